This design comes from an exercise in tuning for small area, a short achievable clock period and few clock cycles on the open sky130 flow, not from production work. Where RTL was checked, it was by simulation tests only, not by an equivalence proof against the original. Order is by start time. A run may have started before the one above it ended, and the first run may already hold edits. Not every run is shown, and edits may drop behaviour that the tests do not exercise. Only the layout flow was run in runs 1 to 11, 13, 14, 21, 27, 29, 30, 34 and 43; the RTL was not checked for function there.

$ cat config.mk
export PLATFORM = sky130hd
export DESIGN_NAME = lsxgt_value_encoder
export DESIGN_NICKNAME = lsxgt_value_encoder
export VERILOG_FILES = /design/flow/design.v
export SDC_FILE = /design/flow/constraint.sdc
export NUM_CORES = 4
export LEC_CHECK = 0
export CAP_MARGIN = 20
export CORE_MARGIN = 2
export CORE_UTILIZATION = 40
export SLEW_MARGIN = 20
$ cat constraint.sdc
create_clock -name core_clock -period 5.0 [get_ports {clk}]
set_input_delay 1.0000 -clock core_clock [delete_from_list [all_inputs] [get_ports {clk}]]
set_output_delay 1.0000 -clock core_clock [all_outputs]
set_load 0.01 [all_outputs]
$ cat design.v
module lsxgt_value_encoder (
    input  wire        clk,
    input  wire        rst,         
    input  wire [2:0]  dt,          
    input  wire        in_valid,
    output wire        in_ready,
    input  wire [7:0]  in_data,     
    input  wire        in_end,      
    output wire        out_valid,
    input  wire        out_ready,
    output wire [7:0]  out_data,    
    output wire        out_end,     
    output wire [1:0]  out_err,     
    output wire [15:0] out_pos      
);
    localparam [1:0] S_IN    = 2'd0,   
                     S_OUT   = 2'd1,   
                     S_END   = 2'd2,   
                     S_DRAIN = 2'd3;   
    localparam [1:0] ERR_NONE    = 2'd0,
                     ERR_BAD     = 2'd1,
                     ERR_UNKNOWN = 2'd2;
    reg [1:0]  state;
    reg [63:0] acc;         
    reg        ovf;         
    reg        bad;         
    reg        nonempty;    
    reg [15:0] pos;         
    reg [79:0] obuf;        
    reg [3:0]  ocnt;        
    reg        end_after;   
    reg [1:0]  err;
    reg [15:0] err_pos;
    reg        drain_after;  
    wire beat_in  = in_valid && in_ready;
    wire beat_out = out_valid && out_ready;
    wire is_comma = (in_data == 8'h2C);
    wire is_digit = (in_data >= 8'h30) && (in_data <= 8'h39);
    wire tok_done = in_end || is_comma;
    wire [67:0] acc_next = ({4'd0, acc} << 3) + ({4'd0, acc} << 1) + {64'd0, in_data[3:0]};
    reg [3:0] nbytes;
    integer k;
    always @(*) begin
        nbytes = 4'd1;
        for (k = 1; k < 8; k = k + 1)
            if (acc[8*k +: 8] != 8'd0)
                nbytes = k[3:0] + 4'd1;
    end
    reg [3:0] npad;
    always @(*) begin
        case (dt)
            3'd1:    npad = nbytes;                               
            3'd2:    npad = {nbytes[3:1] + {2'd0, nbytes[0]}, 1'b0};    
            3'd3:    npad = (nbytes <= 4'd4) ? 4'd4 : 4'd8;      
            default: npad = 4'd8;                                 
        endcase
    end
    wire [3:0] blk_len = (dt == 3'd0) ? 4'd3 : (4'd2 + {npad[3:1], 1'b0});
    wire [79:0] blk = (dt == 3'd0) ? {56'd0, acc[7:0], 8'h00, 8'h01}
                                   : {acc, 8'h00, 8'h20};
    wire dt_unknown = (dt >= 3'd5);
    always @(posedge clk) begin
        if (rst) begin
            state       <= S_IN;
            acc         <= 64'd0;
            ovf         <= 1'b0;
            bad         <= 1'b0;
            nonempty    <= 1'b0;
            pos         <= 16'd0;
            obuf        <= 80'd0;
            ocnt        <= 4'd0;
            end_after   <= 1'b0;
            err         <= ERR_NONE;
            err_pos     <= 16'd0;
            drain_after <= 1'b0;
        end else begin
            case (state)
                S_IN: if (beat_in) begin
                    if (tok_done) begin
                        acc      <= 64'd0;
                        ovf      <= 1'b0;
                        bad      <= 1'b0;
                        nonempty <= 1'b0;
                        pos      <= pos + 16'd1;
                        if (!nonempty) begin
                            if (in_end)
                                state <= S_END;
                        end else if (dt_unknown || bad || ovf) begin
                            err         <= dt_unknown ? ERR_UNKNOWN : ERR_BAD;
                            err_pos     <= pos;
                            drain_after <= !in_end;
                            state       <= S_END;
                        end else begin
                            obuf      <= blk;
                            ocnt      <= blk_len;
                            end_after <= in_end;
                            state     <= S_OUT;
                        end
                    end else begin
                        nonempty <= 1'b1;
                        if (is_digit) begin
                            acc <= acc_next[63:0];
                            if (acc_next[67:64] != 4'd0)
                                ovf <= 1'b1;
                        end else begin
                            bad <= 1'b1;
                        end
                    end
                end
                S_OUT: if (beat_out) begin
                    obuf <= {8'd0, obuf[79:8]};
                    ocnt <= ocnt - 4'd1;
                    if (ocnt == 4'd1)
                        state <= end_after ? S_END : S_IN;
                end
                S_END: if (beat_out) begin
                    err         <= ERR_NONE;
                    err_pos     <= 16'd0;
                    pos         <= 16'd0;
                    drain_after <= 1'b0;
                    state       <= drain_after ? S_DRAIN : S_IN;
                end
                S_DRAIN: if (beat_in && in_end) begin
                    acc      <= 64'd0;
                    ovf      <= 1'b0;
                    bad      <= 1'b0;
                    nonempty <= 1'b0;
                    pos      <= 16'd0;
                    state    <= S_IN;
                end
            endcase
        end
    end
    assign in_ready  = (state == S_IN) || (state == S_DRAIN);
    assign out_valid = (state == S_OUT) || (state == S_END);
    assign out_end   = (state == S_END);
    assign out_data  = (state == S_OUT) ? obuf[7:0] : 8'd0;
    assign out_err   = (state == S_END) ? err : ERR_NONE;
    assign out_pos   = (state == S_END) ? err_pos : 16'd0;
endmodule
$ cat run.sh
#!/bin/bash
# synth_recipe.tcl (not shown) runs the flow's synth.tcl, then flattens the netlist and writes it again
# the make line also repeats each setting of config.mk as NAME=value (left out here)
make -C /OpenROAD-flow-scripts/flow DESIGN_CONFIG=/design/flow/config.mk WORK_HOME=/design/flow/orfs CLKGATE_MAP_FILE= SYNTH_SCRIPT=/design/flow/synth_recipe.tcl finish
==> results of run 1 <==
[cells by family after synthesis]
group | synth area share (%)
fa+ha+maj | 14.1
xor+xnor | 4.81
compound gates | 24.0
buf+inv | 3.89
mux | 1.11
simple gates | 22.1
flops | 30.1
[final cells by class]
class                           count  area [sq um]  area share (%)
Multi-Input combinational cell   1265          8350            59.6
Sequential cell                   189          3780            27.0
Timing Repair Buffer               67           636            4.54
Tap cell                          396           495            3.54
Clock buffer                       18           429            3.07
Clock inverter                     14           175            1.25
Inverter                           36           135           0.965
[layer usage]
layer	wire, um	part of all wire [%]	vias to the layer above
met4	639	1.8	0
met2	16100	46	292
met1	17200	49	5561
li1	-	-	5772
met5	0	0	-
met3	1340	3.8	51
[worst max path at each step]
stage | to | cells after the start
after floorplan | ovf | 15
after detailed placement | acc[52] | 15
after global placement | acc[52] | 15
after global routing | acc[58] | 15
final | acc[52] | 15
after CTS | acc[58] | 15
[tightest hold or removal path, cell delays in order, from the launching register on]
cell and delay [ns]:
dfxtp_1 0.31, nand2_1 0.05, a21oi_1 0.05
[sequential cells by signal, summed over array words and instances (netlist names)]
| name | count |
|---|---|
| obuf | 80 |
| state | 2 |
| bad | 1 |
| end_after | 1 |
| nonempty | 1 |
| pos | 16 |
| ovf | 1 |
| acc | 64 |
| drain_after | 1 |
| ocnt | 4 |
| err | 2 |
| err_pos | 16 |
[stage by stage]
step	hold slack (ns)	setup slack, ns	utilization, %	cell area [sq um]
after floorplan	0.427	0.990	-	12600
after global placement	0.438	0.113	43.6	13400
after detailed placement	0.442	0.0669	43.6	13400
after CTS	0.454	0.517	45.5	14000
after global routing	0.477	0.260	45.5	14000
final	0.448	0.461	45.5	14000
[placed cells by master, fill, tap and decap left out, drive strengths merged, types with 18 or more instances in the layout]
cell           Yosys  routed
a22oi             31      31
o21bai            20      20
nand3             46      46
clkdlybuf4s50      0      43
a21o              33      33
buf                7      24
o21ai             73      73
nand2            133     133
xnor2             39      39
dfxtp            189     189
nor3              76      76
nand4             23      23
a221oi            52      52
inv               36      42
and2              32      32
xor2              30      30
ha               138     138
nor2             193     193
clkbuf            85      18
nor4              20      20
a21oi            152     152
==> metrics.md, run 1 <==
| Metric | Value |
|---|---|
| Setup TNS | `0 ns` |
| Post-synth top area share | `30.1%` |
| CTS buffer count | `17` |
| Worst r2r src | `acc[0]` |
| Worst-case clock buffer depth | `2` |
| CTS H-tree lvls | `4` |
| Share of layout cells above drive strength 1 | `5.16%` |
| Routed WL | `35.2 mm` |
| Die Ht | `181 um` |
| Setup Viol. Count Final | `0` |
| Total GRT Usage | `21.5%` |
| Postcts setup bufs | `0` |
| Clock skew | `0.0172 ns` |
| MaxCap Viol Count | `0` |
| Fin crit period | `4.54 ns` |
| Root buffer cell | `clkbuf_16` |
| Crit-path cells | `clkdlybuf4s50_1 -> inv_1 -> fa_1 -> fa_1 -> nor2b_1 -> o31a_1 -> o311ai_4 -> and4_1 -> nor4_1 -> buf_4 -> or3b_2 -> a21boi_1 -> o21bai_1 -> xnor2_1 -> o21ai_0` |
| Layout fillers | `3,120` |
| Crit-path max FO | `5` |
| Final hold violations | `0` |
| Residual DRC | `0` |
| Library cells used by synthesis | `72` |
| FF-to-FF setup slack | `1.09 ns` |
| Post-DP HPWL | `25.9 mm` |
| Largest net degree at the start of global routing | `76` |
| Buffers & Inverters on Critical Path | `3` |
| P&R area growth vs syn | `11.4%` |
| Reg-to-reg endpoint | `acc[52]` |
| Count of input and output buffers | `44` |
| Arr. time, crit path | `4.84 ns` |
| Die Wd | `181 um` |
| Slew @ Worst Pin | `0.947 ns` |
| FFs w/ async S/R, synth | `0%` |
| Ranking of synthesized cells by area | `dfxtp_1 (30%), ha_1 (14%), a21oi_1 (6.1%), nor2_1 (5.7%), nand2_1 (3.9%)` |
| Initial antenna violation count | `0` |
| Crit path from | `in_data[3]` |
| Commonest cells post-synth | `nor2_1 (191), dfxtp_1 (189), a21oi_1 (152)` |
| CTS tree | `built` |
| Core area | `30,700 sq um` |
| GR Util met3 | `2.56%` |
| Max_slew headroom | `36.9%` |
| Grt total ovfl | `0` |
| Critical path's most frequent cell | `fa_1` |
| Global-route wire length before repair | `58.2 mm` |
| Vias/cell | `5.88` |
| Cell Area, Synth | `12,600 sq um` |
| Max Freq | `0.220 GHz` |
| DP Cell Count | `1,953` |
| Critical setup path kind | `input port to flop` |
| Status | `no timing/DRC/antenna violations` |
| Most instantiated library cell after synthesis | `nor2_1` |
| TritonRoute pass-1 iters | `5` |
| Fin cells | `1,985` |
| # IOs | `45` |
| Synth Flop Type | `dfxtp_1` |
| Clock latency at the later pin of the worst-skew pair | `0.45 ns` |
| R2R depth | `14` |
| RSZ-0062 raised after global routing | `false` |
| Hold Crit Start | `obuf[7]` |
| CP Capture Type | `flop` |
| Seq cells post-synth | `189` |
| Initial core utilization | `40.9%` |
| Post-CTS Hold Buffers | `0` |
| Sequential-to-total area share from yosys stat | `30.1%` |
| Crit path launch type | `input port` |
| M2 GR Usage | `34.8%` |
| Hold Path Depth | `2` |
| GR Util met1 | `30.1%` |
| Most utilized layer in the global route result | `met2` |
| DR vias | `11.7k` |
| Slowest cell delay on critical path | `0.59 ns` |
| Site row count | `64` |
| Fin crit share | `90.8%` |
| Antenna-violating nets left | `0` |
| Hold Path End | `obuf[7]` |
| Clk sinks | `189` |
| Diode count | `0` |
| Crit path required time | `5.30 ns` |
| Worst-path clk slew | `0.08 ns` |
| Gpl congestion | `0.885` |
| Number of global-route vias before repair | `11.1k` |
| Post-Synthesis Cells | `1,582` |
| Starting DRT DRC Count | `876` |
| Worst Hold Class | `flop to flop` |
| Synthesized Nets | `1,738` |
| Nets | `1,732` |
| Post-synth EDFFs | `0` |
| Die area | `32,900 sq um` |
| Cell accounting for the most synthesized area | `dfxtp_1` |
| WL/cell | `17.8 um` |
| Slowest cell on the critical path | `fa_1` |
| Slew Limit Fails | `0` |
| CP top delay family | `compound AO/OA/AOI/OAI gates` |
| Avg Synthesized Cell Area | `7.95 sq um` |
| Post_cts resized | `0` |
| Synth Warn # | `1` |
Power of run 1 is not shown: the default activity estimate is doubtful for this run.
==> run 2: changes to the inputs <==
==> design.v (replaced) <==
module lsxgt_value_encoder (
    input  wire        clk,
    input  wire        rst,         
    input  wire [2:0]  dt,          
    input  wire        in_valid,
    output wire        in_ready,
    input  wire [7:0]  in_data,     
    input  wire        in_end,      
    output wire        out_valid,
    input  wire        out_ready,
    output wire [7:0]  out_data,    
    output wire        out_end,     
    output wire [1:0]  out_err,     
    output wire [15:0] out_pos      
);
    localparam [1:0] K_BLK = 2'd1,    
                     K_END = 2'd2,    
                     K_ERR = 2'd3;    
    reg  [7:0]  ps0;        
    reg  [62:0] psh;        
    reg  [3:0]  dd;         
    reg         fresh;      
    reg         bad;        
    reg         ovf;        
    reg  [2:0]  pdt;        
    reg  [15:0] pos;        
    reg         drain;      
    reg         hold;       
    reg  [1:0]  hkind;
    reg         hend;
    reg  [1:0]  hcode;
    reg  [8:0]  os0;
    reg  [62:0] osh;
    reg         obusy, oH0, oH1, oV, oE;
    reg  [2:0]  oidx;       
    reg         olast;      
    reg         oend;       
    reg  [1:0]  oerr;
    reg  [2:0]  odt;
    reg  [7:0]  ob;         
    wire [8:0] x0 = {1'b0, ps0} + {5'd0, dd};      
    wire [8:0]  v0m = fresh ? 9'd0 : x0;
    wire [11:0] t0  = {v0m, 3'd0} + {2'd0, v0m, 1'd0};
    wire [7:0]  n_ps0 = t0[7:0];
    reg  [62:0] n_psh;
    reg  [3:0]  cy;
    reg         ovf_set;
    integer j;
    always @(*) begin : step
        reg [8:0]  vm;
        reg [11:0] t;
        cy = t0[11:8];
        for (j = 0; j < 7; j = j + 1) begin
            vm = fresh ? 9'd0 : psh[9*j +: 9];
            t  = {vm, 3'd0} + {2'd0, vm, 1'd0};
            n_psh[9*j +: 9] = {1'b0, t[7:0]} + {5'd0, cy};
            cy = t[11:8];
        end
        ovf_set = (cy != 4'd0);
    end
    reg pc;
    always @(*) begin : pcarry
        reg [8:0] v;
        pc = x0[8];
        for (j = 0; j < 7; j = j + 1) begin
            v  = psh[9*j +: 9];
            pc = v[8] | ((&v[7:0]) & pc);
        end
    end
    reg [7:0] oc;
    reg [7:0] onz;
    reg [7:0] ge;
    always @(*) begin : ocarry
        reg [8:0] v;
        reg       any;
        oc[0]  = 1'b0;
        onz[0] = (os0 != 9'd0);
        oc[1]  = os0[8];
        for (j = 1; j < 8; j = j + 1) begin
            v = osh[9*(j-1) +: 9];
            onz[j] = (v != 9'd0);
            if (j < 7) oc[j+1] = v[8] | ((&v[7:0]) & oc[j]);
        end
        any = 1'b0;
        ge[0] = 1'b1;
        for (j = 7; j >= 1; j = j - 1) begin
            any = any | onz[j];
            ge[j] = any | oc[j];
        end
    end
    reg [2:0] lastidx;
    reg       novalue;
    always @(*) begin
        novalue = 1'b0;
        case (odt)
            3'd0: lastidx = 3'd0;
            3'd1: begin
                lastidx = ge[7] ? 3'd7 : ge[5] ? 3'd5 : ge[3] ? 3'd3 : 3'd1;
                novalue = !ge[1];
            end
            3'd2: lastidx = ge[6] ? 3'd7 : ge[4] ? 3'd5 : ge[2] ? 3'd3 : 3'd1;
            3'd3: lastidx = ge[4] ? 3'd7 : 3'd3;
            default: lastidx = 3'd7;
        endcase
    end
    wire [2:0] nidx = oH1 ? 3'd0 : (oidx + 3'd1);
    wire [71:0] oall = {osh, os0};
    wire [7:0] nsel = oall[9*nidx +: 8];
    wire [7:0] nbyte = nsel + {7'd0, oc[nidx]};
    wire beat_in = in_valid && in_ready;
    wire is_comma = (in_data == 8'h2C);
    wire is_digit = (in_data >= 8'h30) && (in_data <= 8'h39);
    wire term = in_end || is_comma;
    wire act = beat_in && term && !drain;
    wire p_unknown = (pdt >= 3'd5);
    wire p_err = p_unknown || bad || ovf || pc;
    wire now_item = act && (!fresh || in_end);
    wire [1:0] now_kind = fresh ? K_END : (p_err ? K_ERR : K_BLK);
    wire [1:0] now_code = p_unknown ? 2'd2 : 2'd1;
    wire ofinal = oE || (olast && !oend);
    wire deliver = obusy && out_ready;
    wire can_load = !obusy || (out_ready && ofinal);
    wire       item  = hold || now_item;
    wire [1:0] ikind = hold ? hkind : now_kind;
    wire       iend  = hold ? hend : in_end;
    wire [1:0] icode = hold ? hcode : now_code;
    wire load = can_load && item;
    wire attach = !hold && now_item && (now_kind == K_END) && !can_load && !oE && !oend;
    wire go_hold = !hold && now_item && !can_load && !attach;
    always @(posedge clk) begin
        if (rst) begin
            fresh <= 1'b1;
            bad   <= 1'b0;
            ovf   <= 1'b0;
            pos   <= 16'd0;
            drain <= 1'b0;
            hold  <= 1'b0;
        end else begin
            if (beat_in && !term) begin
                fresh <= 1'b0;
                if (!is_digit) bad <= 1'b1;
                if (ovf_set) ovf <= 1'b1;
            end
            if (act) begin
                fresh <= 1'b1;
                bad   <= 1'b0;
                ovf   <= 1'b0;
                if (!fresh && p_err)
                    drain <= !in_end;
                else
                    pos <= in_end ? 16'd0 : pos + 16'd1;
            end
            if (beat_in && drain && in_end) begin
                drain <= 1'b0;
                fresh <= 1'b1;
                bad   <= 1'b0;
                ovf   <= 1'b0;
                pos   <= 16'd0;
            end
            if (deliver && oE && (oerr != 2'd0))
                pos <= 16'd0;
            if (go_hold)
                hold <= 1'b1;
            else if (can_load)
                hold <= 1'b0;
        end
        if (beat_in && !term) begin
            ps0 <= n_ps0;
            psh <= n_psh;
            dd  <= in_data[3:0];
            pdt <= dt;
        end
        if (go_hold) begin
            hkind <= now_kind;
            hend  <= in_end;
            hcode <= now_code;
        end
        if (can_load) begin
            os0 <= x0;
            osh <= psh;
            odt <= pdt;
        end
        if (rst) begin
            obusy <= 1'b0;
            oH0 <= 1'b0; oH1 <= 1'b0; oV <= 1'b0; oE <= 1'b0;
            oerr <= 2'd0;
        end else if (can_load) begin
            obusy <= item;
            oH0   <= item && (ikind == K_BLK);
            oH1   <= 1'b0;
            oV    <= 1'b0;
            oE    <= item && (ikind != K_BLK);
            oerr  <= (item && ikind == K_ERR) ? icode : 2'd0;
            oend  <= iend;
            olast <= 1'b0;
            ob    <= (pdt == 3'd0) ? 8'h01 : 8'h20;
        end else begin
            if (attach)
                oend <= 1'b1;
            if (deliver) begin
                if (oH0) begin
                    oH0   <= 1'b0;
                    oH1   <= 1'b1;
                    ob    <= 8'h00;
                    olast <= novalue;
                end
                if (oH1 || oV) begin
                    if (olast) begin
                        oH1 <= 1'b0;
                        oV  <= 1'b0;
                        oE  <= 1'b1;
                    end else begin
                        oH1   <= 1'b0;
                        oV    <= 1'b1;
                        oidx  <= nidx;
                        ob    <= nbyte;
                        olast <= (nidx == lastidx);
                    end
                end
            end
        end
    end
    assign in_ready  = !hold && !(oE && (oerr != 2'd0));
    assign out_valid = obusy;
    assign out_end   = oE;
    assign out_data  = ob;
    assign out_err   = oerr;
    assign out_pos   = (oerr != 2'd0) ? pos : 16'd0;
endmodule
==> metrics.md, run 2 <==
| Metric | Value |
|---|---|
| Status | `no timing/DRC/antenna violations (unchanged)` |
| CTS buffer count | `17 (unchanged)` |
| Crit-path max FO | `5 (unchanged)` |
| Clk sinks | `198 (was 189)` |
| Fin crit share | `87.4% (was 90.8%)` |
| Nets | `1,240 (was 1,732)` |
| Grt total ovfl | `0 (unchanged)` |
| Number of global-route vias before repair | `8,202 (was 11.1k)` |
| Initial core utilization | `40.8% (was 40.9%)` |
| Slowest cell delay on critical path | `0.42 ns (was 0.59 ns)` |
| Commonest cells post-synth | `edfxtp_1 (170), a21oi_1 (93), ha_1 (84) (was nor2_1 (191), dfxtp_1 (189), a21oi_1 (152))` |
| Largest net degree at the start of global routing | `40 (was 76)` |
| Gpl congestion | `0.887 (was 0.885)` |
| Share of layout cells above drive strength 1 | `6.95% (was 5.16%)` |
| Cell accounting for the most synthesized area | `edfxtp_1 (was dfxtp_1)` |
| Sequential Area | `5670 sq um (was 3780 sq um)` |
| Routed WL | `26.9 mm (was 35.2 mm)` |
| Worst Hold Class | `flop to flop (unchanged)` |
| Slew Limit Fails | `0 (unchanged)` |
| Seq cells post-synth | `198 (was 189)` |
| Final hold violations | `0 (unchanged)` |
| Arr. time, crit path | `4.56 ns (was 4.84 ns)` |
| Total GRT Usage | `17.5% (was 21.5%)` |
| # IOs | `45 (unchanged)` |
| Post-DP HPWL | `20.5 mm (was 25.9 mm)` |
| Sequential-to-total area share from yosys stat | `46.6% (was 30.1%)` |
| FFs w/ async S/R, synth | `0% (unchanged)` |
| Critical setup path kind | `flop to flop (was input port to flop)` |
| FF-to-FF setup slack | `0.63 ns (was 1.09 ns)` |
| TritonRoute pass-1 iters | `5 (unchanged)` |
| Regs by FF count | `osh: 63 flops, psh: 63 flops, pos: 16 flops (was obuf: 80 flops, acc: 64 flops)` |
| DR vias | `8,272 (was 11.7k)` |
| P&R area growth vs syn | `12.1% (was 11.4%)` |
| Post_cts resized | `0 (unchanged)` |
| Setup TNS | `0 ns (unchanged)` |
| Postcts setup bufs | `0 (unchanged)` |
| Cell Area, Synth | `12,200 sq um (was 12,600 sq um)` |
| Vias/cell | `5.42 (was 5.88)` |
| Max_slew headroom | `35.9% (was 36.9%)` |
| Crit path required time | `5.19 ns (was 5.30 ns)` |
| Worst-case clock buffer depth | `2 (unchanged)` |
| Avg Synthesized Cell Area | `11.2 sq um (was 7.95 sq um)` |
| Synthesized Nets | `1,201 (was 1,738)` |
| Die Wd | `178 um (was 181 um)` |
| Starting DRT DRC Count | `429 (was 876)` |
| Setup Viol. Count Final | `0 (unchanged)` |
| CP Capture Type | `flop (unchanged)` |
| Most instantiated library cell after synthesis | `edfxtp_1 (was nor2_1)` |
| CTS H-tree lvls | `4 (unchanged)` |
| Crit-path cells | `ha_1 -> a21o_1 -> a21oi_1 -> xnor2_1 -> and2_1 -> ha_1 -> nor2b_1 -> o21ai_0 -> a21boi_0 -> o21ai_0 -> a21boi_0 -> o21ai_0 -> xor2_1 -> nor2_1 -> ha_1 -> a21oi_1 -> nor2b_1 -> nand3_1 -> xnor2_1 (was clkdlybuf4s50_1 -> inv_1 -> fa_1 -> fa_1 -> nor2b_1 -> o31a_1 -> o311ai_4 -> and4_1 -> nor4_1 -> buf_4 -> or3b_2 -> a21boi_1 -> o21bai_1 -> xnor2_1 -> o21ai_0)` |
| Initial antenna violation count | `0 (unchanged)` |
| Post-synth EDFFs | `170 (was 0)` |
| Library cells used by synthesis | `83 (was 72)` |
| CP top delay family | `compound AO/OA/AOI/OAI gates (unchanged)` |
| Diode count | `0 (unchanged)` |
| Multi-input logic area | `6210 sq um (was 8350 sq um)` |
| Site row count | `63 (was 64)` |
| Commonest non-fill, non-tap cell in the layout | `edfxtp_1` |
| Slew @ Worst Pin | `0.960 ns (was 0.947 ns)` |
| Fin crit period | `4.37 ns (was 4.54 ns)` |
| Synth Warn # | `1 (unchanged)` |
| Residual DRC | `0 (unchanged)` |
| Core area | `29,800 sq um (was 30,700 sq um)` |
| WL/cell | `17.6 um (was 17.8 um)` |
| Post-CTS Hold Buffers | `0 (unchanged)` |
| RSZ-0062 raised after global routing | `false (unchanged)` |
| Worst-path clk slew | `0.08 ns (about the same)` |
| Antenna-violating nets left | `0 (unchanged)` |
| MaxCap Viol Count | `0 (unchanged)` |
| Global-route wire length before repair | `43.3 mm (was 58.2 mm)` |
| Crit path launch type | `flop (was input port)` |
| Post-synth top area share | `42.0% (was 30.1%)` |
| Count of input and output buffers | `44 (unchanged)` |
| Max Freq | `0.229 GHz (was 0.220 GHz)` |
| Clock skew | `0.0147 ns (was 0.0172 ns)` |
| Ranking of synthesized cells by area | `edfxtp_1 (42%), ha_1 (8.6%), dfxtp_1 (4.6%), xnor2_1 (4.6%), nor2b_1 (4.0%) (was dfxtp_1 (30%), ha_1 (14%), a21oi_1 (6.1%), nor2_1 (5.7%), nand2_1 (3.9%))` |
| Layout fillers | `2,739 (was 3,120)` |
| Die Ht | `178 um (was 181 um)` |
| Clock latency at the later pin of the worst-skew pair | `0.44 ns (was 0.45 ns)` |
| Post-Synthesis Cells | `1,085 (was 1,582)` |
| Synth Flop Type | `edfxtp_1 (was dfxtp_1)` |
| Slowest cell on the critical path | `edfxtp_1 (was fa_1)` |
| Commonest non-fill, non-tap cells in the layout | `edfxtp_1 (170), a21oi_1 (93), ha_1 (84) (was nor2_1 (189), dfxtp_1 (189), a21oi_1 (152))` |
| CTS tree | `built (unchanged)` |
| Root buffer cell | `clkbuf_16 (unchanged)` |
| Die area | `31,800 sq um (was 32,900 sq um)` |
| Buffers & Inverters on Critical Path | `0 (was 3)` |
==> run 2: changes by cell type after synthesis, moves of 59 or more <==
cell and change:
a21oi_1 -59, clkbuf_1 -61, dfxtp_1 -161, edfxtp_1 +170
nand2_1 -79, nor2_1 -125, nor2b_1 +67, nor3_1 -64
==> run 2: final timing paths <==
| kind | startpoint | endpoint | cells past startpoint |
|---|---|---|---|
| min reg2reg | oerr[1] | oerr[1] | 2 |
| max reg2reg | ps0[2] | psh[7] | 19 |
| max | ps0[2] | psh[7] | 19 |
| min | oerr[1] | oerr[1] | 2 |
==> run 2: cells by family after synthesis <==
logic type | after synthesis | synth area share, %
AND/OR/NAND/NOR | 369 | 17.3
AO/OA/AOI/OAI | 225 | 11.7
flip-flops | 198 | 46.6
adder cells (fa/ha/maj) | 100 | 11.3
XOR/XNOR | 97 | 6.99
buffers and inverters | 71 | 2.38
multiplexers | 25 | 3.76
==> run 2: routing by layer <==
layer  vias to the layer above  track usage (%)  wire (um)
li1                       4101                -          -
met1                      3979             23.4      12600
met2                       160             28.9      12600
met3                        32             3.41       1130
met4                         0             5.22        538
met5                         -                0          0
==> run 2: final cells by class <==
| type | count | share of cell area (%) |
|---|---|---|
| well taps | 390 | 3.58 |
| clock inverters | 14 | 1.17 |
| inverters | 39 | 1.07 |
| clock buffers | 18 | 3.15 |
| multi-input cells | 816 | 45.6 |
| flip-flops and latches | 198 | 41.6 |
| repair buffers | 52 | 3.86 |
==> run 2: per-stage QoR <==
stage          util [%]  setup WS [ns]  instance area [sq um]  cells  hold WS [ns]
2_1_floorplan         -          0.339                  12200   1085         0.418
5_1_grt            45.7          0.199                  13600   1527         0.484
3_5_place_dp       43.7          0.610                  13000   1495         0.449
4_1_cts            45.7          0.572                  13600   1527         0.466
3_3_place_gp       43.7          0.784                  13000   1495         0.441
6_report           45.7          0.632                  13600   1527         0.462
==> run 2: tightest hold or removal path, delay by kind of cell, from the launching register on <==
kind	cells	cell delay, ns
AO/OA/AOI/OAI	1	0.05
flip-flops	1	0.32
AND/OR/NAND/NOR	1	0.05
Power of run 2 is not shown: the default activity estimate is doubtful for this run.
==> run 3: changes to the inputs <==
--- a/config.mk
+++ b/config.mk
@@ -5,7 +5,9 @@
 export SDC_FILE = /design/flow/constraint.sdc
 export NUM_CORES = 4
 export LEC_CHECK = 0
+export ABC_CLOCK_PERIOD_IN_PS = 2000
 export CAP_MARGIN = 20
 export CORE_MARGIN = 2
 export CORE_UTILIZATION = 40
+export SETUP_SLACK_MARGIN = 2.8
 export SLEW_MARGIN = 20
==> metrics.md, run 3 <==
| Metric | Value |
|---|---|
| Clock skew | `0.0149 ns (was 0.0147 ns)` |
| CP Capture Type | `flop (unchanged)` |
| Grt total ovfl | `0 (unchanged)` |
| Worst Hold Class | `flop to flop (unchanged)` |
| Slew @ Worst Pin | `0.752 ns (was 0.960 ns)` |
| FFs w/ async S/R, synth | `0% (unchanged)` |
| Slew Limit Fails | `0 (unchanged)` |
| Die Ht | `178 um (unchanged)` |
| Sequential Area | `5670 sq um (about the same)` |
| Regs by FF count | `osh: 63 flops, psh: 63 flops, pos: 16 flops (unchanged)` |
| Status | `no timing/DRC/antenna violations (unchanged)` |
| Post-DP HPWL | `20.8 mm (was 20.5 mm)` |
| Fin crit share | `79.2% (was 87.4%)` |
| Die area | `31,800 sq um (unchanged)` |
| CTS H-tree lvls | `4 (unchanged)` |
| Worst path depth | `19 (unchanged)` |
| Setup TNS | `0 ns (unchanged)` |
| Commonest non-fill, non-tap cells in the layout | `edfxtp_1 (170), buf_4 (165), buf_6 (65) (was edfxtp_1 (170), a21oi_1 (93), ha_1 (84))` |
| Crit path required time | `5.20 ns (was 5.19 ns)` |
| DR vias | `9,683 (was 8,272)` |
| Post-synth top area share | `42.0% (unchanged)` |
| Worst-path clk slew | `0.07 ns (was 0.08 ns)` |
| Layout fillers | `2,373 (was 2,739)` |
| Vias/cell | `5.50 (was 5.42)` |
| Synth Flop Type | `edfxtp_1 (unchanged)` |
| Post-synth EDFFs | `170 (unchanged)` |
| Commonest cells post-synth | `edfxtp_1 (170), a21oi_1 (93), ha_1 (84) (unchanged)` |
| Final hold violations | `0 (unchanged)` |
| Arr. time, crit path | `4.16 ns (was 4.56 ns)` |
| Core area | `29,800 sq um (unchanged)` |
| CTS tree | `built (unchanged)` |
| Synth Warn # | `1 (unchanged)` |
| Initial core utilization | `40.8% (unchanged)` |
| Post-Synthesis Cells | `1,085 (unchanged)` |
| Diode count | `0 (unchanged)` |
| Share of layout cells above drive strength 1 | `42.7% (was 6.95%)` |
| Nets | `1,474 (was 1,240)` |
| Crit-path cells | `ha_2 -> fa_2 -> nor2b_4 -> ha_4 -> inv_2 -> fa_2 -> nor2b_4 -> o21ai_2 -> a21boi_2 -> o21ai_2 -> a21boi_2 -> o21ai_1 -> xor2_1 -> nor2_1 -> ha_1 -> a21oi_2 -> nor2b_1 -> nand3_1 -> xnor2_1 (was ha_1 -> a21o_1 -> a21oi_1 -> xnor2_1 -> and2_1 -> ha_1 -> nor2b_1 -> o21ai_0 -> a21boi_0 -> o21ai_0 -> a21boi_0 -> o21ai_0 -> xor2_1 -> nor2_1 -> ha_1 -> a21oi_1 -> nor2b_1 -> nand3_1 -> xnor2_1)` |
| Site row count | `63 (unchanged)` |
| Count of input and output buffers | `44 (unchanged)` |
| # IOs | `45 (unchanged)` |
| Crit-path max FO | `3 (was 5)` |
| Final Worst Setup Slack | `1.04 ns (was 0.632 ns)` |
| Dpl ws | `1.02 ns (was 0.610 ns)` |
| P&R area growth vs syn | `43.6% (was 12.1%)` |
| Crit path from | `dd[1] (was ps0[2])` |
| Clk sinks | `198 (unchanged)` |
| CP top delay family | `adder cells (was compound AO/OA/AOI/OAI gates)` |
| Starting DRT DRC Count | `773 (was 429)` |
| Routed WL | `34.1 mm (was 26.9 mm)` |
| Global-route wire length before repair | `51.9 mm (was 43.3 mm)` |
| MaxCap Viol Count | `0 (unchanged)` |
| Cell accounting for the most synthesized area | `edfxtp_1 (unchanged)` |
| Commonest non-fill, non-tap cell in the layout | `edfxtp_1 (unchanged)` |
| Dpl cell area | `13,600 sq um (was 13,000 sq um)` |
| Max_slew headroom | `49.5% (was 35.9%)` |
| Initial antenna violation count | `0 (unchanged)` |
| WL/cell | `19.4 um (was 17.6 um)` |
| Library cells used by synthesis | `83 (unchanged)` |
| Avg Synthesized Cell Area | `11.2 sq um (unchanged)` |
| Worst r2r src | `dd[1] (was ps0[2])` |
| Slowest cell delay on critical path | `0.54 ns (was 0.42 ns)` |
| Sequential-to-total area share from yosys stat | `46.6% (unchanged)` |
| Largest net degree at the start of global routing | `63 (was 40)` |
| Fin crit period | `3.96 ns (was 4.37 ns)` |
| TritonRoute pass-1 iters | `5 (unchanged)` |
| Max Freq | `0.253 GHz (was 0.229 GHz)` |
| Cell Area, Synth | `12,200 sq um (unchanged)` |
| Most instantiated library cell after synthesis | `edfxtp_1 (unchanged)` |
| Setup crit end | `psh[7] (unchanged)` |
| Critical setup path kind | `flop to flop (unchanged)` |
| Worst-case clock buffer depth | `2 (unchanged)` |
| R2R depth | `19 (unchanged)` |
| Clock latency at the later pin of the worst-skew pair | `0.44 ns (about the same)` |
| FF-to-FF setup slack | `1.04 ns (was 0.63 ns)` |
| Residual DRC | `0 (unchanged)` |
| RSZ-0062 raised after global routing | `true (was false)` |
| Setup Viol. Count Final | `0 (unchanged)` |
| Total GRT Usage | `21.2% (was 17.5%)` |
| CTS buffer count | `17 (unchanged)` |
| Ranking of synthesized cells by area | `edfxtp_1 (42%), ha_1 (8.6%), dfxtp_1 (4.6%), xnor2_1 (4.6%), nor2b_1 (4.0%) (unchanged)` |
| Gpl congestion | `0.910 (was 0.887)` |
| Multi-input logic area | `7670 sq um (was 6210 sq um)` |
| Seq cells post-synth | `198 (unchanged)` |
| Die Wd | `178 um (unchanged)` |
| Antenna-violating nets left | `0 (unchanged)` |
| Reg-to-reg endpoint | `psh[7] (unchanged)` |
| Synthesized Nets | `1,201 (unchanged)` |
| Number of global-route vias before repair | `9,636 (was 8,202)` |
| Crit path launch type | `flop (unchanged)` |
| Root buffer cell | `clkbuf_16 (unchanged)` |
| Slowest cell on the critical path | `fa_2 (was edfxtp_1)` |
| Buffers & Inverters on Critical Path | `1 (was 0)` |
| Post-route design area | `17,500 sq um (was 13,600 sq um)` |
[run 3: cell counts after synthesis]
No cell type changed its count.
[run 3: timing repair]
item,CTS,global route
setup buffers,168,52
cloned,11,4
setup endpoints to repair,287,207
hold buffers,0,0
pin swaps,130,136
gates resized for setup,266,119
[run 3: kinds of logic (layout without fill, tap and decap cells)]
kind of cell / after synthesis / after routing / synth area share, %
simple gates: 369 / 370 / 17.3
buf+inv: 71 / 356 / 2.38
flops: 198 / 198 / 46.6
xor+xnor: 97 / 97 / 6.99
compound gates: 225 / 225 / 11.7
fa+ha+maj: 100 / 100 / 11.3
mux: 25 / 25 / 3.76
[run 3: final cells by class]
cell class,count,area share (%)
multi-input cells,817,43.9
flip-flops and latches,198,32.5
repair buffers,285,16.5
inverters,39,0.910
well taps,390,2.80
clock inverters,11,0.566
clock buffers,21,2.82
[run 3: how the worst min path moves through the flow]
stage | start | end | depth (start not counted)
after CTS | dd[0] | os0[0] | 0
after detailed placement | dd[0] | os0[0] | 0
after global routing | dd[0] | os0[0] | 0
after global placement | psh[40] | osh[40] | 0
after floorplan | dd[0] | os0[0] | 0
final | dd[0] | os0[0] | 0
[run 3: routing by layer]
metal	vias up	global-route usage (%)	part of all wire (%)
met5	-	0	0
li1	4570	-	-
met2	274	35.0	50
met1	4797	27.8	43
met3	42	3.94	4.7
met4	0	8.10	2.4
[run 3: metrics by stage]
stage | hold slack (ns) | std cells | util, %
floorplan | 0.418 | 1085 | -
global placement | 0.453 | 1493 | 45.5
detailed placement | 0.445 | 1494 | 45.5
CTS | 0.459 | 1705 | 55.0
global route | 0.462 | 1761 | 58.6
finish | 0.456 | 1761 | 58.6
[run 3: worst register-to-register path: stages, from the launching register on]
cell	delay, ns
edfxtp_1	0.39
ha_2	0.22
fa_2	0.54
nor2b_4	0.17
ha_4	0.15
inv_2	0.04
fa_2	0.39
nor2b_4	0.13
o21ai_2	0.07
a21boi_2	0.20
o21ai_2	0.09
a21boi_2	0.15
o21ai_1	0.11
xor2_1	0.16
nor2_1	0.07
ha_1	0.34
a21oi_2	0.06
nor2b_1	0.16
nand3_1	0.12
xnor2_1	0.15
Power of run 3 is not shown: the default activity estimate is doubtful for this run.
==> run 4: changes to the inputs <==
==> flow/run.sh (new file) <==
#!/bin/bash
# Standard layout, but with Yosys's adder cell mapping (ADDER_MAP_FILE) turned
# off so that ABC maps the arithmetic for speed itself.
set -euo pipefail
bash standard.sh ADDER_MAP_FILE= finish > standard_flow.log 2>&1
==> standard.sh (new file) <==
#!/bin/bash
# synth_recipe.tcl (not shown) runs the flow's synth.tcl, then flattens the netlist and writes it again
# the make line also repeats each setting of config.mk as NAME=value (left out here)
make -C /OpenROAD-flow-scripts/flow DESIGN_CONFIG=/design/flow/config.mk WORK_HOME=/design/flow/orfs CLKGATE_MAP_FILE= SYNTH_SCRIPT=/design/flow/synth_recipe.tcl "${@:-finish}"
--- a/config.mk
+++ b/config.mk
@@ -5,9 +5,7 @@
 export SDC_FILE = /design/flow/constraint.sdc
 export NUM_CORES = 4
 export LEC_CHECK = 0
-export ABC_CLOCK_PERIOD_IN_PS = 2000
 export CAP_MARGIN = 20
 export CORE_MARGIN = 2
 export CORE_UTILIZATION = 40
-export SETUP_SLACK_MARGIN = 2.8
 export SLEW_MARGIN = 20
removed: run.sh
==> metrics.md, run 4 <==
| Metric | Value |
|---|---|
| FFs w/ async S/R, synth | `0% (unchanged)` |
| Worst-path clk slew | `0.08 ns (was 0.07 ns)` |
| Post-synth top area share | `40.3% (was 42.0%)` |
| Nets | `1,324 (was 1,474)` |
| Hold Crit Start | `ovf (was dd[0])` |
| Regs by FF count | `osh: 63 flops, psh: 63 flops, pos: 16 flops (unchanged)` |
| Grt total ovfl | `0 (unchanged)` |
| Largest net degree at the start of global routing | `47 (was 63)` |
| Worst-case clock buffer depth | `2 (unchanged)` |
| Max_slew headroom | `39.5% (was 49.5%)` |
| Slew @ Worst Pin | `0.903 ns (was 0.752 ns)` |
| Seq cells post-synth | `198 (unchanged)` |
| CTS H-tree lvls | `4 (unchanged)` |
| Critical setup path kind | `flop to flop (unchanged)` |
| Sequential-to-total area share from yosys stat | `44.8% (was 46.6%)` |
| Diode count | `0 (unchanged)` |
| Clock latency at the later pin of the worst-skew pair | `0.44 ns (about the same)` |
| Post-CTS Hold Buffers | `0 (unchanged)` |
| Most instantiated library cell after synthesis | `edfxtp_1 (unchanged)` |
| Clk sinks | `198 (unchanged)` |
| P&R area growth vs syn | `10.3% (was 43.6%)` |
| Die area | `33,100 sq um (was 31,800 sq um)` |
| Final hold violations | `0 (unchanged)` |
| Root buffer cell | `clkbuf_16 (unchanged)` |
| Starting DRT DRC Count | `839 (was 773)` |
| Worst Hold Class | `flop to flop (unchanged)` |
| Fin crit period | `3.99 ns (was 3.96 ns)` |
| Total GRT Usage | `17.9% (was 21.2%)` |
| TritonRoute pass-1 iters | `7 (was 5)` |
| Initial antenna violation count | `0 (unchanged)` |
| DR vias | `9,723 (was 9,683)` |
| Commonest non-fill, non-tap cells in the layout | `edfxtp_1 (170), nor2_1 (144), xnor2_1 (119) (was edfxtp_1 (170), buf_4 (165), buf_6 (65))` |
| Layout fillers | `2,999 (was 2,373)` |
| Slowest cell delay on critical path | `0.70 ns (was 0.54 ns)` |
| Cell Area, Synth | `12,700 sq um (was 12,200 sq um)` |
| Crit path launch type | `flop (unchanged)` |
| Die Wd | `182 um (was 178 um)` |
| Commonest non-fill, non-tap cell in the layout | `edfxtp_1 (unchanged)` |
| Site row count | `65 (was 63)` |
| Critical path's most frequent cell | `a21oi_1` |
| RSZ-0062 raised after global routing | `false (was true)` |
| CTS tree | `built (unchanged)` |
| Post-Synthesis Cells | `1,311 (was 1,085)` |
| Post_cts resized | `0 (was 266)` |
| Setup TNS | `0 ns (unchanged)` |
| Avg Synthesized Cell Area | `9.65 sq um (was 11.2 sq um)` |
| Postcts setup bufs | `0 (was 168)` |
| Crit path required time | `5.37 ns (was 5.20 ns)` |
| Fin crit share | `79.7% (was 79.2%)` |
| # IOs | `45 (unchanged)` |
| Slew Limit Fails | `0 (unchanged)` |
| WL/cell | `17.0 um (was 19.4 um)` |
| Clock skew | `0.0150 ns (was 0.0149 ns)` |
| Worst r2r src | `psh[6] (was dd[1])` |
| Synth Flop Type | `edfxtp_1 (unchanged)` |
| Post-DP HPWL | `20.8 mm (about the same)` |
| Setup Viol. Count Final | `0 (unchanged)` |
| Crit-path cells | `nand2_1 -> nor4_1 -> nand4_1 -> a21oi_1 -> o21ai_0 -> a2111oi_0 -> o211ai_1 -> or3b_1 -> nand3_1 -> a311o_1 -> a21oi_1 (was ha_2 -> fa_2 -> nor2b_4 -> ha_4 -> inv_2 -> fa_2 -> nor2b_4 -> o21ai_2 -> a21boi_2 -> o21ai_2 -> a21boi_2 -> o21ai_1 -> xor2_1 -> nor2_1 -> ha_1 -> a21oi_2 -> nor2b_1 -> nand3_1 -> xnor2_1)` |
| Synthesized Nets | `1,327 (was 1,201)` |
| Share of layout cells above drive strength 1 | `7.04% (was 42.7%)` |
| CTS buffer count | `17 (unchanged)` |
| Die Ht | `182 um (was 178 um)` |
| Antenna-violating nets left | `0 (unchanged)` |
| Cell accounting for the most synthesized area | `edfxtp_1 (unchanged)` |
| Routed WL | `29.4 mm (was 34.1 mm)` |
| Gpl congestion | `0.882 (was 0.910)` |
| Crit path from | `psh[6] (was dd[1])` |
| CP Capture Type | `flop (unchanged)` |
| Library cells used by synthesis | `87 (was 83)` |
| Count of input and output buffers | `44 (unchanged)` |
| Slowest cell on the critical path | `a2111oi_0 (was fa_2)` |
| Core area | `31,400 sq um (was 29,800 sq um)` |
| Arr. time, crit path | `4.35 ns (was 4.16 ns)` |
| Global-route wire length before repair | `48.1 mm (was 51.9 mm)` |
| Max Freq | `0.251 GHz (was 0.253 GHz)` |
| Synth Warn # | `1 (unchanged)` |
| Number of global-route vias before repair | `9,105 (was 9,636)` |
| Initial core utilization | `40.3% (was 40.8%)` |
| Status | `no timing/DRC/antenna violations (unchanged)` |
| Vias/cell | `5.64 (was 5.50)` |
| Commonest cells post-synth | `edfxtp_1 (170), nor2_1 (145), xnor2_1 (119) (was edfxtp_1 (170), a21oi_1 (93), ha_1 (84))` |
| MaxCap Viol Count | `0 (unchanged)` |
| Ranking of synthesized cells by area | `edfxtp_1 (40%), xnor2_1 (8.2%), dfxtp_1 (4.4%), nor2_1 (4.3%), o21ai_0 (3.1%) (was edfxtp_1 (42%), ha_1 (8.6%), dfxtp_1 (4.6%), xnor2_1 (4.6%), nor2b_1 (4.0%))` |
| Residual DRC | `0 (unchanged)` |
| Crit-path max FO | `16 (was 3)` |
| Post-synth EDFFs | `170 (unchanged)` |
[run 4: changes by cell type in the layout (fill, tap and decap cells not counted), sizes merged, moves of 34 or more]
cell	delta
clkdlybuf4s50	+39
ha	-84
nor2b	-69
xnor2	+56
o21ai	+34
nor2	+75
nand2	+45
buf	-240
[run 4: cell type report]
| type | instances | area (sq um) | share of cell area [%] |
|---|---|---|---|
| multi-input combinational | 984 | 6490 | 46.5 |
| tap | 402 | 503 | 3.60 |
| inverter | 47 | 179 | 1.28 |
| clock inverter | 12 | 113 | 0.806 |
| clock buffer | 20 | 437 | 3.13 |
| timing repair buffer | 60 | 571 | 4.09 |
| sequential | 198 | 5670 | 40.6 |
[run 4: through the flow]
| stage | setup slack [ns] | hold WS, ns | area (sq um) | util [%] | cells |
|---|---|---|---|---|---|
| 5_1_grt | 0.638 | 0.505 | 14000 | 44.5 | 1723 |
| 6_report | 1.01 | 0.479 | 14000 | 44.5 | 1723 |
| 2_1_floorplan | 0.651 | 0.424 | 12700 | - | 1311 |
| 4_1_cts | 0.986 | 0.482 | 14000 | 44.5 | 1722 |
| 3_3_place_gp | 0.832 | 0.446 | 13400 | 42.7 | 1690 |
| 3_5_place_dp | 0.742 | 0.464 | 13400 | 42.7 | 1690 |
[run 4: cells by family after synthesis]
group	after synthesis	synth area share, %
adder cells (fa/ha/maj)	18	1.42
AND/OR/NAND/NOR	454	17.5
multiplexers	40	4.22
AO/OA/AOI/OAI	309	16.5
flip-flops	198	44.8
buffers and inverters	129	3.97
XOR/XNOR	163	11.5
[run 4: metal layers]
| layer | track usage (%) | share of wire, % |
|---|---|---|
| met3 | 2.67 | 2.7 |
| met1 | 25.4 | 49 |
| met5 | 0 | 0 |
| met2 | 29.1 | 47 |
| met4 | 4.16 | 1.1 |
[run 4: worst paths after layout]
kind	to	slack, ns	depth (start not counted)
min reg2reg	ovf	0.48	2
max reg2reg	pos[12]	1.01	11
max	pos[12]	1.01	11
min	ovf	0.48	2
[run 4: critical path: cells and delay by family (launching register included)]
kind	cells	cell delay, ns
AOI/OAI and AO/OA	6	2.10
and+or+nand+nor	5	1.21
DFF	1	0.60
Power of run 4 is not shown: the default activity estimate is doubtful for this run.
==> run 5: changes to the inputs <==
--- a/design.v
+++ b/design.v
@@ -16,9 +16,7 @@
     localparam [1:0] K_BLK = 2'd1,    
                      K_END = 2'd2,    
                      K_ERR = 2'd3;    
-    reg  [7:0]  ps0;        
-    reg  [62:0] psh;        
-    reg  [3:0]  dd;         
+    reg  [71:0] ps;         
     reg         fresh;      
     reg         bad;        
     reg         ovf;        
@@ -29,8 +27,9 @@
     reg  [1:0]  hkind;
     reg         hend;
     reg  [1:0]  hcode;
-    reg  [8:0]  os0;
-    reg  [62:0] osh;
+    reg  [71:0] os;         
+    reg  [7:1]  oc;         
+    reg  [2:0]  olastidx;   
     reg         obusy, oH0, oH1, oV, oE;
     reg  [2:0]  oidx;       
     reg         olast;      
@@ -38,54 +37,65 @@
     reg  [1:0]  oerr;
     reg  [2:0]  odt;
     reg  [7:0]  ob;         
-    wire [8:0] x0 = {1'b0, ps0} + {5'd0, dd};      
-    wire [8:0]  v0m = fresh ? 9'd0 : x0;
-    wire [11:0] t0  = {v0m, 3'd0} + {2'd0, v0m, 1'd0};
-    wire [7:0]  n_ps0 = t0[7:0];
-    reg  [62:0] n_psh;
-    reg  [3:0]  cy;
-    reg         ovf_set;
+    function [3:0] carry10;
+        input [8:0] x;
+        begin
+            carry10[3] = (x >= 9'd205);
+            carry10[2] = (x >= 9'd103) && (x < 9'd205);
+            carry10[1] = ((x >= 9'd52) && (x < 9'd103)) || ((x >= 9'd154) && (x < 9'd205)) ||
+                         (x >= 9'd256);
+            carry10[0] = ((x >= 9'd26) && (x < 9'd52)) || ((x >= 9'd77) && (x < 9'd103)) ||
+                         ((x >= 9'd128) && (x < 9'd154)) || ((x >= 9'd180) && (x < 9'd205)) ||
+                         ((x >= 9'd231) && (x < 9'd256));
+        end
+    endfunction
+    reg [71:0] n_ps;
+    reg        ovf_set;
     integer j;
     always @(*) begin : step
-        reg [8:0]  vm;
-        reg [11:0] t;
-        cy = t0[11:8];
-        for (j = 0; j < 7; j = j + 1) begin
-            vm = fresh ? 9'd0 : psh[9*j +: 9];
-            t  = {vm, 3'd0} + {2'd0, vm, 1'd0};
-            n_psh[9*j +: 9] = {1'b0, t[7:0]} + {5'd0, cy};
-            cy = t[11:8];
-        end
-        ovf_set = (cy != 4'd0);
-    end
-    reg pc;
+        reg [8:0]  v, vp;
+        reg [3:0]  b;
+        reg [8:0]  s;
+        reg        h0;
+        for (j = 0; j < 8; j = j + 1) begin
+            v  = fresh ? 9'd0 : ps[9*j +: 9];
+            vp = (fresh || j == 0) ? 9'd0 : ps[9*(j-1) +: 9];
+            b  = (j == 0) ? in_data[3:0] : carry10(vp);
+            s  = {v[5:0], 3'd0} + {v[7:0], 1'd0} + {5'd0, b};
+            h0 = v[5] ^ v[7] ^ (({1'b0, v[4:0]} + {1'b0, v[6:2]}) >> 5);
+            n_ps[9*j +: 9] = {s[8] ^ h0, s[7:0]};
+        end
+        ovf_set = !fresh && (ps[71:63] >= 9'd26);
+    end
+    reg [8:0] pcy;
     always @(*) begin : pcarry
         reg [8:0] v;
-        pc = x0[8];
-        for (j = 0; j < 7; j = j + 1) begin
-            v  = psh[9*j +: 9];
-            pc = v[8] | ((&v[7:0]) & pc);
-        end
-    end
-    reg [7:0] oc;
+        pcy[0] = 1'b0;
+        for (j = 0; j < 8; j = j + 1) begin
+            v = ps[9*j +: 9];
+            pcy[j+1] = v[8] | ((&v[7:0]) & pcy[j]);
+        end
+    end
+    wire pc = pcy[8];
     reg [7:0] onz;
     reg [7:0] ge;
+    reg [7:1] ocn;
     always @(*) begin : ocarry
         reg [8:0] v;
         reg       any;
-        oc[0]  = 1'b0;
-        onz[0] = (os0 != 9'd0);
-        oc[1]  = os0[8];
-        for (j = 1; j < 8; j = j + 1) begin
-            v = osh[9*(j-1) +: 9];
+        reg       c;
+        c = 1'b0;
+        for (j = 0; j < 8; j = j + 1) begin
+            v = os[9*j +: 9];
             onz[j] = (v != 9'd0);
-            if (j < 7) oc[j+1] = v[8] | ((&v[7:0]) & oc[j]);
+            if (j > 0) ocn[j] = c;
+            c = v[8] | ((&v[7:0]) & c);
         end
         any = 1'b0;
         ge[0] = 1'b1;
         for (j = 7; j >= 1; j = j - 1) begin
             any = any | onz[j];
-            ge[j] = any | oc[j];
+            ge[j] = any | ocn[j];
         end
     end
     reg [2:0] lastidx;
@@ -104,9 +114,9 @@
         endcase
     end
     wire [2:0] nidx = oH1 ? 3'd0 : (oidx + 3'd1);
-    wire [71:0] oall = {osh, os0};
-    wire [7:0] nsel = oall[9*nidx +: 8];
-    wire [7:0] nbyte = nsel + {7'd0, oc[nidx]};
+    wire [7:0] nsel = os[9*nidx +: 8];
+    wire [7:0] ocx = {oc, 1'b0};
+    wire [7:0] nbyte = nsel + {7'd0, ocx[nidx]};
     wire beat_in = in_valid && in_ready;
     wire is_comma = (in_data == 8'h2C);
     wire is_digit = (in_data >= 8'h30) && (in_data <= 8'h39);
@@ -165,9 +175,7 @@
                 hold <= 1'b0;
         end
         if (beat_in && !term) begin
-            ps0 <= n_ps0;
-            psh <= n_psh;
-            dd  <= in_data[3:0];
+            ps  <= n_ps;
             pdt <= dt;
         end
         if (go_hold) begin
@@ -176,8 +184,7 @@
             hcode <= now_code;
         end
         if (can_load) begin
-            os0 <= x0;
-            osh <= psh;
+            os  <= ps;
             odt <= pdt;
         end
         if (rst) begin
@@ -203,6 +210,8 @@
                     oH1   <= 1'b1;
                     ob    <= 8'h00;
                     olast <= novalue;
+                    oc    <= ocn;
+                    olastidx <= lastidx;
                 end
                 if (oH1 || oV) begin
                     if (olast) begin
@@ -214,7 +223,7 @@
                         oV    <= 1'b1;
                         oidx  <= nidx;
                         ob    <= nbyte;
-                        olast <= (nidx == lastidx);
+                        olast <= (nidx == olastidx);
                     end
                 end
             end
==> run.sh (new file) <==
#!/bin/bash
# synth_recipe.tcl (not shown) runs the flow's synth.tcl, then flattens the netlist and writes it again
# the make line also repeats each setting of config.mk as NAME=value (left out here)
make -C /OpenROAD-flow-scripts/flow DESIGN_CONFIG=/design/flow/config.mk WORK_HOME=/design/flow/orfs CLKGATE_MAP_FILE= SYNTH_SCRIPT=/design/flow/synth_recipe.tcl finish
removed: flow/run.sh
removed: standard.sh
==> metrics.md, run 5 <==
| Metric | Value |
|---|---|
| Number of global-route vias before repair | `9,276 (was 9,105)` |
| Postcts setup bufs | `0 (unchanged)` |
| Root buffer cell | `clkbuf_16 (unchanged)` |
| Post-synthesis adder-cell area fraction | `14.6% (was 1.42%)` |
| Max_slew headroom | `31.6% (was 39.5%)` |
| CP Capture Type | `flop (unchanged)` |
| MaxCap Viol Count | `0 (unchanged)` |
| Post-route design area | `14,900 sq um (was 14,000 sq um)` |
| Post-DP HPWL | `22.2 mm (was 20.8 mm)` |
| FFs w/ async S/R, synth | `0% (unchanged)` |
| Arr. time, crit path | `4.16 ns (was 4.35 ns)` |
| Avg Synthesized Cell Area | `10.8 sq um (was 9.65 sq um)` |
| P&R area growth vs syn | `13.5% (was 10.3%)` |
| Share of layout cells above drive strength 1 | `7.14% (was 7.04%)` |
| Cell accounting for the most synthesized area | `edfxtp_1 (unchanged)` |
| Starting DRT DRC Count | `838 (was 839)` |
| Ranking of synthesized cells by area | `edfxtp_1 (41%), ha_1 (9.7%), fa_1 (4.9%), dfxtp_1 (4.3%), a21oi_1 (3.2%) (was edfxtp_1 (40%), xnor2_1 (8.2%), dfxtp_1 (4.4%), nor2_1 (4.3%), o21ai_0 (3.1%))` |
| Clock latency at the later pin of the worst-skew pair | `0.52 ns (was 0.44 ns)` |
| Largest net degree at the start of global routing | `54 (was 47)` |
| Seq cells post-synth | `206 (was 198)` |
| Site row count | `66 (was 65)` |
| Grt total ovfl | `0 (unchanged)` |
| Regs by FF count | `os: 72 flops, ps: 72 flops, pos: 16 flops (was osh: 63 flops, psh: 63 flops, pos: 16 flops)` |
| Dpl cell area | `14,000 sq um (was 13,400 sq um)` |
| Clock skew | `0.0152 ns (was 0.0150 ns)` |
| Status | `no timing/DRC/antenna violations (unchanged)` |
| Most instantiated library cell after synthesis | `edfxtp_1 (unchanged)` |
| Global-route wire length before repair | `49.8 mm (was 48.1 mm)` |
| Post-Synthesis Cells | `1,209 (was 1,311)` |
| Slew Limit Fails | `0 (unchanged)` |
| DR vias | `9,562 (was 9,723)` |
| Crit path required time | `5.26 ns (was 5.37 ns)` |
| TritonRoute pass-1 iters | `5 (was 7)` |
| CTS tree | `built (unchanged)` |
| Final hold violations | `0 (unchanged)` |
| Post-synthesis compound-gate area fraction | `14.9% (was 16.5%)` |
| Sequential-to-total area share from yosys stat | `45.1% (was 44.8%)` |
| WL/cell | `17.5 um (was 17.0 um)` |
| Worst-case clock buffer depth | `3 (was 2)` |
| Synth Warn # | `2 (was 1)` |
| Die Ht | `185 um (was 182 um)` |
| Nets | `1,408 (was 1,324)` |
| Simple-gate share of the synthesized area | `15.5% (was 17.5%)` |
| Routed WL | `30.0 mm (was 29.4 mm)` |
| RSZ-0062 raised after global routing | `false (unchanged)` |
| Synthesized Nets | `1,359 (was 1,327)` |
| Critical setup path kind | `flop to flop (unchanged)` |
| Crit path launch type | `flop (unchanged)` |
| CTS buffer count | `24 (was 17)` |
| Cell Area, Synth | `13,100 sq um (was 12,700 sq um)` |
| Commonest non-fill, non-tap cell in the layout | `edfxtp_1 (unchanged)` |
| Fin crit share | `77.9% (was 79.7%)` |
| CTS H-tree lvls | `1 (was 4)` |
| Post-synthesis xor/xnor area fraction | `3.99% (was 11.5%)` |
| Antenna-violating nets left | `0 (unchanged)` |
| Worst Hold Class | `flop to flop (unchanged)` |
| Post-CTS Hold Buffers | `0 (unchanged)` |
| Die area | `34,200 sq um (was 33,100 sq um)` |
| Largest family of logic cells by synthesized area | `simple AND/OR/NAND/NOR gates (unchanged)` |
| Post-synth top area share | `40.8% (was 40.3%)` |
| Slew @ Worst Pin | `1.02 ns (was 0.903 ns)` |
| Fin crit period | `3.90 ns (was 3.99 ns)` |
| Worst-path clk slew | `0.06 ns (was 0.08 ns)` |
| Diode count | `0 (unchanged)` |
| Crit-path max FO | `29 (was 16)` |
| Initial antenna violation count | `0 (unchanged)` |
| Post-synthesis mux area share | `2.45% (was 4.22%)` |
| Die Wd | `185 um (was 182 um)` |
| Clk sinks | `206 (was 198)` |
| Vias/cell | `5.57 (was 5.64)` |
| Library cells used by synthesis | `85 (was 87)` |
| Max Freq | `0.257 GHz (was 0.251 GHz)` |
| Initial core utilization | `40.5% (was 40.3%)` |
| Setup TNS | `0 ns (unchanged)` |
| Core area | `32,400 sq um (was 31,400 sq um)` |
| Synth Flop Type | `edfxtp_1 (unchanged)` |
| Post-synth EDFFs | `178 (was 170)` |
| Setup Viol. Count Final | `0 (unchanged)` |
| Post_cts resized | `0 (unchanged)` |
| # IOs | `45 (unchanged)` |
| Commonest non-fill, non-tap cells in the layout | `edfxtp_1 (178), ha_1 (102), nor2_1 (92) (was edfxtp_1 (170), nor2_1 (144), xnor2_1 (119))` |
| Total GRT Usage | `18.1% (was 17.9%)` |
| Commonest cells post-synth | `edfxtp_1 (178), ha_1 (102), nor2_1 (92) (was edfxtp_1 (170), nor2_1 (145), xnor2_1 (119))` |
| Count of input and output buffers | `44 (unchanged)` |
| Residual DRC | `0 (unchanged)` |
| Gpl congestion | `0.922 (was 0.882)` |
-- run 5: changes by cell type after synthesis, sizes merged, moves of 18 or more --
cell    change
maj3       -18
ha        +102
nand2      -36
inv        +30
xnor2      -72
nor2b      +45
and2       -18
o21ai      -31
clkbuf     -49
a21oi      +18
nor2       -51
fa         +32
xor2       -32
-- run 5: cell type report --
| type | count | area, sq um |
|---|---|---|
| multi-input combinational | 892 | 6750 |
| fill | 3004 | 17500 |
| tap | 442 | 553 |
| inverter | 77 | 289 |
| sequential | 206 | 5910 |
| clock inverter | 17 | 201 |
| clock buffer | 25 | 626 |
| timing repair buffer | 57 | 538 |
-- run 5: stage by stage --
stage | hold WS [ns] | util [%] | setup WS, ns | cells
3_5_place_dp | 0.448 | 43.4 | 1.16 | 1674
3_3_place_gp | 0.444 | 43.4 | 1.27 | 1674
6_report | 0.460 | 45.9 | 1.10 | 1716
5_1_grt | 0.470 | 45.9 | 0.871 | 1716
4_1_cts | 0.456 | 45.9 | 1.13 | 1716
2_1_floorplan | 0.436 | - | 0.640 | 1209
-- run 5: metal layers --
metal	GRT usage, %	up-vias	part of all wire, %
li1	-	4633	-
met1	25.9	4664	48
met2	29.4	224	46
met3	1.95	41	4.5
met4	4.51	0	1.8
met5	0	-	0
-- run 5: path summary, 6_finish.rpt --
path	start	to	slack (ns)	depth (start not counted)
max	fresh	ps[71]	1.10	14
max reg2reg	fresh	ps[71]	1.10	14
min reg2reg	oV	oV	0.46	2
min	oV	oV	0.46	2
-- run 5: cells by family after synthesis --
kind of cell	Yosys count
buffers and inverters	111
flip-flops	206
multiplexers	23
AND/OR/NAND/NOR	382
AO/OA/AOI/OAI	295
XOR/XNOR	58
adder cells (fa/ha/maj)	134
-- run 5: critical path, cell delays in order, from the launching register on --
cell and delay (ns):
dfxtp_2 0.41, buf_4 0.26, buf_4 0.21, nor2b_1 0.38, o31ai_1 0.22, nor2_1 0.12, o21ai_0 0.17, fa_1 0.53
inv_1 0.06, fa_1 0.46, a21o_1 0.20, a21oi_1 0.24, o21bai_1 0.11, a21oi_1 0.18, xnor2_1 0.08
Power of run 5 is not shown: the default activity estimate is doubtful for this run.
==> run 6: changes to the inputs <==
--- a/design.v
+++ b/design.v
@@ -58,12 +58,15 @@
         reg [8:0]  s;
         reg        h0;
         for (j = 0; j < 8; j = j + 1) begin
-            v  = fresh ? 9'd0 : ps[9*j +: 9];
-            vp = (fresh || j == 0) ? 9'd0 : ps[9*(j-1) +: 9];
+            v  = ps[9*j +: 9];
+            vp = (j == 0) ? 9'd0 : ps[9*(j-1) +: 9];
             b  = (j == 0) ? in_data[3:0] : carry10(vp);
             s  = {v[5:0], 3'd0} + {v[7:0], 1'd0} + {5'd0, b};
             h0 = v[5] ^ v[7] ^ (({1'b0, v[4:0]} + {1'b0, v[6:2]}) >> 5);
-            n_ps[9*j +: 9] = {s[8] ^ h0, s[7:0]};
+            if (fresh)
+                n_ps[9*j +: 9] = (j == 0) ? {5'd0, in_data[3:0]} : 9'd0;
+            else
+                n_ps[9*j +: 9] = {s[8] ^ h0, s[7:0]};
         end
         ovf_set = !fresh && (ps[71:63] >= 9'd26);
     end
==> metrics.md, run 6 <==
| Metric | Value |
|---|---|
| Status | `no timing/DRC/antenna violations (unchanged)` |
| Core area | `31,700 sq um (was 32,400 sq um)` |
| Commonest cells post-synth | `edfxtp_1 (178), nor2_1 (115), ha_1 (107) (was edfxtp_1 (178), ha_1 (102), nor2_1 (92))` |
| Ranking of synthesized cells by area | `edfxtp_1 (41%), ha_1 (10%), fa_1 (4.9%), dfxtp_1 (4.3%), nor2_1 (3.3%) (was edfxtp_1 (41%), ha_1 (9.7%), fa_1 (4.9%), dfxtp_1 (4.3%), a21oi_1 (3.2%))` |
| Top Metal Used | `met4 (unchanged)` |
| FFs w/ async S/R, synth | `0% (unchanged)` |
| Initial antenna violation count | `0 (unchanged)` |
| Regs by FF count | `os: 72 flops, ps: 72 flops, pos: 16 flops (unchanged)` |
| Cell accounting for the most synthesized area | `edfxtp_1 (unchanged)` |
| Nets | `1,367 (was 1,408)` |
| DP Cell Count | `1,585 (was 1,674)` |
| Slew Limit Fails | `0 (unchanged)` |
| Die Ht | `184 um (was 185 um)` |
| Synth Warn # | `1 (was 2)` |
| Fin crit period | `3.60 ns (was 3.90 ns)` |
| Slowest cell on the critical path | `edfxtp_1 (was fa_1)` |
| Initial core utilization | `40.8% (was 40.5%)` |
| Dpl ws | `1.27 ns (was 1.16 ns)` |
| Final hold violations | `0 (unchanged)` |
| Post_cts resized | `0 (unchanged)` |
| DRT met1 WL | `13.9 mm (was 14.4 mm)` |
| Max Freq | `0.278 GHz (was 0.257 GHz)` |
| Dpl cell area | `13,900 sq um (was 14,000 sq um)` |
| MaxCap Viol Count | `0 (unchanged)` |
| Antenna-violating nets left | `0 (unchanged)` |
| Diode count | `0 (unchanged)` |
| Setup TNS | `0 ns (unchanged)` |
| Worst Hold Class | `flop to flop (unchanged)` |
| Grt total ovfl | `0 (unchanged)` |
| Post-synth top area share | `41.3% (was 40.8%)` |
| CTS H-tree lvls | `1 (unchanged)` |
| Avg Synthesized Cell Area | `11.1 sq um (was 10.8 sq um)` |
| Sequential-to-total area share from yosys stat | `45.6% (was 45.1%)` |
| Number of global-route vias before repair | `9,005 (was 9,276)` |
| Clock skew | `0.0118 ns (was 0.0152 ns)` |
| Critical path's most frequent cell | `a21o_1` |
| Total GRT Usage | `17.3% (was 18.1%)` |
| Post-route design area | `14,700 sq um (was 14,900 sq um)` |
| Gpl congestion | `0.888 (was 0.922)` |
| Worst-path clk slew | `0.06 ns (about the same)` |
| Post-Synthesis Cells | `1,162 (was 1,209)` |
| Seq cells post-synth | `206 (unchanged)` |
| DR vias | `9,215 (was 9,562)` |
| Most instantiated library cell after synthesis | `edfxtp_1 (unchanged)` |
| Met2 Wirelength | `13.1 mm (was 13.8 mm)` |
| Fin crit share | `72.0% (was 77.9%)` |
| Post-synth EDFFs | `178 (unchanged)` |
| Starting DRT DRC Count | `495 (was 838)` |
| Crit path launch type | `flop (unchanged)` |
| Postcts setup bufs | `0 (unchanged)` |
| CTS tree | `built (unchanged)` |
| Clk sinks | `206 (unchanged)` |
| Post-DP HPWL | `20.8 mm (was 22.2 mm)` |
| Synth Flop Type | `edfxtp_1 (unchanged)` |
| Global-route wire length before repair | `47.5 mm (was 49.8 mm)` |
| Root buffer cell | `clkbuf_16 (unchanged)` |
| Slew @ Worst Pin | `0.919 ns (was 1.02 ns)` |
| Post-CTS Hold Buffers | `0 (unchanged)` |
| Routed WL | `28.8 mm (was 30.0 mm)` |
| Arr. time, crit path | `3.85 ns (was 4.16 ns)` |
| # IOs | `45 (unchanged)` |
| Final Worst Setup Slack | `1.40 ns (was 1.10 ns)` |
| Die area | `33,800 sq um (was 34,200 sq um)` |
| TritonRoute pass-1 iters | `7 (was 5)` |
| Residual DRC | `0 (unchanged)` |
| Crit-path cells | `o211a_1 -> nor3_1 -> inv_1 -> a31oi_1 -> o31a_1 -> ha_1 -> ha_1 -> fa_1 -> a21o_1 -> a21o_1 -> a21o_1 -> a21oi_1 -> xnor2_1 -> nor2_1 (was buf_4 -> buf_4 -> nor2b_1 -> o31ai_1 -> nor2_1 -> o21ai_0 -> fa_1 -> inv_1 -> fa_1 -> a21o_1 -> a21oi_1 -> o21bai_1 -> a21oi_1 -> xnor2_1)` |
| Commonest non-fill, non-tap cell in the layout | `edfxtp_1 (unchanged)` |
| RSZ-0062 raised after global routing | `false (unchanged)` |
| Clock latency at the later pin of the worst-skew pair | `0.52 ns (about the same)` |
| Synthesized Nets | `1,317 (was 1,359)` |
| Cell Area, Synth | `13,000 sq um (was 13,100 sq um)` |
| Fin cells | `1,634 (was 1,716)` |
| WL/cell | `17.6 um (was 17.5 um)` |
| CP Capture Type | `flop (unchanged)` |
| Worst-case clock buffer depth | `3 (unchanged)` |
| Commonest non-fill, non-tap cells in the layout | `edfxtp_1 (178), nor2_1 (115), ha_1 (107) (was edfxtp_1 (178), ha_1 (102), nor2_1 (92))` |
| Crit-path max FO | `7 (was 29)` |
| Vias/cell | `5.64 (was 5.57)` |
| Slowest cell delay on critical path | `0.49 ns (was 0.53 ns)` |
| Library cells used by synthesis | `75 (was 85)` |
| Max_slew headroom | `38.8% (was 31.6%)` |
| CTS buffer count | `26 (was 24)` |
| Count of input and output buffers | `44 (unchanged)` |
| Site row count | `65 (was 66)` |
| Layout fillers | `2,911 (was 3,004)` |
| Die Wd | `184 um (was 185 um)` |
| Share of layout cells above drive strength 1 | `7.87% (was 7.14%)` |
| Largest net degree at the start of global routing | `44 (was 54)` |
| Critical setup path kind | `flop to flop (unchanged)` |
| P&R area growth vs syn | `13.7% (was 13.5%)` |
| Setup Viol. Count Final | `0 (unchanged)` |
| Crit path required time | `5.25 ns (was 5.26 ns)` |
| Routed wl met3 | `1.24 mm (was 1.36 mm)` |
==> run 6: cell types whose count changed after synthesis, sizes merged, moves of 15 or more <==
cell | before | now
inv | 76 | 54
nor2 | 94 | 115
a21oi | 84 | 63
nand2 | 63 | 42
a21o | 16 | 49
o21ai | 48 | 21
o21bai | 20 | 5
nor2b | 54 | 36
nand3 | 31 | 16
==> run 6: layout make-up <==
class	instances	area (sq um)	share of cell area, %
Clock buffer	32	704	4.78
Clock inverter	16	156	1.06
Inverter	54	203	1.38
Multi-Input combinational cell	869	6720	45.6
Sequential cell	206	5910	40.1
Tap cell	402	503	3.42
Timing Repair Buffer	55	536	3.64
==> run 6: kinds of logic (layout without fill, tap and decap cells) <==
family                     Yosys count  in the layout  share of synthesized area [%]
AOI/OAI and AO/OA                  280            280                           15.4
xor gates and xnor gates            61             61                           4.12
adders and majority gates          139            139                           15.3
buffers and inverters               87            157                           2.71
DFF                                206            206                           45.6
muxes                               30             30                           2.52
and+or+nand+nor                    359            359                           14.4
==> run 6: path summary, 6_finish.rpt <==
path / start / to / slack (ns) / cells past startpoint
worst max-delay path: ps[28] / ps[44] / 1.40 / 14
worst min-delay path: oV / oV / 0.46 / 2
worst max register to register: ps[28] / ps[44] / 1.40 / 14
worst min register to register: oV / oV / 0.46 / 2
==> run 6: critical path: cells and delay by family (launching register included) <==
family	cells	cell delay (ns)
xor+xnor	1	0.13
fa+ha+maj	3	0.85
buf+inv	1	0.08
simple gates	2	0.31
compound gates	7	1.48
flops	1	0.49
==> run 6: metrics by stage <==
stage	util (%)	hold WS [ns]
CTS	46.4	0.458
finish	46.4	0.456
detailed placement	43.7	0.450
floorplan	-	0.424
global placement	43.7	0.448
global route	46.4	0.486
==> run 6: routing by layer <==
metal | vias to the layer above | track usage, %
li1 | 4509 | -
met2 | 183 | 28.1
met5 | - | 0
met1 | 4487 | 24.5
met3 | 36 | 2.40
met4 | 0 | 4.45
Power of run 6 is not shown: the default activity estimate is doubtful for this run.
==> run 7: changes to the inputs <==
==> flow/run.sh (new file) <==
#!/bin/bash
# Standard layout, but with Yosys's adder cell mapping (ADDER_MAP_FILE) turned
# off so that ABC maps the arithmetic for speed itself.
set -euo pipefail
bash standard.sh ADDER_MAP_FILE= finish > standard_flow.log 2>&1
==> standard.sh (new file) <==
#!/bin/bash
# synth_recipe.tcl (not shown) runs the flow's synth.tcl, then flattens the netlist and writes it again
# the make line also repeats each setting of config.mk as NAME=value (left out here)
make -C /OpenROAD-flow-scripts/flow DESIGN_CONFIG=/design/flow/config.mk WORK_HOME=/design/flow/orfs CLKGATE_MAP_FILE= SYNTH_SCRIPT=/design/flow/synth_recipe.tcl "${@:-finish}"
--- a/config.mk
+++ b/config.mk
@@ -5,6 +5,7 @@
 export SDC_FILE = /design/flow/constraint.sdc
 export NUM_CORES = 4
 export LEC_CHECK = 0
+export ABC_CLOCK_PERIOD_IN_PS = 1500
 export CAP_MARGIN = 20
 export CORE_MARGIN = 2
 export CORE_UTILIZATION = 40
removed: run.sh
==> metrics.md, run 7 <==
| Metric | Value |
|---|---|
| Status | `no timing/DRC/antenna violations (unchanged)` |
| Met2 Wirelength | `15.8 mm (was 13.1 mm)` |
| Commonest non-fill, non-tap cells in the layout | `edfxtp_1 (178), nor2_1 (167), nand2_1 (120) (was edfxtp_1 (178), nor2_1 (115), ha_1 (107))` |
| Worst r2r src | `oidx[1] (was ps[28])` |
| FFs w/ async S/R, synth | `0% (unchanged)` |
| Commonest cells post-synth | `edfxtp_1 (178), nor2_1 (167), nand2_1 (120) (was edfxtp_1 (178), nor2_1 (115), ha_1 (107))` |
| Hold Crit Start | `bad (was oV)` |
| Total GRT Usage | `18.4% (was 17.3%)` |
| Hold Path Depth | `2 (unchanged)` |
| Clock latency at the later pin of the worst-skew pair | `0.52 ns (about the same)` |
| Share of layout cells above drive strength 1 | `6.83% (was 7.87%)` |
| CTS buffer count | `25 (was 26)` |
| Clk sinks | `206 (unchanged)` |
| TritonRoute pass-1 iters | `5 (was 7)` |
| Initial antenna violation count | `0 (unchanged)` |
| Arr. time, crit path | `3.81 ns (was 3.85 ns)` |
| Slew @ Worst Pin | `1.07 ns (was 0.919 ns)` |
| Crit-path max FO | `26 (was 7)` |
| Antenna-violating nets left | `0 (unchanged)` |
| Crit path launch type | `flop (unchanged)` |
| RSZ-0062 raised after global routing | `false (unchanged)` |
| Final Util | `44.9% (was 46.4%)` |
| Ranking of synthesized cells by area | `edfxtp_1 (38%), xnor2_1 (4.7%), nor2_1 (4.4%), dfxtp_1 (4.0%), a21oi_1 (3.4%) (was edfxtp_1 (41%), ha_1 (10%), fa_1 (4.9%), dfxtp_1 (4.3%), nor2_1 (3.3%))` |
| Sequential-to-total area share from yosys stat | `41.7% (was 45.6%)` |
| Nets | `1,520 (was 1,367)` |
| Crit path required time | `5.26 ns (was 5.25 ns)` |
| Worst-path clk slew | `0.06 ns (about the same)` |
| Gpl congestion | `0.860 (was 0.888)` |
| Dpl ws | `1.06 ns (was 1.27 ns)` |
| Final hold violations | `0 (unchanged)` |
| Vias/cell | `5.92 (was 5.64)` |
| Die Ht | `192 um (was 184 um)` |
| Fin crit period | `3.55 ns (was 3.60 ns)` |
| Regs by FF count | `os: 72 flops, ps: 72 flops, pos: 16 flops (unchanged)` |
| Post_cts resized | `0 (unchanged)` |
| Global-route wire length before repair | `56.6 mm (was 47.5 mm)` |
| Number of global-route vias before repair | `10.7k (was 9,005)` |
| Initial core utilization | `40.8% (about the same)` |
| Commonest non-fill, non-tap cell in the layout | `edfxtp_1 (unchanged)` |
| Post-CTS Hold Buffers | `0 (unchanged)` |
| Synth Warn # | `1 (unchanged)` |
| Setup TNS | `0 ns (unchanged)` |
| Hold Path End | `bad (was oV)` |
| Die Wd | `192 um (was 184 um)` |
| WL/cell | `17.5 um (was 17.6 um)` |
| Fin crit share | `70.9% (was 72.0%)` |
| Max Freq | `0.282 GHz (was 0.278 GHz)` |
| Largest net degree at the start of global routing | `91 (was 44)` |
| Library cells used by synthesis | `103 (was 75)` |
| Seq cells post-synth | `206 (unchanged)` |
| Post-synth EDFFs | `178 (unchanged)` |
| Routed WL | `34.7 mm (was 28.8 mm)` |
| Cell Area, Synth | `14,200 sq um (was 13,000 sq um)` |
| Cell accounting for the most synthesized area | `edfxtp_1 (unchanged)` |
| CTS tree | `built (unchanged)` |
| Post-synth top area share | `37.7% (was 41.3%)` |
| Worst Hold Class | `flop to flop (unchanged)` |
| Site row count | `68 (was 65)` |
| DR vias | `11.7k (was 9,215)` |
| R2R depth | `9 (was 14)` |
| Count of input and output buffers | `44 (unchanged)` |
| Reg-to-reg endpoint | `ob[7] (was ps[44])` |
| Residual DRC | `0 (unchanged)` |
| Synth Flop Type | `edfxtp_1 (unchanged)` |
| Setup Viol. Count Final | `0 (unchanged)` |
| Worst-case clock buffer depth | `3 (unchanged)` |
| Routed wl met3 | `2.04 mm (was 1.24 mm)` |
| Avg Synthesized Cell Area | `9.16 sq um (was 11.1 sq um)` |
| # IOs | `45 (unchanged)` |
| Critical setup path kind | `flop to flop (unchanged)` |
| Grt total ovfl | `0 (unchanged)` |
| Top Metal Used | `met4 (unchanged)` |
| Max_slew headroom | `28.5% (was 38.8%)` |
| CTS H-tree lvls | `1 (unchanged)` |
| Final Worst Setup Slack | `1.45 ns (was 1.40 ns)` |
| Die area | `37,000 sq um (was 33,800 sq um)` |
| Core area | `34,700 sq um (was 31,700 sq um)` |
| Post-Synthesis Cells | `1,548 (was 1,162)` |
| Clock skew | `0.0118 ns (about the same)` |
| P&R area growth vs syn | `10.1% (was 13.7%)` |
| DRT met1 WL | `16.4 mm (was 13.9 mm)` |
| Slew Limit Fails | `0 (unchanged)` |
| FF-to-FF setup slack | `1.45 ns (was 1.40 ns)` |
| Starting DRT DRC Count | `1,193 (was 495)` |
| Post-DP HPWL | `23.1 mm (was 20.8 mm)` |
| Synthesized Nets | `1,564 (was 1,317)` |
| CP Capture Type | `flop (unchanged)` |
| Postcts setup bufs | `0 (unchanged)` |
| MaxCap Viol Count | `0 (unchanged)` |
| Diode count | `0 (unchanged)` |
| Most instantiated library cell after synthesis | `edfxtp_1 (unchanged)` |
| Root buffer cell | `clkbuf_16 (unchanged)` |
| Layout fillers | `3,303 (was 2,911)` |
-- run 7: cell count changes after synthesis, sizes merged, moves of 25 or more --
cell | before | now
ha | 107 | 0
a21oi | 63 | 97
nand2 | 42 | 120
nor2 | 115 | 167
a21o | 49 | 16
nand3 | 16 | 41
clkbuf | 22 | 67
fa | 32 | 0
buf | 11 | 56
o21ai | 21 | 92
xnor2 | 43 | 76
-- run 7: cell families (layout without fill, tap and decap cells) --
group	count (synthesis)	count (layout)	share of synthesized area, %
AO/OA/AOI/OAI	450	450	22.6
buffers and inverters	175	150	5.17
AND/OR/NAND/NOR	562	562	19.7
flip-flops	206	206	41.7
multiplexers	26	26	2.69
XOR/XNOR	118	118	7.29
adder cells (fa/ha/maj)	11	11	0.803
-- run 7: layout make-up --
| class | instances | area [sq um] | share of cell area, % |
|---|---|---|---|
| Clock inverter | 15 | 161 | 1.03 |
| Sequential cell | 206 | 5910 | 37.9 |
| Clock buffer | 31 | 712 | 4.56 |
| Tap cell | 455 | 569 | 3.65 |
| Timing Repair Buffer | 52 | 513 | 3.29 |
| Multi-Input combinational cell | 1167 | 7540 | 48.3 |
| Inverter | 52 | 196 | 1.26 |
-- run 7: layer usage --
layer | vias to the layer above | track usage [%]
li1 | 5708 | -
met1 | 5649 | 27.1
met2 | 320 | 29.4
met3 | 39 | 2.10
met4 | 0 | 3.46
met5 | - | 0
-- run 7: critical path: stages (launching register included) --
cell      delay [ns]
edfxtp_1        0.98
nand2b_1        0.24
a21oi_1         0.19
buf_4           0.24
a311o_1         0.33
a221oi_4        0.43
nand4_4         0.19
nor4_4          0.35
nor3_1          0.09
a211o_1         0.23
-- run 7: worst max path at each step --
stage,startpoint,end,slack (ns),cells past startpoint
3_3_place_gp,in_data[3],hcode[0],1.11,7
5_1_grt,oidx[0],ob[7],1.24,8
3_5_place_dp,in_data[3],hkind[0],1.06,7
6_report,oidx[1],ob[7],1.45,9
2_1_floorplan,out_ready,oend,0.79,5
4_1_cts,ps[10],pos[12],1.51,8
-- run 7: per-stage QoR --
| step | instances | cell area, sq um | hold slack [ns] |
|---|---|---|---|
| final | 1978 | 15600 | 0.464 |
| after global routing | 1978 | 15600 | 0.495 |
| after CTS | 1978 | 15600 | 0.466 |
| after detailed placement | 1932 | 14700 | 0.453 |
| after global placement | 1932 | 14700 | 0.449 |
| after floorplan | 1548 | 14200 | 0.421 |
Power of run 7 is not shown: the default activity estimate is doubtful for this run.
==> run 8: changes to the inputs <==
--- a/config.mk
+++ b/config.mk
@@ -9,4 +9,5 @@
 export CAP_MARGIN = 20
 export CORE_MARGIN = 2
 export CORE_UTILIZATION = 40
+export SETUP_SLACK_MARGIN = 1.8
 export SLEW_MARGIN = 20
==> metrics.md, run 8 <==
| Metric | Value |
|---|---|
| Post-CTS Hold Buffers | `0 (unchanged)` |
| Post-synthesis adder-cell area fraction | `0.803% (unchanged)` |
| # IOs | `45 (unchanged)` |
| TritonRoute pass-1 iters | `5 (unchanged)` |
| Commonest non-fill, non-tap cell in the layout | `edfxtp_1 (unchanged)` |
| Crit-path max FO | `14 (was 26)` |
| Post-synth EDFFs | `178 (unchanged)` |
| Buffers & Inverters on Critical Path | `1 (unchanged)` |
| CP top delay family | `buffers and inverters (was compound AO/OA/AOI/OAI gates)` |
| Core area | `34,700 sq um (unchanged)` |
| Avg Synthesized Cell Area | `9.16 sq um (unchanged)` |
| Cell accounting for the most synthesized area | `edfxtp_1 (unchanged)` |
| Die area | `37,000 sq um (unchanged)` |
| DP Cell Count | `1,934 (was 1,932)` |
| Starting DRT DRC Count | `1,015 (was 1,193)` |
| Slowest cell on the critical path | `clkdlybuf4s50_1 (was edfxtp_1)` |
| Slew @ Worst Pin | `1.08 ns (was 1.07 ns)` |
| Post-Synthesis Cells | `1,548 (unchanged)` |
| Fin crit period | `3.10 ns (was 3.55 ns)` |
| Regs by FF count | `os: 72 flops, ps: 72 flops, pos: 16 flops (unchanged)` |
| Hold Crit Start | `bad (unchanged)` |
| RSZ-0062 raised after global routing | `true (was false)` |
| Diode count | `0 (unchanged)` |
| Initial core utilization | `40.8% (unchanged)` |
| Total GRT Usage | `19.1% (was 18.4%)` |
| Setup TNS | `0 ns (unchanged)` |
| Largest net degree at the start of global routing | `91 (unchanged)` |
| Post-DP HPWL | `23.1 mm (about the same)` |
| Grt total ovfl | `0 (unchanged)` |
| Crit path launch type | `flop (unchanged)` |
| Setup Viol. Count Final | `0 (unchanged)` |
| Die Ht | `192 um (unchanged)` |
| Clock latency at the later pin of the worst-skew pair | `0.54 ns (was 0.52 ns)` |
| Die Wd | `192 um (unchanged)` |
| Fin cells | `2,035 (was 1,978)` |
| Share of layout cells above drive strength 1 | `10.9% (was 6.83%)` |
| Fin crit share | `61.9% (was 70.9%)` |
| Synthesized Nets | `1,564 (unchanged)` |
| Post-route design area | `16,100 sq um (was 15,600 sq um)` |
| Crit path from | `oerr[1] (was oidx[1])` |
| Clk sinks | `206 (unchanged)` |
| Post-synthesis mux area share | `2.69% (unchanged)` |
| DR vias | `12.0k (was 11.7k)` |
| Slew Limit Fails | `0 (unchanged)` |
| Crit path required time | `4.00 ns (was 5.26 ns)` |
| Nets | `1,580 (was 1,520)` |
| Simple-gate share of the synthesized area | `19.7% (unchanged)` |
| CTS H-tree lvls | `1 (unchanged)` |
| Synth Flop Type | `edfxtp_1 (unchanged)` |
| Initial antenna violation count | `0 (unchanged)` |
| Routed WL | `36.1 mm (was 34.7 mm)` |
| CP Capture Type | `output port (was flop)` |
| Post-synthesis compound-gate area fraction | `22.6% (unchanged)` |
| Sequential-to-total area share from yosys stat | `41.7% (unchanged)` |
| Library cells used by synthesis | `103 (unchanged)` |
| Site row count | `68 (unchanged)` |
| Number of global-route vias before repair | `11.0k (was 10.7k)` |
| Seq cells post-synth | `206 (unchanged)` |
| Ranking of synthesized cells by area | `edfxtp_1 (38%), xnor2_1 (4.7%), nor2_1 (4.4%), dfxtp_1 (4.0%), a21oi_1 (3.4%) (unchanged)` |
| FFs w/ async S/R, synth | `0% (unchanged)` |
| Slowest cell delay on critical path | `0.56 ns (was 0.98 ns)` |
| Worst Hold Class | `flop to flop (unchanged)` |
| Dpl cell area | `14,700 sq um (about the same)` |
| Worst-case clock buffer depth | `3 (unchanged)` |
| Worst r2r src | `ps[9] (was oidx[1])` |
| Status | `no timing/DRC/antenna violations (unchanged)` |
| MaxCap Viol Count | `0 (unchanged)` |
| Max_slew headroom | `27.7% (was 28.5%)` |
| WL/cell | `17.7 um (was 17.5 um)` |
| Largest family of logic cells by synthesized area | `compound AO/OA/AOI/OAI gates (unchanged)` |
| Root buffer cell | `clkbuf_16 (unchanged)` |
| Count of input and output buffers | `44 (unchanged)` |
| Critical setup path kind | `flop to output port (was flop to flop)` |
| Residual DRC | `0 (unchanged)` |
| Worst-path clk slew | `0.06 ns (about the same)` |
| Vias/cell | `5.90 (was 5.92)` |
| Gpl congestion | `0.875 (was 0.860)` |
| Arr. time, crit path | `2.10 ns (was 3.81 ns)` |
| Clock skew | `0.0215 ns (was 0.0118 ns)` |
| Post-synth top area share | `37.7% (unchanged)` |
| Post-synthesis xor/xnor area fraction | `7.29% (unchanged)` |
| Max Freq | `0.323 GHz (was 0.282 GHz)` |
| Cell Area, Synth | `14,200 sq um (unchanged)` |
| Most instantiated library cell after synthesis | `edfxtp_1 (unchanged)` |
| Synth Warn # | `1 (unchanged)` |
| CTS tree | `built (unchanged)` |
| Crit-path cells | `or2_2 -> a21oi_4 -> clkdlybuf4s50_1 (was nand2b_1 -> a21oi_1 -> buf_4 -> a311o_1 -> a221oi_4 -> nand4_4 -> nor4_4 -> nor3_1 -> a211o_1)` |
| Final hold violations | `0 (unchanged)` |
| Commonest non-fill, non-tap cells in the layout | `edfxtp_1 (178), nor2_1 (165), nand2_1 (120) (was edfxtp_1 (178), nor2_1 (167), nand2_1 (120))` |
| P&R area growth vs syn | `13.4% (was 10.1%)` |
| Commonest cells post-synth | `edfxtp_1 (178), nor2_1 (167), nand2_1 (120) (unchanged)` |
| Global-route wire length before repair | `58.2 mm (was 56.6 mm)` |
| Antenna-violating nets left | `0 (unchanged)` |
| CTS buffer count | `24 (was 25)` |
## run 8: cell families after synthesis
logic type / count (synthesis)
and+or+nand+nor: 562
AOI/OAI and AO/OA: 450
DFF: 206
buffers and inverters: 175
xor gates and xnor gates: 118
muxes: 26
adders and majority gates: 11
## run 8: stage by stage
step	worst slack [ns]	hold WS (ns)	utilization [%]
5_1_grt	1.71	0.494	46.3
3_5_place_dp	1.09	0.452	42.5
6_report	1.90	0.463	46.3
2_1_floorplan	1.99	0.421	-
3_3_place_gp	1.12	0.448	42.5
4_1_cts	1.76	0.466	45.2
## run 8: worst paths after layout
kind                            endpoint  slack, ns  depth (start not counted)
worst max-delay path            in_ready       1.90                          3
worst max register to register   pos[15]       1.95                          8
worst min-delay path                 bad       0.46                          2
worst min register to register       bad       0.46                          2
## run 8: timing repair
action	CTS	global route
setup endpoints to repair	33	28
setup buffers	17	42
pin swaps	0	0
gates resized for setup	6	14
## run 8: metal layers
metal,global-route usage [%],vias to the layer above,share of wire (%),routed length (um)
met4,4.23,0,1.6,589
met3,1.88,39,5.1,1840
li1,-,5846,-,-
met5,0,-,0,0
met1,28.3,5801,47,17100
met2,30.1,325,46,16500
## run 8: layout make-up
cell class	instances	area (sq um)
clock buffer	26	608
clock inverter	16	199
fill	3269	18600
inverter	52	196
multi-input combinational	1167	7620
sequential	206	5910
tap	455	569
timing repair buffer	113	973
## run 8: worst min-delay path, delay by kind of cell (launching register included)
kind / cells / cell delay (ns)
simple gates: 1 / 0.07
compound gates: 1 / 0.04
flops: 1 / 0.32
Power of run 8 is not shown: the default activity estimate is doubtful for this run.
==> run 9: changes to the inputs <==
==> run.sh (new file) <==
#!/bin/bash
# synth_recipe.tcl (not shown) runs the flow's synth.tcl, then flattens the netlist and writes it again
# the make line also repeats each setting of config.mk as NAME=value (left out here)
make -C /OpenROAD-flow-scripts/flow DESIGN_CONFIG=/design/flow/config.mk WORK_HOME=/design/flow/orfs CLKGATE_MAP_FILE= SYNTH_SCRIPT=/design/flow/synth_recipe.tcl finish
--- a/config.mk
+++ b/config.mk
@@ -5,7 +5,6 @@
 export SDC_FILE = /design/flow/constraint.sdc
 export NUM_CORES = 4
 export LEC_CHECK = 0
-export ABC_CLOCK_PERIOD_IN_PS = 1500
 export CAP_MARGIN = 20
 export CORE_MARGIN = 2
 export CORE_UTILIZATION = 40
removed: flow/run.sh
removed: standard.sh
==> metrics.md, run 9 <==
| Metric | Value |
|---|---|
| Initial core utilization | `40.8% (about the same)` |
| Commonest non-fill, non-tap cells in the layout | `edfxtp_1 (178), buf_4 (144), nor2_1 (111) (was edfxtp_1 (178), nor2_1 (165), nand2_1 (120))` |
| Fin crit share | `64.5% (was 61.9%)` |
| Routed WL | `31.7 mm (was 36.1 mm)` |
| Hold Worst Slack | `0.462 ns (was 0.463 ns)` |
| Crit path launch type | `flop (unchanged)` |
| Worst path depth | `14 (was 3)` |
| Commonest cells post-synth | `edfxtp_1 (178), nor2_1 (115), ha_1 (107) (was edfxtp_1 (178), nor2_1 (167), nand2_1 (120))` |
| Max Freq | `0.310 GHz (was 0.323 GHz)` |
| Crit-path max FO | `4 (was 14)` |
| Setup Viol. Count Final | `0 (unchanged)` |
| RSZ-0062 raised after global routing | `true (unchanged)` |
| Dpl cell area | `13,900 sq um (was 14,700 sq um)` |
| Crit-path cells | `buf_4 -> o211a_1 -> nor2_1 -> nor2_1 -> a221o_1 -> ha_1 -> ha_1 -> fa_2 -> a21o_1 -> a21o_1 -> a21o_1 -> a21oi_2 -> xnor2_1 -> nor2_1 (was or2_2 -> a21oi_4 -> clkdlybuf4s50_1)` |
| CTS buffer count | `25 (was 24)` |
| Slew @ Worst Pin | `0.905 ns (was 1.08 ns)` |
| Library cells used by synthesis | `75 (was 103)` |
| Largest net degree at the start of global routing | `79 (was 91)` |
| Post-synth EDFFs | `178 (unchanged)` |
| # IOs | `45 (unchanged)` |
| Final hold violations | `0 (unchanged)` |
| Arr. time, crit path | `3.48 ns (was 2.10 ns)` |
| Global-route wire length before repair | `50.3 mm (was 58.2 mm)` |
| DR vias | `9,850 (was 12.0k)` |
| CTS H-tree lvls | `1 (unchanged)` |
| R2R depth | `14 (was 8)` |
| Post-CTS Hold Buffers | `0 (unchanged)` |
| Synthesized Nets | `1,317 (was 1,564)` |
| Critical setup path kind | `flop to flop (was flop to output port)` |
| Core area | `31,700 sq um (was 34,700 sq um)` |
| Post-synth top area share | `41.3% (was 37.7%)` |
| Count of input and output buffers | `44 (unchanged)` |
| Nets | `1,510 (was 1,580)` |
| Hold Path Depth | `2 (unchanged)` |
| Largest family of logic cells by synthesized area | `compound AO/OA/AOI/OAI gates (unchanged)` |
| Cell Area, Synth | `13,000 sq um (was 14,200 sq um)` |
| Slowest cell delay on critical path | `0.45 ns (was 0.56 ns)` |
| Synth Warn # | `1 (unchanged)` |
| Max_slew headroom | `39.0% (was 27.7%)` |
| Post-Synthesis Cells | `1,162 (was 1,548)` |
| Vias/cell | `5.55 (was 5.90)` |
| DP Cell Count | `1,585 (was 1,934)` |
| Cell accounting for the most synthesized area | `edfxtp_1 (unchanged)` |
| Status | `no timing/DRC/antenna violations (unchanged)` |
| Antenna-violating nets left | `0 (unchanged)` |
| Worst-path clk slew | `0.06 ns (about the same)` |
| P&R area growth vs syn | `25.6% (was 13.4%)` |
| Grt total ovfl | `0 (unchanged)` |
| TritonRoute pass-1 iters | `6 (was 5)` |
| Fin cells | `1,774 (was 2,035)` |
| WL/cell | `17.9 um (was 17.7 um)` |
| FFs w/ async S/R, synth | `0% (unchanged)` |
| CTS tree | `built (unchanged)` |
| Seq cells post-synth | `206 (unchanged)` |
| Post-DP HPWL | `20.6 mm (was 23.1 mm)` |
| Initial antenna violation count | `0 (unchanged)` |
| Number of global-route vias before repair | `9,645 (was 11.0k)` |
| Clk sinks | `206 (unchanged)` |
| Most instantiated library cell after synthesis | `edfxtp_1 (unchanged)` |
| Setup TNS | `0 ns (unchanged)` |
| Sequential-to-total area share from yosys stat | `45.6% (was 41.7%)` |
| Regs by FF count | `os: 72 flops, ps: 72 flops, pos: 16 flops (unchanged)` |
| Buffers & Inverters on Critical Path | `1 (unchanged)` |
| Share of layout cells above drive strength 1 | `23.0% (was 10.9%)` |
| Post-route design area | `16,300 sq um (was 16,100 sq um)` |
| Die Wd | `184 um (was 192 um)` |
| Total GRT Usage | `18.4% (was 19.1%)` |
| MaxCap Viol Count | `0 (unchanged)` |
| Layout fillers | `2,795 (was 3,269)` |
| Die area | `33,800 sq um (was 37,000 sq um)` |
| Slowest cell on the critical path | `edfxtp_1 (was clkdlybuf4s50_1)` |
| Starting DRT DRC Count | `621 (was 1,015)` |
| CP top delay family | `compound AO/OA/AOI/OAI gates (was buffers and inverters)` |
| Site row count | `65 (was 68)` |
| Clock skew | `0.0178 ns (was 0.0215 ns)` |
| Slew Limit Fails | `0 (unchanged)` |
| Fin crit period | `3.22 ns (was 3.10 ns)` |
| CP Capture Type | `flop (was output port)` |
| Clock latency at the later pin of the worst-skew pair | `0.53 ns (was 0.54 ns)` |
| Synth Flop Type | `edfxtp_1 (unchanged)` |
| Simple-gate share of the synthesized area | `14.4% (was 19.7%)` |
| Post-synthesis adder-cell area fraction | `15.3% (was 0.803%)` |
| Avg Synthesized Cell Area | `11.1 sq um (was 9.16 sq um)` |
| Residual DRC | `0 (unchanged)` |
| Post-synthesis compound-gate area fraction | `15.4% (was 22.6%)` |
| Worst Hold Class | `flop to flop (unchanged)` |
| Root buffer cell | `clkbuf_16 (unchanged)` |
| Crit path required time | `5.26 ns (was 4.00 ns)` |
| Post-synthesis mux area share | `2.52% (was 2.69%)` |
| Post-synthesis xor/xnor area fraction | `4.12% (was 7.29%)` |
| Die Ht | `184 um (was 192 um)` |
| Ranking of synthesized cells by area | `edfxtp_1 (41%), ha_1 (10%), fa_1 (4.9%), dfxtp_1 (4.3%), nor2_1 (3.3%) (was edfxtp_1 (38%), xnor2_1 (4.7%), nor2_1 (4.4%), dfxtp_1 (4.0%), a21oi_1 (3.4%))` |
| Commonest non-fill, non-tap cell in the layout | `edfxtp_1 (unchanged)` |
| Diode count | `0 (unchanged)` |
| Worst-case clock buffer depth | `3 (unchanged)` |
| Gpl congestion | `0.876 (was 0.875)` |
## run 9: per-stage QoR
stage          utilization, %  setup WS, ns
2_1_floorplan               -          1.25
4_1_cts                  49.3          1.68
3_3_place_gp             43.9          1.29
6_report                 51.3          1.78
5_1_grt                  51.3          1.62
3_5_place_dp             43.9          1.29
## run 9: cell families after synthesis
family | count (synthesis)
xor gates and xnor gates | 61
adders and majority gates | 139
buffers and inverters | 87
AOI/OAI and AO/OA | 280
DFF | 206
and+or+nand+nor | 359
muxes | 30
## run 9: final timing paths
check / slack [ns] / to / from
setup / recovery: 1.78 / ps[62] / ps[47]
hold / removal: 0.46 / oV / oV
setup reg to reg: 1.78 / ps[62] / ps[47]
hold reg to reg: 0.46 / oV / oV
## run 9: per-layer routing
layer  up-vias  share of wire, %  track usage [%]
met2       167                47             30.9
met5         -                 0                0
li1       4804                 -                -
met4         0               1.8             4.00
met1      4843                47             25.7
met3        36               3.9             2.08
## run 9: final cells by class
type | count | area (sq um) | area share, %
multi-input cells | 869 | 7250 | 44.5
inverters | 54 | 203 | 1.25
repair buffers | 199 | 1650 | 10.1
clock inverters | 15 | 126 | 0.777
flip-flops and latches | 206 | 5910 | 36.3
well taps | 402 | 503 | 3.09
clock buffers | 29 | 641 | 3.94
## run 9: worst reg2reg max path: cells and delay by family (launching register included)
family,cells,cell delay [ns]
flops,1,0.45
buf+inv,1,0.18
simple gates,3,0.19
xor+xnor,1,0.12
compound gates,6,1.26
fa+ha+maj,3,0.75
## run 9: repair_timing
item | 4_1_cts | 5_1_grt
cloned | 0 | 1
gates resized for setup | 43 | 63
pin swaps | 45 | 90
setup endpoints to repair | 36 | 36
setup buffers | 102 | 42
Power of run 9 is not shown: the default activity estimate is doubtful for this run.
==> run 10: changes to the inputs <==
--- a/config.mk
+++ b/config.mk
@@ -8,5 +8,5 @@
 export CAP_MARGIN = 20
 export CORE_MARGIN = 2
 export CORE_UTILIZATION = 40
-export SETUP_SLACK_MARGIN = 1.8
+export SETUP_SLACK_MARGIN = 2.5
 export SLEW_MARGIN = 20
==> metrics.md, run 10 <==
| Metric | Value |
|---|---|
| DP Cell Count | `1,580 (was 1,585)` |
| Worst path depth | `13 (was 14)` |
| Hold Worst Slack | `0.460 ns (was 0.462 ns)` |
| Post-synthesis compound-gate area fraction | `15.4% (unchanged)` |
| Worst-case clock buffer depth | `3 (unchanged)` |
| Multi-input logic area | `7680 sq um (was 7250 sq um)` |
| Fin cells | `1,835 (was 1,774)` |
| CP top delay family | `compound AO/OA/AOI/OAI gates (unchanged)` |
| DR vias | `10.2k (was 9,850)` |
| Arr. time, crit path | `3.43 ns (was 3.48 ns)` |
| Synth Flop Type | `edfxtp_1 (unchanged)` |
| Clk sinks | `206 (unchanged)` |
| P&R area growth vs syn | `34.8% (was 25.6%)` |
| Die area | `33,800 sq um (unchanged)` |
| Synth Warn # | `1 (unchanged)` |
| Clock latency at the later pin of the worst-skew pair | `0.52 ns (was 0.53 ns)` |
| Library cells used by synthesis | `75 (unchanged)` |
| Initial core utilization | `40.8% (unchanged)` |
| FF-to-FF setup slack | `1.82 ns (was 1.78 ns)` |
| Global-route wire length before repair | `53.0 mm (was 50.3 mm)` |
| Core area | `31,700 sq um (unchanged)` |
| Worst r2r src | `ps[11] (was ps[47])` |
| Dpl ws | `1.06 ns (was 1.29 ns)` |
| R2R depth | `13 (was 14)` |
| Grt total ovfl | `0 (unchanged)` |
| Fin crit period | `3.18 ns (was 3.22 ns)` |
| Max_slew headroom | `54.1% (was 39.0%)` |
| Gpl congestion | `0.886 (was 0.876)` |
| Post-synthesis adder-cell area fraction | `15.3% (unchanged)` |
| Routed WL | `33.1 mm (was 31.7 mm)` |
| Cell accounting for the most synthesized area | `edfxtp_1 (unchanged)` |
| Count of input and output buffers | `44 (unchanged)` |
| Simple-gate share of the synthesized area | `14.4% (unchanged)` |
| Reg-to-reg endpoint | `ps[26] (was ps[62])` |
| Slowest cell on the critical path | `edfxtp_1 (unchanged)` |
| Nets | `1,570 (was 1,510)` |
| Slowest cell delay on critical path | `0.51 ns (was 0.45 ns)` |
| Layout fillers | `2,650 (was 2,795)` |
| Root buffer cell | `clkbuf_16 (unchanged)` |
| Setup crit end | `ps[26] (was ps[62])` |
| CP Capture Type | `flop (unchanged)` |
| Synthesized Nets | `1,317 (unchanged)` |
| TritonRoute pass-1 iters | `5 (was 6)` |
| Critical setup path kind | `flop to flop (unchanged)` |
| Initial antenna violation count | `0 (unchanged)` |
| Die Wd | `184 um (unchanged)` |
| RSZ-0062 raised after global routing | `true (unchanged)` |
| Clock skew | `0.00963 ns (was 0.0178 ns)` |
| Final hold violations | `0 (unchanged)` |
| Crit path launch type | `flop (unchanged)` |
| CTS tree | `built (unchanged)` |
| Slew @ Worst Pin | `0.684 ns (was 0.905 ns)` |
| Post-CTS Hold Buffers | `0 (unchanged)` |
| Crit path from | `ps[11] (was ps[47])` |
| Regs by FF count | `os: 72 flops, ps: 72 flops, pos: 16 flops (unchanged)` |
| Post-DP HPWL | `20.6 mm (about the same)` |
| Worst Hold Class | `flop to flop (unchanged)` |
| Largest family of logic cells by synthesized area | `compound AO/OA/AOI/OAI gates (unchanged)` |
| Worst-path clk slew | `0.06 ns (about the same)` |
| Antenna-violating nets left | `0 (unchanged)` |
| Status | `no timing/DRC/antenna violations (unchanged)` |
| CTS H-tree lvls | `1 (unchanged)` |
| FFs w/ async S/R, synth | `0% (unchanged)` |
| Fin crit share | `63.6% (was 64.5%)` |
| Residual DRC | `0 (unchanged)` |
| Hold Path Depth | `2 (unchanged)` |
| Sequential Area | `5920 sq um (was 5910 sq um)` |
| Slew Limit Fails | `0 (unchanged)` |
| Crit-path max FO | `6 (was 4)` |
| Setup TNS | `0 ns (unchanged)` |
| Starting DRT DRC Count | `599 (was 621)` |
| Sequential-to-total area share from yosys stat | `45.6% (unchanged)` |
| Vias/cell | `5.54 (was 5.55)` |
| Buffers & Inverters on Critical Path | `0 (was 1)` |
| WL/cell | `18.0 um (was 17.9 um)` |
| Post-Synthesis Cells | `1,162 (unchanged)` |
| Ranking of synthesized cells by area | `edfxtp_1 (41%), ha_1 (10%), fa_1 (4.9%), dfxtp_1 (4.3%), nor2_1 (3.3%) (unchanged)` |
| Commonest cells post-synth | `edfxtp_1 (178), nor2_1 (115), ha_1 (107) (unchanged)` |
| Die Ht | `184 um (unchanged)` |
| Post-synth top area share | `41.3% (unchanged)` |
| # IOs | `45 (unchanged)` |
| Post-synth EDFFs | `178 (unchanged)` |
| Post-synthesis xor/xnor area fraction | `4.12% (unchanged)` |
| CTS buffer count | `25 (unchanged)` |
| Site row count | `65 (unchanged)` |
| Crit-path cells | `o211ai_1 -> nor2b_2 -> nor3_1 -> a311o_1 -> ha_2 -> ha_4 -> fa_2 -> a21o_1 -> a21o_1 -> a21o_1 -> a21oi_2 -> xnor2_1 -> nor2_1 (was buf_4 -> o211a_1 -> nor2_1 -> nor2_1 -> a221o_1 -> ha_1 -> ha_1 -> fa_2 -> a21o_1 -> a21o_1 -> a21o_1 -> a21oi_2 -> xnor2_1 -> nor2_1)` |
| Crit path required time | `5.25 ns (was 5.26 ns)` |
| Most instantiated library cell after synthesis | `edfxtp_1 (unchanged)` |
| Largest net degree at the start of global routing | `79 (unchanged)` |
| Number of global-route vias before repair | `10.1k (was 9,645)` |
| Diode count | `0 (unchanged)` |
| Share of layout cells above drive strength 1 | `32.6% (was 23.0%)` |
| Final Worst Setup Slack | `1.82 ns (was 1.78 ns)` |
| Total GRT Usage | `19.4% (was 18.4%)` |
| Post-synthesis mux area share | `2.52% (unchanged)` |
| Setup Viol. Count Final | `0 (unchanged)` |
| Max Freq | `0.314 GHz (was 0.310 GHz)` |
| Commonest non-fill, non-tap cells in the layout | `edfxtp_1 (178), buf_4 (175), nor2_1 (110) (was edfxtp_1 (178), buf_4 (144), nor2_1 (111))` |
| Cell Area, Synth | `13,000 sq um (unchanged)` |
| Critical path's most frequent cell | `a21o_1` |
| Avg Synthesized Cell Area | `11.1 sq um (unchanged)` |
| Commonest non-fill, non-tap cell in the layout | `edfxtp_1 (unchanged)` |
| Seq cells post-synth | `206 (unchanged)` |
| MaxCap Viol Count | `0 (unchanged)` |
==> run 10: worst reg2reg max path, cell delays in order (launching register included) <==
cell      delay [ns]
edfxtp_1        0.51
o211ai_1        0.27
nor2b_2         0.21
nor3_1          0.07
a311o_1         0.29
ha_2            0.20
ha_4            0.16
fa_2            0.39
a21o_1          0.18
a21o_1          0.17
a21o_1          0.16
a21oi_2         0.13
xnor2_1         0.13
nor2_1          0.05
==> run 10: cell type report <==
type	count	share of cell area [%]
repair buffers	259	12.5
clock buffers	33	4.29
flip-flops and latches	206	33.9
well taps	402	2.88
multi-input cells	869	44.0
inverters	54	1.33
clock inverters	12	1.11
==> run 10: per-stage QoR <==
| step | util (%) | instance area, sq um |
|---|---|---|
| 2_1_floorplan | - | 13500 |
| 3_3_place_gp | 45.1 | 14300 |
| 3_5_place_dp | 45.1 | 14300 |
| 4_1_cts | 53.2 | 16900 |
| 5_1_grt | 55.1 | 17500 |
| 6_report | 55.1 | 17500 |
==> run 10: worst min-delay path by stage <==
stage,start,endpoint,slack [ns]
global route,pos[12],pos[12],0.49
global placement,oV,oV,0.44
CTS,oV,oV,0.46
finish,oV,oV,0.46
detailed placement,oV,oV,0.45
floorplan,ps[16],os[16],0.42
==> run 10: routing by layer <==
layer | vias to the layer above | GRT usage [%] | share of wire (%)
met5 | - | 0 | 0
met4 | 0 | 4.64 | 2.0
met3 | 43 | 2.61 | 4.4
met2 | 223 | 33.2 | 48
met1 | 4962 | 26.2 | 46
li1 | 4932 | - | -
==> run 10: what timing repair did <==
item / 4_1_cts / 5_1_grt
endpoints found under the setup margin: 162 / 110
gates resized for setup: 116 / 82
gates cloned: 1 / 1
setup buffers: 163 / 45
pin swaps: 63 / 39
==> run 10: cells by family after synthesis <==
family / after synthesis
flip-flops: 206
adder cells (fa/ha/maj): 139
buffers and inverters: 87
multiplexers: 30
AO/OA/AOI/OAI: 280
AND/OR/NAND/NOR: 359
XOR/XNOR: 61
Power of run 10 is not shown: the default activity estimate is doubtful for this run.
==> run 11: changes to the inputs <==
==> flow/run.sh (new file) <==
#!/bin/bash
# Standard layout, but with Yosys's adder cell mapping (ADDER_MAP_FILE) turned
# off so that ABC maps the arithmetic for speed itself.
set -euo pipefail
bash standard.sh ADDER_MAP_FILE= finish > standard_flow.log 2>&1
==> standard.sh (new file) <==
#!/bin/bash
# synth_recipe.tcl (not shown) runs the flow's synth.tcl, then flattens the netlist and writes it again
# the make line also repeats each setting of config.mk as NAME=value (left out here)
make -C /OpenROAD-flow-scripts/flow DESIGN_CONFIG=/design/flow/config.mk WORK_HOME=/design/flow/orfs CLKGATE_MAP_FILE= SYNTH_SCRIPT=/design/flow/synth_recipe.tcl "${@:-finish}"
--- a/config.mk
+++ b/config.mk
@@ -5,6 +5,7 @@
 export SDC_FILE = /design/flow/constraint.sdc
 export NUM_CORES = 4
 export LEC_CHECK = 0
+export ABC_CLOCK_PERIOD_IN_PS = 1500
 export CAP_MARGIN = 20
 export CORE_MARGIN = 2
 export CORE_UTILIZATION = 40
removed: run.sh
==> metrics.md, run 11 <==
| Metric | Value |
|---|---|
| MaxCap Viol Count | `0 (unchanged)` |
| Final hold violations | `0 (unchanged)` |
| DR vias | `13.9k (was 10.2k)` |
| Die Ht | `192 um (was 184 um)` |
| CTS tree | `built (unchanged)` |
| Core area | `34,700 sq um (was 31,700 sq um)` |
| Crit-path cells | `o211a_1 -> o41a_1 -> buf_6 -> nor3_4 -> and3_4 -> buf_4 -> o311ai_1 -> a22oi_1 -> o211a_1 -> mux2i_1 (was o211ai_1 -> nor2b_2 -> nor3_1 -> a311o_1 -> ha_2 -> ha_4 -> fa_2 -> a21o_1 -> a21o_1 -> a21o_1 -> a21oi_2 -> xnor2_1 -> nor2_1)` |
| Crit-path max FO | `6 (unchanged)` |
| Total GRT Usage | `22.3% (was 19.4%)` |
| Cell Area, Synth | `14,200 sq um (was 13,000 sq um)` |
| Regs by FF count | `os: 72 flops, ps: 72 flops, pos: 16 flops (unchanged)` |
| Largest net degree at the start of global routing | `50 (was 79)` |
| RSZ-0062 raised after global routing | `true (unchanged)` |
| Slew Limit Fails | `0 (unchanged)` |
| Die area | `37,000 sq um (was 33,800 sq um)` |
| CTS H-tree lvls | `1 (unchanged)` |
| TritonRoute pass-1 iters | `6 (was 5)` |
| Ranking of synthesized cells by area | `edfxtp_1 (38%), xnor2_1 (4.7%), nor2_1 (4.4%), dfxtp_1 (4.0%), a21oi_1 (3.4%) (was edfxtp_1 (41%), ha_1 (10%), fa_1 (4.9%), dfxtp_1 (4.3%), nor2_1 (3.3%))` |
| Commonest non-fill, non-tap cell in the layout | `buf_4 (was edfxtp_1)` |
| Initial core utilization | `40.8% (about the same)` |
| Post-DP HPWL | `23.5 mm (was 20.6 mm)` |
| Setup Viol. Count Final | `0 (unchanged)` |
| Crit path required time | `5.37 ns (was 5.25 ns)` |
| Post-CTS Hold Buffers | `0 (unchanged)` |
| Worst-path clk slew | `0.06 ns (about the same)` |
| Seq cells post-synth | `206 (unchanged)` |
| Commonest non-fill, non-tap cells in the layout | `buf_4 (268), edfxtp_1 (178), nor2_1 (152) (was edfxtp_1 (178), buf_4 (175), nor2_1 (110))` |
| Status | `no timing/DRC/antenna violations (unchanged)` |
| Share of layout cells above drive strength 1 | `34.7% (was 32.6%)` |
| Max Freq | `0.340 GHz (was 0.314 GHz)` |
| Starting DRT DRC Count | `1,341 (was 599)` |
| Count of input and output buffers | `44 (unchanged)` |
| Global-route wire length before repair | `67.0 mm (was 53.0 mm)` |
| Slowest cell delay on critical path | `0.50 ns (was 0.51 ns)` |
| Gpl congestion | `0.867 (was 0.886)` |
| Commonest cells post-synth | `edfxtp_1 (178), nor2_1 (167), nand2_1 (120) (was edfxtp_1 (178), nor2_1 (115), ha_1 (107))` |
| Max_slew headroom | `33.6% (was 54.1%)` |
| Avg Synthesized Cell Area | `9.16 sq um (was 11.1 sq um)` |
| Nets | `1,846 (was 1,570)` |
| Clock latency at the later pin of the worst-skew pair | `0.53 ns (was 0.52 ns)` |
| Cell accounting for the most synthesized area | `edfxtp_1 (unchanged)` |
| Library cells used by synthesis | `103 (was 75)` |
| Fin crit share | `58.9% (was 63.6%)` |
| CP Capture Type | `flop (unchanged)` |
| Synth Flop Type | `edfxtp_1 (unchanged)` |
| Routed WL | `45.3 mm (was 33.1 mm)` |
| WL/cell | `19.7 um (was 18.0 um)` |
| CP top delay family | `compound AO/OA/AOI/OAI gates (unchanged)` |
| Slew @ Worst Pin | `0.995 ns (was 0.684 ns)` |
| Synth Warn # | `1 (unchanged)` |
| Site row count | `68 (was 65)` |
| CTS buffer count | `25 (unchanged)` |
| Buffers & Inverters on Critical Path | `2 (was 0)` |
| Die Wd | `192 um (was 184 um)` |
| Diode count | `0 (unchanged)` |
| Residual DRC | `0 (unchanged)` |
| Initial antenna violation count | `0 (unchanged)` |
| Post-Synthesis Cells | `1,548 (was 1,162)` |
| Grt total ovfl | `0 (unchanged)` |
| Worst-case clock buffer depth | `3 (unchanged)` |
| Vias/cell | `6.02 (was 5.54)` |
| Antenna-violating nets left | `0 (unchanged)` |
| Post-synth EDFFs | `178 (unchanged)` |
| Clock skew | `0.0156 ns (was 0.00963 ns)` |
| P&R area growth vs syn | `39.8% (was 34.8%)` |
| Most instantiated library cell after synthesis | `edfxtp_1 (unchanged)` |
| Sequential-to-total area share from yosys stat | `41.7% (was 45.6%)` |
| Worst Hold Class | `flop to flop (unchanged)` |
| Number of global-route vias before repair | `12.4k (was 10.1k)` |
| Critical setup path kind | `flop to flop (unchanged)` |
| Arr. time, crit path | `3.31 ns (was 3.43 ns)` |
| Critical path's most frequent cell | `o211a_1 (was a21o_1)` |
| Clk sinks | `206 (unchanged)` |
| Setup TNS | `0 ns (unchanged)` |
| Post-synth top area share | `37.7% (was 41.3%)` |
| Slowest cell on the critical path | `edfxtp_1 (unchanged)` |
| # IOs | `45 (unchanged)` |
| Fin crit period | `2.94 ns (was 3.18 ns)` |
| Crit path launch type | `flop (unchanged)` |
| FFs w/ async S/R, synth | `0% (unchanged)` |
| Synthesized Nets | `1,564 (was 1,317)` |
| Root buffer cell | `clkbuf_16 (unchanged)` |
[run 11: cell count changes after synthesis, sizes merged, moves of 24 or more]
cell,change
clkbuf,+45
a21o,-33
a21oi,+34
o21ai,+71
ha,-107
xnor2,+33
nor2,+52
nand3,+25
nand2,+78
fa,-32
buf,+45
xor2,+24
[run 11: metrics by stage]
step | std cells | area, sq um | utilization, % | setup WS, ns | hold slack (ns)
5_1_grt | 2303 | 19800 | 57.1 | 1.95 | 0.497
6_report | 2303 | 19800 | 57.1 | 2.06 | 0.471
3_3_place_gp | 1937 | 14900 | 42.9 | 1.22 | 0.449
2_1_floorplan | 1548 | 14400 | - | 2.22 | 0.421
4_1_cts | 2195 | 18100 | 52.2 | 2.07 | 0.473
3_5_place_dp | 1937 | 14900 | 43.0 | 1.20 | 0.460
[run 11: worst register-to-register path: cells and delay by family, from the launching register on]
kind	cells	cell delay, ns
compound gates	5	1.28
flops	1	0.50
simple gates	2	0.47
buf+inv	2	0.30
mux	1	0.22
[run 11: layout make-up]
class                           instances  area, sq um
Fill cell                            2845        14900
Multi-Input combinational cell       1170         8980
Sequential cell                       206         5920
Timing Repair Buffer                  375         3260
Clock buffer                           31          701
Tap cell                              455          569
Inverter                               52          196
Clock inverter                         14          180
[run 11: cell families after synthesis]
kind of cell,Yosys count,synth area share (%)
multiplexers,26,2.69
AND/OR/NAND/NOR,562,19.7
XOR/XNOR,118,7.29
buffers and inverters,175,5.17
AO/OA/AOI/OAI,450,22.6
flip-flops,206,41.7
adder cells (fa/ha/maj),11,0.803
[run 11: repair_timing]
action / in CTS / in global routing
endpoints found under the hold margin: 0 / 0
cloned: 3 / 4
endpoints found under the setup margin: 152 / 107
pin swaps: 98 / 138
gates resized for setup: 249 / 165
setup buffers: 210 / 104
[run 11: layer usage]
layer	part of all wire, %	vias to the layer above	track usage (%)
met5	0	-	0
met4	3.0	0	5.73
met3	6.7	132	2.67
met2	47	582	37.0
met1	43	6765	30.9
li1	-	6389	-
[run 11: final timing paths]
path	start	slack, ns	to	cells after the start
worst max register to register	ps[1]	2.06	ps[16]	10
worst min-delay path	bad	0.47	bad	2
worst max-delay path	ps[1]	2.06	ps[16]	10
worst min register to register	bad	0.47	bad	2
Power of run 11 is not shown: the default activity estimate is doubtful for this run.
==> run 12: changes to the inputs <==
==> design.v (replaced) <==
module lsxgt_value_encoder (
    input  wire        clk,
    input  wire        rst,         
    input  wire [2:0]  dt,          
    input  wire        in_valid,
    output wire        in_ready,
    input  wire [7:0]  in_data,     
    input  wire        in_end,      
    output wire        out_valid,
    input  wire        out_ready,
    output wire [7:0]  out_data,    
    output wire        out_end,     
    output wire [1:0]  out_err,     
    output wire [15:0] out_pos      
);
    reg  [71:0] ps;         
    reg         fresh;      
    reg         bad;        
    reg         ovf;        
    reg  [2:0]  pdt;        
    reg  [15:0] pos;        
    reg         drain;      
    reg         hold;       
    reg         hend;       
    reg         stall;      
    reg         obusy, oH0, oH1, oV, oE;
    reg         olast;      
    reg         onov;       
    reg         oend;       
    reg  [1:0]  oerr;
    reg  [7:0]  ob;         
    reg  [7:0]  nb;         
    reg  [7:1]  oc;         
    reg  [7:1]  own;        
    function [3:0] carry10;
        input [8:0] x;
        begin
            carry10[3] = (x >= 9'd205);
            carry10[2] = (x >= 9'd103) && (x < 9'd205);
            carry10[1] = ((x >= 9'd52) && (x < 9'd103)) || ((x >= 9'd154) && (x < 9'd205)) ||
                         (x >= 9'd256);
            carry10[0] = ((x >= 9'd26) && (x < 9'd52)) || ((x >= 9'd77) && (x < 9'd103)) ||
                         ((x >= 9'd128) && (x < 9'd154)) || ((x >= 9'd180) && (x < 9'd205)) ||
                         ((x >= 9'd231) && (x < 9'd256));
        end
    endfunction
    wire [7:0] own0 = {own, 1'b0};           
    reg [71:0] n_ps;
    integer j;
    always @(*) begin : step
        reg [8:0]  v, vp;
        reg [3:0]  b;
        reg [8:0]  s;
        reg        h0;
        for (j = 0; j < 8; j = j + 1) begin
            v  = ps[9*j +: 9];
            vp = (j == 0) ? 9'd0 : ps[9*(j-1) +: 9];
            b  = (j == 0) ? in_data[3:0] : (own0[j-1] ? 4'd0 : carry10(vp));
            s  = {v[5:0], 3'd0} + {v[7:0], 1'd0} + {5'd0, b};
            h0 = v[5] ^ v[7] ^ (({1'b0, v[4:0]} + {1'b0, v[6:2]}) >> 5);
            if (fresh)
                n_ps[9*j +: 9] = (j == 0) ? {5'd0, in_data[3:0]} : 9'd0;
            else
                n_ps[9*j +: 9] = {s[8] ^ h0, s[7:0]};
        end
    end
    wire ovf_set = !fresh && !own[7] && (ps[71:63] >= 9'd26);
    reg [8:0] pcy;
    reg [7:0] ge;
    always @(*) begin : resolve
        reg [8:0] v;
        reg       any;
        pcy[0] = 1'b0;
        for (j = 0; j < 8; j = j + 1) begin
            v = ps[9*j +: 9];
            pcy[j+1] = v[8] | ((&v[7:0]) & pcy[j]);
        end
        any = 1'b0;
        ge[0] = 1'b1;
        for (j = 7; j >= 1; j = j - 1) begin
            any = any | (ps[9*j +: 9] != 9'd0);
            ge[j] = any | pcy[j];
        end
    end
    reg [7:1] bown;
    reg       novalue;
    always @(*) begin
        novalue = 1'b0;
        case (pdt)
            3'd0: bown = 7'b0000000;
            3'd1: begin
                bown = ge[7] ? 7'b1111111 : ge[5] ? 7'b0011111 : ge[3] ? 7'b0000111 : 7'b0000001;
                novalue = !ge[1];
                if (!ge[1]) bown = 7'b0000000;
            end
            3'd2: bown = ge[6] ? 7'b1111111 : ge[4] ? 7'b0011111 : ge[2] ? 7'b0000111 : 7'b0000001;
            3'd3: bown = ge[4] ? 7'b1111111 : 7'b0000111;
            default: bown = 7'b1111111;
        endcase
    end
    wire [7:1] rd = own & ~own0[6:0];
    reg  [7:0] rsel;
    reg        rcy;
    always @(*) begin
        rsel = 8'd0;
        rcy  = 1'b0;
        for (j = 1; j < 8; j = j + 1) begin
            rsel = rsel | ({8{rd[j]}} & ps[9*j +: 8]);
            rcy  = rcy | (rd[j] & oc[j]);
        end
    end
    wire [7:0] rbyte = rsel + {7'd0, rcy};
    wire beat_in  = in_valid && in_ready;
    wire is_comma = (in_data == 8'h2C);
    wire is_digit = (in_data >= 8'h30) && (in_data <= 8'h39);
    wire term     = in_end || is_comma;
    wire digit_in = beat_in && !term;
    wire act      = beat_in && term && !drain;
    wire p_unknown = (pdt >= 3'd5);
    wire p_err     = p_unknown || bad || ovf || pcy[8];
    wire [1:0] p_code = p_unknown ? 2'd2 : 2'd1;
    wire ofinal   = oE || (olast && !oend);
    wire deliver  = obusy && out_ready;
    wire can_load = !obusy || (out_ready && ofinal);
    wire step_v   = deliver && (oH1 || oV) && !olast;    
    wire [7:1] rel = {7{step_v}} & rd;
    wire now_item = act && (!fresh || in_end);
    wire attach   = !hold && now_item && fresh && !can_load && !oE && !oend;
    wire go_hold  = !hold && now_item && !can_load && !attach;
    wire load     = can_load && (hold || now_item);
    wire iend     = hold ? hend : in_end;
    wire blk      = !fresh && !p_err;
    wire errk     = !fresh && p_err;
    wire fin      = (act && !go_hold && !hold) || (hold && can_load);
    wire [7:1] own_n = own & ~rel;
    wire       fresh_n = fin || (fresh && !digit_in) || (beat_in && drain && in_end);
    reg        stall_n;
    always @(*) begin
        stall_n = 1'b0;
        for (j = 1; j < 8; j = j + 1)
            if (own_n[j] && !(j > 1 && own_n[j-1]) && !own0[j-1] &&
                (ps[9*(j-1) +: 9] >= 9'd2))
                stall_n = 1'b1;
        if (fresh || fresh_n)
            stall_n = 1'b0;
    end
    always @(posedge clk) begin
        if (rst) begin
            fresh <= 1'b1;
            bad   <= 1'b0;
            ovf   <= 1'b0;
            pos   <= 16'd0;
            drain <= 1'b0;
            hold  <= 1'b0;
            stall <= 1'b0;
        end else begin
            stall <= stall_n;
            if (digit_in) begin
                fresh <= 1'b0;
                if (!is_digit) bad <= 1'b1;
                if (ovf_set) ovf <= 1'b1;
            end
            if (fin) begin
                fresh <= 1'b1;
                bad   <= 1'b0;
                ovf   <= 1'b0;
                if (load && errk)
                    drain <= !iend;
                else
                    pos <= iend ? 16'd0 : pos + 16'd1;
            end
            if (beat_in && drain && in_end) begin
                drain <= 1'b0;
                fresh <= 1'b1;
                bad   <= 1'b0;
                ovf   <= 1'b0;
                pos   <= 16'd0;
            end
            if (deliver && oE && (oerr != 2'd0))
                pos <= 16'd0;
            if (go_hold)
                hold <= 1'b1;
            else if (can_load)
                hold <= 1'b0;
        end
        if (go_hold)
            hend <= in_end;
        if (digit_in) begin
            ps[8:0] <= n_ps[8:0];
            pdt     <= dt;
        end
        for (j = 1; j < 8; j = j + 1)
            if (rel[j])
                ps[9*j +: 9] <= 9'd0;
            else if (digit_in && !own[j])
                ps[9*j +: 9] <= n_ps[9*j +: 9];
        if (rst) begin
            obusy <= 1'b0;
            oH0 <= 1'b0; oH1 <= 1'b0; oV <= 1'b0; oE <= 1'b0;
            oerr <= 2'd0;
            own  <= 7'd0;
        end else if (can_load) begin
            obusy <= load;
            oH0   <= load && blk;
            oH1   <= 1'b0;
            oV    <= 1'b0;
            oE    <= load && !blk;
            oerr  <= (load && errk) ? p_code : 2'd0;
            oend  <= iend;
            olast <= 1'b0;
            onov  <= novalue;
            own   <= (load && blk) ? bown : 7'd0;
            oc    <= pcy[7:1];
            ob    <= (pdt == 3'd0) ? 8'h01 : 8'h20;
            nb    <= ps[7:0];
        end else begin
            if (attach)
                oend <= 1'b1;
            own <= own_n;
            if (deliver) begin
                if (oH0) begin
                    oH0   <= 1'b0;
                    oH1   <= 1'b1;
                    ob    <= 8'h00;
                    olast <= onov;
                end
                if (oH1 || oV) begin
                    oH1 <= 1'b0;
                    if (olast) begin
                        oV  <= 1'b0;
                        oE  <= 1'b1;
                    end else begin
                        oV    <= 1'b1;
                        ob    <= nb;
                        nb    <= rbyte;
                        olast <= (own == 7'd0);
                    end
                end
            end
        end
    end
    assign in_ready  = !hold && !stall && !(oE && (oerr != 2'd0));
    assign out_valid = obusy;
    assign out_end   = oE;
    assign out_data  = ob;
    assign out_err   = oerr;
    assign out_pos   = (oerr != 2'd0) ? pos : 16'd0;
endmodule
--- a/config.mk
+++ b/config.mk
@@ -9,5 +9,5 @@
 export CAP_MARGIN = 20
 export CORE_MARGIN = 2
 export CORE_UTILIZATION = 40
-export SETUP_SLACK_MARGIN = 2.5
+export SETUP_SLACK_MARGIN = 1.8
 export SLEW_MARGIN = 20
==> metrics.md, run 12 <==
| Metric | Value |
|---|---|
| Setup TNS | `0 ns (unchanged)` |
| Die Wd | `176 um (was 192 um)` |
| Most instantiated library cell after synthesis | `nor2_1 (was edfxtp_1)` |
| Ranking of synthesized cells by area | `dfxtp_1 (17%), edfxtp_1 (9.8%), xnor2_1 (6.5%), a21oi_1 (5.2%), nor2_1 (5.2%) (was edfxtp_1 (38%), xnor2_1 (4.7%), nor2_1 (4.4%), dfxtp_1 (4.0%), a21oi_1 (3.4%))` |
| Root buffer cell | `clkbuf_16 (unchanged)` |
| CTS tree | `built (unchanged)` |
| Diode count | `0 (unchanged)` |
| P&R area growth vs syn | `14.9% (was 39.8%)` |
| Seq cells post-synth | `138 (was 206)` |
| Initial antenna violation count | `0 (unchanged)` |
| Post-synth EDFFs | `39 (was 178)` |
| Crit path launch type | `flop (unchanged)` |
| Crit-path max FO | `6 (unchanged)` |
| Setup Viol. Count Final | `0 (unchanged)` |
| RSZ-0062 raised after global routing | `true (unchanged)` |
| Largest net degree at the start of global routing | `32 (was 50)` |
| Max Freq | `0.324 GHz (was 0.340 GHz)` |
| Arr. time, crit path | `3.41 ns (was 3.31 ns)` |
| MaxCap Viol Count | `0 (unchanged)` |
| Worst Hold Class | `flop to flop (unchanged)` |
| Die area | `31,100 sq um (was 37,000 sq um)` |
| Cell Area, Synth | `11,900 sq um (was 14,200 sq um)` |
| WL/cell | `18.3 um (was 19.7 um)` |
| CTS buffer count | `17 (was 25)` |
| Largest Register | `ps` |
| Number of global-route vias before repair | `11.3k (was 12.4k)` |
| Grt total ovfl | `0 (unchanged)` |
| Avg Synthesized Cell Area | `7.31 sq um (was 9.16 sq um)` |
| Final hold violations | `0 (unchanged)` |
| Sequential-to-total area share from yosys stat | `26.5% (was 41.7%)` |
| Worst-path clk slew | `0.07 ns (was 0.06 ns)` |
| Slew Limit Fails | `0 (unchanged)` |
| Site row count | `63 (was 68)` |
| TritonRoute pass-1 iters | `7 (was 6)` |
| Worst r2r src | `ps[46] (was ps[1])` |
| Gpl congestion | `0.887 (was 0.867)` |
| Clk sinks | `138 (was 206)` |
| Routed WL | `36.7 mm (was 45.3 mm)` |
| Post-synth top area share | `16.7% (was 37.7%)` |
| Crit path from | `ps[46] (was ps[1])` |
| Residual DRC | `0 (unchanged)` |
| Clock latency at the later pin of the worst-skew pair | `0.44 ns (was 0.53 ns)` |
| Post-Synthesis Cells | `1,626 (was 1,548)` |
| Antenna-violating nets left | `0 (unchanged)` |
| Count of input and output buffers | `44 (unchanged)` |
| Post-CTS Hold Buffers | `0 (unchanged)` |
| Starting DRT DRC Count | `1,362 (was 1,341)` |
| Crit path required time | `5.32 ns (was 5.37 ns)` |
| CP Capture Type | `flop (unchanged)` |
| Core area | `29,500 sq um (was 34,700 sq um)` |
| Cell accounting for the most synthesized area | `dfxtp_1 (was edfxtp_1)` |
| Worst-case clock buffer depth | `2 (was 3)` |
| Clock skew | `0.0147 ns (was 0.0156 ns)` |
| Layout fillers | `2,924 (was 2,845)` |
| Total GRT Usage | `22.8% (was 22.3%)` |
| Slew @ Worst Pin | `0.994 ns (was 0.995 ns)` |
| Fin crit period | `3.09 ns (was 2.94 ns)` |
| Max reg flops | `72` |
| Status | `no timing/DRC/antenna violations (unchanged)` |
| Global-route wire length before repair | `58.5 mm (was 67.0 mm)` |
| Initial core utilization | `40.3% (was 40.8%)` |
| DR vias | `12.3k (was 13.9k)` |
| Commonest cells post-synth | `nor2_1 (165), nand2_1 (152), a21oi_1 (124) (was edfxtp_1 (178), nor2_1 (167), nand2_1 (120))` |
| Commonest non-fill, non-tap cells in the layout | `nor2_1 (155), nand2_1 (150), a21oi_1 (121) (was buf_4 (268), edfxtp_1 (178), nor2_1 (152))` |
| Critical setup path kind | `flop to flop (unchanged)` |
| # IOs | `45 (unchanged)` |
| Vias/cell | `6.14 (was 6.02)` |
| Max_slew headroom | `33.5% (was 33.6%)` |
| Synth Warn # | `2 (was 1)` |
| FF-to-FF setup slack | `1.91 ns (was 2.06 ns)` |
| CTS H-tree lvls | `4 (was 1)` |
| Hold Crit Start | `bad (unchanged)` |
| Post-DP HPWL | `24.9 mm (was 23.5 mm)` |
| Die Ht | `176 um (was 192 um)` |
| Synth Flop Type | `dfxtp_1 (was edfxtp_1)` |
| Library cells used by synthesis | `85 (was 103)` |
| Synthesized Nets | `1,642 (was 1,564)` |
| Share of layout cells above drive strength 1 | `12.6% (was 34.7%)` |
| Nets | `1,621 (was 1,846)` |
| Commonest non-fill, non-tap cell in the layout | `nor2_1 (was buf_4)` |
| Regs by FF count | `ps: 72 flops, pos: 16 flops (was os: 72 flops, ps: 72 flops, pos: 16 flops)` |
| Fin crit share | `61.8% (was 58.9%)` |
| FFs w/ async S/R, synth | `0% (unchanged)` |
run 12: changes by cell type after synthesis, sizes merged, moves of 28 or more:
cell and delta:
edfxtp -139, dfxtp +71, a22oi +53, clkbuf +50, nand2 +33, buf -32, a21oi +28
run 12: worst paths after layout:
kind,end,depth (start not counted)
max,own[2],10
min,bad,2
max reg2reg,own[2],10
min reg2reg,bad,2
run 12: kinds of logic after synthesis:
kind of cell               Yosys count  share of synthesized area [%]
DFF                                138                           26.5
muxes                                7                          0.621
AOI/OAI and AO/OA                  543                           31.2
xor gates and xnor gates           126                           9.28
adders and majority gates           13                           1.09
buffers and inverters              193                           6.20
and+or+nand+nor                    606                           25.1
run 12: final cells by class:
cell class,instances,area (sq um),share of cell area (%)
clock inverter,15,158,1.15
timing repair buffer,101,888,6.50
clock buffer,17,425,3.11
tap,390,488,3.57
multi-input combinational,1295,8290,60.6
inverter,52,196,1.44
sequential,138,3220,23.6
run 12: critical path: stages, from the launching register on:
cell and delay [ns]:
dfxtp_2 0.37, or4_1 0.52, or4_4 0.45, or4_4 0.47, nor3_4 0.16, nand2_2 0.13
o41ai_4 0.21, buf_4 0.19, a21oi_1 0.05, o31a_1 0.25, a31o_1 0.18
run 12: what timing repair did:
item,4_1_cts,5_1_grt
pin swaps,2,15
resized for setup,57,54
setup endpoints to repair,97,56
setup buffers,7,28
run 12: stage by stage:
stage               hold WS [ns]  instances  worst slack, ns  instance area (sq um)  utilization (%)
floorplan                  0.430       1626             1.95                  11900                -
global placement           0.454       1941            0.915                  12400             42.2
detailed placement         0.467       1941            0.878                  12400             42.2
CTS                        0.490       1980             1.74                  13300             45.0
global route               0.527       2008             1.76                  13700             46.4
finish                     0.486       2008             1.91                  13700             46.4
run 12: layer usage:
layer / GRT usage (%) / vias to the layer above / part of all wire [%]
met4: 6.75 / 0 / 1.8
met3: 2.50 / 46 / 5.1
met1: 31.8 / 5935 / 47
met2: 37.2 / 360 / 47
met5: 0 / - / 0
li1: - / 5979 / -
Testbench counts for the RTL of run 12, summed over its fixed seeds: cycles 28,132.
Power of run 12 is not shown: the default activity estimate is doubtful for this run.
==> run 13: changes to the inputs <==
--- a/design.v
+++ b/design.v
@@ -50,18 +50,26 @@
     always @(*) begin : step
         reg [8:0]  v, vp;
         reg [3:0]  b;
-        reg [8:0]  s;
-        reg        h0;
+        reg [4:0]  x;
+        reg [5:0]  x1, x2, hi;
+        reg [3:0]  lo;
         for (j = 0; j < 8; j = j + 1) begin
             v  = ps[9*j +: 9];
             vp = (j == 0) ? 9'd0 : ps[9*(j-1) +: 9];
             b  = (j == 0) ? in_data[3:0] : (own0[j-1] ? 4'd0 : carry10(vp));
-            s  = {v[5:0], 3'd0} + {v[7:0], 1'd0} + {5'd0, b};
-            h0 = v[5] ^ v[7] ^ (({1'b0, v[4:0]} + {1'b0, v[6:2]}) >> 5);
+            x  = v[4:0] + v[6:2];
+            x1 = {1'b0, x} + 6'd1;
+            x2 = {1'b0, x} + 6'd2;
+            lo = {1'b0, v[1:0], 1'b0} + {1'b0, b[2:0]};
+            case ({1'b0, b[3]} + {1'b0, lo[3]})
+                2'd0:    hi = {1'b0, x};
+                2'd1:    hi = x1;
+                default: hi = x2;
+            endcase
             if (fresh)
                 n_ps[9*j +: 9] = (j == 0) ? {5'd0, in_data[3:0]} : 9'd0;
             else
-                n_ps[9*j +: 9] = {s[8] ^ h0, s[7:0]};
+                n_ps[9*j +: 9] = {hi, lo[2:0]};
         end
     end
     wire ovf_set = !fresh && !own[7] && (ps[71:63] >= 9'd26);
==> run.sh (new file) <==
#!/bin/bash
# synth_recipe.tcl (not shown) runs the flow's synth.tcl, then flattens the netlist and writes it again
# the make line also repeats each setting of config.mk as NAME=value (left out here)
make -C /OpenROAD-flow-scripts/flow DESIGN_CONFIG=/design/flow/config.mk WORK_HOME=/design/flow/orfs CLKGATE_MAP_FILE= SYNTH_SCRIPT=/design/flow/synth_recipe.tcl finish
--- a/config.mk
+++ b/config.mk
@@ -5,7 +5,6 @@
 export SDC_FILE = /design/flow/constraint.sdc
 export NUM_CORES = 4
 export LEC_CHECK = 0
-export ABC_CLOCK_PERIOD_IN_PS = 1500
 export CAP_MARGIN = 20
 export CORE_MARGIN = 2
 export CORE_UTILIZATION = 40
removed: flow/run.sh
removed: standard.sh
==> metrics.md, run 13 <==
| Metric | Value |
|---|---|
| Synthesized Nets | `1,541 (was 1,642)` |
| Cell Area, Synth | `11,400 sq um (was 11,900 sq um)` |
| Critical path's most frequent cell | `nor3_1 (was or4_4)` |
| Max_slew headroom | `39.5% (was 33.5%)` |
| Final Util | `47.4% (was 46.4%)` |
| Synth Flop Type | `dfxtp_1 (unchanged)` |
| TritonRoute pass-1 iters | `5 (was 7)` |
| Fin crit share | `62.8% (was 61.8%)` |
| RSZ-0062 raised after global routing | `true (unchanged)` |
| Library cells used by synthesis | `86 (was 85)` |
| Slew @ Worst Pin | `0.906 ns (was 0.994 ns)` |
| Fin crit period | `3.14 ns (was 3.09 ns)` |
| Status | `no timing/DRC/antenna violations (unchanged)` |
| Crit path launch type | `flop (unchanged)` |
| Arr. time, crit path | `3.46 ns (was 3.41 ns)` |
| Cell accounting for the most synthesized area | `dfxtp_1 (unchanged)` |
| Number of global-route vias before repair | `10.1k (was 11.3k)` |
| Share of layout cells above drive strength 1 | `13.7% (was 12.6%)` |
| Slew Limit Fails | `0 (unchanged)` |
| P&R area growth vs syn | `15.8% (was 14.9%)` |
| WL/cell | `17.5 um (was 18.3 um)` |
| Post-CTS Hold Buffers | `0 (unchanged)` |
| Most instantiated library cell after synthesis | `a21oi_1 (was nor2_1)` |
| Initial core utilization | `40.9% (was 40.3%)` |
| Residual DRC | `0 (unchanged)` |
| Grt total ovfl | `0 (unchanged)` |
| DR vias | `10.9k (was 12.3k)` |
| Routed WL | `32.0 mm (was 36.7 mm)` |
| Commonest non-fill, non-tap cells in the layout | `nor2_1 (142), a21oi_1 (142), nand2_1 (100) (was nor2_1 (155), nand2_1 (150), a21oi_1 (121))` |
| Worst-path clk slew | `0.07 ns (about the same)` |
| Clock skew | `0.0101 ns (was 0.0147 ns)` |
| Post-synth EDFFs | `39 (unchanged)` |
| Starting DRT DRC Count | `980 (was 1,362)` |
| Worst Hold Class | `flop to flop (unchanged)` |
| CTS buffer count | `17 (unchanged)` |
| Final hold violations | `0 (unchanged)` |
| Post-Synthesis Cells | `1,434 (was 1,626)` |
| Clk sinks | `138 (unchanged)` |
| Core area | `27,900 sq um (was 29,500 sq um)` |
| Slowest cell delay on critical path | `0.42 ns (was 0.52 ns)` |
| MaxCap Viol Count | `0 (unchanged)` |
| Vias/cell | `5.99 (was 6.14)` |
| Post-synth top area share | `17.3% (was 16.7%)` |
| Largest net degree at the start of global routing | `67 (was 32)` |
| Regs by FF count | `ps: 72 flops, pos: 16 flops (unchanged)` |
| FFs w/ async S/R, synth | `0% (unchanged)` |
| Hold Worst Slack | `0.495 ns (was 0.486 ns)` |
| Seq cells post-synth | `138 (unchanged)` |
| Post-DP HPWL | `22.3 mm (was 24.9 mm)` |
| Die area | `29,900 sq um (was 31,100 sq um)` |
| Global-route wire length before repair | `52.1 mm (was 58.5 mm)` |
| Dpl ws | `1.24 ns (was 0.878 ns)` |
| Root buffer cell | `clkbuf_16 (unchanged)` |
| Crit path required time | `5.31 ns (was 5.32 ns)` |
| Crit-path max FO | `6 (unchanged)` |
| Die Ht | `173 um (was 176 um)` |
| CTS H-tree lvls | `4 (unchanged)` |
| Avg Synthesized Cell Area | `7.97 sq um (was 7.31 sq um)` |
| Sequential-to-total area share from yosys stat | `27.6% (was 26.5%)` |
| Commonest cells post-synth | `a21oi_1 (148), nor2_1 (144), nand2_1 (101) (was nor2_1 (165), nand2_1 (152), a21oi_1 (124))` |
| Site row count | `61 (was 63)` |
| Max reg flops | `72 (unchanged)` |
| Max Freq | `0.318 GHz (was 0.324 GHz)` |
| Total GRT Usage | `20.7% (was 22.8%)` |
| # IOs | `45 (unchanged)` |
| Antenna-violating nets left | `0 (unchanged)` |
| Synth Warn # | `2 (unchanged)` |
| Count of input and output buffers | `44 (unchanged)` |
| Nets | `1,544 (was 1,621)` |
| CTS tree | `built (unchanged)` |
| Slowest cell on the critical path | `edfxtp_1 (was or4_1)` |
| Initial antenna violation count | `0 (unchanged)` |
| Critical setup path kind | `flop to flop (unchanged)` |
| CP Capture Type | `flop (unchanged)` |
| Die Wd | `173 um (was 176 um)` |
| Largest Register | `ps (unchanged)` |
| Ranking of synthesized cells by area | `dfxtp_1 (17%), edfxtp_1 (10%), ha_1 (8.2%), a21oi_1 (6.5%), nor2_1 (4.7%) (was dfxtp_1 (17%), edfxtp_1 (9.8%), xnor2_1 (6.5%), a21oi_1 (5.2%), nor2_1 (5.2%))` |
| Setup Viol. Count Final | `0 (unchanged)` |
| Final Worst Setup Slack | `1.86 ns (was 1.91 ns)` |
| Gpl congestion | `0.860 (was 0.887)` |
| Crit-path cells | `or2_1 -> a311oi_2 -> nor3_1 -> a311o_1 -> ha_2 -> fa_2 -> inv_2 -> ha_4 -> nor2b_4 -> o21ai_2 -> o211ai_1 -> o21ai_1 -> nor3_1 -> a21oi_1 -> nor2_1 (was or4_1 -> or4_4 -> or4_4 -> nor3_4 -> nand2_2 -> o41ai_4 -> buf_4 -> a21oi_1 -> o31a_1 -> a31o_1)` |
| Worst-case clock buffer depth | `2 (unchanged)` |
| Setup TNS | `0 ns (unchanged)` |
| Clock latency at the later pin of the worst-skew pair | `0.43 ns (was 0.44 ns)` |
| Diode count | `0 (unchanged)` |
-- run 13: cell count changes in the layout (fill, tap and decap cells not counted), moves of 13 or more --
cell     change
a21oi_1     +21
a22o_1      -17
a22oi_1     -20
buf_4       -21
ha_1        +64
nand2_1     -50
nor2_1      -13
nor2b_1     +23
nor3_1      -16
nor3b_1     +21
o21ai_0     -62
o21ai_1     +21
xnor2_1     -58
-- run 13: per-layer routing --
layer | wire [um] | track usage [%] | vias to the layer above
li1 | - | - | 5318
met1 | 15300 | 28.9 | 5289
met2 | 14900 | 33.5 | 306
met3 | 1430 | 2.73 | 29
met4 | 416 | 5.65 | 0
met5 | 0 | 0 | -
-- run 13: path summary, 6_finish.rpt --
kind	endpoint	startpoint	slack, ns	cells past startpoint
worst max-delay path	ps[14]	ps[2]	1.86	15
worst min-delay path	pos[15]	pos[15]	0.49	2
worst max register to register	ps[14]	ps[2]	1.86	15
worst min register to register	pos[15]	pos[15]	0.49	2
-- run 13: through the flow --
step | area [sq um] | instances
after floorplan | 11400 | 1434
after global placement | 12000 | 1768
after detailed placement | 12000 | 1768
after CTS | 12700 | 1803
after global routing | 13200 | 1828
final | 13200 | 1828
-- run 13: logic make-up after synthesis --
group / synth area share [%]
buf+inv: 5.11
compound gates: 24.9
simple gates: 25.1
xor+xnor: 4.75
fa+ha+maj: 11.0
mux: 1.53
flops: 27.6
-- run 13: critical path, delay by kind of cell, from the launching register on --
family	cells	cell delay [ns]
AND/OR/NAND/NOR	5	0.64
flip-flops	1	0.42
buffers and inverters	1	0.08
AO/OA/AOI/OAI	6	1.10
adder cells (fa/ha/maj)	3	0.76
-- run 13: layout make-up --
| class | instances | area, sq um |
|---|---|---|
| Tap cell | 378 | 473 |
| Inverter | 48 | 180 |
| Timing Repair Buffer | 79 | 716 |
| Fill cell | 2789 | 14700 |
| Clock buffer | 17 | 425 |
| Sequential cell | 138 | 3240 |
| Multi-Input combinational cell | 1153 | 8010 |
| Clock inverter | 15 | 198 |
-- run 13: timing repair --
item                       4_1_cts  5_1_grt
pin swaps                        2       28
setup endpoints to repair       43       53
gates resized for setup         36       93
setup buffers                    3       25
Power of run 13 is not shown: the default activity estimate is doubtful for this run.
==> run 14: changes to the inputs <==
--- a/design.v
+++ b/design.v
@@ -22,12 +22,13 @@
     reg         drain;      
     reg         hold;       
     reg         hend;       
-    reg         stall;      
+    reg         rdy;        
     reg         obusy, oH0, oH1, oV, oE;
     reg         olast;      
     reg         onov;       
     reg         oend;       
     reg  [1:0]  oerr;
+    reg         oerrv;      
     reg  [7:0]  ob;         
     reg  [7:0]  nb;         
     reg  [7:1]  oc;         
@@ -142,6 +143,7 @@
     wire fin      = (act && !go_hold && !hold) || (hold && can_load);
     wire [7:1] own_n = own & ~rel;
     wire       fresh_n = fin || (fresh && !digit_in) || (beat_in && drain && in_end);
+    wire       errv_n = can_load ? (load && errk) : oerrv;
     reg        stall_n;
     always @(*) begin
         stall_n = 1'b0;
@@ -160,9 +162,9 @@
             pos   <= 16'd0;
             drain <= 1'b0;
             hold  <= 1'b0;
-            stall <= 1'b0;
+            rdy   <= 1'b1;
         end else begin
-            stall <= stall_n;
+            rdy   <= !(go_hold || (hold && !can_load) || errv_n || stall_n);
             if (digit_in) begin
                 fresh <= 1'b0;
                 if (!is_digit) bad <= 1'b1;
@@ -184,7 +186,7 @@
                 ovf   <= 1'b0;
                 pos   <= 16'd0;
             end
-            if (deliver && oE && (oerr != 2'd0))
+            if (deliver && oerrv)
                 pos <= 16'd0;
             if (go_hold)
                 hold <= 1'b1;
@@ -206,6 +208,7 @@
             obusy <= 1'b0;
             oH0 <= 1'b0; oH1 <= 1'b0; oV <= 1'b0; oE <= 1'b0;
             oerr <= 2'd0;
+            oerrv <= 1'b0;
             own  <= 7'd0;
         end else if (can_load) begin
             obusy <= load;
@@ -214,6 +217,7 @@
             oV    <= 1'b0;
             oE    <= load && !blk;
             oerr  <= (load && errk) ? p_code : 2'd0;
+            oerrv <= load && errk;
             oend  <= iend;
             olast <= 1'b0;
             onov  <= novalue;
@@ -247,10 +251,10 @@
             end
         end
     end
-    assign in_ready  = !hold && !stall && !(oE && (oerr != 2'd0));
+    assign in_ready  = rdy;
     assign out_valid = obusy;
     assign out_end   = oE;
     assign out_data  = ob;
     assign out_err   = oerr;
-    assign out_pos   = (oerr != 2'd0) ? pos : 16'd0;
+    assign out_pos   = oerrv ? pos : 16'd0;
 endmodule
==> metrics.md, run 14 <==
| Metric | Value |
|---|---|
| Die Ht | `172 um (was 173 um)` |
| Largest net degree at the start of global routing | `53 (was 67)` |
| Crit path launch type | `input port (was flop)` |
| Slowest cell delay on critical path | `0.51 ns (was 0.42 ns)` |
| Routed WL | `32.5 mm (was 32.0 mm)` |
| Largest Register | `ps (unchanged)` |
| Clk sinks | `139 (was 138)` |
| Crit path required time | `5.35 ns (was 5.31 ns)` |
| Status | `no timing/DRC/antenna violations (unchanged)` |
| Commonest cells post-synth | `nor2_1 (144), a21oi_1 (137), nand2_1 (105) (was a21oi_1 (148), nor2_1 (144), nand2_1 (101))` |
| CP Capture Type | `flop (unchanged)` |
| Core area | `27,900 sq um (about the same)` |
| Clock skew | `0.0123 ns (was 0.0101 ns)` |
| Final Util | `47.6% (was 47.4%)` |
| Synth Flop Type | `dfxtp_1 (unchanged)` |
| Slew Limit Fails | `0 (unchanged)` |
| Total GRT Usage | `21.6% (was 20.7%)` |
| P&R area growth vs syn | `16.9% (was 15.8%)` |
| RSZ-0062 raised after global routing | `true (unchanged)` |
| Seq cells post-synth | `139 (was 138)` |
| Avg Synthesized Cell Area | `8.03 sq um (was 7.97 sq um)` |
| Grt total ovfl | `0 (unchanged)` |
| Clock latency at the later pin of the worst-skew pair | `0.43 ns (about the same)` |
| Commonest non-fill, non-tap cell in the layout | `nor2_1` |
| Fin crit period | `3.14 ns (about the same)` |
| Max reg flops | `72 (unchanged)` |
| Slew @ Worst Pin | `1.00 ns (was 0.906 ns)` |
| Critical setup path kind | `input port to flop (was flop to flop)` |
| Synth Warn # | `2 (unchanged)` |
| GR Util met3 | `3.62% (was 2.73%)` |
| Post-DP HPWL | `22.7 mm (was 22.3 mm)` |
| CTS H-tree lvls | `4 (unchanged)` |
| Vias/cell | `5.98 (was 5.99)` |
| Cell Area, Synth | `11,300 sq um (was 11,400 sq um)` |
| Initial antenna violation count | `0 (unchanged)` |
| Worst Hold Class | `flop to flop (unchanged)` |
| FFs w/ async S/R, synth | `0% (unchanged)` |
| Site row count | `61 (unchanged)` |
| Slowest cell on the critical path | `or4_1 (was edfxtp_1)` |
| Root buffer cell | `clkbuf_16 (unchanged)` |
| Count of input and output buffers | `44 (unchanged)` |
| Nets | `1,534 (was 1,544)` |
| Share of layout cells above drive strength 1 | `15.0% (was 13.7%)` |
| Post-synth top area share | `17.7% (was 17.3%)` |
| Cell accounting for the most synthesized area | `dfxtp_1 (unchanged)` |
| Ranking of synthesized cells by area | `dfxtp_1 (18%), edfxtp_1 (10%), ha_1 (8.3%), a21oi_1 (6.0%), nor2_1 (4.8%) (was dfxtp_1 (17%), edfxtp_1 (10%), ha_1 (8.2%), a21oi_1 (6.5%), nor2_1 (4.7%))` |
| Sequential-to-total area share from yosys stat | `28.0% (was 27.6%)` |
| Setup Viol. Count Final | `0 (unchanged)` |
| DR vias | `10.9k (about the same)` |
| Residual DRC | `0 (unchanged)` |
| Arr. time, crit path | `3.48 ns (was 3.46 ns)` |
| Synthesized Nets | `1,520 (was 1,541)` |
| Number of global-route vias before repair | `9,742 (was 10.1k)` |
| # IOs | `45 (unchanged)` |
| Regs by FF count | `ps: 72 flops, pos: 16 flops (unchanged)` |
| Antenna-violating nets left | `0 (unchanged)` |
| Post-Synthesis Cells | `1,413 (was 1,434)` |
| Crit-path cells | `clkdlybuf4s50_1 -> nor4b_2 -> nand3_2 -> o31a_1 -> or4_1 -> or3_1 -> o211ai_1 (was or2_1 -> a311oi_2 -> nor3_1 -> a311o_1 -> ha_2 -> fa_2 -> inv_2 -> ha_4 -> nor2b_4 -> o21ai_2 -> o211ai_1 -> o21ai_1 -> nor3_1 -> a21oi_1 -> nor2_1)` |
| Library cells used by synthesis | `84 (was 86)` |
| Max Freq | `0.319 GHz (was 0.318 GHz)` |
| M2 GR Usage | `33.9% (was 33.5%)` |
| Global-route wire length before repair | `51.4 mm (was 52.1 mm)` |
| Max_slew headroom | `33.1% (was 39.5%)` |
| Setup TNS | `0 ns (unchanged)` |
| MaxCap Viol Count | `0 (unchanged)` |
| Fin crit share | `62.7% (was 62.8%)` |
| Die area | `29,700 sq um (was 29,900 sq um)` |
| WL/cell | `17.9 um (was 17.5 um)` |
| Gpl congestion | `0.888 (was 0.860)` |
| TritonRoute pass-1 iters | `5 (unchanged)` |
| Final hold violations | `0 (unchanged)` |
| Post-CTS Hold Buffers | `0 (unchanged)` |
| Initial core utilization | `40.7% (was 40.9%)` |
| CTS buffer count | `17 (unchanged)` |
| Starting DRT DRC Count | `795 (was 980)` |
| Diode count | `0 (unchanged)` |
| Worst-path clk slew | `0.06 ns (was 0.07 ns)` |
| GR Util met1 | `30.5% (was 28.9%)` |
| Die Wd | `172 um (was 173 um)` |
| Most utilized layer in the global route result | `met2 (unchanged)` |
| Worst-case clock buffer depth | `2 (unchanged)` |
| Commonest non-fill, non-tap cells in the layout | `nor2_1 (144), a21oi_1 (134), nand2_1 (105) (was nor2_1 (142), a21oi_1 (142), nand2_1 (100))` |
| Crit-path max FO | `7 (was 6)` |
| CTS tree | `built (unchanged)` |
| Most instantiated library cell after synthesis | `nor2_1 (was a21oi_1)` |
| Post-synth EDFFs | `39 (unchanged)` |
run 14: metal layers:
layer  vias up  routed length, um
met5         -                  0
met4         0                573
met3        50               1660
met2       286              14800
met1      5248              15400
li1       5290                  -
run 14: timing repair:
| item | in CTS | in global routing |
|---|---|---|
| resized for setup | 49 | 88 |
| endpoints found under the setup margin | 80 | 58 |
| pin swaps | 0 | 7 |
| setup buffers | 7 | 31 |
| gates cloned | 0 | 1 |
run 14: path summary, 6_finish.rpt:
kind               from  endpoint  slack, ns  cells past startpoint
max          in_data[1]    own[6]       1.86                      7
min                 oH1       oH1       0.47                      2
max reg2reg      ps[51]    ps[59]       1.88                     15
min reg2reg         oH1       oH1       0.47                      2
run 14: cells by family (layout without fill, tap and decap cells):
kind of cell | count (synthesis) | in the layout | synth area share (%)
xor+xnor | 54 | 54 | 4.17
buf+inv | 144 | 170 | 5.03
simple gates | 545 | 545 | 25.1
fa+ha+maj | 91 | 91 | 11.1
flops | 139 | 139 | 28.0
mux | 18 | 18 | 1.63
compound gates | 422 | 423 | 25.0
run 14: worst max-delay path: cells and delay by family:
family / cells / cell delay (ns)
AO/OA/AOI/OAI: 2 / 0.60
buffers and inverters: 1 / 0.47
AND/OR/NAND/NOR: 4 / 1.42
run 14: final cells by class:
cell class	count	area [sq um]
Clock inverter	14	206
Inverter	48	188
Clock buffer	18	450
Sequential cell	139	3280
Tap cell	378	473
Fill cell	2748	14600
Multi-Input combinational cell	1131	7890
Timing Repair Buffer	90	786
run 14: per-stage QoR:
stage / hold WS [ns] / std cells / setup slack, ns / instance area, sq um
6_report: 0.470 / 1818 / 1.86 / 13300
5_1_grt: 0.517 / 1818 / 1.66 / 13300
4_1_cts: 0.474 / 1785 / 1.80 / 12700
3_5_place_dp: 0.466 / 1746 / 0.757 / 11900
3_3_place_gp: 0.453 / 1746 / 0.883 / 11900
2_1_floorplan: 0.438 / 1413 / 1.92 / 11300
Power of run 14 is not shown: the default activity estimate is doubtful for this run.
==> run 15: changes to the inputs <==
==> design.v: back to that of run 12 <==
--- a/config.mk
+++ b/config.mk
@@ -7,6 +7,6 @@
 export LEC_CHECK = 0
 export CAP_MARGIN = 20
 export CORE_MARGIN = 2
-export CORE_UTILIZATION = 40
+export CORE_UTILIZATION = 60
 export SETUP_SLACK_MARGIN = 1.8
 export SLEW_MARGIN = 20
==> metrics.md, run 15 <==
| Metric | Value |
|---|---|
| Hold Path Depth | `2 (unchanged)` |
| Initial core utilization | `61.4% (was 40.7%)` |
| Largest net degree at the start of global routing | `48 (was 53)` |
| R2R depth | `16 (was 15)` |
| Layout fillers | `1,447 (was 2,748)` |
| Number of global-route vias before repair | `9,321 (was 9,742)` |
| Nets | `1,484 (was 1,534)` |
| Initial antenna violation count | `0 (unchanged)` |
| Worst-path clk slew | `0.06 ns (about the same)` |
| Gpl congestion | `0.895 (was 0.888)` |
| Clock skew | `0.00806 ns (was 0.0123 ns)` |
| Crit path required time | `5.36 ns (was 5.35 ns)` |
| MaxCap Viol Count | `0 (unchanged)` |
| Share of layout cells above drive strength 1 | `15.2% (was 15.0%)` |
| Status | `no timing/DRC/antenna violations (unchanged)` |
| Commonest cells post-synth | `nor2_1 (133), ha_1 (106), a21oi_1 (99), dfxtp_1 (99), nand2_1 (84) (was nor2_1 (144), a21oi_1 (137), nand2_1 (105))` |
| Antenna-violating nets left | `0 (unchanged)` |
| Ranking of synthesized cells by area | `dfxtp_1 (18%), ha_1 (12%), edfxtp_1 (11%), fa_1 (5.8%), nor2_1 (4.5%) (was dfxtp_1 (18%), edfxtp_1 (10%), ha_1 (8.3%), a21oi_1 (6.0%), nor2_1 (4.8%))` |
| Arr. time, crit path | `3.55 ns (was 3.48 ns)` |
| Regs by FF count | `ps: 72 flops, pos: 16 flops (unchanged)` |
| Synth Warn # | `2 (unchanged)` |
| Die Ht | `140 um (was 172 um)` |
| Max reg flops | `72 (unchanged)` |
| Worst r2r src | `ps[48] (was ps[51])` |
| Fin crit share | `63.8% (was 62.7%)` |
| Root buffer cell | `clkbuf_16 (unchanged)` |
| Site row count | `49 (was 61)` |
| Max Freq | `0.314 GHz (was 0.319 GHz)` |
| Sequential-to-total area share from yosys stat | `28.5% (was 28.0%)` |
| Vias/cell | `6.52 (was 5.98)` |
| FF-to-FF setup slack | `1.81 ns (was 1.88 ns)` |
| Multi-input logic area | `7710 sq um (was 7890 sq um)` |
| Synth Flop Type | `dfxtp_1 (unchanged)` |
| Worst Hold Class | `flop to flop (unchanged)` |
| Crit-path cells | `or2_2 -> a31oi_4 -> nor2_1 -> a221oi_2 -> nor2_1 -> ha_1 -> ha_1 -> inv_1 -> fa_2 -> inv_1 -> a21oi_1 -> o21bai_1 -> a21o_1 -> a21oi_2 -> mux2_2 -> a21oi_1 (was clkdlybuf4s50_1 -> nor4b_2 -> nand3_2 -> o31a_1 -> or4_1 -> or3_1 -> o211ai_1)` |
| Hold Crit Start | `ovf (was oH1)` |
| Global-route wire length before repair | `47.5 mm (was 51.4 mm)` |
| Fin crit period | `3.19 ns (was 3.14 ns)` |
| Residual DRC | `0 (unchanged)` |
| Slowest cell on the critical path | `dfxtp_2 (was or4_1)` |
| CTS buffer count | `17 (unchanged)` |
| Most instantiated library cell after synthesis | `nor2_1 (unchanged)` |
| CP top delay family | `compound AO/OA/AOI/OAI gates (was simple AND/OR/NAND/NOR gates)` |
| Synthesized Nets | `1,452 (was 1,520)` |
| Avg Synthesized Cell Area | `8.53 sq um (was 8.03 sq um)` |
| CTS H-tree lvls | `4 (unchanged)` |
| Routed WL | `29.5 mm (was 32.5 mm)` |
| Slew Limit Fails | `0 (unchanged)` |
| FFs w/ async S/R, synth | `0% (unchanged)` |
| DR vias | `10.3k (was 10.9k)` |
| Worst-case clock buffer depth | `2 (unchanged)` |
| Cell Area, Synth | `11,100 sq um (was 11,300 sq um)` |
| Grt total ovfl | `0 (unchanged)` |
| Post-DP HPWL | `20.8 mm (was 22.7 mm)` |
| Slowest cell delay on critical path | `0.39 ns (was 0.51 ns)` |
| Post-synth top area share | `17.9% (was 17.7%)` |
| Die Wd | `140 um (was 172 um)` |
| P&R area growth vs syn | `15.6% (was 16.9%)` |
| Critical setup path kind | `flop to flop (was input port to flop)` |
| CP Capture Type | `flop (unchanged)` |
| # IOs | `45 (unchanged)` |
| Crit path launch type | `flop (was input port)` |
| Buffers & Inverters on Critical Path | `2 (was 1)` |
| Hold Path End | `ovf (was oH1)` |
| Seq cells post-synth | `138 (was 139)` |
| Core area | `18,000 sq um (was 27,900 sq um)` |
| Diode count | `0 (unchanged)` |
| Max_slew headroom | `36.5% (was 33.1%)` |
| Largest Register | `ps (unchanged)` |
| Library cells used by synthesis | `78 (was 84)` |
| Final hold violations | `0 (unchanged)` |
| Cell accounting for the most synthesized area | `dfxtp_1 (unchanged)` |
| Sequential Area | `3240 sq um (was 3280 sq um)` |
| Setup TNS | `0 ns (unchanged)` |
| CTS tree | `built (unchanged)` |
| Post-synth EDFFs | `39 (unchanged)` |
| Clk sinks | `138 (was 139)` |
| Commonest non-fill, non-tap cells in the layout | `nor2_1 (129), ha_1 (104), a21oi_1 (89) (was nor2_1 (144), a21oi_1 (134), nand2_1 (105))` |
| Crit-path max FO | `10 (was 7)` |
| TritonRoute pass-1 iters | `8 (was 5)` |
| Reg-to-reg endpoint | `ps[62] (was ps[59])` |
| Count of input and output buffers | `44 (unchanged)` |
| Slew @ Worst Pin | `0.950 ns (was 1.00 ns)` |
| Clock latency at the later pin of the worst-skew pair | `0.43 ns (about the same)` |
| RSZ-0062 raised after global routing | `true (unchanged)` |
| Total GRT Usage | `29.5% (was 21.6%)` |
| Setup Viol. Count Final | `0 (unchanged)` |
| Commonest non-fill, non-tap cell in the layout | `nor2_1 (unchanged)` |
| Die area | `19,600 sq um (was 29,700 sq um)` |
| Post-Synthesis Cells | `1,298 (was 1,413)` |
| Hold Worst Slack | `0.483 ns (was 0.470 ns)` |
| Starting DRT DRC Count | `1,022 (was 795)` |
| WL/cell | `18.8 um (was 17.9 um)` |
run 15: changes by cell type in the layout (fill, tap and decap cells not counted), moves of 11 or more:
cell / delta
a221oi_1: -13
ha_1: +36
a211oi_1: -12
nor3_1: +13
fa_1: +16
a21oi_1: -45
nand2_1: -21
nor2_1: -15
and2_1: -16
mux2i_1: -11
run 15: area by class of cell:
| cell class | count | area share [%] |
|---|---|---|
| Clock inverter | 9 | 0.860 |
| Timing Repair Buffer | 88 | 6.02 |
| Inverter | 47 | 1.42 |
| Tap cell | 229 | 2.24 |
| Sequential cell | 138 | 25.3 |
| Multi-Input combinational cell | 1038 | 60.3 |
| Clock buffer | 23 | 3.85 |
run 15: cells by family (layout without fill, tap and decap cells):
logic type | after synthesis | count (layout) | share of synthesized area [%]
xor+xnor | 51 | 51 | 4.03
simple gates | 483 | 483 | 22.6
mux | 7 | 7 | 0.678
fa+ha+maj | 138 | 138 | 17.8
buf+inv | 122 | 167 | 4.45
flops | 138 | 138 | 28.5
compound gates | 359 | 359 | 22.0
run 15: how the worst max path moves through the flow:
| stage | startpoint | end | slack (ns) | depth (start not counted) |
|---|---|---|---|---|
| 3_5_place_dp | in_data[3] | ps[54] | 0.96 | 9 |
| 3_3_place_gp | in_data[3] | ps[54] | 1.05 | 9 |
| 2_1_floorplan | ps[47] | ps[62] | 1.88 | 15 |
| 6_report | ps[48] | ps[62] | 1.81 | 16 |
| 5_1_grt | ps[48] | ps[62] | 1.64 | 16 |
| 4_1_cts | ps[47] | ps[62] | 1.72 | 16 |
run 15: what timing repair did:
action | 4_1_cts | 5_1_grt
setup buffers | 1 | 35
hold buffers | 0 | 0
cloned | 0 | 0
gates resized for setup | 33 | 93
pin swaps | 1 | 24
endpoints found under the setup margin | 89 | 35
run 15: stage by stage:
step,setup WS [ns],cell area (sq um),instances,utilization [%]
5_1_grt,1.64,12800,1572,71.0
3_3_place_gp,1.05,11500,1503,64.0
4_1_cts,1.72,12200,1536,67.8
2_1_floorplan,1.88,11100,1298,-
3_5_place_dp,0.965,11500,1503,64.0
6_report,1.81,12800,1572,71.0
run 15: worst reg2reg max path: cells and delay by family (launching register included):
kind | cells | cell delay [ns]
buf+inv | 2 | 0.13
simple gates | 3 | 0.47
flops | 1 | 0.39
mux | 1 | 0.33
compound gates | 7 | 1.18
fa+ha+maj | 3 | 0.62
run 15: routing by layer:
layer	vias up	part of all wire, %	GRT usage, %	wire length (um)
met5	-	0	0	0
met4	0	2.8	9.11	827
met3	74	6.7	5.06	1980
met2	429	47	48.4	13900
met1	4889	43	40.1	12800
li1	4861	-	-	-
Testbench counts for the RTL of run 15, summed over its fixed seeds: cycles 28,132.
Power of run 15 is not shown: the default activity estimate is doubtful for this run.
==> run 16: changes to the inputs <==
--- a/config.mk
+++ b/config.mk
@@ -7,6 +7,6 @@
 export LEC_CHECK = 0
 export CAP_MARGIN = 20
 export CORE_MARGIN = 2
-export CORE_UTILIZATION = 60
-export SETUP_SLACK_MARGIN = 1.8
+export CORE_UTILIZATION = 40
+export SETUP_SLACK_MARGIN = 2.2
 export SLEW_MARGIN = 20
==> metrics.md, run 16 <==
| Metric | Value |
|---|---|
| Synth Warn # | `2 (unchanged)` |
| Die Wd | `170 um (was 140 um)` |
| MaxCap Viol Count | `0 (unchanged)` |
| Global-route wire length before repair | `53.4 mm (was 47.5 mm)` |
| Largest family of logic cells by synthesized area | `simple AND/OR/NAND/NOR gates (unchanged)` |
| CTS tree | `built (unchanged)` |
| # IOs | `45 (unchanged)` |
| Post-DP HPWL | `21.7 mm (was 20.8 mm)` |
| CP Capture Type | `flop (unchanged)` |
| Clk sinks | `138 (unchanged)` |
| DP Cell Count | `1,648 (was 1,503)` |
| Final hold violations | `0 (unchanged)` |
| Antenna-violating nets left | `0 (unchanged)` |
| Arr. time, crit path | `3.37 ns (was 3.55 ns)` |
| Crit path launch type | `flop (unchanged)` |
| FF-to-FF setup slack | `1.99 ns (was 1.81 ns)` |
| Worst Hold Class | `flop to flop (unchanged)` |
| Site row count | `60 (was 49)` |
| Crit-path max FO | `4 (was 10)` |
| Setup Viol. Count Final | `0 (unchanged)` |
| Number of global-route vias before repair | `10.2k (was 9,321)` |
| Routed WL | `33.7 mm (was 29.5 mm)` |
| Max_slew headroom | `31.6% (was 36.5%)` |
| Final Worst Setup Slack | `1.99 ns (was 1.81 ns)` |
| Max Freq | `0.332 GHz (was 0.314 GHz)` |
| Post-synth EDFFs | `39 (unchanged)` |
| Slew Limit Fails | `0 (unchanged)` |
| Root buffer cell | `clkbuf_16 (unchanged)` |
| Grt total ovfl | `0 (unchanged)` |
| Die Ht | `170 um (was 140 um)` |
| CTS H-tree lvls | `4 (unchanged)` |
| FFs w/ async S/R, synth | `0% (unchanged)` |
| CTS buffer count | `17 (unchanged)` |
| Crit path required time | `5.36 ns (about the same)` |
| Slew @ Worst Pin | `1.02 ns (was 0.950 ns)` |
| Max reg flops | `72 (unchanged)` |
| Count of input and output buffers | `44 (unchanged)` |
| Dpl ws | `1.21 ns (was 0.965 ns)` |
| Status | `no timing/DRC/antenna violations (unchanged)` |
| Ranking of synthesized cells by area | `dfxtp_1 (18%), ha_1 (12%), edfxtp_1 (11%), fa_1 (5.8%), nor2_1 (4.5%) (unchanged)` |
| Post-synthesis mux area share | `0.678% (unchanged)` |
| Post-synthesis compound-gate area fraction | `22.0% (unchanged)` |
| Post-synthesis adder-cell area fraction | `17.8% (unchanged)` |
| Final Util | `54.0% (was 71.0%)` |
| DR vias | `10.8k (was 10.3k)` |
| Library cells used by synthesis | `78 (unchanged)` |
| Most instantiated library cell after synthesis | `nor2_1 (unchanged)` |
| Core area | `27,100 sq um (was 18,000 sq um)` |
| Synthesized Nets | `1,452 (unchanged)` |
| Fin crit share | `60.2% (was 63.8%)` |
| Post-synth top area share | `17.9% (unchanged)` |
| Critical setup path kind | `flop to flop (unchanged)` |
| Commonest non-fill, non-tap cell in the layout | `buf_4 (was nor2_1)` |
| Worst-case clock buffer depth | `2 (unchanged)` |
| Starting DRT DRC Count | `1,047 (was 1,022)` |
| TritonRoute pass-1 iters | `7 (was 8)` |
| Initial antenna violation count | `0 (unchanged)` |
| Clock latency at the later pin of the worst-skew pair | `0.44 ns (was 0.43 ns)` |
| Residual DRC | `0 (unchanged)` |
| Vias/cell | `5.85 (was 6.52)` |
| Total GRT Usage | `22.9% (was 29.5%)` |
| Initial core utilization | `40.9% (was 61.4%)` |
| Fin crit period | `3.01 ns (was 3.19 ns)` |
| WL/cell | `18.3 um (was 18.8 um)` |
| Share of layout cells above drive strength 1 | `30.1% (was 15.2%)` |
| P&R area growth vs syn | `32.3% (was 15.6%)` |
| Post-synthesis xor/xnor area fraction | `4.03% (unchanged)` |
| Seq cells post-synth | `138 (unchanged)` |
| Diode count | `0 (unchanged)` |
| RSZ-0062 raised after global routing | `true (unchanged)` |
| Die area | `29,000 sq um (was 19,600 sq um)` |
| Worst-path clk slew | `0.06 ns (about the same)` |
| Gpl congestion | `0.862 (was 0.895)` |
| Simple-gate share of the synthesized area | `22.6% (unchanged)` |
| Largest Register | `ps (unchanged)` |
| Fin cells | `1,839 (was 1,572)` |
| Avg Synthesized Cell Area | `8.53 sq um (unchanged)` |
| Commonest non-fill, non-tap cells in the layout | `buf_4 (144), nor2_1 (126), ha_1 (89) (was nor2_1 (129), ha_1 (104), a21oi_1 (89))` |
| Clock skew | `0.0127 ns (was 0.00806 ns)` |
| Commonest cells post-synth | `nor2_1 (133), ha_1 (106), a21oi_1 (99), dfxtp_1 (99), nand2_1 (84) (unchanged)` |
| Synth Flop Type | `dfxtp_1 (unchanged)` |
| Sequential-to-total area share from yosys stat | `28.5% (unchanged)` |
| Cell accounting for the most synthesized area | `dfxtp_1 (unchanged)` |
| Setup TNS | `0 ns (unchanged)` |
| Regs by FF count | `ps: 72 flops, pos: 16 flops (unchanged)` |
| Cell Area, Synth | `11,100 sq um (unchanged)` |
| Largest net degree at the start of global routing | `43 (was 48)` |
| Nets | `1,608 (was 1,484)` |
| Post-Synthesis Cells | `1,298 (unchanged)` |
## run 16: cell count changes in the layout (fill, tap and decap cells not counted), moves of 9 or more
cell / delta
ha_1: -15
a21oi_2: +25
dfxtp_4: +22
buf_6: +18
buf_4: +100
o21ai_0: -11
nor2b_1: -9
dfxtp_2: -18
a21oi_1: -25
## run 16: final cells by class
cell class	count	area, sq um
well taps	372	465
repair inverters	2	17.5
multi-input cells	1040	8280
flip-flops and latches	138	3300
inverters	47	189
clock buffers	20	489
clock inverters	12	155
repair buffers	208	1750
fillers	2396	12500
## run 16: critical path: stages (launching register included)
cell      delay (ns)
dfxtp_4         0.35
and3_4          0.19
o311ai_4        0.25
nor2b_4         0.21
nor3b_2         0.05
ha_1            0.34
ha_4            0.15
inv_2           0.04
fa_2            0.39
inv_2           0.06
a21oi_2         0.04
o21bai_1        0.19
a21o_1          0.17
a21oi_2         0.08
mux2_4          0.32
a21oi_2         0.12
## run 16: path summary, 6_finish.rpt
kind / startpoint / endpoint / cells after the start
setup reg to reg: ps[46] / ps[62] / 15
hold / removal: bad / bad / 2
hold reg to reg: bad / bad / 2
setup / recovery: ps[46] / ps[62] / 15
## run 16: what timing repair did
item | in CTS | in global routing
setup buffers | 108 | 47
gates cloned | 3 | 1
setup endpoints to repair | 108 | 89
gates resized for setup | 201 | 100
hold endpoints to repair | 0 | 0
pin swaps | 101 | 93
hold buffers | 0 | 0
## run 16: per-layer routing
layer / vias up / global-route usage [%] / share of wire (%) / wire [um]
met3: 82 / 3.12 / 4.9 / 1640
met2: 375 / 38.1 / 48 / 16000
met1: 5181 / 30.4 / 45 / 15100
met5: - / 0 / 0 / 0
li1: 5123 / - / - / -
met4: 0 / 8.40 / 2.8 / 955
## run 16: logic make-up (layout without fill, tap and decap cells)
kind of cell / after synthesis / after routing
buffers and inverters: 122 / 289
AND/OR/NAND/NOR: 483 / 484
flip-flops: 138 / 138
multiplexers: 7 / 7
adder cells (fa/ha/maj): 138 / 138
AO/OA/AOI/OAI: 359 / 360
XOR/XNOR: 51 / 51
## run 16: metrics by stage
step           area, sq um  hold slack (ns)
6_report             14600            0.475
5_1_grt              14600            0.506
4_1_cts              13900            0.478
3_5_place_dp         11800            0.463
3_3_place_gp         11800            0.447
2_1_floorplan        11200            0.430
Power of run 16 is not shown: the default activity estimate is doubtful for this run.
==> run 17: changes to the inputs <==
--- a/config.mk
+++ b/config.mk
@@ -8,5 +8,5 @@
 export CAP_MARGIN = 20
 export CORE_MARGIN = 2
 export CORE_UTILIZATION = 40
-export SETUP_SLACK_MARGIN = 2.2
+export SETUP_SLACK_MARGIN = 1.8
 export SLEW_MARGIN = 20
==> metrics.md, run 17 <==
| Metric | Value |
|---|---|
| MaxCap Viol Count | `0 (unchanged)` |
| Worst-path clk slew | `0.07 ns (was 0.06 ns)` |
| Clock skew | `0.0120 ns (was 0.0127 ns)` |
| Synthesized Nets | `1,452 (unchanged)` |
| Commonest non-fill, non-tap cells in the layout | `nor2_1 (129), ha_1 (105), a21oi_1 (87) (was buf_4 (144), nor2_1 (126), ha_1 (89))` |
| Antenna-violating nets left | `0 (unchanged)` |
| Arr. time, crit path | `3.42 ns (was 3.37 ns)` |
| Setup Viol. Count Final | `0 (unchanged)` |
| # IOs | `45 (unchanged)` |
| Die Wd | `170 um (unchanged)` |
| CP Capture Type | `flop (unchanged)` |
| RSZ-0062 raised after global routing | `true (unchanged)` |
| CTS H-tree lvls | `4 (unchanged)` |
| Seq cells post-synth | `138 (unchanged)` |
| Core area | `27,100 sq um (unchanged)` |
| Reg-to-reg endpoint | `ps[43] (was ps[62])` |
| Crit-path cells | `o211a_1 -> o31ai_4 -> inv_2 -> a21oi_2 -> nor2_2 -> fa_1 -> buf_4 -> ha_1 -> a21o_1 -> a21oi_2 -> o21bai_1 -> a21oi_1 -> xor2_1 -> o31ai_1 (was and3_4 -> o311ai_4 -> nor2b_4 -> nor3b_2 -> ha_1 -> ha_4 -> inv_2 -> fa_2 -> inv_2 -> a21oi_2 -> o21bai_1 -> a21o_1 -> a21oi_2 -> mux2_4 -> a21oi_2)` |
| Worst path depth | `14 (was 15)` |
| Clk sinks | `138 (unchanged)` |
| Starting DRT DRC Count | `713 (was 1,047)` |
| Largest net degree at the start of global routing | `60 (was 43)` |
| Gpl congestion | `0.893 (was 0.862)` |
| Setup TNS | `0 ns (unchanged)` |
| DR vias | `10.1k (was 10.8k)` |
| Number of global-route vias before repair | `9,324 (was 10.2k)` |
| Initial core utilization | `40.9% (unchanged)` |
| Critical setup path kind | `flop to flop (unchanged)` |
| Post-Synthesis Cells | `1,298 (unchanged)` |
| R2R depth | `14 (was 15)` |
| Slowest cell delay on critical path | `0.51 ns (was 0.39 ns)` |
| Synth Flop Type | `dfxtp_1 (unchanged)` |
| CP top delay family | `compound AO/OA/AOI/OAI gates (was adder cells)` |
| Root buffer cell | `clkbuf_16 (unchanged)` |
| Slowest cell on the critical path | `fa_1 (was fa_2)` |
| Max reg flops | `72 (unchanged)` |
| Share of layout cells above drive strength 1 | `16.6% (was 30.1%)` |
| Commonest cells post-synth | `nor2_1 (133), ha_1 (106), a21oi_1 (99), dfxtp_1 (99), nand2_1 (84) (unchanged)` |
| Die Ht | `170 um (unchanged)` |
| Diode count | `0 (unchanged)` |
| Synth Warn # | `2 (unchanged)` |
| WL/cell | `17.3 um (was 18.3 um)` |
| Crit-path max FO | `5 (was 4)` |
| Clock latency at the later pin of the worst-skew pair | `0.44 ns (about the same)` |
| Cell Area, Synth | `11,100 sq um (unchanged)` |
| FFs w/ async S/R, synth | `0% (unchanged)` |
| Largest family of logic cells by synthesized area | `simple AND/OR/NAND/NOR gates (unchanged)` |
| Vias/cell | `5.81 (was 5.85)` |
| FF-to-FF setup slack | `1.87 ns (was 1.99 ns)` |
| Commonest non-fill, non-tap cell in the layout | `nor2_1 (was buf_4)` |
| Slew @ Worst Pin | `1.03 ns (was 1.02 ns)` |
| Post-synthesis adder-cell area fraction | `17.8% (unchanged)` |
| Simple-gate share of the synthesized area | `22.6% (unchanged)` |
| Crit path launch type | `flop (unchanged)` |
| Global-route wire length before repair | `48.4 mm (was 53.4 mm)` |
| Sequential-to-total area share from yosys stat | `28.5% (unchanged)` |
| Post-synthesis compound-gate area fraction | `22.0% (unchanged)` |
| Most instantiated library cell after synthesis | `nor2_1 (unchanged)` |
| Worst-case clock buffer depth | `2 (unchanged)` |
| Critical path's most frequent cell | `a21oi_2 (unchanged)` |
| Grt total ovfl | `0 (unchanged)` |
| Avg Synthesized Cell Area | `8.53 sq um (unchanged)` |
| Slew Limit Fails | `0 (unchanged)` |
| Total GRT Usage | `20.6% (was 22.9%)` |
| Site row count | `60 (unchanged)` |
| Count of input and output buffers | `44 (unchanged)` |
| CTS buffer count | `17 (unchanged)` |
| Buffers & Inverters on Critical Path | `2 (unchanged)` |
| Max Freq | `0.319 GHz (was 0.332 GHz)` |
| P&R area growth vs syn | `18.2% (was 32.3%)` |
| Post-synth EDFFs | `39 (unchanged)` |
| Fin crit period | `3.13 ns (was 3.01 ns)` |
| Regs by FF count | `ps: 72 flops, pos: 16 flops (unchanged)` |
| Routed WL | `30.0 mm (was 33.7 mm)` |
| Die area | `29,000 sq um (unchanged)` |
| Ranking of synthesized cells by area | `dfxtp_1 (18%), ha_1 (12%), edfxtp_1 (11%), fa_1 (5.8%), nor2_1 (4.5%) (unchanged)` |
| CTS tree | `built (unchanged)` |
| Crit path from | `ps[28] (was ps[46])` |
| Nets | `1,499 (was 1,608)` |
| Fin crit share | `62.6% (was 60.2%)` |
| Worst r2r src | `ps[28] (was ps[46])` |
| Library cells used by synthesis | `78 (unchanged)` |
| Crit path required time | `5.29 ns (was 5.36 ns)` |
| Setup crit end | `ps[43] (was ps[62])` |
| Worst Hold Class | `flop to flop (unchanged)` |
| Status | `no timing/DRC/antenna violations (unchanged)` |
| Post-synthesis mux area share | `0.678% (unchanged)` |
| Largest Register | `ps (unchanged)` |
| TritonRoute pass-1 iters | `7 (unchanged)` |
| Layout fillers | `2,584 (was 2,396)` |
| Post-synthesis xor/xnor area fraction | `4.03% (unchanged)` |
| Post-synth top area share | `17.9% (unchanged)` |
| Post-DP HPWL | `21.4 mm (was 21.7 mm)` |
| Initial antenna violation count | `0 (unchanged)` |
| Residual DRC | `0 (unchanged)` |
| Max_slew headroom | `31.4% (was 31.6%)` |
| Cell accounting for the most synthesized area | `dfxtp_1 (unchanged)` |
| Final hold violations | `0 (unchanged)` |
run 17: cell counts after synthesis:
Identical to the previous run, type by type.
run 17: area by class of cell:
class | count | area (sq um) | area share (%)
clock inverter | 12 | 135 | 1.03
timing repair inverter | 1 | 5.00 | 0.0383
tap | 372 | 465 | 3.56
multi-input combinational | 1038 | 7700 | 58.8
inverter | 47 | 181 | 1.39
clock buffer | 20 | 467 | 3.57
sequential | 138 | 3250 | 24.9
timing repair buffer | 102 | 876 | 6.69
run 17: how the worst min path moves through the flow:
stage / startpoint / end / slack [ns] / cells after the start
3_5_place_dp: bad / bad / 0.46 / 2
2_1_floorplan: ovf / ovf / 0.43 / 2
5_1_grt: bad / bad / 0.51 / 2
4_1_cts: bad / bad / 0.48 / 2
6_report: bad / bad / 0.48 / 2
3_3_place_gp: ovf / ovf / 0.45 / 2
run 17: cell families (layout without fill, tap and decap cells):
family	after synthesis	after routing
and+or+nand+nor	483	483
adders and majority gates	138	138
DFF	138	138
AOI/OAI and AO/OA	359	359
xor gates and xnor gates	51	51
buffers and inverters	122	182
muxes	7	7
run 17: per-stage QoR:
| stage | area (sq um) | std cells | setup WS [ns] | hold slack, ns | util [%] |
|---|---|---|---|---|---|
| finish | 13100 | 1730 | 1.87 | 0.484 | 48.3 |
| global route | 13100 | 1730 | 1.65 | 0.511 | 48.3 |
| CTS | 12400 | 1683 | 1.70 | 0.479 | 45.8 |
| detailed placement | 11800 | 1651 | 0.952 | 0.460 | 43.4 |
| global placement | 11800 | 1651 | 1.04 | 0.453 | 43.4 |
| floorplan | 11100 | 1298 | 1.88 | 0.430 | - |
run 17: worst reg2reg max path: cells and delay by family, from the launching register on:
family	cells	cell delay, ns
AO/OA/AOI/OAI	8	1.36
XOR/XNOR	1	0.20
adder cells (fa/ha/maj)	2	0.78
buffers and inverters	2	0.22
flip-flops	1	0.36
AND/OR/NAND/NOR	1	0.07
run 17: what timing repair did:
item / 4_1_cts / 5_1_grt
endpoints found under the setup margin: 71 / 43
setup buffers: 0 / 46
pin swaps: 1 / 29
resized for setup: 34 / 103
gates cloned: 0 / 1
hold buffers: 0 / 0
run 17: layer usage:
metal	up-vias	GRT usage [%]	routed length, um
met5	-	0	0
met4	0	6.39	538
met3	51	2.49	1430
met2	294	33.3	13600
met1	4808	28.8	14400
li1	4903	-	-
Power of run 17 is not shown: the default activity estimate is doubtful for this run.
==> run 18: changes to the inputs <==
--- a/design.v
+++ b/design.v
@@ -50,18 +50,16 @@
     always @(*) begin : step
         reg [8:0]  v, vp;
         reg [3:0]  b;
-        reg [8:0]  s;
-        reg        h0;
+        reg [7:0]  m;
         for (j = 0; j < 8; j = j + 1) begin
             v  = ps[9*j +: 9];
             vp = (j == 0) ? 9'd0 : ps[9*(j-1) +: 9];
             b  = (j == 0) ? in_data[3:0] : (own0[j-1] ? 4'd0 : carry10(vp));
-            s  = {v[5:0], 3'd0} + {v[7:0], 1'd0} + {5'd0, b};
-            h0 = v[5] ^ v[7] ^ (({1'b0, v[4:0]} + {1'b0, v[6:2]}) >> 5);
+            m  = {v[4:0], 3'd0} + {v[6:0], 1'd0};       
             if (fresh)
                 n_ps[9*j +: 9] = (j == 0) ? {5'd0, in_data[3:0]} : 9'd0;
             else
-                n_ps[9*j +: 9] = {s[8] ^ h0, s[7:0]};
+                n_ps[9*j +: 9] = {1'b0, m} + {5'd0, b};
         end
     end
     wire ovf_set = !fresh && !own[7] && (ps[71:63] >= 9'd26);
--- a/config.mk
+++ b/config.mk
@@ -8,5 +8,5 @@
 export CAP_MARGIN = 20
 export CORE_MARGIN = 2
 export CORE_UTILIZATION = 40
-export SETUP_SLACK_MARGIN = 1.8
+export SETUP_SLACK_MARGIN = 2.1
 export SLEW_MARGIN = 20
==> metrics.md, run 18 <==
| Metric | Value |
|---|---|
| Crit path required time | `5.37 ns (was 5.29 ns)` |
| Diode count | `0 (unchanged)` |
| Dpl ws | `1.10 ns (was 0.952 ns)` |
| DR vias | `9,392 (was 10.1k)` |
| Nets | `1,373 (was 1,499)` |
| Ranking of synthesized cells by area | `dfxtp_1 (19%), edfxtp_1 (11%), ha_1 (7.1%), a21oi_1 (6.0%), nor2_1 (5.7%) (was dfxtp_1 (18%), ha_1 (12%), edfxtp_1 (11%), fa_1 (5.8%), nor2_1 (4.5%))` |
| Multi-input logic area | `7130 sq um (was 7700 sq um)` |
| Site row count | `59 (was 60)` |
| Status | `no timing/DRC/antenna violations (unchanged)` |
| Synth Warn # | `2 (unchanged)` |
| Seq cells post-synth | `138 (unchanged)` |
| CP top delay family | `simple AND/OR/NAND/NOR gates (was compound AO/OA/AOI/OAI gates)` |
| Grt total ovfl | `0 (unchanged)` |
| Vias/cell | `5.76 (was 5.81)` |
| Final Worst Setup Slack | `2.19 ns (was 1.87 ns)` |
| Setup Viol. Count Final | `0 (unchanged)` |
| Max reg flops | `72 (unchanged)` |
| Commonest non-fill, non-tap cells in the layout | `nor2_1 (155), a21oi_1 (119), nand2_1 (114) (was nor2_1 (129), ha_1 (105), a21oi_1 (87))` |
| Gpl congestion | `0.852 (was 0.893)` |
| Post-Synthesis Cells | `1,273 (was 1,298)` |
| Core area | `25,800 sq um (was 27,100 sq um)` |
| Slowest cell delay on critical path | `0.41 ns (was 0.51 ns)` |
| Routed WL | `27.6 mm (was 30.0 mm)` |
| Buffers & Inverters on Critical Path | `0 (was 2)` |
| Global-route wire length before repair | `45.5 mm (was 48.4 mm)` |
| Worst-path clk slew | `0.06 ns (was 0.07 ns)` |
| Regs by FF count | `ps: 72 flops, pos: 16 flops (unchanged)` |
| Layout fillers | `2,516 (was 2,584)` |
| TritonRoute pass-1 iters | `5 (was 7)` |
| Die area | `27,300 sq um (was 29,000 sq um)` |
| Largest net degree at the start of global routing | `67 (was 60)` |
| Total GRT Usage | `20.8% (was 20.6%)` |
| CP Capture Type | `flop (unchanged)` |
| Fin crit period | `2.81 ns (was 3.13 ns)` |
| Die Ht | `165 um (was 170 um)` |
| Clk sinks | `138 (unchanged)` |
| Clock latency at the later pin of the worst-skew pair | `0.44 ns (about the same)` |
| CTS tree | `built (unchanged)` |
| Critical setup path kind | `flop to flop (unchanged)` |
| Critical path's most frequent cell | `nor2_1 (was a21oi_2)` |
| CTS buffer count | `17 (unchanged)` |
| Crit path launch type | `flop (unchanged)` |
| Number of global-route vias before repair | `8,704 (was 9,324)` |
| Sequential Area | `3220 sq um (was 3250 sq um)` |
| Worst Hold Class | `flop to flop (unchanged)` |
| RSZ-0062 raised after global routing | `true (unchanged)` |
| Crit-path cells | `or2_2 -> a31oi_1 -> nor2_1 -> a221oi_2 -> nor2_1 -> ha_1 -> fa_1 -> a21o_1 -> nand2_1 -> nor2_1 -> nand2_1 -> xnor2_1 -> or3_1 -> a21oi_1 (was o211a_1 -> o31ai_4 -> inv_2 -> a21oi_2 -> nor2_2 -> fa_1 -> buf_4 -> ha_1 -> a21o_1 -> a21oi_2 -> o21bai_1 -> a21oi_1 -> xor2_1 -> o31ai_1)` |
| Max_slew headroom | `33.1% (was 31.4%)` |
| Synth Flop Type | `dfxtp_1 (unchanged)` |
| CTS H-tree lvls | `4 (unchanged)` |
| Commonest non-fill, non-tap cell in the layout | `nor2_1 (unchanged)` |
| Max Freq | `0.355 GHz (was 0.319 GHz)` |
| WL/cell | `17.0 um (was 17.3 um)` |
| FFs w/ async S/R, synth | `0% (unchanged)` |
| MaxCap Viol Count | `0 (unchanged)` |
| Residual DRC | `0 (unchanged)` |
| Sequential-to-total area share from yosys stat | `30.3% (was 28.5%)` |
| Slew @ Worst Pin | `0.999 ns (was 1.03 ns)` |
| Largest Register | `ps (unchanged)` |
| # IOs | `45 (unchanged)` |
| Post-synth top area share | `19.0% (was 17.9%)` |
| Starting DRT DRC Count | `810 (was 713)` |
| Post-DP HPWL | `19.5 mm (was 21.4 mm)` |
| Post-synth EDFFs | `39 (unchanged)` |
| Worst-case clock buffer depth | `2 (unchanged)` |
| Slew Limit Fails | `0 (unchanged)` |
| Post-CTS Hold Buffers | `0 (unchanged)` |
| Hold Worst Slack | `0.493 ns (was 0.484 ns)` |
| Synthesized Nets | `1,364 (was 1,452)` |
| Cell Area, Synth | `10,400 sq um (was 11,100 sq um)` |
| Most instantiated library cell after synthesis | `nor2_1 (unchanged)` |
| P&R area growth vs syn | `16.2% (was 18.2%)` |
| Crit-path max FO | `11 (was 5)` |
| Share of layout cells above drive strength 1 | `14.5% (was 16.6%)` |
| Count of input and output buffers | `44 (unchanged)` |
| Setup TNS | `0 ns (unchanged)` |
| Slowest cell on the critical path | `fa_1 (unchanged)` |
| Library cells used by synthesis | `85 (was 78)` |
| Die Wd | `165 um (was 170 um)` |
| Antenna-violating nets left | `0 (unchanged)` |
| Fin crit share | `56.3% (was 62.6%)` |
| Commonest cells post-synth | `nor2_1 (158), a21oi_1 (125), nand2_1 (115) (was nor2_1 (133), ha_1 (106), a21oi_1 (99), dfxtp_1 (99), nand2_1 (84))` |
| Initial core utilization | `40.3% (was 40.9%)` |
| Avg Synthesized Cell Area | `8.18 sq um (was 8.53 sq um)` |
| Initial antenna violation count | `0 (unchanged)` |
| Root buffer cell | `clkbuf_16 (unchanged)` |
| Arr. time, crit path | `3.18 ns (was 3.42 ns)` |
| Clock skew | `0.0136 ns (was 0.0120 ns)` |
| Cell accounting for the most synthesized area | `dfxtp_1 (unchanged)` |
| Final hold violations | `0 (unchanged)` |
[run 18: changes by cell type after synthesis, sizes merged, moves of 10 or more]
| cell | delta |
|---|---|
| nor2 | +25 |
| or2 | +10 |
| buf | +31 |
| o21ai | -12 |
| nor3b | +11 |
| ha | -47 |
| nand3 | -11 |
| nand2b | -13 |
| clkbuf | -20 |
| xnor2 | +27 |
| fa | -16 |
| nand2 | +32 |
| inv | -29 |
| a21oi | +29 |
[run 18: worst reg2reg max path, delay by kind of cell (launching register included)]
family / cells / cell delay [ns]
xor gates and xnor gates: 1 / 0.05
AOI/OAI and AO/OA: 4 / 0.73
and+or+nand+nor: 7 / 0.94
DFF: 1 / 0.39
adders and majority gates: 2 / 0.63
[run 18: routing by layer]
| metal | up-vias | share of wire (%) | wire length [um] | global-route usage, % |
|---|---|---|---|---|
| met5 | - | 0 | 0 | 0 |
| met4 | 0 | 1.6 | 448 | 6.50 |
| met3 | 38 | 5.5 | 1510 | 3.90 |
| met2 | 239 | 46 | 12600 | 33.4 |
| met1 | 4456 | 47 | 13100 | 28.4 |
| li1 | 4659 | - | - | - |
[run 18: layout make-up]
cell class,instances,share of cell area [%]
Clock inverter,15,1.13
Inverter,18,0.558
Sequential cell,138,26.6
Multi-Input combinational cell,1031,58.9
Tap cell,335,3.46
Timing Repair Buffer,76,5.81
Clock buffer,17,3.52
[run 18: cell families after synthesis]
kind of cell / count (synthesis) / synth area share, %
mux: 7 / 0.709
compound gates: 339 / 21.9
flops: 138 / 30.3
simple gates: 534 / 26.2
xor+xnor: 76 / 6.39
buf+inv: 104 / 4.44
fa+ha+maj: 75 / 10.2
[run 18: path summary, 6_finish.rpt]
| check | slack [ns] | depth (start not counted) | start | to |
|---|---|---|---|---|
| setup / recovery | 2.19 | 14 | ps[30] | ps[43] |
| hold / removal | 0.49 | 2 | pos[1] | pos[1] |
| setup reg to reg | 2.19 | 14 | ps[30] | ps[43] |
| hold reg to reg | 0.49 | 2 | pos[1] | pos[1] |
[run 18: repair_timing]
action	CTS	global route
setup buffers	10	14
cloned	0	0
endpoints found under the setup margin	74	70
gates resized for setup	34	89
pin swaps	4	11
[run 18: stage by stage]
step                      utilization [%]  instances  instance area, sq um
after floorplan                         -       1273                 10400
after global placement               42.3       1574                 10900
after detailed placement             42.3       1574                 10900
after CTS                            45.2       1616                 11700
after global routing                 46.8       1630                 12100
final                                46.8       1630                 12100
Testbench counts for the RTL of run 18, summed over its fixed seeds: cycles 28,132.
Power of run 18 is not shown: the default activity estimate is doubtful for this run.
==> run 19: changes to the inputs <==
--- a/config.mk
+++ b/config.mk
@@ -8,5 +8,5 @@
 export CAP_MARGIN = 20
 export CORE_MARGIN = 2
 export CORE_UTILIZATION = 40
-export SETUP_SLACK_MARGIN = 2.1
+export SETUP_SLACK_MARGIN = 1.8
 export SLEW_MARGIN = 20
==> metrics.md, run 19 <==
| Metric | Value |
|---|---|
| Synth Warn # | `2 (unchanged)` |
| Commonest non-fill, non-tap cells in the layout | `nor2_1 (157), a21oi_1 (123), nand2_1 (114) (was nor2_1 (155), a21oi_1 (119), nand2_1 (114))` |
| TritonRoute pass-1 iters | `6 (was 5)` |
| Clock latency at the later pin of the worst-skew pair | `0.44 ns (about the same)` |
| Die Wd | `165 um (unchanged)` |
| DR vias | `9,333 (was 9,392)` |
| Simple-gate share of the synthesized area | `26.2% (unchanged)` |
| Largest net degree at the start of global routing | `67 (unchanged)` |
| Total GRT Usage | `20.7% (was 20.8%)` |
| Largest family of logic cells by synthesized area | `simple AND/OR/NAND/NOR gates (unchanged)` |
| Commonest non-fill, non-tap cell in the layout | `nor2_1 (unchanged)` |
| Share of layout cells above drive strength 1 | `8.22% (was 14.5%)` |
| Avg Synthesized Cell Area | `8.18 sq um (unchanged)` |
| # IOs | `45 (unchanged)` |
| Setup Viol. Count Final | `0 (unchanged)` |
| Root buffer cell | `clkbuf_16 (unchanged)` |
| Seq cells post-synth | `138 (unchanged)` |
| CP Capture Type | `flop (unchanged)` |
| Crit path required time | `5.37 ns (about the same)` |
| CTS H-tree lvls | `4 (unchanged)` |
| Count of input and output buffers | `44 (unchanged)` |
| Fin crit period | `3.09 ns (was 2.81 ns)` |
| Worst-case clock buffer depth | `2 (unchanged)` |
| Crit path launch type | `input port (was flop)` |
| P&R area growth vs syn | `11.4% (was 16.2%)` |
| Met2 Wirelength | `12.5 mm (was 12.6 mm)` |
| Diode count | `0 (unchanged)` |
| Top Metal Used | `met4 (unchanged)` |
| Clock skew | `0.0138 ns (was 0.0136 ns)` |
| Critical setup path kind | `input port to flop (was flop to flop)` |
| WL/cell | `16.9 um (was 17.0 um)` |
| Slew Limit Fails | `0 (unchanged)` |
| Initial antenna violation count | `0 (unchanged)` |
| Final hold violations | `0 (unchanged)` |
| FFs w/ async S/R, synth | `0% (unchanged)` |
| Synth Flop Type | `dfxtp_1 (unchanged)` |
| Post-Synthesis Cells | `1,273 (unchanged)` |
| Max_slew headroom | `27.2% (was 33.1%)` |
| Slew @ Worst Pin | `1.08 ns (was 0.999 ns)` |
| Post-CTS Hold Buffers | `0 (unchanged)` |
| Sequential Area | `3160 sq um (was 3220 sq um)` |
| Status | `no timing/DRC/antenna violations (unchanged)` |
| Die Ht | `165 um (unchanged)` |
| Commonest cells post-synth | `nor2_1 (158), a21oi_1 (125), nand2_1 (115) (unchanged)` |
| Initial core utilization | `40.3% (unchanged)` |
| Number of global-route vias before repair | `8,632 (was 8,704)` |
| Crit-path max FO | `18 (was 11)` |
| Residual DRC | `0 (unchanged)` |
| Sequential-to-total area share from yosys stat | `30.3% (unchanged)` |
| Library cells used by synthesis | `85 (unchanged)` |
| Largest Register | `ps (unchanged)` |
| Post-synthesis compound-gate area fraction | `21.8% (unchanged)` |
| Starting DRT DRC Count | `815 (was 810)` |
| Site row count | `59 (unchanged)` |
| Max reg flops | `72 (unchanged)` |
| DRT met1 WL | `12.9 mm (was 13.1 mm)` |
| Clk sinks | `138 (unchanged)` |
| Post-synth EDFFs | `39 (unchanged)` |
| Post-synth top area share | `19.0% (unchanged)` |
| Fin crit share | `61.9% (was 56.3%)` |
| Synthesized Nets | `1,364 (unchanged)` |
| Post-synthesis adder-cell area fraction | `10.2% (unchanged)` |
| Grt total ovfl | `0 (unchanged)` |
| Post-synthesis mux area share | `0.709% (unchanged)` |
| Setup TNS | `0 ns (unchanged)` |
| Global-route wire length before repair | `45.2 mm (was 45.5 mm)` |
| Gpl congestion | `0.852 (unchanged)` |
| Worst-path clk slew | `0.07 ns (was 0.06 ns)` |
| Worst Hold Class | `flop to flop (unchanged)` |
| Ranking of synthesized cells by area | `dfxtp_1 (19%), edfxtp_1 (11%), ha_1 (7.1%), a21oi_1 (6.0%), nor2_1 (5.7%) (unchanged)` |
| Arr. time, crit path | `3.46 ns (was 3.18 ns)` |
| Regs by FF count | `ps: 72 flops, pos: 16 flops (unchanged)` |
| Die area | `27,300 sq um (unchanged)` |
| Cell Area, Synth | `10,400 sq um (unchanged)` |
| Vias/cell | `5.79 (was 5.76)` |
| Antenna-violating nets left | `0 (unchanged)` |
| Nets | `1,356 (was 1,373)` |
| Cell accounting for the most synthesized area | `dfxtp_1 (unchanged)` |
| RSZ-0062 raised after global routing | `true (unchanged)` |
| Multi-input logic area | `6840 sq um (was 7130 sq um)` |
| MaxCap Viol Count | `0 (unchanged)` |
| Layout fillers | `2,576 (was 2,516)` |
| CTS buffer count | `17 (unchanged)` |
| Core area | `25,800 sq um (unchanged)` |
| Max Freq | `0.323 GHz (was 0.355 GHz)` |
| Most instantiated library cell after synthesis | `nor2_1 (unchanged)` |
| Routed WL | `27.3 mm (was 27.6 mm)` |
| Post-synthesis xor/xnor area fraction | `6.39% (unchanged)` |
| Routed wl met3 | `1.57 mm (was 1.51 mm)` |
| CTS tree | `built (unchanged)` |
| Post-DP HPWL | `19.5 mm (unchanged)` |
-- run 19: cell counts after synthesis --
Identical to the previous run, type by type.
-- run 19: path summary, 6_finish.rpt --
| path | start | endpoint | slack, ns | depth (start not counted) |
|---|---|---|---|---|
| hold / removal | pos[15] | pos[15] | 0.50 | 2 |
| setup reg to reg | ps[31] | ps[43] | 2.02 | 14 |
| hold reg to reg | pos[15] | pos[15] | 0.50 | 2 |
| setup / recovery | in_data[3] | ps[9] | 1.91 | 7 |
-- run 19: timing repair --
| action | 4_1_cts | 5_1_grt |
|---|---|---|
| setup endpoints to repair | 30 | 31 |
| setup buffers | 2 | 5 |
| resized for setup | 5 | 16 |
| pin swaps | 1 | 2 |
-- run 19: layout make-up --
type / instances / share of cell area, %
Inverter: 18 / 0.582
Timing Repair Buffer: 59 / 4.76
Clock buffer: 17 / 3.66
Tap cell: 335 / 3.61
Sequential cell: 138 / 27.3
Clock inverter: 15 / 1.17
Multi-Input combinational cell: 1031 / 59.0
-- run 19: metrics by stage --
stage | instance area [sq um] | worst slack (ns) | std cells | util (%) | hold WS [ns]
after CTS | 11500 | 1.82 | 1608 | 44.6 | 0.503
after detailed placement | 10900 | 1.10 | 1574 | 42.3 | 0.490
after floorplan | 10400 | 2.16 | 1273 | - | 0.447
final | 11600 | 1.91 | 1613 | 44.9 | 0.505
after global placement | 10900 | 1.15 | 1574 | 42.3 | 0.476
after global routing | 11600 | 1.71 | 1613 | 44.9 | 0.536
-- run 19: routing by layer --
| layer | track usage, % | up-vias |
|---|---|---|
| met4 | 6.50 | 0 |
| met5 | 0 | - |
| met2 | 33.0 | 260 |
| met1 | 28.4 | 4427 |
| met3 | 3.67 | 25 |
| li1 | - | 4621 |
-- run 19: critical path, stage by stage --
cell,delay [ns]
clkdlybuf4s50_1,0.47
nor4b_2,0.20
a31oi_1,0.37
nand2_2,0.26
or2_1,0.48
or4_1,0.54
a21oi_1,0.14
-- run 19: cells by family (layout without fill, tap and decap cells) --
logic type               Yosys count  after routing
AND/OR/NAND/NOR                  534            534
XOR/XNOR                          76             76
flip-flops                       138            138
adder cells (fa/ha/maj)           75             75
buffers and inverters            104            109
AO/OA/AOI/OAI                    339            339
multiplexers                       7              7
Power of run 19 is not shown: the default activity estimate is doubtful for this run.
==> run 20: changes to the inputs <==
--- a/config.mk
+++ b/config.mk
@@ -8,5 +8,5 @@
 export CAP_MARGIN = 20
 export CORE_MARGIN = 2
 export CORE_UTILIZATION = 40
-export SETUP_SLACK_MARGIN = 1.8
+export SETUP_SLACK_MARGIN = 2.4
 export SLEW_MARGIN = 20
==> metrics.md, run 20 <==
| Metric | Value |
|---|---|
| CTS buffer count | `17 (unchanged)` |
| Largest Register | `ps (unchanged)` |
| Worst-case clock buffer depth | `2 (unchanged)` |
| Post-synth top area share | `19.0% (unchanged)` |
| Fin crit period | `2.68 ns (was 3.09 ns)` |
| Initial core utilization | `40.3% (unchanged)` |
| Cell Area, Synth | `10,400 sq um (unchanged)` |
| Count of input and output buffers | `44 (unchanged)` |
| Synth Flop Type | `dfxtp_1 (unchanged)` |
| Max_slew headroom | `32.4% (was 27.2%)` |
| Max reg flops | `72 (unchanged)` |
| # IOs | `45 (unchanged)` |
| Setup Viol. Count Final | `0 (unchanged)` |
| Gpl congestion | `0.865 (was 0.852)` |
| Synth Warn # | `2 (unchanged)` |
| Final Worst Setup Slack | `2.32 ns (was 1.91 ns)` |
| Post-Synthesis Cells | `1,273 (unchanged)` |
| Clk sinks | `138 (unchanged)` |
| Antenna-violating nets left | `0 (unchanged)` |
| Cell accounting for the most synthesized area | `dfxtp_1 (unchanged)` |
| Seq cells post-synth | `138 (unchanged)` |
| Critical path's most frequent cell | `nand2_1` |
| Arr. time, crit path | `3.04 ns (was 3.46 ns)` |
| Status | `no timing/DRC/antenna violations (unchanged)` |
| Buffers & Inverters on Critical Path | `0 (was 1)` |
| Die area | `27,300 sq um (unchanged)` |
| Starting DRT DRC Count | `816 (was 815)` |
| Library cells used by synthesis | `85 (unchanged)` |
| Layout fillers | `2,385 (was 2,576)` |
| Commonest non-fill, non-tap cells in the layout | `nor2_1 (138), nand2_1 (109), a21oi_1 (105) (was nor2_1 (157), a21oi_1 (123), nand2_1 (114))` |
| Setup TNS | `0 ns (unchanged)` |
| WL/cell | `17.4 um (was 16.9 um)` |
| Final Util | `51.1% (was 44.9%)` |
| Number of global-route vias before repair | `9,335 (was 8,632)` |
| Fin crit share | `53.5% (was 61.9%)` |
| Post-CTS Hold Buffers | `0 (unchanged)` |
| Crit-path max FO | `4 (was 18)` |
| Share of layout cells above drive strength 1 | `26.3% (was 8.22%)` |
| FFs w/ async S/R, synth | `0% (unchanged)` |
| Crit path launch type | `flop (was input port)` |
| Post-synth EDFFs | `39 (unchanged)` |
| Sequential-to-total area share from yosys stat | `30.3% (unchanged)` |
| Global-route wire length before repair | `48.0 mm (was 45.2 mm)` |
| Worst-path clk slew | `0.07 ns (about the same)` |
| Avg Synthesized Cell Area | `8.18 sq um (unchanged)` |
| Site row count | `59 (unchanged)` |
| TritonRoute pass-1 iters | `6 (unchanged)` |
| Crit-path cells | `or2_4 -> a31oi_4 -> nor2_1 -> a32oi_1 -> a21oi_1 -> ha_2 -> fa_2 -> a21o_1 -> nand2_1 -> nor2_2 -> nand2_1 -> xnor2_1 -> or3_1 -> a21oi_2 (was clkdlybuf4s50_1 -> nor4b_2 -> a31oi_1 -> nand2_2 -> or2_1 -> or4_1 -> a21oi_1)` |
| Sequential Area | `3300 sq um (was 3160 sq um)` |
| Diode count | `0 (unchanged)` |
| Slew @ Worst Pin | `1.01 ns (was 1.08 ns)` |
| Die Ht | `165 um (unchanged)` |
| Nets | `1,457 (was 1,356)` |
| Regs by FF count | `ps: 72 flops, pos: 16 flops (unchanged)` |
| MaxCap Viol Count | `0 (unchanged)` |
| Fin cells | `1,714 (was 1,613)` |
| Worst Hold Class | `flop to flop (unchanged)` |
| Clock skew | `0.0130 ns (was 0.0138 ns)` |
| Slowest cell on the critical path | `fa_2 (was or4_1)` |
| Max Freq | `0.374 GHz (was 0.323 GHz)` |
| DP Cell Count | `1,571 (was 1,574)` |
| Grt total ovfl | `0 (unchanged)` |
| Routed WL | `29.8 mm (was 27.3 mm)` |
| Die Wd | `165 um (unchanged)` |
| Vias/cell | `5.75 (was 5.79)` |
| P&R area growth vs syn | `26.8% (was 11.4%)` |
| Residual DRC | `0 (unchanged)` |
| Largest net degree at the start of global routing | `67 (unchanged)` |
| CTS tree | `built (unchanged)` |
| CP Capture Type | `flop (unchanged)` |
| Core area | `25,800 sq um (unchanged)` |
| Dpl ws | `1.03 ns (was 1.10 ns)` |
| Most instantiated library cell after synthesis | `nor2_1 (unchanged)` |
| Initial antenna violation count | `0 (unchanged)` |
| Crit path required time | `5.37 ns (about the same)` |
| RSZ-0062 raised after global routing | `true (unchanged)` |
| CTS H-tree lvls | `4 (unchanged)` |
| Root buffer cell | `clkbuf_16 (unchanged)` |
| Ranking of synthesized cells by area | `dfxtp_1 (19%), edfxtp_1 (11%), ha_1 (7.1%), a21oi_1 (6.0%), nor2_1 (5.7%) (unchanged)` |
| Commonest non-fill, non-tap cell in the layout | `nor2_1 (unchanged)` |
| Total GRT Usage | `21.9% (was 20.7%)` |
| Commonest cells post-synth | `nor2_1 (158), a21oi_1 (125), nand2_1 (115) (unchanged)` |
| CP top delay family | `simple AND/OR/NAND/NOR gates (unchanged)` |
| Synthesized Nets | `1,364 (unchanged)` |
| Slew Limit Fails | `0 (unchanged)` |
| Final hold violations | `0 (unchanged)` |
| Clock latency at the later pin of the worst-skew pair | `0.44 ns (about the same)` |
| Multi-input logic area | `7500 sq um (was 6840 sq um)` |
| Slowest cell delay on critical path | `0.37 ns (was 0.54 ns)` |
| Post-DP HPWL | `19.4 mm (was 19.5 mm)` |
| DR vias | `9,847 (was 9,333)` |
| Critical setup path kind | `flop to flop (was input port to flop)` |
## run 20: cell type report
type,count,area share (%)
clock inverters,15,0.986
inverters,18,0.512
flip-flops and latches,138,25.0
repair buffers,159,10.3
well taps,335,3.17
clock buffers,17,3.22
multi-input cells,1032,56.8
## run 20: worst min-delay path: cells and delay by family (launching register included)
family	cells	cell delay (ns)
flip-flops	1	0.33
AO/OA/AOI/OAI	2	0.13
## run 20: stage by stage
step / hold WS, ns / instance area [sq um]
2_1_floorplan: 0.447 / 10400
3_3_place_gp: 0.476 / 10900
3_5_place_dp: 0.482 / 10900
4_1_cts: 0.493 / 12500
5_1_grt: 0.523 / 13200
6_report: 0.499 / 13200
## run 20: final timing paths
kind,start,endpoint,slack (ns),depth (start not counted)
max,ps[39],ps[52],2.32,14
min,pos[15],pos[15],0.50,2
max reg2reg,ps[39],ps[52],2.32,14
min reg2reg,pos[15],pos[15],0.50,2
## run 20: metal layers
layer  GRT usage, %  routed length [um]  up-vias
li1               -                   -     4839
met5              0                   0        -
met1           28.4               13600     4698
met3           3.85                1530       41
met4           6.97                 595        0
met2           37.0               14000      269
## run 20: cell families (layout without fill, tap and decap cells)
| group | Yosys count | count (layout) | synth area share [%] |
|---|---|---|---|
| compound gates | 339 | 340 | 21.9 |
| xor+xnor | 76 | 76 | 6.39 |
| fa+ha+maj | 75 | 75 | 10.2 |
| buf+inv | 104 | 209 | 4.44 |
| flops | 138 | 138 | 30.3 |
| mux | 7 | 7 | 0.709 |
| simple gates | 534 | 534 | 26.2 |
## run 20: repair_timing
action                                  in CTS  in global routing
cloned                                       1                  0
endpoints found under the setup margin     135                 70
resized for setup                          182                121
hold endpoints to repair                     0                  0
pin swaps                                   42                 71
setup buffers                               77                 33
Power of run 20 is not shown: the default activity estimate is doubtful for this run.
==> run 21: changes to the inputs <==
--- a/design.v
+++ b/design.v
@@ -13,6 +13,13 @@
     output wire [1:0]  out_err,     
     output wire [15:0] out_pos      
 );
+    reg         rdy;        
+    reg         r_valid;
+    reg  [3:0]  r_d;        
+    reg         r_digit;    
+    reg         r_comma;
+    reg         r_end;
+    reg  [2:0]  r_dt;
     reg  [71:0] ps;         
     reg         fresh;      
     reg         bad;        
@@ -28,6 +35,7 @@
     reg         onov;       
     reg         oend;       
     reg  [1:0]  oerr;
+    reg         oerrv;      
     reg  [7:0]  ob;         
     reg  [7:0]  nb;         
     reg  [7:1]  oc;         
@@ -54,10 +62,10 @@
         for (j = 0; j < 8; j = j + 1) begin
             v  = ps[9*j +: 9];
             vp = (j == 0) ? 9'd0 : ps[9*(j-1) +: 9];
-            b  = (j == 0) ? in_data[3:0] : (own0[j-1] ? 4'd0 : carry10(vp));
+            b  = (j == 0) ? r_d : (own0[j-1] ? 4'd0 : carry10(vp));
             m  = {v[4:0], 3'd0} + {v[6:0], 1'd0};       
             if (fresh)
-                n_ps[9*j +: 9] = (j == 0) ? {5'd0, in_data[3:0]} : 9'd0;
+                n_ps[9*j +: 9] = (j == 0) ? {5'd0, r_d} : 9'd0;
             else
                 n_ps[9*j +: 9] = {1'b0, m} + {5'd0, b};
         end
@@ -108,10 +116,11 @@
         end
     end
     wire [7:0] rbyte = rsel + {7'd0, rcy};
-    wire beat_in  = in_valid && in_ready;
-    wire is_comma = (in_data == 8'h2C);
-    wire is_digit = (in_data >= 8'h30) && (in_data <= 8'h39);
-    wire term     = in_end || is_comma;
+    wire blocked  = hold || stall || oerrv;
+    wire beat_in  = r_valid && !blocked;       
+    wire in_end_r = r_end;
+    wire is_digit = r_digit;
+    wire term     = r_end || r_comma;
     wire digit_in = beat_in && !term;
     wire act      = beat_in && term && !drain;
     wire p_unknown = (pdt >= 3'd5);
@@ -122,16 +131,18 @@
     wire can_load = !obusy || (out_ready && ofinal);
     wire step_v   = deliver && (oH1 || oV) && !olast;    
     wire [7:1] rel = {7{step_v}} & rd;
-    wire now_item = act && (!fresh || in_end);
+    wire now_item = act && (!fresh || in_end_r);
     wire attach   = !hold && now_item && fresh && !can_load && !oE && !oend;
     wire go_hold  = !hold && now_item && !can_load && !attach;
     wire load     = can_load && (hold || now_item);
-    wire iend     = hold ? hend : in_end;
+    wire iend     = hold ? hend : in_end_r;
     wire blk      = !fresh && !p_err;
     wire errk     = !fresh && p_err;
     wire fin      = (act && !go_hold && !hold) || (hold && can_load);
     wire [7:1] own_n = own & ~rel;
-    wire       fresh_n = fin || (fresh && !digit_in) || (beat_in && drain && in_end);
+    wire       fresh_n = fin || (fresh && !digit_in) || (beat_in && drain && in_end_r);
+    wire       errv_n = can_load ? (load && errk) : oerrv;
+    wire       r_valid_n = rdy ? in_valid : (r_valid && !beat_in);
     reg        stall_n;
     always @(*) begin
         stall_n = 1'b0;
@@ -143,6 +154,20 @@
             stall_n = 1'b0;
     end
     always @(posedge clk) begin
+        if (rdy) begin
+            r_d     <= in_data[3:0];
+            r_digit <= (in_data >= 8'h30) && (in_data <= 8'h39);
+            r_comma <= (in_data == 8'h2C);
+            r_end   <= in_end;
+            r_dt    <= dt;
+        end
+        if (rst) begin
+            rdy     <= 1'b1;
+            r_valid <= 1'b0;
+        end else begin
+            rdy     <= !(r_valid_n && (go_hold || (hold && !can_load) || errv_n || stall_n));
+            r_valid <= r_valid_n;
+        end
         if (rst) begin
             fresh <= 1'b1;
             bad   <= 1'b0;
@@ -167,14 +192,14 @@
                 else
                     pos <= iend ? 16'd0 : pos + 16'd1;
             end
-            if (beat_in && drain && in_end) begin
+            if (beat_in && drain && in_end_r) begin
                 drain <= 1'b0;
                 fresh <= 1'b1;
                 bad   <= 1'b0;
                 ovf   <= 1'b0;
                 pos   <= 16'd0;
             end
-            if (deliver && oE && (oerr != 2'd0))
+            if (deliver && oerrv)
                 pos <= 16'd0;
             if (go_hold)
                 hold <= 1'b1;
@@ -182,10 +207,10 @@
                 hold <= 1'b0;
         end
         if (go_hold)
-            hend <= in_end;
+            hend <= in_end_r;
         if (digit_in) begin
             ps[8:0] <= n_ps[8:0];
-            pdt     <= dt;
+            pdt     <= r_dt;
         end
         for (j = 1; j < 8; j = j + 1)
             if (rel[j])
@@ -196,6 +221,7 @@
             obusy <= 1'b0;
             oH0 <= 1'b0; oH1 <= 1'b0; oV <= 1'b0; oE <= 1'b0;
             oerr <= 2'd0;
+            oerrv <= 1'b0;
             own  <= 7'd0;
         end else if (can_load) begin
             obusy <= load;
@@ -204,6 +230,7 @@
             oV    <= 1'b0;
             oE    <= load && !blk;
             oerr  <= (load && errk) ? p_code : 2'd0;
+            oerrv <= load && errk;
             oend  <= iend;
             olast <= 1'b0;
             onov  <= novalue;
@@ -237,10 +264,10 @@
             end
         end
     end
-    assign in_ready  = !hold && !stall && !(oE && (oerr != 2'd0));
+    assign in_ready  = rdy;
     assign out_valid = obusy;
     assign out_end   = oE;
     assign out_data  = ob;
     assign out_err   = oerr;
-    assign out_pos   = (oerr != 2'd0) ? pos : 16'd0;
+    assign out_pos   = oerrv ? pos : 16'd0;
 endmodule
--- a/config.mk
+++ b/config.mk
@@ -8,5 +8,5 @@
 export CAP_MARGIN = 20
 export CORE_MARGIN = 2
 export CORE_UTILIZATION = 40
-export SETUP_SLACK_MARGIN = 2.4
+export SETUP_SLACK_MARGIN = 2.1
 export SLEW_MARGIN = 20
==> metrics.md, run 21 <==
| Metric | Value |
|---|---|
| CP Capture Type | `output port (was flop)` |
| Largest net degree at the start of global routing | `39 (was 67)` |
| Post-CTS Hold Buffers | `0 (unchanged)` |
| DP Cell Count | `1,565 (was 1,571)` |
| Synth Warn # | `2 (unchanged)` |
| Crit-path cells | `clkdlybuf4s50_1 (was or2_4 -> a31oi_4 -> nor2_1 -> a32oi_1 -> a21oi_1 -> ha_2 -> fa_2 -> a21o_1 -> nand2_1 -> nor2_2 -> nand2_1 -> xnor2_1 -> or3_1 -> a21oi_2)` |
| Avg Synthesized Cell Area | `8.33 sq um (was 8.18 sq um)` |
| Initial core utilization | `40.6% (was 40.3%)` |
| Slowest cell delay on critical path | `0.69 ns (was 0.37 ns)` |
| CTS tree | `built (unchanged)` |
| Cell Area, Synth | `10,500 sq um (was 10,400 sq um)` |
| Synth Flop Type | `dfxtp_1 (unchanged)` |
| Worst-path clk slew | `0.08 ns (was 0.07 ns)` |
| Gpl congestion | `0.895 (was 0.865)` |
| Fin crit period | `2.78 ns (was 2.68 ns)` |
| Nets | `1,380 (was 1,457)` |
| Max_slew headroom | `40.3% (was 32.4%)` |
| FFs w/ async S/R, synth | `0% (unchanged)` |
| Crit-path max FO | `13 (was 4)` |
| RSZ-0062 raised after global routing | `true (unchanged)` |
| Root buffer cell | `clkbuf_16 (unchanged)` |
| Count of input and output buffers | `44 (unchanged)` |
| Clock latency at the later pin of the worst-skew pair | `0.45 ns (was 0.44 ns)` |
| Buffers & Inverters on Critical Path | `1 (was 0)` |
| Post-synth EDFFs | `49 (was 39)` |
| Slew @ Worst Pin | `0.886 ns (was 1.01 ns)` |
| Synthesized Nets | `1,356 (was 1,364)` |
| Residual DRC | `0 (unchanged)` |
| CTS H-tree lvls | `4 (unchanged)` |
| Fin crit share | `55.6% (was 53.5%)` |
| # IOs | `45 (unchanged)` |
| Worst-case clock buffer depth | `2 (unchanged)` |
| Share of layout cells above drive strength 1 | `14.5% (was 26.3%)` |
| Library cells used by synthesis | `74 (was 85)` |
| Die Ht | `166 um (was 165 um)` |
| Commonest non-fill, non-tap cell in the layout | `nor2_1 (unchanged)` |
| Antenna-violating nets left | `0 (unchanged)` |
| Clock skew | `0.0176 ns (was 0.0130 ns)` |
| CTS buffer count | `17 (unchanged)` |
| Worst Hold Class | `flop to flop (unchanged)` |
| Setup Viol. Count Final | `0 (unchanged)` |
| Grt total ovfl | `0 (unchanged)` |
| Setup TNS | `0 ns (unchanged)` |
| Most instantiated library cell after synthesis | `nor2_1 (unchanged)` |
| Post-DP HPWL | `20.8 mm (was 19.4 mm)` |
| Status | `no timing/DRC/antenna violations (unchanged)` |
| DR vias | `9,622 (was 9,847)` |
| Arr. time, crit path | `1.78 ns (was 3.04 ns)` |
| Vias/cell | `5.88 (was 5.75)` |
| Total GRT Usage | `20.7% (was 21.9%)` |
| Max reg flops | `72 (unchanged)` |
| TritonRoute pass-1 iters | `5 (was 6)` |
| Regs by FF count | `ps: 72 flops, pos: 16 flops (unchanged)` |
| Slew Limit Fails | `0 (unchanged)` |
| Final hold violations | `0 (unchanged)` |
| Fin cells | `1,637 (was 1,714)` |
| MaxCap Viol Count | `0 (unchanged)` |
| Post-synth top area share | `19.4% (was 19.0%)` |
| Die area | `27,700 sq um (was 27,300 sq um)` |
| Hold Worst Slack | `0.424 ns (was 0.499 ns)` |
| Diode count | `0 (unchanged)` |
| Crit path launch type | `flop (unchanged)` |
| CP top delay family | `flip-flops (was simple AND/OR/NAND/NOR gates)` |
| Critical setup path kind | `flop to output port (was flop to flop)` |
| Post-route design area | `12,300 sq um (was 13,200 sq um)` |
| WL/cell | `18.1 um (was 17.4 um)` |
| Die Wd | `166 um (was 165 um)` |
| Commonest cells post-synth | `nor2_1 (168), a21oi_1 (121), dfxtp_1 (102) (was nor2_1 (158), a21oi_1 (125), nand2_1 (115))` |
| Slowest cell on the critical path | `dfxtp_1 (was fa_2)` |
| Core area | `26,000 sq um (was 25,800 sq um)` |
| Post-Synthesis Cells | `1,265 (was 1,273)` |
| Commonest non-fill, non-tap cells in the layout | `nor2_1 (166), a21oi_1 (116), nand2_1 (98) (was nor2_1 (138), nand2_1 (109), a21oi_1 (105))` |
| Routed WL | `29.6 mm (was 29.8 mm)` |
| Site row count | `59 (unchanged)` |
| Global-route wire length before repair | `46.4 mm (was 48.0 mm)` |
| Number of global-route vias before repair | `8,695 (was 9,335)` |
| Largest Register | `ps (unchanged)` |
| Sequential-to-total area share from yosys stat | `33.3% (was 30.3%)` |
| Seq cells post-synth | `151 (was 138)` |
| Max Freq | `0.360 GHz (was 0.374 GHz)` |
| Initial antenna violation count | `0 (unchanged)` |
| P&R area growth vs syn | `17.0% (was 26.8%)` |
| Crit path required time | `4.00 ns (was 5.37 ns)` |
| Starting DRT DRC Count | `759 (was 816)` |
| Ranking of synthesized cells by area | `dfxtp_1 (19%), edfxtp_1 (14%), ha_1 (7.0%), nor2_1 (6.0%), a21oi_1 (5.7%) (was dfxtp_1 (19%), edfxtp_1 (11%), ha_1 (7.1%), a21oi_1 (6.0%), nor2_1 (5.7%))` |
| Dpl cell area | `11,100 sq um (was 10,900 sq um)` |
| Clk sinks | `151 (was 138)` |
| Cell accounting for the most synthesized area | `dfxtp_1 (unchanged)` |
[run 21: cell types whose count changed after synthesis, sizes merged, moves of 10 or more]
cell,change
nor2b,-13
a22oi,+21
nor2,+11
nand2,-17
nor3,-18
buf,-26
and2,+16
edfxtp,+10
clkbuf,+22
[run 21: what timing repair did]
| item | in CTS | in global routing |
|---|---|---|
| pin swaps | 1 | 12 |
| resized for setup | 23 | 73 |
| setup buffers | 6 | 33 |
| cloned | 1 | 0 |
| endpoints found under the setup margin | 46 | 55 |
[run 21: metal layers]
metal  share of wire, %  up-vias  wire length (um)  track usage [%]
met5                  0        -                 0                0
met4                2.0        0               588             5.58
met3                4.7       46              1380             3.38
met2                 47      266             13800             33.7
met1                 47     4645             13800             28.6
li1                   -     4665                 -                -
[run 21: cell type report]
| cell class | count | area [sq um] |
|---|---|---|
| clock buffers | 17 | 425 |
| clock inverters | 15 | 199 |
| fillers | 2522 | 13700 |
| inverters | 23 | 86.3 |
| multi-input cells | 1010 | 6840 |
| flip-flops and latches | 151 | 3570 |
| well taps | 335 | 419 |
| repair buffers | 86 | 787 |
[run 21: cells by family after synthesis]
group / count (synthesis) / synth area share [%]
flip-flops: 151 / 33.3
multiplexers: 7 / 0.712
AO/OA/AOI/OAI: 345 / 21.5
XOR/XNOR: 77 / 6.40
buffers and inverters: 105 / 4.06
AND/OR/NAND/NOR: 505 / 23.9
adder cells (fa/ha/maj): 75 / 10.0
[run 21: final timing paths]
path,slack [ns],start,to,cells past startpoint
hold reg to reg,0.42,r_dt[1],pdt[1],0
setup / recovery,2.22,rdy,in_ready,1
setup reg to reg,2.23,hold,pos[5],6
hold / removal,0.42,r_dt[1],pdt[1],0
[run 21: through the flow]
| step | setup slack, ns | util (%) |
|---|---|---|
| 2_1_floorplan | 2.18 | - |
| 3_3_place_gp | 1.05 | 42.6 |
| 3_5_place_dp | 1.30 | 42.6 |
| 4_1_cts | 2.10 | 45.5 |
| 5_1_grt | 2.07 | 47.5 |
| 6_report | 2.22 | 47.5 |
Power of run 21 is not shown: the default activity estimate is doubtful for this run.
==> run 22: changes to the inputs <==
==> design.v: back to that of run 18 <==
--- a/config.mk
+++ b/config.mk
@@ -8,5 +8,6 @@
 export CAP_MARGIN = 20
 export CORE_MARGIN = 2
 export CORE_UTILIZATION = 40
+export GPL_TIMING_DRIVEN = 1
 export SETUP_SLACK_MARGIN = 2.1
 export SLEW_MARGIN = 20
==> metrics.md, run 22 <==
| Metric | Value |
|---|---|
| Antenna-violating nets left | `0 (unchanged)` |
| Post-CTS Hold Buffers | `0 (unchanged)` |
| Fin crit share | `56.3% (was 55.6%)` |
| Global-route wire length before repair | `45.5 mm (was 46.4 mm)` |
| Core area | `25,800 sq um (was 26,000 sq um)` |
| Die Ht | `165 um (was 166 um)` |
| Grt total ovfl | `0 (unchanged)` |
| Post-synthesis compound-gate area fraction | `21.8% (was 21.5%)` |
| Critical path's most frequent cell | `nor2_1` |
| Commonest cells post-synth | `nor2_1 (158), a21oi_1 (125), nand2_1 (115) (was nor2_1 (168), a21oi_1 (121), dfxtp_1 (102))` |
| Routed WL | `27.6 mm (was 29.6 mm)` |
| P&R area growth vs syn | `16.2% (was 17.0%)` |
| Status | `no timing/DRC/antenna violations (unchanged)` |
| Cell Area, Synth | `10,400 sq um (was 10,500 sq um)` |
| Fin crit period | `2.81 ns (was 2.78 ns)` |
| Arr. time, crit path | `3.18 ns (was 1.78 ns)` |
| Post-DP HPWL | `19.5 mm (was 20.8 mm)` |
| Library cells used by synthesis | `85 (was 74)` |
| Slowest cell on the critical path | `fa_1 (was dfxtp_1)` |
| Crit path required time | `5.37 ns (was 4.00 ns)` |
| Max_slew headroom | `33.1% (was 40.3%)` |
| Setup Viol. Count Final | `0 (unchanged)` |
| Clock skew | `0.0136 ns (was 0.0176 ns)` |
| RSZ-0062 raised after global routing | `true (unchanged)` |
| Post-synthesis adder-cell area fraction | `10.2% (was 10.0%)` |
| Clock latency at the later pin of the worst-skew pair | `0.44 ns (was 0.45 ns)` |
| Max reg flops | `72 (unchanged)` |
| Largest family of logic cells by synthesized area | `simple AND/OR/NAND/NOR gates (unchanged)` |
| Regs by FF count | `ps: 72 flops, pos: 16 flops (unchanged)` |
| Worst-case clock buffer depth | `2 (unchanged)` |
| Share of layout cells above drive strength 1 | `14.5% (about the same)` |
| TritonRoute pass-1 iters | `5 (unchanged)` |
| Diode count | `0 (unchanged)` |
| CTS H-tree lvls | `4 (unchanged)` |
| Initial antenna violation count | `0 (unchanged)` |
| Largest net degree at the start of global routing | `67 (was 39)` |
| CP top delay family | `simple AND/OR/NAND/NOR gates (was flip-flops)` |
| Worst-path clk slew | `0.06 ns (was 0.08 ns)` |
| Synthesized Nets | `1,364 (was 1,356)` |
| CTS buffer count | `17 (unchanged)` |
| Clk sinks | `138 (was 151)` |
| Synth Warn # | `2 (unchanged)` |
| Crit-path max FO | `11 (was 13)` |
| DR vias | `9,392 (was 9,622)` |
| Number of global-route vias before repair | `8,704 (was 8,695)` |
| Total GRT Usage | `20.8% (was 20.7%)` |
| FFs w/ async S/R, synth | `0% (unchanged)` |
| Slew @ Worst Pin | `0.999 ns (was 0.886 ns)` |
| Final hold violations | `0 (unchanged)` |
| Initial core utilization | `40.3% (was 40.6%)` |
| Max Freq | `0.355 GHz (was 0.360 GHz)` |
| Worst Hold Class | `flop to flop (unchanged)` |
| Commonest non-fill, non-tap cell in the layout | `nor2_1 (unchanged)` |
| Most instantiated library cell after synthesis | `nor2_1 (unchanged)` |
| Post-synth top area share | `19.0% (was 19.4%)` |
| Post-synthesis xor/xnor area fraction | `6.39% (was 6.40%)` |
| WL/cell | `17.0 um (was 18.1 um)` |
| Gpl congestion | `0.852 (was 0.895)` |
| Critical setup path kind | `flop to flop (was flop to output port)` |
| R2R depth | `14 (was 6)` |
| Vias/cell | `5.76 (was 5.88)` |
| Slew Limit Fails | `0 (unchanged)` |
| Worst path depth | `14 (was 1)` |
| Starting DRT DRC Count | `810 (was 759)` |
| Setup TNS | `0 ns (unchanged)` |
| Nets | `1,373 (was 1,380)` |
| Crit path launch type | `flop (unchanged)` |
| Post-Synthesis Cells | `1,273 (was 1,265)` |
| Count of input and output buffers | `44 (unchanged)` |
| Layout fillers | `2,516 (was 2,522)` |
| Root buffer cell | `clkbuf_16 (unchanged)` |
| Seq cells post-synth | `138 (was 151)` |
| Ranking of synthesized cells by area | `dfxtp_1 (19%), edfxtp_1 (11%), ha_1 (7.1%), a21oi_1 (6.0%), nor2_1 (5.7%) (was dfxtp_1 (19%), edfxtp_1 (14%), ha_1 (7.0%), nor2_1 (6.0%), a21oi_1 (5.7%))` |
| Residual DRC | `0 (unchanged)` |
| # IOs | `45 (unchanged)` |
| CP Capture Type | `flop (was output port)` |
| Synth Flop Type | `dfxtp_1 (unchanged)` |
| Cell accounting for the most synthesized area | `dfxtp_1 (unchanged)` |
| Site row count | `59 (unchanged)` |
| Crit-path cells | `or2_2 -> a31oi_1 -> nor2_1 -> a221oi_2 -> nor2_1 -> ha_1 -> fa_1 -> a21o_1 -> nand2_1 -> nor2_1 -> nand2_1 -> xnor2_1 -> or3_1 -> a21oi_1 (was clkdlybuf4s50_1)` |
| Avg Synthesized Cell Area | `8.18 sq um (was 8.33 sq um)` |
| Slowest cell delay on critical path | `0.41 ns (was 0.69 ns)` |
| Largest Register | `ps (unchanged)` |
| Sequential-to-total area share from yosys stat | `30.3% (was 33.3%)` |
| CTS tree | `built (unchanged)` |
| Buffers & Inverters on Critical Path | `0 (was 1)` |
| FF-to-FF setup slack | `2.19 ns (was 2.23 ns)` |
| Die area | `27,300 sq um (was 27,700 sq um)` |
| Die Wd | `165 um (was 166 um)` |
| MaxCap Viol Count | `0 (unchanged)` |
| Commonest non-fill, non-tap cells in the layout | `nor2_1 (155), a21oi_1 (119), nand2_1 (114) (was nor2_1 (166), a21oi_1 (116), nand2_1 (98))` |
| Post-synthesis mux area share | `0.709% (was 0.712%)` |
| Hold Path Depth | `2 (was 0)` |
| Post-synth EDFFs | `39 (was 49)` |
| Simple-gate share of the synthesized area | `26.2% (was 23.9%)` |
run 22: per-stage QoR:
step	utilization [%]	cells	hold WS (ns)	setup WS [ns]	area (sq um)
5_1_grt	46.8	1630	0.536	1.97	12100
2_1_floorplan	-	1273	0.447	2.16	10400
6_report	46.8	1630	0.493	2.19	12100
3_3_place_gp	42.3	1574	0.476	1.15	10900
4_1_cts	45.2	1616	0.503	2.09	11700
3_5_place_dp	42.3	1574	0.490	1.10	10900
run 22: routing by layer:
layer  vias up  wire [um]  track usage, %
met3        38       1510            3.90
met2       239      12600            33.4
met4         0        448            6.50
met1      4456      13100            28.4
li1       4659          -               -
met5         -          0               0
run 22: layout make-up:
class,instances,area [sq um],share of cell area [%]
Clock buffer,17,425,3.52
Clock inverter,15,136,1.13
Inverter,18,67.6,0.558
Multi-Input combinational cell,1031,7130,58.9
Sequential cell,138,3220,26.6
Tap cell,335,419,3.46
Timing Repair Buffer,76,703,5.81
run 22: path summary, 6_finish.rpt:
path | start | end
setup / recovery | ps[30] | ps[43]
hold / removal | pos[1] | pos[1]
setup reg to reg | ps[30] | ps[43]
hold reg to reg | pos[1] | pos[1]
run 22: timing repair:
action,CTS,global route
pin swaps,4,11
setup buffers,10,14
resized for setup,34,89
endpoints found under the setup margin,74,70
run 22: kinds of logic (layout without fill, tap and decap cells):
logic type,after synthesis,count (layout)
compound gates,339,339
simple gates,534,534
buf+inv,104,126
mux,7,7
fa+ha+maj,75,75
xor+xnor,76,76
flops,138,138
run 22: worst register-to-register path, stage by stage (launching register included):
cell and delay [ns]:
dfxtp_4 0.39, or2_2 0.28, a31oi_1 0.21, nor2_1 0.08
a221oi_2 0.22, nor2_1 0.07, ha_1 0.22, fa_1 0.41
a21o_1 0.17, nand2_1 0.08, nor2_1 0.05, nand2_1 0.08
xnor2_1 0.05, or3_1 0.30, a21oi_1 0.13
Testbench counts for the RTL of run 22, summed over its fixed seeds: cycles 28,132.
Power of run 22 is not shown: the default activity estimate is doubtful for this run.
==> run 23: changes to the inputs <==
--- a/config.mk
+++ b/config.mk
@@ -8,6 +8,6 @@
 export CAP_MARGIN = 20
 export CORE_MARGIN = 2
 export CORE_UTILIZATION = 40
-export GPL_TIMING_DRIVEN = 1
+export CTS_BUF_LIST = sky130_fd_sc_hd__clkbuf_8
 export SETUP_SLACK_MARGIN = 2.1
 export SLEW_MARGIN = 20
==> metrics.md, run 23 <==
| Metric | Value |
|---|---|
| Dpl ws | `1.10 ns (unchanged)` |
| Slew Limit Fails | `0 (unchanged)` |
| Setup TNS | `0 ns (unchanged)` |
| Layout fillers | `2,539 (was 2,516)` |
| Commonest non-fill, non-tap cells in the layout | `nor2_1 (155), a21oi_1 (119), nand2_1 (114) (unchanged)` |
| WL/cell | `16.9 um (was 17.0 um)` |
| Post-Synthesis Cells | `1,273 (unchanged)` |
| Die area | `27,300 sq um (unchanged)` |
| Global-route wire length before repair | `44.9 mm (was 45.5 mm)` |
| Core area | `25,800 sq um (unchanged)` |
| Setup Viol. Count Final | `0 (unchanged)` |
| CP Capture Type | `flop (unchanged)` |
| Cell accounting for the most synthesized area | `dfxtp_1 (unchanged)` |
| Fin crit period | `2.85 ns (was 2.81 ns)` |
| Synth Warn # | `2 (unchanged)` |
| CTS buffer count | `17 (unchanged)` |
| Number of global-route vias before repair | `8,573 (was 8,704)` |
| Clk sinks | `138 (unchanged)` |
| Residual DRC | `0 (unchanged)` |
| Die Wd | `165 um (unchanged)` |
| Total GRT Usage | `20.5% (was 20.8%)` |
| FFs w/ async S/R, synth | `0% (unchanged)` |
| Initial core utilization | `40.3% (unchanged)` |
| TritonRoute pass-1 iters | `5 (unchanged)` |
| Worst-path clk slew | `0.08 ns (was 0.06 ns)` |
| Reg-to-reg endpoint | `ps[52] (was ps[43])` |
| Critical setup path kind | `flop to flop (unchanged)` |
| Library cells used by synthesis | `85 (unchanged)` |
| # IOs | `45 (unchanged)` |
| Largest net degree at the start of global routing | `67 (unchanged)` |
| Ranking of synthesized cells by area | `dfxtp_1 (19%), edfxtp_1 (11%), ha_1 (7.1%), a21oi_1 (6.0%), nor2_1 (5.7%) (unchanged)` |
| Die Ht | `165 um (unchanged)` |
| CTS tree | `built (unchanged)` |
| Post-synth top area share | `19.0% (unchanged)` |
| Routed WL | `27.6 mm (about the same)` |
| DP Cell Count | `1,574 (unchanged)` |
| RSZ-0062 raised after global routing | `true (unchanged)` |
| Site row count | `59 (unchanged)` |
| Crit path required time | `5.38 ns (was 5.37 ns)` |
| Final Worst Setup Slack | `2.15 ns (was 2.19 ns)` |
| Vias/cell | `5.74 (was 5.76)` |
| Crit-path max FO | `10 (was 11)` |
| Nets | `1,374 (was 1,373)` |
| Antenna-violating nets left | `0 (unchanged)` |
| Hold Path Depth | `2 (unchanged)` |
| Seq cells post-synth | `138 (unchanged)` |
| Fin cells | `1,631 (was 1,630)` |
| Cell Area, Synth | `10,400 sq um (unchanged)` |
| Sequential-to-total area share from yosys stat | `30.3% (unchanged)` |
| FF-to-FF setup slack | `2.15 ns (was 2.19 ns)` |
| Final hold violations | `0 (unchanged)` |
| Clock latency at the later pin of the worst-skew pair | `0.47 ns (was 0.44 ns)` |
| Synthesized Nets | `1,364 (unchanged)` |
| Commonest non-fill, non-tap cell in the layout | `nor2_1 (unchanged)` |
| Largest Register | `ps (unchanged)` |
| Crit path from | `ps[38] (was ps[30])` |
| P&R area growth vs syn | `13.6% (was 16.2%)` |
| Hold Path End | `pos[1] (unchanged)` |
| Hold Worst Slack | `0.502 ns (was 0.493 ns)` |
| Commonest cells post-synth | `nor2_1 (158), a21oi_1 (125), nand2_1 (115) (unchanged)` |
| DR vias | `9,369 (was 9,392)` |
| Worst-case clock buffer depth | `2 (unchanged)` |
| Post-DP HPWL | `19.5 mm (unchanged)` |
| Arr. time, crit path | `3.23 ns (was 3.18 ns)` |
| Worst r2r src | `ps[38] (was ps[30])` |
| Avg Synthesized Cell Area | `8.18 sq um (unchanged)` |
| Fin crit share | `57.0% (was 56.3%)` |
| Clock skew | `0.0208 ns (was 0.0136 ns)` |
| MaxCap Viol Count | `0 (unchanged)` |
| Hold Crit Start | `pos[1] (unchanged)` |
| Most instantiated library cell after synthesis | `nor2_1 (unchanged)` |
| Max reg flops | `72 (unchanged)` |
| Count of input and output buffers | `44 (unchanged)` |
| Diode count | `0 (unchanged)` |
| Initial antenna violation count | `0 (unchanged)` |
| Crit path launch type | `flop (unchanged)` |
| Worst Hold Class | `flop to flop (unchanged)` |
| Root buffer cell | `clkbuf_8 (was clkbuf_16)` |
| Gpl congestion | `0.852 (unchanged)` |
| Regs by FF count | `ps: 72 flops, pos: 16 flops (unchanged)` |
| Grt total ovfl | `0 (unchanged)` |
| Post-synth EDFFs | `39 (unchanged)` |
| Slew @ Worst Pin | `0.994 ns (was 0.999 ns)` |
| Max_slew headroom | `33.5% (was 33.1%)` |
| Share of layout cells above drive strength 1 | `13.9% (was 14.5%)` |
| Max Freq | `0.351 GHz (was 0.355 GHz)` |
| R2R depth | `14 (unchanged)` |
| CTS H-tree lvls | `4 (unchanged)` |
| Status | `no timing/DRC/antenna violations (unchanged)` |
| Starting DRT DRC Count | `772 (was 810)` |
| Synth Flop Type | `dfxtp_1 (unchanged)` |
==> run 23: per-layer routing <==
metal | vias up | track usage [%] | part of all wire [%] | wire (um)
li1 | 4663 | - | - | -
met1 | 4437 | 28.4 | 48 | 13200
met2 | 236 | 32.9 | 45 | 12600
met3 | 33 | 3.47 | 5.4 | 1480
met4 | 0 | 5.96 | 1.5 | 410
met5 | - | 0 | 0 | 0
==> run 23: worst max-delay path, stage by stage (launching register included) <==
cell	delay (ns)
dfxtp_2	0.40
or2_2	0.31
a31oi_1	0.21
nor2_1	0.06
a32oi_1	0.16
a21oi_1	0.09
ha_1	0.23
fa_1	0.42
a21o_1	0.18
nand2_1	0.08
nor2_1	0.05
nand2_1	0.09
xnor2_1	0.06
or3_1	0.30
a21oi_1	0.14
==> run 23: area by class of cell <==
cell class	instances	area, sq um	area share (%)
clock buffer	17	234	1.98
inverter	18	67.6	0.571
clock inverter	15	136	1.15
multi-input combinational	1031	7060	59.6
tap	335	419	3.54
sequential	138	3220	27.2
timing repair buffer	77	701	5.92
==> run 23: worst max path at each step <==
stage / end / slack, ns / depth (start not counted)
4_1_cts: ps[58] / 2.04 / 7
3_3_place_gp: pos[12] / 1.15 / 8
6_report: ps[52] / 2.15 / 14
5_1_grt: nb[4] / 1.95 / 8
2_1_floorplan: ps[43] / 2.16 / 15
3_5_place_dp: pos[7] / 1.10 / 8
==> run 23: repair_timing <==
action	CTS	global route
resized for setup	31	74
setup buffers	4	21
hold buffers	0	0
setup endpoints to repair	71	77
pin swaps	2	9
==> run 23: cell families (layout without fill, tap and decap cells) <==
logic type / Yosys count / count (layout) / share of synthesized area [%]
AO/OA/AOI/OAI: 339 / 339 / 21.9
flip-flops: 138 / 138 / 30.3
multiplexers: 7 / 7 / 0.709
adder cells (fa/ha/maj): 75 / 75 / 10.2
buffers and inverters: 104 / 127 / 4.44
AND/OR/NAND/NOR: 534 / 534 / 26.2
XOR/XNOR: 76 / 76 / 6.39
==> run 23: metrics by stage <==
| step | instance area (sq um) | util (%) |
|---|---|---|
| global placement | 10900 | 42.3 |
| finish | 11800 | 45.8 |
| global route | 11800 | 45.8 |
| detailed placement | 10900 | 42.3 |
| floorplan | 10400 | - |
| CTS | 11400 | 44.2 |
Power of run 23 is not shown: the default activity estimate is doubtful for this run.
==> run 24: changes to the inputs <==
--- a/design.v
+++ b/design.v
@@ -13,6 +13,13 @@
     output wire [1:0]  out_err,     
     output wire [15:0] out_pos      
 );
+    reg         rdy;        
+    reg         r_valid;
+    reg  [3:0]  r_d;        
+    reg         r_digit;    
+    reg         r_comma;
+    reg         r_end;
+    reg  [2:0]  r_dt;
     reg  [71:0] ps;         
     reg         fresh;      
     reg         bad;        
@@ -28,6 +35,7 @@
     reg         onov;       
     reg         oend;       
     reg  [1:0]  oerr;
+    reg         oerrv;      
     reg  [7:0]  ob;         
     reg  [7:0]  nb;         
     reg  [7:1]  oc;         
@@ -54,10 +62,10 @@
         for (j = 0; j < 8; j = j + 1) begin
             v  = ps[9*j +: 9];
             vp = (j == 0) ? 9'd0 : ps[9*(j-1) +: 9];
-            b  = (j == 0) ? in_data[3:0] : (own0[j-1] ? 4'd0 : carry10(vp));
+            b  = (j == 0) ? r_d : (own0[j-1] ? 4'd0 : carry10(vp));
             m  = {v[4:0], 3'd0} + {v[6:0], 1'd0};       
             if (fresh)
-                n_ps[9*j +: 9] = (j == 0) ? {5'd0, in_data[3:0]} : 9'd0;
+                n_ps[9*j +: 9] = (j == 0) ? {5'd0, r_d} : 9'd0;
             else
                 n_ps[9*j +: 9] = {1'b0, m} + {5'd0, b};
         end
@@ -108,10 +116,12 @@
         end
     end
     wire [7:0] rbyte = rsel + {7'd0, rcy};
-    wire beat_in  = in_valid && in_ready;
-    wire is_comma = (in_data == 8'h2C);
-    wire is_digit = (in_data >= 8'h30) && (in_data <= 8'h39);
-    wire term     = in_end || is_comma;
+    wire blocked  = hold || stall || oerrv;
+    wire r_free   = !(r_valid && blocked);
+    wire beat_in  = r_valid && !blocked;       
+    wire in_end_r = r_end;
+    wire is_digit = r_digit;
+    wire term     = r_end || r_comma;
     wire digit_in = beat_in && !term;
     wire act      = beat_in && term && !drain;
     wire p_unknown = (pdt >= 3'd5);
@@ -122,16 +132,18 @@
     wire can_load = !obusy || (out_ready && ofinal);
     wire step_v   = deliver && (oH1 || oV) && !olast;    
     wire [7:1] rel = {7{step_v}} & rd;
-    wire now_item = act && (!fresh || in_end);
+    wire now_item = act && (!fresh || in_end_r);
     wire attach   = !hold && now_item && fresh && !can_load && !oE && !oend;
     wire go_hold  = !hold && now_item && !can_load && !attach;
     wire load     = can_load && (hold || now_item);
-    wire iend     = hold ? hend : in_end;
+    wire iend     = hold ? hend : in_end_r;
     wire blk      = !fresh && !p_err;
     wire errk     = !fresh && p_err;
     wire fin      = (act && !go_hold && !hold) || (hold && can_load);
     wire [7:1] own_n = own & ~rel;
-    wire       fresh_n = fin || (fresh && !digit_in) || (beat_in && drain && in_end);
+    wire       fresh_n = fin || (fresh && !digit_in) || (beat_in && drain && in_end_r);
+    wire       errv_n = can_load ? (load && errk) : oerrv;
+    wire       r_valid_n = r_free ? in_valid : r_valid;
     reg        stall_n;
     always @(*) begin
         stall_n = 1'b0;
@@ -143,6 +155,20 @@
             stall_n = 1'b0;
     end
     always @(posedge clk) begin
+        if (r_free) begin
+            r_d     <= in_data[3:0];
+            r_digit <= (in_data >= 8'h30) && (in_data <= 8'h39);
+            r_comma <= (in_data == 8'h2C);
+            r_end   <= in_end;
+            r_dt    <= dt;
+        end
+        if (rst) begin
+            rdy     <= 1'b1;
+            r_valid <= 1'b0;
+        end else begin
+            rdy     <= !(r_valid_n && (go_hold || (hold && !can_load) || errv_n || stall_n));
+            r_valid <= r_valid_n;
+        end
         if (rst) begin
             fresh <= 1'b1;
             bad   <= 1'b0;
@@ -167,14 +193,14 @@
                 else
                     pos <= iend ? 16'd0 : pos + 16'd1;
             end
-            if (beat_in && drain && in_end) begin
+            if (beat_in && drain && in_end_r) begin
                 drain <= 1'b0;
                 fresh <= 1'b1;
                 bad   <= 1'b0;
                 ovf   <= 1'b0;
                 pos   <= 16'd0;
             end
-            if (deliver && oE && (oerr != 2'd0))
+            if (deliver && oerrv)
                 pos <= 16'd0;
             if (go_hold)
                 hold <= 1'b1;
@@ -182,10 +208,10 @@
                 hold <= 1'b0;
         end
         if (go_hold)
-            hend <= in_end;
+            hend <= in_end_r;
         if (digit_in) begin
             ps[8:0] <= n_ps[8:0];
-            pdt     <= dt;
+            pdt     <= r_dt;
         end
         for (j = 1; j < 8; j = j + 1)
             if (rel[j])
@@ -196,6 +222,7 @@
             obusy <= 1'b0;
             oH0 <= 1'b0; oH1 <= 1'b0; oV <= 1'b0; oE <= 1'b0;
             oerr <= 2'd0;
+            oerrv <= 1'b0;
             own  <= 7'd0;
         end else if (can_load) begin
             obusy <= load;
@@ -204,6 +231,7 @@
             oV    <= 1'b0;
             oE    <= load && !blk;
             oerr  <= (load && errk) ? p_code : 2'd0;
+            oerrv <= load && errk;
             oend  <= iend;
             olast <= 1'b0;
             onov  <= novalue;
@@ -237,10 +265,10 @@
             end
         end
     end
-    assign in_ready  = !hold && !stall && !(oE && (oerr != 2'd0));
+    assign in_ready  = rdy;
     assign out_valid = obusy;
     assign out_end   = oE;
     assign out_data  = ob;
     assign out_err   = oerr;
-    assign out_pos   = (oerr != 2'd0) ? pos : 16'd0;
+    assign out_pos   = oerrv ? pos : 16'd0;
 endmodule
==> metrics.md, run 24 <==
| Metric | Value |
|---|---|
| Dpl ws | `0.968 ns (was 1.10 ns)` |
| Residual DRC | `0 (unchanged)` |
| Final Worst Setup Slack | `2.17 ns (was 2.15 ns)` |
| Ranking of synthesized cells by area | `dfxtp_1 (19%), edfxtp_1 (14%), ha_1 (6.9%), a21oi_1 (5.8%), nor2_1 (5.6%) (was dfxtp_1 (19%), edfxtp_1 (11%), ha_1 (7.1%), a21oi_1 (6.0%), nor2_1 (5.7%))` |
| Fin crit share | `56.6% (was 57.0%)` |
| Commonest non-fill, non-tap cell in the layout | `nor2_1 (unchanged)` |
| Clk sinks | `151 (was 138)` |
| Grt total ovfl | `0 (unchanged)` |
| Largest net degree at the start of global routing | `39 (was 67)` |
| CTS tree | `built (unchanged)` |
| Cell Area, Synth | `10,600 sq um (was 10,400 sq um)` |
| Post-synthesis mux area share | `0.789% (was 0.709%)` |
| # IOs | `45 (unchanged)` |
| Max reg flops | `72 (unchanged)` |
| P&R area growth vs syn | `12.8% (was 13.6%)` |
| Slowest cell delay on critical path | `0.52 ns (was 0.42 ns)` |
| Post-synth EDFFs | `49 (was 39)` |
| Crit path launch type | `flop (unchanged)` |
| TritonRoute pass-1 iters | `8 (was 5)` |
| Max Freq | `0.353 GHz (was 0.351 GHz)` |
| Library cells used by synthesis | `65 (was 85)` |
| Most instantiated library cell after synthesis | `nor2_1 (unchanged)` |
| WL/cell | `17.6 um (was 16.9 um)` |
| Die Ht | `167 um (was 165 um)` |
| MaxCap Viol Count | `0 (unchanged)` |
| Synthesized Nets | `1,369 (was 1,364)` |
| Initial antenna violation count | `0 (unchanged)` |
| Post-synth top area share | `19.2% (was 19.0%)` |
| Crit path required time | `5.35 ns (was 5.38 ns)` |
| Cell accounting for the most synthesized area | `dfxtp_1 (unchanged)` |
| Worst-path clk slew | `0.10 ns (was 0.08 ns)` |
| Commonest cells post-synth | `nor2_1 (158), a21oi_1 (123), dfxtp_1 (102) (was nor2_1 (158), a21oi_1 (125), nand2_1 (115))` |
| Commonest non-fill, non-tap cells in the layout | `nor2_1 (156), a21oi_1 (115), nand2_1 (78) (was nor2_1 (155), a21oi_1 (119), nand2_1 (114))` |
| Post-synthesis compound-gate area fraction | `21.7% (was 21.8%)` |
| Regs by FF count | `ps: 72 flops, pos: 16 flops (unchanged)` |
| Nets | `1,380 (was 1,374)` |
| Gpl congestion | `0.879 (was 0.852)` |
| Post-DP HPWL | `20.9 mm (was 19.5 mm)` |
| Total GRT Usage | `20.6% (was 20.5%)` |
| Antenna-violating nets left | `0 (unchanged)` |
| Site row count | `59 (unchanged)` |
| Top Metal Used | `met4 (unchanged)` |
| DR vias | `9,628 (was 9,369)` |
| RSZ-0062 raised after global routing | `true (unchanged)` |
| Routed wl met3 | `1.68 mm (was 1.48 mm)` |
| FFs w/ async S/R, synth | `0% (unchanged)` |
| Slew @ Worst Pin | `0.779 ns (was 0.994 ns)` |
| Clock latency at the later pin of the worst-skew pair | `0.47 ns (about the same)` |
| DRT met1 WL | `13.6 mm (was 13.2 mm)` |
| Synth Flop Type | `dfxtp_1 (unchanged)` |
| Largest family of logic cells by synthesized area | `simple AND/OR/NAND/NOR gates (unchanged)` |
| Layout fillers | `2,546 (was 2,539)` |
| Sequential-to-total area share from yosys stat | `33.1% (was 30.3%)` |
| Slew Limit Fails | `0 (unchanged)` |
| Crit-path max FO | `11 (was 10)` |
| Die Wd | `167 um (was 165 um)` |
| Share of layout cells above drive strength 1 | `10.9% (was 13.9%)` |
| Critical path's most frequent cell | `a21oi_1` |
| Avg Synthesized Cell Area | `8.31 sq um (was 8.18 sq um)` |
| Critical setup path kind | `flop to flop (unchanged)` |
| Largest Register | `ps (unchanged)` |
| Arr. time, crit path | `3.18 ns (was 3.23 ns)` |
| Setup Viol. Count Final | `0 (unchanged)` |
| Synth Warn # | `2 (unchanged)` |
| Vias/cell | `5.88 (was 5.74)` |
| Die area | `27,900 sq um (was 27,300 sq um)` |
| Seq cells post-synth | `151 (was 138)` |
| Diode count | `0 (unchanged)` |
| Root buffer cell | `clkbuf_8 (unchanged)` |
| Starting DRT DRC Count | `764 (was 772)` |
| Met2 Wirelength | `13.0 mm (was 12.6 mm)` |
| Slowest cell on the critical path | `dfxtp_2 (was fa_1)` |
| Post-synthesis adder-cell area fraction | `9.96% (was 10.2%)` |
| Clock skew | `0.0140 ns (was 0.0208 ns)` |
| Status | `no timing/DRC/antenna violations (unchanged)` |
| Worst-case clock buffer depth | `2 (unchanged)` |
| Global-route wire length before repair | `47.1 mm (was 44.9 mm)` |
| Initial core utilization | `40.8% (was 40.3%)` |
| Post-Synthesis Cells | `1,278 (was 1,273)` |
| Routed WL | `28.8 mm (was 27.6 mm)` |
| Simple-gate share of the synthesized area | `23.9% (was 26.2%)` |
| Core area | `26,100 sq um (was 25,800 sq um)` |
| Worst Hold Class | `flop to flop (unchanged)` |
| Fin crit period | `2.83 ns (was 2.85 ns)` |
| CP Capture Type | `flop (unchanged)` |
| Max_slew headroom | `48.0% (was 33.5%)` |
| Final hold violations | `0 (unchanged)` |
| Number of global-route vias before repair | `8,833 (was 8,573)` |
| Crit-path cells | `o211ai_1 -> a21boi_0 -> o32a_1 -> a21oi_1 -> ha_1 -> fa_1 -> a21oi_1 -> nor2b_1 -> and2_1 -> a21oi_1 -> nor4b_1 -> a21oi_1 -> nor2_1 (was or2_2 -> a31oi_1 -> nor2_1 -> a32oi_1 -> a21oi_1 -> ha_1 -> fa_1 -> a21o_1 -> nand2_1 -> nor2_1 -> nand2_1 -> xnor2_1 -> or3_1 -> a21oi_1)` |
| Setup TNS | `0 ns (unchanged)` |
| Post-synthesis xor/xnor area fraction | `6.51% (was 6.39%)` |
| CTS H-tree lvls | `4 (unchanged)` |
| CTS buffer count | `17 (unchanged)` |
| Count of input and output buffers | `44 (unchanged)` |
run 24: cell types whose count changed after synthesis, sizes merged, moves of 8 or more:
cell and delta:
xnor2 -9, nand4 +8, and2 +19, nor4 -11
a32o -8, nor3b -9, edfxtp +10, nand2 -38
buf -25, nor2b -8, xor2 +12, o21a +8
clkbuf +28, nand3 +9
run 24: per-layer routing:
| metal | global-route usage, % | vias to the layer above |
|---|---|---|
| met3 | 3.14 | 40 |
| met5 | 0 | - |
| li1 | - | 4712 |
| met1 | 29.7 | 4583 |
| met4 | 5.81 | 0 |
| met2 | 32.0 | 293 |
run 24: path summary, 6_finish.rpt:
check / slack, ns / to / depth (start not counted) / startpoint
max reg2reg: 2.17 / ps[61] / 13 / ps[46]
max: 2.17 / ps[61] / 13 / ps[46]
min reg2reg: 0.43 / ps[0] / 0 / r_d[0]
min: 0.43 / ps[0] / 0 / r_d[0]
run 24: layout make-up:
| type | instances | area (sq um) | share of cell area (%) |
|---|---|---|---|
| inverter | 20 | 75.1 | 0.626 |
| sequential | 151 | 3570 | 29.8 |
| clock buffer | 17 | 234 | 1.95 |
| clock inverter | 15 | 135 | 1.13 |
| multi-input combinational | 1018 | 6820 | 56.9 |
| tap | 335 | 419 | 3.50 |
| timing repair buffer | 81 | 729 | 6.09 |
run 24: critical path: cells and delay by family, from the launching register on:
family | cells | cell delay, ns
AO/OA/AOI/OAI | 7 | 1.20
adder cells (fa/ha/maj) | 2 | 0.64
flip-flops | 1 | 0.52
AND/OR/NAND/NOR | 4 | 0.38
run 24: cell families (layout without fill, tap and decap cells):
group | Yosys count | after routing
AOI/OAI and AO/OA | 354 | 354
xor gates and xnor gates | 79 | 79
adders and majority gates | 75 | 75
buffers and inverters | 109 | 133
DFF | 151 | 151
muxes | 8 | 8
and+or+nand+nor | 502 | 502
run 24: stage by stage:
step                      hold WS [ns]  std cells  util (%)  area, sq um
after floorplan                  0.400       1278         -        10600
after global placement           0.406       1576      43.0        11200
after detailed placement         0.407       1576      43.0        11200
after CTS                        0.432       1614      44.7        11700
after global routing             0.442       1637      46.0        12000
final                            0.430       1637      46.0        12000
run 24: repair_timing:
item	4_1_cts	5_1_grt
setup buffers	6	23
pin swaps	1	4
hold buffers	0	0
setup endpoints to repair	43	45
gates resized for setup	14	49
Testbench counts for the RTL of run 24, summed over its fixed seeds: cycles 28,140.
Power of run 24 is not shown: the default activity estimate is doubtful for this run.
==> run 25: changes to the inputs <==
--- a/config.mk
+++ b/config.mk
@@ -9,5 +9,5 @@
 export CORE_MARGIN = 2
 export CORE_UTILIZATION = 40
 export CTS_BUF_LIST = sky130_fd_sc_hd__clkbuf_8
-export SETUP_SLACK_MARGIN = 2.1
+export SETUP_SLACK_MARGIN = 2.5
 export SLEW_MARGIN = 20
==> metrics.md, run 25 <==
| Metric | Value |
|---|---|
| Sequential-to-total area share from yosys stat | `33.1% (unchanged)` |
| CTS tree | `built (unchanged)` |
| Diode count | `0 (unchanged)` |
| Crit path launch type | `flop (unchanged)` |
| FF-to-FF setup slack | `2.43 ns (was 2.17 ns)` |
| Gpl congestion | `0.862 (was 0.879)` |
| Dpl cell area | `11,200 sq um (about the same)` |
| Ranking of synthesized cells by area | `dfxtp_1 (19%), edfxtp_1 (14%), ha_1 (6.9%), a21oi_1 (5.8%), nor2_1 (5.6%) (unchanged)` |
| Crit path required time | `5.36 ns (was 5.35 ns)` |
| Fin crit period | `2.57 ns (was 2.83 ns)` |
| Die Ht | `167 um (unchanged)` |
| Die Wd | `167 um (unchanged)` |
| DR vias | `10.2k (was 9,628)` |
| Share of layout cells above drive strength 1 | `25.6% (was 10.9%)` |
| Count of input and output buffers | `44 (unchanged)` |
| CTS H-tree lvls | `4 (unchanged)` |
| Post-synth EDFFs | `49 (unchanged)` |
| Largest Register | `ps (unchanged)` |
| Avg Synthesized Cell Area | `8.31 sq um (unchanged)` |
| WL/cell | `18.1 um (was 17.6 um)` |
| Clk sinks | `151 (unchanged)` |
| Initial core utilization | `40.8% (unchanged)` |
| Number of global-route vias before repair | `9,433 (was 8,833)` |
| Routed WL | `31.3 mm (was 28.8 mm)` |
| Max reg flops | `72 (unchanged)` |
| Setup Viol. Count Final | `0 (unchanged)` |
| Global-route wire length before repair | `49.8 mm (was 47.1 mm)` |
| Worst-path clk slew | `0.10 ns (about the same)` |
| Post-route design area | `13,400 sq um (was 12,000 sq um)` |
| Post-CTS Hold Buffers | `0 (unchanged)` |
| Most instantiated library cell after synthesis | `nor2_1 (unchanged)` |
| Hold Crit Start | `r_d[0] (unchanged)` |
| Max Freq | `0.390 GHz (was 0.353 GHz)` |
| Worst Hold Class | `flop to flop (unchanged)` |
| Antenna-violating nets left | `0 (unchanged)` |
| Die area | `27,900 sq um (unchanged)` |
| Slew Limit Fails | `0 (unchanged)` |
| # IOs | `45 (unchanged)` |
| MaxCap Viol Count | `0 (unchanged)` |
| Worst r2r src | `ps[46] (unchanged)` |
| Commonest cells post-synth | `nor2_1 (158), a21oi_1 (123), dfxtp_1 (102) (unchanged)` |
| Regs by FF count | `ps: 72 flops, pos: 16 flops (unchanged)` |
| CP Capture Type | `flop (unchanged)` |
| RSZ-0062 raised after global routing | `true (unchanged)` |
| Total GRT Usage | `21.9% (was 20.6%)` |
| Seq cells post-synth | `151 (unchanged)` |
| Grt total ovfl | `0 (unchanged)` |
| Residual DRC | `0 (unchanged)` |
| Library cells used by synthesis | `65 (unchanged)` |
| Vias/cell | `5.90 (was 5.88)` |
| Commonest non-fill, non-tap cell in the layout | `nor2_1 (unchanged)` |
| Slew @ Worst Pin | `0.714 ns (was 0.779 ns)` |
| P&R area growth vs syn | `26.0% (was 12.8%)` |
| Layout fillers | `2,387 (was 2,546)` |
| Site row count | `59 (unchanged)` |
| Post-DP HPWL | `20.6 mm (was 20.9 mm)` |
| Final hold violations | `0 (unchanged)` |
| Worst-case clock buffer depth | `2 (unchanged)` |
| Largest net degree at the start of global routing | `30 (was 39)` |
| Synthesized Nets | `1,369 (unchanged)` |
| Commonest non-fill, non-tap cells in the layout | `nor2_1 (143), buf_4 (115), a21oi_1 (97) (was nor2_1 (156), a21oi_1 (115), nand2_1 (78))` |
| Core area | `26,100 sq um (unchanged)` |
| Post-synth top area share | `19.2% (unchanged)` |
| Fin crit share | `51.3% (was 56.6%)` |
| FFs w/ async S/R, synth | `0% (unchanged)` |
| Clock skew | `0.0219 ns (was 0.0140 ns)` |
| Root buffer cell | `clkbuf_8 (unchanged)` |
| Crit-path max FO | `6 (was 11)` |
| Setup TNS | `0 ns (unchanged)` |
| Arr. time, crit path | `2.93 ns (was 3.18 ns)` |
| Critical setup path kind | `flop to flop (unchanged)` |
| Status | `no timing/DRC/antenna violations (unchanged)` |
| Cell accounting for the most synthesized area | `dfxtp_1 (unchanged)` |
| Max_slew headroom | `51.0% (was 48.0%)` |
| Reg-to-reg endpoint | `ps[59] (was ps[61])` |
| R2R depth | `15 (was 13)` |
| Nets | `1,471 (was 1,380)` |
| Cell Area, Synth | `10,600 sq um (unchanged)` |
| Hold Path End | `ps[0] (unchanged)` |
| Post-Synthesis Cells | `1,278 (unchanged)` |
| Initial antenna violation count | `0 (unchanged)` |
| Clock latency at the later pin of the worst-skew pair | `0.49 ns (was 0.47 ns)` |
| Hold Path Depth | `0 (unchanged)` |
| Synth Flop Type | `dfxtp_1 (unchanged)` |
| CTS buffer count | `17 (unchanged)` |
| Starting DRT DRC Count | `978 (was 764)` |
| TritonRoute pass-1 iters | `7 (was 8)` |
| Synth Warn # | `2 (unchanged)` |
==> run 25: worst max path at each step <==
stage               cells past startpoint  endpoint  slack (ns)       from
floorplan                               9   pos[10]        2.06  out_ready
global placement                        8   pos[10]        0.98  out_ready
detailed placement                      8   pos[10]        0.90  out_ready
CTS                                     6   pos[10]        2.40      oerrv
global route                           13    ps[61]        2.30     ps[46]
finish                                 15    ps[59]        2.43     ps[46]
==> run 25: cell families after synthesis <==
| logic type | count (synthesis) | share of synthesized area [%] |
|---|---|---|
| adders and majority gates | 75 | 9.96 |
| muxes | 8 | 0.789 |
| xor gates and xnor gates | 79 | 6.51 |
| DFF | 151 | 33.1 |
| buffers and inverters | 109 | 4.05 |
| and+or+nand+nor | 502 | 23.9 |
| AOI/OAI and AO/OA | 354 | 21.7 |
==> run 25: area by class of cell <==
type                       count  area (sq um)  area share (%)
sequential                   151          3680            27.5
clock buffer                  17           234            1.75
timing repair buffer         170          1420            10.6
clock inverter                15           179            1.34
multi-input combinational   1020          7390            55.2
inverter                      20          75.1           0.561
tap                          335           419            3.13
==> run 25: metrics by stage <==
step | instances | hold slack (ns) | worst slack (ns) | utilization (%)
3_5_place_dp | 1574 | 0.407 | 0.901 | 43.1
3_3_place_gp | 1574 | 0.406 | 0.982 | 43.1
4_1_cts | 1652 | 0.430 | 2.40 | 47.6
5_1_grt | 1728 | 0.465 | 2.30 | 51.4
2_1_floorplan | 1278 | 0.400 | 2.06 | -
6_report | 1728 | 0.431 | 2.43 | 51.4
==> run 25: repair_timing <==
item / 4_1_cts / 5_1_grt
resized for setup: 154 / 109
setup buffers: 45 / 74
pin swaps: 24 / 73
endpoints found under the setup margin: 120 / 82
gates cloned: 1 / 1
==> run 25: worst max-delay path, stage by stage, from the launching register on <==
cell	delay [ns]
dfxtp_4	0.37
buf_4	0.17
o211ai_1	0.17
nand2_1	0.10
nand2_1	0.07
o32a_1	0.16
a21oi_2	0.07
ha_2	0.19
fa_2	0.35
a21oi_2	0.15
nor2b_2	0.06
buf_4	0.12
buf_4	0.12
xor2_1	0.13
a22oi_1	0.15
nor2_1	0.05
==> run 25: routing by layer <==
layer	track usage, %	vias up	share of wire [%]
met1	29.6	4891	45
met3	3.80	59	5.6
met4	8.28	0	2.3
met5	0	-	0
met2	34.9	317	47
li1	-	4922	-
Power of run 25 is not shown: the default activity estimate is doubtful for this run.
==> run 26: changes to the inputs <==
==> design.v: back to that of run 18 <==
--- a/config.mk
+++ b/config.mk
@@ -9,5 +9,5 @@
 export CORE_MARGIN = 2
 export CORE_UTILIZATION = 40
 export CTS_BUF_LIST = sky130_fd_sc_hd__clkbuf_8
-export SETUP_SLACK_MARGIN = 2.5
+export SETUP_SLACK_MARGIN = 2.3
 export SLEW_MARGIN = 20
==> metrics.md, run 26 <==
| Metric | Value |
|---|---|
| CP Capture Type | `flop (unchanged)` |
| Crit path from | `own[5] (was ps[46])` |
| Routed WL | `29.4 mm (was 31.3 mm)` |
| Reg-to-reg endpoint | `nb[4] (was ps[59])` |
| P&R area growth vs syn | `21.5% (was 26.0%)` |
| Grt total ovfl | `0 (unchanged)` |
| Initial antenna violation count | `0 (unchanged)` |
| Largest Register | `ps (unchanged)` |
| Die Ht | `165 um (was 167 um)` |
| Commonest non-fill, non-tap cell in the layout | `nor2_1 (unchanged)` |
| Post-synth top area share | `19.0% (was 19.2%)` |
| Largest net degree at the start of global routing | `67 (was 30)` |
| Global-route wire length before repair | `46.6 mm (was 49.8 mm)` |
| TritonRoute pass-1 iters | `5 (was 7)` |
| Clock skew | `0.0192 ns (was 0.0219 ns)` |
| Setup crit end | `nb[4] (was ps[59])` |
| Crit path required time | `5.23 ns (was 5.36 ns)` |
| Final Util | `49.0% (was 51.4%)` |
| Final hold violations | `0 (unchanged)` |
| Post-route design area | `12,700 sq um (was 13,400 sq um)` |
| Root buffer cell | `clkbuf_8 (unchanged)` |
| Hold Crit Start | `pos[1] (was r_d[0])` |
| Initial core utilization | `40.3% (was 40.8%)` |
| Nets | `1,436 (was 1,471)` |
| Fin crit period | `2.72 ns (was 2.57 ns)` |
| Regs by FF count | `ps: 72 flops, pos: 16 flops (unchanged)` |
| Residual DRC | `0 (unchanged)` |
| Commonest non-fill, non-tap cells in the layout | `nor2_1 (139), nand2_1 (107), a21oi_1 (107) (was nor2_1 (143), buf_4 (115), a21oi_1 (97))` |
| Setup TNS | `0 ns (unchanged)` |
| Worst r2r src | `own[5] (was ps[46])` |
| Setup Viol. Count Final | `0 (unchanged)` |
| Cell Area, Synth | `10,400 sq um (was 10,600 sq um)` |
| DR vias | `9,784 (was 10.2k)` |
| # IOs | `45 (unchanged)` |
| Clk sinks | `138 (was 151)` |
| CTS H-tree lvls | `4 (unchanged)` |
| Max Freq | `0.367 GHz (was 0.390 GHz)` |
| CTS tree | `built (unchanged)` |
| Post-Synthesis Cells | `1,273 (was 1,278)` |
| Commonest cells post-synth | `nor2_1 (158), a21oi_1 (125), nand2_1 (115) (was nor2_1 (158), a21oi_1 (123), dfxtp_1 (102))` |
| Site row count | `59 (unchanged)` |
| Worst-path clk slew | `0.10 ns (about the same)` |
| Antenna-violating nets left | `0 (unchanged)` |
| MaxCap Viol Count | `0 (unchanged)` |
| Share of layout cells above drive strength 1 | `23.2% (was 25.6%)` |
| Max reg flops | `72 (unchanged)` |
| Vias/cell | `5.78 (was 5.90)` |
| Crit-path max FO | `12 (was 6)` |
| Synth Warn # | `2 (unchanged)` |
| Worst-case clock buffer depth | `2 (unchanged)` |
| Starting DRT DRC Count | `794 (was 978)` |
| Avg Synthesized Cell Area | `8.18 sq um (was 8.31 sq um)` |
| Die Wd | `165 um (was 167 um)` |
| FFs w/ async S/R, synth | `0% (unchanged)` |
| Seq cells post-synth | `138 (was 151)` |
| Library cells used by synthesis | `85 (was 65)` |
| Most instantiated library cell after synthesis | `nor2_1 (unchanged)` |
| Layout fillers | `2,469 (was 2,387)` |
| WL/cell | `17.3 um (was 18.1 um)` |
| Crit path launch type | `flop (unchanged)` |
| Slew Limit Fails | `0 (unchanged)` |
| Arr. time, crit path | `2.95 ns (was 2.93 ns)` |
| Gpl congestion | `0.873 (was 0.862)` |
| Post-CTS Hold Buffers | `0 (unchanged)` |
| FF-to-FF setup slack | `2.28 ns (was 2.43 ns)` |
| Core area | `25,800 sq um (was 26,100 sq um)` |
| Number of global-route vias before repair | `8,938 (was 9,433)` |
| Critical setup path kind | `flop to flop (unchanged)` |
| Worst Hold Class | `flop to flop (unchanged)` |
| Slew @ Worst Pin | `1.01 ns (was 0.714 ns)` |
| Dpl cell area | `10,900 sq um (was 11,200 sq um)` |
| Synth Flop Type | `dfxtp_1 (unchanged)` |
| Die area | `27,300 sq um (was 27,900 sq um)` |
| CTS buffer count | `17 (unchanged)` |
| Count of input and output buffers | `44 (unchanged)` |
| Status | `no timing/DRC/antenna violations (unchanged)` |
| Hold Worst Slack | `0.501 ns (was 0.431 ns)` |
| Max_slew headroom | `32.2% (was 51.0%)` |
| Synthesized Nets | `1,364 (was 1,369)` |
| RSZ-0062 raised after global routing | `true (unchanged)` |
| Diode count | `0 (unchanged)` |
| Sequential-to-total area share from yosys stat | `30.3% (was 33.1%)` |
| Total GRT Usage | `21.3% (was 21.9%)` |
| R2R depth | `8 (was 15)` |
| Ranking of synthesized cells by area | `dfxtp_1 (19%), edfxtp_1 (11%), ha_1 (7.1%), a21oi_1 (6.0%), nor2_1 (5.7%) (was dfxtp_1 (19%), edfxtp_1 (14%), ha_1 (6.9%), a21oi_1 (5.8%), nor2_1 (5.6%))` |
| Cell accounting for the most synthesized area | `dfxtp_1 (unchanged)` |
| Clock latency at the later pin of the worst-skew pair | `0.47 ns (was 0.49 ns)` |
| Post-synth EDFFs | `39 (was 49)` |
| Fin crit share | `54.5% (was 51.3%)` |
| Post-DP HPWL | `19.4 mm (was 20.6 mm)` |
[run 26: cell count changes in the layout (fill, tap and decap cells not counted), sizes merged, moves of 11 or more]
cell / before / now
nand2: 78 / 116
xor2: 33 / 21
and2: 30 / 11
buf: 124 / 92
nor4: 12 / 23
[run 26: critical path, stage by stage (launching register included)]
cell and delay (ns):
dfxtp_1 0.62, nor2b_2 0.56, a22oi_1 0.22, nand4_1 0.16, ha_1 0.18, ha_1 0.21
nor3b_1 0.26, xor2_1 0.19, o21ai_0 0.09
[run 26: worst min path at each step]
stage	endpoint	slack [ns]	depth (start not counted)
final	pos[1]	0.50	2
after global routing	pos[15]	0.55	2
after CTS	pos[15]	0.50	2
after detailed placement	pos[15]	0.48	2
after global placement	pos[1]	0.48	2
after floorplan	pos[15]	0.45	2
[run 26: layer usage]
metal	vias to the layer above	track usage, %	wire (um)
met1	4669	28.6	13500
li1	4785	-	-
met5	-	0	0
met4	0	6.35	566
met2	290	34.4	13600
met3	40	4.42	1760
[run 26: kinds of logic after synthesis]
family	Yosys count	synth area share [%]
simple gates	534	26.2
compound gates	339	21.9
flops	138	30.3
buf+inv	104	4.44
xor+xnor	76	6.39
fa+ha+maj	75	10.2
mux	7	0.709
[run 26: through the flow]
stage,worst slack [ns],instances
detailed placement,1.12,1572
global placement,1.18,1572
global route,2.13,1693
floorplan,2.25,1273
CTS,2.28,1652
finish,2.28,1693
[run 26: what timing repair did]
item / CTS / global route
cloned: 0 / 1
gates resized for setup: 129 / 112
pin swaps: 23 / 40
endpoints found under the hold margin: 0 / 0
endpoints found under the setup margin: 131 / 84
setup buffers: 48 / 40
[run 26: layout make-up]
cell class	count	area (sq um)	share of cell area, %
multi-input cells	1031	7340	58.0
flip-flops and latches	138	3280	25.9
repair buffers	139	1200	9.46
well taps	335	419	3.31
clock buffers	17	234	1.85
clock inverters	15	119	0.939
inverters	18	67.6	0.534
Testbench counts for the RTL of run 26, summed over its fixed seeds: cycles 28,132.
Power of run 26 is not shown: the default activity estimate is doubtful for this run.
==> run 27: changes to the inputs <==
--- a/design.v
+++ b/design.v
@@ -13,12 +13,21 @@
     output wire [1:0]  out_err,     
     output wire [15:0] out_pos      
 );
+    reg         rdy;        
+    reg         r_valid;
+    reg  [3:0]  r_d;        
+    reg         r_digit;    
+    reg         r_comma;
+    reg         r_end;
+    reg  [2:0]  r_dt;
     reg  [71:0] ps;         
     reg         fresh;      
     reg         bad;        
     reg         ovf;        
     reg  [2:0]  pdt;        
     reg  [15:0] pos;        
+    reg         pinc;       
+    reg         pclr;       
     reg         drain;      
     reg         hold;       
     reg         hend;       
@@ -28,6 +37,7 @@
     reg         onov;       
     reg         oend;       
     reg  [1:0]  oerr;
+    reg         oerrv;      
     reg  [7:0]  ob;         
     reg  [7:0]  nb;         
     reg  [7:1]  oc;         
@@ -54,10 +64,10 @@
         for (j = 0; j < 8; j = j + 1) begin
             v  = ps[9*j +: 9];
             vp = (j == 0) ? 9'd0 : ps[9*(j-1) +: 9];
-            b  = (j == 0) ? in_data[3:0] : (own0[j-1] ? 4'd0 : carry10(vp));
+            b  = (j == 0) ? r_d : (own0[j-1] ? 4'd0 : carry10(vp));
             m  = {v[4:0], 3'd0} + {v[6:0], 1'd0};       
             if (fresh)
-                n_ps[9*j +: 9] = (j == 0) ? {5'd0, in_data[3:0]} : 9'd0;
+                n_ps[9*j +: 9] = (j == 0) ? {5'd0, r_d} : 9'd0;
             else
                 n_ps[9*j +: 9] = {1'b0, m} + {5'd0, b};
         end
@@ -108,10 +118,12 @@
         end
     end
     wire [7:0] rbyte = rsel + {7'd0, rcy};
-    wire beat_in  = in_valid && in_ready;
-    wire is_comma = (in_data == 8'h2C);
-    wire is_digit = (in_data >= 8'h30) && (in_data <= 8'h39);
-    wire term     = in_end || is_comma;
+    wire blocked  = hold || stall || oerrv;
+    wire r_free   = !(r_valid && blocked);
+    wire beat_in  = r_valid && !blocked;       
+    wire in_end_r = r_end;
+    wire is_digit = r_digit;
+    wire term     = r_end || r_comma;
     wire digit_in = beat_in && !term;
     wire act      = beat_in && term && !drain;
     wire p_unknown = (pdt >= 3'd5);
@@ -122,16 +134,18 @@
     wire can_load = !obusy || (out_ready && ofinal);
     wire step_v   = deliver && (oH1 || oV) && !olast;    
     wire [7:1] rel = {7{step_v}} & rd;
-    wire now_item = act && (!fresh || in_end);
+    wire now_item = act && (!fresh || in_end_r);
     wire attach   = !hold && now_item && fresh && !can_load && !oE && !oend;
     wire go_hold  = !hold && now_item && !can_load && !attach;
     wire load     = can_load && (hold || now_item);
-    wire iend     = hold ? hend : in_end;
+    wire iend     = hold ? hend : in_end_r;
     wire blk      = !fresh && !p_err;
     wire errk     = !fresh && p_err;
     wire fin      = (act && !go_hold && !hold) || (hold && can_load);
     wire [7:1] own_n = own & ~rel;
-    wire       fresh_n = fin || (fresh && !digit_in) || (beat_in && drain && in_end);
+    wire       fresh_n = fin || (fresh && !digit_in) || (beat_in && drain && in_end_r);
+    wire       errv_n = can_load ? (load && errk) : oerrv;
+    wire       r_valid_n = r_free ? in_valid : r_valid;
     reg        stall_n;
     always @(*) begin
         stall_n = 1'b0;
@@ -143,11 +157,27 @@
             stall_n = 1'b0;
     end
     always @(posedge clk) begin
+        if (r_free) begin
+            r_d     <= in_data[3:0];
+            r_digit <= (in_data >= 8'h30) && (in_data <= 8'h39);
+            r_comma <= (in_data == 8'h2C);
+            r_end   <= in_end;
+            r_dt    <= dt;
+        end
+        if (rst) begin
+            rdy     <= 1'b1;
+            r_valid <= 1'b0;
+        end else begin
+            rdy     <= !(r_valid_n && (go_hold || (hold && !can_load) || errv_n || stall_n));
+            r_valid <= r_valid_n;
+        end
         if (rst) begin
             fresh <= 1'b1;
             bad   <= 1'b0;
             ovf   <= 1'b0;
             pos   <= 16'd0;
+            pinc  <= 1'b0;
+            pclr  <= 1'b0;
             drain <= 1'b0;
             hold  <= 1'b0;
             stall <= 1'b0;
@@ -164,28 +194,34 @@
                 ovf   <= 1'b0;
                 if (load && errk)
                     drain <= !iend;
-                else
-                    pos <= iend ? 16'd0 : pos + 16'd1;
-            end
-            if (beat_in && drain && in_end) begin
+            end
+            if (beat_in && !drain && (pinc || pclr)) begin
+                pos  <= pclr ? 16'd0 : pos + 16'd1;
+                pinc <= 1'b0;
+                pclr <= 1'b0;
+            end
+            if (act) begin
+                pinc <= !in_end_r;
+                pclr <= in_end_r;
+            end
+            if (beat_in && drain && in_end_r) begin
                 drain <= 1'b0;
                 fresh <= 1'b1;
                 bad   <= 1'b0;
                 ovf   <= 1'b0;
-                pos   <= 16'd0;
-            end
-            if (deliver && oE && (oerr != 2'd0))
-                pos <= 16'd0;
+                pinc  <= 1'b0;
+                pclr  <= 1'b1;
+            end
             if (go_hold)
                 hold <= 1'b1;
             else if (can_load)
                 hold <= 1'b0;
         end
         if (go_hold)
-            hend <= in_end;
+            hend <= in_end_r;
         if (digit_in) begin
             ps[8:0] <= n_ps[8:0];
-            pdt     <= dt;
+            pdt     <= r_dt;
         end
         for (j = 1; j < 8; j = j + 1)
             if (rel[j])
@@ -196,6 +232,7 @@
             obusy <= 1'b0;
             oH0 <= 1'b0; oH1 <= 1'b0; oV <= 1'b0; oE <= 1'b0;
             oerr <= 2'd0;
+            oerrv <= 1'b0;
             own  <= 7'd0;
         end else if (can_load) begin
             obusy <= load;
@@ -204,6 +241,7 @@
             oV    <= 1'b0;
             oE    <= load && !blk;
             oerr  <= (load && errk) ? p_code : 2'd0;
+            oerrv <= load && errk;
             oend  <= iend;
             olast <= 1'b0;
             onov  <= novalue;
@@ -237,10 +275,10 @@
             end
         end
     end
-    assign in_ready  = !hold && !stall && !(oE && (oerr != 2'd0));
+    assign in_ready  = rdy;
     assign out_valid = obusy;
     assign out_end   = oE;
     assign out_data  = ob;
     assign out_err   = oerr;
-    assign out_pos   = (oerr != 2'd0) ? pos : 16'd0;
+    assign out_pos   = oerrv ? pos : 16'd0;
 endmodule
==> metrics.md, run 27 <==
| Metric | Value |
|---|---|
| Synth Warn # | `2 (unchanged)` |
| Global-route wire length before repair | `48.1 mm (was 46.6 mm)` |
| Clk sinks | `153 (was 138)` |
| Initial antenna violation count | `1 (was 0)` |
| Die Wd | `167 um (was 165 um)` |
| Largest net degree at the start of global routing | `37 (was 67)` |
| Post-DP HPWL | `20.8 mm (was 19.4 mm)` |
| Crit path required time | `5.41 ns (was 5.23 ns)` |
| Cell accounting for the most synthesized area | `dfxtp_1 (unchanged)` |
| MaxCap Viol Count | `0 (unchanged)` |
| Vias/cell | `5.76 (was 5.78)` |
| RSZ-0062 raised after global routing | `true (unchanged)` |
| Seq cells post-synth | `153 (was 138)` |
| Crit-path max FO | `4 (was 12)` |
| Worst-case clock buffer depth | `2 (unchanged)` |
| Gpl congestion | `1.00 (was 0.873)` |
| P&R area growth vs syn | `21.4% (was 21.5%)` |
| Status | `no timing/DRC/antenna violations (unchanged)` |
| Commonest cells post-synth | `nor2_1 (154), a21oi_1 (123), nand2_1 (114) (was nor2_1 (158), a21oi_1 (125), nand2_1 (115))` |
| Core area | `26,100 sq um (was 25,800 sq um)` |
| Total GRT Usage | `21.2% (was 21.3%)` |
| CTS buffer count | `17 (unchanged)` |
| Post-Synthesis Cells | `1,259 (was 1,273)` |
| Post-CTS Hold Buffers | `0 (unchanged)` |
| Clock latency at the later pin of the worst-skew pair | `0.48 ns (was 0.47 ns)` |
| Crit path launch type | `flop (unchanged)` |
| Final hold violations | `0 (unchanged)` |
| Grt total ovfl | `0 (unchanged)` |
| Nets | `1,421 (was 1,436)` |
| Initial core utilization | `40.7% (was 40.3%)` |
| Root buffer cell | `clkbuf_8 (unchanged)` |
| TritonRoute pass-1 iters | `7 (was 5)` |
| Synthesized Nets | `1,350 (was 1,364)` |
| Worst Hold Class | `flop to flop (unchanged)` |
| Sequential-to-total area share from yosys stat | `33.5% (was 30.3%)` |
| Clock skew | `0.0188 ns (was 0.0192 ns)` |
| Site row count | `59 (unchanged)` |
| Largest Register | `ps (unchanged)` |
| # IOs | `45 (unchanged)` |
| Die Ht | `167 um (was 165 um)` |
| Starting DRT DRC Count | `884 (was 794)` |
| Ranking of synthesized cells by area | `dfxtp_1 (20%), edfxtp_1 (14%), ha_1 (7.0%), a21oi_1 (5.8%), nor2_1 (5.5%) (was dfxtp_1 (19%), edfxtp_1 (11%), ha_1 (7.1%), a21oi_1 (6.0%), nor2_1 (5.7%))` |
| Die area | `27,800 sq um (was 27,300 sq um)` |
| Library cells used by synthesis | `76 (was 85)` |
| Routed WL | `30.3 mm (was 29.4 mm)` |
| Count of input and output buffers | `44 (unchanged)` |
| Commonest non-fill, non-tap cell in the layout | `nor2_1 (unchanged)` |
| Post-synth EDFFs | `49 (was 39)` |
| Number of global-route vias before repair | `9,236 (was 8,938)` |
| Commonest non-fill, non-tap cells in the layout | `nor2_1 (142), a21oi_1 (109), nand2_1 (106) (was nor2_1 (139), nand2_1 (107), a21oi_1 (107))` |
| Avg Synthesized Cell Area | `8.42 sq um (was 8.18 sq um)` |
| CTS H-tree lvls | `4 (unchanged)` |
| Share of layout cells above drive strength 1 | `21.9% (was 23.2%)` |
| Final Worst Setup Slack | `2.19 ns (was 2.28 ns)` |
| Post-synth top area share | `19.6% (was 19.0%)` |
| Arr. time, crit path | `3.21 ns (was 2.95 ns)` |
| FFs w/ async S/R, synth | `0% (unchanged)` |
| Slew Limit Fails | `0 (unchanged)` |
| Regs by FF count | `ps: 72 flops, pos: 16 flops (unchanged)` |
| DR vias | `9,669 (was 9,784)` |
| Max Freq | `0.356 GHz (was 0.367 GHz)` |
| Setup TNS | `0 ns (unchanged)` |
| Antenna-violating nets left | `0 (unchanged)` |
| Cell Area, Synth | `10,600 sq um (was 10,400 sq um)` |
| Fin crit share | `56.1% (was 54.5%)` |
| Max reg flops | `72 (unchanged)` |
| Fin crit period | `2.81 ns (was 2.72 ns)` |
| Residual DRC | `0 (unchanged)` |
| CTS tree | `built (unchanged)` |
| Setup Viol. Count Final | `0 (unchanged)` |
| Max_slew headroom | `44.1% (was 32.2%)` |
| Synth Flop Type | `dfxtp_1 (unchanged)` |
| CP Capture Type | `flop (unchanged)` |
| Slew @ Worst Pin | `0.835 ns (was 1.01 ns)` |
| Dpl ws | `1.64 ns (was 1.12 ns)` |
| Critical setup path kind | `flop to flop (unchanged)` |
| WL/cell | `18.0 um (was 17.3 um)` |
| Most instantiated library cell after synthesis | `nor2_1 (unchanged)` |
| Worst-path clk slew | `0.10 ns (about the same)` |
## run 27: changes by cell type after synthesis, sizes merged, moves of 6 or more
| cell | previous run | this run |
|---|---|---|
| a32o | 8 | 0 |
| a21boi | 8 | 1 |
| xor2 | 21 | 36 |
| nor2b | 27 | 11 |
| buf | 44 | 14 |
| nor3b | 34 | 28 |
| inv | 18 | 28 |
| a211oi | 1 | 9 |
| edfxtp | 39 | 49 |
| and2 | 11 | 23 |
| clkbuf | 42 | 64 |
| nand3 | 31 | 24 |
## run 27: area by class of cell
class	instances	area, sq um
fill	2486	13200
clock inverter	15	164
timing repair buffer	130	1170
sequential	153	3690
multi-input combinational	1000	7090
inverter	28	105
tap	335	419
clock buffer	17	234
antenna	1	2.50
## run 27: path summary, 6_finish.rpt
| path | to | slack (ns) | startpoint | cells past startpoint |
|---|---|---|---|---|
| min | pdt[0] | 0.43 | r_dt[0] | 0 |
| max | ps[16] | 2.19 | ps[2] | 13 |
| min reg2reg | pdt[0] | 0.43 | r_dt[0] | 0 |
| max reg2reg | ps[16] | 2.19 | ps[2] | 13 |
## run 27: routing by layer
metal	vias up	share of wire (%)	GRT usage [%]
met1	4578	46	28.8
met5	-	0	0
met3	73	5.5	3.75
met4	0	2.4	6.82
li1	4708	-	-
met2	310	46	34.2
## run 27: worst max-delay path, stage by stage (launching register included)
cell,delay (ns)
edfxtp_1,0.48
buf_6,0.16
o211ai_1,0.22
nand2_1,0.09
a311o_1,0.33
ha_2,0.20
fa_2,0.39
a21o_1,0.17
nand2_2,0.08
nor2_2,0.04
nand2_1,0.09
xnor2_1,0.06
or3_1,0.31
a21oi_1,0.12
## run 27: cell families (layout without fill, tap and decap cells)
group / Yosys count / count (layout) / synth area share [%]
adders and majority gates: 75 / 75 / 9.98
other: 0 / 1 / 0
and+or+nand+nor: 509 / 509 / 24.5
DFF: 153 / 153 / 33.5
AOI/OAI and AO/OA: 324 / 324 / 19.9
xor gates and xnor gates: 87 / 87 / 7.19
buffers and inverters: 106 / 190 / 4.41
muxes: 5 / 5 / 0.484
## run 27: stage by stage
step	utilization, %	instances	hold slack [ns]	area, sq um
after floorplan	-	1259	0.400	10600
after global placement	42.9	1565	0.401	11200
after detailed placement	42.9	1565	0.405	11200
after CTS	46.9	1649	0.427	12200
after global routing	49.4	1678	0.434	12900
final	49.4	1679	0.426	12900
## run 27: repair_timing
action / in CTS / in global routing
setup endpoints to repair: 62 / 68
gates resized for setup: 102 / 104
pin swaps: 22 / 44
setup buffers: 52 / 29
Power of run 27 is not shown: the default activity estimate is doubtful for this run.
==> run 28: changes to the inputs <==
--- a/design.v
+++ b/design.v
@@ -26,8 +26,6 @@
     reg         ovf;        
     reg  [2:0]  pdt;        
     reg  [15:0] pos;        
-    reg         pinc;       
-    reg         pclr;       
     reg         drain;      
     reg         hold;       
     reg         hend;       
@@ -176,8 +174,6 @@
             bad   <= 1'b0;
             ovf   <= 1'b0;
             pos   <= 16'd0;
-            pinc  <= 1'b0;
-            pclr  <= 1'b0;
             drain <= 1'b0;
             hold  <= 1'b0;
             stall <= 1'b0;
@@ -194,24 +190,18 @@
                 ovf   <= 1'b0;
                 if (load && errk)
                     drain <= !iend;
-            end
-            if (beat_in && !drain && (pinc || pclr)) begin
-                pos  <= pclr ? 16'd0 : pos + 16'd1;
-                pinc <= 1'b0;
-                pclr <= 1'b0;
-            end
-            if (act) begin
-                pinc <= !in_end_r;
-                pclr <= in_end_r;
+                else
+                    pos <= iend ? 16'd0 : pos + 16'd1;
             end
             if (beat_in && drain && in_end_r) begin
                 drain <= 1'b0;
                 fresh <= 1'b1;
                 bad   <= 1'b0;
                 ovf   <= 1'b0;
-                pinc  <= 1'b0;
-                pclr  <= 1'b1;
-            end
+                pos   <= 16'd0;
+            end
+            if (deliver && oerrv)
+                pos <= 16'd0;
             if (go_hold)
                 hold <= 1'b1;
             else if (can_load)
==> metrics.md, run 28 <==
| Metric | Value |
|---|---|
| Post-synth top area share | `19.2% (was 19.6%)` |
| Ranking of synthesized cells by area | `dfxtp_1 (19%), edfxtp_1 (14%), ha_1 (6.9%), a21oi_1 (5.8%), nor2_1 (5.6%) (was dfxtp_1 (20%), edfxtp_1 (14%), ha_1 (7.0%), a21oi_1 (5.8%), nor2_1 (5.5%))` |
| Status | `no timing/DRC/antenna violations (unchanged)` |
| Slew @ Worst Pin | `0.768 ns (was 0.835 ns)` |
| Largest Register | `ps (unchanged)` |
| Critical setup path kind | `flop to output port (was flop to flop)` |
| Die Ht | `167 um (about the same)` |
| FFs w/ async S/R, synth | `0% (unchanged)` |
| MaxCap Viol Count | `0 (unchanged)` |
| Fin crit period | `2.64 ns (was 2.81 ns)` |
| Site row count | `59 (unchanged)` |
| CTS buffer count | `17 (unchanged)` |
| Total GRT Usage | `20.9% (was 21.2%)` |
| Die area | `27,900 sq um (was 27,800 sq um)` |
| Largest net degree at the start of global routing | `38 (was 37)` |
| Number of global-route vias before repair | `9,098 (was 9,236)` |
| Layout fillers | `2,519 (was 2,486)` |
| Nets | `1,410 (was 1,421)` |
| Max Freq | `0.378 GHz (was 0.356 GHz)` |
| Arr. time, crit path | `1.64 ns (was 3.21 ns)` |
| Residual DRC | `0 (unchanged)` |
| Share of layout cells above drive strength 1 | `17.0% (was 21.9%)` |
| Post-CTS Hold Buffers | `0 (unchanged)` |
| Synth Warn # | `2 (unchanged)` |
| Commonest non-fill, non-tap cell in the layout | `nor2_1 (unchanged)` |
| Initial antenna violation count | `0 (was 1)` |
| GR Util met3 | `3.37% (was 3.75%)` |
| Library cells used by synthesis | `65 (was 76)` |
| Vias/cell | `5.90 (was 5.76)` |
| Crit path launch type | `flop (unchanged)` |
| Global-route wire length before repair | `47.8 mm (was 48.1 mm)` |
| Sequential-to-total area share from yosys stat | `33.1% (was 33.5%)` |
| Diode count | `0 (was 1)` |
| Seq cells post-synth | `151 (was 153)` |
| Initial core utilization | `40.8% (was 40.7%)` |
| Root buffer cell | `clkbuf_8 (unchanged)` |
| Grt total ovfl | `0 (unchanged)` |
| Hold Worst Slack | `0.433 ns (was 0.426 ns)` |
| Commonest non-fill, non-tap cells in the layout | `nor2_1 (151), a21oi_1 (108), nand2_1 (78) (was nor2_1 (142), a21oi_1 (109), nand2_1 (106))` |
| DR vias | `9,834 (was 9,669)` |
| Cell accounting for the most synthesized area | `dfxtp_1 (unchanged)` |
| Post-DP HPWL | `21.0 mm (was 20.8 mm)` |
| Count of input and output buffers | `44 (unchanged)` |
| RSZ-0062 raised after global routing | `true (unchanged)` |
| Synthesized Nets | `1,369 (was 1,350)` |
| Post-Synthesis Cells | `1,278 (was 1,259)` |
| Fin crit share | `52.9% (was 56.1%)` |
| WL/cell | `18.0 um (about the same)` |
| Final hold violations | `0 (unchanged)` |
| Worst-case clock buffer depth | `2 (unchanged)` |
| Clock skew | `0.0214 ns (was 0.0188 ns)` |
| Die Wd | `167 um (about the same)` |
| Crit path required time | `4.00 ns (was 5.41 ns)` |
| TritonRoute pass-1 iters | `6 (was 7)` |
| Worst-path clk slew | `0.11 ns (was 0.10 ns)` |
| M2 GR Usage | `33.5% (was 34.2%)` |
| Most utilized layer in the global route result | `met2 (unchanged)` |
| Cell Area, Synth | `10,600 sq um (about the same)` |
| Post-synth EDFFs | `49 (unchanged)` |
| Setup Viol. Count Final | `0 (unchanged)` |
| Starting DRT DRC Count | `960 (was 884)` |
| Antenna-violating nets left | `0 (unchanged)` |
| Clk sinks | `151 (was 153)` |
| Max reg flops | `72 (unchanged)` |
| Avg Synthesized Cell Area | `8.31 sq um (was 8.42 sq um)` |
| Clock latency at the later pin of the worst-skew pair | `0.47 ns (was 0.48 ns)` |
| Synth Flop Type | `dfxtp_1 (unchanged)` |
| Worst Hold Class | `flop to flop (unchanged)` |
| Max_slew headroom | `48.6% (was 44.1%)` |
| CTS H-tree lvls | `4 (unchanged)` |
| Slew Limit Fails | `0 (unchanged)` |
| CTS tree | `built (unchanged)` |
| CP Capture Type | `output port (was flop)` |
| Commonest cells post-synth | `nor2_1 (158), a21oi_1 (123), dfxtp_1 (102) (was nor2_1 (154), a21oi_1 (123), nand2_1 (114))` |
| GR Util met1 | `29.3% (was 28.8%)` |
| P&R area growth vs syn | `17.6% (was 21.4%)` |
| # IOs | `45 (unchanged)` |
| Core area | `26,100 sq um (unchanged)` |
| Routed WL | `30.0 mm (was 30.3 mm)` |
| Crit-path max FO | `11 (was 4)` |
| Most instantiated library cell after synthesis | `nor2_1 (unchanged)` |
| Regs by FF count | `ps: 72 flops, pos: 16 flops (unchanged)` |
| Gpl congestion | `0.914 (was 1.00)` |
| Setup TNS | `0 ns (unchanged)` |
run 28: cell type report:
| cell class | count | area, sq um | share of cell area (%) |
|---|---|---|---|
| Tap cell | 335 | 419 | 3.35 |
| Clock inverter | 15 | 160 | 1.28 |
| Sequential cell | 151 | 3610 | 28.9 |
| Inverter | 20 | 75.1 | 0.601 |
| Clock buffer | 17 | 234 | 1.87 |
| Multi-Input combinational cell | 1019 | 7010 | 56.1 |
| Timing Repair Buffer | 110 | 985 | 7.88 |
run 28: worst max-delay path, stage by stage (launching register included):
cell and delay, ns:
dfxtp_4 0.39, buf_8 0.15, and2_1 0.13, clkdlybuf4s50_1 0.52
run 28: repair_timing:
action / in CTS / in global routing
gates cloned: 1 / 0
setup buffers: 21 / 39
endpoints found under the setup margin: 78 / 87
pin swaps: 4 / 17
resized for setup: 62 / 85
run 28: metrics by stage:
stage,worst slack (ns),utilization (%),instances,instance area (sq um)
after floorplan,2.06,-,1278,10600
after detailed placement,0.868,43.0,1574,11200
after global placement,1.00,43.0,1574,11200
final,2.36,48.0,1667,12500
after global routing,2.27,48.0,1667,12500
after CTS,2.25,45.7,1628,11900
run 28: final timing paths:
path,startpoint,endpoint,slack [ns],depth (start not counted)
worst min-delay path,r_d[0],ps[0],0.43,0
worst max register to register,own[4],nb[4],2.36,9
worst max-delay path,oerrv,out_pos[4],2.36,3
worst min register to register,r_d[0],ps[0],0.43,0
run 28: logic make-up (layout without fill, tap and decap cells):
kind of cell               Yosys count  after routing  synth area share, %
xor gates and xnor gates            79             79                 6.51
buffers and inverters              109            162                 4.05
muxes                                8              8                0.789
adders and majority gates           75             75                 9.96
and+or+nand+nor                    502            503                 23.9
AOI/OAI and AO/OA                  354            354                 21.7
DFF                                151            151                 33.1
run 28: layer usage:
metal / wire (um) / up-vias / part of all wire (%)
li1: - / 4781 / -
met2: 14100 / 296 / 47
met4: 431 / 0 / 1.4
met1: 13800 / 4722 / 46
met5: 0 / - / 0
met3: 1760 / 35 / 5.9
Testbench counts for the RTL of run 28, summed over its fixed seeds: cycles 28,140.
Power of run 28 is not shown: the default activity estimate is doubtful for this run.
==> run 29: changes to the inputs <==
--- a/design.v
+++ b/design.v
@@ -26,6 +26,8 @@
     reg         ovf;        
     reg  [2:0]  pdt;        
     reg  [15:0] pos;        
+    reg         pinc;       
+    reg         pclr;       
     reg         drain;      
     reg         hold;       
     reg         hend;       
@@ -174,6 +176,8 @@
             bad   <= 1'b0;
             ovf   <= 1'b0;
             pos   <= 16'd0;
+            pinc  <= 1'b0;
+            pclr  <= 1'b0;
             drain <= 1'b0;
             hold  <= 1'b0;
             stall <= 1'b0;
@@ -190,18 +194,24 @@
                 ovf   <= 1'b0;
                 if (load && errk)
                     drain <= !iend;
-                else
-                    pos <= iend ? 16'd0 : pos + 16'd1;
+            end
+            if (beat_in && !drain && (pinc || pclr)) begin
+                pos  <= pclr ? 16'd0 : pos + 16'd1;
+                pinc <= 1'b0;
+                pclr <= 1'b0;
+            end
+            if (act) begin
+                pinc <= !in_end_r;
+                pclr <= in_end_r;
             end
             if (beat_in && drain && in_end_r) begin
                 drain <= 1'b0;
                 fresh <= 1'b1;
                 bad   <= 1'b0;
                 ovf   <= 1'b0;
-                pos   <= 16'd0;
-            end
-            if (deliver && oerrv)
-                pos <= 16'd0;
+                pinc  <= 1'b0;
+                pclr  <= 1'b1;
+            end
             if (go_hold)
                 hold <= 1'b1;
             else if (can_load)
==> flow/run.sh (new file) <==
#!/bin/bash
# The standard layout (standard.sh), with one change: the port buffers
# that global placement inserts are sky130_fd_sc_hd__buf_2 instead of the cell
# buffer_ports picks by default (the delay cell clkdlybuf4s50_1).
set -euo pipefail
bash standard.sh "BUFFER_PORTS_ARGS=-buffer_cell sky130_fd_sc_hd__buf_2" finish > standard_flow.log 2>&1
==> standard.sh (new file) <==
#!/bin/bash
# synth_recipe.tcl (not shown) runs the flow's synth.tcl, then flattens the netlist and writes it again
# the make line also repeats each setting of config.mk as NAME=value (left out here)
make -C /OpenROAD-flow-scripts/flow DESIGN_CONFIG=/design/flow/config.mk WORK_HOME=/design/flow/orfs CLKGATE_MAP_FILE= SYNTH_SCRIPT=/design/flow/synth_recipe.tcl "${@:-finish}"
removed: run.sh
==> metrics.md, run 29 <==
| Metric | Value |
|---|---|
| Commonest non-fill, non-tap cell in the layout | `nor2_1 (unchanged)` |
| Most instantiated library cell after synthesis | `nor2_1 (unchanged)` |
| Starting DRT DRC Count | `709 (was 960)` |
| Crit-path cells | `or2_4 -> a31oi_4 -> o32ai_1 -> nor2_1 -> nor2_1 -> ha_2 -> fa_2 -> a21o_1 -> nand2_1 -> nor2_1 -> and3_1 -> or4_1 -> a21oi_2 (was buf_8 -> and2_1 -> clkdlybuf4s50_1)` |
| Critical setup path kind | `flop to flop (was flop to output port)` |
| P&R area growth vs syn | `15.8% (was 17.6%)` |
| Gpl congestion | `0.950 (was 0.914)` |
| Avg Synthesized Cell Area | `8.42 sq um (was 8.31 sq um)` |
| Setup crit end | `ps[70] (was out_pos[4])` |
| Commonest non-fill, non-tap cells in the layout | `nor2_1 (142), a21oi_1 (109), nand2_1 (109) (was nor2_1 (151), a21oi_1 (108), nand2_1 (78))` |
| Library cells used by synthesis | `76 (was 65)` |
| Synth Flop Type | `dfxtp_1 (unchanged)` |
| Largest net degree at the start of global routing | `55 (was 38)` |
| Number of global-route vias before repair | `8,792 (was 9,098)` |
| Root buffer cell | `clkbuf_8 (unchanged)` |
| WL/cell | `17.6 um (was 18.0 um)` |
| Max_slew headroom | `39.1% (was 48.6%)` |
| Fin crit period | `2.82 ns (was 2.64 ns)` |
| Clock skew | `0.0170 ns (was 0.0214 ns)` |
| Initial core utilization | `40.7% (was 40.8%)` |
| Core area | `26,100 sq um (unchanged)` |
| Post-synth top area share | `19.6% (was 19.2%)` |
| Critical path's most frequent cell | `nor2_1` |
| Initial antenna violation count | `1 (was 0)` |
| Crit path required time | `5.40 ns (was 4.00 ns)` |
| Share of layout cells above drive strength 1 | `22.7% (was 17.0%)` |
| MaxCap Viol Count | `0 (unchanged)` |
| Residual DRC | `0 (unchanged)` |
| Cell accounting for the most synthesized area | `dfxtp_1 (unchanged)` |
| Worst r2r src | `ps[56] (was own[4])` |
| Synthesized Nets | `1,350 (was 1,369)` |
| Largest Register | `ps (unchanged)` |
| CTS buffer count | `17 (unchanged)` |
| Total GRT Usage | `20.5% (was 20.9%)` |
| Slew Limit Fails | `0 (unchanged)` |
| Seq cells post-synth | `153 (was 151)` |
| Die Wd | `167 um (about the same)` |
| Slowest cell on the critical path | `or4_1 (was clkdlybuf4s50_1)` |
| Nets | `1,395 (was 1,410)` |
| Crit path launch type | `flop (unchanged)` |
| Setup TNS | `0 ns (unchanged)` |
| # IOs | `45 (unchanged)` |
| Worst path depth | `13 (was 3)` |
| TritonRoute pass-1 iters | `7 (was 6)` |
| Arr. time, crit path | `3.23 ns (was 1.64 ns)` |
| Cell Area, Synth | `10,600 sq um (about the same)` |
| Routed WL | `29.1 mm (was 30.0 mm)` |
| Setup Viol. Count Final | `0 (unchanged)` |
| Slowest cell delay on critical path | `0.48 ns (was 0.52 ns)` |
| Final hold violations | `0 (unchanged)` |
| Sequential-to-total area share from yosys stat | `33.5% (was 33.1%)` |
| CP top delay family | `simple AND/OR/NAND/NOR gates (was buffers and inverters)` |
| Max reg flops | `72 (unchanged)` |
| Global-route wire length before repair | `46.5 mm (was 47.8 mm)` |
| Post-Synthesis Cells | `1,259 (was 1,278)` |
| DR vias | `9,475 (was 9,834)` |
| Die Ht | `167 um (about the same)` |
| Grt total ovfl | `0 (unchanged)` |
| Worst Hold Class | `flop to flop (unchanged)` |
| FFs w/ async S/R, synth | `0% (unchanged)` |
| Crit path from | `ps[56] (was oerrv)` |
| CTS tree | `built (unchanged)` |
| RSZ-0062 raised after global routing | `true (unchanged)` |
| Post-synth EDFFs | `49 (unchanged)` |
| Max Freq | `0.354 GHz (was 0.378 GHz)` |
| Commonest cells post-synth | `nor2_1 (154), a21oi_1 (123), nand2_1 (114) (was nor2_1 (158), a21oi_1 (123), dfxtp_1 (102))` |
| Count of input and output buffers | `44 (unchanged)` |
| Synth Warn # | `2 (unchanged)` |
| Worst-path clk slew | `0.10 ns (was 0.11 ns)` |
| Regs by FF count | `ps: 72 flops, pos: 16 flops (unchanged)` |
| FF-to-FF setup slack | `2.18 ns (was 2.36 ns)` |
| Status | `no timing/DRC/antenna violations (unchanged)` |
| Clock latency at the later pin of the worst-skew pair | `0.47 ns (about the same)` |
| Clk sinks | `153 (was 151)` |
| Crit-path max FO | `7 (was 11)` |
| CP Capture Type | `flop (was output port)` |
| CTS H-tree lvls | `4 (unchanged)` |
| Site row count | `59 (unchanged)` |
| Buffers & Inverters on Critical Path | `0 (was 2)` |
| Antenna-violating nets left | `0 (unchanged)` |
| Post-DP HPWL | `20.9 mm (was 21.0 mm)` |
| Worst-case clock buffer depth | `2 (unchanged)` |
| Ranking of synthesized cells by area | `dfxtp_1 (20%), edfxtp_1 (14%), ha_1 (7.0%), a21oi_1 (5.8%), nor2_1 (5.5%) (was dfxtp_1 (19%), edfxtp_1 (14%), ha_1 (6.9%), a21oi_1 (5.8%), nor2_1 (5.6%))` |
| Reg-to-reg endpoint | `ps[70] (was nb[4])` |
| Die area | `27,800 sq um (was 27,900 sq um)` |
| Fin crit share | `56.5% (was 52.9%)` |
| Layout fillers | `2,513 (was 2,519)` |
| Slew @ Worst Pin | `0.910 ns (was 0.768 ns)` |
| R2R depth | `13 (was 9)` |
| Vias/cell | `5.73 (was 5.90)` |
run 29: final cells by class:
| cell class | count | area, sq um | area share [%] |
|---|---|---|---|
| Antenna cell | 1 | 2.50 | 0.0204 |
| Clock buffer | 17 | 234 | 1.91 |
| Clock inverter | 15 | 136 | 1.11 |
| Inverter | 28 | 105 | 0.856 |
| Multi-Input combinational cell | 1000 | 7010 | 57.1 |
| Sequential cell | 153 | 3690 | 30.1 |
| Tap cell | 335 | 419 | 3.41 |
| Timing Repair Buffer | 104 | 674 | 5.49 |
run 29: how the worst min path moves through the flow:
stage	startpoint	endpoint	slack, ns	cells after the start
final	r_dt[1]	pdt[1]	0.43	0
after global placement	r_dt[0]	pdt[0]	0.40	0
after CTS	r_dt[1]	pdt[1]	0.43	0
after global routing	r_dt[0]	pdt[0]	0.44	0
after detailed placement	r_d[0]	ps[0]	0.40	0
after floorplan	r_dt[0]	pdt[0]	0.40	0
run 29: per-stage QoR:
stage / setup slack (ns) / hold slack (ns) / std cells / cell area (sq um) / util (%)
final: 2.18 / 0.428 / 1653 / 12300 / 47.1
after floorplan: 2.27 / 0.400 / 1259 / 10600 / -
after global routing: 2.01 / 0.436 / 1652 / 12300 / 47.1
after global placement: 1.90 / 0.404 / 1565 / 11000 / 42.1
after CTS: 2.15 / 0.429 / 1625 / 11700 / 45.1
after detailed placement: 1.84 / 0.405 / 1565 / 11000 / 42.1
run 29: repair_timing:
item,in CTS,in global routing
setup buffers,28,27
resized for setup,79,90
setup endpoints to repair,41,48
pin swaps,7,24
hold buffers,0,0
run 29: worst reg2reg max path: stages (launching register included):
cell and delay, ns:
dfxtp_4 0.38, or2_4 0.26, a31oi_4 0.21, o32ai_1 0.10
nor2_1 0.10, nor2_1 0.05, ha_2 0.19, fa_2 0.35
a21o_1 0.17, nand2_1 0.08, nor2_1 0.06, and3_1 0.18
or4_1 0.48, a21oi_2 0.14
run 29: kinds of logic after synthesis:
kind of cell             after synthesis  synth area share (%)
AND/OR/NAND/NOR                      509                  24.5
AO/OA/AOI/OAI                        324                  19.9
flip-flops                           153                  33.5
buffers and inverters                106                  4.41
XOR/XNOR                              87                  7.19
adder cells (fa/ha/maj)               75                  9.98
multiplexers                           5                 0.484
run 29: routing by layer:
layer	part of all wire, %	routed length [um]	GRT usage, %	vias to the layer above
met5	0	0	0	-
met3	4.7	1370	3.28	41
met1	47	13700	28.8	4563
met4	1.8	525	5.47	0
li1	-	-	-	4646
met2	46	13500	32.9	225
Power of run 29 is not shown: the default activity estimate is doubtful for this run.
==> run 30: changes to the inputs <==
--- a/config.mk
+++ b/config.mk
@@ -9,5 +9,5 @@
 export CORE_MARGIN = 2
 export CORE_UTILIZATION = 40
 export CTS_BUF_LIST = sky130_fd_sc_hd__clkbuf_8
-export SETUP_SLACK_MARGIN = 2.3
+export SETUP_SLACK_MARGIN = 2.6
 export SLEW_MARGIN = 20
==> metrics.md, run 30 <==
| Metric | Value |
|---|---|
| Commonest cells post-synth | `nor2_1 (154), a21oi_1 (123), nand2_1 (114) (unchanged)` |
| Hold Path End | `pdt[2] (was pdt[1])` |
| Worst-path clk slew | `0.12 ns (was 0.10 ns)` |
| Routed WL | `31.4 mm (was 29.1 mm)` |
| Cell Area, Synth | `10,600 sq um (unchanged)` |
| # IOs | `45 (unchanged)` |
| Clk sinks | `153 (unchanged)` |
| Worst Hold Class | `flop to flop (unchanged)` |
| Share of layout cells above drive strength 1 | `32.9% (was 22.7%)` |
| Buffers & Inverters on Critical Path | `0 (unchanged)` |
| Largest Register | `ps (unchanged)` |
| Fin crit period | `2.80 ns (was 2.82 ns)` |
| Fin cells | `1,727 (was 1,653)` |
| Post-DP HPWL | `21.1 mm (was 20.9 mm)` |
| Synth Flop Type | `dfxtp_1 (unchanged)` |
| Grt total ovfl | `0 (unchanged)` |
| Final hold violations | `0 (unchanged)` |
| Final Util | `51.6% (was 47.1%)` |
| Gpl congestion | `0.946 (was 0.950)` |
| Nets | `1,469 (was 1,395)` |
| Hold Worst Slack | `0.434 ns (was 0.428 ns)` |
| Crit path launch type | `flop (unchanged)` |
| Post-synthesis mux area share | `0.484% (unchanged)` |
| Hold Path Depth | `0 (unchanged)` |
| CTS H-tree lvls | `4 (unchanged)` |
| Reg-to-reg endpoint | `ps[16] (was ps[70])` |
| Post-synth top area share | `19.6% (unchanged)` |
| Largest net degree at the start of global routing | `64 (was 55)` |
| Commonest non-fill, non-tap cell in the layout | `nor2_1 (unchanged)` |
| Crit-path max FO | `5 (was 7)` |
| R2R depth | `13 (unchanged)` |
| GR Util met3 | `4.61% (was 3.28%)` |
| P&R area growth vs syn | `26.8% (was 15.8%)` |
| Crit path required time | `5.42 ns (was 5.40 ns)` |
| Cell accounting for the most synthesized area | `dfxtp_1 (unchanged)` |
| Crit-path cells | `a311oi_2 -> nor2_1 -> nor3_2 -> a311o_1 -> ha_2 -> fa_2 -> a21o_1 -> nand2_1 -> nor2_1 -> nand2_1 -> xnor2_1 -> or3_1 -> a21oi_1 (was or2_4 -> a31oi_4 -> o32ai_1 -> nor2_1 -> nor2_1 -> ha_2 -> fa_2 -> a21o_1 -> nand2_1 -> nor2_1 -> and3_1 -> or4_1 -> a21oi_2)` |
| Slowest cell delay on critical path | `0.50 ns (was 0.48 ns)` |
| CTS buffer count | `17 (unchanged)` |
| Die Wd | `167 um (unchanged)` |
| Critical setup path kind | `flop to flop (unchanged)` |
| FFs w/ async S/R, synth | `0% (unchanged)` |
| CP top delay family | `simple AND/OR/NAND/NOR gates (unchanged)` |
| Count of input and output buffers | `44 (unchanged)` |
| Status | `no timing/DRC/antenna violations (unchanged)` |
| Avg Synthesized Cell Area | `8.42 sq um (unchanged)` |
| CTS tree | `built (unchanged)` |
| Worst-case clock buffer depth | `2 (unchanged)` |
| Site row count | `59 (unchanged)` |
| CP Capture Type | `flop (unchanged)` |
| GR Util met1 | `29.5% (was 28.8%)` |
| Max Freq | `0.358 GHz (was 0.354 GHz)` |
| Clock skew | `0.0257 ns (was 0.0170 ns)` |
| DP Cell Count | `1,564 (was 1,565)` |
| Antenna-violating nets left | `0 (unchanged)` |
| Residual DRC | `0 (unchanged)` |
| Starting DRT DRC Count | `855 (was 709)` |
| Die Ht | `167 um (unchanged)` |
| RSZ-0062 raised after global routing | `true (unchanged)` |
| Seq cells post-synth | `153 (unchanged)` |
| Vias/cell | `5.79 (was 5.73)` |
| Slew @ Worst Pin | `0.811 ns (was 0.910 ns)` |
| TritonRoute pass-1 iters | `6 (was 7)` |
| Max reg flops | `72 (unchanged)` |
| WL/cell | `18.2 um (was 17.6 um)` |
| Total GRT Usage | `21.9% (was 20.5%)` |
| Die area | `27,800 sq um (unchanged)` |
| Arr. time, crit path | `3.21 ns (was 3.23 ns)` |
| Number of global-route vias before repair | `9,298 (was 8,792)` |
| Post-synthesis adder-cell area fraction | `9.98% (unchanged)` |
| Synthesized Nets | `1,350 (unchanged)` |
| Fin crit share | `55.9% (was 56.5%)` |
| Post-Synthesis Cells | `1,259 (unchanged)` |
| Root buffer cell | `clkbuf_8 (unchanged)` |
| Slew Limit Fails | `0 (unchanged)` |
| Sequential-to-total area share from yosys stat | `33.5% (unchanged)` |
| Setup TNS | `0 ns (unchanged)` |
| Worst r2r src | `ps[2] (was ps[56])` |
| Commonest non-fill, non-tap cells in the layout | `nor2_1 (126), buf_4 (115), nand2_1 (107) (was nor2_1 (142), a21oi_1 (109), nand2_1 (109))` |
| Core area | `26,100 sq um (unchanged)` |
| MaxCap Viol Count | `0 (unchanged)` |
| Hold Crit Start | `r_dt[2] (was r_dt[1])` |
| Clock latency at the later pin of the worst-skew pair | `0.48 ns (was 0.47 ns)` |
| Initial antenna violation count | `1 (unchanged)` |
| Simple-gate share of the synthesized area | `24.5% (unchanged)` |
| Most instantiated library cell after synthesis | `nor2_1 (unchanged)` |
| Most utilized layer in the global route result | `met2 (unchanged)` |
| Max_slew headroom | `46.0% (was 39.1%)` |
| Initial core utilization | `40.7% (unchanged)` |
| Post-synthesis compound-gate area fraction | `19.9% (unchanged)` |
| Post-CTS Hold Buffers | `0 (unchanged)` |
| Regs by FF count | `ps: 72 flops, pos: 16 flops (unchanged)` |
| Synth Warn # | `2 (unchanged)` |
| Largest family of logic cells by synthesized area | `simple AND/OR/NAND/NOR gates (unchanged)` |
| FF-to-FF setup slack | `2.20 ns (was 2.18 ns)` |
| M2 GR Usage | `35.0% (was 32.9%)` |
| Post-synth EDFFs | `49 (unchanged)` |
| Library cells used by synthesis | `76 (unchanged)` |
| Slowest cell on the critical path | `edfxtp_1 (was or4_1)` |
| Ranking of synthesized cells by area | `dfxtp_1 (20%), edfxtp_1 (14%), ha_1 (7.0%), a21oi_1 (5.8%), nor2_1 (5.5%) (unchanged)` |
| Global-route wire length before repair | `49.5 mm (was 46.5 mm)` |
| Setup Viol. Count Final | `0 (unchanged)` |
| DR vias | `10.0k (was 9,475)` |
| Post-synthesis xor/xnor area fraction | `7.19% (unchanged)` |
## run 30: cell counts after synthesis
Identical to the previous run, type by type.
## run 30: kinds of logic (layout without fill, tap and decap cells)
group | count (synthesis) | count (layout)
simple gates | 509 | 509
xor+xnor | 87 | 87
fa+ha+maj | 75 | 75
buf+inv | 106 | 238
mux | 5 | 5
flops | 153 | 153
other cells | 0 | 1
compound gates | 324 | 324
## run 30: how the worst max path moves through the flow
stage	start	endpoint	slack (ns)	cells past startpoint
3_5_place_dp	out_ready	rdy	1.99	6
4_1_cts	ps[47]	ps[61]	2.26	14
6_report	ps[2]	ps[16]	2.20	13
3_3_place_gp	out_ready	own[7]	2.05	5
5_1_grt	ps[37]	ps[52]	2.07	14
2_1_floorplan	ps[3]	ps[16]	2.30	13
## run 30: layout make-up
type / instances / area [sq um]
Tap cell: 335 / 419
Multi-Input combinational cell: 1000 / 7460
Timing Repair Buffer: 178 / 1280
Clock inverter: 15 / 186
Fill cell: 2434 / 12600
Inverter: 28 / 105
Sequential cell: 153 / 3750
Clock buffer: 17 / 234
Antenna cell: 1 / 2.50
## run 30: what timing repair did
item / in CTS / in global routing
setup endpoints to repair: 108 / 88
pin swaps: 65 / 93
setup buffers: 78 / 52
gates cloned: 0 / 0
resized for setup: 162 / 95
hold endpoints to repair: 0 / 0
## run 30: metal layers
metal	wire length, um	share of wire [%]	up-vias
met2	14600	46	313
met4	729	2.3	0
met1	14100	45	4798
met5	0	0	-
li1	-	-	4820
met3	1960	6.3	71
## run 30: through the flow
stage	cell area, sq um	setup WS [ns]
global route	13400	2.07
finish	13400	2.20
detailed placement	11100	1.99
global placement	11100	2.05
CTS	12600	2.26
floorplan	10800	2.30
## run 30: worst reg2reg max path: stages (launching register included)
cell and delay [ns]:
edfxtp_1 0.50, a311oi_2 0.38, nor2_1 0.13, nor3_2 0.23
a311o_1 0.17, ha_2 0.19, fa_2 0.20, a21o_1 0.11
nand2_1 0.06, nor2_1 0.14, nand2_1 0.08, xnor2_1 0.13
or3_1 0.30, a21oi_1 0.11
Power of run 30 is not shown: the default activity estimate is doubtful for this run.
==> run 31: changes to the inputs <==
--- a/design.v
+++ b/design.v
@@ -54,24 +54,8 @@
                          ((x >= 9'd231) && (x < 9'd256));
         end
     endfunction
+    integer j;
     wire [7:0] own0 = {own, 1'b0};           
-    reg [71:0] n_ps;
-    integer j;
-    always @(*) begin : step
-        reg [8:0]  v, vp;
-        reg [3:0]  b;
-        reg [7:0]  m;
-        for (j = 0; j < 8; j = j + 1) begin
-            v  = ps[9*j +: 9];
-            vp = (j == 0) ? 9'd0 : ps[9*(j-1) +: 9];
-            b  = (j == 0) ? r_d : (own0[j-1] ? 4'd0 : carry10(vp));
-            m  = {v[4:0], 3'd0} + {v[6:0], 1'd0};       
-            if (fresh)
-                n_ps[9*j +: 9] = (j == 0) ? {5'd0, r_d} : 9'd0;
-            else
-                n_ps[9*j +: 9] = {1'b0, m} + {5'd0, b};
-        end
-    end
     wire ovf_set = !fresh && !own[7] && (ps[71:63] >= 9'd26);
     reg [8:0] pcy;
     reg [7:0] ge;
@@ -134,6 +118,7 @@
     wire can_load = !obusy || (out_ready && ofinal);
     wire step_v   = deliver && (oH1 || oV) && !olast;    
     wire [7:1] rel = {7{step_v}} & rd;
+    wire [7:0] rel0 = {rel, 1'b0};
     wire now_item = act && (!fresh || in_end_r);
     wire attach   = !hold && now_item && fresh && !can_load && !oE && !oend;
     wire go_hold  = !hold && now_item && !can_load && !attach;
@@ -150,11 +135,29 @@
     always @(*) begin
         stall_n = 1'b0;
         for (j = 1; j < 8; j = j + 1)
-            if (own_n[j] && !(j > 1 && own_n[j-1]) && !own0[j-1] &&
+            if (own_n[j] && !own0[j-1] &&
                 (ps[9*(j-1) +: 9] >= 9'd2))
                 stall_n = 1'b1;
         if (fresh || fresh_n)
             stall_n = 1'b0;
+    end
+    reg [71:0] d_ps;
+    always @(*) begin : step
+        reg [8:0]  v, vp, n;
+        reg [3:0]  b;
+        reg [7:0]  m;
+        reg        take, keep;
+        for (j = 0; j < 8; j = j + 1) begin
+            v  = ps[9*j +: 9];
+            vp = (j == 0) ? 9'd0 : ps[9*(j-1) +: 9];
+            b  = (j == 0) ? r_d : (own0[j-1] ? 4'd0 : carry10(vp));
+            m  = {v[4:0], 3'd0} + {v[6:0], 1'd0};       
+            n  = {1'b0, m} + {5'd0, b};
+            take = digit_in && !own0[j];
+            keep = !take && !rel0[j];
+            d_ps[9*j +: 9] = ({9{take && !fresh}} & n) | ({9{keep}} & v) |
+                             ((j == 0 && take && fresh) ? {5'd0, r_d} : 9'd0);
+        end
     end
     always @(posedge clk) begin
         if (r_free) begin
@@ -219,15 +222,9 @@
         end
         if (go_hold)
             hend <= in_end_r;
-        if (digit_in) begin
-            ps[8:0] <= n_ps[8:0];
-            pdt     <= r_dt;
-        end
-        for (j = 1; j < 8; j = j + 1)
-            if (rel[j])
-                ps[9*j +: 9] <= 9'd0;
-            else if (digit_in && !own[j])
-                ps[9*j +: 9] <= n_ps[9*j +: 9];
+        if (digit_in)
+            pdt <= r_dt;
+        ps <= d_ps;
         if (rst) begin
             obusy <= 1'b0;
             oH0 <= 1'b0; oH1 <= 1'b0; oV <= 1'b0; oE <= 1'b0;
--- a/config.mk
+++ b/config.mk
@@ -9,5 +9,5 @@
 export CORE_MARGIN = 2
 export CORE_UTILIZATION = 40
 export CTS_BUF_LIST = sky130_fd_sc_hd__clkbuf_8
-export SETUP_SLACK_MARGIN = 2.6
+export SETUP_SLACK_MARGIN = 2.3
 export SLEW_MARGIN = 20
==> metrics.md, run 31 <==
| Metric | Value |
|---|---|
| Status | `no timing/DRC/antenna violations (unchanged)` |
| Slew @ Worst Pin | `0.877 ns (was 0.811 ns)` |
| Post-DP HPWL | `18.9 mm (was 21.1 mm)` |
| Slew Limit Fails | `0 (unchanged)` |
| Initial antenna violation count | `0 (was 1)` |
| Clock skew | `0.0227 ns (was 0.0257 ns)` |
| Max_slew headroom | `41.3% (was 46.0%)` |
| CTS tree | `built (unchanged)` |
| Avg Synthesized Cell Area | `8.70 sq um (was 8.42 sq um)` |
| Post-synth EDFFs | `40 (was 49)` |
| Total GRT Usage | `20.0% (was 21.9%)` |
| Synth Warn # | `1 (was 2)` |
| Library cells used by synthesis | `72 (was 76)` |
| Initial core utilization | `40.4% (was 40.7%)` |
| Most instantiated library cell after synthesis | `nor2_1 (unchanged)` |
| Root buffer cell | `clkbuf_8 (unchanged)` |
| Max Freq | `0.369 GHz (was 0.358 GHz)` |
| WL/cell | `17.2 um (was 18.2 um)` |
| GR Util met3 | `3.31% (was 4.61%)` |
| Crit-path max FO | `2 (was 5)` |
| Starting DRT DRC Count | `681 (was 855)` |
| Synthesized Nets | `1,250 (was 1,350)` |
| Gpl congestion | `0.889 (was 0.946)` |
| Number of global-route vias before repair | `8,193 (was 9,298)` |
| Worst Hold Class | `flop to flop (unchanged)` |
| Ranking of synthesized cells by area | `dfxtp_1 (22%), edfxtp_1 (12%), ha_1 (7.3%), nor2_1 (4.4%), a22o_1 (4.3%) (was dfxtp_1 (20%), edfxtp_1 (14%), ha_1 (7.0%), a21oi_1 (5.8%), nor2_1 (5.5%))` |
| CTS buffer count | `17 (unchanged)` |
| Core area | `25,000 sq um (was 26,100 sq um)` |
| Die area | `26,500 sq um (was 27,800 sq um)` |
| Setup Viol. Count Final | `0 (unchanged)` |
| Commonest cells post-synth | `nor2_1 (119), dfxtp_1 (113), nand2_1 (106) (was nor2_1 (154), a21oi_1 (123), nand2_1 (114))` |
| Fin crit period | `2.71 ns (was 2.80 ns)` |
| Critical setup path kind | `flop to flop (unchanged)` |
| Worst-path clk slew | `0.10 ns (was 0.12 ns)` |
| Crit path required time | `5.35 ns (was 5.42 ns)` |
| FFs w/ async S/R, synth | `0% (unchanged)` |
| Regs by FF count | `ps: 72 flops, pos: 16 flops (unchanged)` |
| Count of input and output buffers | `44 (unchanged)` |
| Largest Register | `ps (unchanged)` |
| Commonest non-fill, non-tap cell in the layout | `nor2_1 (unchanged)` |
| Largest net degree at the start of global routing | `23 (was 64)` |
| Final hold violations | `0 (unchanged)` |
| Clock latency at the later pin of the worst-skew pair | `0.46 ns (was 0.48 ns)` |
| Residual DRC | `0 (unchanged)` |
| Die Ht | `163 um (was 167 um)` |
| # IOs | `45 (unchanged)` |
| MaxCap Viol Count | `0 (unchanged)` |
| Nets | `1,282 (was 1,469)` |
| Cell accounting for the most synthesized area | `dfxtp_1 (unchanged)` |
| Seq cells post-synth | `153 (unchanged)` |
| Site row count | `58 (was 59)` |
| Vias/cell | `5.81 (was 5.79)` |
| Clk sinks | `153 (unchanged)` |
| DP Cell Count | `1,473 (was 1,564)` |
| Post-CTS Hold Buffers | `0 (unchanged)` |
| Share of layout cells above drive strength 1 | `19.7% (was 32.9%)` |
| Worst-case clock buffer depth | `2 (unchanged)` |
| Setup TNS | `0 ns (unchanged)` |
| Max reg flops | `72 (unchanged)` |
| M2 GR Usage | `31.4% (was 35.0%)` |
| Grt total ovfl | `0 (unchanged)` |
| Cell Area, Synth | `10,100 sq um (was 10,600 sq um)` |
| Die Wd | `163 um (was 167 um)` |
| Fin crit share | `54.2% (was 55.9%)` |
| Post-Synthesis Cells | `1,159 (was 1,259)` |
| Antenna-violating nets left | `0 (unchanged)` |
| Routed WL | `26.4 mm (was 31.4 mm)` |
| DR vias | `8,912 (was 10.0k)` |
| Diode count | `0 (was 1)` |
| Synth Flop Type | `dfxtp_1 (unchanged)` |
| CP Capture Type | `flop (unchanged)` |
| Crit path launch type | `flop (unchanged)` |
| Fin cells | `1,534 (was 1,727)` |
| TritonRoute pass-1 iters | `5 (was 6)` |
| Most utilized layer in the global route result | `met2 (unchanged)` |
| Arr. time, crit path | `3.07 ns (was 3.21 ns)` |
| P&R area growth vs syn | `14.0% (was 26.8%)` |
| CTS H-tree lvls | `4 (unchanged)` |
| Commonest non-fill, non-tap cells in the layout | `nor2_1 (111), nand2_1 (102), a21oi_1 (78) (was nor2_1 (126), buf_4 (115), nand2_1 (107))` |
| Global-route wire length before repair | `42.9 mm (was 49.5 mm)` |
| Sequential-to-total area share from yosys stat | `34.3% (was 33.5%)` |
| RSZ-0062 raised after global routing | `true (unchanged)` |
| Post-synth top area share | `22.4% (was 19.6%)` |
| GR Util met1 | `28.4% (was 29.5%)` |
-- run 31: cell count changes in the layout (fill, tap and decap cells not counted), sizes merged, moves of 9 or more --
cell	before	now
or2	14	5
nor3b	28	17
buf	177	77
edfxtp	49	40
nor4	21	12
nor3	48	21
a21oi	123	87
dfxtp	104	113
a22oi	37	26
a22o	2	50
nor2	154	123
-- run 31: worst max-delay path, cell delays in order (launching register included) --
cell and delay, ns:
dfxtp_4 0.36, and3_4 0.17, o31a_1 0.29, and2_4 0.17, or3b_4 0.36, a21oi_2 0.13, ha_2 0.20, fa_2 0.22
a21oi_2 0.05, nor2b_1 0.17, nand3_1 0.11, xnor2_1 0.15, a22o_1 0.21
-- run 31: repair_timing --
action	4_1_cts	5_1_grt
pin swaps	5	35
setup endpoints to repair	71	55
setup buffers	12	17
gates resized for setup	71	80
-- run 31: final timing paths --
kind | to | slack [ns] | startpoint | cells past startpoint
worst min-delay path | ps[0] | 0.45 | r_d[0] | 2
worst max register to register | ps[25] | 2.29 | ps[9] | 12
worst max-delay path | ps[25] | 2.29 | ps[9] | 12
worst min register to register | ps[0] | 0.45 | r_d[0] | 2
-- run 31: cell families (layout without fill, tap and decap cells) --
| group | count (synthesis) | count (layout) | synth area share, % |
|---|---|---|---|
| AND/OR/NAND/NOR | 408 | 408 | 19.8 |
| AO/OA/AOI/OAI | 345 | 345 | 23.8 |
| flip-flops | 153 | 153 | 34.3 |
| XOR/XNOR | 88 | 88 | 7.64 |
| buffers and inverters | 85 | 130 | 3.44 |
| adder cells (fa/ha/maj) | 75 | 75 | 10.5 |
| multiplexers | 5 | 5 | 0.509 |
-- run 31: per-stage QoR --
step	instance area (sq um)	hold slack, ns	worst slack (ns)	util (%)
floorplan	10100	0.400	2.32	-
global placement	10500	0.419	1.94	42.0
detailed placement	10500	0.423	1.86	42.0
CTS	11100	0.448	2.29	44.5
global route	11500	0.455	2.18	46.0
finish	11500	0.447	2.29	46.0
-- run 31: routing by layer --
layer | part of all wire [%] | wire [um] | vias to the layer above
met2 | 46 | 12200 | 243
li1 | - | - | 4358
met3 | 4.9 | 1300 | 34
met5 | 0 | 0 | -
met4 | 1.7 | 450 | 0
met1 | 47 | 12400 | 4277
-- run 31: layout make-up --
type	count	area (sq um)
fill	2480	13500
multi-input combinational	921	6590
sequential	153	3570
timing repair buffer	77	479
tap	330	413
clock buffer	17	234
clock inverter	15	130
inverter	21	78.8
Testbench counts for the RTL of run 31, summed over its fixed seeds: cycles 28,140.
Power of run 31 is not shown: the default activity estimate is doubtful for this run.
==> run 32: changes to the inputs <==
--- a/config.mk
+++ b/config.mk
@@ -9,5 +9,5 @@
 export CORE_MARGIN = 2
 export CORE_UTILIZATION = 40
 export CTS_BUF_LIST = sky130_fd_sc_hd__clkbuf_8
-export SETUP_SLACK_MARGIN = 2.3
+export SETUP_SLACK_MARGIN = 2.5
 export SLEW_MARGIN = 20
==> metrics.md, run 32 <==
| Metric | Value |
|---|---|
| Final Util | `48.8% (was 46.0%)` |
| Die Ht | `163 um (unchanged)` |
| CP Capture Type | `flop (unchanged)` |
| Worst Hold Class | `flop to flop (unchanged)` |
| Crit-path max FO | `2 (unchanged)` |
| WL/cell | `17.1 um (was 17.2 um)` |
| CTS tree | `built (unchanged)` |
| CTS H-tree lvls | `4 (unchanged)` |
| Clock skew | `0.0193 ns (was 0.0227 ns)` |
| TritonRoute pass-1 iters | `8 (was 5)` |
| Total GRT Usage | `19.9% (was 20.0%)` |
| Fin crit share | `52.7% (was 54.2%)` |
| Count of input and output buffers | `44 (unchanged)` |
| Max reg flops | `72 (unchanged)` |
| Post-synth EDFFs | `40 (unchanged)` |
| Residual DRC | `0 (unchanged)` |
| Die Wd | `163 um (unchanged)` |
| Critical setup path kind | `flop to flop (unchanged)` |
| CTS buffer count | `17 (unchanged)` |
| Share of layout cells above drive strength 1 | `25.7% (was 19.7%)` |
| Global-route wire length before repair | `42.6 mm (was 42.9 mm)` |
| FFs w/ async S/R, synth | `0% (unchanged)` |
| Post-DP HPWL | `18.8 mm (was 18.9 mm)` |
| Fin crit period | `2.64 ns (was 2.71 ns)` |
| Dpl cell area | `10,500 sq um (about the same)` |
| MaxCap Viol Count | `0 (unchanged)` |
| Clk sinks | `153 (unchanged)` |
| Seq cells post-synth | `153 (unchanged)` |
| Slew Limit Fails | `0 (unchanged)` |
| Clock latency at the later pin of the worst-skew pair | `0.46 ns (about the same)` |
| Crit path launch type | `flop (unchanged)` |
| Commonest non-fill, non-tap cell in the layout | `nor2_1 (unchanged)` |
| Worst-path clk slew | `0.10 ns (about the same)` |
| Status | `no timing/DRC/antenna violations (unchanged)` |
| Slew @ Worst Pin | `0.793 ns (was 0.877 ns)` |
| Synth Flop Type | `dfxtp_1 (unchanged)` |
| Max Freq | `0.379 GHz (was 0.369 GHz)` |
| Die area | `26,500 sq um (unchanged)` |
| Vias/cell | `5.76 (was 5.81)` |
| Library cells used by synthesis | `72 (unchanged)` |
| Crit path required time | `5.36 ns (was 5.35 ns)` |
| Ranking of synthesized cells by area | `dfxtp_1 (22%), edfxtp_1 (12%), ha_1 (7.3%), nor2_1 (4.4%), a22o_1 (4.3%) (unchanged)` |
| # IOs | `45 (unchanged)` |
| P&R area growth vs syn | `20.7% (was 14.0%)` |
| Antenna-violating nets left | `0 (unchanged)` |
| Setup TNS | `0 ns (unchanged)` |
| Site row count | `58 (unchanged)` |
| Worst-case clock buffer depth | `2 (unchanged)` |
| Cell accounting for the most synthesized area | `dfxtp_1 (unchanged)` |
| Initial antenna violation count | `0 (unchanged)` |
| Commonest cells post-synth | `nor2_1 (119), dfxtp_1 (113), nand2_1 (106) (unchanged)` |
| Gpl congestion | `0.878 (was 0.889)` |
| Initial core utilization | `40.4% (unchanged)` |
| Nets | `1,333 (was 1,282)` |
| Post-synth top area share | `22.4% (unchanged)` |
| Arr. time, crit path | `3.00 ns (was 3.07 ns)` |
| DR vias | `9,133 (was 8,912)` |
| Largest net degree at the start of global routing | `27 (was 23)` |
| Synthesized Nets | `1,250 (unchanged)` |
| Regs by FF count | `ps: 72 flops, pos: 16 flops (unchanged)` |
| Number of global-route vias before repair | `8,298 (was 8,193)` |
| Cell Area, Synth | `10,100 sq um (unchanged)` |
| Grt total ovfl | `0 (unchanged)` |
| Most instantiated library cell after synthesis | `nor2_1 (unchanged)` |
| Root buffer cell | `clkbuf_8 (unchanged)` |
| Starting DRT DRC Count | `816 (was 681)` |
| Post-Synthesis Cells | `1,159 (unchanged)` |
| Setup Viol. Count Final | `0 (unchanged)` |
| Core area | `25,000 sq um (unchanged)` |
| Synth Warn # | `1 (unchanged)` |
| Avg Synthesized Cell Area | `8.70 sq um (unchanged)` |
| Final hold violations | `0 (unchanged)` |
| Sequential-to-total area share from yosys stat | `34.3% (unchanged)` |
| Commonest non-fill, non-tap cells in the layout | `nor2_1 (108), nand2_1 (98), a21oi_1 (74) (was nor2_1 (111), nand2_1 (102), a21oi_1 (78))` |
| Largest Register | `ps (unchanged)` |
| Post-route design area | `12,200 sq um (was 11,500 sq um)` |
| Max_slew headroom | `46.8% (was 41.3%)` |
| Diode count | `0 (unchanged)` |
| Routed WL | `27.2 mm (was 26.4 mm)` |
| RSZ-0062 raised after global routing | `true (unchanged)` |
==> run 32: cell counts after synthesis <==
No cell type changed its count.
==> run 32: layer usage <==
layer,GRT usage (%),share of wire [%],wire [um],up-vias
li1,-,-,-,4464
met1,27.5,46,12500,4335
met3,3.59,5.5,1510,49
met5,0,0,0,-
met2,31.3,46,12600,285
met4,6.88,2.2,611,0
==> run 32: layout make-up <==
cell class | count | area, sq um
Clock inverter | 15 | 163
Clock buffer | 17 | 234
Inverter | 21 | 78.8
Multi-Input combinational cell | 921 | 6760
Fill cell | 2415 | 12800
Sequential cell | 153 | 3610
Timing Repair Buffer | 128 | 910
Tap cell | 330 | 413
==> run 32: worst paths after layout <==
path            from     end  slack, ns  cells after the start
min reg2reg  r_dt[1]  pdt[1]       0.46                      0
min          r_dt[1]  pdt[1]       0.46                      0
max reg2reg   ps[10]  ps[25]       2.36                     12
max           ps[10]  ps[25]       2.36                     12
==> run 32: timing repair <==
| item | CTS | global route |
|---|---|---|
| endpoints found under the setup margin | 93 | 77 |
| setup buffers | 44 | 36 |
| endpoints found under the hold margin | 0 | 0 |
| resized for setup | 118 | 84 |
| hold buffers | 0 | 0 |
| pin swaps | 30 | 54 |
==> run 32: worst max-delay path: stages (launching register included) <==
cell and delay [ns]:
dfxtp_4 0.38, and3_4 0.17, o31a_1 0.25, and2_4 0.17, or3b_4 0.37, a21oi_2 0.13, ha_2 0.22, fa_2 0.23
a21oi_2 0.06, nor2b_2 0.12, nand3_1 0.10, xnor2_1 0.14, a22o_1 0.20
==> run 32: logic make-up (layout without fill, tap and decap cells) <==
family / count (synthesis) / in the layout / synth area share [%]
fa+ha+maj: 75 / 75 / 10.5
simple gates: 408 / 408 / 19.8
mux: 5 / 5 / 0.509
compound gates: 345 / 345 / 23.8
xor+xnor: 88 / 88 / 7.64
buf+inv: 85 / 181 / 3.44
flops: 153 / 153 / 34.3
==> run 32: per-stage QoR <==
| stage | instances | hold WS (ns) | worst slack (ns) |
|---|---|---|---|
| detailed placement | 1473 | 0.447 | 1.95 |
| global route | 1585 | 0.465 | 2.22 |
| finish | 1585 | 0.462 | 2.36 |
| CTS | 1549 | 0.471 | 2.39 |
| global placement | 1473 | 0.429 | 2.05 |
| floorplan | 1159 | 0.400 | 2.38 |
Power of run 32 is not shown: the default activity estimate is doubtful for this run.
==> run 33: changes to the inputs <==
==> run.sh (new file) <==
#!/bin/bash
# synth_recipe.tcl (not shown) runs the flow's synth.tcl, then flattens the netlist and writes it again
# the make line also repeats each setting of config.mk as NAME=value (left out here)
make -C /OpenROAD-flow-scripts/flow DESIGN_CONFIG=/design/flow/config.mk WORK_HOME=/design/flow/orfs CLKGATE_MAP_FILE= SYNTH_SCRIPT=/design/flow/synth_recipe.tcl finish
--- a/config.mk
+++ b/config.mk
@@ -9,5 +9,5 @@
 export CORE_MARGIN = 2
 export CORE_UTILIZATION = 40
 export CTS_BUF_LIST = sky130_fd_sc_hd__clkbuf_8
-export SETUP_SLACK_MARGIN = 2.5
+export SETUP_SLACK_MARGIN = 2.3
 export SLEW_MARGIN = 20
removed: flow/run.sh
removed: standard.sh
==> metrics.md, run 33 <==
| Metric | Value |
|---|---|
| Hold Crit Start | `r_dt[2] (was r_dt[1])` |
| CTS H-tree lvls | `4 (unchanged)` |
| Post-synth top area share | `22.4% (unchanged)` |
| Crit path required time | `5.36 ns (about the same)` |
| GR Util met3 | `3.77% (was 3.59%)` |
| Commonest non-fill, non-tap cell in the layout | `nor2_1 (unchanged)` |
| DP Cell Count | `1,475 (was 1,473)` |
| Setup Viol. Count Final | `0 (unchanged)` |
| Commonest non-fill, non-tap cells in the layout | `nor2_1 (114), nand2_1 (104), a21oi_1 (72) (was nor2_1 (108), nand2_1 (98), a21oi_1 (74))` |
| Clock latency at the later pin of the worst-skew pair | `0.47 ns (was 0.46 ns)` |
| Gpl congestion | `0.890 (was 0.878)` |
| Setup TNS | `0 ns (unchanged)` |
| Arr. time, crit path | `3.08 ns (was 3.00 ns)` |
| CTS buffer count | `17 (unchanged)` |
| Diode count | `0 (unchanged)` |
| GR Util met1 | `28.1% (was 27.5%)` |
| Clk sinks | `153 (unchanged)` |
| FF-to-FF setup slack | `2.27 ns (was 2.36 ns)` |
| Most utilized layer in the global route result | `met2 (unchanged)` |
| Largest Register | `ps (unchanged)` |
| Cell Area, Synth | `10,100 sq um (unchanged)` |
| P&R area growth vs syn | `17.1% (was 20.7%)` |
| Seq cells post-synth | `153 (unchanged)` |
| Post-CTS Hold Buffers | `0 (unchanged)` |
| TritonRoute pass-1 iters | `8 (unchanged)` |
| CP top delay family | `simple AND/OR/NAND/NOR gates (unchanged)` |
| Sequential-to-total area share from yosys stat | `34.3% (unchanged)` |
| Hold Path End | `pdt[2] (was pdt[1])` |
| Status | `no timing/DRC/antenna violations (unchanged)` |
| CP Capture Type | `flop (unchanged)` |
| Initial antenna violation count | `0 (unchanged)` |
| Crit-path max FO | `2 (unchanged)` |
| Root buffer cell | `clkbuf_8 (unchanged)` |
| Largest net degree at the start of global routing | `23 (was 27)` |
| Commonest cells post-synth | `nor2_1 (119), dfxtp_1 (113), nand2_1 (106) (unchanged)` |
| Routed WL | `26.7 mm (was 27.2 mm)` |
| Hold Path Depth | `0 (unchanged)` |
| Layout fillers | `2,446 (was 2,415)` |
| Number of global-route vias before repair | `8,447 (was 8,298)` |
| Cell accounting for the most synthesized area | `dfxtp_1 (unchanged)` |
| Post-Synthesis Cells | `1,159 (unchanged)` |
| Max Freq | `0.367 GHz (was 0.379 GHz)` |
| Buffers & Inverters on Critical Path | `0 (unchanged)` |
| Reg-to-reg endpoint | `ps[25] (unchanged)` |
| Crit path launch type | `flop (unchanged)` |
| Slowest cell delay on critical path | `0.37 ns (was 0.38 ns)` |
| Nets | `1,286 (was 1,333)` |
| DR vias | `8,850 (was 9,133)` |
| Site row count | `58 (unchanged)` |
| Die area | `26,500 sq um (unchanged)` |
| Total GRT Usage | `20.2% (was 19.9%)` |
| Fin crit period | `2.73 ns (was 2.64 ns)` |
| Avg Synthesized Cell Area | `8.70 sq um (unchanged)` |
| Initial core utilization | `40.4% (unchanged)` |
| Fin crit share | `54.6% (was 52.7%)` |
| Count of input and output buffers | `44 (unchanged)` |
| Global-route wire length before repair | `43.4 mm (was 42.6 mm)` |
| Die Ht | `163 um (unchanged)` |
| Core area | `25,000 sq um (unchanged)` |
| CTS tree | `built (unchanged)` |
| Most instantiated library cell after synthesis | `nor2_1 (unchanged)` |
| Worst-case clock buffer depth | `2 (unchanged)` |
| Critical setup path kind | `flop to flop (unchanged)` |
| MaxCap Viol Count | `0 (unchanged)` |
| Residual DRC | `0 (unchanged)` |
| Critical path's most frequent cell | `a21oi_2 (unchanged)` |
| Library cells used by synthesis | `72 (unchanged)` |
| # IOs | `45 (unchanged)` |
| Max reg flops | `72 (unchanged)` |
| Synthesized Nets | `1,250 (unchanged)` |
| Worst Hold Class | `flop to flop (unchanged)` |
| Synth Warn # | `1 (unchanged)` |
| M2 GR Usage | `32.4% (was 31.3%)` |
| Final hold violations | `0 (unchanged)` |
| RSZ-0062 raised after global routing | `true (unchanged)` |
| Post-synth EDFFs | `40 (unchanged)` |
| Crit-path cells | `and3_4 -> o31a_1 -> and2_4 -> or3b_4 -> a21oi_2 -> ha_2 -> fa_2 -> a21oi_2 -> nor2b_1 -> nand3_1 -> xnor2_1 -> a22o_1 (was and3_4 -> o31a_1 -> and2_4 -> or3b_4 -> a21oi_2 -> ha_2 -> fa_2 -> a21oi_2 -> nor2b_2 -> nand3_1 -> xnor2_1 -> a22o_1)` |
| Fin cells | `1,538 (was 1,585)` |
| Ranking of synthesized cells by area | `dfxtp_1 (22%), edfxtp_1 (12%), ha_1 (7.3%), nor2_1 (4.4%), a22o_1 (4.3%) (unchanged)` |
| Die Wd | `163 um (unchanged)` |
| Grt total ovfl | `0 (unchanged)` |
| Slew Limit Fails | `0 (unchanged)` |
| Slew @ Worst Pin | `0.655 ns (was 0.793 ns)` |
| Antenna-violating nets left | `0 (unchanged)` |
| Post-DP HPWL | `19.0 mm (was 18.8 mm)` |
| Worst r2r src | `ps[9] (was ps[10])` |
| Starting DRT DRC Count | `595 (was 816)` |
| Max_slew headroom | `55.9% (was 46.8%)` |
| Share of layout cells above drive strength 1 | `16.0% (was 25.7%)` |
| Slowest cell on the critical path | `dfxtp_4 (unchanged)` |
| Vias/cell | `5.75 (was 5.76)` |
| R2R depth | `12 (unchanged)` |
| Regs by FF count | `ps: 72 flops, pos: 16 flops (unchanged)` |
| Synth Flop Type | `dfxtp_1 (unchanged)` |
| WL/cell | `17.3 um (was 17.1 um)` |
| Worst-path clk slew | `0.10 ns (about the same)` |
| FFs w/ async S/R, synth | `0% (unchanged)` |
| Clock skew | `0.0150 ns (was 0.0193 ns)` |
-- run 33: what timing repair did --
action                     in CTS  in global routing
gates resized for setup        77                 78
setup endpoints to repair     108                 84
hold endpoints to repair        0                  0
setup buffers                  19                 12
pin swaps                      10                 18
-- run 33: final cells by class --
cell class                 instances  area (sq um)  share of cell area (%)
timing repair buffer              81           744                    6.31
multi-input combinational        921          6610                    56.0
inverter                          21          78.8                   0.668
clock buffer                      17           234                    1.98
clock inverter                    15           153                    1.29
tap                              330           413                    3.50
sequential                       153          3570                    30.3
-- run 33: how the worst max path moves through the flow --
| stage | from | to | cells past startpoint |
|---|---|---|---|
| 6_report | ps[9] | ps[25] | 12 |
| 5_1_grt | ps[1] | ps[16] | 12 |
| 4_1_cts | ps[9] | ps[25] | 12 |
| 3_5_place_dp | out_ready | own[5] | 8 |
| 3_3_place_gp | out_ready | own[4] | 8 |
| 2_1_floorplan | ps[10] | ps[25] | 12 |
-- run 33: per-stage QoR --
| stage | area [sq um] | hold slack, ns | worst slack [ns] | utilization [%] |
|---|---|---|---|---|
| detailed placement | 10700 | 0.411 | 1.64 | 42.9 |
| global placement | 10700 | 0.410 | 1.67 | 42.9 |
| global route | 11800 | 0.453 | 2.14 | 47.3 |
| finish | 11800 | 0.445 | 2.27 | 47.3 |
| CTS | 11400 | 0.434 | 2.25 | 45.8 |
| floorplan | 10100 | 0.400 | 2.32 | - |
-- run 33: kinds of logic after synthesis --
family	after synthesis	share of synthesized area, %
mux	5	0.509
buf+inv	85	3.44
fa+ha+maj	75	10.5
simple gates	408	19.8
flops	153	34.3
xor+xnor	88	7.64
compound gates	345	23.8
-- run 33: worst reg2reg max path, stage by stage, from the launching register on --
cell,delay [ns]
dfxtp_4,0.37
and3_4,0.18
o31a_1,0.30
and2_4,0.17
or3b_4,0.37
a21oi_2,0.14
ha_2,0.20
fa_2,0.21
a21oi_2,0.06
nor2b_1,0.15
nand3_1,0.11
xnor2_1,0.16
a22o_1,0.21
-- run 33: routing by layer --
| layer | part of all wire, % | wire, um |
|---|---|---|
| met2 | 46 | 12300 |
| met4 | 1.4 | 378 |
| met3 | 5.9 | 1570 |
| met1 | 47 | 12500 |
| met5 | 0 | 0 |
Power of run 33 is not shown: the default activity estimate is doubtful for this run.
==> run 34: changes to the inputs <==
--- a/design.v
+++ b/design.v
@@ -145,14 +145,16 @@
     always @(*) begin : step
         reg [8:0]  v, vp, n;
         reg [3:0]  b;
-        reg [7:0]  m;
+        reg [4:0]  x, xp, lo;
         reg        take, keep;
         for (j = 0; j < 8; j = j + 1) begin
             v  = ps[9*j +: 9];
             vp = (j == 0) ? 9'd0 : ps[9*(j-1) +: 9];
             b  = (j == 0) ? r_d : (own0[j-1] ? 4'd0 : carry10(vp));
-            m  = {v[4:0], 3'd0} + {v[6:0], 1'd0};       
-            n  = {1'b0, m} + {5'd0, b};
+            x  = v[4:0] + v[6:2];
+            xp = v[4:0] + v[6:2] + 5'd2;
+            lo = {1'b0, x[0], v[1:0], 1'b0} + {1'b0, b};
+            n  = lo[4] ? {(&x[4:1]), xp[4:1], lo[3:0]} : {1'b0, x[4:1], lo[3:0]};
             take = digit_in && !own0[j];
             keep = !take && !rel0[j];
             d_ps[9*j +: 9] = ({9{take && !fresh}} & n) | ({9{keep}} & v) |
==> flow/run.sh (new file) <==
#!/bin/bash
# The standard layout (standard.sh), with one change: the port buffers
# that global placement inserts are sky130_fd_sc_hd__buf_2 instead of the cell
# buffer_ports picks by default (the delay cell clkdlybuf4s50_1).
set -euo pipefail
bash standard.sh "BUFFER_PORTS_ARGS=-buffer_cell sky130_fd_sc_hd__buf_2" finish > standard_flow.log 2>&1
==> standard.sh (new file) <==
#!/bin/bash
# synth_recipe.tcl (not shown) runs the flow's synth.tcl, then flattens the netlist and writes it again
# the make line also repeats each setting of config.mk as NAME=value (left out here)
make -C /OpenROAD-flow-scripts/flow DESIGN_CONFIG=/design/flow/config.mk WORK_HOME=/design/flow/orfs CLKGATE_MAP_FILE= SYNTH_SCRIPT=/design/flow/synth_recipe.tcl "${@:-finish}"
removed: run.sh
==> metrics.md, run 34 <==
| Metric | Value |
|---|---|
| Diode count | `0 (unchanged)` |
| Cell accounting for the most synthesized area | `dfxtp_1 (unchanged)` |
| Hold Path Depth | `0 (unchanged)` |
| Die Ht | `165 um (was 163 um)` |
| Gpl congestion | `0.928 (was 0.890)` |
| Slew @ Worst Pin | `0.850 ns (was 0.655 ns)` |
| Clock latency at the later pin of the worst-skew pair | `0.48 ns (was 0.47 ns)` |
| Die area | `27,200 sq um (was 26,500 sq um)` |
| Max_slew headroom | `43.2% (was 55.9%)` |
| Crit-path max FO | `9 (was 2)` |
| # IOs | `45 (unchanged)` |
| Setup TNS | `0 ns (unchanged)` |
| Final hold violations | `0 (unchanged)` |
| CP top delay family | `compound AO/OA/AOI/OAI gates (was simple AND/OR/NAND/NOR gates)` |
| Dpl cell area | `10,700 sq um (about the same)` |
| TritonRoute pass-1 iters | `6 (was 8)` |
| Ranking of synthesized cells by area | `dfxtp_1 (22%), edfxtp_1 (12%), ha_1 (8.1%), a22o_1 (4.5%), nor2_1 (4.2%) (was dfxtp_1 (22%), edfxtp_1 (12%), ha_1 (7.3%), nor2_1 (4.4%), a22o_1 (4.3%))` |
| Count of input and output buffers | `44 (unchanged)` |
| Grt total ovfl | `0 (unchanged)` |
| Crit path required time | `5.36 ns (about the same)` |
| Clock skew | `0.0184 ns (was 0.0150 ns)` |
| R2R depth | `8 (was 12)` |
| Initial core utilization | `41.0% (was 40.4%)` |
| Synthesized Nets | `1,264 (was 1,250)` |
| Max Freq | `0.387 GHz (was 0.367 GHz)` |
| Reg-to-reg endpoint | `ps[71] (was ps[25])` |
| Routed WL | `26.0 mm (was 26.7 mm)` |
| Post-Synthesis Cells | `1,165 (was 1,159)` |
| MaxCap Viol Count | `0 (unchanged)` |
| Regs by FF count | `ps: 72 flops, pos: 16 flops (unchanged)` |
| Starting DRT DRC Count | `686 (was 595)` |
| DR vias | `8,804 (was 8,850)` |
| Synth Flop Type | `dfxtp_1 (unchanged)` |
| Seq cells post-synth | `153 (unchanged)` |
| Max reg flops | `72 (unchanged)` |
| Critical setup path kind | `flop to flop (unchanged)` |
| WL/cell | `17.2 um (was 17.3 um)` |
| RSZ-0062 raised after global routing | `true (unchanged)` |
| Nets | `1,264 (was 1,286)` |
| FF-to-FF setup slack | `2.41 ns (was 2.27 ns)` |
| Slowest cell on the critical path | `dfxtp_1 (was dfxtp_4)` |
| DP Cell Count | `1,472 (was 1,475)` |
| CTS H-tree lvls | `4 (unchanged)` |
| Worst-case clock buffer depth | `2 (unchanged)` |
| Slew Limit Fails | `0 (unchanged)` |
| Post-synth EDFFs | `40 (unchanged)` |
| Slowest cell delay on critical path | `0.54 ns (was 0.37 ns)` |
| Largest net degree at the start of global routing | `28 (was 23)` |
| Post-route design area | `11,400 sq um (was 11,800 sq um)` |
| Clk sinks | `153 (unchanged)` |
| Vias/cell | `5.84 (was 5.75)` |
| Total GRT Usage | `19.5% (was 20.2%)` |
| Most instantiated library cell after synthesis | `nor2_1 (unchanged)` |
| Crit path launch type | `flop (unchanged)` |
| Final Util | `45.0% (was 47.3%)` |
| Antenna-violating nets left | `0 (unchanged)` |
| Fin cells | `1,508 (was 1,538)` |
| Fin crit share | `51.7% (was 54.6%)` |
| Avg Synthesized Cell Area | `8.88 sq um (was 8.70 sq um)` |
| Worst Hold Class | `flop to flop (unchanged)` |
| Global-route wire length before repair | `42.4 mm (was 43.4 mm)` |
| CTS buffer count | `17 (unchanged)` |
| FFs w/ async S/R, synth | `0% (unchanged)` |
| P&R area growth vs syn | `9.92% (was 17.1%)` |
| Commonest non-fill, non-tap cells in the layout | `nor2_1 (110), nand2_1 (91), dfxtp_1 (80) (was nor2_1 (114), nand2_1 (104), a21oi_1 (72))` |
| Sequential-to-total area share from yosys stat | `33.5% (was 34.3%)` |
| Number of global-route vias before repair | `8,111 (was 8,447)` |
| Commonest cells post-synth | `nor2_1 (117), dfxtp_1 (113), nand2_1 (92) (was nor2_1 (119), dfxtp_1 (113), nand2_1 (106))` |
| Critical path's most frequent cell | `a21o_1 (was a21oi_2)` |
| Hold Crit Start | `r_dt[1] (was r_dt[2])` |
| Site row count | `58 (unchanged)` |
| Status | `no timing/DRC/antenna violations (unchanged)` |
| Hold Path End | `pdt[1] (was pdt[2])` |
| Cell Area, Synth | `10,300 sq um (was 10,100 sq um)` |
| Post-DP HPWL | `19.3 mm (was 19.0 mm)` |
| Buffers & Inverters on Critical Path | `0 (unchanged)` |
| Root buffer cell | `clkbuf_8 (unchanged)` |
| CP Capture Type | `flop (unchanged)` |
| Library cells used by synthesis | `79 (was 72)` |
| Commonest non-fill, non-tap cell in the layout | `nor2_1 (unchanged)` |
| Fin crit period | `2.59 ns (was 2.73 ns)` |
| Share of layout cells above drive strength 1 | `14.9% (was 16.0%)` |
| Arr. time, crit path | `2.95 ns (was 3.08 ns)` |
| Post-synth top area share | `21.9% (was 22.4%)` |
| Synth Warn # | `1 (unchanged)` |
| Worst r2r src | `ps[59] (was ps[9])` |
| Residual DRC | `0 (unchanged)` |
| Crit-path cells | `a21boi_0 -> a21oi_1 -> a2111oi_4 -> ha_1 -> a21o_1 -> a21o_1 -> and3_1 -> a32o_1 (was and3_4 -> o31a_1 -> and2_4 -> or3b_4 -> a21oi_2 -> ha_2 -> fa_2 -> a21oi_2 -> nor2b_1 -> nand3_1 -> xnor2_1 -> a22o_1)` |
| CTS tree | `built (unchanged)` |
| Setup Viol. Count Final | `0 (unchanged)` |
| Die Wd | `165 um (was 163 um)` |
| Worst-path clk slew | `0.10 ns (about the same)` |
| Largest Register | `ps (unchanged)` |
| Initial antenna violation count | `0 (unchanged)` |
| Core area | `25,300 sq um (was 25,000 sq um)` |
==> run 34: stage by stage <==
stage	worst slack, ns	hold WS, ns
after global routing	2.26	0.453
after detailed placement	1.75	0.416
after CTS	2.28	0.442
after global placement	1.87	0.410
after floorplan	2.38	0.400
final	2.41	0.437
==> run 34: how the worst max path moves through the flow <==
stage | start | endpoint | slack (ns) | cells after the start
floorplan | ps[55] | ps[68] | 2.38 | 9
finish | ps[59] | ps[71] | 2.41 | 8
CTS | oerrv | ovf | 2.28 | 6
global route | ps[59] | ps[70] | 2.26 | 9
detailed placement | oerrv | ovf | 1.75 | 6
global placement | oerrv | ovf | 1.87 | 6
==> run 34: final cells by class <==
class	count	area [sq um]
Fill cell	2475	13900
Tap cell	330	413
Multi-Input combinational cell	924	6670
Clock buffer	17	234
Sequential cell	153	3510
Inverter	19	71.3
Clock inverter	15	203
Timing Repair Buffer	50	265
==> run 34: kinds of logic after synthesis <==
logic type	synth area share, %
AND/OR/NAND/NOR	20.0
AO/OA/AOI/OAI	23.2
flip-flops	33.5
buffers and inverters	3.58
XOR/XNOR	7.03
adder cells (fa/ha/maj)	11.2
multiplexers	1.57
==> run 34: routing by layer <==
metal | global-route usage, % | up-vias | part of all wire [%]
li1 | - | 4331 | -
met4 | 6.17 | 0 | 1.8
met2 | 30.2 | 190 | 46
met5 | 0 | - | 0
met1 | 27.5 | 4249 | 48
met3 | 3.24 | 34 | 4.3
==> run 34: what timing repair did <==
item                                    CTS  global route
hold buffers                              0             0
endpoints found under the setup margin   72            66
setup buffers                             0             3
pin swaps                                 0             5
gates resized for setup                  26            49
Power of run 34 is not shown: the default activity estimate is doubtful for this run.
==> run 35: changes to the inputs <==
--- a/design.v
+++ b/design.v
@@ -145,16 +145,14 @@
     always @(*) begin : step
         reg [8:0]  v, vp, n;
         reg [3:0]  b;
-        reg [4:0]  x, xp, lo;
+        reg [7:0]  m;
         reg        take, keep;
         for (j = 0; j < 8; j = j + 1) begin
             v  = ps[9*j +: 9];
             vp = (j == 0) ? 9'd0 : ps[9*(j-1) +: 9];
             b  = (j == 0) ? r_d : (own0[j-1] ? 4'd0 : carry10(vp));
-            x  = v[4:0] + v[6:2];
-            xp = v[4:0] + v[6:2] + 5'd2;
-            lo = {1'b0, x[0], v[1:0], 1'b0} + {1'b0, b};
-            n  = lo[4] ? {(&x[4:1]), xp[4:1], lo[3:0]} : {1'b0, x[4:1], lo[3:0]};
+            m  = {v[4:0], 3'd0} + {v[6:0], 1'd0};       
+            n  = {1'b0, m} + {5'd0, b};
             take = digit_in && !own0[j];
             keep = !take && !rel0[j];
             d_ps[9*j +: 9] = ({9{take && !fresh}} & n) | ({9{keep}} & v) |
--- a/config.mk
+++ b/config.mk
@@ -7,7 +7,7 @@
 export LEC_CHECK = 0
 export CAP_MARGIN = 20
 export CORE_MARGIN = 2
-export CORE_UTILIZATION = 40
+export CORE_UTILIZATION = 50
 export CTS_BUF_LIST = sky130_fd_sc_hd__clkbuf_8
 export SETUP_SLACK_MARGIN = 2.3
 export SLEW_MARGIN = 20
==> metrics.md, run 35 <==
| Metric | Value |
|---|---|
| Share of layout cells above drive strength 1 | `19.2% (was 14.9%)` |
| P&R area growth vs syn | `13.5% (was 9.92%)` |
| CTS H-tree lvls | `4 (unchanged)` |
| Hold Path Depth | `2 (was 0)` |
| Diode count | `0 (unchanged)` |
| Global-route wire length before repair | `42.5 mm (was 42.4 mm)` |
| Fin crit period | `2.70 ns (was 2.59 ns)` |
| Worst Hold Class | `flop to flop (unchanged)` |
| Clock latency at the later pin of the worst-skew pair | `0.47 ns (was 0.48 ns)` |
| Post-DP HPWL | `18.7 mm (was 19.3 mm)` |
| Grt total ovfl | `0 (unchanged)` |
| Residual DRC | `0 (unchanged)` |
| Slew Limit Fails | `0 (unchanged)` |
| Fin crit share | `54.0% (was 51.7%)` |
| Die area | `21,300 sq um (was 27,200 sq um)` |
| Total GRT Usage | `24.2% (was 19.5%)` |
| R2R depth | `9 (was 8)` |
| Cell Area, Synth | `10,100 sq um (was 10,300 sq um)` |
| Count of input and output buffers | `44 (unchanged)` |
| Initial antenna violation count | `0 (unchanged)` |
| Fin cells | `1,470 (was 1,508)` |
| Crit path required time | `5.22 ns (was 5.36 ns)` |
| Post-Synthesis Cells | `1,159 (was 1,165)` |
| Top Metal Used | `met4 (unchanged)` |
| Antenna-violating nets left | `0 (unchanged)` |
| DR vias | `8,882 (was 8,804)` |
| Gpl congestion | `0.856 (was 0.928)` |
| RSZ-0062 raised after global routing | `true (unchanged)` |
| Sequential-to-total area share from yosys stat | `34.3% (was 33.5%)` |
| Synthesized Nets | `1,250 (was 1,264)` |
| Final hold violations | `0 (unchanged)` |
| DRT met1 WL | `12.3 mm (was 12.5 mm)` |
| # IOs | `45 (unchanged)` |
| TritonRoute pass-1 iters | `7 (was 6)` |
| Crit-path max FO | `11 (was 9)` |
| Commonest non-fill, non-tap cells in the layout | `nor2_1 (114), nand2_1 (102), a21oi_1 (77) (was nor2_1 (110), nand2_1 (91), dfxtp_1 (80))` |
| Dpl cell area | `10,400 sq um (was 10,700 sq um)` |
| Root buffer cell | `clkbuf_8 (unchanged)` |
| Post-route design area | `11,400 sq um (about the same)` |
| Avg Synthesized Cell Area | `8.70 sq um (was 8.88 sq um)` |
| Seq cells post-synth | `153 (unchanged)` |
| Routed wl met3 | `1.52 mm (was 1.12 mm)` |
| Nets | `1,283 (was 1,264)` |
| Crit path launch type | `flop (unchanged)` |
| Initial core utilization | `51.3% (was 41.0%)` |
| Layout fillers | `1,850 (was 2,475)` |
| Library cells used by synthesis | `72 (was 79)` |
| Clk sinks | `153 (unchanged)` |
| Die Ht | `146 um (was 165 um)` |
| CTS buffer count | `17 (unchanged)` |
| Critical setup path kind | `flop to flop (unchanged)` |
| Post-synth EDFFs | `40 (unchanged)` |
| Max_slew headroom | `35.8% (was 43.2%)` |
| Setup TNS | `0 ns (unchanged)` |
| Post-CTS Hold Buffers | `0 (unchanged)` |
| FFs w/ async S/R, synth | `0% (unchanged)` |
| Starting DRT DRC Count | `742 (was 686)` |
| MaxCap Viol Count | `0 (unchanged)` |
| Met2 Wirelength | `11.8 mm (was 11.9 mm)` |
| Site row count | `51 (was 58)` |
| Worst-case clock buffer depth | `2 (unchanged)` |
| Cell accounting for the most synthesized area | `dfxtp_1 (unchanged)` |
| Worst-path clk slew | `0.10 ns (about the same)` |
| Max Freq | `0.370 GHz (was 0.387 GHz)` |
| Setup Viol. Count Final | `0 (unchanged)` |
| CTS tree | `built (unchanged)` |
| Max reg flops | `72 (unchanged)` |
| Largest net degree at the start of global routing | `27 (was 28)` |
| Ranking of synthesized cells by area | `dfxtp_1 (22%), edfxtp_1 (12%), ha_1 (7.3%), nor2_1 (4.4%), a22o_1 (4.3%) (was dfxtp_1 (22%), edfxtp_1 (12%), ha_1 (8.1%), a22o_1 (4.5%), nor2_1 (4.2%))` |
| Arr. time, crit path | `2.92 ns (was 2.95 ns)` |
| Number of global-route vias before repair | `8,262 (was 8,111)` |
| Commonest cells post-synth | `nor2_1 (119), dfxtp_1 (113), nand2_1 (106) (was nor2_1 (117), dfxtp_1 (113), nand2_1 (92))` |
| Commonest non-fill, non-tap cell in the layout | `nor2_1 (unchanged)` |
| Largest Register | `ps (unchanged)` |
| DP Cell Count | `1,408 (was 1,472)` |
| Regs by FF count | `ps: 72 flops, pos: 16 flops (unchanged)` |
| CP Capture Type | `flop (unchanged)` |
| Core area | `19,700 sq um (was 25,300 sq um)` |
| WL/cell | `17.7 um (was 17.2 um)` |
| Synth Warn # | `1 (unchanged)` |
| Die Wd | `146 um (was 165 um)` |
| Status | `no timing/DRC/antenna violations (unchanged)` |
| Synth Flop Type | `dfxtp_1 (unchanged)` |
| Post-synth top area share | `22.4% (was 21.9%)` |
| Clock skew | `0.0142 ns (was 0.0184 ns)` |
| Slew @ Worst Pin | `0.963 ns (was 0.850 ns)` |
| Most instantiated library cell after synthesis | `nor2_1 (unchanged)` |
| Vias/cell | `6.04 (was 5.84)` |
| Routed WL | `26.1 mm (was 26.0 mm)` |
## run 35: timing repair
action	in CTS	in global routing
resized for setup	64	78
pin swaps	5	28
cloned	0	0
setup endpoints to repair	67	68
endpoints found under the hold margin	0	0
setup buffers	12	18
## run 35: path summary, 6_finish.rpt
kind           from  endpoint  slack [ns]
min reg2reg      oV        oV        0.48
min              oV        oV        0.48
max          own[5]     nb[6]        2.30
max reg2reg  own[5]     nb[6]        2.30
## run 35: cell families (layout without fill, tap and decap cells)
family | count (synthesis) | count (layout) | share of synthesized area, %
flops | 153 | 153 | 34.3
compound gates | 345 | 345 | 23.8
simple gates | 408 | 408 | 19.8
fa+ha+maj | 75 | 75 | 10.5
xor+xnor | 88 | 88 | 7.64
buf+inv | 85 | 131 | 3.44
mux | 5 | 5 | 0.509
## run 35: area by class of cell
class	instances	area [sq um]	share of cell area [%]
Clock inverter	15	194	1.69
Inverter	21	78.8	0.689
Timing Repair Buffer	78	487	4.25
Tap cell	265	332	2.90
Clock buffer	17	234	2.04
Sequential cell	153	3570	31.2
Multi-Input combinational cell	921	6550	57.2
## run 35: through the flow
step | hold WS [ns] | util, % | setup WS [ns]
detailed placement | 0.454 | 52.9 | 1.92
global placement | 0.456 | 52.9 | 2.00
global route | 0.488 | 58.2 | 2.18
CTS | 0.483 | 56.3 | 2.30
floorplan | 0.400 | - | 2.32
finish | 0.481 | 58.2 | 2.30
## run 35: routing by layer
metal	global-route usage, %	vias up
met3	4.50	37
met2	37.0	263
met5	0	-
met4	7.38	0
li1	-	4346
met1	34.8	4236
## run 35: critical path: stages (launching register included)
cell and delay [ns]:
dfxtp_1 0.66, nor2b_2 0.20, a222oi_1 0.53, nand3_1 0.16, ha_1 0.24, ha_1 0.21
nand2_1 0.08, nor2b_1 0.07, xnor2_1 0.18, o21ai_0 0.12
Testbench counts for the RTL of run 35, summed over its fixed seeds: cycles 28,140.
Power of run 35 is not shown: the default activity estimate is doubtful for this run.
==> run 36: changes to the inputs <==
--- a/design.v
+++ b/design.v
@@ -40,7 +40,7 @@
     reg         oerrv;      
     reg  [7:0]  ob;         
     reg  [7:0]  nb;         
-    reg  [7:1]  oc;         
+    reg         ocy;        
     reg  [7:1]  own;        
     function [3:0] carry10;
         input [8:0] x;
@@ -91,17 +91,14 @@
         endcase
     end
     wire [7:1] rd = own & ~own0[6:0];
-    reg  [7:0] rsel;
-    reg        rcy;
+    reg  [8:0] rsel;
     always @(*) begin
-        rsel = 8'd0;
-        rcy  = 1'b0;
-        for (j = 1; j < 8; j = j + 1) begin
-            rsel = rsel | ({8{rd[j]}} & ps[9*j +: 8]);
-            rcy  = rcy | (rd[j] & oc[j]);
-        end
-    end
-    wire [7:0] rbyte = rsel + {7'd0, rcy};
+        rsel = 9'd0;
+        for (j = 1; j < 8; j = j + 1)
+            rsel = rsel | ({9{rd[j]}} & ps[9*j +: 9]);
+    end
+    wire [7:0] rbyte = rsel[7:0] + {7'd0, ocy};
+    wire       rcout = rsel[8] | ((&rsel[7:0]) & ocy);
     wire blocked  = hold || stall || oerrv;
     wire r_free   = !(r_valid && blocked);
     wire beat_in  = r_valid && !blocked;       
@@ -145,14 +142,16 @@
     always @(*) begin : step
         reg [8:0]  v, vp, n;
         reg [3:0]  b;
-        reg [7:0]  m;
+        reg [4:0]  x, xp, lo;
         reg        take, keep;
         for (j = 0; j < 8; j = j + 1) begin
             v  = ps[9*j +: 9];
             vp = (j == 0) ? 9'd0 : ps[9*(j-1) +: 9];
             b  = (j == 0) ? r_d : (own0[j-1] ? 4'd0 : carry10(vp));
-            m  = {v[4:0], 3'd0} + {v[6:0], 1'd0};       
-            n  = {1'b0, m} + {5'd0, b};
+            x  = v[4:0] + v[6:2];
+            xp = v[4:0] + v[6:2] + 5'd2;
+            lo = {1'b0, x[0], v[1:0], 1'b0} + {1'b0, b};
+            n  = lo[4] ? {(&x[4:1]), xp[4:1], lo[3:0]} : {1'b0, x[4:1], lo[3:0]};
             take = digit_in && !own0[j];
             keep = !take && !rel0[j];
             d_ps[9*j +: 9] = ({9{take && !fresh}} & n) | ({9{keep}} & v) |
@@ -243,7 +242,7 @@
             olast <= 1'b0;
             onov  <= novalue;
             own   <= (load && blk) ? bown : 7'd0;
-            oc    <= pcy[7:1];
+            ocy   <= ps[8];
             ob    <= (pdt == 3'd0) ? 8'h01 : 8'h20;
             nb    <= ps[7:0];
         end else begin
@@ -266,6 +265,7 @@
                         oV    <= 1'b1;
                         ob    <= nb;
                         nb    <= rbyte;
+                        ocy   <= rcout;
                         olast <= (own == 7'd0);
                     end
                 end
--- a/config.mk
+++ b/config.mk
@@ -7,7 +7,7 @@
 export LEC_CHECK = 0
 export CAP_MARGIN = 20
 export CORE_MARGIN = 2
-export CORE_UTILIZATION = 50
+export CORE_UTILIZATION = 40
 export CTS_BUF_LIST = sky130_fd_sc_hd__clkbuf_8
-export SETUP_SLACK_MARGIN = 2.3
+export SETUP_SLACK_MARGIN = 2.5
 export SLEW_MARGIN = 20
==> metrics.md, run 36 <==
| Metric | Value |
|---|---|
| Status | `no timing/DRC/antenna violations (unchanged)` |
| Fin crit share | `50.1% (was 54.0%)` |
| Core area | `25,000 sq um (was 19,700 sq um)` |
| WL/cell | `17.3 um (was 17.7 um)` |
| Share of layout cells above drive strength 1 | `20.8% (was 19.2%)` |
| FF-to-FF setup slack | `2.49 ns (was 2.30 ns)` |
| MaxCap Viol Count | `0 (unchanged)` |
| DR vias | `8,862 (was 8,882)` |
| Avg Synthesized Cell Area | `8.67 sq um (was 8.70 sq um)` |
| Commonest cells post-synth | `nor2_1 (122), dfxtp_1 (113), nand2_1 (111) (was nor2_1 (119), dfxtp_1 (113), nand2_1 (106))` |
| Largest Register | `ps (unchanged)` |
| Crit path required time | `5.33 ns (was 5.22 ns)` |
| Total GRT Usage | `20.2% (was 24.2%)` |
| Post-synth top area share | `22.4% (about the same)` |
| # IOs | `45 (unchanged)` |
| Routed WL | `26.6 mm (was 26.1 mm)` |
| CP Capture Type | `flop (unchanged)` |
| Initial antenna violation count | `0 (unchanged)` |
| Die Wd | `163 um (was 146 um)` |
| Critical setup path kind | `flop to flop (unchanged)` |
| Most instantiated library cell after synthesis | `nor2_1 (unchanged)` |
| Grt total ovfl | `0 (unchanged)` |
| Post-DP HPWL | `19.4 mm (was 18.7 mm)` |
| Fin crit period | `2.51 ns (was 2.70 ns)` |
| Crit-path max FO | `8 (was 11)` |
| Post-synth EDFFs | `34 (was 40)` |
| Commonest non-fill, non-tap cell in the layout | `nor2_1 (unchanged)` |
| Residual DRC | `0 (unchanged)` |
| Die area | `26,600 sq um (was 21,300 sq um)` |
| Count of input and output buffers | `44 (unchanged)` |
| Layout fillers | `2,445 (was 1,850)` |
| CP top delay family | `simple AND/OR/NAND/NOR gates (was flip-flops)` |
| Largest net degree at the start of global routing | `29 (was 27)` |
| Site row count | `58 (was 51)` |
| Post-Synthesis Cells | `1,167 (was 1,159)` |
| Commonest non-fill, non-tap cells in the layout | `nor2_1 (115), nand2_1 (108), a21oi_1 (72) (was nor2_1 (114), nand2_1 (102), a21oi_1 (77))` |
| Slew @ Worst Pin | `0.923 ns (was 0.963 ns)` |
| Starting DRT DRC Count | `788 (was 742)` |
| Slowest cell on the critical path | `nor4_4 (was dfxtp_1)` |
| Regs by FF count | `ps: 72 flops, pos: 16 flops (unchanged)` |
| Crit path launch type | `flop (unchanged)` |
| Number of global-route vias before repair | `8,197 (was 8,262)` |
| Max reg flops | `72 (unchanged)` |
| TritonRoute pass-1 iters | `6 (was 7)` |
| Worst-path clk slew | `0.10 ns (about the same)` |
| Arr. time, crit path | `2.84 ns (was 2.92 ns)` |
| CTS buffer count | `17 (unchanged)` |
| Nets | `1,298 (was 1,283)` |
| Synth Flop Type | `dfxtp_1 (unchanged)` |
| CTS tree | `built (unchanged)` |
| Cell Area, Synth | `10,100 sq um (about the same)` |
| Sequential-to-total area share from yosys stat | `32.5% (was 34.3%)` |
| Clock skew | `0.0203 ns (was 0.0142 ns)` |
| Worst-case clock buffer depth | `2 (unchanged)` |
| Worst path depth | `8 (was 9)` |
| Root buffer cell | `clkbuf_8 (unchanged)` |
| Ranking of synthesized cells by area | `dfxtp_1 (22%), edfxtp_1 (10%), ha_1 (8.3%), nor2_1 (4.5%), nand2_1 (4.1%) (was dfxtp_1 (22%), edfxtp_1 (12%), ha_1 (7.3%), nor2_1 (4.4%), a22o_1 (4.3%))` |
| Max_slew headroom | `38.3% (was 35.8%)` |
| Crit-path cells | `buf_4 -> nor4_2 -> nand4b_1 -> nor4_4 -> a41o_1 -> a21oi_1 -> o31ai_2 -> o31ai_1 (was nor2b_2 -> a222oi_1 -> nand3_1 -> ha_1 -> ha_1 -> nand2_1 -> nor2b_1 -> xnor2_1 -> o21ai_0)` |
| Buffers & Inverters on Critical Path | `1 (was 0)` |
| Die Ht | `163 um (was 146 um)` |
| Clock latency at the later pin of the worst-skew pair | `0.47 ns (about the same)` |
| Max Freq | `0.399 GHz (was 0.370 GHz)` |
| Synth Warn # | `1 (unchanged)` |
| Initial core utilization | `40.4% (was 51.3%)` |
| Global-route wire length before repair | `42.9 mm (was 42.5 mm)` |
| Antenna-violating nets left | `0 (unchanged)` |
| Seq cells post-synth | `147 (was 153)` |
| R2R depth | `8 (was 9)` |
| Final hold violations | `0 (unchanged)` |
| RSZ-0062 raised after global routing | `true (unchanged)` |
| Setup Viol. Count Final | `0 (unchanged)` |
| FFs w/ async S/R, synth | `0% (unchanged)` |
| Diode count | `0 (unchanged)` |
| Vias/cell | `5.75 (was 6.04)` |
| Slew Limit Fails | `0 (unchanged)` |
| Worst Hold Class | `flop to flop (unchanged)` |
| Slowest cell delay on critical path | `0.44 ns (was 0.66 ns)` |
| Hold Path Depth | `2 (unchanged)` |
| CTS H-tree lvls | `4 (unchanged)` |
| Library cells used by synthesis | `77 (was 72)` |
| Setup TNS | `0 ns (unchanged)` |
| Synthesized Nets | `1,266 (was 1,250)` |
| Clk sinks | `147 (was 153)` |
| Gpl congestion | `0.885 (was 0.856)` |
| P&R area growth vs syn | `14.9% (was 13.5%)` |
| Cell accounting for the most synthesized area | `dfxtp_1 (unchanged)` |
## run 36: cell count changes after synthesis, moves of 6 or more
cell and change:
a222oi_1 -7, a22o_1 -8, and3_1 -7, clkbuf_1 -9
edfxtp_1 -6, ha_1 +8, inv_1 +6, nand3_1 +8
nand4_1 +6, o21ai_0 +10, o22ai_1 -6, o41ai_2 +7
xor2_1 -7
## run 36: stage by stage
step                cell area [sq um]  worst slack [ns]  hold WS [ns]  std cells  utilization [%]
floorplan                       10100              2.52         0.400       1167                -
global route                    11600              2.39         0.454       1542             46.4
finish                          11600              2.49         0.425       1542             46.4
CTS                             11100              2.50         0.429       1512             44.3
detailed placement              10500              1.94         0.408       1480             41.9
global placement                10500              2.06         0.407       1480             41.9
## run 36: timing repair
| item | 4_1_cts | 5_1_grt |
|---|---|---|
| setup endpoints to repair | 85 | 73 |
| hold buffers | 0 | 0 |
| gates cloned | 0 | 3 |
| setup buffers | 0 | 27 |
| hold endpoints to repair | 0 | 0 |
| pin swaps | 1 | 29 |
| gates resized for setup | 68 | 95 |
## run 36: final cells by class
| type | instances | area (sq um) | area share, % |
|---|---|---|---|
| multi-input combinational | 933 | 6800 | 58.5 |
| sequential | 147 | 3430 | 29.5 |
| timing repair buffer | 72 | 432 | 3.71 |
| tap | 330 | 413 | 3.55 |
| clock buffer | 17 | 234 | 2.01 |
| clock inverter | 15 | 208 | 1.79 |
| inverter | 28 | 105 | 0.904 |
## run 36: metal layers
metal / GRT usage [%] / part of all wire (%)
met5: 0 / 0
met4: 6.84 / 2.3
met3: 3.21 / 4.7
met2: 30.1 / 44
met1: 29.5 / 49
## run 36: cell families (layout without fill, tap and decap cells)
logic type	after synthesis	after routing	share of synthesized area, %
adders and majority gates	83	83	11.5
buffers and inverters	90	132	3.80
and+or+nand+nor	419	422	20.9
muxes	11	11	1.11
AOI/OAI and AO/OA	334	334	23.1
DFF	147	147	32.5
xor gates and xnor gates	83	83	7.19
## run 36: worst min-delay path, stage by stage, from the launching register on
cell and delay, ns:
edfxtp_1 0.33, nand2_1 0.04, nand2_1 0.04
## run 36: path summary, 6_finish.rpt
| path | startpoint | end |
|---|---|---|
| hold / removal | r_d[0] | ps[0] |
| setup / recovery | ps[37] | own[2] |
| setup reg to reg | ps[37] | own[2] |
| hold reg to reg | r_d[0] | ps[0] |
Testbench counts for the RTL of run 36, summed over its fixed seeds: cycles 28,140.
Power of run 36 is not shown: the default activity estimate is doubtful for this run.
==> run 37: changes to the inputs <==
--- a/config.mk
+++ b/config.mk
@@ -9,5 +9,5 @@
 export CORE_MARGIN = 2
 export CORE_UTILIZATION = 40
 export CTS_BUF_LIST = sky130_fd_sc_hd__clkbuf_8
-export SETUP_SLACK_MARGIN = 2.5
+export SETUP_SLACK_MARGIN = 2.3
 export SLEW_MARGIN = 20
==> metrics.md, run 37 <==
| Metric | Value |
|---|---|
| Status | `no timing/DRC/antenna violations (unchanged)` |
| CTS tree | `built (unchanged)` |
| Arr. time, crit path | `2.73 ns (was 2.84 ns)` |
| Initial antenna violation count | `0 (unchanged)` |
| Crit-path max FO | `13 (was 8)` |
| Clk sinks | `147 (unchanged)` |
| Initial core utilization | `40.4% (unchanged)` |
| Global-route wire length before repair | `42.4 mm (was 42.9 mm)` |
| Die Ht | `163 um (unchanged)` |
| Library cells used by synthesis | `77 (unchanged)` |
| Die area | `26,600 sq um (unchanged)` |
| Hold Worst Slack | `0.442 ns (was 0.425 ns)` |
| Worst-path clk slew | `0.09 ns (was 0.10 ns)` |
| Synthesized Nets | `1,266 (unchanged)` |
| MaxCap Viol Count | `0 (unchanged)` |
| Post-CTS Hold Buffers | `0 (unchanged)` |
| Post-Synthesis Cells | `1,167 (unchanged)` |
| Setup Viol. Count Final | `0 (unchanged)` |
| Crit path required time | `5.18 ns (was 5.33 ns)` |
| Slowest cell delay on critical path | `0.55 ns (was 0.44 ns)` |
| Commonest non-fill, non-tap cells in the layout | `nor2_1 (119), nand2_1 (110), dfxtp_1 (81) (was nor2_1 (115), nand2_1 (108), a21oi_1 (72))` |
| Ranking of synthesized cells by area | `dfxtp_1 (22%), edfxtp_1 (10%), ha_1 (8.3%), nor2_1 (4.5%), nand2_1 (4.1%) (unchanged)` |
| Nets | `1,269 (was 1,298)` |
| Gpl congestion | `0.875 (was 0.885)` |
| Crit path launch type | `flop (unchanged)` |
| WL/cell | `16.9 um (was 17.3 um)` |
| Post-synth top area share | `22.4% (unchanged)` |
| DP Cell Count | `1,481 (was 1,480)` |
| Most instantiated library cell after synthesis | `nor2_1 (unchanged)` |
| Slowest cell on the critical path | `dfxtp_2 (was nor4_4)` |
| Core area | `25,000 sq um (unchanged)` |
| Clock latency at the later pin of the worst-skew pair | `0.47 ns (about the same)` |
| Synth Warn # | `1 (unchanged)` |
| Regs by FF count | `ps: 72 flops, pos: 16 flops (unchanged)` |
| Routed WL | `25.6 mm (was 26.6 mm)` |
| Sequential-to-total area share from yosys stat | `32.5% (unchanged)` |
| Largest Register | `ps (unchanged)` |
| Synth Flop Type | `dfxtp_1 (unchanged)` |
| Layout fillers | `2,513 (was 2,445)` |
| Final hold violations | `0 (unchanged)` |
| Commonest cells post-synth | `nor2_1 (122), dfxtp_1 (113), nand2_1 (111) (unchanged)` |
| Slew Limit Fails | `0 (unchanged)` |
| Root buffer cell | `clkbuf_8 (unchanged)` |
| Seq cells post-synth | `147 (unchanged)` |
| Max reg flops | `72 (unchanged)` |
| Cell accounting for the most synthesized area | `dfxtp_1 (unchanged)` |
| Antenna-violating nets left | `0 (unchanged)` |
| Number of global-route vias before repair | `8,181 (was 8,197)` |
| Diode count | `0 (unchanged)` |
| DR vias | `8,616 (was 8,862)` |
| Total GRT Usage | `19.7% (was 20.2%)` |
| Fin crit period | `2.56 ns (was 2.51 ns)` |
| Cell Area, Synth | `10,100 sq um (unchanged)` |
| Worst Hold Class | `flop to flop (unchanged)` |
| Setup TNS | `0 ns (unchanged)` |
| Largest net degree at the start of global routing | `29 (unchanged)` |
| Slew @ Worst Pin | `0.905 ns (was 0.923 ns)` |
| CP Capture Type | `flop (unchanged)` |
| CP top delay family | `simple AND/OR/NAND/NOR gates (unchanged)` |
| Post-synth EDFFs | `34 (unchanged)` |
| Crit-path cells | `nor2b_2 -> a22oi_1 -> and4_1 -> nor4_2 -> nor3b_2 -> xor2_1 -> o21ai_1 (was buf_4 -> nor4_2 -> nand4b_1 -> nor4_4 -> a41o_1 -> a21oi_1 -> o31ai_2 -> o31ai_1)` |
| Fin cells | `1,513 (was 1,542)` |
| Avg Synthesized Cell Area | `8.67 sq um (unchanged)` |
| Critical setup path kind | `flop to flop (unchanged)` |
| Max Freq | `0.391 GHz (was 0.399 GHz)` |
| Commonest non-fill, non-tap cell in the layout | `nor2_1 (unchanged)` |
| Buffers & Inverters on Critical Path | `0 (was 1)` |
| Count of input and output buffers | `44 (unchanged)` |
| CTS H-tree lvls | `4 (unchanged)` |
| RSZ-0062 raised after global routing | `true (unchanged)` |
| # IOs | `45 (unchanged)` |
| FFs w/ async S/R, synth | `0% (unchanged)` |
| Max_slew headroom | `39.4% (was 38.3%)` |
| P&R area growth vs syn | `8.53% (was 14.9%)` |
| Site row count | `58 (unchanged)` |
| Starting DRT DRC Count | `658 (was 788)` |
| Fin crit share | `51.2% (was 50.1%)` |
| CTS buffer count | `17 (unchanged)` |
| Die Wd | `163 um (unchanged)` |
| Post-DP HPWL | `19.3 mm (was 19.4 mm)` |
| Grt total ovfl | `0 (unchanged)` |
| Worst-case clock buffer depth | `2 (unchanged)` |
| Clock skew | `0.0207 ns (was 0.0203 ns)` |
| TritonRoute pass-1 iters | `5 (was 6)` |
| Share of layout cells above drive strength 1 | `13.9% (was 20.8%)` |
| Residual DRC | `0 (unchanged)` |
| Vias/cell | `5.69 (was 5.75)` |
[run 37: cell counts after synthesis]
Identical to the previous run, type by type.
[run 37: final timing paths]
kind / depth (start not counted) / slack (ns) / from / to
worst max-delay path: 7 / 2.44 / own[5] / nb[7]
worst min-delay path: 0 / 0.44 / r_dt[2] / pdt[2]
worst max register to register: 7 / 2.44 / own[5] / nb[7]
worst min register to register: 0 / 0.44 / r_dt[2] / pdt[2]
[run 37: per-stage QoR]
| step | instance area (sq um) | util (%) | setup slack, ns |
|---|---|---|---|
| 6_report | 11000 | 43.8 | 2.44 |
| 5_1_grt | 11000 | 43.8 | 2.23 |
| 4_1_cts | 10900 | 43.5 | 2.30 |
| 3_5_place_dp | 10500 | 41.9 | 1.95 |
| 3_3_place_gp | 10500 | 41.9 | 2.03 |
| 2_1_floorplan | 10100 | - | 2.39 |
[run 37: layout make-up]
class	count	area [sq um]	share of cell area [%]
Timing Repair Buffer	46	235	2.14
Inverter	28	105	0.958
Clock buffer	17	234	2.13
Tap cell	330	413	3.76
Clock inverter	15	123	1.12
Multi-Input combinational cell	930	6540	59.6
Sequential cell	147	3330	30.3
[run 37: kinds of logic (layout without fill, tap and decap cells)]
family,count (synthesis),count (layout),synth area share [%]
AO/OA/AOI/OAI,334,334,23.1
XOR/XNOR,83,83,7.19
adder cells (fa/ha/maj),83,83,11.5
buffers and inverters,90,106,3.80
flip-flops,147,147,32.5
multiplexers,11,11,1.11
AND/OR/NAND/NOR,419,419,20.9
[run 37: worst reg2reg max path, cell delays in order (launching register included)]
cell and delay (ns):
dfxtp_2 0.55, nor2b_2 0.44, a22oi_1 0.17, and4_1 0.25, nor4_2 0.36, nor3b_2 0.24
xor2_1 0.18, o21ai_1 0.08
[run 37: metal layers]
| layer | GRT usage (%) | vias up | routed length, um |
|---|---|---|---|
| met5 | 0 | - | 0 |
| met2 | 30.0 | 234 | 11100 |
| met3 | 2.62 | 33 | 1300 |
| met4 | 5.59 | 0 | 367 |
| li1 | - | 4299 | - |
| met1 | 29.2 | 4050 | 12800 |
[run 37: repair_timing]
action                     4_1_cts  5_1_grt
setup buffers                    0        0
cloned                           0        0
setup endpoints to repair       69       60
resized for setup               19       41
Power of run 37 is not shown: the default activity estimate is doubtful for this run.
==> run 38: changes to the inputs <==
==> run.sh (new file) <==
#!/bin/bash
# synth_recipe.tcl (not shown) runs the flow's synth.tcl, then flattens the netlist and writes it again
# the make line also repeats each setting of config.mk as NAME=value (left out here)
make -C /OpenROAD-flow-scripts/flow DESIGN_CONFIG=/design/flow/config.mk WORK_HOME=/design/flow/orfs CLKGATE_MAP_FILE= SYNTH_SCRIPT=/design/flow/synth_recipe.tcl finish
removed: flow/run.sh
removed: standard.sh
==> metrics.md, run 38 <==
| Metric | Value |
|---|---|
| Status | `no timing/DRC/antenna violations (unchanged)` |
| Commonest non-fill, non-tap cells in the layout | `nor2_1 (119), nand2_1 (110), dfxtp_1 (83) (was nor2_1 (119), nand2_1 (110), dfxtp_1 (81))` |
| Crit-path max FO | `13 (unchanged)` |
| Library cells used by synthesis | `77 (unchanged)` |
| Diode count | `0 (unchanged)` |
| TritonRoute pass-1 iters | `7 (was 5)` |
| P&R area growth vs syn | `12.2% (was 8.53%)` |
| Gpl congestion | `0.924 (was 0.875)` |
| CTS H-tree lvls | `4 (unchanged)` |
| Die Ht | `163 um (unchanged)` |
| Worst Hold Class | `flop to flop (unchanged)` |
| Residual DRC | `0 (unchanged)` |
| Initial antenna violation count | `0 (unchanged)` |
| Global-route wire length before repair | `42.4 mm (about the same)` |
| Commonest non-fill, non-tap cell in the layout | `nor2_1 (unchanged)` |
| Max_slew headroom | `45.0% (was 39.4%)` |
| Routed WL | `25.7 mm (was 25.6 mm)` |
| Most instantiated library cell after synthesis | `nor2_1 (unchanged)` |
| # IOs | `45 (unchanged)` |
| Regs by FF count | `ps: 72 flops, pos: 16 flops (unchanged)` |
| Nets | `1,271 (was 1,269)` |
| MaxCap Viol Count | `0 (unchanged)` |
| Slowest cell on the critical path | `mux2_2 (was dfxtp_2)` |
| Synthesized Nets | `1,266 (unchanged)` |
| Die area | `26,600 sq um (unchanged)` |
| Root buffer cell | `clkbuf_8 (unchanged)` |
| Clock latency at the later pin of the worst-skew pair | `0.48 ns (was 0.47 ns)` |
| Slew @ Worst Pin | `0.824 ns (was 0.905 ns)` |
| Total GRT Usage | `19.8% (was 19.7%)` |
| Synth Warn # | `1 (unchanged)` |
| Post-synth top area share | `22.4% (unchanged)` |
| Cell Area, Synth | `10,100 sq um (unchanged)` |
| Max reg flops | `72 (unchanged)` |
| CP Capture Type | `flop (unchanged)` |
| Slowest cell delay on critical path | `0.61 ns (was 0.55 ns)` |
| Largest Register | `ps (unchanged)` |
| Clock skew | `0.0201 ns (was 0.0207 ns)` |
| CTS buffer count | `17 (unchanged)` |
| Antenna-violating nets left | `0 (unchanged)` |
| Avg Synthesized Cell Area | `8.67 sq um (unchanged)` |
| Post-synth EDFFs | `34 (unchanged)` |
| Slew Limit Fails | `0 (unchanged)` |
| Post-CTS Hold Buffers | `0 (unchanged)` |
| Vias/cell | `5.67 (was 5.69)` |
| Setup TNS | `0 ns (unchanged)` |
| Worst-path clk slew | `0.09 ns (about the same)` |
| Sequential-to-total area share from yosys stat | `32.5% (unchanged)` |
| Initial core utilization | `40.4% (unchanged)` |
| Crit path launch type | `input port (was flop)` |
| Fin crit period | `2.63 ns (was 2.56 ns)` |
| Post-Synthesis Cells | `1,167 (unchanged)` |
| DR vias | `8,597 (was 8,616)` |
| Fin crit share | `52.6% (was 51.2%)` |
| Cell accounting for the most synthesized area | `dfxtp_1 (unchanged)` |
| Critical setup path kind | `input port to flop (was flop to flop)` |
| CTS tree | `built (unchanged)` |
| Grt total ovfl | `0 (unchanged)` |
| DP Cell Count | `1,483 (was 1,481)` |
| Setup Viol. Count Final | `0 (unchanged)` |
| Fin cells | `1,515 (was 1,513)` |
| Synth Flop Type | `dfxtp_1 (unchanged)` |
| Ranking of synthesized cells by area | `dfxtp_1 (22%), edfxtp_1 (10%), ha_1 (8.3%), nor2_1 (4.5%), nand2_1 (4.1%) (unchanged)` |
| Site row count | `58 (unchanged)` |
| Crit path required time | `5.36 ns (was 5.18 ns)` |
| FFs w/ async S/R, synth | `0% (unchanged)` |
| Largest net degree at the start of global routing | `29 (unchanged)` |
| Number of global-route vias before repair | `8,174 (was 8,181)` |
| Max Freq | `0.380 GHz (was 0.391 GHz)` |
| Commonest cells post-synth | `nor2_1 (122), dfxtp_1 (113), nand2_1 (111) (unchanged)` |
| Share of layout cells above drive strength 1 | `10.7% (was 13.9%)` |
| Die Wd | `163 um (unchanged)` |
| Seq cells post-synth | `147 (unchanged)` |
| Starting DRT DRC Count | `696 (was 658)` |
| Post-DP HPWL | `19.0 mm (was 19.3 mm)` |
| Worst-case clock buffer depth | `2 (unchanged)` |
| Final hold violations | `0 (unchanged)` |
| Arr. time, crit path | `2.99 ns (was 2.73 ns)` |
| Buffers & Inverters on Critical Path | `1 (was 0)` |
| WL/cell | `17.0 um (was 16.9 um)` |
| Clk sinks | `147 (unchanged)` |
| Core area | `25,000 sq um (unchanged)` |
| RSZ-0062 raised after global routing | `true (unchanged)` |
| Crit-path cells | `clkdlybuf4s50_1 -> nand3_1 -> mux2_2 -> a22o_1 (was nor2b_2 -> a22oi_1 -> and4_1 -> nor4_2 -> nor3b_2 -> xor2_1 -> o21ai_1)` |
| Count of input and output buffers | `44 (unchanged)` |
| CP top delay family | `multiplexers (was simple AND/OR/NAND/NOR gates)` |
==> run 38: cell counts after synthesis <==
Identical to the previous run, type by type.
==> run 38: repair_timing <==
action | 4_1_cts | 5_1_grt
setup buffers | 0 | 0
endpoints found under the hold margin | 0 | 0
cloned | 0 | 0
endpoints found under the setup margin | 77 | 78
gates resized for setup | 22 | 42
==> run 38: layout make-up <==
class,count,area (sq um)
repair buffers,48,470
clock buffers,17,234
flip-flops and latches,147,3330
clock inverters,15,230
fillers,2442,13700
multi-input cells,930,6560
well taps,330,413
inverters,28,105
==> run 38: worst paths after layout <==
path,from,end,slack [ns],cells after the start
worst max-delay path,out_ready,ps[13],2.37,4
worst min-delay path,r_dt[2],pdt[2],0.42,0
worst max register to register,own[7],nb[7],2.42,7
worst min register to register,r_dt[2],pdt[2],0.42,0
==> run 38: stage by stage <==
step,cell area (sq um),util [%],hold slack [ns],setup WS [ns]
after CTS,11200,44.8,0.427,2.30
after global placement,10700,42.8,0.404,1.64
after global routing,11300,45.3,0.446,2.26
after floorplan,10100,-,0.400,2.39
after detailed placement,10700,42.8,0.405,1.62
final,11300,45.3,0.424,2.37
==> run 38: cells by family (layout without fill, tap and decap cells) <==
logic type               after synthesis  after routing  share of synthesized area, %
AO/OA/AOI/OAI                        334            334                          23.1
XOR/XNOR                              83             83                          7.19
adder cells (fa/ha/maj)               83             83                          11.5
buffers and inverters                 90            108                          3.80
flip-flops                           147            147                          32.5
multiplexers                          11             11                          1.11
AND/OR/NAND/NOR                      419            419                          20.9
==> run 38: worst register-to-register path, cell delays in order, from the launching register on <==
cell and delay (ns):
dfxtp_1 0.55, nor2b_2 0.45, a22oi_1 0.14, and4_1 0.30, nor4_2 0.36, nor3b_2 0.24
xor2_1 0.19, o21ai_1 0.08
==> run 38: routing by layer <==
layer  share of wire (%)  global-route usage, %  vias up
li1                    -                      -     4306
met1                  50                   29.2     4060
met2                  44                   29.8      207
met3                 4.8                   3.06       24
met4                 1.5                   5.79        0
met5                   0                      0        -
Power of run 38 is not shown: the default activity estimate is doubtful for this run.
==> run 39: changes to the inputs <==
==> flow/run.sh (new file) <==
#!/bin/bash
# The standard layout (standard.sh), with one change: the port buffers
# that global placement inserts are sky130_fd_sc_hd__buf_2 instead of the cell
# buffer_ports picks by default (the delay cell clkdlybuf4s50_1).
set -euo pipefail
bash standard.sh "BUFFER_PORTS_ARGS=-buffer_cell sky130_fd_sc_hd__buf_2" finish > standard_flow.log 2>&1
==> standard.sh (new file) <==
#!/bin/bash
# synth_recipe.tcl (not shown) runs the flow's synth.tcl, then flattens the netlist and writes it again
# the make line also repeats each setting of config.mk as NAME=value (left out here)
make -C /OpenROAD-flow-scripts/flow DESIGN_CONFIG=/design/flow/config.mk WORK_HOME=/design/flow/orfs CLKGATE_MAP_FILE= SYNTH_SCRIPT=/design/flow/synth_recipe.tcl "${@:-finish}"
--- a/config.mk
+++ b/config.mk
@@ -9,5 +9,5 @@
 export CORE_MARGIN = 2
 export CORE_UTILIZATION = 40
 export CTS_BUF_LIST = sky130_fd_sc_hd__clkbuf_8
-export SETUP_SLACK_MARGIN = 2.3
+export SETUP_SLACK_MARGIN = 2.2
 export SLEW_MARGIN = 20
removed: run.sh
==> metrics.md, run 39 <==
| Metric | Value |
|---|---|
| Total GRT Usage | `19.9% (was 19.8%)` |
| TritonRoute pass-1 iters | `5 (was 7)` |
| Library cells used by synthesis | `77 (unchanged)` |
| Slew @ Worst Pin | `0.868 ns (was 0.824 ns)` |
| Starting DRT DRC Count | `633 (was 696)` |
| Setup Viol. Count Final | `0 (unchanged)` |
| CP Capture Type | `flop (unchanged)` |
| Ranking of synthesized cells by area | `dfxtp_1 (22%), edfxtp_1 (10%), ha_1 (8.3%), nor2_1 (4.5%), nand2_1 (4.1%) (unchanged)` |
| Cell Area, Synth | `10,100 sq um (unchanged)` |
| Post-DP HPWL | `18.9 mm (was 19.0 mm)` |
| Seq cells post-synth | `147 (unchanged)` |
| Initial core utilization | `40.4% (unchanged)` |
| Post-synth top area share | `22.4% (unchanged)` |
| Crit path required time | `5.36 ns (about the same)` |
| Max Freq | `0.374 GHz (was 0.380 GHz)` |
| Regs by FF count | `ps: 72 flops, pos: 16 flops (unchanged)` |
| WL/cell | `16.9 um (was 17.0 um)` |
| Post-synth EDFFs | `34 (unchanged)` |
| Number of global-route vias before repair | `8,153 (was 8,174)` |
| Fin crit period | `2.67 ns (was 2.63 ns)` |
| Final hold violations | `0 (unchanged)` |
| Synth Flop Type | `dfxtp_1 (unchanged)` |
| Site row count | `58 (unchanged)` |
| Synthesized Nets | `1,266 (unchanged)` |
| RSZ-0062 raised after global routing | `true (unchanged)` |
| Commonest non-fill, non-tap cells in the layout | `nor2_1 (120), nand2_1 (111), dfxtp_1 (92) (was nor2_1 (119), nand2_1 (110), dfxtp_1 (83))` |
| Critical setup path kind | `flop to flop (was input port to flop)` |
| CTS tree | `built (unchanged)` |
| Nets | `1,269 (was 1,271)` |
| Worst-path clk slew | `0.10 ns (was 0.09 ns)` |
| Worst Hold Class | `flop to flop (unchanged)` |
| Fin crit share | `53.5% (was 52.6%)` |
| Die Wd | `163 um (unchanged)` |
| Die area | `26,600 sq um (unchanged)` |
| Commonest cells post-synth | `nor2_1 (122), dfxtp_1 (113), nand2_1 (111) (unchanged)` |
| Post-Synthesis Cells | `1,167 (unchanged)` |
| Max reg flops | `72 (unchanged)` |
| Cell accounting for the most synthesized area | `dfxtp_1 (unchanged)` |
| Vias/cell | `5.66 (was 5.67)` |
| CTS H-tree lvls | `4 (unchanged)` |
| DR vias | `8,570 (was 8,597)` |
| Root buffer cell | `clkbuf_8 (unchanged)` |
| Count of input and output buffers | `44 (unchanged)` |
| Die Ht | `163 um (unchanged)` |
| Grt total ovfl | `0 (unchanged)` |
| Antenna-violating nets left | `0 (unchanged)` |
| P&R area growth vs syn | `8.40% (was 12.2%)` |
| CTS buffer count | `17 (unchanged)` |
| Largest Register | `ps (unchanged)` |
| Max_slew headroom | `42.0% (was 45.0%)` |
| Diode count | `0 (unchanged)` |
| # IOs | `45 (unchanged)` |
| Slew Limit Fails | `0 (unchanged)` |
| Commonest non-fill, non-tap cell in the layout | `nor2_1 (unchanged)` |
| Sequential-to-total area share from yosys stat | `32.5% (unchanged)` |
| Residual DRC | `0 (unchanged)` |
| Global-route wire length before repair | `42.7 mm (was 42.4 mm)` |
| Worst-case clock buffer depth | `2 (unchanged)` |
| Synth Warn # | `1 (unchanged)` |
| Clk sinks | `147 (unchanged)` |
| Share of layout cells above drive strength 1 | `12.5% (was 10.7%)` |
| Initial antenna violation count | `0 (unchanged)` |
| Avg Synthesized Cell Area | `8.67 sq um (unchanged)` |
| Routed WL | `25.6 mm (was 25.7 mm)` |
| FFs w/ async S/R, synth | `0% (unchanged)` |
| Largest net degree at the start of global routing | `29 (unchanged)` |
| Gpl congestion | `0.896 (was 0.924)` |
| Crit-path max FO | `9 (was 13)` |
| Core area | `25,000 sq um (unchanged)` |
| Crit path launch type | `flop (was input port)` |
| MaxCap Viol Count | `0 (unchanged)` |
| Setup TNS | `0 ns (unchanged)` |
| Clock skew | `0.0249 ns (was 0.0201 ns)` |
| Clock latency at the later pin of the worst-skew pair | `0.48 ns (about the same)` |
| Arr. time, crit path | `3.03 ns (was 2.99 ns)` |
| Most instantiated library cell after synthesis | `nor2_1 (unchanged)` |
| Status | `no timing/DRC/antenna violations (unchanged)` |
[run 39: cell counts after synthesis]
No cell type changed its count.
[run 39: layout make-up]
class | count | area [sq um]
Timing Repair Buffer | 46 | 235
Multi-Input combinational cell | 930 | 6500
Tap cell | 330 | 413
Inverter | 28 | 105
Clock buffer | 17 | 234
Fill cell | 2514 | 14100
Clock inverter | 15 | 163
Sequential cell | 147 | 3310
[run 39: path summary, 6_finish.rpt]
check	start	to	slack, ns	cells past startpoint
worst max register to register	ps[1]	ps[16]	2.33	10
worst max-delay path	ps[1]	ps[16]	2.33	10
worst min-delay path	r_dt[0]	pdt[0]	0.43	0
worst min register to register	r_dt[0]	pdt[0]	0.43	0
[run 39: cell families after synthesis]
kind of cell | synth area share (%)
simple gates | 20.9
compound gates | 23.1
flops | 32.5
buf+inv | 3.80
xor+xnor | 7.19
fa+ha+maj | 11.5
mux | 1.11
[run 39: metrics by stage]
| step | area [sq um] | setup WS (ns) | hold slack [ns] | util [%] | instances |
|---|---|---|---|---|---|
| 2_1_floorplan | 10100 | 2.28 | 0.400 | - | 1167 |
| 6_report | 11000 | 2.33 | 0.426 | 43.8 | 1513 |
| 4_1_cts | 10900 | 2.20 | 0.428 | 43.6 | 1513 |
| 3_3_place_gp | 10500 | 1.95 | 0.406 | 41.9 | 1481 |
| 5_1_grt | 11000 | 2.17 | 0.432 | 43.8 | 1513 |
| 3_5_place_dp | 10500 | 1.84 | 0.405 | 41.9 | 1481 |
[run 39: metal layers]
metal  up-vias  track usage (%)  wire (um)
met1      4012             29.0      12700
met5         -                0          0
met4         0             5.63        440
met2       219             30.1      11200
met3        27             3.59       1220
li1       4312                -          -
[run 39: worst max-delay path, cell delays in order, from the launching register on]
cell and delay (ns):
dfxtp_1 0.61, nand3_1 0.16, a21oi_1 0.29, nor3_1 0.08, a311o_1 0.36, ha_1 0.22, a21o_1 0.21, a21o_1 0.22
nand4_1 0.11, xnor2_1 0.07, a22o_1 0.22
[run 39: timing repair]
item                                    4_1_cts  5_1_grt
hold buffers                                  0        0
endpoints found under the setup margin       68       34
setup buffers                                 0        0
resized for setup                            10       28
Power of run 39 is not shown: the default activity estimate is doubtful for this run.
==> run 40: changes to the inputs <==
--- a/config.mk
+++ b/config.mk
@@ -9,5 +9,5 @@
 export CORE_MARGIN = 2
 export CORE_UTILIZATION = 40
 export CTS_BUF_LIST = sky130_fd_sc_hd__clkbuf_8
-export SETUP_SLACK_MARGIN = 2.2
+export SETUP_SLACK_MARGIN = 2.4
 export SLEW_MARGIN = 20
==> metrics.md, run 40 <==
| Metric | Value |
|---|---|
| Nets | `1,270 (was 1,269)` |
| Commonest non-fill, non-tap cell in the layout | `nor2_1 (unchanged)` |
| Antenna-violating nets left | `0 (unchanged)` |
| Fin crit share | `50.2% (was 53.5%)` |
| Synth Warn # | `1 (unchanged)` |
| Slowest cell on the critical path | `dfxtp_2 (was dfxtp_1)` |
| Initial antenna violation count | `0 (unchanged)` |
| Root buffer cell | `clkbuf_8 (unchanged)` |
| Regs by FF count | `ps: 72 flops, pos: 16 flops (unchanged)` |
| Crit-path cells | `a311oi_2 -> nor2b_1 -> inv_1 -> o21ai_0 -> mux2_2 -> a21oi_1 -> ha_2 -> a21o_1 -> a21o_1 -> nand4_1 -> xnor2_1 -> a22o_1 (was nand3_1 -> a21oi_1 -> nor3_1 -> a311o_1 -> ha_1 -> a21o_1 -> a21o_1 -> nand4_1 -> xnor2_1 -> a22o_1)` |
| Number of global-route vias before repair | `8,195 (was 8,153)` |
| Final Worst Setup Slack | `2.49 ns (was 2.33 ns)` |
| MaxCap Viol Count | `0 (unchanged)` |
| Post-DP HPWL | `19.4 mm (was 18.9 mm)` |
| RSZ-0062 raised after global routing | `true (unchanged)` |
| Largest Register | `ps (unchanged)` |
| Worst Hold Class | `flop to flop (unchanged)` |
| Most instantiated library cell after synthesis | `nor2_1 (unchanged)` |
| Die area | `26,600 sq um (unchanged)` |
| Crit path from | `ps[18] (was ps[1])` |
| Worst-path clk slew | `0.10 ns (about the same)` |
| TritonRoute pass-1 iters | `7 (was 5)` |
| Commonest non-fill, non-tap cells in the layout | `nor2_1 (117), nand2_1 (110), a21oi_1 (74) (was nor2_1 (120), nand2_1 (111), dfxtp_1 (92))` |
| Diode count | `0 (unchanged)` |
| Die Ht | `163 um (unchanged)` |
| Clock skew | `0.0215 ns (was 0.0249 ns)` |
| Seq cells post-synth | `147 (unchanged)` |
| Starting DRT DRC Count | `764 (was 633)` |
| Cell accounting for the most synthesized area | `dfxtp_1 (unchanged)` |
| Initial core utilization | `40.4% (unchanged)` |
| Ranking of synthesized cells by area | `dfxtp_1 (22%), edfxtp_1 (10%), ha_1 (8.3%), nor2_1 (4.5%), nand2_1 (4.1%) (unchanged)` |
| Crit path launch type | `flop (unchanged)` |
| Critical path's most frequent cell | `a21o_1 (unchanged)` |
| Core area | `25,000 sq um (unchanged)` |
| Global-route wire length before repair | `42.8 mm (was 42.7 mm)` |
| Commonest cells post-synth | `nor2_1 (122), dfxtp_1 (113), nand2_1 (111) (unchanged)` |
| DR vias | `8,650 (was 8,570)` |
| Die Wd | `163 um (unchanged)` |
| P&R area growth vs syn | `11.1% (was 8.40%)` |
| FF-to-FF setup slack | `2.49 ns (was 2.33 ns)` |
| Grt total ovfl | `0 (unchanged)` |
| Total GRT Usage | `20.1% (was 19.9%)` |
| Worst-case clock buffer depth | `2 (unchanged)` |
| Setup TNS | `0 ns (unchanged)` |
| CTS tree | `built (unchanged)` |
| # IOs | `45 (unchanged)` |
| CTS H-tree lvls | `4 (unchanged)` |
| Max_slew headroom | `38.9% (was 42.0%)` |
| Worst path depth | `12 (was 10)` |
| R2R depth | `12 (was 10)` |
| WL/cell | `17.2 um (was 16.9 um)` |
| Gpl congestion | `0.885 (was 0.896)` |
| Status | `no timing/DRC/antenna violations (unchanged)` |
| Crit-path max FO | `8 (was 9)` |
| Post-synth EDFFs | `34 (unchanged)` |
| Avg Synthesized Cell Area | `8.67 sq um (unchanged)` |
| Final hold violations | `0 (unchanged)` |
| Routed WL | `26.0 mm (was 25.6 mm)` |
| Reg-to-reg endpoint | `ps[34] (was ps[16])` |
| Fin crit period | `2.51 ns (was 2.67 ns)` |
| CP Capture Type | `flop (unchanged)` |
| Sequential-to-total area share from yosys stat | `32.5% (unchanged)` |
| Max reg flops | `72 (unchanged)` |
| CP top delay family | `compound AO/OA/AOI/OAI gates (unchanged)` |
| Largest net degree at the start of global routing | `29 (unchanged)` |
| Synth Flop Type | `dfxtp_1 (unchanged)` |
| Share of layout cells above drive strength 1 | `16.8% (was 12.5%)` |
| Hold Crit Start | `r_d[0] (was r_dt[0])` |
| Slew Limit Fails | `0 (unchanged)` |
| Cell Area, Synth | `10,100 sq um (unchanged)` |
| Post-CTS Hold Buffers | `0 (unchanged)` |
| Buffers & Inverters on Critical Path | `1 (was 0)` |
| Final Util | `44.9% (was 43.8%)` |
| Residual DRC | `0 (unchanged)` |
| Post-synth top area share | `22.4% (unchanged)` |
| CTS buffer count | `17 (unchanged)` |
| Critical setup path kind | `flop to flop (unchanged)` |
| Dpl ws | `1.94 ns (was 1.84 ns)` |
| Post-Synthesis Cells | `1,167 (unchanged)` |
| Slew @ Worst Pin | `0.912 ns (was 0.868 ns)` |
| FFs w/ async S/R, synth | `0% (unchanged)` |
| Count of input and output buffers | `44 (unchanged)` |
| Max Freq | `0.398 GHz (was 0.374 GHz)` |
| Slowest cell delay on critical path | `0.39 ns (was 0.61 ns)` |
| Clock latency at the later pin of the worst-skew pair | `0.47 ns (was 0.48 ns)` |
| Synthesized Nets | `1,266 (unchanged)` |
| Site row count | `58 (unchanged)` |
| Crit path required time | `5.36 ns (about the same)` |
| Arr. time, crit path | `2.87 ns (was 3.03 ns)` |
| Clk sinks | `147 (unchanged)` |
| Setup Viol. Count Final | `0 (unchanged)` |
| Library cells used by synthesis | `77 (unchanged)` |
| Vias/cell | `5.71 (was 5.66)` |
| Setup crit end | `ps[34] (was ps[16])` |
| Worst r2r src | `ps[18] (was ps[1])` |
run 40: cell counts after synthesis:
No cell type changed its count.
run 40: cell type report:
type	instances	area, sq um
clock inverter	15	208
fill	2468	13800
timing repair buffer	47	240
clock buffer	17	234
tap	330	413
multi-input combinational	930	6660
sequential	147	3370
inverter	28	105
run 40: logic make-up after synthesis:
logic type | Yosys count | share of synthesized area, %
flops | 147 | 32.5
fa+ha+maj | 83 | 11.5
compound gates | 334 | 23.1
mux | 11 | 1.11
buf+inv | 90 | 3.80
simple gates | 419 | 20.9
xor+xnor | 83 | 7.19
run 40: layer usage:
| metal | GRT usage [%] | part of all wire (%) |
|---|---|---|
| met5 | 0 | 0 |
| met4 | 6.84 | 2.3 |
| met3 | 3.21 | 4.1 |
| met2 | 30.0 | 43 |
| met1 | 29.5 | 50 |
run 40: how the worst min path moves through the flow:
stage | cells past startpoint | slack [ns] | to
2_1_floorplan | 0 | 0.40 | pdt[0]
3_3_place_gp | 0 | 0.41 | pdt[0]
3_5_place_dp | 0 | 0.41 | pdt[0]
4_1_cts | 2 | 0.43 | ps[0]
5_1_grt | 0 | 0.45 | pdt[0]
6_report | 2 | 0.42 | ps[0]
run 40: repair_timing:
| action | in CTS | in global routing |
|---|---|---|
| gates cloned | 0 | 0 |
| resized for setup | 38 | 73 |
| setup buffers | 0 | 2 |
| endpoints found under the setup margin | 81 | 60 |
| pin swaps | 0 | 1 |
run 40: worst reg2reg max path: stages, from the launching register on:
cell,delay [ns]
dfxtp_2,0.39
a311oi_2,0.30
nor2b_1,0.09
inv_1,0.07
o21ai_0,0.08
mux2_2,0.28
a21oi_1,0.16
ha_2,0.22
a21o_1,0.15
a21o_1,0.16
nand4_1,0.12
xnor2_1,0.17
a22o_1,0.24
run 40: through the flow:
step,cells,area [sq um],hold WS [ns]
after detailed placement,1480,10500,0.408
after CTS,1512,11000,0.429
after global placement,1480,10500,0.407
after floorplan,1167,10100,0.400
after global routing,1514,11200,0.454
final,1514,11200,0.424
Power of run 40 is not shown: the default activity estimate is doubtful for this run.
==> run 41: changes to the inputs <==
--- a/config.mk
+++ b/config.mk
@@ -9,5 +9,6 @@
 export CORE_MARGIN = 2
 export CORE_UTILIZATION = 40
 export CTS_BUF_LIST = sky130_fd_sc_hd__clkbuf_8
-export SETUP_SLACK_MARGIN = 2.4
+export PLACE_DENSITY = 0.8
+export SETUP_SLACK_MARGIN = 2.3
 export SLEW_MARGIN = 20
==> metrics.md, run 41 <==
| Metric | Value |
|---|---|
| Critical path's most frequent cell | `a21o_1 (unchanged)` |
| Worst r2r src | `ps[10] (was ps[18])` |
| Post-DP HPWL | `18.7 mm (was 19.4 mm)` |
| Max_slew headroom | `41.8% (was 38.9%)` |
| Setup Viol. Count Final | `0 (unchanged)` |
| Die Ht | `163 um (unchanged)` |
| Slew @ Worst Pin | `0.869 ns (was 0.912 ns)` |
| Setup TNS | `0 ns (unchanged)` |
| FFs w/ async S/R, synth | `0% (unchanged)` |
| Largest Register | `ps (unchanged)` |
| Cell Area, Synth | `10,100 sq um (unchanged)` |
| Max reg flops | `72 (unchanged)` |
| Root buffer cell | `clkbuf_8 (unchanged)` |
| Routed WL | `25.2 mm (was 26.0 mm)` |
| Commonest non-fill, non-tap cell in the layout | `nor2_1 (unchanged)` |
| Regs by FF count | `ps: 72 flops, pos: 16 flops (unchanged)` |
| Residual DRC | `0 (unchanged)` |
| Final hold violations | `0 (unchanged)` |
| CTS buffer count | `17 (unchanged)` |
| Critical setup path kind | `flop to flop (unchanged)` |
| Die area | `26,600 sq um (unchanged)` |
| Commonest non-fill, non-tap cells in the layout | `nor2_1 (121), nand2_1 (110), dfxtp_1 (87) (was nor2_1 (117), nand2_1 (110), a21oi_1 (74))` |
| Crit path required time | `5.38 ns (was 5.36 ns)` |
| Worst Hold Class | `flop to flop (unchanged)` |
| Fin crit period | `2.64 ns (was 2.51 ns)` |
| Arr. time, crit path | `3.02 ns (was 2.87 ns)` |
| Crit-path cells | `nand3_1 -> a21oi_1 -> nor2_1 -> a2111oi_4 -> ha_1 -> a21o_1 -> a21o_1 -> nand4_1 -> xnor2_1 -> a22o_1 (was a311oi_2 -> nor2b_1 -> inv_1 -> o21ai_0 -> mux2_2 -> a21oi_1 -> ha_2 -> a21o_1 -> a21o_1 -> nand4_1 -> xnor2_1 -> a22o_1)` |
| Slowest cell on the critical path | `dfxtp_2 (unchanged)` |
| Initial antenna violation count | `0 (unchanged)` |
| P&R area growth vs syn | `8.72% (was 11.1%)` |
| Slew Limit Fails | `0 (unchanged)` |
| Crit path from | `ps[10] (was ps[18])` |
| Clock skew | `0.0154 ns (was 0.0215 ns)` |
| Clock latency at the later pin of the worst-skew pair | `0.49 ns (was 0.47 ns)` |
| Total GRT Usage | `19.3% (was 20.1%)` |
| Post-synth EDFFs | `34 (unchanged)` |
| RSZ-0062 raised after global routing | `true (unchanged)` |
| Largest net degree at the start of global routing | `29 (unchanged)` |
| Final Util | `43.9% (was 44.9%)` |
| Worst-path clk slew | `0.09 ns (was 0.10 ns)` |
| Status | `no timing/DRC/antenna violations (unchanged)` |
| Die Wd | `163 um (unchanged)` |
| Sequential-to-total area share from yosys stat | `32.5% (unchanged)` |
| Antenna-violating nets left | `0 (unchanged)` |
| Crit path launch type | `flop (unchanged)` |
| Diode count | `0 (unchanged)` |
| Crit-path max FO | `9 (was 8)` |
| Grt total ovfl | `0 (unchanged)` |
| Site row count | `58 (unchanged)` |
| R2R depth | `10 (was 12)` |
| Starting DRT DRC Count | `914 (was 764)` |
| Library cells used by synthesis | `77 (unchanged)` |
| Number of global-route vias before repair | `8,219 (was 8,195)` |
| Synth Flop Type | `dfxtp_1 (unchanged)` |
| CTS tree | `built (unchanged)` |
| Most instantiated library cell after synthesis | `nor2_1 (unchanged)` |
| Hold Crit Start | `r_dt[2] (was r_d[0])` |
| Avg Synthesized Cell Area | `8.67 sq um (unchanged)` |
| Post-synth top area share | `22.4% (unchanged)` |
| Slowest cell delay on critical path | `0.46 ns (was 0.39 ns)` |
| Cell accounting for the most synthesized area | `dfxtp_1 (unchanged)` |
| Max Freq | `0.379 GHz (was 0.398 GHz)` |
| Initial core utilization | `40.4% (unchanged)` |
| Synthesized Nets | `1,266 (unchanged)` |
| Nets | `1,269 (was 1,270)` |
| Fin crit share | `52.8% (was 50.2%)` |
| Post-CTS Hold Buffers | `0 (unchanged)` |
| CP Capture Type | `flop (unchanged)` |
| Clk sinks | `147 (unchanged)` |
| Core area | `25,000 sq um (unchanged)` |
| WL/cell | `16.7 um (was 17.2 um)` |
| Count of input and output buffers | `44 (unchanged)` |
| DR vias | `8,955 (was 8,650)` |
| Post-Synthesis Cells | `1,167 (unchanged)` |
| Seq cells post-synth | `147 (unchanged)` |
| Share of layout cells above drive strength 1 | `12.8% (was 16.8%)` |
| TritonRoute pass-1 iters | `9 (was 7)` |
| Global-route wire length before repair | `41.7 mm (was 42.8 mm)` |
| Gpl congestion | `0.938 (was 0.885)` |
| Hold Path Depth | `0 (was 2)` |
| Hold Worst Slack | `0.462 ns (was 0.424 ns)` |
| Commonest cells post-synth | `nor2_1 (122), dfxtp_1 (113), nand2_1 (111) (unchanged)` |
| Worst-case clock buffer depth | `2 (unchanged)` |
| Ranking of synthesized cells by area | `dfxtp_1 (22%), edfxtp_1 (10%), ha_1 (8.3%), nor2_1 (4.5%), nand2_1 (4.1%) (unchanged)` |
| Synth Warn # | `1 (unchanged)` |
| CTS H-tree lvls | `4 (unchanged)` |
| # IOs | `45 (unchanged)` |
| Vias/cell | `5.92 (was 5.71)` |
| MaxCap Viol Count | `0 (unchanged)` |
## run 41: routing by layer
layer / vias up / track usage (%) / part of all wire [%]
li1: 4301 / - / -
met4: 0 / 6.96 / 2.6
met5: - / 0 / 0
met2: 354 / 31.1 / 48
met3: 67 / 3.51 / 6.3
met1: 4233 / 26.0 / 43
## run 41: final cells by class
type	count	area [sq um]
multi-input cells	930	6530
well taps	330	413
fillers	2368	14000
inverters	28	105
flip-flops and latches	147	3320
repair buffers	46	235
clock buffers	18	248
clock inverters	14	151
## run 41: path summary, 6_finish.rpt
check	slack [ns]	end
worst min register to register	0.46	pdt[2]
worst max-delay path	2.36	ps[25]
worst max register to register	2.36	ps[25]
worst min-delay path	0.46	pdt[2]
## run 41: per-stage QoR
| step | std cells | area (sq um) | setup slack, ns |
|---|---|---|---|
| after floorplan | 1167 | 10100 | 2.39 |
| after global placement | 1481 | 10500 | 2.06 |
| after CTS | 1513 | 10900 | 2.30 |
| after detailed placement | 1481 | 10500 | 1.91 |
| final | 1513 | 11000 | 2.36 |
| after global routing | 1513 | 11000 | 2.18 |
## run 41: what timing repair did
| action | in CTS | in global routing |
|---|---|---|
| pin swaps | 0 | 0 |
| endpoints found under the setup margin | 63 | 44 |
| resized for setup | 14 | 34 |
| setup buffers | 0 | 0 |
## run 41: cells by family (layout without fill, tap and decap cells)
logic type,after synthesis,count (layout),synth area share (%)
and+or+nand+nor,419,419,20.9
xor gates and xnor gates,83,83,7.19
buffers and inverters,90,106,3.80
DFF,147,147,32.5
adders and majority gates,83,83,11.5
muxes,11,11,1.11
AOI/OAI and AO/OA,334,334,23.1
## run 41: critical path: cells and delay by family, from the launching register on
kind                     cells  cell delay [ns]
flip-flops                   1             0.46
XOR/XNOR                     1             0.07
AO/OA/AOI/OAI                5             1.28
adder cells (fa/ha/maj)      1             0.30
AND/OR/NAND/NOR              3             0.42
Power of run 41 is not shown: the default activity estimate is doubtful for this run.
==> run 42: changes to the inputs <==
--- a/config.mk
+++ b/config.mk
@@ -9,6 +9,6 @@
 export CORE_MARGIN = 2
 export CORE_UTILIZATION = 40
 export CTS_BUF_LIST = sky130_fd_sc_hd__clkbuf_8
-export PLACE_DENSITY = 0.8
+export CTS_CLUSTER_SIZE = 30
 export SETUP_SLACK_MARGIN = 2.3
 export SLEW_MARGIN = 20
==> metrics.md, run 42 <==
| Metric | Value |
|---|---|
| Status | `no timing/DRC/antenna violations (unchanged)` |
| Post-Synthesis Cells | `1,167 (unchanged)` |
| Slew @ Worst Pin | `0.905 ns (was 0.869 ns)` |
| Slowest cell on the critical path | `dfxtp_2 (unchanged)` |
| Worst-case clock buffer depth | `2 (unchanged)` |
| Max reg flops | `72 (unchanged)` |
| Slowest cell delay on critical path | `0.55 ns (was 0.46 ns)` |
| Number of global-route vias before repair | `8,181 (was 8,219)` |
| Site row count | `58 (unchanged)` |
| CTS buffer count | `17 (unchanged)` |
| Setup TNS | `0 ns (unchanged)` |
| Global-route wire length before repair | `42.4 mm (was 41.7 mm)` |
| Cell accounting for the most synthesized area | `dfxtp_1 (unchanged)` |
| Residual DRC | `0 (unchanged)` |
| Clock skew | `0.0207 ns (was 0.0154 ns)` |
| # IOs | `45 (unchanged)` |
| Worst Hold Class | `flop to flop (unchanged)` |
| Post-synth EDFFs | `34 (unchanged)` |
| FFs w/ async S/R, synth | `0% (unchanged)` |
| Final hold violations | `0 (unchanged)` |
| Commonest non-fill, non-tap cell in the layout | `nor2_1 (unchanged)` |
| Hold Path Depth | `0 (unchanged)` |
| Core area | `25,000 sq um (unchanged)` |
| Grt total ovfl | `0 (unchanged)` |
| Largest Register | `ps (unchanged)` |
| Fin crit period | `2.56 ns (was 2.64 ns)` |
| Diode count | `0 (unchanged)` |
| Arr. time, crit path | `2.73 ns (was 3.02 ns)` |
| Count of input and output buffers | `44 (unchanged)` |
| Crit path required time | `5.18 ns (was 5.38 ns)` |
| DR vias | `8,616 (was 8,955)` |
| Slew Limit Fails | `0 (unchanged)` |
| Seq cells post-synth | `147 (unchanged)` |
| Crit-path max FO | `13 (was 9)` |
| Critical setup path kind | `flop to flop (unchanged)` |
| Crit-path cells | `nor2b_2 -> a22oi_1 -> and4_1 -> nor4_2 -> nor3b_2 -> xor2_1 -> o21ai_1 (was nand3_1 -> a21oi_1 -> nor2_1 -> a2111oi_4 -> ha_1 -> a21o_1 -> a21o_1 -> nand4_1 -> xnor2_1 -> a22o_1)` |
| Synthesized Nets | `1,266 (unchanged)` |
| CTS tree | `built (unchanged)` |
| Initial antenna violation count | `0 (unchanged)` |
| Die area | `26,600 sq um (unchanged)` |
| Clk sinks | `147 (unchanged)` |
| Setup Viol. Count Final | `0 (unchanged)` |
| Max Freq | `0.391 GHz (was 0.379 GHz)` |
| CTS H-tree lvls | `4 (unchanged)` |
| WL/cell | `16.9 um (was 16.7 um)` |
| Commonest non-fill, non-tap cells in the layout | `nor2_1 (119), nand2_1 (110), dfxtp_1 (81) (was nor2_1 (121), nand2_1 (110), dfxtp_1 (87))` |
| Initial core utilization | `40.4% (unchanged)` |
| Die Wd | `163 um (unchanged)` |
| Library cells used by synthesis | `77 (unchanged)` |
| Routed WL | `25.6 mm (was 25.2 mm)` |
| P&R area growth vs syn | `8.53% (was 8.72%)` |
| Synth Warn # | `1 (unchanged)` |
| Post-synth top area share | `22.4% (unchanged)` |
| CP Capture Type | `flop (unchanged)` |
| Synth Flop Type | `dfxtp_1 (unchanged)` |
| Starting DRT DRC Count | `658 (was 914)` |
| Share of layout cells above drive strength 1 | `13.9% (was 12.8%)` |
| Antenna-violating nets left | `0 (unchanged)` |
| Avg Synthesized Cell Area | `8.67 sq um (unchanged)` |
| Post-CTS Hold Buffers | `0 (unchanged)` |
| Largest net degree at the start of global routing | `29 (unchanged)` |
| Root buffer cell | `clkbuf_8 (unchanged)` |
| Clock latency at the later pin of the worst-skew pair | `0.47 ns (was 0.49 ns)` |
| Fin crit share | `51.2% (was 52.8%)` |
| Die Ht | `163 um (unchanged)` |
| Worst-path clk slew | `0.09 ns (about the same)` |
| Vias/cell | `5.69 (was 5.92)` |
| RSZ-0062 raised after global routing | `true (unchanged)` |
| Most instantiated library cell after synthesis | `nor2_1 (unchanged)` |
| Post-DP HPWL | `19.3 mm (was 18.7 mm)` |
| Cell Area, Synth | `10,100 sq um (unchanged)` |
| Regs by FF count | `ps: 72 flops, pos: 16 flops (unchanged)` |
| Ranking of synthesized cells by area | `dfxtp_1 (22%), edfxtp_1 (10%), ha_1 (8.3%), nor2_1 (4.5%), nand2_1 (4.1%) (unchanged)` |
| Total GRT Usage | `19.7% (was 19.3%)` |
| Crit path launch type | `flop (unchanged)` |
| Nets | `1,269 (unchanged)` |
| MaxCap Viol Count | `0 (unchanged)` |
| R2R depth | `7 (was 10)` |
| Gpl congestion | `0.875 (was 0.938)` |
| Max_slew headroom | `39.4% (was 41.8%)` |
| TritonRoute pass-1 iters | `5 (was 9)` |
| Sequential-to-total area share from yosys stat | `32.5% (unchanged)` |
| Commonest cells post-synth | `nor2_1 (122), dfxtp_1 (113), nand2_1 (111) (unchanged)` |
run 42: cell count changes in the layout (fill, tap and decap cells not counted), sizes merged:
cell / before / now
bufinv: 2 / 0
clkbuf: 18 / 17
clkinvlp: 0 / 2
clkinv: 7 / 4
inv: 33 / 37
run 42: per-layer routing:
metal | global-route usage, % | wire, um | share of wire (%)
met1 | 29.2 | 12800 | 50
met2 | 30.0 | 11100 | 43
met3 | 2.62 | 1300 | 5.1
met4 | 5.59 | 367 | 1.4
met5 | 0 | 0 | 0
run 42: what timing repair did:
item / in CTS / in global routing
cloned: 0 / 0
setup buffers: 0 / 0
setup endpoints to repair: 69 / 60
resized for setup: 19 / 41
pin swaps: 0 / 0
run 42: final timing paths:
kind | slack (ns) | start | endpoint
max reg2reg | 2.44 | own[5] | nb[7]
max | 2.44 | own[5] | nb[7]
min | 0.44 | r_dt[2] | pdt[2]
min reg2reg | 0.44 | r_dt[2] | pdt[2]
run 42: area by class of cell:
class / count / area, sq um
Fill cell: 2513 / 14100
Multi-Input combinational cell: 930 / 6540
Sequential cell: 147 / 3330
Tap cell: 330 / 413
Timing Repair Buffer: 46 / 235
Clock buffer: 17 / 234
Clock inverter: 15 / 123
Inverter: 28 / 105
run 42: cell families (layout without fill, tap and decap cells):
| logic type | Yosys count | count (layout) | share of synthesized area (%) |
|---|---|---|---|
| AND/OR/NAND/NOR | 419 | 419 | 20.9 |
| AO/OA/AOI/OAI | 334 | 334 | 23.1 |
| flip-flops | 147 | 147 | 32.5 |
| buffers and inverters | 90 | 106 | 3.80 |
| adder cells (fa/ha/maj) | 83 | 83 | 11.5 |
| XOR/XNOR | 83 | 83 | 7.19 |
| multiplexers | 11 | 11 | 1.11 |
run 42: critical path: cells and delay by family, from the launching register on:
kind | cells | cell delay, ns
flip-flops | 1 | 0.55
AND/OR/NAND/NOR | 4 | 1.29
XOR/XNOR | 1 | 0.18
AO/OA/AOI/OAI | 2 | 0.25
run 42: metrics by stage:
| step | hold WS [ns] | util (%) | instances | area (sq um) | setup slack [ns] |
|---|---|---|---|---|---|
| 6_report | 0.442 | 43.8 | 1513 | 11000 | 2.44 |
| 5_1_grt | 0.450 | 43.8 | 1513 | 11000 | 2.23 |
| 4_1_cts | 0.444 | 43.5 | 1513 | 10900 | 2.30 |
| 3_5_place_dp | 0.422 | 41.9 | 1481 | 10500 | 1.95 |
| 3_3_place_gp | 0.426 | 41.9 | 1481 | 10500 | 2.03 |
| 2_1_floorplan | 0.400 | - | 1167 | 10100 | 2.39 |
Power of run 42 is not shown: the default activity estimate is doubtful for this run.
==> run 43: changes to the inputs <==
--- a/design.v
+++ b/design.v
@@ -20,7 +20,8 @@
     reg         r_comma;
     reg         r_end;
     reg  [2:0]  r_dt;
-    reg  [71:0] ps;         
+    reg  [63:0] pa;         
+    reg  [31:0] pb;         
     reg         fresh;      
     reg         bad;        
     reg         ovf;        
@@ -42,21 +43,17 @@
     reg  [7:0]  nb;         
     reg         ocy;        
     reg  [7:1]  own;        
-    function [3:0] carry10;
-        input [8:0] x;
-        begin
-            carry10[3] = (x >= 9'd205);
-            carry10[2] = (x >= 9'd103) && (x < 9'd205);
-            carry10[1] = ((x >= 9'd52) && (x < 9'd103)) || ((x >= 9'd154) && (x < 9'd205)) ||
-                         (x >= 9'd256);
-            carry10[0] = ((x >= 9'd26) && (x < 9'd52)) || ((x >= 9'd77) && (x < 9'd103)) ||
-                         ((x >= 9'd128) && (x < 9'd154)) || ((x >= 9'd180) && (x < 9'd205)) ||
-                         ((x >= 9'd231) && (x < 9'd256));
-        end
-    endfunction
     integer j;
     wire [7:0] own0 = {own, 1'b0};           
-    wire ovf_set = !fresh && !own[7] && (ps[71:63] >= 9'd26);
+    reg [71:0]  sv;
+    reg [95:0]  tv;
+    always @(*) begin
+        for (j = 0; j < 8; j = j + 1) begin
+            sv[9*j +: 9]  = {1'b0, pa[8*j +: 8]} + {5'd0, pb[4*j +: 4]};
+            tv[12*j +: 12] = {sv[9*j +: 9], 3'd0} + {2'd0, sv[9*j +: 9], 1'd0};
+        end
+    end
+    wire ovf_set = !fresh && !own[7] && (tv[95:92] != 4'd0);
     reg [8:0] pcy;
     reg [7:0] ge;
     always @(*) begin : resolve
@@ -64,13 +61,13 @@
         reg       any;
         pcy[0] = 1'b0;
         for (j = 0; j < 8; j = j + 1) begin
-            v = ps[9*j +: 9];
+            v = sv[9*j +: 9];
             pcy[j+1] = v[8] | ((&v[7:0]) & pcy[j]);
         end
         any = 1'b0;
         ge[0] = 1'b1;
         for (j = 7; j >= 1; j = j - 1) begin
-            any = any | (ps[9*j +: 9] != 9'd0);
+            any = any | (sv[9*j +: 9] != 9'd0);
             ge[j] = any | pcy[j];
         end
     end
@@ -91,14 +88,19 @@
         endcase
     end
     wire [7:1] rd = own & ~own0[6:0];
-    reg  [8:0] rsel;
-    always @(*) begin
-        rsel = 9'd0;
-        for (j = 1; j < 8; j = j + 1)
-            rsel = rsel | ({9{rd[j]}} & ps[9*j +: 9]);
-    end
-    wire [7:0] rbyte = rsel[7:0] + {7'd0, ocy};
-    wire       rcout = rsel[8] | ((&rsel[7:0]) & ocy);
+    reg  [7:0] rsa;
+    reg  [3:0] rsb;
+    always @(*) begin
+        rsa = 8'd0;
+        rsb = 4'd0;
+        for (j = 1; j < 8; j = j + 1) begin
+            rsa = rsa | ({8{rd[j]}} & pa[8*j +: 8]);
+            rsb = rsb | ({4{rd[j]}} & pb[4*j +: 4]);
+        end
+    end
+    wire [8:0] rsum  = {1'b0, rsa} + {5'd0, rsb} + {8'd0, ocy};
+    wire [7:0] rbyte = rsum[7:0];
+    wire       rcout = rsum[8];
     wire blocked  = hold || stall || oerrv;
     wire r_free   = !(r_valid && blocked);
     wire beat_in  = r_valid && !blocked;       
@@ -133,29 +135,29 @@
         stall_n = 1'b0;
         for (j = 1; j < 8; j = j + 1)
             if (own_n[j] && !own0[j-1] &&
-                (ps[9*(j-1) +: 9] >= 9'd2))
+                (sv[9*(j-1) +: 9] >= 9'd2))
                 stall_n = 1'b1;
         if (fresh || fresh_n)
             stall_n = 1'b0;
     end
-    reg [71:0] d_ps;
+    reg [63:0] d_pa;
+    reg [31:0] d_pb;
+    reg [31:0] cin;         
     always @(*) begin : step
-        reg [8:0]  v, vp, n;
-        reg [3:0]  b;
-        reg [4:0]  x, xp, lo;
+        reg [3:0]  c;
         reg        take, keep;
+        cin[3:0] = 4'd0;
+        for (j = 1; j < 8; j = j + 1)
+            cin[4*j +: 4] = own0[j-1] ? 4'd0 : tv[12*(j-1)+8 +: 4];
         for (j = 0; j < 8; j = j + 1) begin
-            v  = ps[9*j +: 9];
-            vp = (j == 0) ? 9'd0 : ps[9*(j-1) +: 9];
-            b  = (j == 0) ? r_d : (own0[j-1] ? 4'd0 : carry10(vp));
-            x  = v[4:0] + v[6:2];
-            xp = v[4:0] + v[6:2] + 5'd2;
-            lo = {1'b0, x[0], v[1:0], 1'b0} + {1'b0, b};
-            n  = lo[4] ? {(&x[4:1]), xp[4:1], lo[3:0]} : {1'b0, x[4:1], lo[3:0]};
+            c    = cin[4*j +: 4];
             take = digit_in && !own0[j];
             keep = !take && !rel0[j];
-            d_ps[9*j +: 9] = ({9{take && !fresh}} & n) | ({9{keep}} & v) |
-                             ((j == 0 && take && fresh) ? {5'd0, r_d} : 9'd0);
+            d_pa[8*j +: 8] = ({8{take && !fresh}} & tv[12*j +: 8]) | ({8{keep}} & pa[8*j +: 8]);
+            if (j == 0)
+                d_pb[3:0] = digit_in ? r_d : pb[3:0];
+            else
+                d_pb[4*j +: 4] = ({4{take && !fresh}} & c) | ({4{keep}} & pb[4*j +: 4]);
         end
     end
     always @(posedge clk) begin
@@ -223,7 +225,8 @@
             hend <= in_end_r;
         if (digit_in)
             pdt <= r_dt;
-        ps <= d_ps;
+        pa <= d_pa;
+        pb <= d_pb;
         if (rst) begin
             obusy <= 1'b0;
             oH0 <= 1'b0; oH1 <= 1'b0; oV <= 1'b0; oE <= 1'b0;
@@ -242,9 +245,9 @@
             olast <= 1'b0;
             onov  <= novalue;
             own   <= (load && blk) ? bown : 7'd0;
-            ocy   <= ps[8];
+            ocy   <= sv[8];
             ob    <= (pdt == 3'd0) ? 8'h01 : 8'h20;
-            nb    <= ps[7:0];
+            nb    <= sv[7:0];
         end else begin
             if (attach)
                 oend <= 1'b1;
--- a/config.mk
+++ b/config.mk
@@ -9,6 +9,5 @@
 export CORE_MARGIN = 2
 export CORE_UTILIZATION = 40
 export CTS_BUF_LIST = sky130_fd_sc_hd__clkbuf_8
-export CTS_CLUSTER_SIZE = 30
-export SETUP_SLACK_MARGIN = 2.3
+export SETUP_SLACK_MARGIN = 2.6
 export SLEW_MARGIN = 20
==> metrics.md, run 43 <==
| Metric | Value |
|---|---|
| Sequential-to-total area share from yosys stat | `32.2% (was 32.5%)` |
| Slew @ Worst Pin | `0.889 ns (was 0.905 ns)` |
| MaxCap Viol Count | `0 (unchanged)` |
| CTS H-tree lvls | `4 (unchanged)` |
| Status | `no timing/DRC/antenna violations (unchanged)` |
| Regs by FF count | `pa: 64 flops, pb: 32 flops, pos: 16 flops (was ps: 72 flops, pos: 16 flops)` |
| Starting DRT DRC Count | `920 (was 658)` |
| Arr. time, crit path | `3.68 ns (was 2.73 ns)` |
| Site row count | `62 (was 58)` |
| Antenna-violating nets left | `0 (unchanged)` |
| Post-CTS Hold Buffers | `0 (unchanged)` |
| Count of input and output buffers | `44 (unchanged)` |
| Number of global-route vias before repair | `10.4k (was 8,181)` |
| Fin crit share | `66.5% (was 51.2%)` |
| Worst Hold Class | `flop to flop (unchanged)` |
| Library cells used by synthesis | `87 (was 77)` |
| Routed WL | `37.2 mm (was 25.6 mm)` |
| Hold Path Depth | `0 (unchanged)` |
| Vias/cell | `5.79 (was 5.69)` |
| Nets | `1,616 (was 1,269)` |
| Final Util | `55.4% (was 43.8%)` |
| Largest net degree at the start of global routing | `23 (was 29)` |
| Setup TNS | `0 ns (unchanged)` |
| Die Ht | `176 um (was 163 um)` |
| Post-synth EDFFs | `38 (was 34)` |
| Seq cells post-synth | `171 (was 147)` |
| FF-to-FF setup slack | `1.68 ns (was 2.44 ns)` |
| CP Capture Type | `flop (unchanged)` |
| Crit path launch type | `flop (unchanged)` |
| Avg Synthesized Cell Area | `9.02 sq um (was 8.67 sq um)` |
| Crit path required time | `5.36 ns (was 5.18 ns)` |
| Critical setup path kind | `flop to flop (unchanged)` |
| Commonest non-fill, non-tap cells in the layout | `buf_4 (126), nor2_1 (96), dfxtp_1 (96) (was nor2_1 (119), nand2_1 (110), dfxtp_1 (81))` |
| FFs w/ async S/R, synth | `0% (unchanged)` |
| Die Wd | `176 um (was 163 um)` |
| # IOs | `45 (unchanged)` |
| Post-Synthesis Cells | `1,308 (was 1,167)` |
| RSZ-0062 raised after global routing | `true (unchanged)` |
| Cell accounting for the most synthesized area | `dfxtp_1 (unchanged)` |
| Crit-path max FO | `5 (was 13)` |
| Max Freq | `0.301 GHz (was 0.391 GHz)` |
| Post-synth top area share | `22.6% (was 22.4%)` |
| Final hold violations | `0 (unchanged)` |
| Clk sinks | `171 (was 147)` |
| Global-route wire length before repair | `57.3 mm (was 42.4 mm)` |
| Synth Warn # | `1 (unchanged)` |
| Synthesized Nets | `1,434 (was 1,266)` |
| Slew Limit Fails | `0 (unchanged)` |
| Initial core utilization | `40.9% (was 40.4%)` |
| Initial antenna violation count | `0 (unchanged)` |
| Worst r2r src | `pb[24] (was own[5])` |
| Residual DRC | `0 (unchanged)` |
| Worst-path clk slew | `0.10 ns (was 0.09 ns)` |
| Most instantiated library cell after synthesis | `dfxtp_1 (was nor2_1)` |
| CTS tree | `built (unchanged)` |
| Layout fillers | `2,492 (was 2,513)` |
| Die area | `30,900 sq um (was 26,600 sq um)` |
| Largest Register | `pa (was ps)` |
| Core area | `28,900 sq um (was 25,000 sq um)` |
| Total GRT Usage | `23.5% (was 19.7%)` |
| R2R depth | `13 (was 7)` |
| Commonest cells post-synth | `dfxtp_1 (133), nor2_1 (121), a21oi_1 (95) (was nor2_1 (122), dfxtp_1 (113), nand2_1 (111))` |
| Clock skew | `0.0235 ns (was 0.0207 ns)` |
| Hold Crit Start | `r_dt[1] (was r_dt[2])` |
| Ranking of synthesized cells by area | `dfxtp_1 (23%), ha_1 (9.8%), edfxtp_1 (9.7%), a22o_1 (5.8%), a21oi_1 (4.0%) (was dfxtp_1 (22%), edfxtp_1 (10%), ha_1 (8.3%), nor2_1 (4.5%), nand2_1 (4.1%))` |
| Diode count | `0 (unchanged)` |
| Synth Flop Type | `dfxtp_1 (unchanged)` |
| Fin crit period | `3.32 ns (was 2.56 ns)` |
| DR vias | `10.9k (was 8,616)` |
| CTS buffer count | `17 (unchanged)` |
| Crit path from | `pb[24] (was own[5])` |
| Max reg flops | `64 (was 72)` |
| Max_slew headroom | `40.8% (was 39.4%)` |
| Setup Viol. Count Final | `0 (unchanged)` |
| Root buffer cell | `clkbuf_8 (unchanged)` |
| Reg-to-reg endpoint | `own[5] (was nb[7])` |
| Clock latency at the later pin of the worst-skew pair | `0.49 ns (was 0.47 ns)` |
| Setup crit end | `own[5] (was nb[7])` |
| Cell Area, Synth | `11,800 sq um (was 10,100 sq um)` |
| Gpl congestion | `0.942 (was 0.875)` |
| Share of layout cells above drive strength 1 | `38.1% (was 13.9%)` |
| Commonest non-fill, non-tap cell in the layout | `buf_4 (was nor2_1)` |
| WL/cell | `19.7 um (was 16.9 um)` |
| Worst-case clock buffer depth | `2 (unchanged)` |
| Post-DP HPWL | `25.8 mm (was 19.3 mm)` |
| TritonRoute pass-1 iters | `7 (was 5)` |
| P&R area growth vs syn | `35.5% (was 8.53%)` |
| Grt total ovfl | `0 (unchanged)` |
## run 43: cell count changes in the layout (fill, tap and decap cells not counted), moves of 28 or more
cell     delta
buf_6      +45
a21oi_2    +33
ha_4       +31
buf_4     +124
a22o_1     +36
a21oi_1    -28
nand2_1    -45
## run 43: worst max-delay path, cell delays in order (launching register included)
cell and delay, ns:
dfxtp_4 0.36, ha_4 0.16, fa_2 0.36, a211oi_4 0.36
buf_4 0.17, nor3b_2 0.04, xor2_2 0.18, nor4_2 0.36
nand4b_1 0.25, nor3_4 0.27, buf_6 0.15, nand3b_1 0.11
a221oi_2 0.32, o22ai_1 0.11
## run 43: per-stage QoR
| stage | std cells | hold slack [ns] | area [sq um] | setup WS, ns |
|---|---|---|---|---|
| 4_1_cts | 1843 | 0.429 | 14900 | 1.77 |
| 5_1_grt | 1887 | 0.438 | 16000 | 1.55 |
| 3_5_place_dp | 1685 | 0.405 | 12800 | 1.45 |
| 6_report | 1887 | 0.428 | 16000 | 1.68 |
| 3_3_place_gp | 1685 | 0.411 | 12800 | 1.50 |
| 2_1_floorplan | 1308 | 0.400 | 12400 | 2.08 |
## run 43: cells by family after synthesis
logic type | after synthesis | synth area share [%]
AND/OR/NAND/NOR | 414 | 18.8
AO/OA/AOI/OAI | 402 | 24.2
flip-flops | 171 | 32.2
adder cells (fa/ha/maj) | 110 | 12.8
XOR/XNOR | 106 | 7.87
buffers and inverters | 101 | 3.71
multiplexers | 4 | 0.350
## run 43: what timing repair did
| item | 4_1_cts | 5_1_grt |
|---|---|---|
| gates resized for setup | 180 | 134 |
| setup buffers | 126 | 44 |
| setup endpoints to repair | 130 | 127 |
| pin swaps | 132 | 125 |
## run 43: routing by layer
| metal | global-route usage (%) | share of wire, % |
|---|---|---|
| met5 | 0 | 0 |
| met4 | 9.26 | 3.4 |
| met3 | 3.59 | 6.1 |
| met2 | 37.8 | 47 |
| met1 | 31.7 | 44 |
## run 43: area by class of cell
cell class	count	area (sq um)	share of cell area [%]
Clock inverter	14	95.1	0.595
Clock buffer	18	248	1.55
Multi-Input combinational cell	1036	9380	58.6
Sequential cell	171	3900	24.4
Inverter	47	180	1.13
Timing Repair Buffer	217	1710	10.7
Tap cell	384	480	3.00
## run 43: how the worst min path moves through the flow
stage | end | slack, ns
global placement | pdt[1] | 0.41
CTS | pdt[1] | 0.43
detailed placement | pdt[1] | 0.41
finish | pdt[1] | 0.43
floorplan | pb[0] | 0.40
global route | pdt[1] | 0.44
Power of run 43 is not shown: the default activity estimate is doubtful for this run.
==> run 44: changes to the inputs <==
==> design.v: back to that of run 36 <==
--- a/config.mk
+++ b/config.mk
@@ -5,9 +5,9 @@
 export SDC_FILE = /design/flow/constraint.sdc
 export NUM_CORES = 4
 export LEC_CHECK = 0
-export CAP_MARGIN = 20
+export CAP_MARGIN = 5
 export CORE_MARGIN = 2
 export CORE_UTILIZATION = 40
 export CTS_BUF_LIST = sky130_fd_sc_hd__clkbuf_8
-export SETUP_SLACK_MARGIN = 2.6
-export SLEW_MARGIN = 20
+export SETUP_SLACK_MARGIN = 2.3
+export SLEW_MARGIN = 5
==> metrics.md, run 44 <==
| Metric | Value |
|---|---|
| Clock skew | `0.0207 ns (was 0.0235 ns)` |
| Slew @ Worst Pin | `0.905 ns (was 0.889 ns)` |
| Hold Crit Start | `r_dt[2] (was r_dt[1])` |
| Post_cts resized | `19 (was 180)` |
| Max_slew headroom | `39.4% (was 40.8%)` |
| Commonest non-fill, non-tap cells in the layout | `nor2_1 (119), nand2_1 (110), dfxtp_1 (81) (was buf_4 (126), nor2_1 (96), dfxtp_1 (96))` |
| Final hold violations | `0 (unchanged)` |
| TritonRoute pass-1 iters | `5 (was 7)` |
| Multi-input logic area | `6540 sq um (was 9380 sq um)` |
| Clk sinks | `147 (was 171)` |
| Setup TNS | `0 ns (unchanged)` |
| Most instantiated library cell after synthesis | `nor2_1 (was dfxtp_1)` |
| RSZ-0062 raised after global routing | `true (unchanged)` |
| Vias/cell | `5.69 (was 5.79)` |
| Share of layout cells above drive strength 1 | `13.9% (was 38.1%)` |
| Post-synth EDFFs | `34 (was 38)` |
| DR vias | `8,616 (was 10.9k)` |
| Gpl congestion | `0.875 (was 0.942)` |
| Die Wd | `163 um (was 176 um)` |
| Cell Area, Synth | `10,100 sq um (was 11,800 sq um)` |
| Antenna-violating nets left | `0 (unchanged)` |
| Fin crit period | `2.56 ns (was 3.32 ns)` |
| Post-synth top area share | `22.4% (was 22.6%)` |
| Fin crit share | `51.2% (was 66.5%)` |
| Synth Warn # | `1 (unchanged)` |
| CTS tree | `built (unchanged)` |
| Worst-path clk slew | `0.09 ns (was 0.10 ns)` |
| Slew Limit Fails | `0 (unchanged)` |
| Avg Synthesized Cell Area | `8.67 sq um (was 9.02 sq um)` |
| Max reg flops | `72 (was 64)` |
| Critical setup path kind | `flop to flop (unchanged)` |
| FF-to-FF setup slack | `2.44 ns (was 1.68 ns)` |
| Largest Register | `ps (was pa)` |
| Crit path launch type | `flop (unchanged)` |
| Site row count | `58 (was 62)` |
| Initial antenna violation count | `0 (unchanged)` |
| Hold Path End | `pdt[2] (was pdt[1])` |
| Commonest non-fill, non-tap cell in the layout | `nor2_1 (was buf_4)` |
| Number of global-route vias before repair | `8,181 (was 10.4k)` |
| Postcts setup bufs | `0 (was 126)` |
| FFs w/ async S/R, synth | `0% (unchanged)` |
| Crit-path max FO | `13 (was 5)` |
| Sequential Area | `3330 sq um (was 3900 sq um)` |
| CP Capture Type | `flop (unchanged)` |
| MaxCap Viol Count | `0 (unchanged)` |
| Library cells used by synthesis | `77 (was 87)` |
| Worst r2r src | `own[5] (was pb[24])` |
| Die Ht | `163 um (was 176 um)` |
| Commonest cells post-synth | `nor2_1 (122), dfxtp_1 (113), nand2_1 (111) (was dfxtp_1 (133), nor2_1 (121), a21oi_1 (95))` |
| Arr. time, crit path | `2.73 ns (was 3.68 ns)` |
| WL/cell | `16.9 um (was 19.7 um)` |
| Reg-to-reg endpoint | `nb[7] (was own[5])` |
| Seq cells post-synth | `147 (was 171)` |
| Nets | `1,269 (was 1,616)` |
| Crit path required time | `5.18 ns (was 5.36 ns)` |
| R2R depth | `7 (was 13)` |
| Die area | `26,600 sq um (was 30,900 sq um)` |
| Status | `no timing/DRC/antenna violations (unchanged)` |
| Hold Path Depth | `0 (unchanged)` |
| Cell accounting for the most synthesized area | `dfxtp_1 (unchanged)` |
| Regs by FF count | `ps: 72 flops, pos: 16 flops (was pa: 64 flops, pb: 32 flops, pos: 16 flops)` |
| Root buffer cell | `clkbuf_8 (unchanged)` |
| P&R area growth vs syn | `8.53% (was 35.5%)` |
| Routed WL | `25.6 mm (was 37.2 mm)` |
| Grt total ovfl | `0 (unchanged)` |
| Sequential-to-total area share from yosys stat | `32.5% (was 32.2%)` |
| Clock latency at the later pin of the worst-skew pair | `0.47 ns (was 0.49 ns)` |
| DP Cell Count | `1,481 (was 1,685)` |
| Global-route wire length before repair | `42.4 mm (was 57.3 mm)` |
| Synth Flop Type | `dfxtp_1 (unchanged)` |
| Max Freq | `0.391 GHz (was 0.301 GHz)` |
| Diode count | `0 (unchanged)` |
| CTS H-tree lvls | `4 (unchanged)` |
| Post-Synthesis Cells | `1,167 (was 1,308)` |
| Worst-case clock buffer depth | `2 (unchanged)` |
| Residual DRC | `0 (unchanged)` |
| Layout fillers | `2,513 (was 2,492)` |
| Setup Viol. Count Final | `0 (unchanged)` |
| Initial core utilization | `40.4% (was 40.9%)` |
| Fin cells | `1,513 (was 1,887)` |
| # IOs | `45 (unchanged)` |
| Crit path from | `own[5] (was pb[24])` |
| Worst Hold Class | `flop to flop (unchanged)` |
| Post-DP HPWL | `19.3 mm (was 25.8 mm)` |
| Core area | `25,000 sq um (was 28,900 sq um)` |
| Post-CTS Hold Buffers | `0 (unchanged)` |
| Total GRT Usage | `19.7% (was 23.5%)` |
| Synthesized Nets | `1,266 (was 1,434)` |
| Count of input and output buffers | `44 (unchanged)` |
| CTS buffer count | `17 (unchanged)` |
| Ranking of synthesized cells by area | `dfxtp_1 (22%), edfxtp_1 (10%), ha_1 (8.3%), nor2_1 (4.5%), nand2_1 (4.1%) (was dfxtp_1 (23%), ha_1 (9.8%), edfxtp_1 (9.7%), a22o_1 (5.8%), a21oi_1 (4.0%))` |
| Largest net degree at the start of global routing | `29 (was 23)` |
| Starting DRT DRC Count | `658 (was 920)` |
run 44: critical path, cell delays in order (launching register included):
cell     delay, ns
dfxtp_2       0.55
nor2b_2       0.44
a22oi_1       0.17
and4_1        0.25
nor4_2        0.36
nor3b_2       0.24
xor2_1        0.18
o21ai_1       0.08
run 44: cell families after synthesis:
logic type	share of synthesized area [%]
flops	32.5
simple gates	20.9
fa+ha+maj	11.5
mux	1.11
xor+xnor	7.19
buf+inv	3.80
compound gates	23.1
run 44: worst max-delay path by stage:
| stage | to | depth (start not counted) |
|---|---|---|
| CTS | ps[59] | 9 |
| global placement | ps[62] | 9 |
| finish | nb[7] | 7 |
| floorplan | ps[25] | 10 |
| global route | ps[34] | 12 |
| detailed placement | ps[62] | 9 |
run 44: through the flow:
| step | utilization, % | area, sq um | hold WS [ns] | setup WS, ns |
|---|---|---|---|---|
| CTS | 43.5 | 10900 | 0.444 | 2.30 |
| floorplan | - | 10100 | 0.400 | 2.39 |
| global route | 43.8 | 11000 | 0.450 | 2.23 |
| finish | 43.8 | 11000 | 0.442 | 2.44 |
| detailed placement | 41.9 | 10500 | 0.422 | 1.95 |
| global placement | 41.9 | 10500 | 0.426 | 2.03 |
run 44: layout make-up:
cell class | instances | area share (%)
tap | 330 | 3.76
clock buffer | 17 | 2.13
multi-input combinational | 930 | 59.6
clock inverter | 15 | 1.12
timing repair buffer | 46 | 2.14
sequential | 147 | 30.3
inverter | 28 | 0.958
run 44: routing by layer:
metal  share of wire, %  routed length, um  GRT usage, %
met4                1.4                367          5.59
met1                 50              12800          29.2
met3                5.1               1300          2.62
met5                  0                  0             0
met2                 43              11100          30.0
Testbench counts for the RTL of run 44, summed over its fixed seeds: cycles 28,140.
Power of run 44 is not shown: the default activity estimate is doubtful for this run.
==> run 45: changes to the inputs <==
==> flow/run.sh (replaced) <==
#!/bin/bash
# The standard layout (standard.sh), with one change: the port buffers
# that global placement inserts are sky130_fd_sc_hd__buf_1 instead of the cell
# buffer_ports picks by default (the delay cell clkdlybuf4s50_1).
set -euo pipefail
bash standard.sh "BUFFER_PORTS_ARGS=-buffer_cell sky130_fd_sc_hd__buf_1" finish > standard_flow.log 2>&1
--- a/config.mk
+++ b/config.mk
@@ -5,9 +5,9 @@
 export SDC_FILE = /design/flow/constraint.sdc
 export NUM_CORES = 4
 export LEC_CHECK = 0
-export CAP_MARGIN = 5
+export CAP_MARGIN = 20
 export CORE_MARGIN = 2
 export CORE_UTILIZATION = 40
 export CTS_BUF_LIST = sky130_fd_sc_hd__clkbuf_8
 export SETUP_SLACK_MARGIN = 2.3
-export SLEW_MARGIN = 5
+export SLEW_MARGIN = 20
==> metrics.md, run 45 <==
| Metric | Value |
|---|---|
| Status | `no timing/DRC/antenna violations (unchanged)` |
| Post-route design area | `10,900 sq um (was 11,000 sq um)` |
| Fin crit period | `2.56 ns (about the same)` |
| Ranking of synthesized cells by area | `dfxtp_1 (22%), edfxtp_1 (10%), ha_1 (8.3%), nor2_1 (4.5%), nand2_1 (4.1%) (unchanged)` |
| Regs by FF count | `ps: 72 flops, pos: 16 flops (unchanged)` |
| Post-DP HPWL | `19.3 mm (about the same)` |
| Count of input and output buffers | `44 (unchanged)` |
| Crit path launch type | `flop (unchanged)` |
| Root buffer cell | `clkbuf_8 (unchanged)` |
| Initial core utilization | `40.4% (unchanged)` |
| Synthesized Nets | `1,266 (unchanged)` |
| Initial antenna violation count | `0 (unchanged)` |
| Worst Hold Class | `flop to flop (unchanged)` |
| Number of global-route vias before repair | `8,072 (was 8,181)` |
| Hold Crit Start | `r_dt[0] (was r_dt[2])` |
| Worst r2r src | `ps[14] (was own[5])` |
| Post-synth EDFFs | `34 (unchanged)` |
| Synth Warn # | `1 (unchanged)` |
| Residual DRC | `0 (unchanged)` |
| Commonest non-fill, non-tap cell in the layout | `nor2_1 (unchanged)` |
| Routed WL | `25.6 mm (about the same)` |
| Fin crit share | `51.3% (was 51.2%)` |
| Clock latency at the later pin of the worst-skew pair | `0.46 ns (was 0.47 ns)` |
| DR vias | `8,744 (was 8,616)` |
| Dpl cell area | `10,400 sq um (was 10,500 sq um)` |
| Crit path from | `ps[14] (was own[5])` |
| Slowest cell on the critical path | `o41ai_2 (was dfxtp_2)` |
| P&R area growth vs syn | `8.24% (was 8.53%)` |
| CTS tree | `built (unchanged)` |
| Setup Viol. Count Final | `0 (unchanged)` |
| Cell accounting for the most synthesized area | `dfxtp_1 (unchanged)` |
| Commonest cells post-synth | `nor2_1 (122), dfxtp_1 (113), nand2_1 (111) (unchanged)` |
| CP top delay family | `compound AO/OA/AOI/OAI gates (was simple AND/OR/NAND/NOR gates)` |
| Avg Synthesized Cell Area | `8.67 sq um (unchanged)` |
| TritonRoute pass-1 iters | `9 (was 5)` |
| Clock skew | `0.0172 ns (was 0.0207 ns)` |
| Library cells used by synthesis | `77 (unchanged)` |
| Share of layout cells above drive strength 1 | `10.1% (was 13.9%)` |
| FFs w/ async S/R, synth | `0% (unchanged)` |
| Clk sinks | `147 (unchanged)` |
| Worst-case clock buffer depth | `2 (unchanged)` |
| Post-CTS Hold Buffers | `0 (unchanged)` |
| # IOs | `45 (unchanged)` |
| CTS H-tree lvls | `4 (unchanged)` |
| MaxCap Viol Count | `0 (unchanged)` |
| Cell Area, Synth | `10,100 sq um (unchanged)` |
| Setup TNS | `0 ns (unchanged)` |
| Antenna-violating nets left | `0 (unchanged)` |
| Slew Limit Fails | `0 (unchanged)` |
| Global-route wire length before repair | `42.3 mm (was 42.4 mm)` |
| Critical path's most frequent cell | `nand2_1` |
| Total GRT Usage | `19.8% (was 19.7%)` |
| WL/cell | `16.9 um (about the same)` |
| Crit path required time | `5.35 ns (was 5.18 ns)` |
| CTS buffer count | `17 (unchanged)` |
| Largest net degree at the start of global routing | `29 (unchanged)` |
| Slew @ Worst Pin | `0.917 ns (was 0.905 ns)` |
| Core area | `25,000 sq um (unchanged)` |
| Arr. time, crit path | `2.91 ns (was 2.73 ns)` |
| Crit-path max FO | `7 (was 13)` |
| Post-synth top area share | `22.4% (unchanged)` |
| Diode count | `0 (unchanged)` |
| Die Wd | `163 um (unchanged)` |
| Max reg flops | `72 (unchanged)` |
| Crit-path cells | `nand2_2 -> o41ai_2 -> nor3_1 -> o31a_1 -> nand2_1 -> nand2_1 -> a41o_1 (was nor2b_2 -> a22oi_1 -> and4_1 -> nor4_2 -> nor3b_2 -> xor2_1 -> o21ai_1)` |
| Nets | `1,270 (was 1,269)` |
| Synth Flop Type | `dfxtp_1 (unchanged)` |
| Vias/cell | `5.78 (was 5.69)` |
| Critical setup path kind | `flop to flop (unchanged)` |
| Seq cells post-synth | `147 (unchanged)` |
| Die area | `26,600 sq um (unchanged)` |
| Max_slew headroom | `38.9% (was 39.4%)` |
| Post-Synthesis Cells | `1,167 (unchanged)` |
| Worst-path clk slew | `0.09 ns (about the same)` |
| Gpl congestion | `0.883 (was 0.875)` |
| Slowest cell delay on critical path | `0.58 ns (was 0.55 ns)` |
| Max Freq | `0.390 GHz (was 0.391 GHz)` |
| CP Capture Type | `flop (unchanged)` |
| Die Ht | `163 um (unchanged)` |
| Sequential-to-total area share from yosys stat | `32.5% (unchanged)` |
| Commonest non-fill, non-tap cells in the layout | `nor2_1 (121), nand2_1 (110), a21oi_1 (81) (was nor2_1 (119), nand2_1 (110), dfxtp_1 (81))` |
| Site row count | `58 (unchanged)` |
| RSZ-0062 raised after global routing | `false (was true)` |
| Final hold violations | `0 (unchanged)` |
| Most instantiated library cell after synthesis | `nor2_1 (unchanged)` |
| Buffers & Inverters on Critical Path | `0 (unchanged)` |
| Starting DRT DRC Count | `557 (was 658)` |
| Grt total ovfl | `0 (unchanged)` |
| Largest Register | `ps (unchanged)` |
## run 45: repair_timing
action | CTS | global route
gates resized for setup | 15 | 42
endpoints found under the setup margin | 71 | 61
setup buffers | 0 | 0
## run 45: per-layer routing
layer	wire length, um	track usage [%]	up-vias
met4	488	6.56	0
met2	11000	29.0	243
met5	0	0	-
met1	12800	29.6	4150
met3	1250	2.78	39
li1	-	-	4312
## run 45: cell type report
cell class | count | area [sq um]
fillers | 2516 | 14100
multi-input cells | 930 | 6520
flip-flops and latches | 147 | 3330
well taps | 330 | 413
clock buffers | 18 | 248
repair buffers | 47 | 188
clock inverters | 14 | 145
inverters | 28 | 105
## run 45: worst paths after layout
kind         cells past startpoint  slack, ns     end
min reg2reg                      0       0.45  pdt[0]
min                              0       0.45  pdt[0]
max                              7       2.44     rdy
max reg2reg                      7       2.44     rdy
## run 45: cell families (layout without fill, tap and decap cells)
group | after synthesis | count (layout) | share of synthesized area, %
DFF | 147 | 147 | 32.5
and+or+nand+nor | 419 | 419 | 20.9
muxes | 11 | 11 | 1.11
xor gates and xnor gates | 83 | 83 | 7.19
AOI/OAI and AO/OA | 334 | 334 | 23.1
buffers and inverters | 90 | 107 | 3.80
adders and majority gates | 83 | 83 | 11.5
## run 45: per-stage QoR
step / std cells / setup WS [ns] / hold slack [ns] / util (%)
after global routing: 1514 / 2.29 / 0.462 / 43.7
after CTS: 1514 / 2.30 / 0.449 / 43.4
after floorplan: 1167 / 2.39 / 0.400 / -
after global placement: 1482 / 2.08 / 0.430 / 41.7
final: 1514 / 2.44 / 0.451 / 43.7
after detailed placement: 1482 / 1.98 / 0.427 / 41.7
Power of run 45 is not shown: the default activity estimate is doubtful for this run.

separate check: timing with driven ports:
How much do the figures lean on ideal ports? The routed layouts below were timed once more, with nothing changed but the port constraints.
Step 1 assumes that a clkbuf_16 drives the clock port and a buf_2 every other input.
Step 2, shift: input delay + t, output delay - t, t = (earliest + latest rising clock arrival at the registers) / 2. This alone moves slack from input paths to output paths.
Three values: no drivers, after step 1, after step 2; two values: the first two.
run	t, ns	slack for setup (ns)	worst setup path after step 2
run 1	0.486	0.461 / 0.471 / -0.016	input to register
run 2	0.484	0.632 / 0.632 / 0.632	register to register
run 3	0.481	1.042 / 1.042 / 1.042	register to register
run 4	0.485	1.014 / 1.014 / 0.748	input to register
run 5	0.560	1.105 / 1.105 / 1.105	register to register
run 6	0.565	1.401 / 1.401 / 1.291	input to register
run 7	0.570	1.454 / 1.454 / 1.047	input to register
run 8	0.577	1.904 / 1.852 / 1.402	input to register
run 9	0.571	1.776 / 1.776 / 1.380	input to register
run 10	0.560	1.818 / 1.818 / 1.758	input to register
run 11	0.571	2.056 / 2.056 / 1.735	input to register
run 12	0.480	1.911 / 1.911 / 1.478	input to register
run 13	0.475	1.859 / 1.859 / 1.463	input to register
run 14	0.473	1.865 / 1.876 / 1.416	input to register
run 15	0.469	1.811 / 1.811 / 1.493	input to register
run 16	0.479	1.991 / 1.991 / 1.721	input to register
run 17	0.478	1.869 / 1.869 / 1.453	input to register
run 18	0.479	2.186 / 2.186 / 1.790	input to register
run 19	0.478	1.905 / 1.932 / 1.454	input to register
run 20	0.479	2.324 / 2.324 / 1.979	input to register
run 21	0.488	2.220 / 2.172 / 1.818	input to register
run 22	0.479	2.186 / 2.186 / 1.790	input to register
run 23	0.502	2.151 / 2.151 / 1.682	input to register
run 24	0.508	2.170 / 2.166 / 1.895	input to register
run 25	0.524	2.434 / 2.434 / 1.976	input to register
run 26	0.507	2.277 / 2.277 / 1.844	input to register
run 27	0.510	2.195 / 2.195 / 1.876	input to register
run 28	0.503	2.355 / 2.310 / 1.925	input to register
run 29	0.508	2.175 / 2.175 / 2.001	input to register
run 30	0.518	2.204 / 2.204 / 2.181	input to register
run 31	0.496	2.288 / 2.288 / 2.004	input to register
run 32	0.497	2.365 / 2.365 / 2.063	input to register
run 33	0.499	2.272 / 2.272 / 1.885	input to register
run 34	0.512	2.413 / 2.413 / 2.116	input to register
run 35	0.506	2.300 / 2.300 / 2.122	input to register
run 36	0.504	2.495 / 2.495 / 2.154	input to register
run 37	0.498	2.442 / 2.442 / 2.171	input to register
run 38	0.516	2.371 / 2.330 / 1.862	input to register
run 39	0.508	2.326 / 2.326 / 2.213	input to register
run 40	0.502	2.489 / 2.489 / 2.188	input to register
run 41	0.528	2.359 / 2.359 / 2.214	input to register
run 42	0.498	2.442 / 2.442 / 2.171	input to register
run 43	0.530	1.676 / 1.676 / 1.676	register to register
run 44	0.498	2.442 / 2.442 / 2.171	input to register
run 45	0.494	2.436 / 2.436 / 2.090	input to register
With both steps, setup timing fails in run 1, where it was met with ideal ports. For run 38, which loses most, drivers alone change the setup slack by -0.041 ns; drivers and shift together by -0.509 ns.
